What follows belongs to an exercise in optimizing a design on an open flow for small area, a short achievable clock period and few clock cycles per item; a production flow would make more cautious choices.
Where RTL was checked, it was by simulation tests only, not by an equivalence proof against the original.
Order is by start time. A run may have started before the one above it ended, and the first run may already hold edits.
The series may have gaps, and a smaller design here may also do less where the tests do not look.
Function not checked in runs 3 to 10 and 21 to 26: the RTL went through the layout flow alone.
Power and IR drop assume default switching activity.

==> design.v <==
module ble_sync_correlator (
    input  wire [47:0] window,    
    input  wire [31:0] aa,
    input  wire        phy2m,
    output wire        hit
);
    reg  [47:0] pattern;
    reg  [47:0] mask;
    integer k;
    always @(*) begin
        for (k = 0; k < 32; k = k + 1)
            pattern[k] = aa[31 - k];
        for (k = 32; k < 48; k = k + 1)
            pattern[k] = aa[0] ^ k[0] ^ 1'b1;
        mask = phy2m ? 48'hFFFF_FFFF_FFFF : 48'h00FF_FFFF_FFFF;
    end
    wire [47:0] diff = (window ^ pattern) & mask;
    reg [5:0] mismatches;
    integer j;
    always @(*) begin
        mismatches = 6'd0;
        for (j = 0; j < 48; j = j + 1)
            mismatches = mismatches + {5'd0, diff[j]};
    end
    assign hit = (mismatches <= 6'd4);
endmodule
module ble_whitener (
    input  wire       clk,
    input  wire       load,       
    input  wire [5:0] channel,
    input  wire       step,
    output wire       wbit
);
    reg [6:0] s;
    assign wbit = s[0];
    always @(posedge clk) begin
        if (load)
            s <= {1'b1, channel};
        else if (step)
            s <= {s[5:0], s[6] ^ s[3]};
    end
endmodule
module ble_crc24 (
    input  wire        clk,
    input  wire        load,      
    input  wire [23:0] init,
    input  wire        shift,     
    input  wire        din,
    output reg  [23:0] crc
);
    wire fb = crc[23] ^ din;
    always @(posedge clk) begin
        if (load)
            crc <= init;
        else if (shift)
            crc <= {crc[22:0], 1'b0} ^ (fb ? 24'h00065B : 24'h000000);
    end
endmodule
module ble_rx_deframer (
    input  wire        clk,
    input  wire        rst,             
    input  wire [31:0] cfg_aa,
    input  wire        cfg_phy2m,       
    input  wire [5:0]  cfg_channel,
    input  wire        cfg_whiten,
    input  wire [23:0] cfg_crc_init,
    input  wire        bit_valid,
    input  wire        bit_data,
    input  wire        bit_last,
    output wire        bit_ready,
    output reg         pdu_valid,
    output reg  [7:0]  pdu_data,
    output wire        res_valid,
    output wire [11:0] res_flags,
    output wire [15:0] res_sync_pos,
    output wire [31:0] res_aa,
    output wire [15:0] res_hdr,
    output wire [7:0]  res_pdu_len,
    output wire [23:0] res_crc,
    output wire [23:0] res_crc_rx,
    output wire [15:0] res_nbits
);
    reg         finish;         
    reg  [15:0] nbits;          
    reg  [46:0] hist;           
    reg         synced;
    reg         frame_done;     
    reg  [15:0] sync_pos;
    reg  [31:0] aa_rx;
    reg  [2:0]  bitcnt;         
    reg  [8:0]  bytecnt;        
    reg  [7:0]  byte_sr;
    reg  [7:0]  hdr0;
    reg  [7:0]  hdr1;           
    reg  [23:0] crc_rx;
    assign bit_ready = ~finish;
    wire take = bit_valid & bit_ready;
    wire [47:0] window = {hist, bit_data};
    wire        corr_hit;
    ble_sync_correlator u_corr (
        .window (window),
        .aa     (cfg_aa),
        .phy2m  (cfg_phy2m),
        .hit    (corr_hit)
    );
    wire [5:0]  lp_m1    = cfg_phy2m ? 6'd47 : 6'd39;
    wire        win_full = (nbits >= {10'd0, lp_m1});
    wire        sync_now = take & ~synced & win_full & corr_hit;
    wire wbit;
    ble_whitener u_white (
        .clk     (clk),
        .load    (sync_now),
        .channel (cfg_channel),
        .step    (take & synced & ~frame_done),
        .wbit    (wbit)
    );
    wire dbit = bit_data ^ (cfg_whiten & wbit);
    wire       in_frame  = take & synced & ~frame_done;
    wire [8:0] pdu_bytes = {1'b0, hdr1} + 9'd2;           
    wire       in_pdu    = (bytecnt < 9'd2) | (bytecnt < pdu_bytes);
    wire [23:0] crc_reg;
    ble_crc24 u_crc (
        .clk   (clk),
        .load  (sync_now),
        .init  (cfg_crc_init),
        .shift (in_frame & in_pdu),
        .din   (dbit),
        .crc   (crc_reg)
    );
    wire [7:0] byte_next = {dbit, byte_sr[7:1]};
    integer i;
    always @(posedge clk) begin
        pdu_valid <= 1'b0;
        if (rst) begin
            finish     <= 1'b0;
            nbits      <= 16'd0;
            synced     <= 1'b0;
            frame_done <= 1'b0;
        end else if (finish) begin
            finish     <= 1'b0;
            nbits      <= 16'd0;
            synced     <= 1'b0;
            frame_done <= 1'b0;
        end else if (take) begin
            nbits <= nbits + 16'd1;
            hist  <= window[46:0];
            if (bit_last)
                finish <= 1'b1;
            if (sync_now) begin
                synced   <= 1'b1;
                sync_pos <= nbits - {10'd0, lp_m1};
                for (i = 0; i < 32; i = i + 1)
                    aa_rx[i] <= window[31 - i];
                bitcnt   <= 3'd0;
                bytecnt  <= 9'd0;
            end else if (synced & ~frame_done) begin
                byte_sr <= byte_next;
                bitcnt  <= bitcnt + 3'd1;
                if (~in_pdu)
                    crc_rx <= {dbit, crc_rx[23:1]};
                if (bitcnt == 3'd7) begin
                    bytecnt <= bytecnt + 9'd1;
                    if (bytecnt == 9'd0)
                        hdr0 <= byte_next;
                    if (bytecnt == 9'd1)
                        hdr1 <= byte_next;
                    if (in_pdu) begin
                        pdu_valid <= 1'b1;
                        pdu_data  <= byte_next;
                    end
                    if (bytecnt >= 9'd2 && bytecnt == pdu_bytes + 9'd2)
                        frame_done <= 1'b1;
                end
            end
        end
    end
    wire        hdr_valid = synced & (bytecnt >= 9'd2);
    reg  [23:0] crc_calc;
    always @(*) begin
        for (i = 0; i < 24; i = i + 1)
            crc_calc[i] = crc_reg[23 - i];
    end
    wire        crc_ok  = frame_done & (crc_calc == crc_rx);
    wire [3:0]  exit_st = ~synced ? 4'd7 : (frame_done ? 4'd10 : 4'd9);
    assign res_valid    = finish;
    assign res_flags    = {exit_st, 4'b0000, hdr_valid, synced, crc_ok, crc_ok};
    assign res_sync_pos = synced ? sync_pos : 16'd0;
    assign res_aa       = synced ? aa_rx : 32'd0;
    assign res_hdr      = hdr_valid ? {hdr1, hdr0} : 16'd0;
    assign res_pdu_len  = frame_done ? hdr1 : (hdr_valid ? 8'd2 : 8'd0);
    assign res_crc      = frame_done ? crc_calc : 24'd0;
    assign res_crc_rx   = frame_done ? crc_rx : 24'd0;
    assign res_nbits    = nbits;
endmodule
==> run.sh <==
#!/bin/bash
# synth_recipe.tcl (not shown) runs the flow's synth.tcl, then flattens the netlist and writes it again
# the make line also repeats each setting of config.mk as NAME=value (left out here)
make -C /OpenROAD-flow-scripts/flow DESIGN_CONFIG=/design/flow/config.mk WORK_HOME=/design/flow/orfs CLKGATE_MAP_FILE= SYNTH_SCRIPT=/design/flow/synth_recipe.tcl finish
==> config.mk <==
export PLATFORM = sky130hd
export DESIGN_NAME = ble_rx_deframer
export DESIGN_NICKNAME = ble_rx_deframer
export VERILOG_FILES = /design/flow/design.v
export SDC_FILE = /design/flow/constraint.sdc
export NUM_CORES = 4
export LEC_CHECK = 0
export CAP_MARGIN = 20
export CORE_MARGIN = 2
export CORE_UTILIZATION = 40
export PLACE_DENSITY = 0.6
export SLEW_MARGIN = 20
==> constraint.sdc <==
create_clock -name core_clock -period 8.5 [get_ports {clk}]
set_input_delay 1.7000 -clock core_clock [delete_from_list [all_inputs] [get_ports {clk}]]
set_output_delay 1.7000 -clock core_clock [all_outputs]
set_load 0.01 [all_outputs]
==> results of run 1 <==
## kinds of logic (layout without fill, tap and decap cells)
group | Yosys count | after routing | synth area share (%)
buffers and inverters | 98 | 334 | 4.249
muxes | 3 | 3 | 0.2677
AOI/OAI and AO/OA | 48 | 48 | 3.156
other | 1 | 4 | 0.03343
and+or+nand+nor | 354 | 354 | 16.84
adders and majority gates | 67 | 67 | 10.08
DFF | 213 | 213 | 55.14
xor gates and xnor gates | 131 | 131 | 10.23
## layout by cell type (no fill, tap or decap), types with 3 or more instances in the layout
master	n
a211oi_1	3
a21oi_1	9
a21oi_2	5
a32oi_1	3
and2_1	125
and2_2	5
and3_1	6
and4_1	4
buf_12	7
buf_4	10
clkbuf_1	5
clkbuf_16	25
clkdlybuf4s50_1	223
clkinv_2	8
conb_1	4
dfxtp_1	20
edfxtp_1	192
fa_1	39
ha_1	28
inv_1	49
mux2i_1	3
nand2_1	101
nand3_1	20
nand4_1	4
nor2_1	49
nor2b_1	6
nor3_1	7
nor3b_1	4
nor4_1	6
o21ai_0	14
xnor2_1	67
xor2_1	64
## cell usage after synthesis (all sizes together), types with 2 or more instances
library cell  count  area share (%)
nand2           101             3.4
xor2             64             5.0
dfxtp            21             3.7
nor2b             6            0.33
nor4              6            0.33
nand4             4            0.22
nor3              8            0.46
o21ai            16            0.71
a21boi            2            0.13
a21oi            14            0.79
clkbuf           26            0.96
nor3b             4            0.27
ha               28             3.1
nand3            20            0.89
nor2             49             1.6
mux2i             3            0.27
o211ai            2            0.26
fa               39             7.0
and2            130             7.3
nor4b             2            0.29
or4               2            0.20
and3              7            0.40
buf              21             1.5
xnor2            67             5.2
a211oi            4            0.38
edfxtp          192              51
and4              4            0.31
inv              49             1.6
a32oi             3            0.23
or2               2            0.11
## metrics by stage
| step | setup slack (ps) | total power [mW] |
|---|---|---|
| floorplan | 49.32 | 2.534 |
| global placement | -68.34 | 2.848 |
| detailed placement | -111.6 | 2.899 |
| CTS | 430.0 | 3.961 |
| global route | 146.0 | 4.257 |
| finish | 467.8 | 3.887 |
## routing by layer
metal | track usage (%) | wire length (um)
met1 | 24.39 | 11580
met2 | 31.03 | 12970
met3 | 3.083 | 1456
met4 | 4.090 | 470
met5 | 0 | 13
## worst max-delay path, delay by kind of cell
family | cells | cell delay (ps)
AND/OR/NAND/NOR | 2 | 420
XOR/XNOR | 2 | 300
AO/OA/AOI/OAI | 3 | 320
adder cells (fa/ha/maj) | 10 | 4820
buffers and inverters | 3 | 740
## how the worst max path moves through the flow
stage,slack (ps),to,depth (start not counted),from
3_3_place_gp,-70,u_crc.crc[4]$_DFFE_PP_,20,bit_data
4_1_cts,430,u_crc.crc[4]$_DFFE_PP_,20,bit_data
6_report,470,u_crc.crc[4]$_DFFE_PP_,20,bit_data
5_1_grt,150,u_crc.crc[1]$_DFFE_PP_,20,bit_data
3_5_place_dp,-110,u_crc.crc[4]$_DFFE_PP_,20,bit_data
2_1_floorplan,50,u_crc.crc[0]$_DFFE_PP_,18,cfg_aa[0]
## cell type report
type                            count  area [um2]  area share (%)
Clock inverter                     13       121.4          0.8277
Sequential cell                   213        6187           42.20
Timing Repair Buffer              240        2447           16.69
Inverter                           49       183.9           1.254
Multi-Input combinational cell    607        4578           31.22
Clock buffer                       32       671.9           4.582
Tap cell                          378       473.0           3.226
## power by group through the flow
stage / Sequential [mW] / Combinational (mW) / Clock (mW)
after floorplan: 1.17 / 1.36 / 0
after global placement: 1.18 / 1.67 / 0
after detailed placement: 1.18 / 1.72 / 0
after CTS: 1.15 / 1.74 / 1.07
after global routing: 1.16 / 1.99 / 1.11
final: 1.15 / 1.69 / 1.04
==> results.txt, run 1 <==
Synth warnings=4; unrepaired setup endpoints after global routing=no; FF-to-FF setup slack=1590 ps; share of layout cells above drive strength 1=7.192%; Peak VDD IR=0.4801 mV; FF-to-FF End=u_crc.crc[4]$_DFFE_PP_; Tcrit/Tclk final=94.50%; CTS tree=done; largest net degree at the start of global routing=56; Clock Power Share=26.8%; Cells after Synth=915; vias per cell=4.696; number of port buffers=223; Least-Margin Pin Slew=919.2 ps; Die W=171.5 um; post-DR wirelength/cell=17.29 um; H-tree lvl count=1; WHS=464.3 ps; gr usage total=18.21%; Logic pwr share=43.5%; Largest regs=hist x47, aa_rx x32; hold depth=2; die span in y=171.5 um; WS Path Type=in2reg; Setup Buffers After CTS=0; final instance area=14660 um2; #FFs+latches synth=213; status=finished clean; R2R depth=19; relative slew slack=38.28%; CP Data Required Time=8770 ps; HP Start=u_white.s[5]$_DFFE_PP_; CP Max Fanout=17; routability cong.=0.8235; Iteration-0 DRC Markers=426; clock latency (worst-skew pair)=530 ps; P_int=2.523 mW; worst stage delay on the critical path=530 ps; Net Sw Power=1.363 mW; Vias=7195; CTS Root Cell=clkbuf_16; Bufs on Longest Clock Path=3; Antenna Nets Post-Route=0; Most used DFF post-synth=edfxtp_1; Congestion Overflow GR=0; total die area=29400 um2; area grow syn2layout=30.70%; Max-Cap Viols=0; HP Class=reg2reg; register area share after synthesis=55.14%; setup TNS=0 ps; CORE AREA=27710 um2; Leak=5.390 nW; sequential share of power=29.7%; crit path DAT=8300 ps; max reg flops=47; Worst R2R Start=hist[0]$_DFFE_PP_; slowest CP cell=fa_1; Layout Cells excl Fill=1532; CP dominant cell by count=fa_1; Syn Std Cell Area=11220 um2; Total Nets Final=1272; first-pass GRT wire length=41050 um; Max Slew Vio Count=0; Setup crit end kind=register; Final Hold Vio Count=0; post-synth cell types=59; post-cts hold buffer count=0; number of global-route vias before repair=7422; Reg with most FFs=hist; Net Sw Frac=35.08%; initial antenna violation count=1; Layout fillers=2470; Setup violations, final=0; CTS clock-pin slew for the worst setup and hold paths=60 ps; Final Skew=16.10 ps; CTS Buf Count=25; DP HPWL=19750 um; Final min period=8032 ps; syn_area_per_cell=12.26 um2; number of synthesized flops with an enable pin=192; Inst Count DP=1487; initial core utilization=40.49%; Worst setup SP type=primary input; placed cell areas=13870 um2; num rows=61; routed wire length=26490 um; Ports=228; CP cell instances=clkdlybuf4s50_1 -> xor2_1 -> ha_1 -> inv_1 -> fa_1 -> fa_1 -> fa_1 -> fa_1 -> fa_1 -> fa_1 -> fa_1 -> fa_1 -> fa_1 -> xor2_1 -> a21oi_1 -> nor4b_4 -> o211ai_4 -> buf_4 -> nor2_1 -> a21oi_2; cts repair resizes=0; power per cell area=265.1 nW/um2; asr flop ratio synth=0%; post-layout util=52.92%; clock sink count=213; Min-Delay Endpoint=u_white.s[6]$_SDFFE_PN1P_; # DRC=0; # diodes=0; Fmax=0.1245 GHz; DR pass1 iterations=4
Testbench counts, summed over its fixed seeds: cycles 147,127, bits 146,743.
==> inputs of run 2 (changes only) <==
==> design.v (replaced) <==
module ble_sync_correlator (
    input  wire [47:0] window,
    input  wire [31:0] aa,
    input  wire        phy2m,
    output wire        hit
);
    reg  [47:0] diff;
    integer k;
    always @(*) begin
        for (k = 0; k < 32; k = k + 1)
            diff[k] = window[k] ^ aa[31 - k];
        for (k = 32; k < 48; k = k + 1)
            diff[k] = window[k] ^ aa[0] ^ k[0] ^ 1'b1;
        if (!phy2m)
            diff[47:40] = 8'd0;
    end
    reg [5:0] mismatches;
    integer j;
    always @(*) begin
        mismatches = 6'd0;
        for (j = 0; j < 48; j = j + 1)
            mismatches = mismatches + {5'd0, diff[j]};
    end
    assign hit = (mismatches <= 6'd4);
endmodule
module ble_rx_deframer (
    input  wire        clk,
    input  wire        rst,             
    input  wire [31:0] cfg_aa,
    input  wire        cfg_phy2m,       
    input  wire [5:0]  cfg_channel,
    input  wire        cfg_whiten,
    input  wire [23:0] cfg_crc_init,
    input  wire        bit_valid,
    input  wire        bit_data,
    input  wire        bit_last,
    output wire        bit_ready,
    output reg         pdu_valid,
    output wire [7:0]  pdu_data,
    output wire        res_valid,
    output wire [11:0] res_flags,
    output wire [15:0] res_sync_pos,
    output wire [31:0] res_aa,
    output wire [15:0] res_hdr,
    output wire [7:0]  res_pdu_len,
    output wire [23:0] res_crc,
    output wire [23:0] res_crc_rx,
    output wire [15:0] res_nbits
);
    localparam [1:0] PH_HDR = 2'd0, PH_PAY = 2'd1, PH_CRC = 2'd2, PH_DONE = 2'd3;
    reg         ready_r;
    reg         d0, nv, l0;
    reg  [47:1] hist;
    reg         hdr15;
    reg  [31:0] aa_r;
    reg         phy_r, wht_r;
    reg  [15:0] nbits, pos;
    reg         ev, hitr, synced, frozen;
    reg  [23:0] crc, sr;
    reg  [6:0]  wh;
    reg  [2:0]  bitcnt;
    reg         hb;
    reg  [7:0]  bc;
    reg  [1:0]  ph;
    reg         mism, fin;
    assign bit_ready = ready_r;
    wire take = bit_valid & ready_r;
    wire synced_any = synced | hitr;
    wire done       = (ph == PH_DONE);
    wire hdr_valid  = (ph != PH_HDR);
    wire clr        = fin & ~done;
    wire tend       = clr & (bc[2:0] == 3'd6) & (bitcnt == 3'd7);
    assign res_valid = (nv & l0 & done) | (fin & done) | tend;
    wire start = rst | res_valid;
    wire full = (|nbits[15:6]) | (nbits[5] & nbits[4]) | (nbits[5] & nbits[3] & ~phy_r);
    wire hit;
    ble_sync_correlator u_corr (
        .window ({hist, d0}),
        .aa     (aa_r),
        .phy2m  (phy_r),
        .hit    (hit)
    );
    wire fbit     = nv & synced_any & ~done;
    wire dbit     = d0 ^ (wht_r & wh[0]);
    wire sin      = dbit & ~clr;
    wire byte_end = fbit & (bitcnt == 3'd7);
    wire [7:0] len = {hist[33], hist[34], hist[35], hist[36], hist[37], hist[38], hist[39], hist[40]};
    wire bc_eq    = (bc == len);
    wire in_pdu   = (ph == PH_HDR) | ((ph == PH_PAY) & ~bc_eq);
    wire shift_en = (take | clr) & ~frozen & ~(hitr & nv);
    wire up_en    = synced_any ? ((fbit & (ph == PH_HDR)) | (clr & ~hdr_valid)) : shift_en;
    wire crc_fb  = crc[23] ^ dbit;
    wire crc_run = fbit & in_pdu;
    wire crc_sin = clr ? 1'b0 : (crc_run ? crc_fb : crc[23]);
    wire crc_tap = crc_run & crc_fb;
    always @(posedge clk) begin
        aa_r  <= cfg_aa;
        phy_r <= cfg_phy2m;
        wht_r <= cfg_whiten;
        if (rst)
            ready_r <= 1'b1;
        else if (take & bit_last)
            ready_r <= 1'b0;
        else if (res_valid)
            ready_r <= 1'b1;
        nv <= take & ~rst;
        l0 <= take & bit_last & ~rst;
        if (take | clr)
            d0 <= bit_data & ~clr;
        if (shift_en)
            hist[32:1] <= {hist[31:1], d0};
        if (up_en) begin
            hist[47:34] <= hist[46:33];
            hist[33]    <= synced_any ? sin : hist[32];
            hdr15       <= hist[47];
        end
        nbits <= start ? 16'd0 : nbits + {15'd0, take};
        pos   <= (start | (clr & ~synced_any)) ? 16'd0 : pos + {15'd0, ev & ~hitr};
        ev    <= ~start & nv & full & ~synced_any;
        hitr  <= ~start & nv & full & ~synced_any & hit;
        synced <= ~start & synced_any;
        frozen <= ~start & (frozen | (synced_any & (take | clr | (hitr & nv))));
        if (~synced_any)
            wh <= {1'b1, cfg_channel};
        else if (fbit)
            wh <= {wh[5:0], wh[6] ^ wh[3]};
        if (~synced_any & ~clr)
            crc <= cfg_crc_init;
        else if (fbit | clr)
            crc <= {crc[22:0], crc_sin} ^ ({24{crc_tap}} & 24'h00065A);
        if (start | ~synced_any)
            mism <= 1'b0;
        else if (fbit & ~in_pdu)
            mism <= mism | (crc[23] ^ dbit);
        if (fbit | clr)
            sr <= {sin, sr[23:1]};
        pdu_valid <= ~start & byte_end & in_pdu;
        if (start) begin
            ph     <= PH_HDR;
            hb     <= 1'b0;
            bitcnt <= 3'd0;
            bc     <= 8'd0;
        end else if (nv & l0 & ~done) begin
            bitcnt <= 3'd0;
            bc     <= 8'd0;
            if (byte_end) begin
                case (ph)
                    PH_HDR: if (hb) ph <= PH_PAY;
                    PH_PAY: if (bc_eq) ph <= PH_CRC;
                    PH_CRC: if (bc == 8'd2) ph <= PH_DONE;
                    default: ;
                endcase
            end
        end else if (clr) begin
            {bc[2:0], bitcnt} <= {bc[2:0], bitcnt} + 6'd1;
        end else if (~synced_any) begin
            ph     <= PH_HDR;
            hb     <= 1'b0;
            bitcnt <= 3'd0;
            bc     <= 8'd0;
        end else if (fbit) begin
            bitcnt <= bitcnt + 3'd1;
            if (byte_end) begin
                case (ph)
                    PH_HDR: begin
                        hb <= 1'b1;
                        if (hb) ph <= PH_PAY;
                    end
                    PH_PAY: begin
                        if (bc_eq) begin
                            ph <= PH_CRC;
                            bc <= 8'd1;
                        end else
                            bc <= bc + 8'd1;
                    end
                    PH_CRC: begin
                        if (bc == 8'd2) ph <= PH_DONE;
                        bc <= bc + 8'd1;
                    end
                    default: ;
                endcase
            end
        end
        if (rst)
            fin <= 1'b0;
        else if (res_valid)
            fin <= 1'b0;
        else if (nv & l0 & ~done)
            fin <= 1'b1;
    end
    wire crc_ok = done & ~mism;
    wire [3:0] exit_st = ~synced ? 4'd7 : (done ? 4'd10 : 4'd9);
    genvar g;
    generate
        for (g = 0; g < 32; g = g + 1) begin : g_aa
            assign res_aa[g] = hist[32 - g];
        end
        for (g = 1; g < 16; g = g + 1) begin : g_hdr
            assign res_hdr[g] = hist[48 - g];
        end
        for (g = 0; g < 24; g = g + 1) begin : g_crc
            assign res_crc[g] = crc[23 - g];
        end
    endgenerate
    assign res_hdr[0]   = hdr15;
    assign res_flags    = {exit_st, 4'b0000, hdr_valid, synced, crc_ok, crc_ok};
    assign res_sync_pos = pos;
    assign res_pdu_len  = done ? len : {6'd0, hdr_valid, 1'b0};
    assign res_crc_rx   = sr;
    assign res_nbits    = nbits;
    assign pdu_data     = sr[23:16];
endmodule
==> run 2 against run 1 <==
Net effect:
- non-clock buffer count fell by 10
- combinational power rose by 11%
- sequential share of layout area fell by 2.1 points
- fmax rose by 29%
- still clean on timing, DRC and antenna
- first-iteration DRC count fell by 24%
- register-to-register slack improved by 710 ps
- clock power fell by about 20%
- cell count fell by 13%
- hold slack got worse by 12 ps
- clock-buffer cell count fell by 12
==> results.txt, run 2 <==
Yosys top cell area share=33.38% (was 51.39%); clock sink count=194 (was 213); delay-heaviest family, CP=adder cells (unchanged); HP Class=reg2reg (unchanged); routed wire length=22200 um (was 26490 um); share of layout cells above drive strength 1=5.163% (was 7.192%); CP dominant cell by count=fa_1 (unchanged); most common cell after layout, fill and taps aside=clkdlybuf4s50_1 (unchanged); R2R depth=14 (was 19); # DRC=0 (unchanged); post-synth cell types=60 (was 59); initial antenna violation count=0 (was 1); syn_area_per_cell=11.15 um2 (was 12.26 um2); Final Hold Vio Count=0 (unchanged); cell taking the most area after synthesis=edfxtp_1 (unchanged); CTS Buf Count=17 (was 25); clock latency (worst-skew pair)=430 ps (was 530 ps); number of synthesized flops with an enable pin=103 (was 192); Antenna Nets Post-Route=0 (unchanged); WP buf/inv=0 (was 3); total design power=3.786 mW (was 3.887 mW); unrepaired setup endpoints after global routing=no (unchanged); vias per cell=4.968 (was 4.696); Leak=4.611 nW (was 5.390 nW); routability cong.=0.8866 (was 0.8235); slowest CP cell=dfxtp_1 (was fa_1); Cells after Synth=831 (was 915); #FFs+latches synth=194 (was 213); most frequent cells in the layout=clkdlybuf4s50_1 (223), nand2_1 (114), edfxtp_1 (103) (was clkdlybuf4s50_1 (223), edfxtp_1 (192), and2_1 (125)); area grow syn2layout=32.30% (was 30.70%); number of port buffers=223 (unchanged); Worst setup SP type=register (was primary input); FF-to-FF setup slack=2300 ps (was 1590 ps); asr flop ratio synth=0% (unchanged); Crit. path cell count=14 (was 20); Max Slew Vio Count=0 (unchanged); CORE AREA=22710 um2 (was 27710 um2); CP cell instances=xnor2_1 -> nand2_1 -> fa_1 -> fa_1 -> fa_1 -> fa_1 -> fa_1 -> fa_1 -> fa_1 -> fa_1 -> fa_1 -> xor2_1 -> a21oi_1 -> and4b_1 (was clkdlybuf4s50_1 -> xor2_1 -> ha_1 -> inv_1 -> fa_1 -> fa_1 -> fa_1 -> fa_1 -> fa_1 -> fa_1 -> fa_1 -> fa_1 -> fa_1 -> xor2_1 -> a21oi_1 -> nor4b_4 -> o211ai_4 -> buf_4 -> nor2_1 -> a21oi_2); Fmax=0.1612 GHz (was 0.1245 GHz); first-pass GRT wire length=35360 um (was 41050 um); DP HPWL=16120 um (was 19750 um); setup TNS=0 ps (unchanged); number of global-route vias before repair=6596 (was 7422); Ports=228 (unchanged); Total Nets Final=1162 (was 1272); initial core utilization=40.80% (was 40.49%); num rows=55 (was 61); Setup violations, final=0 (unchanged); Synth warnings=2 (was 4); Setup Buffers After CTS=0 (unchanged); status=finished clean (unchanged); Final Skew=12.68 ps (was 16.10 ps); Vias=6613 (was 7195); post-DR wirelength/cell=16.68 um (was 17.29 um); # diodes=0 (unchanged); final instance area=12260 um2 (was 14660 um2); Iteration-0 DRC Markers=324 (was 426); Peak VDD IR=0.4322 mV (was 0.4801 mV); gr usage total=18.69% (was 18.21%); count leader, synth=nand2_1 (was edfxtp_1); Inst Count DP=1299 (was 1487); CTS clock-pin slew for the worst setup and hold paths=70 ps (was 60 ps); Tcrit/Tclk final=72.98% (was 94.50%); Syn Std Cell Area=9266 um2 (was 11220 um2); Congestion Overflow GR=0 (unchanged); crit path DAT=6520 ps (was 8300 ps); total die area=24400 um2 (was 29400 um2); largest net degree at the start of global routing=33 (was 56); CTS tree=done (unchanged); CTS Root Cell=clkbuf_16 (unchanged); CP Data Required Time=8820 ps (was 8770 ps); relative slew slack=31.47% (was 38.28%); Max-Cap Viols=0 (unchanged); Reg with most FFs=hist (unchanged); Setup crit end kind=register (unchanged); FF-to-FF End=hitr$_DFF_P_ (was u_crc.crc[4]$_DFFE_PP_); worst stage delay on the critical path=880 ps (was 530 ps); Layout Cells excl Fill=1331 (was 1532); placed cell areas=11660 um2 (was 13870 um2); CP Max Fanout=17 (unchanged); Largest regs=hist x47, aa_r x32 (was hist x47, aa_rx x32); post-cts hold buffer count=0 (unchanged); max reg flops=47 (unchanged); Post-synth top cells=nand2_1 (114), edfxtp_1 (103), dfxtp_1 (91) (was edfxtp_1 (192), and2_1 (127), nand2_1 (101)); Final min period=6203 ps (was 8032 ps); Worst R2R Start=aa_r[0]$_DFF_P_ (was hist[0]$_DFFE_PP_); Synth area leaders=edfxtp_1 (33%), dfxtp_1 (20%), fa_1 (8.2%) (was edfxtp_1 (51%), and2_1 (7.1%), fa_1 (7.0%)); Bufs on Longest Clock Path=2 (was 3); crit path from=aa_r[0]$_DFF_P_ (was bit_data); cts repair resizes=0 (unchanged); WS Path Type=reg2reg (was in2reg); H-tree lvl count=4 (was 1); die span in y=156.2 um (was 171.5 um); register area share after synthesis=53.04% (was 55.14%); Most used DFF post-synth=edfxtp_1 (unchanged); DR pass1 iterations=5 (was 4); Least-Margin Pin Slew=1027 ps (was 919.2 ps); Die W=156.2 um (was 171.5 um); crit path to=hitr$_DFF_P_ (was u_crc.crc[4]$_DFFE_PP_); power per cell area=308.8 nW/um2 (was 265.1 nW/um2)
==> run 2: layer usage <==
metal	track usage, %	vias up	part of all wire [%]
met3	5.028	10	6.1
met5	0	-	0
met1	26.33	3200	47
met2	29.08	192	46
li1	-	3211	-
met4	3.976	0	0.68
==> run 2: layout make-up <==
type,count,area [um2]
clock buffer,20,457.9
clock inverter,12,145.1
fill,2017,10450
inverter,55,206.4
multi-input combinational,535,3894
sequential,194,4915
tap,285,356.6
timing repair buffer,230,2285
==> run 2: logic make-up after synthesis <==
| kind of cell | share of synthesized area, % |
|---|---|
| muxes | 0.2160 |
| adders and majority gates | 11.18 |
| AOI/OAI and AO/OA | 5.779 |
| buffers and inverters | 5.266 |
| and+or+nand+nor | 16.47 |
| xor gates and xnor gates | 8.007 |
| other | 0.04047 |
| DFF | 53.04 |
==> run 2: worst register-to-register path, cell delays in order (launching register included) <==
cell     delay [ps]
dfxtp_1         880
xnor2_1         210
nand2_1         110
fa_1            590
fa_1            440
fa_1            470
fa_1            550
fa_1            460
fa_1            540
fa_1            520
fa_1            470
fa_1            410
xor2_1          150
a21oi_1         110
and4b_1         190
==> run 2: report_power, final <==
group | leakage, nW | total (mW) | internal [mW] | switching (mW)
sequential | 1.75 | 1.07 | 1.03 | 0.0399
combinational | 2.57 | 1.88 | 0.928 | 0.953
clock | 0.286 | 0.833 | 0.459 | 0.375
total | 4.61 | 3.79 | 2.42 | 1.37
==> run 2: stage by stage <==
step / utilization [%] / worst slack (ps) / hold slack (ps)
6_report: 53.98 / 2297 / 451.9
5_1_grt: 53.98 / 1999 / 468.2
4_1_cts: 53.98 / 2254 / 451.3
3_5_place_dp: 51.33 / 2317 / 441.0
3_3_place_gp: 51.33 / 2380 / 431.2
2_1_floorplan: - / 2555 / 433.3
==> run 2: how the worst min path moves through the flow <==
stage,slack [ps],depth (start not counted),end,startpoint
2_1_floorplan,430,2,wh[6]$_SDFFE_PP1P_,wh[5]$_DFFE_PP_
3_3_place_gp,430,0,sr[13]$_DFFE_PP_,sr[14]$_DFFE_PP_
3_5_place_dp,440,0,sr[12]$_DFFE_PP_,sr[13]$_DFFE_PP_
4_1_cts,450,0,sr[12]$_DFFE_PP_,sr[13]$_DFFE_PP_
5_1_grt,470,0,sr[11]$_DFFE_PP_,sr[12]$_DFFE_PP_
6_report,450,0,sr[12]$_DFFE_PP_,sr[13]$_DFFE_PP_
Testbench counts for the RTL of run 2, summed over its fixed seeds: cycles 147,147, bits 146,743.
==> inputs of run 3 (changes only) <==
--- a/design.v
+++ b/design.v
@@ -1,26 +1,52 @@
 module ble_sync_correlator (
-    input  wire [47:0] window,
+    input  wire [31:0] window,    
     input  wire [31:0] aa,
-    input  wire        phy2m,
-    output wire        hit
+    output wire        ok,
+    output wire [2:0]  cnt
 );
-    reg  [47:0] diff;
-    integer k;
+    wire [31:0] d;
+    genvar k;
+    generate
+        for (k = 0; k < 32; k = k + 1) begin : g_d
+            assign d[k] = window[k] ^ aa[31 - k];
+        end
+    endgenerate
+    wire [9:0] s1a, c1a;
+    generate
+        for (k = 0; k < 10; k = k + 1) begin : g_l1
+            assign {c1a[k], s1a[k]} = d[3*k] + d[3*k+1] + d[3*k+2];
+        end
+    endgenerate
+    wire [3:0] s1b, c1b;
+    assign {c1b[0], s1b[0]} = s1a[0] + s1a[1] + s1a[2];
+    assign {c1b[1], s1b[1]} = s1a[3] + s1a[4] + s1a[5];
+    assign {c1b[2], s1b[2]} = s1a[6] + s1a[7] + s1a[8];
+    assign {c1b[3], s1b[3]} = s1a[9] + d[30] + d[31];
+    wire s1c, c1c, w1, c1d;
+    assign {c1c, s1c} = s1b[0] + s1b[1] + s1b[2];
+    assign {c1d, w1}  = s1c + s1b[3];
+    wire [15:0] t = {c1d, c1c, c1b, c1a};
+    wire [4:0] s2a, c2a;
+    generate
+        for (k = 0; k < 5; k = k + 1) begin : g_l2
+            assign {c2a[k], s2a[k]} = t[3*k] + t[3*k+1] + t[3*k+2];
+        end
+    endgenerate
+    wire s2b, c2b, s2c, c2c, w2, c2d;
+    assign {c2b, s2b} = s2a[0] + s2a[1] + s2a[2];
+    assign {c2c, s2c} = s2a[3] + s2a[4] + t[15];
+    assign {c2d, w2}  = s2b + s2c;
+    wire [7:0] u = {c2d, c2c, c2b, c2a};
+    wire any4 = |u;
+    reg  two4;
+    integer i, j;
     always @(*) begin
-        for (k = 0; k < 32; k = k + 1)
-            diff[k] = window[k] ^ aa[31 - k];
-        for (k = 32; k < 48; k = k + 1)
-            diff[k] = window[k] ^ aa[0] ^ k[0] ^ 1'b1;
-        if (!phy2m)
-            diff[47:40] = 8'd0;
+        two4 = 1'b0;
+        for (i = 0; i < 8; i = i + 1)
+            for (j = i + 1; j < 8; j = j + 1)
+                two4 = two4 | (u[i] & u[j]);
     end
-    reg [5:0] mismatches;
-    integer j;
-    always @(*) begin
-        mismatches = 6'd0;
-        for (j = 0; j < 48; j = j + 1)
-            mismatches = mismatches + {5'd0, diff[j]};
-    end
-    assign hit = (mismatches <= 6'd4);
+    assign ok  = ~two4;
+    assign cnt = {any4, w2, w1};
 endmodule
 module ble_rx_deframer (
@@ -74,11 +100,22 @@
     wire start = rst | res_valid;
     wire full = (|nbits[15:6]) | (nbits[5] & nbits[4]) | (nbits[5] & nbits[3] & ~phy_r);
-    wire hit;
+    wire       aa_ok;
+    wire [2:0] aa_cnt;
     ble_sync_correlator u_corr (
-        .window ({hist, d0}),
+        .window ({hist[31:1], d0}),
         .aa     (aa_r),
-        .phy2m  (phy_r),
-        .hit    (hit)
+        .ok     (aa_ok),
+        .cnt    (aa_cnt)
     );
+    reg        u;                           
+    reg  [4:0] psum;                        
+    wire       ge32   = |nbits[15:5];
+    wire       e_in   = (hist[31] ^ ~u) & ge32;
+    wire       e_out  = ((phy_r ? hist[47] : hist[39]) ^ ~u) & full;
+    wire       q      = aa_r[0] ^ ~u;
+    wire [4:0] lpre   = phy_r ? 5'd16 : 5'd8;
+    wire [4:0] pm     = q ? (lpre - psum) : psum;
+    wire [3:0] tot    = {1'b0, aa_cnt} + {1'b0, pm[2:0]};
+    wire       hit    = aa_ok & (pm[4:3] == 2'b00) & (tot <= 4'd4);
     wire fbit     = nv & synced_any & ~done;
     wire dbit     = d0 ^ (wht_r & wh[0]);
@@ -116,4 +153,9 @@
         end
         nbits <= start ? 16'd0 : nbits + {15'd0, take};
+        u     <= u ^ take;
+        if (start)
+            psum <= 5'd0;
+        else if (take)
+            psum <= psum + {4'd0, e_in} - {4'd0, e_out};
         pos   <= (start | (clr & ~synced_any)) ? 16'd0 : pos + {15'd0, ev & ~hitr};
         ev    <= ~start & nv & full & ~synced_any;
--- a/config.mk
+++ b/config.mk
@@ -10,3 +10,4 @@
 export CORE_UTILIZATION = 40
 export PLACE_DENSITY = 0.6
+export SETUP_SLACK_MARGIN = 4.0
 export SLEW_MARGIN = 20
==> run 3 against run 2 <==
Net effect:
- highest routed layer unchanged
- cell count rose by 0.98%
- critical path depth rose by 4
- cell area rose by 0.55%
- clock-buffer cell count fell by 1
==> results.txt, run 3 <==
max reg flops=47 (unchanged); CTS Buf Count=17 (unchanged); number of synthesized flops with an enable pin=103 (unchanged); gr usage total=17.89% (was 18.69%); Setup violations, final=0 (unchanged); Tcrit/Tclk final=55.24% (was 72.98%); Synth area leaders=edfxtp_1 (34%), dfxtp_1 (21%), fa_1 (5.2%) (was edfxtp_1 (33%), dfxtp_1 (20%), fa_1 (8.2%)); P_int=1.868 mW (was 2.419 mW); routed wire length=21500 um (was 22200 um); met1 GRT Util=24.56% (was 26.33%); CP Max Fanout=4 (was 17); power per cell area=219.6 nW/um2 (was 308.8 nW/um2); met3 Use GR=5.222% (was 5.028%); CP Data Required Time=8870 ps (was 8820 ps); Clock Power Share=28.2% (was 22.0%); WS Path Type=reg2reg (unchanged); Bufs on Longest Clock Path=2 (unchanged); post-layout util=54.45% (was 53.98%); area grow syn2layout=33.68% (was 32.30%); Largest regs=hist x47, aa_r x32 (unchanged); Setup crit end kind=register (unchanged); Least-Margin Pin Slew=1043 ps (was 1027 ps); largest net degree at the start of global routing=38 (was 33); Leak=4.705 nW (was 4.611 nW); CTS tree=done (unchanged); H-tree lvl count=4 (unchanged); Net Sw Frac=31.00% (was 36.12%); # diodes=0 (unchanged); total design power=2.707 mW (was 3.786 mW); clock latency (worst-skew pair)=430 ps (about the same); Post-synth top cells=nand2_1 (122), edfxtp_1 (103), dfxtp_1 (97) (was nand2_1 (114), edfxtp_1 (103), dfxtp_1 (91)); Peak VDD IR=0.2050 mV (was 0.4322 mV); HP Class=reg2reg (unchanged); sequential share of power=41.0% (was 28.3%); Final min period=4696 ps (was 6203 ps); Iteration-0 DRC Markers=356 (was 324); Worst setup SP type=register (unchanged); vias per cell=4.943 (was 4.968); post-DR wirelength/cell=16.00 um (was 16.68 um); CTS Root Cell=clkbuf_16 (unchanged); # DRC=0 (unchanged); cell taking the most area after synthesis=edfxtp_1 (unchanged); initial core utilization=40.73% (was 40.80%); Ports=228 (unchanged); Layout Cells excl Fill=1344 (was 1331); layer with the highest usage=met2 (unchanged); first-pass GRT wire length=34010 um (was 35360 um); setup TNS=0 ps (unchanged); initial antenna violation count=0 (unchanged); total die area=24280 um2 (was 24400 um2); Final Hold Vio Count=0 (unchanged); asr flop ratio synth=0% (unchanged); most common cell after layout, fill and taps aside=clkdlybuf4s50_1 (unchanged); Die W=155.8 um (was 156.2 um); register area share after synthesis=54.60% (was 53.04%); DR pass1 iterations=4 (was 5); Vias=6643 (was 6613); routability cong.=0.8366 (was 0.8866); CTS clock-pin slew for the worst setup and hold paths=80 ps (was 70 ps); Max Slew Vio Count=0 (unchanged); Congestion Overflow GR=0 (unchanged); status=finished clean (unchanged); DP HPWL=15260 um (was 16120 um); unrepaired setup endpoints after global routing=yes (was no); CORE AREA=22640 um2 (was 22710 um2); Synth warnings=2 (unchanged); syn_area_per_cell=11.00 um2 (was 11.15 um2); number of port buffers=223 (unchanged); Reg with most FFs=hist (unchanged); Net Sw Power=0.8392 mW (was 1.367 mW); post-cts hold buffer count=0 (unchanged); post-synth cell types=69 (was 60); crit path DAT=5060 ps (was 6520 ps); Logic pwr share=30.8% (was 49.7%); number of global-route vias before repair=6464 (was 6596); Total Nets Final=1164 (was 1162); clock sink count=200 (was 194); Max-Cap Viols=0 (unchanged); share of layout cells above drive strength 1=6.988% (was 5.163%); Cells after Synth=838 (was 831); Most used DFF post-synth=edfxtp_1 (unchanged); M2 GR Usage=27.94% (was 29.08%); Syn Std Cell Area=9221 um2 (was 9266 um2); Yosys top cell area share=33.54% (was 33.38%); Antenna Nets Post-Route=0 (unchanged); Fmax=0.2130 GHz (was 0.1612 GHz); count leader, synth=nand2_1 (unchanged); num rows=55 (unchanged); Final Skew=9.537 ps (was 12.68 ps); Inst Count DP=1305 (was 1299); #FFs+latches synth=200 (was 194); die span in y=155.8 um (was 156.2 um); most frequent cells in the layout=clkdlybuf4s50_1 (223), nand2_1 (122), edfxtp_1 (103) (was clkdlybuf4s50_1 (223), nand2_1 (114), edfxtp_1 (103)); relative slew slack=30.30% (was 31.47%)
## run 3: kinds of logic after synthesis
| logic type | count (synthesis) | share of synthesized area (%) |
|---|---|---|
| compound gates | 89 | 6.499 |
| xor+xnor | 83 | 8.046 |
| fa+ha+maj | 49 | 8.602 |
| buf+inv | 94 | 4.790 |
| flops | 200 | 54.60 |
| mux | 9 | 1.004 |
| other cells | 1 | 0.04067 |
| simple gates | 313 | 16.42 |
## run 3: critical path, stage by stage (launching register included)
cell and delay [ps]:
edfxtp_1 440, xnor2_2 160, fa_1 520, fa_1 540
inv_1 50, fa_2 380, inv_2 60, fa_1 420
fa_1 510, inv_2 50, ha_4 160, nor2_1 90
nand3_1 120, ha_4 300, xnor2_1 100, o22ai_1 100
a211oi_1 180, o2111ai_1 140, and4bb_2 300
## run 3: layout make-up
cell class / count / area [um2]
timing repair buffer: 237 / 2345
inverter: 43 / 165.2
sequential: 200 / 5035
clock inverter: 13 / 112.6
multi-input combinational: 547 / 3880
clock buffer: 19 / 432.9
tap: 285 / 356.6
fill: 1998 / 10310
## run 3: through the flow
step | worst slack (ps) | hold slack, ps | area, um2
after floorplan | 3952 | 433.3 | 9255
after global placement | 3854 | 430.7 | 11630
after detailed placement | 3803 | 432.1 | 11630
after CTS | 3823 | 451.9 | 12230
after global routing | 3613 | 460.8 | 12330
final | 3804 | 449.5 | 12330
## run 3: power groups by stage
stage | registers (mW) | logic, mW | clock network (mW)
6_report | 1.11 | 0.833 | 0.765
5_1_grt | 1.12 | 0.950 | 0.828
4_1_cts | 1.11 | 0.829 | 0.789
3_5_place_dp | 1.13 | 0.810 | 0
3_3_place_gp | 1.13 | 0.786 | 0
2_1_floorplan | 1.13 | 0.572 | 0
## run 3: final timing paths
path	cells after the start	slack (ps)	end	from
hold reg to reg	0	450	sr[14]$_DFFE_PP_	sr[15]$_DFFE_PP_
hold / removal	0	450	sr[14]$_DFFE_PP_	sr[15]$_DFFE_PP_
setup / recovery	18	3800	hitr$_DFF_P_	hist[11]$_DFFE_PP_
setup reg to reg	18	3800	hitr$_DFF_P_	hist[11]$_DFFE_PP_
## run 3: repair_timing
item / in CTS / in global routing
setup buffers: 3 / 3
pin swaps: 2 / 1
resized for setup: 3 / 9
setup endpoints to repair: 1 / 2
## run 3: layer usage
layer  share of wire [%]  vias up
li1                    -     3284
met1                  46     3155
met2                  46      188
met5                   0        -
met3                 6.7       16
met4                 1.1        0
==> inputs of run 4 (changes only) <==
--- a/config.mk
+++ b/config.mk
@@ -10,4 +10,3 @@
 export CORE_UTILIZATION = 40
 export PLACE_DENSITY = 0.6
-export SETUP_SLACK_MARGIN = 4.0
 export SLEW_MARGIN = 20
==> run 4 against run 3 <==
Net effect:
- sequential cell count did not move
- critical path depth is 1 lower
- cell count fell by 0.52%
- hold slack got worse by 1.6 ps
- die area stayed put
- combinational power is 12% lower
- clock-buffer cell count unchanged
- setup slack got worse by 320 ps
- clock power up 2%
- largest cell class unchanged
- largest power group unchanged
==> results.txt, run 4 <==
Total Nets Final=1157 (was 1164); Worst R2R Start=d0$_DFFE_PN_ (was hist[11]$_DFFE_PP_); FF-to-FF setup slack=3490 ps (was 3800 ps); status=finished clean (unchanged); syn_area_per_cell=11.00 um2 (unchanged); routed wire length=21260 um (was 21500 um); worst stage delay on the critical path=550 ps (was 540 ps); Max Slew Vio Count=0 (unchanged); Most used DFF post-synth=edfxtp_1 (unchanged); CTS tree=done (unchanged); M2 GR Usage=28.30% (was 27.94%); Die W=155.8 um (unchanged); Final Hold Vio Count=0 (unchanged); H-tree lvl count=4 (unchanged); slowest CP cell=fa_1 (unchanged); PnR worst setup slack=3487 ps (was 3804 ps); Reg with most FFs=hist (unchanged); met1 GRT Util=23.92% (was 24.56%); dpl ws=3469 ps (was 3803 ps); # diodes=0 (unchanged); Layout fillers=2013 (was 1998); number of synthesized flops with an enable pin=103 (unchanged); R2R depth=17 (was 18); # DRC=0 (unchanged); Layout Cells excl Fill=1337 (was 1344); CTS clock-pin slew for the worst setup and hold paths=80 ps (about the same); WS Path Type=reg2reg (unchanged); first-pass GRT wire length=33940 um (was 34010 um); Synth area leaders=edfxtp_1 (34%), dfxtp_1 (21%), fa_1 (5.2%) (unchanged); power per cell area=215.4 nW/um2 (was 219.6 nW/um2); HP Start=hist[45]$_DFFE_PP_ (was sr[15]$_DFFE_PP_); Congestion Overflow GR=0 (unchanged); Final Skew=11.09 ps (was 9.537 ps); post-cts hold buffer count=0 (unchanged); area grow syn2layout=32.08% (was 33.68%); Tcrit/Tclk final=58.97% (was 55.24%); CP Max Fanout=4 (unchanged); Bufs on Longest Clock Path=2 (unchanged); Synth warnings=2 (unchanged); clock latency (worst-skew pair)=430 ps (about the same); Post-synth top cells=nand2_1 (122), edfxtp_1 (103), dfxtp_1 (97) (unchanged); total die area=24280 um2 (unchanged); count leader, synth=nand2_1 (unchanged); CP cell instances=xor2_1 -> fa_1 -> inv_1 -> fa_1 -> inv_1 -> fa_1 -> inv_1 -> fa_1 -> fa_1 -> inv_1 -> ha_1 -> fa_1 -> nor2_1 -> o22ai_1 -> a211oi_1 -> o2111ai_1 -> and4bb_2 (was xnor2_2 -> fa_1 -> fa_1 -> inv_1 -> fa_2 -> inv_2 -> fa_1 -> fa_1 -> inv_2 -> ha_4 -> nor2_1 -> nand3_1 -> ha_4 -> xnor2_1 -> o22ai_1 -> a211oi_1 -> o2111ai_1 -> and4bb_2); most common cell after layout, fill and taps aside=clkdlybuf4s50_1 (unchanged); Ports=228 (unchanged); number of global-route vias before repair=6418 (was 6464); largest net degree at the start of global routing=39 (was 38); clock sink count=200 (unchanged); Cells after Synth=838 (unchanged); Setup Buffers After CTS=0 (was 3); CTS Root Cell=clkbuf_16 (unchanged); Iteration-0 DRC Markers=395 (was 356); asr flop ratio synth=0% (unchanged); unrepaired setup endpoints after global routing=no (was yes); Vias=6594 (was 6643); CORE AREA=22640 um2 (unchanged); cell taking the most area after synthesis=edfxtp_1 (unchanged); Fmax=0.1995 GHz (was 0.2130 GHz); hold depth=0 (unchanged); gr usage total=17.74% (was 17.89%); #FFs+latches synth=200 (unchanged); Min-Delay Endpoint=hist[46]$_DFFE_PP_ (was sr[14]$_DFFE_PP_); num rows=55 (unchanged); number of port buffers=223 (unchanged); most frequent cells in the layout=clkdlybuf4s50_1 (223), nand2_1 (122), edfxtp_1 (103) (unchanged); Setup violations, final=0 (unchanged); CP dominant cell by count=fa_1 (unchanged); met3 Use GR=5.278% (was 5.222%); crit path DAT=5380 ps (was 5060 ps); layer with the highest usage=met2 (unchanged); Syn Std Cell Area=9221 um2 (unchanged); Final min period=5013 ps (was 4696 ps); Peak VDD IR=0.2221 mV (was 0.2050 mV); CP Data Required Time=8870 ps (about the same); Yosys top cell area share=33.54% (unchanged); Antenna Nets Post-Route=0 (unchanged); vias per cell=4.932 (was 4.943); cts repair resizes=0 (was 3); FF-to-FF End=hitr$_DFF_P_ (unchanged); Least-Margin Pin Slew=1052 ps (was 1043 ps); CTS Buf Count=17 (unchanged); setup TNS=0 ps (unchanged); Leak=4.640 nW (was 4.705 nW); die span in y=155.8 um (unchanged); Worst setup SP type=register (unchanged); relative slew slack=29.67% (was 30.30%); Setup crit end kind=register (unchanged); Max-Cap Viols=0 (unchanged); initial antenna violation count=0 (unchanged); WHS=447.9 ps (was 449.5 ps); DR pass1 iterations=5 (was 4); max reg flops=47 (unchanged); Inst Count DP=1305 (unchanged); HP Class=reg2reg (unchanged); routability cong.=0.8204 (was 0.8366); share of layout cells above drive strength 1=4.943% (was 6.988%); register area share after synthesis=54.60% (unchanged); post-synth cell types=69 (unchanged); DP HPWL=15230 um (was 15260 um); post-DR wirelength/cell=15.90 um (was 16.00 um); Largest regs=hist x47, aa_r x32 (unchanged); initial core utilization=40.73% (unchanged)
-- run 4: final cells by class --
type | count | area, um2 | share of cell area [%]
sequential | 200 | 5035 | 41.34
multi-input combinational | 547 | 3780 | 31.04
timing repair buffer | 230 | 2285 | 18.76
clock buffer | 19 | 452.9 | 3.719
tap | 285 | 356.6 | 2.928
inverter | 43 | 161.4 | 1.325
clock inverter | 13 | 108.9 | 0.8938
-- run 4: report_power, final --
group | leakage, nW | internal, mW | switching, mW
sequential | 1.80 | 1.07 | 0.0414
combinational | 2.56 | 0.356 | 0.379
clock | 0.280 | 0.400 | 0.379
total | 4.64 | 1.82 | 0.799
-- run 4: worst max path at each step --
stage / endpoint / from / cells past startpoint / slack (ps)
2_1_floorplan: hist[10]$_DFFE_PP_ / bit_valid / 4 / 3460
3_3_place_gp: hitr$_DFF_P_ / d0$_DFFE_PN_ / 17 / 3570
3_5_place_dp: hitr$_DFF_P_ / d0$_DFFE_PN_ / 17 / 3470
4_1_cts: hitr$_DFF_P_ / d0$_DFFE_PN_ / 17 / 3460
5_1_grt: hitr$_DFF_P_ / d0$_DFFE_PN_ / 19 / 3200
6_report: hitr$_DFF_P_ / d0$_DFFE_PN_ / 17 / 3490
-- run 4: critical path, delay by kind of cell (launching register included) --
kind | cells | cell delay, ps
adders and majority gates | 7 | 3240
AOI/OAI and AO/OA | 3 | 410
xor gates and xnor gates | 1 | 210
and+or+nand+nor | 2 | 410
DFF | 1 | 450
buffers and inverters | 4 | 230
-- run 4: per-stage QoR --
stage / total power, mW / utilization [%] / cell area (um2)
final: 2.623 / 53.79 / 12180
after global routing: 2.808 / 53.79 / 12180
after CTS: 2.662 / 53.79 / 12180
after detailed placement: 1.870 / 51.31 / 11620
after global placement: 1.844 / 51.31 / 11620
after floorplan: 1.644 / - / 9233
-- run 4: cells by family after synthesis --
logic type | after synthesis | share of synthesized area (%)
compound gates | 89 | 6.499
xor+xnor | 83 | 8.046
fa+ha+maj | 49 | 8.602
buf+inv | 94 | 4.790
flops | 200 | 54.60
mux | 9 | 1.004
other cells | 1 | 0.04067
simple gates | 313 | 16.42
-- run 4: layer usage --
layer	up-vias	wire length, um
met3	14	1386
li1	3259	-
met1	3135	9872
met4	0	203
met2	186	9794
met5	-	0
==> inputs of run 5 (changes only) <==
--- a/design.v
+++ b/design.v
@@ -2,6 +2,5 @@
     input  wire [31:0] window,    
     input  wire [31:0] aa,
-    output wire        ok,
-    output wire [2:0]  cnt
+    output wire [4:0]  ge
 );
     wire [31:0] d;
@@ -12,41 +11,44 @@
         end
     endgenerate
-    wire [9:0] s1a, c1a;
-    generate
-        for (k = 0; k < 10; k = k + 1) begin : g_l1
-            assign {c1a[k], s1a[k]} = d[3*k] + d[3*k+1] + d[3*k+2];
-        end
-    endgenerate
-    wire [3:0] s1b, c1b;
-    assign {c1b[0], s1b[0]} = s1a[0] + s1a[1] + s1a[2];
-    assign {c1b[1], s1b[1]} = s1a[3] + s1a[4] + s1a[5];
-    assign {c1b[2], s1b[2]} = s1a[6] + s1a[7] + s1a[8];
-    assign {c1b[3], s1b[3]} = s1a[9] + d[30] + d[31];
-    wire s1c, c1c, w1, c1d;
-    assign {c1c, s1c} = s1b[0] + s1b[1] + s1b[2];
-    assign {c1d, w1}  = s1c + s1b[3];
-    wire [15:0] t = {c1d, c1c, c1b, c1a};
-    wire [4:0] s2a, c2a;
-    generate
-        for (k = 0; k < 5; k = k + 1) begin : g_l2
-            assign {c2a[k], s2a[k]} = t[3*k] + t[3*k+1] + t[3*k+2];
-        end
-    endgenerate
-    wire s2b, c2b, s2c, c2c, w2, c2d;
-    assign {c2b, s2b} = s2a[0] + s2a[1] + s2a[2];
-    assign {c2c, s2c} = s2a[3] + s2a[4] + t[15];
-    assign {c2d, w2}  = s2b + s2c;
-    wire [7:0] u = {c2d, c2c, c2b, c2a};
-    wire any4 = |u;
-    reg  two4;
-    integer i, j;
-    always @(*) begin
-        two4 = 1'b0;
-        for (i = 0; i < 8; i = i + 1)
-            for (j = i + 1; j < 8; j = j + 1)
-                two4 = two4 | (u[i] & u[j]);
-    end
-    assign ok  = ~two4;
-    assign cnt = {any4, w2, w1};
+    wire [1:0] p [0:15];
+    generate
+        for (k = 0; k < 16; k = k + 1) begin : g_p
+            assign p[k] = {d[2*k] & d[2*k+1], d[2*k] | d[2*k+1]};
+        end
+    endgenerate
+    wire [3:0] q [0:7];
+    generate
+        for (k = 0; k < 8; k = k + 1) begin : g_q
+            ble_therm_merge #(.W(2)) u_m (.a({3'd0, p[2*k]}), .b({3'd0, p[2*k+1]}), .c(q[k]));
+        end
+    endgenerate
+    wire [4:0] o [0:3];
+    generate
+        for (k = 0; k < 4; k = k + 1) begin : g_o
+            ble_therm_merge #(.W(5)) u_m (.a({1'b0, q[2*k]}), .b({1'b0, q[2*k+1]}), .c(o[k]));
+        end
+    endgenerate
+    wire [4:0] h0, h1;
+    ble_therm_merge #(.W(5)) u_h0 (.a(o[0]), .b(o[1]), .c(h0));
+    ble_therm_merge #(.W(5)) u_h1 (.a(o[2]), .b(o[3]), .c(h1));
+    ble_therm_merge #(.W(5)) u_t  (.a(h0), .b(h1), .c(ge));
+endmodule
+module ble_therm_merge #(parameter W = 5) (
+    input  wire [4:0]   a,
+    input  wire [4:0]   b,
+    output wire [W-1:0] c
+);
+    wire [5:0] ax = {a, 1'b1};    
+    wire [5:0] bx = {b, 1'b1};
+    genvar n, i;
+    generate
+        for (n = 1; n <= W; n = n + 1) begin : g_n
+            wire [n:0] t;
+            for (i = 0; i <= n; i = i + 1) begin : g_i
+                assign t[i] = ax[i] & bx[n - i];
+            end
+            assign c[n-1] = |t;
+        end
+    endgenerate
 endmodule
 module ble_rx_deframer (
@@ -100,11 +102,9 @@
     wire start = rst | res_valid;
     wire full = (|nbits[15:6]) | (nbits[5] & nbits[4]) | (nbits[5] & nbits[3] & ~phy_r);
-    wire       aa_ok;
-    wire [2:0] aa_cnt;
+    wire [4:0] aa_ge;
     ble_sync_correlator u_corr (
         .window ({hist[31:1], d0}),
         .aa     (aa_r),
-        .ok     (aa_ok),
-        .cnt    (aa_cnt)
+        .ge     (aa_ge)
     );
     reg        u;                           
@@ -116,6 +116,17 @@
     wire [4:0] lpre   = phy_r ? 5'd16 : 5'd8;
     wire [4:0] pm     = q ? (lpre - psum) : psum;
-    wire [3:0] tot    = {1'b0, aa_cnt} + {1'b0, pm[2:0]};
-    wire       hit    = aa_ok & (pm[4:3] == 2'b00) & (tot <= 4'd4);
+    wire       hit    = (pm == 5'd0) ? ~aa_ge[4] :
+                        (pm == 5'd1) ? ~aa_ge[3] :
+                        (pm == 5'd2) ? ~aa_ge[2] :
+                        (pm == 5'd3) ? ~aa_ge[1] :
+                        (pm == 5'd4) ? ~aa_ge[0] : 1'b0;
+    wire [15:0] nbits_inc, pos_inc;
+    genvar gi;
+    generate
+        for (gi = 0; gi < 16; gi = gi + 1) begin : g_cnt
+            assign nbits_inc[gi] = nbits[gi] ^ (take & ((gi == 0) | &nbits[(gi > 0 ? gi - 1 : 0):0]));
+            assign pos_inc[gi]   = pos[gi] ^ ((ev & ~hitr) & ((gi == 0) | &pos[(gi > 0 ? gi - 1 : 0):0]));
+        end
+    endgenerate
     wire fbit     = nv & synced_any & ~done;
     wire dbit     = d0 ^ (wht_r & wh[0]);
@@ -152,5 +163,5 @@
             hdr15       <= hist[47];
         end
-        nbits <= start ? 16'd0 : nbits + {15'd0, take};
+        nbits <= start ? 16'd0 : nbits_inc;
         u     <= u ^ take;
         if (start)
@@ -158,5 +169,5 @@
         else if (take)
             psum <= psum + {4'd0, e_in} - {4'd0, e_out};
-        pos   <= (start | (clr & ~synced_any)) ? 16'd0 : pos + {15'd0, ev & ~hitr};
+        pos   <= (start | (clr & ~synced_any)) ? 16'd0 : pos_inc;
         ev    <= ~start & nv & full & ~synced_any;
         hitr  <= ~start & nv & full & ~synced_any & hit;
--- a/config.mk
+++ b/config.mk
@@ -10,3 +10,4 @@
 export CORE_UTILIZATION = 40
 export PLACE_DENSITY = 0.6
+export SETUP_SLACK_MARGIN = 4.0
 export SLEW_MARGIN = 20
==> run 5 against run 4 <==
Net effect:
- critical path depth shrank 13
- critical path type is now reg2out
- synthesized cell count shrank 6.9%
- sequential power barely moved
- largest cell class unchanged
- cell count decreased by 3.5%
- synthesized area is 5.5% lower
- highest routed layer unchanged
- critical endpoint is now res_valid
==> results.txt, run 5 <==
Setup crit end kind=output pin (was register); sequential share of power=51.1% (was 42.3%); num rows=54 (was 55); CP Data Required Time=6800 ps (was 8870 ps); Final Hold Vio Count=0 (unchanged); setup TNS=0 ps (unchanged); number of port buffers=223 (unchanged); # DRC=0 (unchanged); Final Skew=12.02 ps (was 11.09 ps); area grow syn2layout=35.16% (was 32.08%); Max-Cap Viols=0 (unchanged); Layout Cells excl Fill=1290 (was 1337); Synth area leaders=edfxtp_1 (35%), dfxtp_1 (22%), xor2_1 (6.7%) (was edfxtp_1 (34%), dfxtp_1 (21%), fa_1 (5.2%)); crit path DAT=2320 ps (was 5380 ps); hold depth=0 (unchanged); Inst Count DP=1257 (was 1305); Max Slew Vio Count=0 (unchanged); largest net degree at the start of global routing=34 (was 39); syn_area_per_cell=11.18 um2 (was 11.00 um2); post-synth cell types=62 (was 69); FF-to-FF End=psum[4]$_SDFFE_PP0P_ (was hitr$_DFF_P_); Net Sw Frac=24.80% (was 30.48%); Setup violations, final=0 (unchanged); share of layout cells above drive strength 1=7.327% (was 4.943%); # diodes=0 (unchanged); clock latency (worst-skew pair)=430 ps (about the same); sequential cell area=5035 um2 (unchanged); Peak VDD IR=0.1201 mV (was 0.2221 mV); post-layout util=54.50% (was 53.79%); routability cong.=0.8446 (was 0.8204); Vias=6325 (was 6594); Most used DFF post-synth=edfxtp_1 (unchanged); R2R depth=13 (was 17); Worst R2R Start=nbits[7]$_SDFF_PP0_ (was d0$_DFFE_PN_); Clock Power Share=37.3% (was 29.7%); area taken by multi-input logic gates=3410 um2 (was 3780 um2); Tcrit/Tclk final=47.29% (was 58.97%); Reg with most FFs=hist (unchanged); Least-Margin Pin Slew=887.5 ps (was 1052 ps); CTS tree=done (unchanged); Layout fillers=1900 (was 2013); Syn Std Cell Area=8718 um2 (was 9221 um2); initial antenna violation count=0 (unchanged); post-DR wirelength/cell=15.47 um (was 15.90 um); gr usage total=17.48% (was 17.74%); Logic pwr share=11.6% (was 28.0%); initial core utilization=40.32% (was 40.73%); cts repair resizes=0 (unchanged); max reg flops=47 (unchanged); Antenna Nets Post-Route=0 (unchanged); post-cts hold buffer count=0 (unchanged); count leader, synth=edfxtp_1 (was nand2_1); Die W=151.6 um (was 155.8 um); clock sink count=200 (unchanged); HP Start=sr[4]$_DFFE_PP_ (was hist[45]$_DFFE_PP_); Net Sw Power=0.5359 mW (was 0.7995 mW); die span in y=151.6 um (was 155.8 um); Ports=228 (unchanged); total design power=2.161 mW (was 2.623 mW); Yosys top cell area share=35.48% (was 33.54%); CTS clock-pin slew for the worst setup and hold paths=70 ps (was 80 ps); WS Path Type=reg2out (was reg2reg); P_int=1.625 mW (was 1.823 mW); total die area=22990 um2 (was 24280 um2); Bufs on Longest Clock Path=2 (unchanged); CP Max Fanout=17 (was 4); Min-Delay Endpoint=sr[3]$_DFFE_PP_ (was hist[46]$_DFFE_PP_); Synth warnings=2 (unchanged); #FFs+latches synth=200 (unchanged); Post-synth top cells=edfxtp_1 (103), dfxtp_1 (97), nor2_1 (92) (was nand2_1 (122), edfxtp_1 (103), dfxtp_1 (97)); number of global-route vias before repair=6153 (was 6418); CTS Root Cell=clkbuf_16 (unchanged); vias per cell=4.903 (was 4.932); routed wire length=19960 um (was 21260 um); DP HPWL=14630 um (was 15230 um); FF-to-FF setup slack=5390 ps (was 3490 ps); first-pass GRT wire length=31470 um (was 33940 um); Cells after Synth=780 (was 838); register area share after synthesis=57.75% (was 54.60%); Iteration-0 DRC Markers=261 (was 395); status=finished clean (unchanged); power per cell area=183.4 nW/um2 (was 215.4 nW/um2); asr flop ratio synth=0% (unchanged); number of synthesized flops with an enable pin=103 (unchanged); Final min period=4019 ps (was 5013 ps); Leak=4.323 nW (was 4.640 nW); Worst setup SP type=register (unchanged); most frequent cells in the layout=clkdlybuf4s50_1 (223), edfxtp_1 (103), dfxtp_1 (97) (was clkdlybuf4s50_1 (223), nand2_1 (122), edfxtp_1 (103)); unrepaired setup endpoints after global routing=no (unchanged); Setup Buffers After CTS=0 (unchanged); Total Nets Final=1087 (was 1157); most common cell after layout, fill and taps aside=clkdlybuf4s50_1 (unchanged); relative slew slack=40.29% (was 29.67%); cell taking the most area after synthesis=edfxtp_1 (unchanged); H-tree lvl count=4 (unchanged); HP Class=reg2reg (unchanged); DR pass1 iterations=4 (was 5); CORE AREA=21620 um2 (was 22640 um2); CTS Buf Count=17 (unchanged); Congestion Overflow GR=0 (unchanged); Fmax=0.2488 GHz (was 0.1995 GHz); Largest regs=hist x47, aa_r x32 (unchanged)
==> run 5: changes by cell type after synthesis, sizes merged, moves of 9 or more <==
cell	before	now
a211oi	8	17
a21oi	22	37
buf	28	19
fa	24	1
inv	42	28
mux2	2	18
nand2	122	71
nand3	29	19
nor2	60	92
xnor2	48	29
xor2	34	67
==> run 5: kinds of logic after synthesis <==
| group | count (synthesis) | share of synthesized area [%] |
|---|---|---|
| AND/OR/NAND/NOR | 268 | 14.84 |
| flip-flops | 200 | 57.75 |
| multiplexers | 19 | 2.440 |
| AO/OA/AOI/OAI | 112 | 8.625 |
| adder cells (fa/ha/maj) | 22 | 3.215 |
| buffers and inverters | 62 | 3.444 |
| XOR/XNOR | 96 | 9.644 |
| other | 1 | 0.04301 |
==> run 5: final cells by class <==
cell class              count  share of cell area, %
multi-input cells         521                  28.93
clock buffers              20                  3.876
inverters                  28                 0.8919
repair buffers            229                  19.49
flip-flops and latches    200                  42.73
clock inverters            12                  1.104
well taps                 280                  2.973
==> run 5: worst max-delay path by stage <==
stage / start / to / slack [ps]
finish: ph[0]$_SDFFE_PP0P_ / res_valid / 4480
detailed placement: bit_valid / nbits[15]$_SDFF_PP0_ / 4540
global placement: bit_valid / nbits[15]$_SDFF_PP0_ / 4580
CTS: ph[0]$_SDFFE_PP0P_ / res_valid / 4430
global route: ph[0]$_SDFFE_PP0P_ / res_valid / 4270
floorplan: bit_valid / hist[10]$_DFFE_PP_ / 4720
==> run 5: critical path: stages (launching register included) <==
cell             delay, ps
dfxtp_1                380
ha_1                   540
a31oi_1                150
nor2_1                 210
clkdlybuf4s50_1        620
==> run 5: through the flow <==
step	cell area (um2)	hold slack [ps]	worst slack, ps
floorplan	8735	433.3	4715
global placement	11170	432.5	4578
detailed placement	11170	439.7	4542
CTS	11750	458.2	4429
global route	11780	466.7	4265
finish	11780	454.0	4481
==> run 5: per-layer routing <==
metal	routed length [um]	share of wire, %	global-route usage (%)
met1	9472	47	23.70
met2	8523	43	26.54
met3	1764	8.8	6.257
met4	199	1.0	4.815
met5	0	0	0
==> run 5: power by group through the flow <==
stage,Combinational [mW],Clock (mW),Sequential (mW)
after floorplan,0.123,0,1.13
after global placement,0.250,0,1.13
after detailed placement,0.252,0,1.13
after CTS,0.254,0.834,1.10
after global routing,0.278,0.875,1.11
final,0.251,0.806,1.10
==> inputs of run 6 (changes only) <==
--- a/config.mk
+++ b/config.mk
@@ -10,4 +10,3 @@
 export CORE_UTILIZATION = 40
 export PLACE_DENSITY = 0.6
-export SETUP_SLACK_MARGIN = 4.0
 export SLEW_MARGIN = 20
==> run 6 against run 5 <==
Net effect:
- global-route usage is 0.053 points lower
- die area stayed put
- hold slack gained 0.78 ps
- fmax is 0.85% higher
- still clean on timing, DRC and antenna
- clock-buffer cell count is 3 lower
==> results.txt, run 6 <==
status=finished clean (unchanged); CTS Buf Count=17 (unchanged); CTS clock-pin slew for the worst setup and hold paths=80 ps (was 70 ps); Vias=6373 (was 6325); Post-synth top cells=edfxtp_1 (103), dfxtp_1 (97), nor2_1 (92) (unchanged); Antenna Nets Post-Route=0 (unchanged); Iteration-0 DRC Markers=322 (was 261); first-pass GRT wire length=31190 um (was 31470 um); DP HPWL=14840 um (was 14630 um); CP Data Required Time=6800 ps (about the same); Total Nets Final=1085 (was 1087); WHS=454.8 ps (was 454.0 ps); Reg with most FFs=hist (unchanged); post-cts hold buffer count=0 (unchanged); CORE AREA=21620 um2 (unchanged); Worst setup SP type=register (unchanged); # DRC=0 (unchanged); register area share after synthesis=57.75% (unchanged); die span in y=151.6 um (unchanged); Final Skew=12.35 ps (was 12.02 ps); Max Slew Vio Count=0 (unchanged); num rows=54 (unchanged); R2R depth=13 (unchanged); Setup violations, final=0 (unchanged); Synth area leaders=edfxtp_1 (35%), dfxtp_1 (22%), xor2_1 (6.7%) (unchanged); Layout fillers=1920 (was 1900); final instance area=11780 um2 (unchanged); Ports=228 (unchanged); # diodes=0 (unchanged); count leader, synth=edfxtp_1 (unchanged); Setup Buffers After CTS=0 (unchanged); Congestion Overflow GR=0 (unchanged); Setup crit end kind=output pin (unchanged); H-tree lvl count=4 (unchanged); DR pass1 iterations=5 (was 4); Most used DFF post-synth=edfxtp_1 (unchanged); Leak=4.310 nW (was 4.323 nW); sequential cell area=5035 um2 (unchanged); most common cell after layout, fill and taps aside=clkdlybuf4s50_1 (unchanged); Yosys top cell area share=35.48% (unchanged); largest net degree at the start of global routing=33 (was 34); routed wire length=19950 um (was 19960 um); WS Path Type=reg2out (unchanged); CP Max Fanout=17 (unchanged); initial antenna violation count=0 (unchanged); Cells after Synth=780 (unchanged); unrepaired setup endpoints after global routing=no (unchanged); asr flop ratio synth=0% (unchanged); clock latency (worst-skew pair)=440 ps (was 430 ps); number of port buffers=223 (unchanged); max reg flops=47 (unchanged); Peak VDD IR=0.1295 mV (was 0.1201 mV); cts repair resizes=0 (unchanged); Fmax=0.2509 GHz (was 0.2488 GHz); total die area=22990 um2 (unchanged); hold depth=0 (unchanged); relative slew slack=31.14% (was 40.29%); area taken by multi-input logic gates=3412 um2 (was 3410 um2); Synth warnings=2 (unchanged); Bufs on Longest Clock Path=2 (unchanged); FF-to-FF setup slack=5380 ps (was 5390 ps); Syn Std Cell Area=8718 um2 (unchanged); number of global-route vias before repair=6079 (was 6153); placed cell areas=11160 um2 (was 11170 um2); syn_area_per_cell=11.18 um2 (unchanged); HP Class=reg2reg (unchanged); #FFs+latches synth=200 (unchanged); routability cong.=0.8441 (was 0.8446); dpl ws=4401 ps (was 4542 ps); Final min period=3985 ps (was 4019 ps); crit path DAT=2290 ps (was 2320 ps); Max-Cap Viols=0 (unchanged); Tcrit/Tclk final=46.89% (was 47.29%); gr usage total=17.43% (was 17.48%); share of layout cells above drive strength 1=7.341% (was 7.327%); clock sink count=200 (unchanged); area grow syn2layout=35.16% (unchanged); number of synthesized flops with an enable pin=103 (unchanged); CTS Root Cell=clkbuf_16 (unchanged); CTS tree=done (unchanged); most frequent cells in the layout=clkdlybuf4s50_1 (223), edfxtp_1 (103), dfxtp_1 (97) (unchanged); Least-Margin Pin Slew=1032 ps (was 887.5 ps); initial core utilization=40.32% (unchanged); Final Hold Vio Count=0 (unchanged); Largest regs=hist x47, aa_r x32 (unchanged); setup TNS=0 ps (unchanged); PnR worst setup slack=4515 ps (was 4481 ps); cell taking the most area after synthesis=edfxtp_1 (unchanged); power per cell area=185.2 nW/um2 (was 183.4 nW/um2); post-DR wirelength/cell=15.49 um (was 15.47 um); post-synth cell types=62 (unchanged); vias per cell=4.948 (was 4.903); Die W=151.6 um (unchanged)
run 6: cell counts after synthesis:
Identical to the previous run, type by type.
run 6: where the power goes:
part	internal [mW]	total, mW	switching, mW
Sequential	1.06	1.10	0.0381
Clock	0.404	0.828	0.423
Combinational	0.128	0.252	0.124
Total	1.60	2.18	0.585
run 6: per-layer routing:
layer,up-vias,global-route usage [%],share of wire [%]
met5,-,0,0
met4,0,4.954,1.5
met3,24,5.958,7.9
met2,206,27.35,45
met1,2986,23.00,45
li1,3157,-,-
run 6: cell type report:
cell class / instances / area share, %
multi-input combinational: 521 / 28.96
tap: 280 / 2.973
clock inverter: 15 / 1.646
inverter: 28 / 0.8919
timing repair buffer: 227 / 19.20
sequential: 200 / 42.73
clock buffer: 17 / 3.610
run 6: path summary, 6_finish.rpt:
check,from,end
max,ph[0]$_SDFFE_PP0P_,res_valid
min,hist[43]$_DFFE_PP_,hist[44]$_DFFE_PP_
max reg2reg,nbits[7]$_SDFF_PP0_,psum[4]$_SDFFE_PP0P_
min reg2reg,hist[43]$_DFFE_PP_,hist[44]$_DFFE_PP_
run 6: logic make-up (layout without fill, tap and decap cells):
| family | count (synthesis) | after routing | share of synthesized area, % |
|---|---|---|---|
| AND/OR/NAND/NOR | 268 | 268 | 14.84 |
| other | 1 | 4 | 0.04301 |
| XOR/XNOR | 96 | 96 | 9.644 |
| multiplexers | 19 | 19 | 2.440 |
| buffers and inverters | 62 | 287 | 3.444 |
| AO/OA/AOI/OAI | 112 | 112 | 8.625 |
| adder cells (fa/ha/maj) | 22 | 22 | 3.215 |
| flip-flops | 200 | 200 | 57.75 |
run 6: critical path: stages (launching register included):
cell and delay [ps]:
dfxtp_1 400, ha_1 510, a31oi_1 150, nor2_1 200, clkdlybuf4s50_1 590
run 6: metrics by stage:
stage	total power [mW]	std cells	utilization, %
after floorplan	1.251	783	-
after global placement	1.376	1256	51.61
after detailed placement	1.378	1256	51.63
after CTS	2.206	1288	54.49
after global routing	2.275	1288	54.50
final	2.183	1288	54.50
==> inputs of run 7 (changes only) <==
--- a/design.v
+++ b/design.v
@@ -92,4 +92,5 @@
     reg  [1:0]  ph;
     reg         mism, fin;
+    reg         rv_r, ge32_r, full_r;
     assign bit_ready = ready_r;
     wire take = bit_valid & ready_r;
@@ -98,8 +99,7 @@
     wire hdr_valid  = (ph != PH_HDR);
     wire clr        = fin & ~done;
-    wire tend       = clr & (bc[2:0] == 3'd6) & (bitcnt == 3'd7);
-    assign res_valid = (nv & l0 & done) | (fin & done) | tend;
-    wire start = rst | res_valid;
-    wire full = (|nbits[15:6]) | (nbits[5] & nbits[4]) | (nbits[5] & nbits[3] & ~phy_r);
+    assign res_valid = rv_r;
+    wire start = rst | rv_r;
+    wire full = full_r | (nbits[5] & (nbits[4] | (nbits[3] & ~phy_r)));
     wire [4:0] aa_ge;
     ble_sync_correlator u_corr (
@@ -110,5 +110,5 @@
     reg        u;                           
     reg  [4:0] psum;                        
-    wire       ge32   = |nbits[15:5];
+    wire       ge32   = ge32_r | nbits[5];
     wire       e_in   = (hist[31] ^ ~u) & ge32;
     wire       e_out  = ((phy_r ? hist[47] : hist[39]) ^ ~u) & full;
@@ -138,4 +138,5 @@
     wire shift_en = (take | clr) & ~frozen & ~(hitr & nv);
     wire up_en    = synced_any ? ((fbit & (ph == PH_HDR)) | (clr & ~hdr_valid)) : shift_en;
+    wire done_next = done | (byte_end & (ph == PH_CRC) & (bc == 8'd2));
     wire crc_fb  = crc[23] ^ dbit;
     wire crc_run = fbit & in_pdu;
@@ -165,8 +166,12 @@
         nbits <= start ? 16'd0 : nbits_inc;
         u     <= u ^ take;
+        ge32_r <= ~start & ge32;
+        full_r <= ~start & full;
         if (start)
             psum <= 5'd0;
-        else if (take)
-            psum <= psum + {4'd0, e_in} - {4'd0, e_out};
+        else if (take & e_in & ~e_out)
+            psum <= psum + 5'd1;
+        else if (take & ~e_in & e_out)
+            psum <= psum - 5'd1;
         pos   <= (start | (clr & ~synced_any)) ? 16'd0 : pos_inc;
         ev    <= ~start & nv & full & ~synced_any;
@@ -235,4 +240,6 @@
             end
         end
+        rv_r <= ~start & ((((take & bit_last) | (nv & l0 & ~done)) & done_next) |
+                          (clr & (bc[2:0] == 3'd6) & (bitcnt == 3'd6)));
         if (rst)
             fin <= 1'b0;
==> flow/run.sh (new file) <==
#!/bin/bash
# Standard ORFS layout (standard.sh), with plain buf_1 cells as the
# port buffers instead of the default delay-buffer cell.
set -euo pipefail
cd "$(dirname "${BASH_SOURCE[0]}")/.."
export BUFFER_PORTS_ARGS="-buffer_cell sky130_fd_sc_hd__buf_1"
bash standard.sh > standard.log 2>&1
==> standard.sh (new file) <==
#!/bin/bash
# synth_recipe.tcl (not shown) runs the flow's synth.tcl, then flattens the netlist and writes it again
# the make line also repeats each setting of config.mk as NAME=value (left out here)
make -C /OpenROAD-flow-scripts/flow DESIGN_CONFIG=/design/flow/config.mk WORK_HOME=/design/flow/orfs CLKGATE_MAP_FILE= SYNTH_SCRIPT=/design/flow/synth_recipe.tcl "${@:-finish}"
--- a/config.mk
+++ b/config.mk
@@ -10,3 +10,4 @@
 export CORE_UTILIZATION = 40
 export PLACE_DENSITY = 0.6
+export SETUP_SLACK_MARGIN = 5.0
 export SLEW_MARGIN = 20
removed: run.sh
==> run 7 against run 6 <==
Net effect:
- clock power is 8.1% higher
- hold slack got worse by 12 ps
- critical path depth increased by 1
- first-iteration DRC count is 3.7% lower
- critical endpoint is now res_pdu_len[1]
- largest cell class unchanged
==> results.txt, run 7 <==
total die area=23150 um2 (was 22990 um2); Leak=3.731 nW (was 4.310 nW); delay-heaviest family, CP=flip-flops (was buffers and inverters); sequential share of power=50.6% (was 50.5%); final instance area=10530 um2 (was 11780 um2); first-pass GRT wire length=31410 um (was 31190 um); cts repair resizes=3 (was 0); #FFs+latches synth=203 (was 200); syn_area_per_cell=11.28 um2 (was 11.18 um2); Net Sw Power=0.5248 mW (was 0.5853 mW); clock sink count=203 (was 200); dpl ws=4573 ps (was 4401 ps); Most used DFF post-synth=edfxtp_1 (unchanged); HP Start=sr[10]$_DFFE_PP_ (was hist[43]$_DFFE_PP_); gr usage total=16.33% (was 17.43%); register area share after synthesis=58.04% (was 57.75%); slowest CP cell=dfxtp_1 (was clkdlybuf4s50_1); unrepaired setup endpoints after global routing=no (unchanged); Setup crit end kind=output pin (unchanged); P_int=1.685 mW (was 1.597 mW); Bufs on Longest Clock Path=3 (was 2); Min-Delay Endpoint=sr[9]$_DFFE_PP_ (was hist[44]$_DFFE_PP_); routed wire length=19510 um (was 19950 um); most frequent cells in the layout=buf_1 (223), edfxtp_1 (103), dfxtp_1 (99) (was clkdlybuf4s50_1 (223), edfxtp_1 (103), dfxtp_1 (97)); Fmax=0.2951 GHz (was 0.2509 GHz); H-tree lvl count=1 (was 4); Yosys top cell area share=35.23% (was 35.48%); hold depth=0 (unchanged); Max Slew Vio Count=0 (unchanged); setup TNS=0 ps (unchanged); CP cell instances=inv_1 -> ha_1 -> inv_1 -> mux2_2 -> buf_1 (was ha_1 -> a31oi_1 -> nor2_1 -> clkdlybuf4s50_1); WS Path Type=reg2out (unchanged); Setup Buffers After CTS=0 (unchanged); Layout fillers=2065 (was 1920); CP dominant cell by count=inv_1; post-DR wirelength/cell=15.08 um (was 15.49 um); CP Max Fanout=5 (was 17); Worst setup SP type=register (unchanged); total design power=2.209 mW (was 2.183 mW); status=finished clean (unchanged); count leader, synth=edfxtp_1 (unchanged); share of layout cells above drive strength 1=7.700% (was 7.341%); initial core utilization=40.48% (was 40.32%); Syn Std Cell Area=8778 um2 (was 8718 um2); Total Nets Final=1086 (was 1085); CTS tree=done (unchanged); Final min period=3389 ps (was 3985 ps); num rows=54 (unchanged); routability cong.=0.8158 (was 0.8441); CP Data Required Time=6800 ps (about the same); most common cell after layout, fill and taps aside=buf_1 (was clkdlybuf4s50_1); Iteration-0 DRC Markers=310 (was 322); largest net degree at the start of global routing=33 (unchanged); max reg flops=47 (unchanged); Setup violations, final=0 (unchanged); clock latency (worst-skew pair)=500 ps (was 440 ps); DR pass1 iterations=4 (was 5); Tcrit/Tclk final=39.87% (was 46.89%); Congestion Overflow GR=0 (unchanged); Final Skew=17.79 ps (was 12.35 ps); FF-to-FF setup slack=5660 ps (was 5380 ps); CTS Root Cell=clkbuf_16 (unchanged); Worst R2R Start=phy_r$_DFF_P_ (was nbits[7]$_SDFF_PP0_); relative slew slack=34.08% (was 31.14%); power per cell area=209.8 nW/um2 (was 185.2 nW/um2); Reg with most FFs=hist (unchanged); number of port buffers=223 (unchanged); Post-synth top cells=edfxtp_1 (103), dfxtp_1 (100), nor2_1 (94) (was edfxtp_1 (103), dfxtp_1 (97), nor2_1 (92)); R2R depth=12 (was 13); initial antenna violation count=1 (was 0); Layout Cells excl Fill=1294 (was 1288); Antenna Nets Post-Route=0 (unchanged); Peak VDD IR=0.1088 mV (was 0.1295 mV); # DRC=0 (unchanged); Synth area leaders=edfxtp_1 (35%), dfxtp_1 (23%), xor2_1 (5.2%) (was edfxtp_1 (35%), dfxtp_1 (22%), xor2_1 (6.7%)); number of global-route vias before repair=6091 (was 6079); area grow syn2layout=19.95% (was 35.16%); FF-to-FF End=psum[4]$_SDFFE_PN0P_ (was psum[4]$_SDFFE_PP0P_); Inst Count DP=1253 (was 1256); Die W=152.1 um (was 151.6 um); Least-Margin Pin Slew=987.6 ps (was 1032 ps); CTS Buf Count=23 (was 17); asr flop ratio synth=0% (unchanged); Ports=228 (unchanged); HP Class=reg2reg (unchanged); WP buf/inv=3 (was 1); Max-Cap Viols=0 (unchanged); Logic pwr share=8.9% (was 11.5%); crit path DAT=1690 ps (was 2290 ps); CORE AREA=21690 um2 (was 21620 um2); Synth warnings=2 (unchanged); Final Hold Vio Count=0 (unchanged); Largest regs=hist x47, aa_r x32 (unchanged); DP HPWL=14040 um (was 14840 um); vias per cell=4.897 (was 4.948); die span in y=152.1 um (was 151.6 um); placed cell areas=9824 um2 (was 11160 um2); CTS clock-pin slew for the worst setup and hold paths=60 ps (was 80 ps); number of synthesized flops with an enable pin=103 (unchanged); Cells after Synth=778 (was 780); Net Sw Frac=23.75% (was 26.82%); PnR worst setup slack=5111 ps (was 4515 ps); cell taking the most area after synthesis=edfxtp_1 (unchanged); post-synth cell types=68 (was 62); Clock Power Share=40.5% (was 37.9%); Vias=6337 (was 6373); worst stage delay on the critical path=410 ps (was 590 ps); post-cts hold buffer count=0 (unchanged)
==> run 7: cell count changes after synthesis, moves of 6 or more <==
cell / delta
a211oi_1: -11
inv_1: -6
nand2_1: -7
nor4_1: -7
xnor2_1: +13
xor2_1: -15
==> run 7: kinds of logic (layout without fill, tap and decap cells) <==
group                    after synthesis  count (layout)  synth area share (%)
AND/OR/NAND/NOR                      259             259                 14.30
flip-flops                           203             203                 58.04
AO/OA/AOI/OAI                        122             122                 9.279
XOR/XNOR                              95              95                 9.564
buffers and inverters                 57             289                 3.221
adder cells (fa/ha/maj)               22              22                 3.136
multiplexers                          19              19                 2.423
other                                  1               5               0.04272
==> run 7: final cells by class <==
cell class                 count  area [um2]  share of cell area, %
sequential                   203        5096                  48.40
multi-input combinational    521        3451                  32.77
timing repair buffer         227       867.1                  8.234
clock buffer                  34       656.9                  6.238
tap                          280       350.3                  3.327
inverter                      22       82.58                 0.7842
clock inverter                 6       23.77                 0.2258
antenna                        1       2.502                0.02376
==> run 7: metal layers <==
metal | wire length [um] | vias to the layer above | GRT usage (%)
met5 | 0 | - | 0
met4 | 520 | 0 | 4.851
met3 | 1319 | 33 | 4.721
met2 | 8570 | 199 | 25.46
met1 | 9102 | 2942 | 22.20
li1 | - | 3163 | -
==> run 7: power by group through the flow <==
stage,logic [mW],registers [mW],clock network [mW]
2_1_floorplan,0.122,1.14,0
3_3_place_gp,0.195,1.14,0
3_5_place_dp,0.197,1.14,0
4_1_cts,0.199,1.12,0.928
5_1_grt,0.222,1.12,0.962
6_report,0.197,1.12,0.895
==> run 7: metrics by stage <==
step	hold WS (ps)	utilization, %
after floorplan	433.3	-
after CTS	446.5	48.50
after global placement	429.7	45.30
after detailed placement	433.7	45.30
after global routing	459.7	48.55
final	442.8	48.55
==> run 7: how the worst max path moves through the flow <==
stage	startpoint	endpoint	cells past startpoint
detailed placement	bit_valid	psum[4]$_SDFFE_PN0P_	11
global placement	bit_valid	psum[4]$_SDFFE_PN0P_	11
finish	ph[1]$_SDFFE_PN0P_	res_pdu_len[1]	5
global route	bit_valid	psum[4]$_SDFFE_PN0P_	11
CTS	ph[1]$_SDFFE_PN0P_	res_pdu_len[1]	5
floorplan	bit_valid	psum[4]$_SDFFE_PN0P_	10
==> inputs of run 8 (changes only) <==
==> run.sh (new file) <==
#!/bin/bash
# synth_recipe.tcl (not shown) runs the flow's synth.tcl, then flattens the netlist and writes it again
# the make line also repeats each setting of config.mk as NAME=value (left out here)
make -C /OpenROAD-flow-scripts/flow DESIGN_CONFIG=/design/flow/config.mk WORK_HOME=/design/flow/orfs CLKGATE_MAP_FILE= SYNTH_SCRIPT=/design/flow/synth_recipe.tcl finish
removed: flow/run.sh
removed: standard.sh
==> run 8 against run 7 <==
Net effect:
- clock-buffer cell count shrank 2
- highest routed layer unchanged
- die area unchanged
- clock power up 2%
- sequential share of layout area down 6.0 points
- core utilization is 7.0 points higher
- setup slack got worse by 41 ps
==> results.txt, run 8 <==
status=finished clean (unchanged); sequential cell area=5100 um2 (was 5096 um2); Max Slew Vio Count=0 (unchanged); WS Path Type=reg2out (unchanged); PnR worst setup slack=5071 ps (was 5111 ps); CP Data Required Time=6800 ps (about the same); largest net degree at the start of global routing=33 (unchanged); placed cell areas=11220 um2 (was 9824 um2); Final Hold Vio Count=0 (unchanged); clock latency (worst-skew pair)=500 ps (about the same); max reg flops=47 (unchanged); post-layout util=55.52% (was 48.55%); complex-gate fraction of the synthesized area=9.279% (unchanged); Vias=6474 (was 6337); Tcrit/Tclk final=40.35% (was 39.87%); cell taking the most area after synthesis=edfxtp_1 (unchanged); Cells after Synth=778 (unchanged); most common cell after layout, fill and taps aside=clkdlybuf4s50_1 (was buf_1); CP Max Fanout=6 (was 5); Post-synth top cells=edfxtp_1 (103), dfxtp_1 (100), nor2_1 (94) (unchanged); Net Sw Frac=23.65% (was 23.75%); Least-Margin Pin Slew=972.8 ps (was 987.6 ps); WHS=448.4 ps (was 442.8 ps); share of layout cells above drive strength 1=9.883% (was 7.700%); setup TNS=0 ps (unchanged); Largest regs=hist x47, aa_r x32 (unchanged); Layout fillers=1908 (was 2065); Die W=152.1 um (unchanged); CTS Buf Count=23 (unchanged); Net Sw Power=0.5396 mW (was 0.5248 mW); number of global-route vias before repair=6121 (was 6091); area taken by multi-input logic gates=3503 um2 (was 3451 um2); Synth warnings=2 (unchanged); Yosys top cell area share=35.23% (unchanged); number of port buffers=223 (unchanged); Iteration-0 DRC Markers=377 (was 310); number of synthesized flops with an enable pin=103 (unchanged); gr usage total=16.85% (was 16.33%); sequential share of power=48.9% (was 50.6%); initial core utilization=40.48% (unchanged); final instance area=12040 um2 (was 10530 um2); Worst setup SP type=register (unchanged); Most used DFF post-synth=edfxtp_1 (unchanged); CTS clock-pin slew for the worst setup and hold paths=60 ps (about the same); CTS Root Cell=clkbuf_16 (unchanged); main combinational cell family by area after synthesis=simple AND/OR/NAND/NOR gates (unchanged); XOR/XNOR Fraction of Synth Area=9.564% (unchanged); Reg with most FFs=hist (unchanged); Total Nets Final=1094 (was 1086); Inst Count DP=1253 (unchanged); Fmax=0.2916 GHz (was 0.2951 GHz); power per cell area=189.5 nW/um2 (was 209.8 nW/um2); dpl ws=4220 ps (was 4573 ps); HP Class=reg2reg (unchanged); clock sink count=203 (unchanged); unrepaired setup endpoints after global routing=no (unchanged); Layout Cells excl Fill=1304 (was 1294); first-pass GRT wire length=32310 um (was 31410 um); P_int=1.742 mW (was 1.685 mW); Setup crit end kind=output pin (unchanged); num rows=54 (unchanged); most frequent cells in the layout=clkdlybuf4s50_1 (210), edfxtp_1 (103), dfxtp_1 (98) (was buf_1 (223), edfxtp_1 (103), dfxtp_1 (99)); Peak VDD IR=0.09240 mV (was 0.1088 mV); initial antenna violation count=2 (was 1); #FFs+latches synth=203 (unchanged); Final Skew=9.550 ps (was 17.79 ps); relative slew slack=35.08% (was 34.08%); Final min period=3429 ps (was 3389 ps); vias per cell=4.965 (was 4.897); DP HPWL=14450 um (was 14040 um); Antenna Nets Post-Route=0 (unchanged); total die area=23150 um2 (unchanged); Max-Cap Viols=0 (unchanged); Setup violations, final=0 (unchanged); count leader, synth=edfxtp_1 (unchanged); H-tree lvl count=1 (unchanged); Logic pwr share=11.3% (was 8.9%); crit path DAT=1730 ps (was 1690 ps); asr flop ratio synth=0% (unchanged); simple-gate share of the synthesized area=14.30% (unchanged); adder-cell share of the synthesized area=3.136% (unchanged); Syn Std Cell Area=8778 um2 (unchanged); Leak=4.425 nW (was 3.731 nW); Ports=228 (unchanged); die span in y=152.1 um (unchanged); area grow syn2layout=37.16% (was 19.95%); register area share after synthesis=58.04% (unchanged); post-DR wirelength/cell=15.72 um (was 15.08 um); post-synthesis mux area share=2.423% (unchanged); syn_area_per_cell=11.28 um2 (unchanged); # DRC=0 (unchanged); total design power=2.282 mW (was 2.209 mW); post-synth cell types=68 (unchanged); DR pass1 iterations=5 (was 4); CORE AREA=21690 um2 (unchanged); Synth area leaders=edfxtp_1 (35%), dfxtp_1 (23%), xor2_1 (5.2%) (unchanged); CTS tree=done (unchanged); Clock Power Share=39.8% (was 40.5%); routability cong.=0.8394 (was 0.8158); Congestion Overflow GR=0 (unchanged); routed wire length=20500 um (was 19510 um); Bufs on Longest Clock Path=3 (unchanged)
==> run 8: worst paths after layout <==
| kind | to | slack, ps | depth (start not counted) | start |
|---|---|---|---|---|
| setup / recovery | res_pdu_len[1] | 5070 | 4 | ph[0]$_SDFFE_PN0P_ |
| hold / removal | sr[3]$_DFFE_PP_ | 450 | 0 | sr[4]$_DFFE_PP_ |
| setup reg to reg | bitcnt[0]$_SDFFE_PP0P_ | 5560 | 7 | ph[0]$_SDFFE_PN0P_ |
| hold reg to reg | sr[3]$_DFFE_PP_ | 450 | 0 | sr[4]$_DFFE_PP_ |
==> run 8: cell families after synthesis <==
| group | Yosys count |
|---|---|
| multiplexers | 19 |
| adder cells (fa/ha/maj) | 22 |
| XOR/XNOR | 95 |
| other | 1 |
| AO/OA/AOI/OAI | 122 |
| AND/OR/NAND/NOR | 259 |
| flip-flops | 203 |
| buffers and inverters | 57 |
==> run 8: repair_timing <==
item | in CTS | in global routing
setup buffers | 5 | 3
setup endpoints to repair | 15 | 6
pin swaps | 1 | 2
resized for setup | 25 | 12
gates cloned | 0 | 0
hold buffers | 0 | 0
hold endpoints to repair | 0 | 0
==> run 8: cell type report <==
cell class / instances / share of cell area [%]
Multi-Input combinational cell: 521 / 29.10
Clock inverter: 9 / 0.3325
Clock buffer: 32 / 5.404
Timing Repair Buffer: 235 / 19.17
Antenna cell: 2 / 0.04157
Sequential cell: 203 / 42.36
Inverter: 22 / 0.6859
Tap cell: 280 / 2.910
==> run 8: metal layers <==
| layer | vias to the layer above | track usage, % | wire length, um |
|---|---|---|---|
| li1 | 3192 | - | - |
| met1 | 3022 | 22.70 | 9243 |
| met2 | 227 | 26.02 | 9020 |
| met3 | 33 | 5.319 | 1683 |
| met4 | 0 | 5.340 | 554 |
| met5 | - | 0 | 0 |
==> run 8: critical path, cell delays in order, from the launching register on <==
cell	delay (ps)
dfxtp_4	380
ha_4	190
buf_4	120
mux2_2	320
clkdlybuf4s15_1	230
==> run 8: power groups by stage <==
stage / clock [mW] / sequential [mW] / combinational [mW]
4_1_cts: 0.938 / 1.12 / 0.257
3_5_place_dp: 0 / 1.14 / 0.255
2_1_floorplan: 0 / 1.14 / 0.122
5_1_grt: 0.970 / 1.12 / 0.280
6_report: 0.909 / 1.12 / 0.257
3_3_place_gp: 0 / 1.14 / 0.254
==> inputs of run 9 (changes only) <==
--- a/design.v
+++ b/design.v
@@ -76,5 +76,4 @@
     output wire [15:0] res_nbits
 );
-    localparam [1:0] PH_HDR = 2'd0, PH_PAY = 2'd1, PH_CRC = 2'd2, PH_DONE = 2'd3;
     reg         ready_r;
     reg         d0, nv, l0;
@@ -90,12 +89,19 @@
     reg         hb;
     reg  [7:0]  bc;
-    reg  [1:0]  ph;
+    reg         p_hdr, p_pay, p_crc, done;    
     reg         mism, fin;
     reg         rv_r, ge32_r, full_r;
+    reg         u;                            
+    reg  [4:0]  psum;                         
     assign bit_ready = ready_r;
-    wire take = bit_valid & ready_r;
+    wire take_in = bit_valid & ready_r;
+    reg  take, data, last;
+    always @(posedge clk) begin
+        take <= take_in & ~rst;
+        data <= bit_data;
+        last <= bit_last;
+    end
     wire synced_any = synced | hitr;
-    wire done       = (ph == PH_DONE);
-    wire hdr_valid  = (ph != PH_HDR);
+    wire hdr_valid  = ~p_hdr;
     wire clr        = fin & ~done;
     assign res_valid = rv_r;
@@ -108,6 +114,4 @@
         .ge     (aa_ge)
     );
-    reg        u;                           
-    reg  [4:0] psum;                        
     wire       ge32   = ge32_r | nbits[5];
     wire       e_in   = (hist[31] ^ ~u) & ge32;
@@ -121,4 +125,6 @@
                         (pm == 5'd3) ? ~aa_ge[1] :
                         (pm == 5'd4) ? ~aa_ge[0] : 1'b0;
+    wire [4:0] psum_adj = (e_in & ~e_out) ? psum + 5'd1 :
+                          (~e_in & e_out) ? psum - 5'd1 : psum;
     wire [15:0] nbits_inc, pos_inc;
     genvar gi;
@@ -135,8 +141,9 @@
     wire [7:0] len = {hist[33], hist[34], hist[35], hist[36], hist[37], hist[38], hist[39], hist[40]};
     wire bc_eq    = (bc == len);
-    wire in_pdu   = (ph == PH_HDR) | ((ph == PH_PAY) & ~bc_eq);
+    wire bc_2     = (bc == 8'd2);
+    wire in_pdu   = p_hdr | (p_pay & ~bc_eq);
     wire shift_en = (take | clr) & ~frozen & ~(hitr & nv);
-    wire up_en    = synced_any ? ((fbit & (ph == PH_HDR)) | (clr & ~hdr_valid)) : shift_en;
-    wire done_next = done | (byte_end & (ph == PH_CRC) & (bc == 8'd2));
+    wire up_en    = synced_any ? ((fbit & p_hdr) | (clr & ~hdr_valid)) : shift_en;
+    wire done_next = done | (byte_end & p_crc & bc_2);
     wire crc_fb  = crc[23] ^ dbit;
     wire crc_run = fbit & in_pdu;
@@ -149,12 +156,12 @@
         if (rst)
             ready_r <= 1'b1;
-        else if (take & bit_last)
+        else if (take_in & bit_last)
             ready_r <= 1'b0;
         else if (res_valid)
             ready_r <= 1'b1;
         nv <= take & ~rst;
-        l0 <= take & bit_last & ~rst;
+        l0 <= take & last & ~rst;
         if (take | clr)
-            d0 <= bit_data & ~clr;
+            d0 <= data & ~clr;
         if (shift_en)
             hist[32:1] <= {hist[31:1], d0};
@@ -164,17 +171,13 @@
             hdr15       <= hist[47];
         end
-        nbits <= start ? 16'd0 : nbits_inc;
-        u     <= u ^ take;
+        nbits  <= start ? 16'd0 : nbits_inc;
+        u      <= u ^ take;
         ge32_r <= ~start & ge32;
         full_r <= ~start & full;
-        if (start)
-            psum <= 5'd0;
-        else if (take & e_in & ~e_out)
-            psum <= psum + 5'd1;
-        else if (take & ~e_in & e_out)
-            psum <= psum - 5'd1;
-        pos   <= (start | (clr & ~synced_any)) ? 16'd0 : pos_inc;
-        ev    <= ~start & nv & full & ~synced_any;
-        hitr  <= ~start & nv & full & ~synced_any & hit;
+        if (start | take)
+            psum <= start ? 5'd0 : psum_adj;
+        pos    <= (start | (clr & ~synced_any)) ? 16'd0 : pos_inc;
+        ev     <= ~start & nv & full & ~synced_any;
+        hitr   <= ~start & nv & full & ~synced_any & hit;
         synced <= ~start & synced_any;
         frozen <= ~start & (frozen | (synced_any & (take | clr | (hitr & nv))));
@@ -195,54 +198,42 @@
         pdu_valid <= ~start & byte_end & in_pdu;
         if (start) begin
-            ph     <= PH_HDR;
-            hb     <= 1'b0;
+            p_hdr <= 1'b1;
+            p_pay <= 1'b0;
+            p_crc <= 1'b0;
+            done  <= 1'b0;
+        end else if (byte_end) begin
+            if (p_hdr & hb) begin
+                p_hdr <= 1'b0;
+                p_pay <= 1'b1;
+            end
+            if (p_pay & bc_eq) begin
+                p_pay <= 1'b0;
+                p_crc <= 1'b1;
+            end
+            if (p_crc & bc_2) begin
+                p_crc <= 1'b0;
+                done  <= 1'b1;
+            end
+        end
+        if (start | (nv & l0 & ~done)) begin
             bitcnt <= 3'd0;
             bc     <= 8'd0;
-        end else if (nv & l0 & ~done) begin
-            bitcnt <= 3'd0;
-            bc     <= 8'd0;
-            if (byte_end) begin
-                case (ph)
-                    PH_HDR: if (hb) ph <= PH_PAY;
-                    PH_PAY: if (bc_eq) ph <= PH_CRC;
-                    PH_CRC: if (bc == 8'd2) ph <= PH_DONE;
-                    default: ;
-                endcase
-            end
         end else if (clr) begin
             {bc[2:0], bitcnt} <= {bc[2:0], bitcnt} + 6'd1;
         end else if (~synced_any) begin
-            ph     <= PH_HDR;
-            hb     <= 1'b0;
             bitcnt <= 3'd0;
             bc     <= 8'd0;
         end else if (fbit) begin
             bitcnt <= bitcnt + 3'd1;
-            if (byte_end) begin
-                case (ph)
-                    PH_HDR: begin
-                        hb <= 1'b1;
-                        if (hb) ph <= PH_PAY;
-                    end
-                    PH_PAY: begin
-                        if (bc_eq) begin
-                            ph <= PH_CRC;
-                            bc <= 8'd1;
-                        end else
-                            bc <= bc + 8'd1;
-                    end
-                    PH_CRC: begin
-                        if (bc == 8'd2) ph <= PH_DONE;
-                        bc <= bc + 8'd1;
-                    end
-                    default: ;
-                endcase
-            end
-        end
-        rv_r <= ~start & ((((take & bit_last) | (nv & l0 & ~done)) & done_next) |
+            if (byte_end & ~p_hdr)
+                bc <= (p_pay & bc_eq) ? 8'd1 : bc + 8'd1;
+        end
+        if (start | ~synced_any)
+            hb <= 1'b0;
+        else if (byte_end)
+            hb <= 1'b1;
+        rv_r <= ~start & ((((take & last) | (nv & l0 & ~done)) & done_next) |
                           (clr & (bc[2:0] == 3'd6) & (bitcnt == 3'd6)));
-        if (rst)
-            fin <= 1'b0;
-        else if (res_valid)
+        if (start)
             fin <= 1'b0;
         else if (nv & l0 & ~done)
==> flow/run.sh (new file) <==
#!/bin/bash
# Standard ORFS layout (standard.sh), with plain buf_1 cells as the
# port buffers instead of the default delay-buffer cell.
set -euo pipefail
cd "$(dirname "${BASH_SOURCE[0]}")/.."
export BUFFER_PORTS_ARGS="-buffer_cell sky130_fd_sc_hd__buf_1"
bash standard.sh > standard.log 2>&1
==> standard.sh (new file) <==
#!/bin/bash
# synth_recipe.tcl (not shown) runs the flow's synth.tcl, then flattens the netlist and writes it again
# the make line also repeats each setting of config.mk as NAME=value (left out here)
make -C /OpenROAD-flow-scripts/flow DESIGN_CONFIG=/design/flow/config.mk WORK_HOME=/design/flow/orfs CLKGATE_MAP_FILE= SYNTH_SCRIPT=/design/flow/synth_recipe.tcl "${@:-finish}"
removed: run.sh
==> run 9 against run 8 <==
Net effect:
- setup slack gained 59 ps
- critical path type unchanged
- clock-buffer cell count grew 2
- sequential cell count grew 5
- hold slack lost 2.4 ps
- register-to-register slack gained 160 ps
- combinational power shrank 31%
- clock power grew 8.5%
- critical path depth shrank 2
- clock skew grew 12 ps
- core utilization shrank 6.4 points
==> results.txt, run 9 <==
status=finished clean (unchanged); share of layout cells above drive strength 1=7.738% (was 9.883%); post-layout util=49.11% (was 55.52%); power per cell area=213.3 nW/um2 (was 189.5 nW/um2); Post-synth top cells=edfxtp_1 (108), dfxtp_1 (100), nor2_1 (83) (was edfxtp_1 (103), dfxtp_1 (100), nor2_1 (94)); DP HPWL=13400 um (was 14450 um); Leak=3.737 nW (was 4.425 nW); worst stage delay on the critical path=650 ps (was 380 ps); relative slew slack=34.36% (was 35.08%); number of synthesized flops with an enable pin=108 (was 103); most common cell after layout, fill and taps aside=buf_1 (was clkdlybuf4s50_1); Tcrit/Tclk final=39.66% (was 40.35%); Final Hold Vio Count=0 (unchanged); Most used DFF post-synth=edfxtp_1 (unchanged); Synth area leaders=edfxtp_1 (36%), dfxtp_1 (22%), xor2_1 (5.9%) (was edfxtp_1 (35%), dfxtp_1 (23%), xor2_1 (5.2%)); count leader, synth=edfxtp_1 (unchanged); Peak VDD IR=0.1733 mV (was 0.09240 mV); CORE AREA=21820 um2 (was 21690 um2); #FFs+latches synth=208 (was 203); Final Skew=21.78 ps (was 9.550 ps); WS Path Type=reg2out (unchanged); setup TNS=0 ps (unchanged); asr flop ratio synth=0% (unchanged); CTS tree=done (unchanged); # diodes=0 (was 2); most frequent cells in the layout=buf_1 (223), edfxtp_1 (108), dfxtp_1 (100) (was clkdlybuf4s50_1 (210), edfxtp_1 (103), dfxtp_1 (98)); cell taking the most area after synthesis=edfxtp_1 (unchanged); CP Max Fanout=17 (was 6); num rows=54 (unchanged); initial core utilization=40.86% (was 40.48%); Worst setup SP type=register (unchanged); cts repair resizes=0 (was 25); Layout Cells excl Fill=1288 (was 1304); post-DR wirelength/cell=14.70 um (was 15.72 um); Vias=6347 (was 6474); CTS Root Cell=clkbuf_16 (unchanged); CTS clock-pin slew for the worst setup and hold paths=60 ps (about the same); Yosys top cell area share=36.37% (was 35.23%); max reg flops=47 (unchanged); clock sink count=208 (was 203); Synth warnings=2 (unchanged); number of global-route vias before repair=6131 (was 6121); Layout fillers=2068 (was 1908); CP Data Required Time=6800 ps (about the same); Antenna Nets Post-Route=0 (unchanged); Max-Cap Viols=0 (unchanged); post-cts hold buffer count=0 (unchanged); unrepaired setup endpoints after global routing=no (unchanged); delay-heaviest family, CP=flip-flops (unchanged); Max Slew Vio Count=0 (unchanged); Final min period=3371 ps (was 3429 ps); clock latency (worst-skew pair)=520 ps (was 500 ps); CTS Buf Count=24 (was 23); Ports=228 (unchanged); Congestion Overflow GR=0 (unchanged); routability cong.=0.8412 (was 0.8394); Bufs on Longest Clock Path=3 (unchanged); DR pass1 iterations=4 (was 5); Fmax=0.2967 GHz (was 0.2916 GHz); Inst Count DP=1243 (was 1253); CP cell instances=nor2b_1 -> buf_1 (was ha_4 -> buf_4 -> mux2_2 -> clkdlybuf4s15_1); Setup Buffers After CTS=0 (was 5); total design power=2.286 mW (was 2.282 mW); number of port buffers=223 (unchanged); # DRC=0 (unchanged); die span in y=153.3 um (was 152.1 um); Least-Margin Pin Slew=982.5 ps (was 972.8 ps); Setup crit end kind=output pin (unchanged); crit path DAT=1670 ps (was 1730 ps); Setup violations, final=0 (unchanged); first-pass GRT wire length=30870 um (was 32310 um); largest net degree at the start of global routing=33 (unchanged); Cells after Synth=770 (was 778); Iteration-0 DRC Markers=351 (was 377); H-tree lvl count=1 (unchanged); slowest CP cell=dfxtp_1 (was dfxtp_4); post-synth cell types=61 (was 68); Total Nets Final=1074 (was 1094); Syn Std Cell Area=8916 um2 (was 8778 um2); register area share after synthesis=58.83% (was 58.04%); vias per cell=4.928 (was 4.965); HP Class=reg2reg (unchanged); Largest regs=hist x47, aa_r x32 (unchanged); total die area=23500 um2 (was 23150 um2); Die W=153.3 um (was 152.1 um); WP buf/inv=1 (was 2); Reg with most FFs=hist (unchanged); initial antenna violation count=0 (was 2); gr usage total=15.81% (was 16.85%); routed wire length=18940 um (was 20500 um); area grow syn2layout=20.19% (was 37.16%); syn_area_per_cell=11.58 um2 (was 11.28 um2)
run 9: changes by cell type in the layout (fill, tap and decap cells not counted), moves of 9 or more:
cell / delta
buf_1: +223
clkdlybuf4s50_1: -210
dlygate4sd2_1: -11
nor3_1: +11
xnor2_1: -9
nor2_1: -9
a211oi_1: +10
run 9: area by class of cell:
type | count | area, um2 | area share (%)
sequential | 208 | 5245 | 48.94
multi-input combinational | 512 | 3426 | 31.97
timing repair buffer | 226 | 859.6 | 8.021
clock buffer | 34 | 679.4 | 6.340
tap | 280 | 350.3 | 3.269
clock inverter | 10 | 88.84 | 0.8290
inverter | 18 | 67.56 | 0.6305
run 9: final timing paths:
check / to / slack (ps) / depth (start not counted) / from
max: res_flags[0] / 5130 / 2 / done$_SDFFE_PN0P_
min: sr[9]$_DFFE_PP_ / 450 / 0 / sr[10]$_DFFE_PP_
max reg2reg: psum[4]$_SDFFCE_PN0P_ / 5720 / 11 / nbits[3]$_SDFF_PN0_
min reg2reg: sr[9]$_DFFE_PP_ / 450 / 0 / sr[10]$_DFFE_PP_
run 9: through the flow:
stage / worst slack, ps / hold slack [ps] / area, um2
4_1_cts: 5134 / 448.9 / 10710
5_1_grt: 5048 / 458.3 / 10720
2_1_floorplan: 5633 / 430.8 / 8927
3_5_place_dp: 4771 / 435.3 / 9938
3_3_place_gp: 4863 / 431.2 / 9938
6_report: 5129 / 446.0 / 10720
run 9: cell families (layout without fill, tap and decap cells):
group	count (synthesis)	after routing	share of synthesized area, %
xor gates and xnor gates	95	95	9.627
buffers and inverters	53	288	2.989
DFF	208	208	58.83
and+or+nand+nor	268	268	15.35
other	1	4	0.04206
adders and majority gates	15	15	2.189
AOI/OAI and AO/OA	111	111	8.602
muxes	19	19	2.372
run 9: worst reg2reg max path, cell delays in order (launching register included):
cell and delay, ps:
dfxtp_1 350, nor2b_1 150, o21a_1 220, or2_2 320, nand2_1 100, nand2_1 180, fa_1 510, a21o_1 170
a21oi_1 160, xnor2_1 150, xnor2_1 150, nor2_1 60
run 9: metal layers:
| layer | global-route usage, % | share of wire (%) | up-vias |
|---|---|---|---|
| met5 | 0 | 0 | - |
| met4 | 4.101 | 2.3 | 0 |
| met3 | 3.714 | 6.8 | 34 |
| met2 | 24.49 | 43 | 185 |
| met1 | 22.40 | 47 | 2956 |
| li1 | - | - | 3172 |
run 9: report_power, final:
group,internal (mW),switching [mW]
Combinational,0.0677,0.109
Clock,0.588,0.397
Sequential,1.09,0.0296
==> inputs of run 10 (changes only) <==
--- a/design.v
+++ b/design.v
@@ -96,10 +96,7 @@
     assign bit_ready = ready_r;
     wire take_in = bit_valid & ready_r;
-    reg  take, data, last;
-    always @(posedge clk) begin
-        take <= take_in & ~rst;
-        data <= bit_data;
-        last <= bit_last;
-    end
+    wire take = take_in;
+    wire data = bit_data;
+    wire last = bit_last;
     wire synced_any = synced | hitr;
     wire hdr_valid  = ~p_hdr;
==> run 10 against run 9 <==
Net effect:
- still clean on timing, DRC and antenna
- core utilization shrank 0.52 points
- cell area shrank 2.0%
- clock power shrank 3.5%
- critical path depth is the same
- critical path type unchanged
- largest power group unchanged
==> results.txt, run 10 <==
status=finished clean (unchanged); Most used DFF post-synth=edfxtp_1 (unchanged); crit path DAT=1670 ps (about the same); # diodes=0 (unchanged); asr flop ratio synth=0% (unchanged); dpl ws=4912 ps (was 4771 ps); post-DR wirelength/cell=14.64 um (was 14.70 um); clock latency (worst-skew pair)=500 ps (was 520 ps); WHS=440.0 ps (was 446.0 ps); CP Data Required Time=6800 ps (about the same); Worst setup SP type=register (unchanged); Cells after Synth=766 (was 770); number of global-route vias before repair=5712 (was 6131); CP Max Fanout=17 (unchanged); Yosys top cell area share=37.16% (was 36.37%); initial antenna violation count=0 (unchanged); Layout Cells excl Fill=1281 (was 1288); Logic pwr share=9.5% (was 7.8%); placed cell areas=9756 um2 (was 9938 um2); HP Start=sr[15]$_DFFE_PP_ (was sr[10]$_DFFE_PP_); Post-synth top cells=edfxtp_1 (108), dfxtp_1 (97), nor2_1 (80) (was edfxtp_1 (108), dfxtp_1 (100), nor2_1 (83)); Syn Std Cell Area=8727 um2 (was 8916 um2); CORE AREA=21620 um2 (was 21820 um2); die span in y=151.7 um (was 153.3 um); gr usage total=15.55% (was 15.81%); CTS Root Cell=clkbuf_16 (unchanged); Iteration-0 DRC Markers=282 (was 351); Tcrit/Tclk final=39.64% (was 39.66%); syn_area_per_cell=11.39 um2 (was 11.58 um2); final instance area=10500 um2 (was 10720 um2); crit path from=done$_SDFFE_PN0P_ (unchanged); DP HPWL=13540 um (was 13400 um); DR pass1 iterations=4 (unchanged); register area share after synthesis=59.41% (was 58.83%); first-pass GRT wire length=28500 um (was 30870 um); Ports=228 (unchanged); most frequent cells in the layout=buf_1 (223), edfxtp_1 (108), dfxtp_1 (97) (was buf_1 (223), edfxtp_1 (108), dfxtp_1 (100)); Setup Buffers After CTS=0 (unchanged); Worst R2R Start=hist[31]$_DFFE_PP_ (was nbits[3]$_SDFF_PN0_); count leader, synth=edfxtp_1 (unchanged); Bufs on Longest Clock Path=3 (unchanged); Layout fillers=2035 (was 2068); PnR worst setup slack=5131 ps (was 5129 ps); Vias=6167 (was 6347); Synth warnings=2 (unchanged); cts repair resizes=0 (unchanged); routability cong.=0.8268 (was 0.8412); Net Sw Frac=24.35% (was 23.47%); area taken by multi-input logic gates=3273 um2 (was 3426 um2); CTS tree=done (unchanged); Inst Count DP=1237 (was 1243); number of synthesized flops with an enable pin=108 (unchanged); sequential share of power=49.3% (was 49.1%); sequential cell area=5185 um2 (was 5245 um2); Setup violations, final=0 (unchanged); routed wire length=18760 um (was 18940 um); clock sink count=205 (was 208); unrepaired setup endpoints after global routing=no (unchanged); area grow syn2layout=20.36% (was 20.19%); Reg with most FFs=hist (unchanged); number of port buffers=223 (unchanged); Final Hold Vio Count=0 (unchanged); initial core utilization=40.36% (was 40.86%); WS Path Type=reg2out (unchanged); total die area=23020 um2 (was 23500 um2); num rows=54 (unchanged); Final Skew=6.876 ps (was 21.78 ps); max reg flops=47 (unchanged); Synth area leaders=edfxtp_1 (37%), dfxtp_1 (22%), xnor2_1 (5.0%) (was edfxtp_1 (36%), dfxtp_1 (22%), xor2_1 (5.9%)); share of layout cells above drive strength 1=7.992% (was 7.738%); Die W=151.7 um (was 153.3 um); post-cts hold buffer count=0 (unchanged); P_int=1.747 mW (was 1.750 mW); Peak VDD IR=0.1312 mV (was 0.1733 mV); most common cell after layout, fill and taps aside=buf_1 (unchanged); CTS Buf Count=24 (unchanged); post-synth cell types=64 (was 61); Antenna Nets Post-Route=0 (unchanged); #FFs+latches synth=205 (was 208); H-tree lvl count=1 (unchanged); CTS clock-pin slew for the worst setup and hold paths=60 ps (about the same); Fmax=0.2968 GHz (was 0.2967 GHz); Leak=3.720 nW (was 3.737 nW); Largest regs=hist x47, aa_r x32 (unchanged); # DRC=0 (unchanged); setup TNS=0 ps (unchanged); Setup crit end kind=output pin (unchanged); HP Class=reg2reg (unchanged); Final min period=3369 ps (was 3371 ps); Max Slew Vio Count=0 (unchanged); Least-Margin Pin Slew=942.5 ps (was 982.5 ps); power per cell area=219.9 nW/um2 (was 213.3 nW/um2); relative slew slack=37.10% (was 34.36%); vias per cell=4.814 (was 4.928); Congestion Overflow GR=0 (unchanged); Total Nets Final=1067 (was 1074); Max-Cap Viols=0 (unchanged); Clock Power Share=41.2% (was 43.1%); Net Sw Power=0.5623 mW (was 0.5365 mW); largest net degree at the start of global routing=33 (unchanged); cell taking the most area after synthesis=edfxtp_1 (unchanged)
==> run 10: logic make-up (layout without fill, tap and decap cells) <==
logic type / after synthesis / count (layout) / share of synthesized area (%)
other cells: 1 / 4 / 0.04297
simple gates: 264 / 264 / 14.45
flops: 205 / 205 / 59.41
mux: 18 / 18 / 2.308
buf+inv: 62 / 294 / 3.455
xor+xnor: 96 / 96 / 10.15
compound gates: 104 / 104 / 7.828
fa+ha+maj: 16 / 16 / 2.351
==> run 10: path summary, 6_finish.rpt <==
kind | endpoint | slack, ps | cells after the start
setup / recovery | res_flags[0] | 5130 | 2
hold / removal | sr[14]$_DFFE_PP_ | 440 | 0
setup reg to reg | hitr$_DFF_P_ | 5560 | 9
hold reg to reg | sr[14]$_DFFE_PP_ | 440 | 0
==> run 10: power groups by stage <==
stage               clock network, mW  logic, mW  registers, mW
floorplan                           0      0.142           1.16
global placement                    0      0.218           1.16
detailed placement                  0      0.220           1.16
CTS                             0.982      0.222           1.14
global route                     1.02      0.247           1.14
finish                          0.951      0.220           1.14
==> run 10: layout make-up <==
type	instances	area share, %
repair buffers	226	8.183
flip-flops and latches	205	49.36
well taps	280	3.335
inverters	24	0.8577
clock buffers	33	6.528
multi-input cells	502	31.16
clock inverters	11	0.5718
==> run 10: critical path, cell delays in order, from the launching register on <==
cell     delay [ps]
dfxtp_1         630
nor2b_1         340
buf_1           190
==> run 10: through the flow <==
stage          utilization [%]  total power [mW]
5_1_grt                  48.58             2.407
3_3_place_gp             45.09             1.377
6_report                 48.58             2.310
2_1_floorplan                -             1.306
4_1_cts                  48.57             2.343
3_5_place_dp             45.12             1.379
==> run 10: metal layers <==
metal / vias to the layer above / track usage, % / routed length (um)
li1: 3114 / - / -
met1: 2841 / 20.89 / 8577
met2: 174 / 24.68 / 8395
met3: 38 / 3.713 / 1286
met4: 0 / 5.370 / 496
met5: - / 0 / 0
==> inputs of run 11 (changes only) <==
--- a/design.v
+++ b/design.v
@@ -169,5 +169,5 @@
         end
         nbits  <= start ? 16'd0 : nbits_inc;
-        u      <= u ^ take;
+        u      <= ~start & (u ^ take);
         ge32_r <= ~start & ge32;
         full_r <= ~start & full;
==> flow/run.sh (replaced) <==
#!/bin/bash
# Standard ORFS layout (standard.sh), with plain buf_1 cells as the
# port buffers instead of the default delay-buffer cell, and a larger setup
# margin for the resizer's timing repair.
set -euo pipefail
cd "$(dirname "${BASH_SOURCE[0]}")/.."
export BUFFER_PORTS_ARGS="-buffer_cell sky130_fd_sc_hd__buf_1"
export SETUP_SLACK_MARGIN=5.6
bash standard.sh > standard.log 2>&1
--- a/config.mk
+++ b/config.mk
@@ -10,4 +10,3 @@
 export CORE_UTILIZATION = 40
 export PLACE_DENSITY = 0.6
-export SETUP_SLACK_MARGIN = 5.0
 export SLEW_MARGIN = 20
==> run 11 against run 10 <==
Net effect:
- still clean
- die area rose by 0.22%
- sequential share of layout area decreased by 1.5 points
- via count up 4.1%
- critical path type unchanged
==> results.txt, run 11 <==
status=finished clean (unchanged); Antenna Nets Post-Route=0 (unchanged); crit path DAT=1250 ps (was 1670 ps); routability cong.=0.8150 (was 0.8268); CTS Root Cell=clkbuf_16 (unchanged); main combinational cell family by area after synthesis=simple AND/OR/NAND/NOR gates (unchanged); Least-Margin Pin Slew=991.1 ps (was 942.5 ps); initial antenna violation count=0 (unchanged); dpl ws=4925 ps (was 4912 ps); Reg with most FFs=hist (unchanged); Iteration-0 DRC Markers=293 (was 282); cell taking the most area after synthesis=edfxtp_1 (unchanged); number of synthesized flops with an enable pin=108 (unchanged); XOR/XNOR Fraction of Synth Area=9.941% (was 10.15%); Leak=3.940 nW (was 3.720 nW); # DRC=0 (unchanged); Peak VDD IR=0.1664 mV (was 0.1312 mV); Post-synth top cells=edfxtp_1 (108), dfxtp_1 (97), nor2_1 (79) (was edfxtp_1 (108), dfxtp_1 (97), nor2_1 (80)); post-cts hold buffer count=0 (unchanged); share of layout cells above drive strength 1=13.12% (was 7.992%); most common cell after layout, fill and taps aside=buf_1 (unchanged); routed wire length=19500 um (was 18760 um); CP Max Fanout=3 (was 17); Largest regs=hist x47, aa_r x32 (unchanged); CTS clock-pin slew for the worst setup and hold paths=60 ps (about the same); Ports=228 (unchanged); sequential cell area=5195 um2 (was 5185 um2); total design power=2.311 mW (was 2.310 mW); #FFs+latches synth=205 (unchanged); area grow syn2layout=24.06% (was 20.36%); setup TNS=0 ps (unchanged); Net Sw Power=0.5600 mW (was 0.5623 mW); Cells after Synth=765 (was 766); Setup violations, final=0 (unchanged); HP Class=reg2reg (unchanged); first-pass GRT wire length=31630 um (was 28500 um); PnR worst setup slack=5549 ps (was 5131 ps); Congestion Overflow GR=0 (unchanged); number of port buffers=223 (unchanged); unrepaired setup endpoints after global routing=yes (was no); Final Hold Vio Count=0 (unchanged); Clock Power Share=41.4% (was 41.2%); Fmax=0.3389 GHz (was 0.2968 GHz); Layout fillers=1988 (was 2035); Most used DFF post-synth=edfxtp_1 (unchanged); syn_area_per_cell=11.43 um2 (was 11.39 um2); simple-gate share of the synthesized area=14.52% (was 14.45%); Vias=6419 (was 6167); total die area=23070 um2 (was 23020 um2); relative slew slack=33.85% (was 37.10%); number of global-route vias before repair=6183 (was 5712); CP Data Required Time=6800 ps (about the same); Synth warnings=2 (unchanged); R2R depth=11 (was 9); hold depth=0 (unchanged); Syn Std Cell Area=8747 um2 (was 8727 um2); sequential share of power=49.0% (was 49.3%); register area share after synthesis=59.28% (was 59.41%); Bufs on Longest Clock Path=3 (unchanged); initial core utilization=40.46% (was 40.36%); P_int=1.751 mW (was 1.747 mW); Setup crit end kind=output pin (unchanged); Final Skew=9.166 ps (was 6.876 ps); clock sink count=205 (unchanged); Yosys top cell area share=37.08% (was 37.16%); asr flop ratio synth=0% (unchanged); Logic pwr share=9.6% (was 9.5%); Max-Cap Viols=0 (unchanged); Synth area leaders=edfxtp_1 (37%), dfxtp_1 (22%), xnor2_1 (5.0%) (unchanged); DR pass1 iterations=4 (unchanged); num rows=54 (unchanged); Max Slew Vio Count=0 (unchanged); post-synth cell types=66 (was 64); post-DR wirelength/cell=14.99 um (was 14.64 um); Total Nets Final=1088 (was 1067); vias per cell=4.934 (was 4.814); post-synthesis mux area share=2.303% (was 2.308%); power per cell area=213.0 nW/um2 (was 219.9 nW/um2); clock latency (worst-skew pair)=510 ps (was 500 ps); Die W=151.9 um (was 151.7 um); Net Sw Frac=24.23% (was 24.35%); # diodes=0 (unchanged); CTS tree=done (unchanged); adder-cell share of the synthesized area=2.360% (was 2.351%); die span in y=151.9 um (was 151.7 um); complex-gate fraction of the synthesized area=8.153% (was 7.828%); CTS Buf Count=23 (was 24); most frequent cells in the layout=buf_1 (213), edfxtp_1 (108), dfxtp_1 (91) (was buf_1 (223), edfxtp_1 (108), dfxtp_1 (97)); count leader, synth=edfxtp_1 (unchanged); largest net degree at the start of global routing=33 (unchanged); Tcrit/Tclk final=34.71% (was 39.64%); max reg flops=47 (unchanged); gr usage total=16.40% (was 15.55%); WS Path Type=reg2out (unchanged); CORE AREA=21620 um2 (unchanged); Final min period=2951 ps (was 3369 ps); H-tree lvl count=1 (unchanged); DP HPWL=14080 um (was 13540 um); area taken by multi-input logic gates=3403 um2 (was 3273 um2); Worst setup SP type=register (unchanged)
-- run 11: power by group through the flow --
| stage | clock (mW) | sequential, mW | combinational (mW) |
|---|---|---|---|
| after floorplan | 0 | 1.16 | 0.133 |
| after global placement | 0 | 1.16 | 0.202 |
| after detailed placement | 0 | 1.16 | 0.207 |
| after CTS | 0.989 | 1.13 | 0.217 |
| after global routing | 1.03 | 1.14 | 0.246 |
| final | 0.958 | 1.13 | 0.221 |
-- run 11: kinds of logic after synthesis --
family / Yosys count
simple gates: 262
flops: 205
compound gates: 107
xor+xnor: 95
buf+inv: 61
mux: 18
fa+ha+maj: 16
other cells: 1
-- run 11: final cells by class --
cell class / count / share of cell area, %
Clock buffer: 30 / 5.915
Clock inverter: 12 / 0.9109
Inverter: 24 / 0.8763
Multi-Input combinational cell: 502 / 31.36
Sequential cell: 205 / 47.87
Tap cell: 280 / 3.228
Timing Repair Buffer: 248 / 9.835
-- run 11: final timing paths --
| check | from | endpoint | slack, ps |
|---|---|---|---|
| worst max-delay path | hist[40]$_DFFE_PP_ | res_pdu_len[0] | 5550 |
| worst min-delay path | sr[12]$_DFFE_PP_ | sr[11]$_DFFE_PP_ | 450 |
| worst max register to register | psum[1]$_SDFFCE_PN0P_ | hitr$_DFF_P_ | 5700 |
| worst min register to register | sr[12]$_DFFE_PP_ | sr[11]$_DFFE_PP_ | 450 |
-- run 11: timing repair --
item                       4_1_cts  5_1_grt
setup endpoints to repair       22       17
pin swaps                        9        7
gates resized for setup         15       15
setup buffers                   17        5
-- run 11: routing by layer --
| metal | GRT usage (%) | vias to the layer above | wire length (um) |
|---|---|---|---|
| li1 | - | 3171 | - |
| met1 | 22.79 | 3013 | 9101 |
| met2 | 26.00 | 208 | 8737 |
| met3 | 3.537 | 27 | 1290 |
| met4 | 4.717 | 0 | 372 |
| met5 | 0 | - | 0 |
-- run 11: through the flow --
| stage | cells | utilization [%] | hold WS (ps) | area, um2 |
|---|---|---|---|---|
| after floorplan | 768 | - | 433.3 | 8865 |
| after global placement | 1237 | 45.64 | 429.7 | 9867 |
| after detailed placement | 1237 | 45.65 | 433.3 | 9871 |
| after CTS | 1296 | 49.79 | 447.1 | 10770 |
| after global routing | 1301 | 50.19 | 451.3 | 10850 |
| final | 1301 | 50.19 | 445.8 | 10850 |
-- run 11: critical path, cell delays in order, from the launching register on --
cell and delay (ps):
edfxtp_1 430, and2_1 180, buf_2 130
Testbench counts for the RTL of run 11, summed over its fixed seeds: cycles 147,147, bits 146,743.
==> inputs of run 12 (changes only) <==
--- a/config.mk
+++ b/config.mk
@@ -9,4 +9,7 @@
 export CORE_MARGIN = 2
 export CORE_UTILIZATION = 40
+export CTS_BUF_LIST = sky130_fd_sc_hd__clkbuf_8
+export CTS_CLUSTER_DIAMETER = 60
+export CTS_CLUSTER_SIZE = 16
 export PLACE_DENSITY = 0.6
 export SLEW_MARGIN = 20
==> run 12 against run 11 <==
Net effect:
- still clean
- wire length is 1.8% higher
- clock-buffer cell count decreased by 5
- via count up 0.69%
- critical endpoint is now res_pdu_len[2]
- cell count increased by 0.61%
- setup slack lost 59 ps
- critical path depth up 1
==> results.txt, run 12 <==
largest net degree at the start of global routing=33 (unchanged); syn_area_per_cell=11.43 um2 (unchanged); Fmax=0.3323 GHz (was 0.3389 GHz); #FFs+latches synth=205 (unchanged); Final Skew=27.20 ps (was 9.166 ps); Bufs on Longest Clock Path=3 (unchanged); CORE AREA=21620 um2 (unchanged); Tcrit/Tclk final=35.41% (was 34.71%); routability cong.=0.8150 (unchanged); asr flop ratio synth=0% (unchanged); Max-Cap Viols=0 (unchanged); Layout Cells excl Fill=1309 (was 1301); Min-Delay Endpoint=sr[11]$_DFFE_PP_ (unchanged); main combinational cell family by area after synthesis=simple AND/OR/NAND/NOR gates (unchanged); clock latency (worst-skew pair)=540 ps (was 510 ps); num rows=54 (unchanged); Antenna Nets Post-Route=0 (unchanged); XOR/XNOR Fraction of Synth Area=9.941% (unchanged); area grow syn2layout=23.90% (was 24.06%); Synth warnings=2 (unchanged); number of synthesized flops with an enable pin=108 (unchanged); Iteration-0 DRC Markers=253 (was 293); complex-gate fraction of the synthesized area=8.153% (unchanged); register area share after synthesis=59.28% (unchanged); die span in y=151.9 um (unchanged); crit path from=done$_SDFFE_PN0P_ (was hist[40]$_DFFE_PP_); Vias=6463 (was 6419); Total Nets Final=1097 (was 1088); Congestion Overflow GR=0 (unchanged); relative slew slack=32.94% (was 33.85%); power per cell area=193.7 nW/um2 (was 213.0 nW/um2); Worst R2R Start=hist[8]$_DFFE_PP_ (was psum[1]$_SDFFCE_PN0P_); # DRC=0 (unchanged); hold depth=0 (unchanged); FF-to-FF setup slack=5650 ps (was 5700 ps); HP Start=sr[12]$_DFFE_PP_ (unchanged); status=finished clean (unchanged); routed wire length=19860 um (was 19500 um); Leak=3.960 nW (was 3.940 nW); DP HPWL=14080 um (unchanged); number of global-route vias before repair=6183 (unchanged); Setup crit end kind=output pin (unchanged); most frequent cells in the layout=buf_1 (200), edfxtp_1 (108), dfxtp_1 (85) (was buf_1 (213), edfxtp_1 (108), dfxtp_1 (91)); Synth area leaders=edfxtp_1 (37%), dfxtp_1 (22%), xnor2_1 (5.0%) (unchanged); Max Slew Vio Count=0 (unchanged); setup TNS=0 ps (unchanged); Reg with most FFs=hist (unchanged); WS Path Type=reg2out (unchanged); CTS Root Cell=clkbuf_8 (was clkbuf_16); WHS=455.8 ps (was 445.8 ps); CTS tree=done (unchanged); FF-to-FF End=hitr$_DFF_P_ (unchanged); vias per cell=4.937 (was 4.934); clock sink count=205 (unchanged); most common cell after layout, fill and taps aside=buf_1 (unchanged); Post-synth top cells=edfxtp_1 (108), dfxtp_1 (97), nor2_1 (79) (unchanged); H-tree lvl count=1 (unchanged); Cells after Synth=765 (unchanged); Peak VDD IR=0.1307 mV (was 0.1664 mV); gr usage total=16.43% (was 16.40%); unrepaired setup endpoints after global routing=yes (unchanged); R2R depth=10 (was 11); number of port buffers=223 (unchanged); Ports=228 (unchanged); initial antenna violation count=0 (unchanged); Syn Std Cell Area=8747 um2 (unchanged); post-synth cell types=66 (unchanged); post-DR wirelength/cell=15.17 um (was 14.99 um); Yosys top cell area share=37.08% (unchanged); CTS Buf Count=22 (was 23); Inst Count DP=1237 (unchanged); simple-gate share of the synthesized area=14.52% (unchanged); initial core utilization=40.46% (unchanged); crit path DAT=1310 ps (was 1250 ps); Most used DFF post-synth=edfxtp_1 (unchanged); post-synthesis mux area share=2.303% (unchanged); Worst setup SP type=register (unchanged); Final min period=3010 ps (was 2951 ps); total design power=2.099 mW (was 2.311 mW); CP Max Fanout=7 (was 3); DR pass1 iterations=5 (was 4); # diodes=0 (unchanged); Largest regs=hist x47, aa_r x32 (unchanged); Die W=151.9 um (unchanged); share of layout cells above drive strength 1=16.91% (was 13.12%); HP Class=reg2reg (unchanged); post-cts hold buffer count=0 (unchanged); first-pass GRT wire length=31640 um (was 31630 um); cell taking the most area after synthesis=edfxtp_1 (unchanged); adder-cell share of the synthesized area=2.360% (unchanged); CTS clock-pin slew for the worst setup and hold paths=100 ps (was 60 ps); total die area=23070 um2 (unchanged); Final Hold Vio Count=0 (unchanged); Least-Margin Pin Slew=1005 ps (was 991.1 ps); count leader, synth=edfxtp_1 (unchanged); CP Data Required Time=6800 ps (about the same); Setup violations, final=0 (unchanged); max reg flops=47 (unchanged)
-- run 12: routing by layer --
layer  wire length (um)  vias up  global-route usage (%)
li1                   -     3184                       -
met1               9378     3046                   22.76
met2               8824      200                   26.25
met3               1192       33                   3.451
met4                463        0                   4.584
met5                  0        -                       0
-- run 12: repair_timing --
item | in CTS | in global routing
setup buffers | 24 | 8
pin swaps | 5 | 5
setup endpoints to repair | 32 | 36
gates resized for setup | 43 | 26
-- run 12: through the flow --
stage	setup WS (ps)	util, %	cell area, um2
after floorplan	5338	-	8865
after global placement	4986	45.64	9867
after detailed placement	4925	45.65	9871
after CTS	5475	49.50	10700
after global routing	5436	50.13	10840
final	5490	50.13	10840
-- run 12: worst max-delay path: stages (launching register included) --
cell and delay, ps:
dfxtp_4 370, buf_12 130, and2_4 150, buf_6 110
-- run 12: kinds of logic (layout without fill, tap and decap cells) --
family	count (synthesis)	count (layout)
compound gates	107	107
xor+xnor	95	95
simple gates	262	262
mux	18	18
flops	205	205
fa+ha+maj	16	16
other cells	1	4
buf+inv	61	322
-- run 12: where the power goes --
part | total (mW) | internal (mW) | leakage [nW] | switching [mW]
logic | 0.228 | 0.0958 | 1.84 | 0.132
clock network | 0.743 | 0.354 | 0.265 | 0.389
registers | 1.13 | 1.09 | 1.86 | 0.0364
total | 2.10 | 1.54 | 3.96 | 0.557
-- run 12: layout make-up --
type                       instances  area (um2)
clock buffer                      25       344.1
clock inverter                    15       182.7
fill                            1987       10780
inverter                          24       95.09
multi-input combinational        502        3440
sequential                       205        5207
tap                              280       350.3
timing repair buffer             258        1219
-- run 12: how the worst max path moves through the flow --
| stage | cells after the start | to | slack (ps) |
|---|---|---|---|
| after floorplan | 4 | hist[10]$_DFFE_PP_ | 5340 |
| after global placement | 10 | nbits[15]$_SDFF_PN0_ | 4990 |
| after detailed placement | 10 | hitr$_DFF_P_ | 4920 |
| after CTS | 3 | res_flags[0] | 5470 |
| after global routing | 3 | res_pdu_len[1] | 5440 |
| final | 3 | res_pdu_len[2] | 5490 |
==> inputs of run 13 (changes only) <==
==> flow/run.sh (replaced) <==
#!/bin/bash
# Standard ORFS layout (standard.sh) with: plain buf_1 cells as the
# port buffers, a larger setup margin for the resizer's timing repair, and a
# clock tree of clkbuf_8 buffers without dummy loads.
set -euo pipefail
cd "$(dirname "${BASH_SOURCE[0]}")/.."
export BUFFER_PORTS_ARGS="-buffer_cell sky130_fd_sc_hd__buf_1"
export SETUP_SLACK_MARGIN=5.6
export CTS_ARGS="-sink_clustering_enable -repair_clock_nets -dont_use_dummy_load -buf_list sky130_fd_sc_hd__clkbuf_8 -sink_clustering_size 16 -sink_clustering_max_diameter 60"
bash standard.sh > standard.log 2>&1
--- a/config.mk
+++ b/config.mk
@@ -9,7 +9,4 @@
 export CORE_MARGIN = 2
 export CORE_UTILIZATION = 40
-export CTS_BUF_LIST = sky130_fd_sc_hd__clkbuf_8
-export CTS_CLUSTER_DIAMETER = 60
-export CTS_CLUSTER_SIZE = 16
 export PLACE_DENSITY = 0.6
 export SLEW_MARGIN = 20
==> run 13 against run 12 <==
Net effect:
- still clean
- clock skew rose by 21 ps
- sequential power is essentially flat
- first-iteration DRC count rose by 18%
- setup slack improved by 3.6 ps
- largest power group unchanged
- highest routed layer unchanged
==> results.txt, run 13 <==
status=finished clean (unchanged); gr usage total=16.34% (was 16.43%); share of layout cells above drive strength 1=14.97% (was 16.91%); Bufs on Longest Clock Path=3 (unchanged); relative slew slack=32.58% (was 32.94%); cell taking the most area after synthesis=edfxtp_1 (unchanged); CTS Buf Count=22 (unchanged); post-cts hold buffer count=0 (unchanged); most common cell after layout, fill and taps aside=buf_1 (unchanged); Inst Count DP=1237 (unchanged); final instance area=10600 um2 (was 10840 um2); met1 GRT Util=22.72% (was 22.76%); Most used DFF post-synth=edfxtp_1 (unchanged); DR pass1 iterations=4 (was 5); area grow syn2layout=21.13% (was 23.90%); Logic pwr share=11.9% (was 10.8%); CTS Root Cell=clkbuf_8 (unchanged); count leader, synth=edfxtp_1 (unchanged); Setup crit end kind=output pin (unchanged); num rows=54 (unchanged); Post-synth top cells=edfxtp_1 (108), dfxtp_1 (97), nor2_1 (79) (unchanged); Final min period=3006 ps (was 3010 ps); Clock Power Share=28.6% (was 35.4%); XOR/XNOR Fraction of Synth Area=9.941% (unchanged); Cells after Synth=765 (unchanged); Die W=151.9 um (unchanged); Final Hold Vio Count=0 (unchanged); setup TNS=0 ps (unchanged); Syn Std Cell Area=8747 um2 (unchanged); total die area=23070 um2 (unchanged); Synth warnings=2 (unchanged); DP HPWL=14080 um (unchanged); met3 Use GR=3.166% (was 3.451%); Congestion Overflow GR=0 (unchanged); adder-cell share of the synthesized area=2.360% (unchanged); Least-Margin Pin Slew=1010 ps (was 1005 ps); #FFs+latches synth=205 (unchanged); Synth area leaders=edfxtp_1 (37%), dfxtp_1 (22%), xnor2_1 (5.0%) (unchanged); # DRC=0 (unchanged); Max-Cap Viols=0 (unchanged); CP Data Required Time=6800 ps (about the same); Yosys top cell area share=37.08% (unchanged); # diodes=0 (unchanged); first-pass GRT wire length=31410 um (was 31640 um); post-DR wirelength/cell=15.15 um (was 15.17 um); Max Slew Vio Count=0 (unchanged); Vias=6405 (was 6463); number of global-route vias before repair=6132 (was 6183); Peak VDD IR=0.1301 mV (was 0.1307 mV); H-tree lvl count=1 (unchanged); register area share after synthesis=59.28% (unchanged); Fmax=0.3327 GHz (was 0.3323 GHz); CTS tree=done (unchanged); layer with the highest usage=met2 (unchanged); unrepaired setup endpoints after global routing=yes (unchanged); M2 GR Usage=26.04% (was 26.25%); routability cong.=0.8150 (unchanged); sequential share of power=59.5% (was 53.8%); syn_area_per_cell=11.43 um2 (unchanged); WS Path Type=reg2out (unchanged); HP Class=reg2reg (unchanged); Ports=228 (unchanged); initial antenna violation count=0 (unchanged); placed cell areas=9871 um2 (unchanged); Tcrit/Tclk final=35.37% (was 35.41%); Net Sw Frac=25.31% (was 26.56%); number of port buffers=223 (unchanged); CTS clock-pin slew for the worst setup and hold paths=90 ps (was 100 ps); WHS=451.2 ps (was 455.8 ps); Reg with most FFs=hist (unchanged); post-synth cell types=66 (unchanged); Antenna Nets Post-Route=0 (unchanged); crit path DAT=1310 ps (about the same); Leak=3.843 nW (was 3.960 nW); asr flop ratio synth=0% (unchanged); post-synthesis mux area share=2.303% (unchanged); simple-gate share of the synthesized area=14.52% (unchanged); FF-to-FF setup slack=5650 ps (about the same); Total Nets Final=1095 (was 1097); main combinational cell family by area after synthesis=simple AND/OR/NAND/NOR gates (unchanged); clock latency (worst-skew pair)=540 ps (about the same); Layout Cells excl Fill=1289 (was 1309); vias per cell=4.969 (was 4.937); Worst setup SP type=register (unchanged); max reg flops=47 (unchanged); clock sink count=205 (unchanged); P_int=1.418 mW (was 1.541 mW); Largest regs=hist x47, aa_r x32 (unchanged); Iteration-0 DRC Markers=298 (was 253); initial core utilization=40.46% (unchanged); number of synthesized flops with an enable pin=108 (unchanged); largest net degree at the start of global routing=33 (unchanged); die span in y=151.9 um (unchanged); power per cell area=179.2 nW/um2 (was 193.7 nW/um2); complex-gate fraction of the synthesized area=8.153% (unchanged); CORE AREA=21620 um2 (unchanged); CP Max Fanout=7 (unchanged); Layout fillers=2012 (was 1987); Final Skew=48.68 ps (was 27.20 ps); Net Sw Power=0.4805 mW (was 0.5574 mW); Setup violations, final=0 (unchanged); most frequent cells in the layout=buf_1 (201), edfxtp_1 (108), dfxtp_1 (88) (was buf_1 (200), edfxtp_1 (108), dfxtp_1 (85)); routed wire length=19530 um (was 19860 um)
## run 13: cell counts after synthesis
Identical to the previous run, type by type.
## run 13: final cells by class
cell class                      instances  area (um2)  area share (%)
Clock buffer                           22       302.8           2.858
Multi-Input combinational cell        502        3435           32.42
Sequential cell                       205        5204           49.11
Timing Repair Buffer                  256        1209           11.41
Tap cell                              280       350.3           3.307
Inverter                               24       95.09          0.8975
## run 13: critical path: stages, from the launching register on
cell and delay (ps):
dfxtp_4 360, buf_12 130, and2_4 150, buf_6 110
## run 13: per-layer routing
metal,vias to the layer above,share of wire (%),wire length (um)
li1,3162,-,-
met1,3008,47,9202
met2,204,45,8703
met3,31,6.0,1163
met4,0,2.4,464
met5,-,0,0
## run 13: per-stage QoR
stage	worst slack, ps	total power [mW]	util [%]
detailed placement	4925	1.362	45.65
finish	5494	1.899	49.00
floorplan	5338	1.292	-
global placement	4986	1.358	45.64
global route	5443	1.990	49.00
CTS	5480	1.921	48.34
## run 13: timing repair
action | 4_1_cts | 5_1_grt
gates cloned | 0 | 0
setup buffers | 21 | 9
pin swaps | 6 | 3
endpoints found under the setup margin | 29 | 34
resized for setup | 40 | 27
## run 13: power by group through the flow
stage                     registers (mW)  logic, mW  clock network, mW
final                               1.13      0.226              0.543
after global routing                1.14      0.251              0.603
after CTS                           1.13      0.220              0.570
after detailed placement            1.16      0.207                  0
after global placement              1.16      0.202                  0
after floorplan                     1.16      0.133                  0
## run 13: final timing paths
kind / startpoint / cells past startpoint / to
worst max-delay path: done$_SDFFE_PN0P_ / 3 / res_pdu_len[2]
worst max register to register: hist[10]$_DFFE_PP_ / 10 / hitr$_DFF_P_
worst min register to register: sr[12]$_DFFE_PP_ / 0 / sr[11]$_DFFE_PP_
worst min-delay path: sr[12]$_DFFE_PP_ / 0 / sr[11]$_DFFE_PP_
## run 13: cell families (layout without fill, tap and decap cells)
kind of cell / Yosys count / in the layout
buffers and inverters: 61 / 302
adders and majority gates: 16 / 16
other: 1 / 4
and+or+nand+nor: 262 / 262
DFF: 205 / 205
muxes: 18 / 18
xor gates and xnor gates: 95 / 95
AOI/OAI and AO/OA: 107 / 107
==> inputs of run 14 (changes only) <==
==> flow/run.sh (replaced) <==
#!/bin/bash
# Standard ORFS layout (standard.sh) with: plain buf_1 cells as the
# port buffers, a larger setup margin for the resizer's timing repair, and a
# clock tree of clkbuf_4 buffers without dummy loads.
set -euo pipefail
cd "$(dirname "${BASH_SOURCE[0]}")/.."
export BUFFER_PORTS_ARGS="-buffer_cell sky130_fd_sc_hd__buf_1"
export SETUP_SLACK_MARGIN=5.6
export CTS_ARGS="-sink_clustering_enable -repair_clock_nets -dont_use_dummy_load -buf_list sky130_fd_sc_hd__clkbuf_4 -sink_clustering_size 10 -sink_clustering_max_diameter 40"
bash standard.sh > standard.log 2>&1
==> run 14 against run 13 <==
Net effect:
- still clean on timing, DRC and antenna
- combinational power rose by 23%
- total power decreased by 1.3%
- cell area grew 12%
- clock power shrank 13%
- register-to-register slack got worse by 40 ps
- clock-buffer cell count rose by 9
- via count rose by 8.5%
- fmax fell by 4.1%
- synthesized cell count did not move
- non-clock buffer count grew 108
- cell count up 9.2%
- critical endpoint is now res_pdu_len[3]
==> results.txt, run 14 <==
Peak VDD IR=0.1229 mV (was 0.1301 mV); Most used DFF post-synth=edfxtp_1 (unchanged); Reg with most FFs=hist (unchanged); crit path from=hist[37]$_DFFE_PP_ (was done$_SDFFE_PN0P_); max reg flops=47 (unchanged); crit path to=res_pdu_len[3] (was res_pdu_len[2]); register area share after synthesis=59.28% (unchanged); largest net degree at the start of global routing=33 (unchanged); routed wire length=21260 um (was 19530 um); clock sink count=205 (unchanged); Synth area leaders=edfxtp_1 (37%), dfxtp_1 (22%), xnor2_1 (5.0%) (unchanged); syn_area_per_cell=11.43 um2 (unchanged); Max Slew Vio Count=0 (unchanged); WS Path Type=reg2out (unchanged); share of layout cells above drive strength 1=36.77% (was 14.97%); num rows=54 (unchanged); Least-Margin Pin Slew=998.9 ps (was 1010 ps); number of global-route vias before repair=6700 (was 6132); Leak=4.820 nW (was 3.843 nW); first-pass GRT wire length=33490 um (was 31410 um); Vias=6948 (was 6405); routability cong.=0.8150 (unchanged); DP HPWL=14080 um (unchanged); Worst setup SP type=register (unchanged); asr flop ratio synth=0% (unchanged); PnR worst setup slack=5366 ps (was 5494 ps); Total Nets Final=1212 (was 1095); Final min period=3134 ps (was 3006 ps); most frequent cells in the layout=buf_4 (136), edfxtp_1 (108), buf_1 (92) (was buf_1 (201), edfxtp_1 (108), dfxtp_1 (88)); most common cell after layout, fill and taps aside=buf_4 (was buf_1); CP Max Fanout=3 (was 7); Syn Std Cell Area=8747 um2 (unchanged); clock latency (worst-skew pair)=680 ps (was 540 ps); post-layout util=54.70% (was 49.00%); number of port buffers=223 (unchanged); # DRC=0 (unchanged); Setup violations, final=0 (unchanged); Max-Cap Viols=0 (unchanged); DR pass1 iterations=5 (was 4); vias per cell=4.938 (was 4.969); HP Class=reg2reg (unchanged); Final Skew=45.69 ps (was 48.68 ps); post-cts hold buffer count=0 (unchanged); Tcrit/Tclk final=36.87% (was 35.37%); gr usage total=17.33% (was 16.34%); total design power=1.874 mW (was 1.899 mW); Yosys top cell area share=37.08% (unchanged); number of synthesized flops with an enable pin=108 (unchanged); setup TNS=0 ps (unchanged); R2R depth=11 (was 10); Largest regs=hist x47, aa_r x32 (unchanged); status=finished clean (unchanged); FF-to-FF setup slack=5610 ps (was 5650 ps); die span in y=151.9 um (unchanged); Die W=151.9 um (unchanged); Setup crit end kind=output pin (unchanged); post-DR wirelength/cell=15.11 um (was 15.15 um); Inst Count DP=1237 (unchanged); dpl ws=4925 ps (unchanged); total die area=23070 um2 (unchanged); Fmax=0.3191 GHz (was 0.3327 GHz); post-synth cell types=66 (unchanged); Antenna Nets Post-Route=0 (unchanged); CTS Buf Count=31 (was 22); relative slew slack=33.33% (was 32.58%); Final Hold Vio Count=0 (unchanged); initial antenna violation count=1 (was 0); CTS tree=done (unchanged); count leader, synth=edfxtp_1 (unchanged); cell taking the most area after synthesis=edfxtp_1 (unchanged); Bufs on Longest Clock Path=3 (unchanged); Post-synth top cells=edfxtp_1 (108), dfxtp_1 (97), nor2_1 (79) (unchanged); H-tree lvl count=1 (unchanged); Congestion Overflow GR=0 (unchanged); CP Data Required Time=6800 ps (about the same); area grow syn2layout=35.20% (was 21.13%); power per cell area=158.5 nW/um2 (was 179.2 nW/um2); FF-to-FF End=hitr$_DFF_P_ (unchanged); Worst R2R Start=hist[8]$_DFFE_PP_ (was hist[10]$_DFFE_PP_); #FFs+latches synth=205 (unchanged); crit path DAT=1430 ps (was 1310 ps); Iteration-0 DRC Markers=296 (was 298); Ports=228 (unchanged); CTS Root Cell=clkbuf_4 (was clkbuf_8); CORE AREA=21620 um2 (unchanged); Synth warnings=2 (unchanged); Layout Cells excl Fill=1407 (was 1289); initial core utilization=40.46% (unchanged); unrepaired setup endpoints after global routing=yes (unchanged); CTS clock-pin slew for the worst setup and hold paths=100 ps (was 90 ps); Cells after Synth=765 (unchanged)
-- run 14: power breakdown --
group,leakage (nW),switching (mW),internal [mW],total (mW)
Clock,0.143,0.309,0.166,0.475
Sequential,1.88,0.0315,1.09,1.12
Combinational,2.80,0.147,0.130,0.277
Total,4.82,0.488,1.39,1.87
-- run 14: routing by layer --
| layer | share of wire (%) | global-route usage [%] | vias up |
|---|---|---|---|
| li1 | - | - | 3410 |
| met1 | 46 | 23.33 | 3270 |
| met2 | 46 | 28.19 | 229 |
| met3 | 5.8 | 3.508 | 39 |
| met4 | 2.3 | 5.652 | 0 |
| met5 | 0 | 0 | - |
-- run 14: through the flow --
stage               instance area, um2  hold WS [ps]
global placement                  9867         429.7
global route                     11830         454.3
CTS                              11310         454.6
detailed placement                9871         433.3
floorplan                         8865         433.3
finish                           11830         434.7
-- run 14: worst min path at each step --
stage / depth (start not counted) / slack, ps / start / to
global route: 0 / 450 / hist[13]$_DFFE_PP_ / hist[14]$_DFFE_PP_
detailed placement: 0 / 430 / sr[12]$_DFFE_PP_ / sr[11]$_DFFE_PP_
finish: 0 / 430 / hist[13]$_DFFE_PP_ / hist[14]$_DFFE_PP_
global placement: 0 / 430 / hist[41]$_DFFE_PP_ / hist[42]$_DFFE_PP_
floorplan: 2 / 430 / wh[5]$_DFFE_PP_ / wh[6]$_SDFFE_PP1P_
CTS: 0 / 450 / hist[13]$_DFFE_PP_ / hist[14]$_DFFE_PP_
-- run 14: critical path: stages, from the launching register on --
cell	delay (ps)
edfxtp_1	440
and2_4	190
buf_2	130
-- run 14: kinds of logic (layout without fill, tap and decap cells) --
family,after synthesis,after routing,share of synthesized area (%)
AOI/OAI and AO/OA,107,107,8.154
xor gates and xnor gates,95,95,9.941
adders and majority gates,16,16,2.360
buffers and inverters,61,419,3.404
DFF,205,205,59.28
muxes,18,18,2.303
other,1,5,0.04287
and+or+nand+nor,262,262,14.52
-- run 14: area by class of cell --
type | instances | area, um2
Antenna cell | 1 | 2.502
Clock buffer | 31 | 232.7
Fill cell | 1864 | 9794
Inverter | 24 | 95.09
Multi-Input combinational cell | 502 | 3486
Sequential cell | 205 | 5263
Tap cell | 280 | 350.3
Timing Repair Buffer | 364 | 2397
-- run 14: what timing repair did --
item                       4_1_cts  5_1_grt
pin swaps                        1        7
setup buffers                  105       33
gates cloned                     0        0
gates resized for setup        153      120
setup endpoints to repair      155      150
==> inputs of run 15 (changes only) <==
--- a/design.v
+++ b/design.v
@@ -94,4 +94,6 @@
     reg         u;                            
     reg  [4:0]  psum;                         
+    reg         rst_d;                        
+    reg         o_nsyn, o_f9, o_f8, o_hv, o_ok;  
     assign bit_ready = ready_r;
     wire take_in = bit_valid & ready_r;
@@ -99,5 +101,5 @@
     wire data = bit_data;
     wire last = bit_last;
-    wire synced_any = synced | hitr;
+    wire synced_any = synced | (hitr & ~rst_d);
     wire hdr_valid  = ~p_hdr;
     wire clr        = fin & ~done;
@@ -147,6 +149,16 @@
     wire crc_sin = clr ? 1'b0 : (crc_run ? crc_fb : crc[23]);
     wire crc_tap = crc_run & crc_fb;
+    wire synced_n = ~start & synced_any;
+    wire done_n   = ~start & done_next;
+    wire p_hdr_n  = start | (p_hdr & ~(byte_end & hb));
+    wire mism_n   = (start | ~synced_any) ? 1'b0 :
+                    (fbit & ~in_pdu) ? (mism | (crc[23] ^ dbit)) : mism;
     always @(posedge clk) begin
         aa_r  <= cfg_aa;
+        o_nsyn <= ~synced_n;
+        o_f9   <= ~synced_n | done_n;
+        o_f8   <= ~(synced_n & done_n);
+        o_hv   <= ~p_hdr_n;
+        o_ok   <= done_n & ~mism_n;
         phy_r <= cfg_phy2m;
         wht_r <= cfg_whiten;
@@ -176,6 +188,7 @@
         pos    <= (start | (clr & ~synced_any)) ? 16'd0 : pos_inc;
         ev     <= ~start & nv & full & ~synced_any;
-        hitr   <= ~start & nv & full & ~synced_any & hit;
-        synced <= ~start & synced_any;
+        hitr   <= nv & full & ~synced_any & hit;
+        rst_d  <= rst;
+        synced <= synced_n;
         frozen <= ~start & (frozen | (synced_any & (take | clr | (hitr & nv))));
         if (~synced_any)
@@ -187,8 +200,5 @@
         else if (fbit | clr)
             crc <= {crc[22:0], crc_sin} ^ ({24{crc_tap}} & 24'h00065A);
-        if (start | ~synced_any)
-            mism <= 1'b0;
-        else if (fbit & ~in_pdu)
-            mism <= mism | (crc[23] ^ dbit);
+        mism <= mism_n;
         if (fbit | clr)
             sr <= {sin, sr[23:1]};
@@ -237,6 +247,4 @@
             fin <= 1'b1;
     end
-    wire crc_ok = done & ~mism;
-    wire [3:0] exit_st = ~synced ? 4'd7 : (done ? 4'd10 : 4'd9);
     genvar g;
     generate
@@ -252,5 +260,5 @@
     endgenerate
     assign res_hdr[0]   = hdr15;
-    assign res_flags    = {exit_st, 4'b0000, hdr_valid, synced, crc_ok, crc_ok};
+    assign res_flags    = {synced, o_nsyn, o_f9, o_f8, 4'b0000, o_hv, synced, o_ok, o_ok};
     assign res_sync_pos = pos;
     assign res_pdu_len  = done ? len : {6'd0, hdr_valid, 1'b0};
==> flow/run.sh (replaced) <==
#!/bin/bash
# Standard ORFS layout (standard.sh) with: plain buf_1 cells as the
# port buffers, a larger setup margin for the resizer's timing repair, and a
# clock tree of clkbuf_8 buffers without dummy loads.
set -euo pipefail
cd "$(dirname "${BASH_SOURCE[0]}")/.."
export BUFFER_PORTS_ARGS="-buffer_cell sky130_fd_sc_hd__buf_1"
export SETUP_SLACK_MARGIN=5.6
export CTS_ARGS="-sink_clustering_enable -repair_clock_nets -dont_use_dummy_load -buf_list sky130_fd_sc_hd__clkbuf_8 -sink_clustering_size 16 -sink_clustering_max_diameter 60"
bash standard.sh > standard.log 2>&1
==> run 15 against run 14 <==
Net effect:
- global-route usage decreased by 1.2 points
- sequential share of layout area increased by 6.3 points
- fmax increased by 5.7%
- cell area decreased by 12%
- critical path type unchanged
==> results.txt, run 15 <==
Cells after Synth=764 (was 765); H-tree lvl count=1 (unchanged); Syn Std Cell Area=8768 um2 (was 8747 um2); register area share after synthesis=60.50% (was 59.28%); routability cong.=0.8196 (was 0.8150); post-DR wirelength/cell=14.74 um (was 15.11 um); dpl ws=4823 ps (was 4925 ps); unrepaired setup endpoints after global routing=yes (unchanged); area grow syn2layout=19.32% (was 35.20%); Max Slew Vio Count=0 (unchanged); Least-Margin Pin Slew=976.1 ps (was 998.9 ps); clock latency (worst-skew pair)=540 ps (was 680 ps); HP Class=reg2reg (unchanged); routed wire length=18980 um (was 21260 um); PnR worst setup slack=5534 ps (was 5366 ps); post-synthesis mux area share=2.412% (was 2.303%); number of synthesized flops with an enable pin=108 (unchanged); initial core utilization=40.43% (was 40.46%); CORE AREA=21690 um2 (was 21620 um2); DR pass1 iterations=4 (was 5); Max-Cap Viols=0 (unchanged); power per cell area=182.2 nW/um2 (was 158.5 nW/um2); Total Nets Final=1094 (was 1212); final instance area=10460 um2 (was 11830 um2); XOR/XNOR Fraction of Synth Area=9.289% (was 9.941%); share of layout cells above drive strength 1=12.10% (was 36.77%); Bufs on Longest Clock Path=3 (unchanged); initial antenna violation count=0 (was 1); # diodes=0 (was 1); DP HPWL=13380 um (was 14080 um); syn_area_per_cell=11.48 um2 (was 11.43 um2); setup TNS=0 ps (unchanged); post-layout util=48.24% (was 54.70%); simple-gate share of the synthesized area=13.83% (was 14.52%); Congestion Overflow GR=0 (unchanged); relative slew slack=34.86% (was 33.33%); cell taking the most area after synthesis=edfxtp_1 (unchanged); CP cell instances=and2_1 -> buf_2 (was and2_4 -> buf_2); CTS Root Cell=clkbuf_8 (was clkbuf_4); Leak=3.772 nW (was 4.820 nW); count leader, synth=edfxtp_1 (unchanged); Layout fillers=2044 (was 1864); gr usage total=16.08% (was 17.33%); main combinational cell family by area after synthesis=simple AND/OR/NAND/NOR gates (unchanged); Peak VDD IR=0.09234 mV (was 0.1229 mV); Setup crit end kind=output pin (unchanged); crit path DAT=1270 ps (was 1430 ps); CTS Buf Count=21 (was 31); Final Skew=66.12 ps (was 45.69 ps); asr flop ratio synth=0% (unchanged); slowest CP cell=edfxtp_1 (unchanged); worst stage delay on the critical path=440 ps (about the same); Yosys top cell area share=36.99% (was 37.08%); post-cts hold buffer count=0 (unchanged); #FFs+latches synth=211 (was 205); Largest regs=hist x47, aa_r x32 (unchanged); # DRC=0 (unchanged); Final Hold Vio Count=0 (unchanged); Post-synth top cells=edfxtp_1 (108), dfxtp_1 (103), nor2_1 (81) (was edfxtp_1 (108), dfxtp_1 (97), nor2_1 (79)); Final min period=2966 ps (was 3134 ps); Worst setup SP type=register (unchanged); Reg with most FFs=hist (unchanged); number of port buffers=223 (unchanged); placed cell areas=9828 um2 (was 9871 um2); status=finished clean (unchanged); complex-gate fraction of the synthesized area=8.362% (was 8.153%); Setup violations, final=0 (unchanged); post-synth cell types=59 (was 66); WHS=426.3 ps (was 434.7 ps); clock sink count=211 (was 205); most frequent cells in the layout=buf_1 (208), edfxtp_1 (108), dfxtp_1 (96) (was buf_4 (136), edfxtp_1 (108), buf_1 (92)); FF-to-FF setup slack=5800 ps (was 5610 ps); CTS clock-pin slew for the worst setup and hold paths=90 ps (was 100 ps); Vias=6308 (was 6948); Ports=228 (unchanged); max reg flops=47 (unchanged); delay-heaviest family, CP=flip-flops (unchanged); WP buf/inv=1 (unchanged); die span in y=152.1 um (was 151.9 um); largest net degree at the start of global routing=33 (unchanged); num rows=54 (unchanged); Antenna Nets Post-Route=0 (unchanged); CTS tree=done (unchanged); most common cell after layout, fill and taps aside=buf_1 (was buf_4); Synth warnings=2 (unchanged); Tcrit/Tclk final=34.90% (was 36.87%); Synth area leaders=edfxtp_1 (37%), dfxtp_1 (24%), xnor2_1 (5.1%) (was edfxtp_1 (37%), dfxtp_1 (22%), xnor2_1 (5.0%)); vias per cell=4.898 (was 4.938); Fmax=0.3371 GHz (was 0.3191 GHz); CP Max Fanout=3 (unchanged); total die area=23120 um2 (was 23070 um2); CP Data Required Time=6800 ps (about the same); Die W=152.1 um (was 151.9 um); Iteration-0 DRC Markers=339 (was 296); Most used DFF post-synth=edfxtp_1 (unchanged); number of global-route vias before repair=6068 (was 6700); first-pass GRT wire length=31050 um (was 33490 um); adder-cell share of the synthesized area=2.226% (was 2.360%); WS Path Type=reg2out (unchanged)
-- run 15: changes by cell type after synthesis, moves of 4 or more --
| cell | change |
|---|---|
| a211oi_1 | -4 |
| a21oi_1 | -8 |
| inv_1 | -4 |
| o21ai_0 | +8 |
| nand2_1 | +5 |
| nand3_1 | +4 |
| xnor2_2 | -5 |
| dfxtp_1 | +6 |
| or2_2 | -4 |
| nor2b_1 | -4 |
-- run 15: path summary, 6_finish.rpt --
check | endpoint | start | cells after the start
worst max-delay path | res_pdu_len[7] | hist[33]$_DFFE_PP_ | 2
worst min-delay path | sr[4]$_DFFE_PP_ | sr[5]$_DFFE_PP_ | 0
worst max register to register | psum[4]$_SDFFCE_PN0P_ | hist[39]$_DFFE_PP_ | 12
worst min register to register | sr[4]$_DFFE_PP_ | sr[5]$_DFFE_PP_ | 0
-- run 15: where the power goes --
| group | internal (mW) | switching [mW] | total, mW | leakage (nW) |
|---|---|---|---|---|
| Combinational | 0.0893 | 0.125 | 0.214 | 1.72 |
| Sequential | 1.12 | 0.0335 | 1.15 | 1.90 |
| Clock | 0.220 | 0.317 | 0.538 | 0.151 |
-- run 15: cells by family after synthesis --
| family | Yosys count |
|---|---|
| fa+ha+maj | 15 |
| compound gates | 108 |
| other cells | 1 |
| flops | 211 |
| mux | 19 |
| xor+xnor | 93 |
| buf+inv | 57 |
| simple gates | 260 |
-- run 15: layout make-up --
type                       count  area (um2)  share of cell area [%]
inverter                      20       75.07                  0.7175
tap                          280       350.3                   3.348
multi-input combinational    499        3284                   31.39
sequential                   211        5316                   50.81
timing repair buffer         257        1147                   10.97
clock buffer                  21       289.0                   2.763
-- run 15: through the flow --
stage	power, mW	instances
after floorplan	1.307	767
after global routing	1.999	1288
final	1.906	1288
after detailed placement	1.375	1236
after CTS	1.927	1272
after global placement	1.371	1236
-- run 15: layer usage --
layer / vias up / share of wire [%] / global-route usage, % / routed length (um)
met3: 37 / 7.7 / 4.278 / 1467
li1: 3154 / - / - / -
met2: 208 / 42 / 23.60 / 8039
met1: 2909 / 48 / 23.19 / 9035
met5: - / 0 / 0 / 0
met4: 0 / 2.3 / 5.296 / 442
-- run 15: repair_timing --
| item | in CTS | in global routing |
|---|---|---|
| pin swaps | 8 | 5 |
| setup buffers | 15 | 16 |
| gates resized for setup | 20 | 25 |
| endpoints found under the setup margin | 18 | 28 |
Testbench counts for the RTL of run 15, summed over its fixed seeds: cycles 147,147, bits 146,743.
==> inputs of run 16 (changes only) <==
--- a/config.mk
+++ b/config.mk
@@ -6,4 +6,5 @@
 export NUM_CORES = 4
 export LEC_CHECK = 0
+export ABC_AREA = 1
 export CAP_MARGIN = 20
 export CORE_MARGIN = 2
==> run 16 against run 15 <==
Net effect:
- sequential share of layout area is 3.7 points lower
- synthesized cell count is 49% higher
- sequential cell count stayed put
- still clean
- combinational power is 5% higher
- cell count is 33% higher
- first-iteration DRC count is 47% higher
- critical endpoint is now res_pdu_len[1]
- non-clock buffer count is 4 lower
- wire length is 17% higher
- fmax is 1.5% lower
- total power is 0.98% higher
==> results.txt, run 16 <==
status=finished clean (unchanged); DR pass1 iterations=6 (was 4); crit path from=done$_SDFFE_PN0P_ (was hist[33]$_DFFE_PP_); area grow syn2layout=17.94% (was 19.32%); Largest regs=hist x47, aa_r x32 (unchanged); syn_area_per_cell=8.380 um2 (was 11.48 um2); delay-heaviest family, CP=flip-flops (unchanged); num rows=56 (was 54); post-synth cell types=40 (was 59); post-DR wirelength/cell=12.96 um (was 14.74 um); FF-to-FF End=psum[4]$_SDFFCE_PN0P_ (unchanged); Antenna Nets Post-Route=0 (unchanged); Crit. path cell count=4 (was 2); H-tree lvl count=1 (unchanged); Max-Cap Viols=0 (unchanged); CTS clock-pin slew for the worst setup and hold paths=100 ps (was 90 ps); PnR worst setup slack=5490 ps (was 5534 ps); Peak VDD IR=0.1029 mV (was 0.09234 mV); Ports=228 (unchanged); DP HPWL=16200 um (was 13380 um); post-layout util=48.04% (was 48.24%); Final Hold Vio Count=0 (unchanged); Bufs on Longest Clock Path=3 (unchanged); routed wire length=22120 um (was 18980 um); crit path to=res_pdu_len[1] (was res_pdu_len[7]); max reg flops=47 (unchanged); CP Max Fanout=6 (was 3); slowest CP cell=dfxtp_4 (was edfxtp_1); WP buf/inv=2 (was 1); initial core utilization=40.74% (was 40.43%); share of layout cells above drive strength 1=8.652% (was 12.10%); Inst Count DP=1657 (was 1236); number of global-route vias before repair=7059 (was 6068); Synth area leaders=edfxtp_1 (34%), dfxtp_1 (22%), nand2_1 (15%) (was edfxtp_1 (37%), dfxtp_1 (24%), xnor2_1 (5.1%)); Post-synth top cells=nand2_1 (389), inv_1 (171), nor2_1 (114) (was edfxtp_1 (108), dfxtp_1 (103), nor2_1 (81)); setup TNS=0 ps (unchanged); Fmax=0.3322 GHz (was 0.3371 GHz); clock latency (worst-skew pair)=540 ps (about the same); number of port buffers=223 (unchanged); CORE AREA=23470 um2 (was 21690 um2); Final min period=3010 ps (was 2966 ps); Setup violations, final=0 (unchanged); Most used DFF post-synth=edfxtp_1 (unchanged); Setup crit end kind=output pin (unchanged); Total Nets Final=1473 (was 1094); clock sink count=211 (unchanged); placed cell areas=10690 um2 (was 9828 um2); Iteration-0 DRC Markers=500 (was 339); Final Skew=66.38 ps (was 66.12 ps); gr usage total=17.06% (was 16.08%); Leak=5.180 nW (was 3.772 nW); CTS Root Cell=clkbuf_8 (unchanged); CTS tree=done (unchanged); count leader, synth=nand2_1 (was edfxtp_1); Max Slew Vio Count=0 (unchanged); Worst R2R Start=hist[39]$_DFFE_PP_ (unchanged); CTS Buf Count=21 (unchanged); FF-to-FF setup slack=5630 ps (was 5800 ps); number of synthesized flops with an enable pin=108 (unchanged); Vias=7821 (was 6308); relative slew slack=44.76% (was 34.86%); WHS=452.3 ps (was 426.3 ps); asr flop ratio synth=0% (unchanged); first-pass GRT wire length=34340 um (was 31050 um); Synth warnings=2 (unchanged); cell taking the most area after synthesis=edfxtp_1 (unchanged); routability cong.=0.8362 (was 0.8196); Least-Margin Pin Slew=827.7 ps (was 976.1 ps); Worst setup SP type=register (unchanged); CP cell instances=buf_6 -> nand2_1 -> o21ai_2 -> buf_2 (was and2_1 -> buf_2); power per cell area=170.7 nW/um2 (was 182.2 nW/um2); worst stage delay on the critical path=370 ps (was 440 ps); crit path DAT=1310 ps (was 1270 ps); dpl ws=4897 ps (was 4823 ps); register area share after synthesis=55.48% (was 60.50%); total die area=25160 um2 (was 23120 um2); # DRC=0 (unchanged); Die W=158.6 um (was 152.1 um); #FFs+latches synth=211 (unchanged); Layout Cells excl Fill=1707 (was 1288); HP Class=reg2reg (unchanged); unrepaired setup endpoints after global routing=yes (unchanged); largest net degree at the start of global routing=34 (was 33); die span in y=158.6 um (was 152.1 um); Cells after Synth=1141 (was 764); initial antenna violation count=1 (was 0); WS Path Type=reg2out (unchanged); Tcrit/Tclk final=35.41% (was 34.90%); total design power=1.925 mW (was 1.906 mW); R2R depth=15 (was 12); most frequent cells in the layout=nand2_1 (383), buf_1 (204), inv_1 (168) (was buf_1 (208), edfxtp_1 (108), dfxtp_1 (96)); vias per cell=4.582 (was 4.898); Syn Std Cell Area=9562 um2 (was 8768 um2); most common cell after layout, fill and taps aside=nand2_1 (was buf_1); Reg with most FFs=hist (unchanged); CP Data Required Time=6800 ps (about the same); Congestion Overflow GR=0 (unchanged); Yosys top cell area share=33.92% (was 36.99%); final instance area=11280 um2 (was 10460 um2)
[run 16: cell types whose count changed in the layout (fill, tap and decap cells not counted), sizes merged, moves of 17 or more]
cell / previous run / this run
inv: 20 / 173
mux2: 17 / 0
nand2: 78 / 396
nor2: 81 / 125
o21ai: 23 / 41
xnor2: 51 / 12
xor2: 42 / 13
[run 16: kinds of logic (layout without fill, tap and decap cells)]
logic type               Yosys count  in the layout  share of synthesized area [%]
adder cells (fa/ha/maj)           15             15                          2.041
AND/OR/NAND/NOR                  594            595                          26.00
XOR/XNOR                          25             25                          2.290
AO/OA/AOI/OAI                     88             88                          5.169
other                              1              5                        0.03922
flip-flops                       211            211                          55.48
buffers and inverters            207            449                          8.977
[run 16: timing repair]
action,4_1_cts,5_1_grt
setup buffers,13,14
pin swaps,1,2
gates cloned,0,1
hold buffers,0,0
resized for setup,8,43
setup endpoints to repair,38,77
[run 16: area by class of cell]
type,count,area [um2]
antenna,1,2.502
sequential,211,5313
fill,2348,12200
multi-input combinational,727,3492
timing repair buffer,253,1112
inverter,175,669.4
clock buffer,21,289.0
tap,319,399.1
[run 16: worst register-to-register path: stages (launching register included)]
cell,delay [ps]
edfxtp_1,440
buf_4,170
inv_1,110
o21ai_0,120
or2_2,290
nand3_1,120
nand2_2,130
fa_1,470
nand2_1,70
inv_1,50
nor2_1,80
nor2_1,50
nor2_1,100
xor2_1,180
xor2_1,160
nor2_1,50
[run 16: power by group]
group,total [mW],internal [mW],switching (mW)
registers,1.16,1.12,0.0362
clock network,0.542,0.221,0.321
logic,0.225,0.0832,0.142
[run 16: metal layers]
metal	up-vias	GRT usage, %	wire, um
li1	4045	-	-
met1	3526	22.70	9857
met2	219	27.99	10290
met3	31	4.164	1573
met4	0	4.204	403
met5	-	0	0
[run 16: worst min-delay path by stage]
stage / start / end / cells past startpoint
2_1_floorplan: full_r$_DFF_P_ / full_r$_DFF_P_ / 2
3_5_place_dp: hist[45]$_DFFE_PP_ / hist[46]$_DFFE_PP_ / 0
4_1_cts: hist[44]$_DFFE_PP_ / hist[45]$_DFFE_PP_ / 0
5_1_grt: hist[46]$_DFFE_PP_ / hist[47]$_DFFE_PP_ / 0
6_report: hist[44]$_DFFE_PP_ / hist[45]$_DFFE_PP_ / 0
3_3_place_gp: sr[7]$_DFFE_PP_ / sr[6]$_DFFE_PP_ / 0
==> inputs of run 17 (changes only) <==
--- a/config.mk
+++ b/config.mk
@@ -6,8 +6,7 @@
 export NUM_CORES = 4
 export LEC_CHECK = 0
-export ABC_AREA = 1
 export CAP_MARGIN = 20
 export CORE_MARGIN = 2
-export CORE_UTILIZATION = 40
-export PLACE_DENSITY = 0.6
+export CORE_UTILIZATION = 60
+export PLACE_DENSITY = 0.75
 export SLEW_MARGIN = 20
==> run 17 against run 16 <==
Net effect:
- clock skew is 51 ps lower
- highest routed layer unchanged
- critical endpoint is now res_pdu_len[7]
- critical path depth is 2 lower
- synthesized area is 8.3% lower
- critical path type unchanged
- still clean on timing, DRC and antenna
- global-route usage is 5.2 points higher
- cell count is 30% lower
==> results.txt, run 17 <==
Least-Margin Pin Slew=1039 ps (was 827.7 ps); WS Path Type=reg2out (unchanged); Post-synth top cells=edfxtp_1 (108), dfxtp_1 (103), nor2_1 (81) (was nand2_1 (389), inv_1 (171), nor2_1 (114)); Final min period=2941 ps (was 3010 ps); post-synth cell types=59 (was 40); Layout fillers=1123 (was 2348); clock sink count=211 (unchanged); Max Slew Vio Count=0 (unchanged); # diodes=0 (was 1); Most used DFF post-synth=edfxtp_1 (unchanged); Yosys top cell area share=36.99% (was 33.92%); Final Hold Vio Count=0 (unchanged); Antenna Nets Post-Route=0 (unchanged); relative slew slack=30.57% (was 44.76%); number of global-route vias before repair=5802 (was 7059); Layout Cells excl Fill=1187 (was 1707); Fmax=0.3400 GHz (was 0.3322 GHz); die span in y=124.9 um (was 158.6 um); Cells after Synth=764 (was 1141); Bufs on Longest Clock Path=3 (unchanged); count leader, synth=edfxtp_1 (was nand2_1); CP Data Required Time=6800 ps (about the same); setup TNS=0 ps (unchanged); total die area=15600 um2 (was 25160 um2); H-tree lvl count=1 (unchanged); num rows=44 (was 56); first-pass GRT wire length=28610 um (was 34340 um); CTS Buf Count=17 (was 21); unrepaired setup endpoints after global routing=yes (unchanged); clock latency (worst-skew pair)=500 ps (was 540 ps); max reg flops=47 (unchanged); Congestion Overflow GR=0 (unchanged); largest net degree at the start of global routing=33 (was 34); Leak=3.730 nW (was 5.180 nW); CP Max Fanout=3 (was 6); register area share after synthesis=60.50% (was 55.48%); asr flop ratio synth=0% (unchanged); Synth area leaders=edfxtp_1 (37%), dfxtp_1 (24%), xnor2_1 (5.1%) (was edfxtp_1 (34%), dfxtp_1 (22%), nand2_1 (15%)); Final Skew=15.16 ps (was 66.38 ps); crit path DAT=1240 ps (was 1310 ps); Tcrit/Tclk final=34.60% (was 35.41%); number of port buffers=223 (unchanged); Max-Cap Viols=0 (unchanged); #FFs+latches synth=211 (unchanged); cell taking the most area after synthesis=edfxtp_1 (unchanged); Iteration-0 DRC Markers=409 (was 500); DR pass1 iterations=5 (was 6); Setup violations, final=0 (unchanged); routability cong.=0.8189 (was 0.8362); status=finished clean (unchanged); WHS=453.0 ps (was 452.3 ps); syn_area_per_cell=11.48 um2 (was 8.380 um2); gr usage total=22.27% (was 17.06%); Total Nets Final=1089 (was 1473); initial antenna violation count=0 (was 1); post-layout util=71.25% (was 48.04%); DP HPWL=12890 um (was 16200 um); Peak VDD IR=0.1297 mV (was 0.1029 mV); post-cts hold buffer count=0 (unchanged); number of synthesized flops with an enable pin=108 (unchanged); area grow syn2layout=17.21% (was 17.94%); CTS Root Cell=clkbuf_8 (unchanged); Largest regs=hist x47, aa_r x32 (unchanged); most frequent cells in the layout=buf_1 (211), edfxtp_1 (108), dfxtp_1 (99) (was nand2_1 (383), buf_1 (204), inv_1 (168)); Setup crit end kind=output pin (unchanged); Ports=228 (unchanged); Inst Count DP=1140 (was 1657); Worst setup SP type=register (unchanged); Syn Std Cell Area=8768 um2 (was 9562 um2); share of layout cells above drive strength 1=10.67% (was 8.652%); FF-to-FF setup slack=5800 ps (was 5630 ps); power per cell area=179.8 nW/um2 (was 170.7 nW/um2); HP Class=reg2reg (unchanged); initial core utilization=60.79% (was 40.74%); # DRC=0 (unchanged); most common cell after layout, fill and taps aside=buf_1 (was nand2_1); routed wire length=18270 um (was 22120 um); Vias=6424 (was 7821); Reg with most FFs=hist (unchanged); Synth warnings=2 (unchanged); vias per cell=5.412 (was 4.582); CORE AREA=14420 um2 (was 23470 um2); CTS clock-pin slew for the worst setup and hold paths=90 ps (was 100 ps); CTS tree=done (unchanged); Die W=124.9 um (was 158.6 um); post-DR wirelength/cell=15.39 um (was 12.96 um)
-- run 17: cell types whose count changed after synthesis, sizes merged, moves of 17 or more --
cell / delta
xor2: +29
inv: -155
o21ai: -18
mux2: +17
xnor2: +39
nor2: -44
nand2: -317
-- run 17: critical path, stage by stage, from the launching register on --
cell and delay (ps):
edfxtp_1 460, and2_1 170, buf_2 130
-- run 17: power by group --
part	internal, mW	switching [mW]
registers	1.12	0.0341
logic	0.0909	0.125
clock network	0.181	0.297
total	1.39	0.456
-- run 17: timing repair --
item,4_1_cts,5_1_grt
pin swaps,5,5
gates resized for setup,17,28
setup buffers,16,14
endpoints found under the setup margin,13,24
-- run 17: final cells by class --
| type | instances | area [um2] | area share (%) |
|---|---|---|---|
| Multi-Input combinational cell | 499 | 3267 | 31.79 |
| Sequential cell | 211 | 5313 | 51.69 |
| Timing Repair Buffer | 256 | 1159 | 11.27 |
| Tap cell | 184 | 230.2 | 2.240 |
| Inverter | 20 | 75.07 | 0.7305 |
| Clock buffer | 17 | 234.0 | 2.277 |
-- run 17: worst paths after layout --
check                     startpoint                  to  depth (start not counted)
hold / removal      sr[12]$_DFFE_PP_    sr[11]$_DFFE_PP_                          0
hold reg to reg     sr[12]$_DFFE_PP_    sr[11]$_DFFE_PP_                          0
setup reg to reg   done$_SDFFE_PN0P_  bc[5]$_SDFFE_PP0P_                          8
setup / recovery  hist[33]$_DFFE_PP_      res_pdu_len[7]                          2
-- run 17: cell families after synthesis --
kind of cell             after synthesis  share of synthesized area, %
adder cells (fa/ha/maj)               15                         2.226
multiplexers                          19                         2.411
buffers and inverters                 57                         3.339
XOR/XNOR                              93                         9.289
AND/OR/NAND/NOR                      260                         13.83
other                                  1                       0.04277
AO/OA/AOI/OAI                        108                         8.362
flip-flops                           211                         60.50
-- run 17: metrics by stage --
stage / worst slack (ps) / area, um2 / total power [mW]
2_1_floorplan: 4745 / 8830 / 1.307
3_3_place_gp: 4854 / 9704 / 1.367
3_5_place_dp: 4747 / 9704 / 1.372
4_1_cts: 5555 / 10090 / 1.849
5_1_grt: 5442 / 10280 / 1.925
6_report: 5559 / 10280 / 1.848
-- run 17: per-layer routing --
metal | global-route usage [%] | vias up | part of all wire (%)
met4 | 5.359 | 0 | 2.0
met1 | 33.79 | 3039 | 49
met3 | 4.038 | 27 | 6.2
li1 | - | 3150 | -
met5 | 0 | - | 0
met2 | 33.59 | 208 | 43
==> inputs of run 18 (changes only) <==
--- a/flow/run.sh
+++ b/flow/run.sh
@@ -6,5 +6,5 @@
 cd "$(dirname "${BASH_SOURCE[0]}")/.."
 export BUFFER_PORTS_ARGS="-buffer_cell sky130_fd_sc_hd__buf_1"
-export SETUP_SLACK_MARGIN=5.6
+export SETUP_SLACK_MARGIN=5.8
 export CTS_ARGS="-sink_clustering_enable -repair_clock_nets -dont_use_dummy_load -buf_list sky130_fd_sc_hd__clkbuf_8 -sink_clustering_size 16 -sink_clustering_max_diameter 60"
 bash standard.sh > standard.log 2>&1
--- a/config.mk
+++ b/config.mk
@@ -8,5 +8,5 @@
 export CAP_MARGIN = 20
 export CORE_MARGIN = 2
-export CORE_UTILIZATION = 60
-export PLACE_DENSITY = 0.75
+export CORE_UTILIZATION = 40
+export PLACE_DENSITY = 0.6
 export SLEW_MARGIN = 20
==> run 18 against run 17 <==
Net effect:
- setup slack lost 37 ps
- clock-buffer cell count increased by 5
- still clean on timing, DRC and antenna
- critical endpoint unchanged
- register-to-register slack gained 110 ps
- critical path type unchanged
==> results.txt, run 18 <==
power per cell area=167.5 nW/um2 (was 179.8 nW/um2); Congestion Overflow GR=0 (unchanged); status=finished clean (unchanged); Worst setup SP type=register (unchanged); Iteration-0 DRC Markers=379 (was 409); CORE AREA=21690 um2 (was 14420 um2); CTS Buf Count=22 (was 17); main combinational cell family by area after synthesis=simple AND/OR/NAND/NOR gates (unchanged); register area share after synthesis=60.50% (unchanged); Yosys top cell area share=36.99% (unchanged); total design power=1.972 mW (was 1.848 mW); post-DR wirelength/cell=15.16 um (was 15.39 um); Max-Cap Viols=0 (unchanged); clock latency (worst-skew pair)=570 ps (was 500 ps); share of layout cells above drive strength 1=35.79% (was 10.67%); Final Hold Vio Count=0 (unchanged); Most used DFF post-synth=edfxtp_1 (unchanged); Die W=152.1 um (was 124.9 um); Setup violations, final=0 (unchanged); clock sink count=211 (unchanged); H-tree lvl count=1 (unchanged); CTS Root Cell=clkbuf_8 (unchanged); first-pass GRT wire length=32960 um (was 28610 um); simple-gate share of the synthesized area=13.83% (unchanged); gr usage total=17.14% (was 22.27%); Bufs on Longest Clock Path=3 (unchanged); #FFs+latches synth=211 (unchanged); Layout fillers=1893 (was 1123); Synth area leaders=edfxtp_1 (37%), dfxtp_1 (24%), xnor2_1 (5.1%) (unchanged); Leak=4.758 nW (was 3.730 nW); Ports=228 (unchanged); complex-gate fraction of the synthesized area=8.362% (unchanged); Worst R2R Start=hist[8]$_DFFE_PP_ (was done$_SDFFE_PN0P_); count leader, synth=edfxtp_1 (unchanged); num rows=54 (was 44); number of port buffers=223 (unchanged); P_int=1.472 mW (was 1.391 mW); initial core utilization=40.43% (was 60.79%); area grow syn2layout=34.32% (was 17.21%); Post-synth top cells=edfxtp_1 (108), dfxtp_1 (103), nor2_1 (81) (unchanged); Antenna Nets Post-Route=0 (unchanged); HP Class=reg2reg (unchanged); setup TNS=0 ps (unchanged); routability cong.=0.8198 (was 0.8189); Net Sw Frac=25.37% (was 24.68%); Max Slew Vio Count=0 (unchanged); post-synth cell types=59 (unchanged); sequential share of power=58.2% (was 62.5%); Vias=6742 (was 6424); Total Nets Final=1187 (was 1089); post-synthesis mux area share=2.412% (unchanged); post-cts hold buffer count=0 (unchanged); XOR/XNOR Fraction of Synth Area=9.289% (unchanged); number of synthesized flops with an enable pin=108 (unchanged); total die area=23120 um2 (was 15600 um2); adder-cell share of the synthesized area=2.226% (unchanged); unrepaired setup endpoints after global routing=yes (unchanged); Least-Margin Pin Slew=804.5 ps (was 1039 ps); Peak VDD IR=0.08441 mV (was 0.1297 mV); Tcrit/Tclk final=35.03% (was 34.60%); Final Skew=100.2 ps (was 15.16 ps); Fmax=0.3358 GHz (was 0.3400 GHz); WS Path Type=reg2out (unchanged); Logic pwr share=13.4% (was 11.7%); number of global-route vias before repair=6505 (was 5802); most frequent cells in the layout=buf_4 (122), edfxtp_1 (108), buf_1 (86) (was buf_1 (211), edfxtp_1 (108), dfxtp_1 (99)); most common cell after layout, fill and taps aside=buf_4 (was buf_1); # DRC=0 (unchanged); Cells after Synth=764 (unchanged); crit path DAT=1280 ps (was 1240 ps); Net Sw Power=0.5004 mW (was 0.4561 mW); # diodes=0 (unchanged); die span in y=152.1 um (was 124.9 um); initial antenna violation count=0 (unchanged); Synth warnings=2 (unchanged); HP Start=sr[10]$_DFFE_PP_ (was sr[12]$_DFFE_PP_); CP Max Fanout=3 (unchanged); Setup crit end kind=output pin (unchanged); CTS tree=done (unchanged); Final min period=2978 ps (was 2941 ps); largest net degree at the start of global routing=33 (unchanged); crit path from=hist[33]$_DFFE_PP_ (unchanged); Largest regs=hist x47, aa_r x32 (unchanged); cell taking the most area after synthesis=edfxtp_1 (unchanged); Clock Power Share=28.4% (was 25.8%); DP HPWL=13500 um (was 12890 um); Layout Cells excl Fill=1381 (was 1187); relative slew slack=46.25% (was 30.57%); Reg with most FFs=hist (unchanged); routed wire length=20940 um (was 18270 um); Inst Count DP=1236 (was 1140); syn_area_per_cell=11.48 um2 (unchanged); R2R depth=9 (was 8); max reg flops=47 (unchanged); CP Data Required Time=6800 ps (about the same); Syn Std Cell Area=8768 um2 (unchanged); DR pass1 iterations=6 (was 5); asr flop ratio synth=0% (unchanged); vias per cell=4.882 (was 5.412); CTS clock-pin slew for the worst setup and hold paths=100 ps (was 90 ps); hold depth=0 (unchanged)
-- run 18: power groups by stage --
stage	logic [mW]	clock network [mW]	registers [mW]
6_report	0.265	0.560	1.15
5_1_grt	0.292	0.611	1.15
4_1_cts	0.240	0.584	1.15
3_5_place_dp	0.194	0	1.18
3_3_place_gp	0.191	0	1.18
2_1_floorplan	0.121	0	1.19
-- run 18: area by class of cell --
cell class	count	area, um2	share of cell area, %
Sequential cell	211	5384	45.71
Multi-Input combinational cell	499	3430	29.12
Timing Repair Buffer	348	2227	18.91
Tap cell	280	350.3	2.975
Clock buffer	22	302.8	2.571
Inverter	20	78.83	0.6693
Timing Repair inverter	1	5.005	0.04249
-- run 18: critical path: stages, from the launching register on --
cell and delay [ps]:
edfxtp_1 430, and2_1 160, buf_2 130
-- run 18: cell families (layout without fill, tap and decap cells) --
kind of cell	Yosys count	after routing
adder cells (fa/ha/maj)	15	15
flip-flops	211	211
multiplexers	19	19
XOR/XNOR	93	93
AO/OA/AOI/OAI	108	108
AND/OR/NAND/NOR	260	260
other	1	4
buffers and inverters	57	391
-- run 18: layer usage --
| metal | global-route usage (%) | vias up | part of all wire [%] | wire length, um |
|---|---|---|---|---|
| met5 | 0 | - | 0 | 0 |
| met3 | 3.594 | 36 | 5.6 | 1168 |
| met4 | 4.851 | 0 | 2.4 | 506 |
| met1 | 24.26 | 3162 | 47 | 9833 |
| met2 | 26.77 | 201 | 45 | 9427 |
| li1 | - | 3343 | - | - |
-- run 18: final timing paths --
check | to | slack (ps)
setup / recovery | res_pdu_len[7] | 5520
hold / removal | sr[9]$_DFFE_PP_ | 460
setup reg to reg | hitr$_DFF_P_ | 5910
hold reg to reg | sr[9]$_DFFE_PP_ | 460
-- run 18: repair_timing --
action / CTS / global route
pin swaps: 6 / 13
cloned: 0 / 1
setup endpoints to repair: 179 / 204
gates resized for setup: 150 / 127
setup buffers: 92 / 30
-- run 18: through the flow --
step | util (%) | setup WS (ps) | cell area (um2) | hold WS [ps]
2_1_floorplan | - | 4745 | 8830 | 433.3
3_3_place_gp | 45.30 | 4845 | 9824 | 427.3
3_5_place_dp | 45.32 | 4825 | 9828 | 436.2
4_1_cts | 51.57 | 5478 | 11180 | 435.0
5_1_grt | 54.30 | 5420 | 11780 | 477.6
6_report | 54.30 | 5522 | 11780 | 459.6
==> inputs of run 19 (changes only) <==
--- a/flow/run.sh
+++ b/flow/run.sh
@@ -6,5 +6,5 @@
 cd "$(dirname "${BASH_SOURCE[0]}")/.."
 export BUFFER_PORTS_ARGS="-buffer_cell sky130_fd_sc_hd__buf_1"
-export SETUP_SLACK_MARGIN=5.8
+export SETUP_SLACK_MARGIN=5.6
 export CTS_ARGS="-sink_clustering_enable -repair_clock_nets -dont_use_dummy_load -buf_list sky130_fd_sc_hd__clkbuf_8 -sink_clustering_size 16 -sink_clustering_max_diameter 60"
 bash standard.sh > standard.log 2>&1
--- a/config.mk
+++ b/config.mk
@@ -8,5 +8,5 @@
 export CAP_MARGIN = 20
 export CORE_MARGIN = 2
-export CORE_UTILIZATION = 40
-export PLACE_DENSITY = 0.6
+export CORE_UTILIZATION = 70
+export PLACE_DENSITY = 0.85
 export SLEW_MARGIN = 20
==> run 19 against run 18 <==
Net effect:
- still clean on timing, DRC and antenna
- combinational power fell by 18%
- sequential share of layout area rose by 5.9 points
- clock-buffer cell count fell by 5
- synthesized cell count did not move
- first-iteration DRC count rose by 53%
- critical endpoint is now res_pdu_len[1]
==> results.txt, run 19 <==
status=finished clean (unchanged); relative slew slack=38.90% (was 46.25%); H-tree lvl count=1 (unchanged); Final min period=2997 ps (was 2978 ps); CTS clock-pin slew for the worst setup and hold paths=100 ps (about the same); setup TNS=0 ps (unchanged); Fmax=0.3336 GHz (was 0.3358 GHz); Peak VDD IR=0.1422 mV (was 0.08441 mV); area grow syn2layout=17.34% (was 34.32%); crit path DAT=1300 ps (was 1280 ps); register area share after synthesis=60.50% (unchanged); total die area=13440 um2 (was 23120 um2); syn_area_per_cell=11.48 um2 (unchanged); clock sink count=211 (unchanged); first-pass GRT wire length=30320 um (was 32960 um); delay-heaviest family, CP=flip-flops (unchanged); Reg with most FFs=hist (unchanged); die span in y=115.9 um (was 152.1 um); Leak=3.731 nW (was 4.758 nW); R2R depth=11 (was 9); PnR worst setup slack=5503 ps (was 5522 ps); clock latency (worst-skew pair)=530 ps (was 570 ps); CORE AREA=12110 um2 (was 21690 um2); Synth area leaders=edfxtp_1 (37%), dfxtp_1 (24%), xnor2_1 (5.1%) (unchanged); routability cong.=0.8582 (was 0.8198); post-layout util=84.95% (was 54.30%); total design power=1.857 mW (was 1.972 mW); Cells after Synth=764 (unchanged); asr flop ratio synth=0% (unchanged); Ports=228 (unchanged); Congestion Overflow GR=0 (unchanged); Least-Margin Pin Slew=915.5 ps (was 804.5 ps); DP HPWL=13980 um (was 13500 um); dpl ws=4796 ps (was 4825 ps); most common cell after layout, fill and taps aside=buf_1 (was buf_4); HP Class=reg2reg (unchanged); Post-synth top cells=edfxtp_1 (108), dfxtp_1 (103), nor2_1 (81) (unchanged); Setup crit end kind=output pin (unchanged); post-cts hold buffer count=0 (unchanged); num rows=40 (was 54); Largest regs=hist x47, aa_r x32 (unchanged); initial core utilization=72.40% (was 40.43%); most frequent cells in the layout=buf_1 (209), edfxtp_1 (108), dfxtp_1 (99) (was buf_4 (122), edfxtp_1 (108), buf_1 (86)); vias per cell=5.744 (was 4.882); number of port buffers=223 (unchanged); number of synthesized flops with an enable pin=108 (unchanged); gr usage total=28.42% (was 17.14%); initial antenna violation count=0 (unchanged); max reg flops=47 (unchanged); power per cell area=180.5 nW/um2 (was 167.5 nW/um2); WS Path Type=reg2out (unchanged); WP buf/inv=1 (unchanged); Layout fillers=660 (was 1893); Setup violations, final=0 (unchanged); CP Data Required Time=6800 ps (about the same); Bufs on Longest Clock Path=3 (unchanged); CTS Buf Count=17 (was 22); Die W=115.9 um (was 152.1 um); Total Nets Final=1086 (was 1187); DR top layer=met4 (unchanged); Syn Std Cell Area=8768 um2 (unchanged); placed cell areas=9684 um2 (was 9828 um2); count leader, synth=edfxtp_1 (unchanged); Final Skew=58.86 ps (was 100.2 ps); CTS tree=done (unchanged); DR pass1 iterations=5 (was 6); DRT met1 WL=8369 um (was 9833 um); final instance area=10290 um2 (was 11780 um2); Antenna Nets Post-Route=0 (unchanged); met2 wire length=10060 um (was 9427 um); Synth warnings=2 (unchanged); CP Max Fanout=2 (was 3); #FFs+latches synth=211 (unchanged); # diodes=0 (unchanged); post-DR wirelength/cell=17.63 um (was 15.16 um); largest net degree at the start of global routing=33 (unchanged); met3 WL=1737 um (was 1168 um); Iteration-0 DRC Markers=579 (was 379); cell taking the most area after synthesis=edfxtp_1 (unchanged); CTS Root Cell=clkbuf_8 (unchanged); CP cell instances=nand2_2 -> o21ai_4 -> buf_6 (was and2_1 -> buf_2); Vias=6709 (was 6742); Worst setup SP type=register (unchanged); Yosys top cell area share=36.99% (unchanged); hold depth=0 (unchanged); slowest CP cell=edfxtp_1 (unchanged); post-synth cell types=59 (unchanged); Crit. path cell count=3 (was 2); unrepaired setup endpoints after global routing=yes (unchanged); Max-Cap Viols=0 (unchanged); share of layout cells above drive strength 1=11.40% (was 35.79%); worst stage delay on the critical path=470 ps (was 430 ps); Tcrit/Tclk final=35.26% (was 35.03%); Final Hold Vio Count=0 (unchanged); Most used DFF post-synth=edfxtp_1 (unchanged); Max Slew Vio Count=0 (unchanged); routed wire length=20590 um (was 20940 um); # DRC=0 (unchanged); number of global-route vias before repair=6258 (was 6505)
==> run 19: cell count changes in the layout (fill, tap and decap cells not counted), sizes merged <==
| cell | delta |
|---|---|
| inv | +1 |
| clkbuf | -75 |
| buf | -25 |
| clkinvlp | -2 |
==> run 19: power breakdown <==
part	internal (mW)	total (mW)	switching, mW
combinational	0.0858	0.217	0.131
clock	0.180	0.484	0.304
sequential	1.12	1.16	0.0365
total	1.39	1.86	0.471
==> run 19: cell type report <==
class	count	area, um2	share of cell area, %
Sequential cell	211	5313	51.64
Tap cell	168	210.2	2.043
Inverter	20	75.07	0.7297
Multi-Input combinational cell	499	3297	32.04
Clock buffer	17	234.0	2.274
Timing Repair Buffer	253	1160	11.27
==> run 19: final timing paths <==
| kind | start | endpoint | slack (ps) |
|---|---|---|---|
| max | hist[39]$_DFFE_PP_ | res_pdu_len[1] | 5500 |
| min | hist[42]$_DFFE_PP_ | hist[43]$_DFFE_PP_ | 450 |
| max reg2reg | phy_r$_DFF_P_ | hitr$_DFF_P_ | 5690 |
| min reg2reg | hist[42]$_DFFE_PP_ | hist[43]$_DFFE_PP_ | 450 |
==> run 19: logic make-up (layout without fill, tap and decap cells) <==
group | Yosys count | in the layout | share of synthesized area (%)
flops | 211 | 211 | 60.50
buf+inv | 57 | 290 | 3.339
xor+xnor | 93 | 93 | 9.289
simple gates | 260 | 260 | 13.83
compound gates | 108 | 108 | 8.362
other cells | 1 | 4 | 0.04277
mux | 19 | 19 | 2.411
fa+ha+maj | 15 | 15 | 2.226
==> run 19: per-stage QoR <==
| step | hold WS [ps] | cells |
|---|---|---|
| CTS | 455.9 | 1160 |
| global placement | 430.9 | 1124 |
| floorplan | 433.3 | 767 |
| finish | 450.3 | 1168 |
| detailed placement | 431.7 | 1124 |
| global route | 471.3 | 1168 |
==> run 19: metal layers <==
metal / up-vias / GRT usage [%]
met5: - / 0
met4: 0 / 6.587
met3: 41 / 5.178
met2: 337 / 48.15
met1: 3196 / 38.65
li1: 3135 / -
==> run 19: worst reg2reg max path, delay by kind of cell (launching register included) <==
family,cells,cell delay [ps]
AO/OA/AOI/OAI,5,910
flip-flops,1,400
XOR/XNOR,1,200
buffers and inverters,1,90
AND/OR/NAND/NOR,3,750
adder cells (fa/ha/maj),1,350
==> run 19: timing repair <==
action / in CTS / in global routing
setup buffers: 19 / 8
setup endpoints to repair: 14 / 20
resized for setup: 26 / 29
pin swaps: 5 / 4
==> inputs of run 20 (changes only) <==
--- a/flow/run.sh
+++ b/flow/run.sh
@@ -6,5 +6,5 @@
 cd "$(dirname "${BASH_SOURCE[0]}")/.."
 export BUFFER_PORTS_ARGS="-buffer_cell sky130_fd_sc_hd__buf_1"
-export SETUP_SLACK_MARGIN=5.6
+export SETUP_SLACK_MARGIN=5.45
 export CTS_ARGS="-sink_clustering_enable -repair_clock_nets -dont_use_dummy_load -buf_list sky130_fd_sc_hd__clkbuf_8 -sink_clustering_size 16 -sink_clustering_max_diameter 60"
 bash standard.sh > standard.log 2>&1
--- a/config.mk
+++ b/config.mk
@@ -8,5 +8,5 @@
 export CAP_MARGIN = 20
 export CORE_MARGIN = 2
-export CORE_UTILIZATION = 70
-export PLACE_DENSITY = 0.85
+export CORE_UTILIZATION = 60
+export PLACE_DENSITY = 0.75
 export SLEW_MARGIN = 20
==> run 20 against run 19 <==
Net effect:
- still clean
- cell area shrank 2.4%
- wire length shrank 13%
- clock power about the same
- critical path depth is 1 lower
- total power down 1.2%
- register-to-register slack improved by 20 ps
- clock skew shrank 17 ps
- combinational power down 9.7%
- highest routed layer unchanged
==> results.txt, run 20 <==
Final min period=2996 ps (was 2997 ps); total die area=15600 um2 (was 13440 um2); final instance area=10040 um2 (was 10290 um2); layer with the highest usage=met1 (was met2); Cells after Synth=764 (unchanged); FF-to-FF End=bc[7]$_SDFFE_PP0P_ (was hitr$_DFF_P_); gr usage total=22.30% (was 28.42%); number of port buffers=223 (unchanged); max reg flops=47 (unchanged); power per cell area=182.9 nW/um2 (was 180.5 nW/um2); Max-Cap Viols=0 (unchanged); most common cell after layout, fill and taps aside=buf_1 (unchanged); Vias=6412 (was 6709); HP Class=reg2reg (unchanged); Leak=3.578 nW (was 3.731 nW); Synth warnings=2 (unchanged); initial core utilization=60.79% (was 72.40%); number of synthesized flops with an enable pin=108 (unchanged); first-pass GRT wire length=28710 um (was 30320 um); Final Hold Vio Count=0 (unchanged); Yosys top cell area share=36.99% (unchanged); vias per cell=5.499 (was 5.744); clock latency (worst-skew pair)=500 ps (was 530 ps); crit path DAT=1300 ps (about the same); Post-synth top cells=edfxtp_1 (108), dfxtp_1 (103), nor2_1 (81) (unchanged); CP cell instances=and2_1 -> buf_1 (was nand2_2 -> o21ai_4 -> buf_6); post-synth cell types=59 (unchanged); Ports=228 (unchanged); CORE AREA=14420 um2 (was 12110 um2); total design power=1.836 mW (was 1.857 mW); relative slew slack=37.61% (was 38.90%); Final Skew=42.25 ps (was 58.86 ps); Fmax=0.3338 GHz (was 0.3336 GHz); Worst R2R Start=hitr$_DFF_P_ (was phy_r$_DFF_P_); Peak VDD IR=0.1300 mV (was 0.1422 mV); R2R depth=8 (was 11); syn_area_per_cell=11.48 um2 (unchanged); routed wire length=17970 um (was 20590 um); hold depth=0 (unchanged); Tcrit/Tclk final=35.24% (was 35.26%); DP HPWL=12920 um (was 13980 um); status=finished clean (unchanged); P_int=1.378 mW (was 1.386 mW); sequential share of power=63.0% (was 62.3%); Iteration-0 DRC Markers=417 (was 579); Bufs on Longest Clock Path=3 (unchanged); count leader, synth=edfxtp_1 (unchanged); routability cong.=0.8191 (was 0.8582); Inst Count DP=1140 (was 1124); Least-Margin Pin Slew=934.9 ps (was 915.5 ps); asr flop ratio synth=0% (unchanged); Min-Delay Endpoint=hist[4]$_DFFE_PP_ (was hist[43]$_DFFE_PP_); slowest CP cell=edfxtp_1 (unchanged); Die W=124.9 um (was 115.9 um); DR pass1 iterations=5 (unchanged); cell taking the most area after synthesis=edfxtp_1 (unchanged); Max Slew Vio Count=0 (unchanged); #FFs+latches synth=211 (unchanged); post-DR wirelength/cell=15.42 um (was 17.63 um); met3 Use GR=3.522% (was 5.178%); unrepaired setup endpoints after global routing=no (was yes); # DRC=0 (unchanged); register area share after synthesis=60.50% (unchanged); CP Max Fanout=4 (was 2); Syn Std Cell Area=8768 um2 (unchanged); # diodes=0 (unchanged); Synth area leaders=edfxtp_1 (37%), dfxtp_1 (24%), xnor2_1 (5.1%) (unchanged); share of layout cells above drive strength 1=7.536% (was 11.40%); Layout fillers=1143 (was 660); Largest regs=hist x47, aa_r x32 (unchanged); post-cts hold buffer count=0 (unchanged); CTS Buf Count=17 (unchanged); Net Sw Frac=24.91% (was 25.35%); Congestion Overflow GR=0 (unchanged); number of global-route vias before repair=5765 (was 6258); FF-to-FF setup slack=5710 ps (was 5690 ps); Reg with most FFs=hist (unchanged); die span in y=124.9 um (was 115.9 um); CP Data Required Time=6800 ps (about the same); met1 GRT Util=33.93% (was 38.65%); worst stage delay on the critical path=480 ps (was 470 ps); CTS tree=done (unchanged); CTS Root Cell=clkbuf_8 (unchanged); Clock Power Share=26.3% (was 26.1%); Net Sw Power=0.4572 mW (was 0.4709 mW); initial antenna violation count=0 (unchanged); area grow syn2layout=14.47% (was 17.34%); largest net degree at the start of global routing=33 (unchanged); H-tree lvl count=1 (unchanged); Layout Cells excl Fill=1166 (was 1168); num rows=44 (was 40); WS Path Type=reg2out (unchanged); setup TNS=0 ps (unchanged); Setup crit end kind=output pin (unchanged); Antenna Nets Post-Route=0 (unchanged); Worst setup SP type=register (unchanged); sequential cell area=5310 um2 (was 5313 um2); M2 GR Usage=33.88% (was 48.15%); WHS=451.2 ps (was 450.3 ps); Total Nets Final=1068 (was 1086); placed cell areas=9704 um2 (was 9684 um2); CTS clock-pin slew for the worst setup and hold paths=100 ps (about the same); Logic pwr share=10.7% (was 11.7%); clock sink count=211 (unchanged); Most used DFF post-synth=edfxtp_1 (unchanged); HP Start=hist[3]$_DFFE_PP_ (was hist[42]$_DFFE_PP_); most frequent cells in the layout=buf_1 (221), edfxtp_1 (108), dfxtp_1 (101) (was buf_1 (209), edfxtp_1 (108), dfxtp_1 (99)); Setup violations, final=0 (unchanged); area taken by multi-input logic gates=3258 um2 (was 3297 um2)
[run 20: cell counts after synthesis]
Identical to the previous run, type by type.
[run 20: layout make-up]
| type | count | area share [%] |
|---|---|---|
| Tap cell | 184 | 2.294 |
| Clock buffer | 17 | 2.331 |
| Timing Repair Buffer | 235 | 9.262 |
| Inverter | 20 | 0.7479 |
| Multi-Input combinational cell | 499 | 32.46 |
| Sequential cell | 211 | 52.90 |
[run 20: repair_timing]
item,in CTS,in global routing
pin swaps,1,1
endpoints found under the setup margin,11,6
resized for setup,5,7
setup buffers,1,8
[run 20: worst max-delay path by stage]
stage                            start              endpoint  slack (ps)  cells after the start
floorplan                    bit_valid       hdr15$_DFFE_PP_        4740                      4
global placement             bit_valid  nbits[15]$_SDFF_PN0_        4850                     10
detailed placement           bit_valid  nbits[15]$_SDFF_PN0_        4730                     10
CTS                 hist[39]$_DFFE_PP_        res_pdu_len[1]        5420                      3
global route        hist[39]$_DFFE_PP_        res_pdu_len[1]        5450                      3
finish              hist[36]$_DFFE_PP_        res_pdu_len[4]        5500                      2
[run 20: metal layers]
layer / part of all wire, % / vias up
met2: 43 / 238
met5: 0 / -
met1: 48 / 3036
met3: 6.9 / 27
met4: 1.7 / 0
li1: - / 3111
[run 20: logic make-up (layout without fill, tap and decap cells)]
kind of cell | after synthesis | after routing | synth area share, %
other cells | 1 | 4 | 0.04277
fa+ha+maj | 15 | 15 | 2.226
xor+xnor | 93 | 93 | 9.289
buf+inv | 57 | 272 | 3.339
compound gates | 108 | 108 | 8.362
mux | 19 | 19 | 2.411
simple gates | 260 | 260 | 13.83
flops | 211 | 211 | 60.50
[run 20: stage by stage]
stage                     utilization [%]  setup WS, ps
final                               69.59          5504
after detailed placement            67.28          4733
after floorplan                         -          4745
after global routing                69.59          5450
after CTS                           69.00          5418
after global placement              67.28          4854
[run 20: power by group through the flow]
| stage | Combinational (mW) | Clock, mW | Sequential (mW) |
|---|---|---|---|
| floorplan | 0.121 | 0 | 1.19 |
| global placement | 0.188 | 0 | 1.18 |
| detailed placement | 0.191 | 0 | 1.18 |
| CTS | 0.193 | 0.500 | 1.16 |
| global route | 0.218 | 0.531 | 1.16 |
| finish | 0.196 | 0.483 | 1.16 |
[run 20: critical path: cells and delay by family, from the launching register on]
family,cells,cell delay (ps)
buffers and inverters,1,120
DFF,1,480
and+or+nand+nor,1,200
==> inputs of run 21 (changes only) <==
--- a/design.v
+++ b/design.v
@@ -94,16 +94,19 @@
     reg         u;                            
     reg  [4:0]  psum;                         
-    reg         rst_d;                        
+    reg         rst_r;                        
     reg         o_nsyn, o_f9, o_f8, o_hv, o_ok;  
     assign bit_ready = ready_r;
     wire take_in = bit_valid & ready_r;
-    wire take = take_in;
-    wire data = bit_data;
-    wire last = bit_last;
-    wire synced_any = synced | (hitr & ~rst_d);
+    reg  take, data, last;
+    always @(posedge clk) begin
+        take <= take_in & ~rst;
+        data <= bit_data;
+        last <= bit_last;
+    end
+    wire synced_any = synced | hitr;
     wire hdr_valid  = ~p_hdr;
     wire clr        = fin & ~done;
     assign res_valid = rv_r;
-    wire start = rst | rv_r;
+    wire start = rst_r | rv_r;
     wire full = full_r | (nbits[5] & (nbits[4] | (nbits[3] & ~phy_r)));
     wire [4:0] aa_ge;
@@ -169,6 +172,6 @@
         else if (res_valid)
             ready_r <= 1'b1;
-        nv <= take & ~rst;
-        l0 <= take & last & ~rst;
+        nv <= take & ~start;
+        l0 <= take & last & ~start;
         if (take | clr)
             d0 <= data & ~clr;
@@ -188,6 +191,6 @@
         pos    <= (start | (clr & ~synced_any)) ? 16'd0 : pos_inc;
         ev     <= ~start & nv & full & ~synced_any;
-        hitr   <= nv & full & ~synced_any & hit;
-        rst_d  <= rst;
+        hitr   <= ~start & nv & full & ~synced_any & hit;
+        rst_r  <= rst;
         synced <= synced_n;
         frozen <= ~start & (frozen | (synced_any & (take | clr | (hitr & nv))));
@@ -203,5 +206,5 @@
         if (fbit | clr)
             sr <= {sin, sr[23:1]};
-        pdu_valid <= ~start & byte_end & in_pdu;
+        pdu_valid <= ~rst & ~start & byte_end & in_pdu;
         if (start) begin
             p_hdr <= 1'b1;
@@ -240,5 +243,5 @@
         else if (byte_end)
             hb <= 1'b1;
-        rv_r <= ~start & ((((take & last) | (nv & l0 & ~done)) & done_next) |
+        rv_r <= ~rst & ~start & ((((take & last) | (nv & l0 & ~done)) & done_next) |
                           (clr & (bc[2:0] == 3'd6) & (bitcnt == 3'd6)));
         if (start)
==> run 21 against run 20 <==
Net effect:
- sequential share of layout area rose by 0.67 points
- core utilization fell by 0.38 points
- sequential power barely moved
- cell area fell by 0.16%
- total power fell by 4.0%
- clock skew fell by 15 ps
- combinational power fell by 25%
- largest cell class unchanged
==> results.txt, run 21 <==
status=finished clean (unchanged); post-synth cell types=65 (was 59); DP HPWL=12590 um (was 12920 um); CP cell instances=and2_1 -> buf_1 (unchanged); Congestion Overflow GR=0 (unchanged); Iteration-0 DRC Markers=306 (was 417); delay-heaviest family, CP=flip-flops (unchanged); most frequent cells in the layout=buf_1 (223), edfxtp_1 (108), dfxtp_1 (105) (was buf_1 (221), edfxtp_1 (108), dfxtp_1 (101)); Syn Std Cell Area=8855 um2 (was 8768 um2); cell taking the most area after synthesis=edfxtp_1 (unchanged); initial antenna violation count=0 (unchanged); WS Path Type=reg2out (unchanged); WHS=457.6 ps (was 451.2 ps); WP buf/inv=1 (unchanged); H-tree lvl count=1 (unchanged); # DRC=0 (unchanged); Max-Cap Viols=0 (unchanged); routability cong.=0.8641 (was 0.8191); Peak VDD IR=0.1409 mV (was 0.1300 mV); Reg with most FFs=hist (unchanged); CP Max Fanout=4 (unchanged); Die W=125.5 um (was 124.9 um); setup TNS=0 ps (unchanged); # diodes=0 (unchanged); Layout fillers=1147 (was 1143); Most used DFF post-synth=edfxtp_1 (unchanged); Synth area leaders=edfxtp_1 (37%), dfxtp_1 (24%), xor2_1 (6.4%) (was edfxtp_1 (37%), dfxtp_1 (24%), xnor2_1 (5.1%)); CTS Buf Count=17 (unchanged); CTS tree=done (unchanged); Worst setup SP type=register (unchanged); CTS Root Cell=clkbuf_8 (unchanged); num rows=44 (unchanged); count leader, synth=edfxtp_1 (unchanged); Post-synth top cells=edfxtp_1 (108), dfxtp_1 (106), nor2_1 (89) (was edfxtp_1 (108), dfxtp_1 (103), nor2_1 (81)); area grow syn2layout=13.17% (was 14.47%); Cells after Synth=763 (was 764); Bufs on Longest Clock Path=3 (unchanged); Final Hold Vio Count=0 (unchanged); largest net degree at the start of global routing=33 (unchanged); DR pass1 iterations=4 (was 5); Total Nets Final=1060 (was 1068); Least-Margin Pin Slew=942.5 ps (was 934.9 ps); number of global-route vias before repair=5730 (was 5765); Setup crit end kind=output pin (unchanged); CTS clock-pin slew for the worst setup and hold paths=90 ps (was 100 ps); Yosys top cell area share=36.63% (was 36.99%); unrepaired setup endpoints after global routing=yes (was no); clock sink count=214 (was 211); gr usage total=21.45% (was 22.30%); Leak=3.628 nW (was 3.578 nW); Antenna Nets Post-Route=0 (unchanged); post-DR wirelength/cell=14.95 um (was 15.42 um); most common cell after layout, fill and taps aside=buf_1 (unchanged); Final Skew=26.75 ps (was 42.25 ps); syn_area_per_cell=11.61 um2 (was 11.48 um2); #FFs+latches synth=214 (was 211); max reg flops=47 (unchanged); share of layout cells above drive strength 1=6.160% (was 7.536%); Tcrit/Tclk final=35.12% (was 35.24%); asr flop ratio synth=0% (unchanged); Fmax=0.3350 GHz (was 0.3338 GHz); register area share after synthesis=60.59% (was 60.50%); clock latency (worst-skew pair)=490 ps (was 500 ps); die span in y=125.5 um (was 124.9 um); crit path DAT=1290 ps (was 1300 ps); CP Data Required Time=6800 ps (about the same); Largest regs=hist x47, aa_r x32 (unchanged); post-cts hold buffer count=0 (unchanged); Vias=6134 (was 6412); CORE AREA=14480 um2 (was 14420 um2); initial core utilization=61.16% (was 60.79%); vias per cell=5.297 (was 5.499); Setup violations, final=0 (unchanged); relative slew slack=37.10% (was 37.61%); power per cell area=175.9 nW/um2 (was 182.9 nW/um2); Ports=228 (unchanged); slowest CP cell=edfxtp_1 (unchanged); number of synthesized flops with an enable pin=108 (unchanged); Final min period=2985 ps (was 2996 ps); first-pass GRT wire length=27970 um (was 28710 um); total die area=15750 um2 (was 15600 um2); Max Slew Vio Count=0 (unchanged); Synth warnings=2 (unchanged); routed wire length=17310 um (was 17970 um); HP Class=reg2reg (unchanged); worst stage delay on the critical path=490 ps (was 480 ps); number of port buffers=223 (unchanged)
==> run 21: changes by cell type after synthesis, moves of 9 or more <==
cell / before / now
nand2_1: 78 / 69
nand3_1: 25 / 15
o211ai_1: 14 / 5
xnor2_1: 51 / 30
xor2_1: 42 / 65
==> run 21: worst paths after layout <==
path                 startpoint        endpoint  slack (ps)  cells after the start
max reg2reg        d0$_DFFE_PN_    hitr$_DFF_P_        5660                      8
min reg2reg      ge32_r$_DFF_P_  ge32_r$_DFF_P_         460                      2
max          hist[40]$_DFFE_PP_  res_pdu_len[0]        5510                      2
min              ge32_r$_DFF_P_  ge32_r$_DFF_P_         460                      2
==> run 21: repair_timing <==
action | 4_1_cts | 5_1_grt
setup buffers | 1 | 2
gates resized for setup | 1 | 3
endpoints found under the setup margin | 8 | 3
==> run 21: worst min-delay path, delay by kind of cell, from the launching register on <==
family,cells,cell delay (ps)
flops,1,320
simple gates,2,110
==> run 21: per-stage QoR <==
step | setup slack [ps] | cells | area, um2 | utilization, % | power (mW)
final | 5515 | 1158 | 10020 | 69.21 | 1.763
after global routing | 5436 | 1158 | 10020 | 69.21 | 1.843
after CTS | 5475 | 1156 | 9988 | 68.99 | 1.781
after detailed placement | 5575 | 1138 | 9746 | 67.31 | 1.309
after global placement | 5707 | 1138 | 9746 | 67.31 | 1.306
after floorplan | 5795 | 766 | 8866 | - | 1.261
==> run 21: area by class of cell <==
class,instances,area [um2],area share (%)
Clock buffer,17,234.0,2.335
Inverter,20,75.07,0.7492
Multi-Input combinational cell,493,3223,32.16
Sequential cell,214,5369,53.58
Tap cell,184,230.2,2.297
Timing Repair Buffer,230,889.6,8.877
==> run 21: logic make-up after synthesis <==
logic type / share of synthesized area (%)
XOR/XNOR: 9.397
flip-flops: 60.59
AO/OA/AOI/OAI: 6.980
other: 0.04235
adder cells (fa/ha/maj): 2.770
AND/OR/NAND/NOR: 14.33
multiplexers: 2.501
buffers and inverters: 3.391
==> run 21: per-layer routing <==
| layer | up-vias | track usage (%) | wire, um |
|---|---|---|---|
| met2 | 206 | 35.90 | 8048 |
| met4 | 0 | 4.575 | 288 |
| met1 | 2846 | 29.10 | 7834 |
| met3 | 23 | 4.621 | 1140 |
| li1 | 3059 | - | - |
| met5 | - | 0 | 0 |
==> run 21: report_power, final <==
part / total (mW) / internal (mW) / switching, mW
Sequential: 1.14 / 1.12 / 0.0238
Clock: 0.476 / 0.181 / 0.295
Combinational: 0.147 / 0.0600 / 0.0868
==> inputs of run 22 (changes only) <==
--- a/flow/run.sh
+++ b/flow/run.sh
@@ -7,4 +7,4 @@
 export BUFFER_PORTS_ARGS="-buffer_cell sky130_fd_sc_hd__buf_1"
 export SETUP_SLACK_MARGIN=5.45
-export CTS_ARGS="-sink_clustering_enable -repair_clock_nets -dont_use_dummy_load -buf_list sky130_fd_sc_hd__clkbuf_8 -sink_clustering_size 16 -sink_clustering_max_diameter 60"
+export CTS_ARGS="-sink_clustering_enable -repair_clock_nets -dont_use_dummy_load -buf_list sky130_fd_sc_hd__clkbuf_8 -sink_clustering_size 16 -sink_clustering_max_diameter 60 -root_buf sky130_fd_sc_hd__clkbuf_16 -distance_between_buffers 1000 -branching_point_buffers_distance 1000"
 bash standard.sh > standard.log 2>&1
==> run 22 against run 21 <==
Net effect:
- still clean
- register-to-register slack got worse by 20 ps
- first-iteration DRC count fell by 12%
- via count fell by 0.34%
- synthesized area unchanged
- clock skew up 2.0 ps
- total power increased by 2.0%
- wire length grew 0.13%
- sequential power hardly changed
- clock-buffer cell count unchanged
- clock power up 7.4%
- critical path type unchanged
- critical endpoint is now res_pdu_len[1]
- largest cell class unchanged
- highest routed layer unchanged
==> results.txt, run 22 <==
# DRC=0 (unchanged); Vias=6113 (was 6134); Final Skew=28.78 ps (was 26.75 ps); post-layout util=69.43% (was 69.21%); Ports=228 (unchanged); Logic pwr share=8.1% (was 8.3%); H-tree lvl count=1 (unchanged); area grow syn2layout=13.52% (was 13.17%); CTS Buf Count=17 (unchanged); relative slew slack=36.79% (was 37.10%); CP cell instances=nand2_1 -> o21ai_0 -> buf_1 (was and2_1 -> buf_1); Total Nets Final=1060 (unchanged); Max Slew Vio Count=0 (unchanged); # diodes=0 (unchanged); main combinational cell family by area after synthesis=simple AND/OR/NAND/NOR gates (unchanged); most common cell after layout, fill and taps aside=buf_1 (unchanged); Net Sw Power=0.4092 mW (was 0.4056 mW); cell taking the most area after synthesis=edfxtp_1 (unchanged); number of port buffers=223 (unchanged); XOR/XNOR Fraction of Synth Area=9.397% (unchanged); Setup crit end kind=output pin (unchanged); gr usage total=21.48% (was 21.45%); Iteration-0 DRC Markers=270 (was 306); #FFs+latches synth=214 (unchanged); CTS tree=done (unchanged); first-pass GRT wire length=27950 um (was 27970 um); initial antenna violation count=0 (unchanged); most frequent cells in the layout=buf_1 (223), edfxtp_1 (108), dfxtp_1 (105) (unchanged); Yosys top cell area share=36.63% (unchanged); total die area=15750 um2 (unchanged); routability cong.=0.8641 (unchanged); number of global-route vias before repair=5738 (was 5730); Tcrit/Tclk final=34.81% (was 35.12%); P_int=1.389 mW (was 1.357 mW); post-synth cell types=65 (unchanged); setup TNS=0 ps (unchanged); Final Hold Vio Count=0 (unchanged); Post-synth top cells=edfxtp_1 (108), dfxtp_1 (106), nor2_1 (89) (unchanged); sequential share of power=63.4% (was 64.7%); max reg flops=47 (unchanged); DP HPWL=12590 um (unchanged); initial core utilization=61.16% (unchanged); num rows=44 (unchanged); Antenna Nets Post-Route=0 (unchanged); power per cell area=178.9 nW/um2 (was 175.9 nW/um2); DR pass1 iterations=4 (unchanged); Bufs on Longest Clock Path=3 (unchanged); post-DR wirelength/cell=14.97 um (was 14.95 um); clock sink count=214 (unchanged); total design power=1.798 mW (was 1.763 mW); WS Path Type=reg2out (unchanged); HP Class=reg2reg (unchanged); final instance area=10050 um2 (was 10020 um2); clock latency (worst-skew pair)=460 ps (was 490 ps); routed wire length=17330 um (was 17310 um); simple-gate share of the synthesized area=14.33% (unchanged); Max-Cap Viols=0 (unchanged); Net Sw Frac=22.76% (was 23.01%); Synth warnings=2 (unchanged); post-cts hold buffer count=0 (unchanged); placed cell areas=9746 um2 (unchanged); Worst setup SP type=register (unchanged); unrepaired setup endpoints after global routing=yes (unchanged); FF-to-FF setup slack=5640 ps (was 5660 ps); Clock Power Share=28.4% (was 27.0%); Setup violations, final=0 (unchanged); die span in y=125.5 um (unchanged); CTS Root Cell=clkbuf_16 (was clkbuf_8); crit path DAT=1260 ps (was 1290 ps); share of layout cells above drive strength 1=6.160% (unchanged); Largest regs=hist x47, aa_r x32 (unchanged); worst stage delay on the critical path=460 ps (was 490 ps); Least-Margin Pin Slew=947.1 ps (was 942.5 ps); largest net degree at the start of global routing=33 (unchanged); Most used DFF post-synth=edfxtp_1 (unchanged); vias per cell=5.279 (was 5.297); register area share after synthesis=60.59% (unchanged); WP buf/inv=1 (unchanged); Reg with most FFs=hist (unchanged); post-synthesis mux area share=2.501% (unchanged); CORE AREA=14480 um2 (unchanged); Die W=125.5 um (unchanged); Peak VDD IR=0.1412 mV (was 0.1409 mV); syn_area_per_cell=11.61 um2 (unchanged); complex-gate fraction of the synthesized area=6.980% (unchanged); count leader, synth=edfxtp_1 (unchanged); asr flop ratio synth=0% (unchanged); CP Data Required Time=6800 ps (about the same); CP Max Fanout=14 (was 4); Final min period=2959 ps (was 2985 ps); delay-heaviest family, CP=flip-flops (unchanged); number of synthesized flops with an enable pin=108 (unchanged); adder-cell share of the synthesized area=2.770% (unchanged); Leak=3.643 nW (was 3.628 nW); CTS clock-pin slew for the worst setup and hold paths=90 ps (about the same); Cells after Synth=763 (unchanged); Synth area leaders=edfxtp_1 (37%), dfxtp_1 (24%), xor2_1 (6.4%) (unchanged); status=finished clean (unchanged); Congestion Overflow GR=0 (unchanged); Fmax=0.3379 GHz (was 0.3350 GHz); Syn Std Cell Area=8855 um2 (unchanged); slowest CP cell=dfxtp_2 (was edfxtp_1)
run 22: cell counts after synthesis:
No cell type changed its count.
run 22: what timing repair did:
item                       CTS  global route
resized for setup            1             2
setup endpoints to repair    7             2
setup buffers                0             3
run 22: cell families after synthesis:
group                      after synthesis
DFF                                    214
other                                    1
AOI/OAI and AO/OA                       93
adders and majority gates               20
xor gates and xnor gates                95
and+or+nand+nor                        261
muxes                                   20
buffers and inverters                   59
run 22: stage by stage:
stage               std cells  worst slack, ps  hold slack [ps]
floorplan                 766             5795            422.0
global placement         1138             5707            431.8
detailed placement       1138             5575            434.5
CTS                      1155             5454            460.4
global route             1158             5436            479.9
finish                   1158             5541            457.7
run 22: metal layers:
layer  up-vias  track usage, %  wire length, um
met1      2853           29.21             7850
li1       3060               -                -
met2       176           35.71             8094
met4         0           4.902              303
met3        24           4.621             1086
met5         -               0                0
run 22: worst paths after layout:
kind	from	to	cells past startpoint
min reg2reg	hist[41]$_DFFE_PP_	hist[42]$_DFFE_PP_	0
max reg2reg	d0$_DFFE_PN_	hitr$_DFF_P_	8
min	hist[41]$_DFFE_PP_	hist[42]$_DFFE_PP_	0
max	done$_SDFFE_PN0P_	res_pdu_len[1]	3
run 22: cell type report:
| type | instances | area (um2) |
|---|---|---|
| clock buffers | 17 | 267.8 |
| inverters | 20 | 75.07 |
| fillers | 1140 | 4427 |
| well taps | 184 | 230.2 |
| flip-flops and latches | 214 | 5366 |
| multi-input cells | 493 | 3223 |
| repair buffers | 230 | 889.6 |
run 22: power groups by stage:
stage	Combinational [mW]	Clock, mW	Sequential, mW
after global routing	0.163	0.570	1.14
after CTS	0.145	0.529	1.14
after global placement	0.142	0	1.16
final	0.147	0.511	1.14
after detailed placement	0.144	0	1.17
after floorplan	0.0933	0	1.17
==> inputs of run 23 (changes only) <==
--- a/design.v
+++ b/design.v
@@ -77,11 +77,12 @@
 );
     reg         ready_r;
-    reg         d0, nv, l0;
-    reg  [47:1] hist;
+    reg         take, data, last;             
+    reg         rst_r;                        
+    reg  [46:0] hist;                         
     reg         hdr15;
     reg  [31:0] aa_r;
     reg         phy_r, wht_r;
     reg  [15:0] nbits, pos;
-    reg         ev, hitr, synced, frozen;
+    reg         ev, hitr, synced;
     reg  [23:0] crc, sr;
     reg  [6:0]  wh;
@@ -94,14 +95,7 @@
     reg         u;                            
     reg  [4:0]  psum;                         
-    reg         rst_r;                        
     reg         o_nsyn, o_f9, o_f8, o_hv, o_ok;  
     assign bit_ready = ready_r;
     wire take_in = bit_valid & ready_r;
-    reg  take, data, last;
-    always @(posedge clk) begin
-        take <= take_in & ~rst;
-        data <= bit_data;
-        last <= bit_last;
-    end
     wire synced_any = synced | hitr;
     wire hdr_valid  = ~p_hdr;
@@ -112,11 +106,11 @@
     wire [4:0] aa_ge;
     ble_sync_correlator u_corr (
-        .window ({hist[31:1], d0}),
+        .window ({hist[30:0], data}),
         .aa     (aa_r),
         .ge     (aa_ge)
     );
     wire       ge32   = ge32_r | nbits[5];
-    wire       e_in   = (hist[31] ^ ~u) & ge32;
-    wire       e_out  = ((phy_r ? hist[47] : hist[39]) ^ ~u) & full;
+    wire       e_in   = (hist[30] ^ ~u) & ge32;
+    wire       e_out  = ((phy_r ? hist[46] : hist[38]) ^ ~u) & full;
     wire       q      = aa_r[0] ^ ~u;
     wire [4:0] lpre   = phy_r ? 5'd16 : 5'd8;
@@ -129,21 +123,24 @@
     wire [4:0] psum_adj = (e_in & ~e_out) ? psum + 5'd1 :
                           (~e_in & e_out) ? psum - 5'd1 : psum;
+    wire        nb_inc = take & ~last;
+    wire        ps_inc = ev & ~hitr;
     wire [15:0] nbits_inc, pos_inc;
     genvar gi;
     generate
         for (gi = 0; gi < 16; gi = gi + 1) begin : g_cnt
-            assign nbits_inc[gi] = nbits[gi] ^ (take & ((gi == 0) | &nbits[(gi > 0 ? gi - 1 : 0):0]));
-            assign pos_inc[gi]   = pos[gi] ^ ((ev & ~hitr) & ((gi == 0) | &pos[(gi > 0 ? gi - 1 : 0):0]));
-        end
-    endgenerate
-    wire fbit     = nv & synced_any & ~done;
-    wire dbit     = d0 ^ (wht_r & wh[0]);
+            assign nbits_inc[gi] = nbits[gi] ^ (nb_inc & ((gi == 0) | &nbits[(gi > 0 ? gi - 1 : 0):0]));
+            assign pos_inc[gi]   = pos[gi] ^ (ps_inc & ((gi == 0) | &pos[(gi > 0 ? gi - 1 : 0):0]));
+        end
+    endgenerate
+    wire fbit     = take & synced_any & ~done;
+    wire dbit     = data ^ (wht_r & wh[0]);
     wire sin      = dbit & ~clr;
     wire byte_end = fbit & (bitcnt == 3'd7);
-    wire [7:0] len = {hist[33], hist[34], hist[35], hist[36], hist[37], hist[38], hist[39], hist[40]};
+    wire [7:0] len = {hist[32], hist[33], hist[34], hist[35], hist[36], hist[37], hist[38], hist[39]};
     wire bc_eq    = (bc == len);
     wire bc_2     = (bc == 8'd2);
     wire in_pdu   = p_hdr | (p_pay & ~bc_eq);
-    wire shift_en = (take | clr) & ~frozen & ~(hitr & nv);
+    wire lastbit  = take & last & ~done;      
+    wire shift_en = (take | clr) & ~synced_any;
     wire up_en    = synced_any ? ((fbit & p_hdr) | (clr & ~hdr_valid)) : shift_en;
     wire done_next = done | (byte_end & p_crc & bc_2);
@@ -158,5 +155,7 @@
                     (fbit & ~in_pdu) ? (mism | (crc[23] ^ dbit)) : mism;
     always @(posedge clk) begin
-        aa_r  <= cfg_aa;
+        aa_r   <= cfg_aa;
+        phy_r  <= cfg_phy2m;
+        wht_r  <= cfg_whiten;
         o_nsyn <= ~synced_n;
         o_f9   <= ~synced_n | done_n;
@@ -164,6 +163,4 @@
         o_hv   <= ~p_hdr_n;
         o_ok   <= done_n & ~mism_n;
-        phy_r <= cfg_phy2m;
-        wht_r <= cfg_whiten;
         if (rst)
             ready_r <= 1'b1;
@@ -172,16 +169,16 @@
         else if (res_valid)
             ready_r <= 1'b1;
-        nv <= take & ~start;
-        l0 <= take & last & ~start;
-        if (take | clr)
-            d0 <= data & ~clr;
+        take  <= take_in & ~rst;
+        data  <= bit_data;
+        last  <= bit_last;
+        rst_r <= rst;
         if (shift_en)
-            hist[32:1] <= {hist[31:1], d0};
+            hist[31:0] <= {hist[30:0], data & ~clr};
         if (up_en) begin
-            hist[47:34] <= hist[46:33];
-            hist[33]    <= synced_any ? sin : hist[32];
-            hdr15       <= hist[47];
-        end
-        nbits  <= start ? 16'd0 : nbits_inc;
+            hist[46:33] <= hist[45:32];
+            hist[32]    <= synced_any ? sin : hist[31];
+            hdr15       <= hist[46];
+        end
+        nbits  <= start ? 16'd1 : nbits_inc;
         u      <= ~start & (u ^ take);
         ge32_r <= ~start & ge32;
@@ -190,9 +187,7 @@
             psum <= start ? 5'd0 : psum_adj;
         pos    <= (start | (clr & ~synced_any)) ? 16'd0 : pos_inc;
-        ev     <= ~start & nv & full & ~synced_any;
-        hitr   <= ~start & nv & full & ~synced_any & hit;
-        rst_r  <= rst;
+        ev     <= ~start & take & full & ~synced_any;
+        hitr   <= ~start & take & full & ~synced_any & hit;
         synced <= synced_n;
-        frozen <= ~start & (frozen | (synced_any & (take | clr | (hitr & nv))));
         if (~synced_any)
             wh <= {1'b1, cfg_channel};
@@ -226,5 +221,5 @@
             end
         end
-        if (start | (nv & l0 & ~done)) begin
+        if (start | lastbit) begin
             bitcnt <= 3'd0;
             bc     <= 8'd0;
@@ -243,9 +238,9 @@
         else if (byte_end)
             hb <= 1'b1;
-        rv_r <= ~rst & ~start & ((((take & last) | (nv & l0 & ~done)) & done_next) |
-                          (clr & (bc[2:0] == 3'd6) & (bitcnt == 3'd6)));
+        rv_r <= ~rst & ~start & ((((take_in & bit_last) | lastbit) & done_next) |
+                                 (clr & (bc[2:0] == 3'd6) & (bitcnt == 3'd6)));
         if (start)
             fin <= 1'b0;
-        else if (nv & l0 & ~done)
+        else if (lastbit)
             fin <= 1'b1;
     end
@@ -253,8 +248,8 @@
     generate
         for (g = 0; g < 32; g = g + 1) begin : g_aa
-            assign res_aa[g] = hist[32 - g];
+            assign res_aa[g] = hist[31 - g];
         end
         for (g = 1; g < 16; g = g + 1) begin : g_hdr
-            assign res_hdr[g] = hist[48 - g];
+            assign res_hdr[g] = hist[47 - g];
         end
         for (g = 0; g < 24; g = g + 1) begin : g_crc
==> run 23 against run 22 <==
Net effect:
- synthesized cell count down 0.26%
- cell area shrank 0.50%
- global-route usage grew 0.35 points
- sequential share of layout area fell by 0.61 points
- critical path depth is 1 lower
- setup slack worse by 2.1 ps
- clock power fell by 1%
- cell count decreased by 0.35%
- sequential power hardly changed
- synthesized area fell by 0.24%
- clock-buffer cell count unchanged
- largest power group unchanged
==> results.txt, run 23 <==
post-cts hold buffer count=0 (unchanged); die span in y=125.3 um (was 125.5 um); Congestion Overflow GR=0 (unchanged); Leak=3.497 nW (was 3.643 nW); Post-synth top cells=edfxtp_1 (107), dfxtp_1 (103), nor2_1 (98) (was edfxtp_1 (108), dfxtp_1 (106), nor2_1 (89)); CP Data Required Time=6800 ps (about the same); Cells after Synth=761 (was 763); # DRC=0 (unchanged); Layout fillers=1178 (was 1140); Vias=6194 (was 6113); CTS clock-pin slew for the worst setup and hold paths=90 ps (about the same); initial antenna violation count=0 (unchanged); post-synth cell types=63 (was 65); Antenna Nets Post-Route=0 (unchanged); clock latency (worst-skew pair)=470 ps (was 460 ps); routed wire length=17350 um (was 17330 um); CTS Buf Count=17 (unchanged); Peak VDD IR=0.1481 mV (was 0.1412 mV); CTS tree=done (unchanged); unrepaired setup endpoints after global routing=no (was yes); Least-Margin Pin Slew=1005 ps (was 947.1 ps); slowest CP cell=edfxtp_1 (was dfxtp_2); most frequent cells in the layout=buf_1 (223), edfxtp_1 (107), dfxtp_1 (102) (was buf_1 (223), edfxtp_1 (108), dfxtp_1 (105)); Synth warnings=2 (unchanged); CORE AREA=14480 um2 (unchanged); #FFs+latches synth=210 (was 214); sequential cell area=5279 um2 (was 5366 um2); cell taking the most area after synthesis=edfxtp_1 (unchanged); number of synthesized flops with an enable pin=107 (was 108); post-synthesis mux area share=2.507% (was 2.501%); max reg flops=47 (unchanged); sequential share of power=62.0% (was 63.4%); CP Max Fanout=4 (was 14); Iteration-0 DRC Markers=335 (was 270); Ports=228 (unchanged); WS Path Type=reg2out (unchanged); largest net degree at the start of global routing=34 (was 33); Yosys top cell area share=36.37% (was 36.63%); Largest regs=hist x47, aa_r x32 (unchanged); main combinational cell family by area after synthesis=simple AND/OR/NAND/NOR gates (unchanged); Syn Std Cell Area=8833 um2 (was 8855 um2); worst stage delay on the critical path=480 ps (was 460 ps); number of port buffers=223 (unchanged); register area share after synthesis=59.72% (was 60.59%); HP Class=reg2reg (unchanged); post-DR wirelength/cell=15.04 um (was 14.97 um); most common cell after layout, fill and taps aside=buf_1 (unchanged); Most used DFF post-synth=edfxtp_1 (unchanged); routability cong.=0.8942 (was 0.8641); Net Sw Power=0.4532 mW (was 0.4092 mW); Max Slew Vio Count=0 (unchanged); Clock Power Share=27.3% (was 28.4%); total design power=1.853 mW (was 1.798 mW); Worst setup SP type=register (unchanged); DR pass1 iterations=5 (was 4); Synth area leaders=edfxtp_1 (36%), dfxtp_1 (23%), xor2_1 (6.1%) (was edfxtp_1 (37%), dfxtp_1 (24%), xor2_1 (6.4%)); syn_area_per_cell=11.61 um2 (about the same); Reg with most FFs=hist (unchanged); Net Sw Frac=24.45% (was 22.76%); CP cell instances=and2_1 -> buf_1 (was nand2_1 -> o21ai_0 -> buf_1); Setup crit end kind=output pin (unchanged); first-pass GRT wire length=28320 um (was 27950 um); complex-gate fraction of the synthesized area=8.045% (was 6.980%); XOR/XNOR Fraction of Synth Area=9.306% (was 9.397%); H-tree lvl count=1 (unchanged); vias per cell=5.367 (was 5.279); status=finished clean (unchanged); share of layout cells above drive strength 1=7.113% (was 6.160%); # diodes=0 (unchanged); asr flop ratio synth=0% (unchanged); Final Hold Vio Count=0 (unchanged); relative slew slack=32.85% (was 36.79%); total die area=15710 um2 (was 15750 um2); DP HPWL=12760 um (was 12590 um); Die W=125.3 um (was 125.5 um); Fmax=0.3377 GHz (was 0.3379 GHz); area taken by multi-input logic gates=3291 um2 (was 3223 um2); Setup violations, final=0 (unchanged); Tcrit/Tclk final=34.84% (was 34.81%); CTS Root Cell=clkbuf_16 (unchanged); adder-cell share of the synthesized area=2.210% (was 2.770%); power per cell area=185.3 nW/um2 (was 178.9 nW/um2); simple-gate share of the synthesized area=14.87% (was 14.33%); initial core utilization=61.01% (was 61.16%); Final Skew=70.56 ps (was 28.78 ps); Final min period=2961 ps (was 2959 ps); num rows=44 (unchanged); area grow syn2layout=13.23% (was 13.52%); P_int=1.400 mW (was 1.389 mW); gr usage total=21.83% (was 21.48%); count leader, synth=edfxtp_1 (unchanged); number of global-route vias before repair=5877 (was 5738); Total Nets Final=1056 (was 1060); Max-Cap Viols=0 (unchanged); clock sink count=210 (was 214); crit path DAT=1260 ps (about the same); Bufs on Longest Clock Path=3 (unchanged); Logic pwr share=10.7% (was 8.1%); setup TNS=0 ps (unchanged)
-- run 23: cell types whose count changed after synthesis, sizes merged, moves of 5 or more --
cell,previous run,this run
a211oi,7,21
a21oi,29,24
maj3,5,0
nand2,69,64
nor2,89,98
nor3,11,16
nor4,7,14
-- run 23: logic make-up after synthesis --
family                     after synthesis
adders and majority gates               15
xor gates and xnor gates                93
buffers and inverters                   56
and+or+nand+nor                        265
DFF                                    210
muxes                                   20
other                                    1
AOI/OAI and AO/OA                      101
-- run 23: metrics by stage --
step | utilization (%) | instance area [um2] | hold WS [ps] | worst slack (ps) | std cells
3_5_place_dp | 67.07 | 9711 | 440.1 | 5588 | 1135
3_3_place_gp | 67.07 | 9711 | 430.5 | 5772 | 1135
6_report | 69.08 | 10000 | 445.5 | 5539 | 1154
4_1_cts | 69.03 | 9995 | 450.2 | 5507 | 1154
5_1_grt | 69.08 | 10000 | 449.3 | 5471 | 1154
2_1_floorplan | - | 8847 | 436.7 | 5875 | 764
-- run 23: layer usage --
metal	up-vias	GRT usage, %	routed length (um)
li1	3078	-	-
met1	2876	31.20	7885
met2	209	34.88	8033
met3	31	3.808	1058
met4	0	5.948	374
met5	-	0	0
-- run 23: repair_timing --
item,in CTS,in global routing
gates resized for setup,1,1
setup endpoints to repair,8,1
setup buffers,2,0
-- run 23: final timing paths --
check	startpoint	end	slack, ps	cells after the start
hold / removal	hist[19]$_DFFE_PP_	hist[20]$_DFFE_PP_	450	0
hold reg to reg	hist[19]$_DFFE_PP_	hist[20]$_DFFE_PP_	450	0
setup / recovery	hist[39]$_DFFE_PP_	res_pdu_len[0]	5540	2
setup reg to reg	psum[0]$_SDFFCE_PP0P_	hitr$_DFF_P_	5770	10
-- run 23: cell type report --
cell class	count	area share, %
clock buffers	17	2.677
inverters	18	0.6755
multi-input cells	498	32.90
flip-flops and latches	210	52.78
well taps	184	2.302
repair buffers	227	8.669
-- run 23: critical path, delay by kind of cell (launching register included) --
kind,cells,cell delay [ps]
flip-flops,1,480
buffers and inverters,1,120
AND/OR/NAND/NOR,1,200
-- run 23: power groups by stage --
stage / Sequential, mW / Combinational [mW] / Clock [mW]
finish: 1.15 / 0.198 / 0.506
global route: 1.16 / 0.221 / 0.556
CTS: 1.15 / 0.199 / 0.524
detailed placement: 1.17 / 0.196 / 0
global placement: 1.17 / 0.192 / 0
floorplan: 1.18 / 0.126 / 0
==> inputs of run 24 (changes only) <==
==> flow/run.sh (replaced) <==
#!/bin/bash
# Standard ORFS layout (standard.sh) with: plain buf_1 cells as the
# port buffers, a larger setup margin for the resizer's timing repair, and a
# clock tree of clkbuf_8 buffers without dummy loads.
set -euo pipefail
cd "$(dirname "${BASH_SOURCE[0]}")/.."
export BUFFER_PORTS_ARGS="-buffer_cell sky130_fd_sc_hd__buf_1"
export SETUP_SLACK_MARGIN=5.45
export CTS_ARGS="-sink_clustering_enable -repair_clock_nets -dont_use_dummy_load -buf_list sky130_fd_sc_hd__clkbuf_8 -sink_clustering_size 16 -sink_clustering_max_diameter 60"
bash standard.sh > standard.log 2>&1
==> run 24 against run 23 <==
Net effect:
- via count is 0.90% higher
- sequential power hardly changed
- sequential cell count unchanged
- critical path depth unchanged
- setup slack lost 29 ps
- clock power down 6.5%
- core utilization increased by 0.13 points
- fmax fell by 0.98%
- synthesized area is the same
- largest cell class unchanged
- highest routed layer unchanged
==> results.txt, run 24 <==
status=finished clean (unchanged); max reg flops=47 (unchanged); cell taking the most area after synthesis=edfxtp_1 (unchanged); clock sink count=210 (unchanged); CTS Buf Count=17 (unchanged); # DRC=0 (unchanged); crit path to=res_pdu_len[6] (was res_pdu_len[0]); crit path from=hist[33]$_DFFE_PP_ (was hist[39]$_DFFE_PP_); clock latency (worst-skew pair)=520 ps (was 470 ps); Yosys top cell area share=36.37% (unchanged); Iteration-0 DRC Markers=358 (was 335); Ports=228 (unchanged); unrepaired setup endpoints after global routing=yes (was no); largest net degree at the start of global routing=34 (unchanged); DP HPWL=12760 um (unchanged); CORE AREA=14480 um2 (unchanged); Largest regs=hist x47, aa_r x32 (unchanged); complex-gate fraction of the synthesized area=8.045% (unchanged); num rows=44 (unchanged); first-pass GRT wire length=28350 um (was 28320 um); adder-cell share of the synthesized area=2.210% (unchanged); simple-gate share of the synthesized area=14.87% (unchanged); post-cts hold buffer count=0 (unchanged); relative slew slack=30.18% (was 32.85%); total design power=1.824 mW (was 1.853 mW); number of global-route vias before repair=5873 (was 5877); Peak VDD IR=0.1485 mV (was 0.1481 mV); share of layout cells above drive strength 1=7.779% (was 7.113%); Die W=125.3 um (unchanged); Syn Std Cell Area=8833 um2 (unchanged); Total Nets Final=1063 (was 1056); Layout fillers=1168 (was 1178); number of port buffers=223 (unchanged); gr usage total=21.80% (was 21.83%); Leak=3.515 nW (was 3.497 nW); Bufs on Longest Clock Path=3 (unchanged); Tcrit/Tclk final=35.18% (was 34.84%); Final Hold Vio Count=0 (unchanged); CTS clock-pin slew for the worst setup and hold paths=90 ps (about the same); CTS Root Cell=clkbuf_8 (was clkbuf_16); Max Slew Vio Count=0 (unchanged); Antenna Nets Post-Route=0 (unchanged); power per cell area=182.0 nW/um2 (was 185.3 nW/um2); most common cell after layout, fill and taps aside=buf_1 (unchanged); Reg with most FFs=hist (unchanged); worst stage delay on the critical path=460 ps (was 480 ps); R2R depth=10 (unchanged); Congestion Overflow GR=0 (unchanged); FF-to-FF setup slack=5780 ps (was 5770 ps); DR pass1 iterations=5 (unchanged); asr flop ratio synth=0% (unchanged); WS Path Type=reg2out (unchanged); post-synth cell types=63 (unchanged); Least-Margin Pin Slew=1045 ps (was 1005 ps); most frequent cells in the layout=buf_1 (223), edfxtp_1 (107), dfxtp_1 (102) (unchanged); area grow syn2layout=13.44% (was 13.23%); # diodes=0 (unchanged); total die area=15710 um2 (unchanged); HP Class=reg2reg (unchanged); syn_area_per_cell=11.61 um2 (unchanged); Post-synth top cells=edfxtp_1 (107), dfxtp_1 (103), nor2_1 (98) (unchanged); slowest CP cell=edfxtp_1 (unchanged); Cells after Synth=761 (unchanged); die span in y=125.3 um (unchanged); CTS tree=done (unchanged); post-synthesis mux area share=2.507% (unchanged); register area share after synthesis=59.72% (unchanged); Worst R2R Start=psum[0]$_SDFFCE_PP0P_ (unchanged); XOR/XNOR Fraction of Synth Area=9.306% (unchanged); #FFs+latches synth=210 (unchanged); count leader, synth=edfxtp_1 (unchanged); number of synthesized flops with an enable pin=107 (unchanged); Max-Cap Viols=0 (unchanged); routed wire length=17390 um (was 17350 um); Most used DFF post-synth=edfxtp_1 (unchanged); Setup crit end kind=output pin (unchanged); H-tree lvl count=1 (unchanged); initial antenna violation count=0 (unchanged); FF-to-FF End=hitr$_DFF_P_ (unchanged); Synth warnings=2 (unchanged); Final Skew=86.37 ps (was 70.56 ps); Vias=6250 (was 6194); Synth area leaders=edfxtp_1 (36%), dfxtp_1 (23%), xor2_1 (6.1%) (unchanged); crit path DAT=1290 ps (was 1260 ps); vias per cell=5.383 (was 5.367); CP cell instances=and2_1 -> buf_1 (unchanged); setup TNS=0 ps (unchanged); post-DR wirelength/cell=14.98 um (was 15.04 um); CP Data Required Time=6800 ps (about the same); main combinational cell family by area after synthesis=simple AND/OR/NAND/NOR gates (unchanged); routability cong.=0.8942 (unchanged); CP Max Fanout=4 (unchanged); Fmax=0.3344 GHz (was 0.3377 GHz); Setup violations, final=0 (unchanged); initial core utilization=61.01% (unchanged); Worst setup SP type=register (unchanged); Final min period=2991 ps (was 2961 ps)
run 24: metal layers:
metal  global-route usage, %  wire length, um  up-vias
met5                       0                0        -
met4                   5.686              360        0
met3                   3.808             1045       30
met2                   34.91             8117      208
met1                   31.20             7862     2919
li1                        -                -     3093
run 24: worst max-delay path: cells and delay by family (launching register included):
| family | cells | cell delay [ps] |
|---|---|---|
| buffers and inverters | 1 | 120 |
| DFF | 1 | 460 |
| and+or+nand+nor | 1 | 190 |
run 24: final cells by class:
cell class,count,area [um2],share of cell area [%]
repair buffers,234,919.6,9.177
flip-flops and latches,210,5279,52.68
clock buffers,17,234.0,2.335
multi-input cells,498,3291,32.84
inverters,18,67.56,0.6742
well taps,184,230.2,2.297
run 24: logic make-up after synthesis:
| logic type | Yosys count |
|---|---|
| AO/OA/AOI/OAI | 101 |
| XOR/XNOR | 93 |
| adder cells (fa/ha/maj) | 15 |
| buffers and inverters | 56 |
| flip-flops | 210 |
| multiplexers | 20 |
| other | 1 |
| AND/OR/NAND/NOR | 265 |
run 24: how the worst min path moves through the flow:
stage               depth (start not counted)  slack (ps)            endpoint          startpoint
CTS                                         0         450  hist[20]$_DFFE_PP_  hist[19]$_DFFE_PP_
global route                                0         450  hist[20]$_DFFE_PP_  hist[19]$_DFFE_PP_
finish                                      0         450  hist[20]$_DFFE_PP_  hist[19]$_DFFE_PP_
global placement                            0         430     sr[7]$_DFFE_PP_     sr[8]$_DFFE_PP_
detailed placement                          0         440     sr[9]$_DFFE_PP_    sr[10]$_DFFE_PP_
floorplan                                   2         440      ge32_r$_DFF_P_      ge32_r$_DFF_P_
run 24: stage by stage:
stage / instance area (um2) / worst slack, ps / utilization [%] / hold slack, ps / instances
finish: 10020 / 5509 / 69.21 / 445.5 / 1161
global route: 10020 / 5449 / 69.21 / 449.4 / 1161
CTS: 9961 / 5454 / 68.80 / 450.2 / 1154
detailed placement: 9711 / 5588 / 67.07 / 440.1 / 1135
global placement: 9711 / 5772 / 67.07 / 430.5 / 1135
floorplan: 8847 / 5875 / - / 436.7 / 764
run 24: timing repair:
item	4_1_cts	5_1_grt
setup buffers	2	7
setup endpoints to repair	8	6
resized for setup	1	1
run 24: report_power, final:
group | leakage [nW] | total [mW] | switching (mW) | internal, mW
logic | 1.51 | 0.202 | 0.127 | 0.0753
registers | 1.89 | 1.15 | 0.0331 | 1.12
clock network | 0.122 | 0.473 | 0.293 | 0.180
total | 3.51 | 1.82 | 0.453 | 1.37
==> inputs of run 25 (changes only) <==
==> flow/run.sh (replaced) <==
#!/bin/bash
# Standard ORFS layout (standard.sh) with: plain buf_1 cells as the
# port buffers, a larger setup margin for the resizer's timing repair, and a
# clock tree of clkbuf_8 buffers without dummy loads.
set -euo pipefail
cd "$(dirname "${BASH_SOURCE[0]}")/.."
export BUFFER_PORTS_ARGS="-buffer_cell sky130_fd_sc_hd__buf_1"
export SETUP_SLACK_MARGIN=5.55
export CTS_ARGS="-sink_clustering_enable -repair_clock_nets -dont_use_dummy_load -buf_list sky130_fd_sc_hd__clkbuf_8 -sink_clustering_size 16 -sink_clustering_max_diameter 60 -root_buf sky130_fd_sc_hd__clkbuf_16 -distance_between_buffers 1000 -branching_point_buffers_distance 1000"
bash standard.sh > standard.log 2>&1
==> run 25 against run 24 <==
Net effect:
- still clean
- global-route usage is 0.45 points higher
- clock-buffer cell count stayed put
- clock power is 7.0% higher
- sequential power hardly changed
- combinational power is 2% higher
- sequential cell count stayed put
- non-clock buffer count is 8 higher
- critical endpoint unchanged
==> results.txt, run 25 <==
status=finished clean (unchanged); Clock Power Share=27.2% (was 25.9%); area grow syn2layout=14.59% (was 13.44%); die span in y=125.3 um (unchanged); Least-Margin Pin Slew=999.5 ps (was 1045 ps); post-layout util=69.91% (was 69.21%); Net Sw Power=0.4561 mW (was 0.4530 mW); CTS Root Cell=clkbuf_16 (was clkbuf_8); Final min period=2918 ps (was 2991 ps); CTS Buf Count=17 (unchanged); Setup crit end kind=output pin (unchanged); CTS tree=done (unchanged); Ports=228 (unchanged); Synth area leaders=edfxtp_1 (36%), dfxtp_1 (23%), xor2_1 (6.1%) (unchanged); DR pass1 iterations=5 (unchanged); routability cong.=0.8942 (unchanged); Max-Cap Viols=0 (unchanged); Peak VDD IR=0.1482 mV (was 0.1485 mV); placed cell areas=9711 um2 (unchanged); Cells after Synth=761 (unchanged); total die area=15710 um2 (unchanged); Most used DFF post-synth=edfxtp_1 (unchanged); max reg flops=47 (unchanged); asr flop ratio synth=0% (unchanged); total design power=1.862 mW (was 1.824 mW); sequential share of power=61.7% (was 63.0%); relative slew slack=33.21% (was 30.18%); Vias=6274 (was 6250); CTS clock-pin slew for the worst setup and hold paths=90 ps (about the same); vias per cell=5.367 (was 5.383); Worst setup SP type=register (unchanged); count leader, synth=edfxtp_1 (unchanged); WS Path Type=reg2out (unchanged); Post-synth top cells=edfxtp_1 (107), dfxtp_1 (103), nor2_1 (98) (unchanged); Die W=125.3 um (unchanged); clock latency (worst-skew pair)=470 ps (was 520 ps); WHS=443.4 ps (was 445.5 ps); number of port buffers=223 (unchanged); Largest regs=hist x47, aa_r x32 (unchanged); initial antenna violation count=0 (unchanged); most common cell after layout, fill and taps aside=buf_1 (unchanged); Synth warnings=2 (unchanged); Logic pwr share=11.1% (about the same); number of synthesized flops with an enable pin=107 (unchanged); CP Max Fanout=3 (was 4); P_int=1.406 mW (was 1.371 mW); # DRC=0 (unchanged); Antenna Nets Post-Route=0 (unchanged); first-pass GRT wire length=28750 um (was 28350 um); DP HPWL=12760 um (unchanged); Net Sw Frac=24.50% (was 24.84%); Setup violations, final=0 (unchanged); CORE AREA=14480 um2 (unchanged); final instance area=10120 um2 (was 10020 um2); initial core utilization=61.01% (unchanged); syn_area_per_cell=11.61 um2 (unchanged); HP Class=reg2reg (unchanged); Tcrit/Tclk final=34.33% (was 35.18%); # diodes=0 (unchanged); post-synth cell types=63 (unchanged); clock sink count=210 (unchanged); routed wire length=17710 um (was 17390 um); num rows=44 (unchanged); gr usage total=22.25% (was 21.80%); crit path DAT=1220 ps (was 1290 ps); CP Data Required Time=6800 ps (about the same); #FFs+latches synth=210 (unchanged); Syn Std Cell Area=8833 um2 (unchanged); cell taking the most area after synthesis=edfxtp_1 (unchanged); Leak=3.573 nW (was 3.515 nW); Bufs on Longest Clock Path=3 (unchanged); setup TNS=0 ps (unchanged); power per cell area=183.9 nW/um2 (was 182.0 nW/um2); register area share after synthesis=59.72% (unchanged); Fmax=0.3427 GHz (was 0.3344 GHz); Max Slew Vio Count=0 (unchanged); Reg with most FFs=hist (unchanged); Yosys top cell area share=36.37% (unchanged); Final Skew=70.46 ps (was 86.37 ps); Total Nets Final=1071 (was 1063); Final Hold Vio Count=0 (unchanged); Iteration-0 DRC Markers=362 (was 358); unrepaired setup endpoints after global routing=yes (unchanged); share of layout cells above drive strength 1=8.731% (was 7.779%); Layout fillers=1156 (was 1168); H-tree lvl count=1 (unchanged); number of global-route vias before repair=5941 (was 5873); post-DR wirelength/cell=15.15 um (was 14.98 um); largest net degree at the start of global routing=34 (unchanged); most frequent cells in the layout=buf_1 (222), edfxtp_1 (107), dfxtp_1 (102) (was buf_1 (223), edfxtp_1 (107), dfxtp_1 (102)); Congestion Overflow GR=0 (unchanged)
## run 25: cell counts after synthesis
No cell type changed its count.
## run 25: logic make-up after synthesis
group / share of synthesized area [%]
AOI/OAI and AO/OA: 8.045
xor gates and xnor gates: 9.306
adders and majority gates: 2.210
buffers and inverters: 3.300
DFF: 59.72
muxes: 2.507
other: 0.04245
and+or+nand+nor: 14.87
## run 25: layout make-up
type / instances / area (um2) / share of cell area, %
Timing Repair Buffer: 242 / 980.9 / 9.691
Multi-Input combinational cell: 498 / 3297 / 32.57
Inverter: 18 / 67.56 / 0.6675
Clock buffer: 17 / 267.8 / 2.645
Tap cell: 184 / 230.2 / 2.274
Sequential cell: 210 / 5279 / 52.15
## run 25: critical path, cell delays in order, from the launching register on
cell and delay (ps):
edfxtp_1 430, and2_1 190, buf_1 120
## run 25: power by group through the flow
| stage | clock, mW | sequential, mW | combinational [mW] |
|---|---|---|---|
| global placement | 0 | 1.17 | 0.192 |
| finish | 0.506 | 1.15 | 0.207 |
| CTS | 0.524 | 1.15 | 0.206 |
| detailed placement | 0 | 1.17 | 0.196 |
| floorplan | 0 | 1.18 | 0.126 |
| global route | 0.557 | 1.16 | 0.231 |
## run 25: final timing paths
path | depth (start not counted) | from | slack (ps) | endpoint
min | 0 | hist[19]$_DFFE_PP_ | 440 | hist[20]$_DFFE_PP_
max | 2 | hist[33]$_DFFE_PP_ | 5580 | res_pdu_len[6]
min reg2reg | 0 | hist[19]$_DFFE_PP_ | 440 | hist[20]$_DFFE_PP_
max reg2reg | 10 | hist[32]$_DFFE_PP_ | 5810 | crc[4]$_DFFE_PP_
## run 25: layer usage
metal	vias up	track usage [%]	share of wire [%]
met5	-	0	0
met4	0	5.948	2.3
met3	34	3.894	5.9
met2	209	36.19	47
met1	2916	31.28	45
li1	3115	-	-
## run 25: repair_timing
item                       in CTS  in global routing
pin swaps                       0                  1
setup buffers                  14                  3
gates resized for setup         1                  4
setup endpoints to repair       8                  9
hold buffers                    0                  0
## run 25: per-stage QoR
step / std cells / worst slack, ps
after CTS: 1166 / 5538
after global routing: 1169 / 5504
final: 1169 / 5582
after detailed placement: 1135 / 5588
after floorplan: 764 / 5875
after global placement: 1135 / 5772
==> inputs of run 26 (changes only) <==
--- a/design.v
+++ b/design.v
@@ -95,5 +95,4 @@
     reg         u;                            
     reg  [4:0]  psum;                         
-    reg         o_nsyn, o_f9, o_f8, o_hv, o_ok;  
     assign bit_ready = ready_r;
     wire take_in = bit_valid & ready_r;
@@ -150,6 +149,4 @@
     wire crc_tap = crc_run & crc_fb;
     wire synced_n = ~start & synced_any;
-    wire done_n   = ~start & done_next;
-    wire p_hdr_n  = start | (p_hdr & ~(byte_end & hb));
     wire mism_n   = (start | ~synced_any) ? 1'b0 :
                     (fbit & ~in_pdu) ? (mism | (crc[23] ^ dbit)) : mism;
@@ -158,9 +155,4 @@
         phy_r  <= cfg_phy2m;
         wht_r  <= cfg_whiten;
-        o_nsyn <= ~synced_n;
-        o_f9   <= ~synced_n | done_n;
-        o_f8   <= ~(synced_n & done_n);
-        o_hv   <= ~p_hdr_n;
-        o_ok   <= done_n & ~mism_n;
         if (rst)
             ready_r <= 1'b1;
@@ -258,5 +250,7 @@
     endgenerate
     assign res_hdr[0]   = hdr15;
-    assign res_flags    = {synced, o_nsyn, o_f9, o_f8, 4'b0000, o_hv, synced, o_ok, o_ok};
+    wire crc_ok = done & ~mism;
+    assign res_flags    = {synced, ~synced, ~synced | done, ~(synced & done), 4'b0000,
+                           hdr_valid, synced, crc_ok, crc_ok};
     assign res_sync_pos = pos;
     assign res_pdu_len  = done ? len : {6'd0, hdr_valid, 1'b0};
--- a/flow/run.sh
+++ b/flow/run.sh
@@ -6,5 +6,5 @@
 cd "$(dirname "${BASH_SOURCE[0]}")/.."
 export BUFFER_PORTS_ARGS="-buffer_cell sky130_fd_sc_hd__buf_1"
-export SETUP_SLACK_MARGIN=5.55
+export SETUP_SLACK_MARGIN=5.45
 export CTS_ARGS="-sink_clustering_enable -repair_clock_nets -dont_use_dummy_load -buf_list sky130_fd_sc_hd__clkbuf_8 -sink_clustering_size 16 -sink_clustering_max_diameter 60 -root_buf sky130_fd_sc_hd__clkbuf_16 -distance_between_buffers 1000 -branching_point_buffers_distance 1000"
 bash standard.sh > standard.log 2>&1
==> run 26 against run 25 <==
Net effect:
- cell count fell by 1.0%
- still clean
- combinational power hardly changed
- register-to-register slack worse by 270 ps
- clock-buffer cell count unchanged
- clock power barely moved
- setup slack worse by 44 ps
- wire length grew 2.0%
- core utilization down 0.36 points
- synthesized area down 0.61%
- clock skew down 50 ps
==> results.txt, run 26 <==
status=finished clean (unchanged); # diodes=0 (unchanged); dpl ws=5433 ps (was 5588 ps); CORE AREA=14420 um2 (was 14480 um2); Max Slew Vio Count=0 (unchanged); vias per cell=5.404 (was 5.367); Final Hold Vio Count=0 (unchanged); Reg with most FFs=hist (unchanged); Total Nets Final=1059 (was 1071); main combinational cell family by area after synthesis=simple AND/OR/NAND/NOR gates (unchanged); slowest CP cell=or4_1 (was edfxtp_1); routability cong.=0.8722 (was 0.8942); post-DR wirelength/cell=15.62 um (was 15.15 um); #FFs+latches synth=205 (was 210); initial antenna violation count=0 (unchanged); Max-Cap Viols=0 (unchanged); worst stage delay on the critical path=490 ps (was 430 ps); Final min period=2962 ps (was 2918 ps); power per cell area=183.6 nW/um2 (was 183.9 nW/um2); first-pass GRT wire length=28700 um (was 28750 um); H-tree lvl count=1 (unchanged); count leader, synth=edfxtp_1 (unchanged); gr usage total=22.13% (was 22.25%); Setup violations, final=0 (unchanged); # DRC=0 (unchanged); Vias=6253 (was 6274); WP buf/inv=1 (unchanged); total design power=1.842 mW (was 1.862 mW); num rows=44 (unchanged); CP cell instances=inv_1 -> ha_1 -> and3b_1 -> or3_1 -> a21oi_2 -> mux2i_2 -> o2111ai_1 -> or4_1 -> a2111o_1 -> o311ai_1 (was and2_1 -> buf_1); Logic pwr share=11.3% (was 11.1%); routed wire length=18070 um (was 17710 um); CTS clock-pin slew for the worst setup and hold paths=100 ps (was 90 ps); CTS Root Cell=clkbuf_16 (unchanged); Syn Std Cell Area=8780 um2 (was 8833 um2); total die area=15620 um2 (was 15710 um2); crit path DAT=3320 ps (was 1220 ps); Net Sw Frac=24.82% (was 24.50%); Antenna Nets Post-Route=0 (unchanged); PnR worst setup slack=5538 ps (was 5582 ps); Most used DFF post-synth=edfxtp_1 (unchanged); P_int=1.385 mW (was 1.406 mW); unrepaired setup endpoints after global routing=yes (unchanged); syn_area_per_cell=11.60 um2 (was 11.61 um2); CTS tree=done (unchanged); area grow syn2layout=14.27% (was 14.59%); asr flop ratio synth=0% (unchanged); Iteration-0 DRC Markers=388 (was 362); die span in y=125.0 um (was 125.3 um); Bufs on Longest Clock Path=3 (unchanged); WHS=450.0 ps (was 443.4 ps); DR pass1 iterations=5 (unchanged); CTS Buf Count=17 (unchanged); post-cts hold buffer count=0 (unchanged); largest net degree at the start of global routing=34 (unchanged); Least-Margin Pin Slew=919.2 ps (was 999.5 ps); adder-cell share of the synthesized area=2.451% (was 2.210%); max reg flops=47 (unchanged); HP Class=reg2reg (unchanged); XOR/XNOR Fraction of Synth Area=10.08% (was 9.306%); Fmax=0.3376 GHz (was 0.3427 GHz); Cells after Synth=757 (was 761); register area share after synthesis=58.94% (was 59.72%); delay-heaviest family, CP=simple AND/OR/NAND/NOR gates (was flip-flops); Die W=125.0 um (was 125.3 um); post-synth cell types=65 (was 63); Setup crit end kind=register (was output pin); share of layout cells above drive strength 1=7.400% (was 8.731%); Inst Count DP=1134 (was 1135); Yosys top cell area share=36.60% (was 36.37%); relative slew slack=38.66% (was 33.21%); setup TNS=0 ps (unchanged); CP Max Fanout=5 (was 3); Final Skew=20.07 ps (was 70.46 ps); Largest regs=hist x47, aa_r x32 (unchanged); number of synthesized flops with an enable pin=107 (unchanged); CP Data Required Time=8860 ps (was 6800 ps); most common cell after layout, fill and taps aside=buf_1 (unchanged); number of port buffers=223 (unchanged); initial core utilization=60.87% (was 61.01%); post-synthesis mux area share=2.408% (was 2.507%); Congestion Overflow GR=0 (unchanged); number of global-route vias before repair=5744 (was 5941); Leak=3.510 nW (was 3.573 nW); most frequent cells in the layout=buf_1 (223), edfxtp_1 (107), dfxtp_1 (96) (was buf_1 (222), edfxtp_1 (107), dfxtp_1 (102)); clock latency (worst-skew pair)=460 ps (was 470 ps); complex-gate fraction of the synthesized area=9.078% (was 8.045%); Synth area leaders=edfxtp_1 (37%), dfxtp_1 (22%), xor2_1 (5.8%) (was edfxtp_1 (36%), dfxtp_1 (23%), xor2_1 (6.1%)); WS Path Type=reg2reg (was reg2out); cell taking the most area after synthesis=edfxtp_1 (unchanged); Post-synth top cells=edfxtp_1 (107), dfxtp_1 (98), nor2_1 (83) (was edfxtp_1 (107), dfxtp_1 (103), nor2_1 (98)); Synth warnings=2 (unchanged); Tcrit/Tclk final=34.84% (was 34.33%); DP HPWL=12800 um (was 12760 um); Net Sw Power=0.4571 mW (was 0.4561 mW); simple-gate share of the synthesized area=13.92% (was 14.87%); Worst setup SP type=register (unchanged); Ports=228 (unchanged); clock sink count=205 (was 210); sequential share of power=61.3% (was 61.7%); Layout Cells excl Fill=1157 (was 1169); Clock Power Share=27.4% (was 27.2%); Peak VDD IR=0.1377 mV (was 0.1482 mV)
==> run 26: changes by cell type after synthesis, sizes merged, moves of 5 or more <==
cell   change
buf        -5
dfxtp      -5
nor2      -14
nor4       -5
o21ai      +5
xnor2      +8
==> run 26: area by class of cell <==
| class | instances | area (um2) |
|---|---|---|
| clock buffers | 17 | 267.8 |
| fillers | 1166 | 4392 |
| inverters | 19 | 71.32 |
| multi-input cells | 502 | 3393 |
| flip-flops and latches | 205 | 5180 |
| well taps | 184 | 230.2 |
| repair buffers | 230 | 889.6 |
==> run 26: cells by family (layout without fill, tap and decap cells) <==
group	Yosys count	in the layout
buffers and inverters	54	266
adder cells (fa/ha/maj)	17	17
AND/OR/NAND/NOR	250	251
flip-flops	205	205
other	1	4
AO/OA/AOI/OAI	113	113
XOR/XNOR	98	98
multiplexers	19	19
==> run 26: layer usage <==
layer  routed length, um  up-vias  global-route usage [%]  part of all wire [%]
met3                1250       21                   5.006                   6.9
met4                 256        0                   4.706                   1.4
met2                8157      204                   34.24                    45
li1                    -     3106                       -                     -
met5                   0        -                       0                     0
met1                8404     2922                   32.53                    47
==> run 26: worst paths after layout <==
| check | from | end | depth (start not counted) | slack (ps) |
|---|---|---|---|---|
| setup reg to reg | psum[1]$_SDFFCE_PP0P_ | hitr$_DFF_P_ | 10 | 5540 |
| hold / removal | sr[5]$_DFFE_PP_ | sr[4]$_DFFE_PP_ | 0 | 450 |
| hold reg to reg | sr[5]$_DFFE_PP_ | sr[4]$_DFFE_PP_ | 0 | 450 |
| setup / recovery | psum[1]$_SDFFCE_PP0P_ | hitr$_DFF_P_ | 10 | 5540 |
==> run 26: per-stage QoR <==
stage | utilization (%) | instance area, um2
after floorplan | - | 8793
after global placement | 67.12 | 9682
after detailed placement | 67.12 | 9682
after CTS | 69.08 | 9965
after global routing | 69.55 | 10030
final | 69.55 | 10030
==> run 26: timing repair <==
| item | 4_1_cts | 5_1_grt |
|---|---|---|
| setup buffers | 1 | 4 |
| gates cloned | 0 | 1 |
| pin swaps | 0 | 3 |
| resized for setup | 3 | 6 |
| setup endpoints to repair | 13 | 20 |
==> run 26: power by group through the flow <==
| stage | clock network (mW) | logic [mW] | registers (mW) |
|---|---|---|---|
| floorplan | 0 | 0.127 | 1.16 |
| global placement | 0 | 0.196 | 1.15 |
| detailed placement | 0 | 0.199 | 1.15 |
| CTS | 0.520 | 0.202 | 1.13 |
| global route | 0.554 | 0.232 | 1.14 |
| finish | 0.505 | 0.208 | 1.13 |
==> inputs of run 27 (changes only) <==
--- a/design.v
+++ b/design.v
@@ -95,4 +95,6 @@
     reg         u;                            
     reg  [4:0]  psum;                         
+    reg         o_nsyn, o_f9, o_f8, o_hv, o_ok;  
+    reg  [7:0]  o_plen;                       
     assign bit_ready = ready_r;
     wire take_in = bit_valid & ready_r;
@@ -149,4 +151,6 @@
     wire crc_tap = crc_run & crc_fb;
     wire synced_n = ~start & synced_any;
+    wire done_n   = ~start & done_next;
+    wire p_hdr_n  = start | (p_hdr & ~(byte_end & hb));
     wire mism_n   = (start | ~synced_any) ? 1'b0 :
                     (fbit & ~in_pdu) ? (mism | (crc[23] ^ dbit)) : mism;
@@ -155,4 +159,10 @@
         phy_r  <= cfg_phy2m;
         wht_r  <= cfg_whiten;
+        o_nsyn <= ~synced_n;
+        o_f9   <= ~synced_n | done_n;
+        o_f8   <= ~(synced_n & done_n);
+        o_hv   <= ~p_hdr_n;
+        o_ok   <= done_n & ~mism_n;
+        o_plen <= done_n ? len : {6'd0, ~p_hdr_n, 1'b0};
         if (rst)
             ready_r <= 1'b1;
@@ -250,9 +260,7 @@
     endgenerate
     assign res_hdr[0]   = hdr15;
-    wire crc_ok = done & ~mism;
-    assign res_flags    = {synced, ~synced, ~synced | done, ~(synced & done), 4'b0000,
-                           hdr_valid, synced, crc_ok, crc_ok};
+    assign res_flags    = {synced, o_nsyn, o_f9, o_f8, 4'b0000, o_hv, synced, o_ok, o_ok};
     assign res_sync_pos = pos;
-    assign res_pdu_len  = done ? len : {6'd0, hdr_valid, 1'b0};
+    assign res_pdu_len  = o_plen;
     assign res_crc_rx   = sr;
     assign res_nbits    = nbits;
==> run 27 against run 26 <==
Net effect:
- still clean
- via count fell by 0.75%
- total power rose by 3.5%
- sequential power rose by 5%
- cell area rose by 1.9%
- combinational power fell by 3%
==> results.txt, run 27 <==
status=finished clean (unchanged); syn_area_per_cell=11.71 um2 (was 11.60 um2); Final Skew=38.68 ps (was 20.07 ps); CTS tree=done (unchanged); CP cell instances=buf_1 (was inv_1 -> ha_1 -> and3b_1 -> or3_1 -> a21oi_2 -> mux2i_2 -> o2111ai_1 -> or4_1 -> a2111o_1 -> o311ai_1); Max-Cap Viols=0 (unchanged); Largest regs=hist x47, aa_r x32 (unchanged); vias per cell=5.322 (was 5.404); Vias=6206 (was 6253); WS Path Type=reg2out (was reg2reg); register area share after synthesis=60.11% (was 58.94%); crit path DAT=1170 ps (was 3320 ps); Worst setup SP type=register (unchanged); Most used DFF post-synth=dfxtp_1 (was edfxtp_1); Tcrit/Tclk final=33.76% (was 34.84%); count leader, synth=dfxtp_1 (was edfxtp_1); Layout Cells excl Fill=1166 (was 1157); DR pass1 iterations=5 (unchanged); num rows=44 (unchanged); Post-synth top cells=dfxtp_1 (111), edfxtp_1 (107), nor2_1 (91) (was edfxtp_1 (107), dfxtp_1 (98), nor2_1 (83)); H-tree lvl count=1 (unchanged); CTS clock-pin slew for the worst setup and hold paths=90 ps (was 100 ps); Leak=3.579 nW (was 3.510 nW); gr usage total=21.04% (was 22.13%); Peak VDD IR=0.1459 mV (was 0.1377 mV); unrepaired setup endpoints after global routing=no (was yes); CTS Root Cell=clkbuf_16 (unchanged); Setup crit end kind=output pin (was register); number of synthesized flops with an enable pin=107 (unchanged); share of layout cells above drive strength 1=6.728% (was 7.400%); Syn Std Cell Area=9042 um2 (was 8780 um2); # DRC=0 (unchanged); Cells after Synth=772 (was 757); WHS=457.0 ps (was 450.0 ps); most frequent cells in the layout=buf_1 (223), dfxtp_1 (111), edfxtp_1 (107) (was buf_1 (223), edfxtp_1 (107), dfxtp_1 (96)); number of port buffers=223 (unchanged); HP Class=reg2reg (unchanged); slowest CP cell=edfxtp_1 (was or4_1); largest net degree at the start of global routing=34 (unchanged); Max Slew Vio Count=0 (unchanged); first-pass GRT wire length=27700 um (was 28700 um); Congestion Overflow GR=0 (unchanged); Antenna Nets Post-Route=0 (unchanged); post-synth cell types=68 (was 65); initial antenna violation count=1 (was 0); #FFs+latches synth=218 (was 205); post-cts hold buffer count=0 (unchanged); Final Hold Vio Count=0 (unchanged); WP buf/inv=1 (unchanged); Least-Margin Pin Slew=1025 ps (was 919.2 ps); Ports=228 (unchanged); power per cell area=186.4 nW/um2 (was 183.6 nW/um2); Total Nets Final=1067 (was 1059); Synth area leaders=edfxtp_1 (36%), dfxtp_1 (25%), xnor2_1 (5.6%) (was edfxtp_1 (37%), dfxtp_1 (22%), xor2_1 (5.8%)); CTS Buf Count=17 (unchanged); routed wire length=17270 um (was 18070 um); initial core utilization=61.75% (was 60.87%); Die W=126.8 um (was 125.0 um); Setup violations, final=0 (unchanged); relative slew slack=31.53% (was 38.66%); clock sink count=218 (was 205); max reg flops=47 (unchanged); total design power=1.906 mW (was 1.842 mW); CORE AREA=14640 um2 (was 14420 um2); Final min period=2870 ps (was 2962 ps); Inst Count DP=1148 (was 1134); Yosys top cell area share=35.53% (was 36.60%); Setup Buffers After CTS=0 (was 1); CP Max Fanout=4 (was 5); clock latency (worst-skew pair)=470 ps (was 460 ps); cts repair resizes=0 (was 3); die span in y=126.8 um (was 125.0 um); setup TNS=0 ps (unchanged); dpl ws=5658 ps (was 5433 ps); area grow syn2layout=13.03% (was 14.27%); CP Data Required Time=6800 ps (was 8860 ps); total die area=16070 um2 (was 15620 um2); cell taking the most area after synthesis=edfxtp_1 (unchanged); Reg with most FFs=hist (unchanged); PnR worst setup slack=5630 ps (was 5538 ps); delay-heaviest family, CP=flip-flops (was simple AND/OR/NAND/NOR gates); asr flop ratio synth=0% (unchanged); number of global-route vias before repair=5691 (was 5744); Iteration-0 DRC Markers=290 (was 388); Fmax=0.3485 GHz (was 0.3376 GHz); Synth warnings=2 (unchanged); post-DR wirelength/cell=14.81 um (was 15.62 um); most common cell after layout, fill and taps aside=buf_1 (unchanged); worst stage delay on the critical path=500 ps (was 490 ps); DP HPWL=12700 um (was 12800 um); Bufs on Longest Clock Path=3 (unchanged); routability cong.=0.8397 (was 0.8722)
[run 27: changes by cell type after synthesis, moves of 8 or more]
cell      change
xnor2_1      +20
nand2_1      +10
xnor2_2      +10
o211ai_1      +9
nor2_1        +8
o21ai_0      -12
a211oi_1     -14
dfxtp_1      +13
nand4_1       +8
xor2_1       -28
[run 27: area by class of cell]
class / count / area (um2)
Antenna cell: 1 / 2.502
Clock buffer: 17 / 267.8
Fill cell: 1164 / 4423
Multi-Input combinational cell: 504 / 3346
Timing Repair Buffer: 226 / 879.6
Sequential cell: 218 / 5435
Tap cell: 184 / 230.2
Inverter: 16 / 60.06
[run 27: logic make-up (layout without fill, tap and decap cells)]
kind of cell / Yosys count / after routing / synth area share [%]
adder cells (fa/ha/maj): 16 / 16 / 2.269
other: 1 / 5 / 0.04147
flip-flops: 218 / 218 / 60.11
XOR/XNOR: 98 / 98 / 10.32
buffers and inverters: 53 / 259 / 3.127
multiplexers: 18 / 18 / 2.228
AND/OR/NAND/NOR: 262 / 262 / 13.66
AO/OA/AOI/OAI: 106 / 106 / 8.247
[run 27: report_power, final]
| part | switching (mW) | internal (mW) | leakage (nW) |
|---|---|---|---|
| Combinational | 0.119 | 0.0820 | 1.49 |
| Clock | 0.303 | 0.213 | 0.138 |
| Sequential | 0.0365 | 1.15 | 1.95 |
| Total | 0.458 | 1.45 | 3.58 |
[run 27: final timing paths]
kind | endpoint | slack [ps] | start | cells past startpoint
worst min-delay path | sr[10]$_DFFE_PP_ | 460 | sr[11]$_DFFE_PP_ | 0
worst max-delay path | res_aa[1] | 5630 | hist[30]$_DFFE_PP_ | 1
worst max register to register | hist[43]$_DFFE_PP_ | 5790 | fin$_SDFFE_PP0P_ | 4
worst min register to register | sr[10]$_DFFE_PP_ | 460 | sr[11]$_DFFE_PP_ | 0
[run 27: layer usage]
metal	share of wire, %	track usage [%]	up-vias
li1	-	-	3119
met1	47	31.03	2843
met2	43	31.83	219
met3	8.4	5.652	25
met4	1.5	4.266	0
met5	0	0	-
[run 27: through the flow]
stage | instance area [um2] | util [%]
6_report | 10220 | 69.80
5_1_grt | 10220 | 69.78
4_1_cts | 10220 | 69.76
3_5_place_dp | 9948 | 67.93
3_3_place_gp | 9921 | 67.75
2_1_floorplan | 9054 | -
[run 27: worst reg2reg max path: stages, from the launching register on]
cell     delay, ps
dfxtp_1        380
nor2b_1        530
nor2_1         150
nor2_4         800
a31o_2         490
Testbench counts for the RTL of run 27, summed over its fixed seeds: cycles 147,147, bits 146,743.
==> inputs of run 28 (changes only) <==
--- a/flow/run.sh
+++ b/flow/run.sh
@@ -6,5 +6,5 @@
 cd "$(dirname "${BASH_SOURCE[0]}")/.."
 export BUFFER_PORTS_ARGS="-buffer_cell sky130_fd_sc_hd__buf_1"
-export SETUP_SLACK_MARGIN=5.45
+export SETUP_SLACK_MARGIN=5.55
 export CTS_ARGS="-sink_clustering_enable -repair_clock_nets -dont_use_dummy_load -buf_list sky130_fd_sc_hd__clkbuf_8 -sink_clustering_size 16 -sink_clustering_max_diameter 60 -root_buf sky130_fd_sc_hd__clkbuf_16 -distance_between_buffers 1000 -branching_point_buffers_distance 1000"
 bash standard.sh > standard.log 2>&1
==> run 28 against run 27 <==
Net effect:
- die area stayed put
- critical endpoint is now res_hdr[9]
- sequential share of layout area grew 0.14 points
- synthesized cell count is the same
- largest power group unchanged
- combinational power about the same
==> results.txt, run 28 <==
Fmax=0.3499 GHz (was 0.3485 GHz); sequential cell area=5435 um2 (unchanged); Ports=228 (unchanged); Final min period=2858 ps (was 2870 ps); Syn Std Cell Area=9042 um2 (unchanged); Peak VDD IR=0.1286 mV (was 0.1459 mV); die span in y=126.8 um (unchanged); Yosys top cell area share=35.53% (unchanged); Iteration-0 DRC Markers=366 (was 290); WS Path Type=reg2out (unchanged); Synth warnings=2 (unchanged); Reg with most FFs=hist (unchanged); Least-Margin Pin Slew=966.0 ps (was 1025 ps); worst stage delay on the critical path=510 ps (was 500 ps); CP Data Required Time=6800 ps (about the same); delay-heaviest family, CP=flip-flops (unchanged); relative slew slack=35.44% (was 31.53%); Layout fillers=1148 (was 1164); post-synth cell types=68 (unchanged); CTS Buf Count=17 (unchanged); initial core utilization=61.75% (unchanged); share of layout cells above drive strength 1=6.735% (was 6.728%); sequential share of power=62.5% (was 62.4%); number of global-route vias before repair=5759 (was 5691); CTS clock-pin slew for the worst setup and hold paths=100 ps (was 90 ps); first-pass GRT wire length=27950 um (was 27700 um); Max Slew Vio Count=0 (unchanged); Leak=3.567 nW (was 3.579 nW); Vias=6279 (was 6206); Congestion Overflow GR=0 (unchanged); Bufs on Longest Clock Path=3 (unchanged); most common cell after layout, fill and taps aside=buf_1 (unchanged); status=finished clean (unchanged); vias per cell=5.394 (was 5.322); number of synthesized flops with an enable pin=107 (unchanged); Setup Buffers After CTS=0 (unchanged); Antenna Nets Post-Route=0 (unchanged); CTS Root Cell=clkbuf_16 (unchanged); initial antenna violation count=0 (was 1); Worst setup SP type=register (unchanged); Tcrit/Tclk final=33.63% (was 33.76%); H-tree lvl count=1 (unchanged); #FFs+latches synth=218 (unchanged); register area share after synthesis=60.11% (unchanged); number of port buffers=223 (unchanged); asr flop ratio synth=0% (unchanged); Net Sw Power=0.4559 mW (was 0.4580 mW); Setup violations, final=0 (unchanged); num rows=44 (unchanged); Largest regs=hist x47, aa_r x32 (unchanged); power per cell area=186.6 nW/um2 (was 186.4 nW/um2); clock sink count=218 (unchanged); HP Class=reg2reg (unchanged); Max-Cap Viols=0 (unchanged); DR pass1 iterations=5 (unchanged); cts repair resizes=0 (unchanged); total die area=16070 um2 (unchanged); clock latency (worst-skew pair)=460 ps (was 470 ps); gr usage total=21.06% (was 21.04%); slowest CP cell=edfxtp_1 (unchanged); cell taking the most area after synthesis=edfxtp_1 (unchanged); Final Hold Vio Count=0 (unchanged); Clock Power Share=27.0% (was 27.1%); # DRC=0 (unchanged); crit path DAT=1160 ps (was 1170 ps); post-DR wirelength/cell=14.80 um (was 14.81 um); Most used DFF post-synth=dfxtp_1 (unchanged); largest net degree at the start of global routing=34 (unchanged); most frequent cells in the layout=buf_1 (223), dfxtp_1 (111), edfxtp_1 (107) (unchanged); Final Skew=18.66 ps (was 38.68 ps); CORE AREA=14640 um2 (unchanged); Post-synth top cells=dfxtp_1 (111), edfxtp_1 (107), nor2_1 (91) (unchanged); CP Max Fanout=5 (was 4); CTS tree=done (unchanged); Cells after Synth=772 (unchanged); count leader, synth=dfxtp_1 (unchanged); Synth area leaders=edfxtp_1 (36%), dfxtp_1 (25%), xnor2_1 (5.6%) (unchanged); setup TNS=0 ps (unchanged); max reg flops=47 (unchanged); post-layout util=69.61% (was 69.80%); Setup crit end kind=output pin (unchanged); routed wire length=17230 um (was 17270 um); Total Nets Final=1066 (was 1067); post-cts hold buffer count=0 (unchanged); # diodes=0 (was 1); P_int=1.446 mW (was 1.448 mW); unrepaired setup endpoints after global routing=no (unchanged); Logic pwr share=10.5% (about the same); CP cell instances=buf_1 (unchanged); DP HPWL=12690 um (was 12700 um); Die W=126.8 um (unchanged); area grow syn2layout=12.73% (was 13.03%); area taken by multi-input logic gates=3348 um2 (was 3346 um2); WP buf/inv=1 (unchanged); routability cong.=0.8676 (was 0.8397); Net Sw Frac=23.97% (was 24.03%); syn_area_per_cell=11.71 um2 (unchanged)
==> run 28: changes by cell type in the layout (fill, tap and decap cells not counted) <==
cell and delta:
diode_2 -1, nand2_2 +1, nand2_1 -1, buf_16 -1
==> run 28: path summary, 6_finish.rpt <==
path | startpoint | slack, ps | end | depth (start not counted)
worst max register to register | fin$_SDFFE_PP0P_ | 5820 | hist[41]$_DFFE_PP_ | 4
worst max-delay path | hist[38]$_DFFE_PP_ | 5640 | res_hdr[9] | 1
worst min register to register | sr[7]$_DFFE_PP_ | 450 | sr[6]$_DFFE_PP_ | 0
worst min-delay path | sr[7]$_DFFE_PP_ | 450 | sr[6]$_DFFE_PP_ | 0
==> run 28: metrics by stage <==
step	hold slack (ps)	std cells	worst slack, ps	power, mW	area [um2]
floorplan	431.5	775	6069	1.350	9056
finish	452.1	1164	5642	1.902	10190
global route	461.4	1164	5558	1.992	10190
detailed placement	434.0	1147	5665	1.413	9921
CTS	453.7	1164	5619	1.921	10190
global placement	431.3	1147	5804	1.408	9921
==> run 28: power groups by stage <==
| stage | logic [mW] | registers [mW] | clock network [mW] |
|---|---|---|---|
| finish | 0.199 | 1.19 | 0.514 |
| global route | 0.222 | 1.20 | 0.573 |
| CTS | 0.200 | 1.19 | 0.531 |
| detailed placement | 0.200 | 1.21 | 0 |
| global placement | 0.196 | 1.21 | 0 |
| floorplan | 0.130 | 1.22 | 0 |
==> run 28: kinds of logic after synthesis <==
group	share of synthesized area, %
XOR/XNOR	10.32
AO/OA/AOI/OAI	8.247
multiplexers	2.228
flip-flops	60.11
AND/OR/NAND/NOR	13.66
other	0.04147
buffers and inverters	3.127
adder cells (fa/ha/maj)	2.269
==> run 28: area by class of cell <==
type | instances | share of cell area (%)
repair buffers | 225 | 8.359
flip-flops and latches | 218 | 53.32
multi-input cells | 504 | 32.85
inverters | 16 | 0.5892
clock buffers | 17 | 2.627
well taps | 184 | 2.259
==> run 28: routing by layer <==
metal / vias up / wire, um / GRT usage [%]
li1: 3117 / - / -
met1: 2902 / 8179 / 31.55
met2: 235 / 7320 / 31.45
met3: 25 / 1429 / 5.483
met4: 0 / 303 / 4.202
met5: - / 0 / 0
==> inputs of run 29 (changes only) <==
==> flow/run.sh (replaced) <==
#!/bin/bash
# Standard ORFS layout (standard.sh) with: plain buf_1 cells as the
# port buffers, a larger setup margin for the resizer's timing repair, and a
# clock tree of clkbuf_8 buffers without dummy loads.
set -euo pipefail
cd "$(dirname "${BASH_SOURCE[0]}")/.."
export BUFFER_PORTS_ARGS="-buffer_cell sky130_fd_sc_hd__buf_1"
export SETUP_SLACK_MARGIN=5.55
export CTS_ARGS="-sink_clustering_enable -repair_clock_nets -dont_use_dummy_load -buf_list sky130_fd_sc_hd__clkbuf_16 -sink_clustering_size 30 -sink_clustering_max_diameter 100 -root_buf sky130_fd_sc_hd__clkbuf_16 -distance_between_buffers 1000 -branching_point_buffers_distance 1000"
bash standard.sh > standard.log 2>&1
==> run 29 against run 28 <==
Net effect:
- still clean on timing, DRC and antenna
- critical path depth stayed put
- cell count fell by 0.43%
- global-route usage decreased by 0.20 points
- critical endpoint unchanged
- highest routed layer unchanged
==> results.txt, run 29 <==
number of global-route vias before repair=5746 (was 5759); Syn Std Cell Area=9042 um2 (unchanged); Bufs on Longest Clock Path=3 (unchanged); Synth warnings=2 (unchanged); Congestion Overflow GR=0 (unchanged); post-synth cell types=68 (unchanged); Worst setup SP type=register (unchanged); FF-to-FF End=psum[4]$_SDFFCE_PP0P_ (was hist[41]$_DFFE_PP_); number of port buffers=223 (unchanged); delay-heaviest family, CP=flip-flops (unchanged); post-DR wirelength/cell=14.95 um (was 14.80 um); power per cell area=188.0 nW/um2 (was 186.6 nW/um2); vias per cell=5.405 (was 5.394); largest net degree at the start of global routing=34 (unchanged); # DRC=0 (unchanged); HP Class=reg2reg (unchanged); syn_area_per_cell=11.71 um2 (unchanged); Max-Cap Viols=0 (unchanged); gr usage total=20.87% (was 21.06%); Layout fillers=1141 (was 1148); CTS Root Cell=clkbuf_16 (unchanged); cts repair resizes=0 (unchanged); CTS clock-pin slew for the worst setup and hold paths=110 ps (was 100 ps); initial core utilization=61.75% (unchanged); unrepaired setup endpoints after global routing=no (unchanged); H-tree lvl count=1 (unchanged); count leader, synth=dfxtp_1 (unchanged); status=finished clean (unchanged); initial antenna violation count=0 (unchanged); CP cell instances=buf_1 (unchanged); worst stage delay on the critical path=510 ps (about the same); cell taking the most area after synthesis=edfxtp_1 (unchanged); Leak=3.565 nW (was 3.567 nW); Final Skew=53.55 ps (was 18.66 ps); Largest regs=hist x47, aa_r x32 (unchanged); Least-Margin Pin Slew=949.7 ps (was 966.0 ps); DP HPWL=12690 um (unchanged); Fmax=0.3502 GHz (was 0.3499 GHz); total design power=1.919 mW (was 1.902 mW); Clock Power Share=27.5% (was 27.0%); Cells after Synth=772 (unchanged); Vias=6264 (was 6279); Net Sw Power=0.4503 mW (was 0.4559 mW); area grow syn2layout=12.88% (was 12.73%); CTS tree=done (unchanged); Setup violations, final=0 (unchanged); Yosys top cell area share=35.53% (unchanged); sequential share of power=62.0% (was 62.5%); WS Path Type=reg2out (unchanged); first-pass GRT wire length=27860 um (was 27950 um); Iteration-0 DRC Markers=403 (was 366); area taken by multi-input logic gates=3354 um2 (was 3348 um2); clock sink count=218 (unchanged); # diodes=0 (unchanged); routed wire length=17330 um (was 17230 um); Inst Count DP=1147 (unchanged); sequential cell area=5435 um2 (unchanged); crit path DAT=1160 ps (about the same); Antenna Nets Post-Route=0 (unchanged); Setup Buffers After CTS=0 (unchanged); Logic pwr share=10.5% (about the same); post-cts hold buffer count=0 (unchanged); Final Hold Vio Count=0 (unchanged); CTS Buf Count=11 (was 17); max reg flops=47 (unchanged); HP Start=hist[19]$_DFFE_PP_ (was sr[7]$_DFFE_PP_); crit path to=res_hdr[9] (unchanged); Post-synth top cells=dfxtp_1 (111), edfxtp_1 (107), nor2_1 (91) (unchanged); CORE AREA=14640 um2 (unchanged); Tcrit/Tclk final=33.59% (was 33.63%); Max Slew Vio Count=0 (unchanged); Worst R2R Start=phy_r$_DFF_P_ (was fin$_SDFFE_PP0P_); most frequent cells in the layout=buf_1 (223), dfxtp_1 (111), edfxtp_1 (107) (unchanged); Most used DFF post-synth=dfxtp_1 (unchanged); CP Max Fanout=5 (unchanged); asr flop ratio synth=0% (unchanged); Net Sw Frac=23.47% (was 23.97%); crit path from=hist[38]$_DFFE_PP_ (unchanged); Total Nets Final=1061 (was 1066); R2R depth=11 (was 4); number of synthesized flops with an enable pin=107 (unchanged); register area share after synthesis=60.11% (unchanged); final instance area=10210 um2 (was 10190 um2); Reg with most FFs=hist (unchanged); Final min period=2855 ps (was 2858 ps); FF-to-FF setup slack=5880 ps (was 5820 ps); clock latency (worst-skew pair)=460 ps (about the same); Setup crit end kind=output pin (unchanged); Synth area leaders=edfxtp_1 (36%), dfxtp_1 (25%), xnor2_1 (5.6%) (unchanged); relative slew slack=36.62% (was 35.44%); placed cell areas=9921 um2 (unchanged); #FFs+latches synth=218 (unchanged); CP Data Required Time=6800 ps (about the same); P_int=1.468 mW (was 1.446 mW); slowest CP cell=edfxtp_1 (unchanged); most common cell after layout, fill and taps aside=buf_1 (unchanged); Crit. path cell count=1 (unchanged); WP buf/inv=1 (unchanged); Ports=228 (unchanged); die span in y=126.8 um (unchanged); num rows=44 (unchanged); Peak VDD IR=0.1758 mV (was 0.1286 mV); post-layout util=69.70% (was 69.61%); setup TNS=0 ps (unchanged); total die area=16070 um2 (unchanged); share of layout cells above drive strength 1=6.256% (was 6.735%); DR pass1 iterations=4 (was 5); Die W=126.8 um (unchanged); routability cong.=0.8676 (unchanged); Layout Cells excl Fill=1159 (was 1164)
-- run 29: cell counts after synthesis --
Identical to the previous run, type by type.
-- run 29: layout make-up --
cell class | count | share of cell area [%]
well taps | 184 | 2.255
repair buffers | 225 | 8.348
clock buffers | 11 | 2.697
multi-input cells | 505 | 32.86
flip-flops and latches | 218 | 53.25
inverters | 16 | 0.5884
-- run 29: how the worst min path moves through the flow --
stage	cells past startpoint	slack, ps	end
final	0	440	hist[20]$_DFFE_PP_
after global routing	0	450	hist[20]$_DFFE_PP_
after CTS	0	440	hist[20]$_DFFE_PP_
after detailed placement	0	430	sr[3]$_DFFE_PP_
after global placement	0	430	sr[6]$_DFFE_PP_
after floorplan	1	430	nbits[0]$_SDFF_PP1_
-- run 29: cell families (layout without fill, tap and decap cells) --
family | after synthesis | after routing | synth area share, %
buffers and inverters | 53 | 252 | 3.127
DFF | 218 | 218 | 60.11
xor gates and xnor gates | 98 | 98 | 10.32
other | 1 | 4 | 0.04147
AOI/OAI and AO/OA | 106 | 106 | 8.247
adders and majority gates | 16 | 16 | 2.269
and+or+nand+nor | 262 | 263 | 13.66
muxes | 18 | 18 | 2.228
-- run 29: power by group through the flow --
| stage | clock [mW] | combinational (mW) | sequential, mW |
|---|---|---|---|
| 2_1_floorplan | 0 | 0.130 | 1.22 |
| 3_3_place_gp | 0 | 0.196 | 1.21 |
| 3_5_place_dp | 0 | 0.200 | 1.21 |
| 4_1_cts | 0.544 | 0.201 | 1.19 |
| 5_1_grt | 0.581 | 0.224 | 1.20 |
| 6_report | 0.528 | 0.202 | 1.19 |
-- run 29: through the flow --
step / hold WS, ps / setup WS [ps]
final: 439.9 / 5645
after global routing: 452.9 / 5593
after CTS: 444.6 / 5617
after detailed placement: 434.0 / 5665
after global placement: 431.3 / 5804
after floorplan: 431.5 / 6069
-- run 29: per-layer routing --
metal | track usage, % | up-vias | share of wire, %
met3 | 5.188 | 16 | 8.3
met5 | 0 | - | 0
li1 | - | 3106 | -
met4 | 3.103 | 0 | 0.92
met2 | 32.02 | 227 | 43
met1 | 31.11 | 2915 | 48
==> inputs of run 30 (changes only) <==
==> flow/run.sh (replaced) <==
#!/bin/bash
# Standard ORFS layout (standard.sh) with: plain buf_1 cells as the
# port buffers, a larger setup margin for the resizer's timing repair, and a
# clock tree of clkbuf_8 buffers without dummy loads.
set -euo pipefail
cd "$(dirname "${BASH_SOURCE[0]}")/.."
export BUFFER_PORTS_ARGS="-buffer_cell sky130_fd_sc_hd__buf_1"
export SETUP_SLACK_MARGIN=5.55
export CTS_ARGS="-sink_clustering_enable -repair_clock_nets -dont_use_dummy_load -buf_list sky130_fd_sc_hd__clkbuf_8 -sink_clustering_size 16 -sink_clustering_max_diameter 60 -root_buf sky130_fd_sc_hd__clkbuf_16 -distance_between_buffers 1000 -branching_point_buffers_distance 1000"
bash standard.sh > standard.log 2>&1
--- a/config.mk
+++ b/config.mk
@@ -8,5 +8,5 @@
 export CAP_MARGIN = 20
 export CORE_MARGIN = 2
-export CORE_UTILIZATION = 60
-export PLACE_DENSITY = 0.75
+export CORE_UTILIZATION = 65
+export PLACE_DENSITY = 0.8
 export SLEW_MARGIN = 20
==> run 30 against run 29 <==
Net effect:
- fmax fell by 1.1%
- global-route usage rose by 3.6 points
- synthesized cell count stayed put
- non-clock buffer count down 1
- register-to-register slack got worse by 40 ps
- via count increased by 3.2%
- critical endpoint unchanged
- largest cell class unchanged
- largest power group unchanged
==> results.txt, run 30 <==
post-synth cell types=68 (unchanged); Final Skew=62.06 ps (was 53.55 ps); Max Slew Vio Count=0 (unchanged); Peak VDD IR=0.1622 mV (was 0.1758 mV); Vias=6465 (was 6264); share of layout cells above drive strength 1=6.837% (was 6.256%); setup TNS=0 ps (unchanged); post-DR wirelength/cell=16.01 um (was 14.95 um); cts repair resizes=0 (unchanged); register area share after synthesis=60.11% (unchanged); Syn Std Cell Area=9042 um2 (unchanged); worst stage delay on the critical path=510 ps (about the same); Worst setup SP type=register (unchanged); total die area=14870 um2 (was 16070 um2); vias per cell=5.573 (was 5.405); Setup crit end kind=output pin (unchanged); count leader, synth=dfxtp_1 (unchanged); Total Nets Final=1066 (was 1061); CP cell instances=buf_1 (unchanged); CTS Buf Count=18 (was 11); Congestion Overflow GR=0 (unchanged); slowest CP cell=edfxtp_1 (unchanged); Post-synth top cells=dfxtp_1 (111), edfxtp_1 (107), nor2_1 (91) (unchanged); final instance area=10200 um2 (was 10210 um2); CORE AREA=13720 um2 (was 14640 um2); HP Class=reg2reg (unchanged); max reg flops=47 (unchanged); main combinational cell family by area after synthesis=simple AND/OR/NAND/NOR gates (unchanged); cell taking the most area after synthesis=edfxtp_1 (unchanged); number of port buffers=223 (unchanged); most common cell after layout, fill and taps aside=buf_1 (unchanged); Yosys top cell area share=35.53% (unchanged); Fmax=0.3463 GHz (was 0.3502 GHz); Synth area leaders=edfxtp_1 (36%), dfxtp_1 (25%), xnor2_1 (5.6%) (unchanged); complex-gate fraction of the synthesized area=8.247% (unchanged); DR pass1 iterations=5 (was 4); Final Hold Vio Count=0 (unchanged); Most used DFF post-synth=dfxtp_1 (unchanged); Die W=121.9 um (was 126.8 um); routability cong.=0.8420 (was 0.8676); Tcrit/Tclk final=33.97% (was 33.59%); Setup violations, final=0 (unchanged); # diodes=0 (unchanged); clock sink count=218 (unchanged); CTS clock-pin slew for the worst setup and hold paths=90 ps (was 110 ps); first-pass GRT wire length=29180 um (was 27860 um); post-synthesis mux area share=2.228% (unchanged); Largest regs=hist x47, aa_r x32 (unchanged); CTS tree=done (unchanged); Iteration-0 DRC Markers=372 (was 403); CP Max Fanout=5 (unchanged); initial core utilization=65.91% (was 61.75%); asr flop ratio synth=0% (unchanged); Setup Buffers After CTS=0 (unchanged); most frequent cells in the layout=buf_1 (223), dfxtp_1 (111), edfxtp_1 (107) (unchanged); power per cell area=188.9 nW/um2 (was 188.0 nW/um2); Leak=3.570 nW (was 3.565 nW); clock latency (worst-skew pair)=470 ps (was 460 ps); Antenna Nets Post-Route=0 (unchanged); num rows=43 (was 44); Max-Cap Viols=0 (unchanged); status=finished clean (unchanged); largest net degree at the start of global routing=34 (unchanged); # DRC=0 (unchanged); Least-Margin Pin Slew=994.5 ps (was 949.7 ps); DP HPWL=13650 um (was 12690 um); delay-heaviest family, CP=flip-flops (unchanged); gr usage total=24.48% (was 20.87%); Synth warnings=2 (unchanged); #FFs+latches synth=218 (unchanged); WS Path Type=reg2out (unchanged); Reg with most FFs=hist (unchanged); total design power=1.927 mW (was 1.919 mW); simple-gate share of the synthesized area=13.66% (unchanged); H-tree lvl count=1 (unchanged); number of synthesized flops with an enable pin=107 (unchanged); Ports=228 (unchanged); CP Data Required Time=6800 ps (about the same); initial antenna violation count=0 (unchanged); number of global-route vias before repair=6038 (was 5746); die span in y=121.9 um (was 126.8 um); Final min period=2888 ps (was 2855 ps); crit path DAT=1190 ps (was 1160 ps); syn_area_per_cell=11.71 um2 (unchanged); unrepaired setup endpoints after global routing=no (unchanged); Cells after Synth=772 (unchanged); area grow syn2layout=12.79% (was 12.88%); routed wire length=18580 um (was 17330 um); adder-cell share of the synthesized area=2.269% (unchanged); post-cts hold buffer count=0 (unchanged); relative slew slack=33.54% (was 36.62%); Bufs on Longest Clock Path=3 (unchanged); WP buf/inv=1 (unchanged); XOR/XNOR Fraction of Synth Area=10.32% (unchanged); placed cell areas=9912 um2 (was 9921 um2); CTS Root Cell=clkbuf_16 (unchanged)
==> run 30: cell counts after synthesis <==
No cell type changed its count.
==> run 30: layout make-up <==
cell class	count	area, um2
Sequential cell	218	5435
Fill cell	1002	3521
Multi-Input combinational cell	504	3352
Inverter	16	60.06
Clock buffer	18	281.5
Timing Repair Buffer	224	844.6
Tap cell	180	225.2
==> run 30: report_power, final <==
part,internal (mW),switching (mW)
Sequential,1.15,0.0370
Combinational,0.0804,0.121
Clock,0.222,0.312
Total,1.46,0.471
==> run 30: layer usage <==
layer  vias up  track usage (%)  part of all wire [%]
met2       268            38.86                    45
met5         -                0                     0
met4         0            6.537                   2.0
met3        34            5.805                   9.0
li1       3120                -                     -
met1      3043            34.15                    44
==> run 30: cells by family (layout without fill, tap and decap cells) <==
family	count (synthesis)	in the layout
compound gates	106	106
xor+xnor	98	98
fa+ha+maj	16	16
buf+inv	53	258
flops	218	218
mux	18	18
other cells	1	4
simple gates	262	262
==> run 30: final timing paths <==
check | start | end | slack (ps) | depth (start not counted)
max | hist[38]$_DFFE_PP_ | res_hdr[9] | 5610 | 1
min | hist[10]$_DFFE_PP_ | hist[11]$_DFFE_PP_ | 440 | 0
max reg2reg | fin$_SDFFE_PP0P_ | hist[44]$_DFFE_PP_ | 5840 | 4
min reg2reg | hist[10]$_DFFE_PP_ | hist[11]$_DFFE_PP_ | 440 | 0
==> run 30: metrics by stage <==
step                      setup WS (ps)  cells  util, %  hold slack, ps
after detailed placement           5666   1142    72.25           433.1
after CTS                          5616   1160    74.30           450.1
after floorplan                    6069    775        -           431.5
after global routing               5583   1160    74.34           469.1
final                              5612   1160    74.34           444.4
after global placement             5783   1142    72.22           432.0
==> inputs of run 31 (changes only) <==
--- a/config.mk
+++ b/config.mk
@@ -8,5 +8,5 @@
 export CAP_MARGIN = 20
 export CORE_MARGIN = 2
-export CORE_UTILIZATION = 65
-export PLACE_DENSITY = 0.8
+export CORE_UTILIZATION = 50
+export PLACE_DENSITY = 0.65
 export SLEW_MARGIN = 20
==> run 31 against run 30 <==
Net effect:
- register-to-register slack about the same
- total power increased by 0.76%
- setup slack improved by 37 ps
- sequential power about the same
- synthesized area unchanged
- sequential share of layout area decreased by 0.43 points
- largest power group unchanged
- cell area increased by 0.82%
- largest cell class unchanged
- hold slack got worse by 3.4 ps
- synthesized cell count unchanged
- cell count increased by 4.5%
==> results.txt, run 31 <==
Final min period=2851 ps (was 2888 ps); Die W=138.5 um (was 121.9 um); share of layout cells above drive strength 1=6.918% (was 6.837%); power per cell area=188.8 nW/um2 (was 188.9 nW/um2); gr usage total=18.34% (was 24.48%); Leak=3.587 nW (was 3.570 nW); Synth warnings=2 (unchanged); DP HPWL=13180 um (was 13650 um); Antenna Nets Post-Route=0 (unchanged); WS Path Type=reg2out (unchanged); HP Start=sr[15]$_DFFE_PP_ (was hist[10]$_DFFE_PP_); CTS clock-pin slew for the worst setup and hold paths=100 ps (was 90 ps); crit path from=hist[30]$_DFFE_PP_ (was hist[38]$_DFFE_PP_); Least-Margin Pin Slew=990.6 ps (was 994.5 ps); post-layout util=57.63% (was 74.34%); setup TNS=0 ps (unchanged); crit path DAT=1150 ps (was 1190 ps); CP cell instances=buf_1 (unchanged); H-tree lvl count=1 (unchanged); post-synth cell types=68 (unchanged); worst stage delay on the critical path=470 ps (was 510 ps); slowest CP cell=edfxtp_1 (unchanged); most common cell after layout, fill and taps aside=buf_1 (unchanged); Final Skew=50.15 ps (was 62.06 ps); CTS Buf Count=19 (was 18); asr flop ratio synth=0% (unchanged); CORE AREA=17840 um2 (was 13720 um2); Setup violations, final=0 (unchanged); Fmax=0.3508 GHz (was 0.3463 GHz); post-DR wirelength/cell=14.98 um (was 16.01 um); CP Max Fanout=4 (was 5); Setup Buffers After CTS=0 (unchanged); Final Hold Vio Count=0 (unchanged); Largest regs=hist x47, aa_r x32 (unchanged); routability cong.=0.8153 (was 0.8420); register area share after synthesis=60.11% (unchanged); Max Slew Vio Count=0 (unchanged); DR pass1 iterations=5 (unchanged); Ports=228 (unchanged); Iteration-0 DRC Markers=263 (was 372); Synth area leaders=edfxtp_1 (36%), dfxtp_1 (25%), xnor2_1 (5.6%) (unchanged); Min-Delay Endpoint=sr[14]$_DFFE_PP_ (was hist[11]$_DFFE_PP_); CP Data Required Time=6800 ps (about the same); # diodes=0 (unchanged); number of synthesized flops with an enable pin=107 (unchanged); clock sink count=218 (unchanged); Peak VDD IR=0.1289 mV (was 0.1622 mV); Worst setup SP type=register (unchanged); FF-to-FF setup slack=5830 ps (was 5840 ps); #FFs+latches synth=218 (unchanged); post-cts hold buffer count=0 (unchanged); cell taking the most area after synthesis=edfxtp_1 (unchanged); Vias=6208 (was 6465); first-pass GRT wire length=29320 um (was 29180 um); WHS=441.0 ps (was 444.4 ps); num rows=49 (was 43); delay-heaviest family, CP=flip-flops (unchanged); Syn Std Cell Area=9042 um2 (unchanged); clock latency (worst-skew pair)=480 ps (was 470 ps); CTS tree=done (unchanged); Yosys top cell area share=35.53% (unchanged); R2R depth=4 (unchanged); Cells after Synth=772 (unchanged); Total Nets Final=1069 (was 1066); Reg with most FFs=hist (unchanged); Layout fillers=1561 (was 1002); unrepaired setup endpoints after global routing=no (unchanged); initial antenna violation count=0 (unchanged); initial core utilization=50.68% (was 65.91%); relative slew slack=33.80% (was 33.54%); vias per cell=5.122 (was 5.573); Setup crit end kind=output pin (unchanged); count leader, synth=dfxtp_1 (unchanged); # DRC=0 (unchanged); Max-Cap Viols=0 (unchanged); total die area=19180 um2 (was 14870 um2); die span in y=138.5 um (was 121.9 um); HP Class=reg2reg (unchanged); sequential cell area=5435 um2 (unchanged); area taken by multi-input logic gates=3346 um2 (was 3352 um2); hold depth=0 (unchanged); FF-to-FF End=hist[43]$_DFFE_PP_ (was hist[44]$_DFFE_PP_); cts repair resizes=0 (unchanged); WP buf/inv=1 (unchanged); Tcrit/Tclk final=33.54% (was 33.97%); area grow syn2layout=13.71% (was 12.79%); syn_area_per_cell=11.71 um2 (unchanged); Congestion Overflow GR=0 (unchanged); most frequent cells in the layout=buf_1 (223), dfxtp_1 (111), edfxtp_1 (107) (unchanged); largest net degree at the start of global routing=34 (unchanged); max reg flops=47 (unchanged); number of global-route vias before repair=5815 (was 6038); routed wire length=18160 um (was 18580 um); number of port buffers=223 (unchanged); Worst R2R Start=fin$_SDFFE_PP0P_ (unchanged); Most used DFF post-synth=dfxtp_1 (unchanged); Post-synth top cells=dfxtp_1 (111), edfxtp_1 (107), nor2_1 (91) (unchanged); Bufs on Longest Clock Path=3 (unchanged); CTS Root Cell=clkbuf_16 (unchanged); status=finished clean (unchanged)
run 31: area by class of cell:
class,instances,share of cell area [%]
timing repair buffer,226,8.360
tap,229,2.787
multi-input combinational,504,32.54
sequential,218,52.86
clock buffer,19,2.872
inverter,16,0.5841
run 31: worst max-delay path by stage:
stage / endpoint / slack (ps) / cells after the start
global placement: hdr15$_DFFE_PP_ / 5750 / 4
global route: res_aa[1] / 5570 / 1
detailed placement: hist[44]$_DFFE_PP_ / 5630 / 4
finish: res_aa[1] / 5650 / 1
floorplan: hdr15$_DFFE_PP_ / 6070 / 4
CTS: res_aa[1] / 5600 / 1
run 31: stage by stage:
step | setup slack (ps) | instance area (um2) | cells | power (mW)
floorplan | 6069 | 9056 | 775 | 1.350
global route | 5570 | 10280 | 1212 | 2.027
finish | 5649 | 10280 | 1212 | 1.941
global placement | 5754 | 9985 | 1193 | 1.411
detailed placement | 5625 | 9985 | 1193 | 1.415
CTS | 5596 | 10280 | 1212 | 1.969
run 31: power breakdown:
part | internal, mW | leakage [nW] | switching, mW
sequential | 1.15 | 1.95 | 0.0362
clock | 0.233 | 0.152 | 0.319
combinational | 0.0810 | 1.49 | 0.119
run 31: cells by family (layout without fill, tap and decap cells):
| kind of cell | count (synthesis) | in the layout | share of synthesized area [%] |
|---|---|---|---|
| simple gates | 262 | 262 | 13.66 |
| buf+inv | 53 | 261 | 3.127 |
| mux | 18 | 18 | 2.228 |
| compound gates | 106 | 106 | 8.247 |
| fa+ha+maj | 16 | 16 | 2.269 |
| other cells | 1 | 4 | 0.04147 |
| xor+xnor | 98 | 98 | 10.32 |
| flops | 218 | 218 | 60.11 |
run 31: routing by layer:
metal  track usage (%)  up-vias  share of wire, %
met5                 0        -                 0
met4             3.867        0               1.3
met3             5.196       21               8.6
met2             27.46      203                42
met1             26.83     2868                48
li1                  -     3116                 -
==> inputs of run 32 (changes only) <==
==> flow/run.sh (replaced) <==
#!/bin/bash
# Standard ORFS layout (standard.sh) with: plain buf_1 cells as the
# port buffers, a larger setup margin for the resizer's timing repair, and a
# clock tree of clkbuf_8 buffers without dummy loads.
set -euo pipefail
cd "$(dirname "${BASH_SOURCE[0]}")/.."
export BUFFER_PORTS_ARGS="-buffer_cell sky130_fd_sc_hd__buf_1"
export SETUP_SLACK_MARGIN=5.55
export CTS_ARGS="-repair_clock_nets -dont_use_dummy_load -buf_list sky130_fd_sc_hd__clkbuf_16 -root_buf sky130_fd_sc_hd__clkbuf_16"
bash standard.sh > standard.log 2>&1
--- a/config.mk
+++ b/config.mk
@@ -8,5 +8,5 @@
 export CAP_MARGIN = 20
 export CORE_MARGIN = 2
-export CORE_UTILIZATION = 50
-export PLACE_DENSITY = 0.65
+export CORE_UTILIZATION = 60
+export PLACE_DENSITY = 0.75
 export SLEW_MARGIN = 20
==> run 32 against run 31 <==
Net effect:
- critical endpoint is now res_hdr[9]
- non-clock buffer count fell by 1
- fmax rose by 1.5%
- critical path type unchanged
- cell count fell by 4.0%
==> results.txt, run 32 <==
Largest regs=hist x47, aa_r x32 (unchanged); most common cell after layout, fill and taps aside=buf_1 (unchanged); CTS clock-pin slew for the worst setup and hold paths=70 ps (was 100 ps); number of global-route vias before repair=5826 (was 5815); CORE AREA=14640 um2 (was 17840 um2); Setup Buffers After CTS=0 (unchanged); Yosys top cell area share=35.53% (unchanged); # DRC=0 (unchanged); Die W=126.8 um (was 138.5 um); #FFs+latches synth=218 (unchanged); WS Path Type=reg2out (unchanged); Worst setup SP type=register (unchanged); area grow syn2layout=14.47% (was 13.71%); worst stage delay on the critical path=500 ps (was 470 ps); Iteration-0 DRC Markers=382 (was 263); Min-Delay Endpoint=sr[3]$_DFFE_PP_ (was sr[14]$_DFFE_PP_); placed cell areas=9921 um2 (was 9985 um2); vias per cell=5.388 (was 5.122); final instance area=10350 um2 (was 10280 um2); register area share after synthesis=60.11% (unchanged); max reg flops=47 (unchanged); post-DR wirelength/cell=14.90 um (was 14.98 um); number of port buffers=223 (unchanged); Max-Cap Viols=0 (unchanged); initial antenna violation count=0 (unchanged); DP HPWL=12690 um (was 13180 um); Bufs on Longest Clock Path=2 (was 3); hold depth=0 (unchanged); Final min period=2809 ps (was 2851 ps); largest net degree at the start of global routing=34 (unchanged); Most used DFF post-synth=dfxtp_1 (unchanged); post-cts hold buffer count=0 (unchanged); total die area=16070 um2 (was 19180 um2); die span in y=126.8 um (was 138.5 um); DR pass1 iterations=5 (unchanged); num rows=44 (was 49); syn_area_per_cell=11.71 um2 (unchanged); Ports=228 (unchanged); clock latency (worst-skew pair)=430 ps (was 480 ps); first-pass GRT wire length=28080 um (was 29320 um); power per cell area=198.3 nW/um2 (was 188.8 nW/um2); Synth warnings=2 (unchanged); gr usage total=21.83% (was 18.34%); routability cong.=0.8676 (was 0.8153); WP buf/inv=1 (unchanged); R2R depth=4 (unchanged); count leader, synth=dfxtp_1 (unchanged); unrepaired setup endpoints after global routing=no (unchanged); Leak=3.638 nW (was 3.587 nW); status=finished clean (unchanged); crit path from=hist[38]$_DFFE_PP_ (was hist[30]$_DFFE_PP_); Reg with most FFs=hist (unchanged); CP Data Required Time=6800 ps (about the same); Setup crit end kind=output pin (unchanged); setup TNS=0 ps (unchanged); Layout fillers=1118 (was 1561); asr flop ratio synth=0% (unchanged); most frequent cells in the layout=buf_1 (223), dfxtp_1 (111), edfxtp_1 (107) (unchanged); CTS Buf Count=17 (was 19); cts repair resizes=0 (unchanged); FF-to-FF End=hist[38]$_DFFE_PP_ (was hist[43]$_DFFE_PP_); Syn Std Cell Area=9042 um2 (unchanged); initial core utilization=61.75% (was 50.68%); sequential cell area=5435 um2 (unchanged); Fmax=0.3560 GHz (was 0.3508 GHz); Tcrit/Tclk final=33.04% (was 33.54%); CTS Root Cell=clkbuf_16 (unchanged); Peak VDD IR=0.1462 mV (was 0.1289 mV); Final Hold Vio Count=0 (unchanged); delay-heaviest family, CP=flip-flops (unchanged); Vias=6272 (was 6208); CTS tree=done (unchanged); Cells after Synth=772 (unchanged); slowest CP cell=edfxtp_1 (unchanged); CP Max Fanout=5 (was 4); Least-Margin Pin Slew=980.5 ps (was 990.6 ps); relative slew slack=34.48% (was 33.80%); number of synthesized flops with an enable pin=107 (unchanged); Max Slew Vio Count=0 (unchanged); crit path DAT=1110 ps (was 1150 ps); Total Nets Final=1066 (was 1069); Antenna Nets Post-Route=0 (unchanged); HP Start=sr[4]$_DFFE_PP_ (was sr[15]$_DFFE_PP_); Final Skew=24.54 ps (was 50.15 ps); Setup violations, final=0 (unchanged); Post-synth top cells=dfxtp_1 (111), edfxtp_1 (107), nor2_1 (91) (unchanged); HP Class=reg2reg (unchanged); Synth area leaders=edfxtp_1 (36%), dfxtp_1 (25%), xnor2_1 (5.6%) (unchanged); WHS=450.0 ps (was 441.0 ps); share of layout cells above drive strength 1=6.735% (was 6.918%); Congestion Overflow GR=0 (unchanged); clock sink count=218 (unchanged); cell taking the most area after synthesis=edfxtp_1 (unchanged); post-synth cell types=68 (unchanged); # diodes=0 (unchanged); H-tree lvl count=4 (was 1); FF-to-FF setup slack=5820 ps (was 5830 ps); CP cell instances=buf_1 (unchanged); Worst R2R Start=fin$_SDFFE_PP0P_ (unchanged); routed wire length=17340 um (was 18160 um); area taken by multi-input logic gates=3348 um2 (was 3346 um2)
[run 32: cell counts after synthesis]
No cell type changed its count.
[run 32: worst max path at each step]
stage | to | slack [ps] | cells after the start
after floorplan | hdr15$_DFFE_PP_ | 6070 | 4
after global placement | hdr15$_DFFE_PP_ | 5800 | 4
after detailed placement | hist[45]$_DFFE_PP_ | 5670 | 4
after CTS | res_aa[1] | 5670 | 1
after global routing | hist[32]$_DFFE_PP_ | 5570 | 4
final | res_hdr[9] | 5690 | 1
[run 32: logic make-up after synthesis]
family,after synthesis,synth area share (%)
other cells,1,0.04147
flops,218,60.11
buf+inv,53,3.127
simple gates,262,13.66
mux,18,2.228
compound gates,106,8.247
xor+xnor,98,10.32
fa+ha+maj,16,2.269
[run 32: power by group]
group	switching, mW	internal [mW]	total, mW
Sequential	0.0362	1.15	1.19
Combinational	0.119	0.0808	0.200
Clock	0.314	0.349	0.663
Total	0.469	1.58	2.05
[run 32: final cells by class]
type	instances	area share (%)
flip-flops and latches	218	52.51
repair buffers	225	8.232
clock buffers	17	4.110
inverters	16	0.5802
well taps	184	2.224
multi-input cells	504	32.35
[run 32: per-layer routing]
| layer | part of all wire (%) | global-route usage, % |
|---|---|---|
| met4 | 1.1 | 6.464 |
| met2 | 44 | 32.50 |
| met5 | 0 | 0 |
| met1 | 47 | 31.00 |
| met3 | 7.9 | 6.959 |
[run 32: metrics by stage]
stage / total power, mW / instances / setup slack (ps) / util [%]
global route: 2.139 / 1164 / 5569 / 70.69
finish: 2.053 / 1164 / 5691 / 70.69
global placement: 1.408 / 1147 / 5804 / 67.75
floorplan: 1.350 / 775 / 6069 / -
detailed placement: 1.413 / 1147 / 5665 / 67.75
CTS: 2.069 / 1164 / 5665 / 70.65
==> inputs of run 33 (changes only) <==
--- a/flow/run.sh
+++ b/flow/run.sh
@@ -7,4 +7,4 @@
 export BUFFER_PORTS_ARGS="-buffer_cell sky130_fd_sc_hd__buf_1"
 export SETUP_SLACK_MARGIN=5.55
-export CTS_ARGS="-repair_clock_nets -dont_use_dummy_load -buf_list sky130_fd_sc_hd__clkbuf_16 -root_buf sky130_fd_sc_hd__clkbuf_16"
+export CTS_ARGS="-repair_clock_nets -dont_use_dummy_load -buf_list {sky130_fd_sc_hd__clkbuf_8 sky130_fd_sc_hd__clkbuf_16} -root_buf sky130_fd_sc_hd__clkbuf_16"
 bash standard.sh > standard.log 2>&1
==> run 33 against run 32 <==
Net effect:
- sequential power is essentially flat
- clock-buffer cell count unchanged
- setup slack did not move
- critical path type unchanged
- largest power group unchanged
==> results.txt, run 33 <==
Worst R2R Start=fin$_SDFFE_PP0P_ (unchanged); post-DR wirelength/cell=14.90 um (unchanged); CP cell instances=buf_1 (unchanged); P_int=1.584 mW (unchanged); Fmax=0.3560 GHz (unchanged); Total Nets Final=1066 (unchanged); total die area=16070 um2 (unchanged); cts repair resizes=0 (unchanged); post-synth cell types=68 (unchanged); Leak=3.638 nW (unchanged); simple-gate share of the synthesized area=13.66% (unchanged); Final min period=2809 ps (unchanged); Setup crit end kind=output pin (unchanged); Final Skew=24.54 ps (unchanged); unrepaired setup endpoints after global routing=no (unchanged); Setup Buffers After CTS=0 (unchanged); Most used DFF post-synth=dfxtp_1 (unchanged); Reg with most FFs=hist (unchanged); Largest regs=hist x47, aa_r x32 (unchanged); Net Sw Power=0.4691 mW (unchanged); CP Data Required Time=6800 ps (about the same); Setup violations, final=0 (unchanged); FF-to-FF End=hist[38]$_DFFE_PP_ (unchanged); number of synthesized flops with an enable pin=107 (unchanged); Synth area leaders=edfxtp_1 (36%), dfxtp_1 (25%), xnor2_1 (5.6%) (unchanged); Max-Cap Viols=0 (unchanged); Antenna Nets Post-Route=0 (unchanged); WS Path Type=reg2out (unchanged); most frequent cells in the layout=buf_1 (223), dfxtp_1 (111), edfxtp_1 (107) (unchanged); HP Class=reg2reg (unchanged); Least-Margin Pin Slew=980.5 ps (unchanged); cell taking the most area after synthesis=edfxtp_1 (unchanged); Layout fillers=1118 (unchanged); XOR/XNOR Fraction of Synth Area=10.32% (unchanged); CTS tree=done (unchanged); Layout Cells excl Fill=1164 (unchanged); Net Sw Frac=22.85% (unchanged); register area share after synthesis=60.11% (unchanged); routed wire length=17340 um (unchanged); number of port buffers=223 (unchanged); Ports=228 (unchanged); gr usage total=21.83% (unchanged); crit path DAT=1110 ps (about the same); CTS clock-pin slew for the worst setup and hold paths=70 ps (about the same); WHS=450.0 ps (unchanged); DP HPWL=12690 um (unchanged); most common cell after layout, fill and taps aside=buf_1 (unchanged); area taken by multi-input logic gates=3348 um2 (unchanged); Min-Delay Endpoint=sr[3]$_DFFE_PP_ (unchanged); CP Max Fanout=5 (unchanged); complex-gate fraction of the synthesized area=8.247% (unchanged); status=finished clean (unchanged); Max Slew Vio Count=0 (unchanged); syn_area_per_cell=11.71 um2 (unchanged); # diodes=0 (unchanged); delay-heaviest family, CP=flip-flops (unchanged); area grow syn2layout=14.47% (unchanged); Tcrit/Tclk final=33.04% (unchanged); clock latency (worst-skew pair)=430 ps (about the same); R2R depth=4 (unchanged); WP buf/inv=1 (unchanged); H-tree lvl count=4 (unchanged); Cells after Synth=772 (unchanged); #FFs+latches synth=218 (unchanged); vias per cell=5.388 (unchanged); count leader, synth=dfxtp_1 (unchanged); initial antenna violation count=0 (unchanged); # DRC=0 (unchanged); hold depth=0 (unchanged); post-synthesis mux area share=2.228% (unchanged); Die W=126.8 um (unchanged); first-pass GRT wire length=28080 um (unchanged); adder-cell share of the synthesized area=2.269% (unchanged); Final Hold Vio Count=0 (unchanged); HP Start=sr[4]$_DFFE_PP_ (unchanged); largest net degree at the start of global routing=34 (unchanged); power per cell area=198.3 nW/um2 (unchanged); max reg flops=47 (unchanged); Congestion Overflow GR=0 (unchanged); CTS Buf Count=17 (unchanged); sequential share of power=58.0% (about the same); DR pass1 iterations=5 (unchanged); Logic pwr share=9.7% (about the same); setup TNS=0 ps (unchanged); post-cts hold buffer count=0 (unchanged); Syn Std Cell Area=9042 um2 (unchanged); Synth warnings=2 (unchanged); Vias=6272 (unchanged); main combinational cell family by area after synthesis=simple AND/OR/NAND/NOR gates (unchanged); slowest CP cell=edfxtp_1 (unchanged); Post-synth top cells=dfxtp_1 (111), edfxtp_1 (107), nor2_1 (91) (unchanged); relative slew slack=34.48% (unchanged); number of global-route vias before repair=5826 (unchanged); CTS Root Cell=clkbuf_16 (unchanged); Inst Count DP=1147 (unchanged); routability cong.=0.8676 (unchanged); clock sink count=218 (unchanged); FF-to-FF setup slack=5820 ps (about the same); Iteration-0 DRC Markers=382 (unchanged); Bufs on Longest Clock Path=2 (unchanged); Clock Power Share=32.3% (about the same); asr flop ratio synth=0% (unchanged); initial core utilization=61.75% (unchanged); sequential cell area=5435 um2 (unchanged); share of layout cells above drive strength 1=6.735% (unchanged); num rows=44 (unchanged); Worst setup SP type=register (unchanged); CORE AREA=14640 um2 (unchanged); Yosys top cell area share=35.53% (unchanged); Peak VDD IR=0.1462 mV (unchanged); die span in y=126.8 um (unchanged); worst stage delay on the critical path=500 ps (about the same)
## run 33: cell counts after synthesis
No cell type changed its count.
## run 33: cell families (layout without fill, tap and decap cells)
group / after synthesis / after routing
and+or+nand+nor: 262 / 262
AOI/OAI and AO/OA: 106 / 106
other: 1 / 4
adders and majority gates: 16 / 16
xor gates and xnor gates: 98 / 98
muxes: 18 / 18
DFF: 218 / 218
buffers and inverters: 53 / 258
## run 33: layout make-up
| class | instances | area share [%] |
|---|---|---|
| clock buffer | 17 | 4.110 |
| sequential | 218 | 52.51 |
| timing repair buffer | 225 | 8.232 |
| inverter | 16 | 0.5802 |
| multi-input combinational | 504 | 32.35 |
| tap | 184 | 2.224 |
## run 33: power groups by stage
stage / Sequential [mW] / Combinational, mW / Clock [mW]
detailed placement: 1.21 / 0.200 / 0
global route: 1.20 / 0.222 / 0.720
CTS: 1.19 / 0.201 / 0.677
floorplan: 1.22 / 0.130 / 0
finish: 1.19 / 0.200 / 0.663
global placement: 1.21 / 0.196 / 0
## run 33: layer usage
| layer | track usage (%) | vias up | part of all wire (%) | wire [um] |
|---|---|---|---|---|
| li1 | - | 3126 | - | - |
| met1 | 31.00 | 2905 | 47 | 8164 |
| met2 | 32.50 | 227 | 44 | 7603 |
| met3 | 6.959 | 14 | 7.9 | 1378 |
| met4 | 6.464 | 0 | 1.1 | 196 |
| met5 | 0 | - | 0 | 0 |
## run 33: metrics by stage
stage	setup slack, ps	power (mW)	cell area (um2)	utilization (%)
global route	5569	2.139	10350	70.69
global placement	5804	1.408	9921	67.75
CTS	5665	2.069	10350	70.65
finish	5691	2.053	10350	70.69
detailed placement	5665	1.413	9921	67.75
floorplan	6069	1.350	9056	-
## run 33: worst max path at each step
stage                       startpoint            endpoint  slack (ps)  cells after the start
floorplan                 hitr$_DFF_P_     hdr15$_DFFE_PP_        6070                      4
global placement          take$_DFF_P_     hdr15$_DFFE_PP_        5800                      4
detailed placement        take$_DFF_P_  hist[45]$_DFFE_PP_        5670                      4
CTS                 hist[30]$_DFFE_PP_           res_aa[1]        5670                      1
global route          fin$_SDFFE_PP0P_  hist[32]$_DFFE_PP_        5570                      4
finish              hist[38]$_DFFE_PP_          res_hdr[9]        5690                      1
==> inputs of run 34 (changes only) <==
--- a/flow/run.sh
+++ b/flow/run.sh
@@ -7,4 +7,4 @@
 export BUFFER_PORTS_ARGS="-buffer_cell sky130_fd_sc_hd__buf_1"
 export SETUP_SLACK_MARGIN=5.55
-export CTS_ARGS="-repair_clock_nets -dont_use_dummy_load -buf_list {sky130_fd_sc_hd__clkbuf_8 sky130_fd_sc_hd__clkbuf_16} -root_buf sky130_fd_sc_hd__clkbuf_16"
+export CTS_ARGS="-repair_clock_nets -dont_use_dummy_load -buf_list sky130_fd_sc_hd__clkbuf_8 -root_buf sky130_fd_sc_hd__clkbuf_16"
 bash standard.sh > standard.log 2>&1
==> run 34 against run 33 <==
Net effect:
- still clean on timing, DRC and antenna
- total power decreased by 8.6%
- hold slack better by 4.4 ps
- sequential cell count stayed put
- combinational power about the same
- clock skew up 14 ps
- wire length down 0.63%
- global-route usage fell by 0.17 points
- critical endpoint is now res_aa[1]
- largest cell class unchanged
==> results.txt, run 34 <==
initial antenna violation count=0 (unchanged); post-synth cell types=68 (unchanged); share of layout cells above drive strength 1=6.735% (unchanged); largest net degree at the start of global routing=34 (unchanged); Fmax=0.3595 GHz (was 0.3560 GHz); syn_area_per_cell=11.71 um2 (unchanged); cell taking the most area after synthesis=edfxtp_1 (unchanged); met1 GRT Util=30.98% (was 31.00%); #FFs+latches synth=218 (unchanged); cts repair resizes=0 (unchanged); Setup crit end kind=output pin (unchanged); Yosys top cell area share=35.53% (unchanged); Worst setup SP type=register (unchanged); P_int=1.424 mW (was 1.584 mW); CP Max Fanout=4 (was 5); register area share after synthesis=60.11% (unchanged); Cells after Synth=772 (unchanged); die span in y=126.8 um (unchanged); Least-Margin Pin Slew=979.1 ps (was 980.5 ps); Most used DFF post-synth=dfxtp_1 (unchanged); Congestion Overflow GR=0 (unchanged); unrepaired setup endpoints after global routing=no (unchanged); vias per cell=5.375 (was 5.388); H-tree lvl count=4 (unchanged); WS Path Type=reg2out (unchanged); most common cell after layout, fill and taps aside=buf_1 (unchanged); WP buf/inv=1 (unchanged); delay-heaviest family, CP=flip-flops (unchanged); Largest regs=hist x47, aa_r x32 (unchanged); Antenna Nets Post-Route=0 (unchanged); Logic pwr share=10.6% (was 9.7%); Tcrit/Tclk final=32.73% (was 33.04%); Vias=6256 (was 6272); Syn Std Cell Area=9042 um2 (unchanged); M2 GR Usage=31.92% (was 32.50%); HP Class=reg2reg (unchanged); clock latency (worst-skew pair)=400 ps (was 430 ps); Leak=3.556 nW (was 3.638 nW); Die W=126.8 um (unchanged); count leader, synth=dfxtp_1 (unchanged); Layout fillers=1152 (was 1118); total die area=16070 um2 (unchanged); slowest CP cell=edfxtp_1 (unchanged); Net Sw Frac=24.07% (was 22.85%); Layout Cells excl Fill=1164 (unchanged); Total Nets Final=1066 (unchanged); power per cell area=184.4 nW/um2 (was 198.3 nW/um2); relative slew slack=34.57% (was 34.48%); Setup violations, final=0 (unchanged); crit path DAT=1080 ps (was 1110 ps); CORE AREA=14640 um2 (unchanged); Synth warnings=2 (unchanged); Max-Cap Viols=0 (unchanged); Reg with most FFs=hist (unchanged); Final Hold Vio Count=0 (unchanged); Setup Buffers After CTS=0 (unchanged); Inst Count DP=1147 (unchanged); area grow syn2layout=12.48% (was 14.47%); layer with the highest usage=met2 (unchanged); # diodes=0 (unchanged); CTS tree=done (unchanged); post-cts hold buffer count=0 (unchanged); Peak VDD IR=0.1505 mV (was 0.1462 mV); Iteration-0 DRC Markers=376 (was 382); CTS Buf Count=17 (unchanged); status=finished clean (unchanged); CP cell instances=buf_1 (unchanged); Synth area leaders=edfxtp_1 (36%), dfxtp_1 (25%), xnor2_1 (5.6%) (unchanged); CP Data Required Time=6800 ps (about the same); most frequent cells in the layout=buf_1 (223), dfxtp_1 (111), edfxtp_1 (107) (unchanged); CTS clock-pin slew for the worst setup and hold paths=110 ps (was 70 ps); CTS Root Cell=clkbuf_16 (unchanged); Final Skew=38.72 ps (was 24.54 ps); Clock Power Share=26.0% (was 32.3%); routability cong.=0.8676 (unchanged); first-pass GRT wire length=27790 um (was 28080 um); Max Slew Vio Count=0 (unchanged); Final min period=2782 ps (was 2809 ps); max reg flops=47 (unchanged); # DRC=0 (unchanged); DP HPWL=12690 um (unchanged); clock sink count=218 (unchanged); asr flop ratio synth=0% (unchanged); number of port buffers=223 (unchanged); Net Sw Power=0.4516 mW (was 0.4691 mW); number of global-route vias before repair=5775 (was 5826); sequential share of power=63.4% (was 58.0%); number of synthesized flops with an enable pin=107 (unchanged); initial core utilization=61.75% (unchanged); Ports=228 (unchanged); num rows=44 (unchanged); Bufs on Longest Clock Path=2 (unchanged); DR pass1 iterations=5 (unchanged); routed wire length=17240 um (was 17340 um); post-DR wirelength/cell=14.81 um (was 14.90 um); Post-synth top cells=dfxtp_1 (111), edfxtp_1 (107), nor2_1 (91) (unchanged); worst stage delay on the critical path=470 ps (was 500 ps); gr usage total=21.66% (was 21.83%); setup TNS=0 ps (unchanged); met3 Use GR=7.634% (was 6.959%)
## run 34: cell families (layout without fill, tap and decap cells)
family,Yosys count,count (layout),synth area share [%]
and+or+nand+nor,262,262,13.66
DFF,218,218,60.11
AOI/OAI and AO/OA,106,106,8.247
xor gates and xnor gates,98,98,10.32
buffers and inverters,53,258,3.127
muxes,18,18,2.228
adders and majority gates,16,16,2.269
other,1,4,0.04147
## run 34: area by class of cell
cell class                      count  area [um2]  share of cell area, %
Clock buffer                       17       245.2                  2.411
Inverter                           16       60.06                 0.5905
Multi-Input combinational cell    504        3348                  32.92
Sequential cell                   218        5435                  53.44
Tap cell                          184       230.2                  2.264
Timing Repair Buffer              225       852.1                  8.377
## run 34: power by group through the flow
stage	registers, mW	clock network [mW]	logic, mW
floorplan	1.22	0	0.130
detailed placement	1.21	0	0.200
CTS	1.19	0.501	0.200
global placement	1.21	0	0.196
finish	1.19	0.487	0.200
global route	1.20	0.541	0.222
## run 34: path summary, 6_finish.rpt
path                                         start                  to  slack, ps  depth (start not counted)
worst max-delay path            hist[30]$_DFFE_PP_           res_aa[1]       5720                          1
worst min-delay path              sr[10]$_DFFE_PP_     sr[9]$_DFFE_PP_        450                          0
worst max register to register    fin$_SDFFE_PP0P_  hist[44]$_DFFE_PP_       5840                          4
worst min register to register    sr[10]$_DFFE_PP_     sr[9]$_DFFE_PP_        450                          0
## run 34: per-stage QoR
step                setup WS, ps  cell area [um2]  total power, mW  utilization, %  hold WS [ps]
floorplan                   6069             9056            1.350               -         431.5
detailed placement          5665             9921            1.413           67.75         434.0
global placement            5804             9921            1.408           67.75         431.3
CTS                         5683            10170            1.891           69.42         457.6
global route                5561            10170            1.959           69.45         466.2
finish                      5718            10170            1.876           69.45         454.4
## run 34: routing by layer
metal	vias up	wire length, um	share of wire, %
li1	3120	-	-
met1	2906	8244	48
met2	217	7446	43
met3	13	1401	8.1
met4	0	143	0.83
met5	-	0	0
==> inputs of run 35 (changes only) <==
--- a/flow/run.sh
+++ b/flow/run.sh
@@ -7,4 +7,4 @@
 export BUFFER_PORTS_ARGS="-buffer_cell sky130_fd_sc_hd__buf_1"
 export SETUP_SLACK_MARGIN=5.55
-export CTS_ARGS="-repair_clock_nets -dont_use_dummy_load -buf_list sky130_fd_sc_hd__clkbuf_8 -root_buf sky130_fd_sc_hd__clkbuf_16"
+export CTS_ARGS="-repair_clock_nets -dont_use_dummy_load -buf_list sky130_fd_sc_hd__clkbuf_8 -root_buf sky130_fd_sc_hd__clkbuf_8"
 bash standard.sh > standard.log 2>&1
==> run 35 against run 34 <==
Net effect:
- sequential power barely moved
- setup slack got worse by 74 ps
- clock power fell by 3%
- cell count did not move
- global-route usage did not move
- core utilization fell by 0.077 points
- total power fell by 0.71%
- critical path depth did not move
- combinational power barely moved
- largest cell class unchanged
==> results.txt, run 35 <==
WS Path Type=reg2out (unchanged); Layout fillers=1155 (was 1152); Final Hold Vio Count=0 (unchanged); CTS Root Cell=clkbuf_8 (was clkbuf_16); Cells after Synth=772 (unchanged); Final min period=2856 ps (was 2782 ps); Max Slew Vio Count=0 (unchanged); Iteration-0 DRC Markers=370 (was 376); share of layout cells above drive strength 1=6.735% (unchanged); number of synthesized flops with an enable pin=107 (unchanged); Synth area leaders=edfxtp_1 (36%), dfxtp_1 (25%), xnor2_1 (5.6%) (unchanged); total design power=1.863 mW (was 1.876 mW); post-synth cell types=68 (unchanged); Peak VDD IR=0.1501 mV (was 0.1505 mV); asr flop ratio synth=0% (unchanged); Setup violations, final=0 (unchanged); Setup Buffers After CTS=0 (unchanged); Max-Cap Viols=0 (unchanged); most frequent cells in the layout=buf_1 (223), dfxtp_1 (111), edfxtp_1 (107) (unchanged); CP cell instances=buf_1 (unchanged); CTS clock-pin slew for the worst setup and hold paths=110 ps (about the same); post-DR wirelength/cell=14.81 um (about the same); setup TNS=0 ps (unchanged); Ports=228 (unchanged); H-tree lvl count=4 (unchanged); relative slew slack=35.70% (was 34.57%); unrepaired setup endpoints after global routing=no (unchanged); Leak=3.551 nW (was 3.556 nW); most common cell after layout, fill and taps aside=buf_1 (unchanged); Congestion Overflow GR=0 (unchanged); CP Data Required Time=6800 ps (about the same); Worst setup SP type=register (unchanged); syn_area_per_cell=11.71 um2 (unchanged); number of global-route vias before repair=5775 (unchanged); Synth warnings=2 (unchanged); WHS=454.7 ps (was 454.4 ps); CP Max Fanout=5 (was 4); cts repair resizes=0 (unchanged); Fmax=0.3502 GHz (was 0.3595 GHz); FF-to-FF setup slack=5830 ps (was 5840 ps); Setup crit end kind=output pin (unchanged); Antenna Nets Post-Route=0 (unchanged); routed wire length=17230 um (was 17240 um); Total Nets Final=1066 (unchanged); CTS tree=done (unchanged); total die area=16070 um2 (unchanged); area grow syn2layout=12.36% (was 12.48%); WP buf/inv=1 (unchanged); sequential cell area=5435 um2 (unchanged); power per cell area=183.3 nW/um2 (was 184.4 nW/um2); Most used DFF post-synth=dfxtp_1 (unchanged); Least-Margin Pin Slew=962.3 ps (was 979.1 ps); # DRC=0 (unchanged); CTS Buf Count=17 (unchanged); clock sink count=218 (unchanged); max reg flops=47 (unchanged); Die W=126.8 um (unchanged); M2 GR Usage=31.92% (unchanged); #FFs+latches synth=218 (unchanged); CORE AREA=14640 um2 (unchanged); layer with the highest usage=met2 (unchanged); met3 Use GR=7.634% (unchanged); Syn Std Cell Area=9042 um2 (unchanged); crit path DAT=1160 ps (was 1080 ps); Yosys top cell area share=35.53% (unchanged); largest net degree at the start of global routing=34 (unchanged); DR pass1 iterations=5 (unchanged); met1 GRT Util=30.98% (unchanged); worst stage delay on the critical path=510 ps (was 470 ps); routability cong.=0.8676 (unchanged); initial antenna violation count=0 (unchanged); delay-heaviest family, CP=flip-flops (unchanged); DP HPWL=12690 um (unchanged); status=finished clean (unchanged); # diodes=0 (unchanged); count leader, synth=dfxtp_1 (unchanged); vias per cell=5.378 (was 5.375); number of port buffers=223 (unchanged); Post-synth top cells=dfxtp_1 (111), edfxtp_1 (107), nor2_1 (91) (unchanged); area taken by multi-input logic gates=3348 um2 (unchanged); slowest CP cell=edfxtp_1 (unchanged); first-pass GRT wire length=27790 um (unchanged); cell taking the most area after synthesis=edfxtp_1 (unchanged); HP Class=reg2reg (unchanged); Reg with most FFs=hist (unchanged); gr usage total=21.66% (unchanged); post-cts hold buffer count=0 (unchanged); initial core utilization=61.75% (unchanged); Largest regs=hist x47, aa_r x32 (unchanged); die span in y=126.8 um (unchanged); clock latency (worst-skew pair)=480 ps (was 400 ps); Final Skew=38.02 ps (was 38.72 ps); Bufs on Longest Clock Path=2 (unchanged); num rows=44 (unchanged); Vias=6260 (was 6256); register area share after synthesis=60.11% (unchanged); Tcrit/Tclk final=33.60% (was 32.73%)
-- run 35: cell counts after synthesis --
Identical to the previous run, type by type.
-- run 35: power breakdown --
| group | total (mW) | switching (mW) | internal [mW] |
|---|---|---|---|
| combinational | 0.200 | 0.119 | 0.0808 |
| clock | 0.474 | 0.296 | 0.178 |
| sequential | 1.19 | 0.0361 | 1.15 |
-- run 35: metrics by stage --
step | util (%) | setup WS (ps) | area, um2 | std cells
2_1_floorplan | - | 6069 | 9056 | 775
3_3_place_gp | 67.75 | 5804 | 9921 | 1147
3_5_place_dp | 67.75 | 5665 | 9921 | 1147
4_1_cts | 69.34 | 5595 | 10150 | 1164
5_1_grt | 69.38 | 5561 | 10160 | 1164
6_report | 69.38 | 5644 | 10160 | 1164
-- run 35: cell type report --
| type | instances | area share (%) |
|---|---|---|
| Clock buffer | 17 | 2.303 |
| Inverter | 16 | 0.5911 |
| Tap cell | 184 | 2.266 |
| Multi-Input combinational cell | 504 | 32.96 |
| Timing Repair Buffer | 225 | 8.387 |
| Sequential cell | 218 | 53.50 |
-- run 35: kinds of logic after synthesis --
kind of cell | after synthesis | share of synthesized area [%]
simple gates | 262 | 13.66
buf+inv | 53 | 3.127
other cells | 1 | 0.04147
mux | 18 | 2.228
flops | 218 | 60.11
fa+ha+maj | 16 | 2.269
compound gates | 106 | 8.247
xor+xnor | 98 | 10.32
-- run 35: worst paths after layout --
| kind | from | end | cells past startpoint |
|---|---|---|---|
| hold / removal | sr[10]$_DFFE_PP_ | sr[9]$_DFFE_PP_ | 0 |
| setup / recovery | hist[38]$_DFFE_PP_ | res_hdr[9] | 1 |
| hold reg to reg | sr[10]$_DFFE_PP_ | sr[9]$_DFFE_PP_ | 0 |
| setup reg to reg | fin$_SDFFE_PP0P_ | hist[44]$_DFFE_PP_ | 4 |
-- run 35: layer usage --
| layer | routed length, um | vias to the layer above |
|---|---|---|
| met5 | 0 | - |
| met3 | 1437 | 12 |
| met4 | 132 | 0 |
| met2 | 7449 | 230 |
| li1 | - | 3119 |
| met1 | 8215 | 2899 |
==> inputs of run 36 (changes only) <==
--- a/flow/run.sh
+++ b/flow/run.sh
@@ -6,5 +6,5 @@
 cd "$(dirname "${BASH_SOURCE[0]}")/.."
 export BUFFER_PORTS_ARGS="-buffer_cell sky130_fd_sc_hd__buf_1"
-export SETUP_SLACK_MARGIN=5.55
-export CTS_ARGS="-repair_clock_nets -dont_use_dummy_load -buf_list sky130_fd_sc_hd__clkbuf_8 -root_buf sky130_fd_sc_hd__clkbuf_8"
+export SETUP_SLACK_MARGIN=5.3
+export CTS_ARGS="-repair_clock_nets -dont_use_dummy_load -buf_list sky130_fd_sc_hd__clkbuf_8 -root_buf sky130_fd_sc_hd__clkbuf_16"
 bash standard.sh > standard.log 2>&1
==> run 36 against run 35 <==
Net effect:
- total power increased by 0.63%
- first-iteration DRC count decreased by 2.2%
- cell area increased by 0.38%
- clock power increased by 2%
- synthesized area unchanged
- still clean on timing, DRC and antenna
- critical path type unchanged
- sequential cell count unchanged
- clock-buffer cell count unchanged
==> results.txt, run 36 <==
most common cell after layout, fill and taps aside=buf_1 (unchanged); asr flop ratio synth=0% (unchanged); routed wire length=17180 um (was 17230 um); area taken by multi-input logic gates=3346 um2 (was 3348 um2); Net Sw Power=0.4486 mW (was 0.4510 mW); post-synth cell types=68 (unchanged); PnR worst setup slack=5726 ps (was 5644 ps); register area share after synthesis=60.11% (unchanged); WS Path Type=reg2out (unchanged); crit path DAT=1070 ps (was 1160 ps); cts repair resizes=0 (unchanged); clock latency (worst-skew pair)=380 ps (was 480 ps); Largest regs=hist x47, aa_r x32 (unchanged); Max-Cap Viols=0 (unchanged); Bufs on Longest Clock Path=2 (unchanged); HP Class=reg2reg (unchanged); Tcrit/Tclk final=32.64% (was 33.60%); slowest CP cell=edfxtp_1 (unchanged); Congestion Overflow GR=0 (unchanged); number of synthesized flops with an enable pin=107 (unchanged); cell taking the most area after synthesis=edfxtp_1 (unchanged); Iteration-0 DRC Markers=362 (was 370); die span in y=126.8 um (unchanged); post-cts hold buffer count=0 (unchanged); Cells after Synth=772 (unchanged); syn_area_per_cell=11.71 um2 (unchanged); Setup violations, final=0 (unchanged); vias per cell=5.332 (was 5.378); Peak VDD IR=0.1618 mV (was 0.1501 mV); number of global-route vias before repair=5676 (was 5775); routability cong.=0.8397 (was 0.8676); Syn Std Cell Area=9042 um2 (unchanged); Synth warnings=2 (unchanged); Layout fillers=1168 (was 1155); relative slew slack=34.53% (was 35.70%); Antenna Nets Post-Route=0 (unchanged); CORE AREA=14640 um2 (unchanged); HP Start=sr[11]$_DFFE_PP_ (was sr[10]$_DFFE_PP_); sequential cell area=5435 um2 (unchanged); CP Data Required Time=6800 ps (about the same); dpl ws=5658 ps (was 5665 ps); Leak=3.568 nW (was 3.551 nW); CTS Root Cell=clkbuf_16 (was clkbuf_8); DR pass1 iterations=5 (unchanged); Final Skew=29.76 ps (was 38.02 ps); Setup crit end kind=output pin (unchanged); Final min period=2774 ps (was 2856 ps); Total Nets Final=1067 (was 1066); gr usage total=21.40% (was 21.66%); largest net degree at the start of global routing=34 (unchanged); DP HPWL=12700 um (was 12690 um); Ports=228 (unchanged); CP cell instances=buf_1 (unchanged); Synth area leaders=edfxtp_1 (36%), dfxtp_1 (25%), xnor2_1 (5.6%) (unchanged); Worst setup SP type=register (unchanged); Setup Buffers After CTS=0 (unchanged); crit path from=hist[30]$_DFFE_PP_ (was hist[38]$_DFFE_PP_); count leader, synth=dfxtp_1 (unchanged); Vias=6217 (was 6260); Yosys top cell area share=35.53% (unchanged); max reg flops=47 (unchanged); Clock Power Share=25.8% (was 25.4%); setup TNS=0 ps (unchanged); Final Hold Vio Count=0 (unchanged); initial core utilization=61.75% (unchanged); CTS clock-pin slew for the worst setup and hold paths=100 ps (was 110 ps); Logic pwr share=10.7% (about the same); post-layout util=69.64% (was 69.38%); #FFs+latches synth=218 (unchanged); CP Max Fanout=4 (was 5); first-pass GRT wire length=27530 um (was 27790 um); # DRC=0 (unchanged); post-DR wirelength/cell=14.73 um (was 14.81 um); Post-synth top cells=dfxtp_1 (111), edfxtp_1 (107), nor2_1 (91) (unchanged); most frequent cells in the layout=buf_1 (223), dfxtp_1 (111), edfxtp_1 (107) (unchanged); initial antenna violation count=1 (was 0); unrepaired setup endpoints after global routing=no (unchanged); number of port buffers=223 (unchanged); Least-Margin Pin Slew=979.7 ps (was 962.3 ps); Reg with most FFs=hist (unchanged); area grow syn2layout=12.79% (was 12.36%); clock sink count=218 (unchanged); CTS Buf Count=17 (unchanged); total die area=16070 um2 (unchanged); WP buf/inv=1 (unchanged); Net Sw Frac=23.93% (was 24.21%); sequential share of power=63.5% (was 63.8%); CTS tree=done (unchanged); share of layout cells above drive strength 1=6.728% (was 6.735%); Most used DFF post-synth=dfxtp_1 (unchanged); Worst R2R Start=fin$_SDFFE_PP0P_ (unchanged); power per cell area=183.8 nW/um2 (was 183.3 nW/um2); num rows=44 (unchanged); H-tree lvl count=4 (unchanged); Max Slew Vio Count=0 (unchanged); status=finished clean (unchanged); worst stage delay on the critical path=490 ps (was 510 ps); P_int=1.426 mW (was 1.412 mW); Fmax=0.3604 GHz (was 0.3502 GHz); Die W=126.8 um (unchanged); delay-heaviest family, CP=flip-flops (unchanged)
## run 36: cell counts after synthesis
No cell type changed its count.
## run 36: worst paths after layout
path / slack (ps) / endpoint / cells after the start
hold reg to reg: 450 / sr[10]$_DFFE_PP_ / 0
setup / recovery: 5730 / res_aa[1] / 1
setup reg to reg: 5870 / hist[33]$_DFFE_PP_ / 4
hold / removal: 450 / sr[10]$_DFFE_PP_ / 0
## run 36: cells by family after synthesis
family,synth area share (%)
mux,2.228
fa+ha+maj,2.269
other cells,0.04147
xor+xnor,10.32
flops,60.11
buf+inv,3.127
simple gates,13.66
compound gates,8.247
## run 36: final cells by class
type | count | area share (%)
antenna | 1 | 0.02454
inverter | 16 | 0.5889
timing repair buffer | 226 | 8.625
clock buffer | 17 | 2.405
tap | 184 | 2.257
sequential | 218 | 53.29
multi-input combinational | 504 | 32.81
## run 36: layer usage
layer / routed length, um / GRT usage (%) / part of all wire [%]
met5: 0 / 0 / 0
met4: 145 / 4.977 / 0.84
met3: 1370 / 6.917 / 8.0
met2: 7490 / 31.86 / 44
met1: 8169 / 30.95 / 48
## run 36: power groups by stage
| stage | Sequential, mW | Combinational, mW | Clock (mW) |
|---|---|---|---|
| after floorplan | 1.22 | 0.130 | 0 |
| after global placement | 1.21 | 0.195 | 0 |
| after detailed placement | 1.21 | 0.201 | 0 |
| after CTS | 1.19 | 0.202 | 0.497 |
| after global routing | 1.20 | 0.224 | 0.534 |
| final | 1.19 | 0.201 | 0.484 |
## run 36: through the flow
step	hold WS, ps	cells	instance area (um2)	power [mW]
floorplan	431.5	775	9054	1.350
global placement	432.1	1147	9921	1.407
detailed placement	436.7	1148	9948	1.414
CTS	457.5	1165	10190	1.889
global route	458.8	1165	10200	1.954
finish	454.1	1166	10200	1.874

-- afterwards: timing with drivers on the ports --
The flow's constraints put no driver on any port. The routed layouts listed below were extracted and timed again, unchanged, in two steps.
Step 1 sets driving cells, clkbuf_16 on the clock port and buf_2 on the other inputs (assumed; they add their load-dependent delay and slew).
Step 2 also shifts input and output timing later by t, the mid clock arrival at the registers, as if the neighbouring blocks saw the same clock.
a / b / c = ideal / step 1 / step 2; a / b = the first two.
run | shift t [ns] | setup slack, ns | worst hold slack (ns) | latest minus earliest clock arrival (ns)
run 1 | 0.567 | 0.468 / 0.494 / -0.073 | 0.464 / 0.464 / 0.464 | 0.016 / 0.016
run 2 | 0.472 | 2.297 / 2.297 / 2.297 | 0.452 / 0.452 / 0.452 | 0.014 / 0.014
run 3 | 0.471 | 3.804 / 3.804 / 3.804 | 0.450 / 0.450 / 0.450 | 0.011 / 0.011
run 4 | 0.471 | 3.487 / 3.487 / 3.487 | 0.448 / 0.448 / 0.448 | 0.013 / 0.013
run 5 | 0.475 | 4.481 / 4.434 / 4.547 | 0.454 / 0.454 / 0.454 | 0.012 / 0.013
run 6 | 0.478 | 4.515 / 4.469 / 4.379 | 0.455 / 0.455 / 0.455 | 0.015 / 0.015
run 7 | 0.536 | 5.111 / 5.064 / 4.643 | 0.443 / 0.443 / 0.443 | 0.018 / 0.018
run 8 | 0.539 | 5.071 / 5.024 / 4.728 | 0.448 / 0.448 / 0.448 | 0.009 / 0.010
run 9 | 0.557 | 5.129 / 5.083 / 4.779 | 0.446 / 0.446 / 0.446 | 0.022 / 0.022
run 10 | 0.547 | 5.131 / 5.085 / 4.861 | 0.440 / 0.440 / 0.440 | 0.008 / 0.008
run 11 | 0.549 | 5.549 / 5.505 / 5.088 | 0.446 / 0.446 / 0.446 | 0.012 / 0.012
run 12 | 0.570 | 5.490 / 5.450 / 5.071 | 0.456 / 0.456 / 0.456 | 0.028 / 0.028
run 13 | 0.559 | 5.494 / 5.453 / 5.056 | 0.451 / 0.451 / 0.451 | 0.049 / 0.049
run 14 | 0.689 | 5.366 / 5.328 / 4.945 | 0.435 / 0.435 / 0.435 | 0.060 / 0.060
run 15 | 0.547 | 5.534 / 5.491 / 5.168 | 0.426 / 0.426 / 0.426 | 0.068 / 0.068
run 16 | 0.557 | 5.490 / 5.445 / 5.082 | 0.452 / 0.452 / 0.452 | 0.069 / 0.069
run 17 | 0.532 | 5.559 / 5.519 / 5.057 | 0.453 / 0.453 / 0.453 | 0.015 / 0.015
run 18 | 0.565 | 5.522 / 5.479 / 5.264 | 0.460 / 0.460 / 0.460 | 0.100 / 0.100
run 19 | 0.542 | 5.503 / 5.463 / 5.061 | 0.450 / 0.450 / 0.450 | 0.063 / 0.062
run 20 | 0.522 | 5.504 / 5.466 / 5.005 | 0.451 / 0.451 / 0.451 | 0.048 / 0.048
run 21 | 0.520 | 5.515 / 5.477 / 5.665 | 0.458 / 0.458 / 0.458 | 0.033 / 0.033
run 22 | 0.495 | 5.541 / 5.496 / 5.637 | 0.458 / 0.458 / 0.458 | 0.033 / 0.032
run 23 | 0.480 | 5.539 / 5.494 / 5.765 | 0.445 / 0.445 / 0.445 | 0.071 / 0.070
run 24 | 0.519 | 5.509 / 5.469 / 5.779 | 0.446 / 0.446 / 0.446 | 0.086 / 0.086
run 25 | 0.480 | 5.582 / 5.538 / 5.812 | 0.443 / 0.443 / 0.443 | 0.071 / 0.071
run 26 | 0.490 | 5.538 / 5.500 / 5.538 | 0.450 / 0.450 / 0.450 | 0.024 / 0.024
run 27 | 0.494 | 5.630 / 5.589 / 5.795 | 0.457 / 0.457 / 0.457 | 0.039 / 0.039
run 28 | 0.493 | 5.642 / 5.601 / 5.820 | 0.452 / 0.452 / 0.452 | 0.019 / 0.019
run 29 | 0.474 | 5.645 / 5.603 / 5.881 | 0.440 / 0.440 / 0.440 | 0.057 / 0.057
run 30 | 0.477 | 5.612 / 5.572 / 5.839 | 0.444 / 0.444 / 0.444 | 0.063 / 0.062
run 31 | 0.498 | 5.649 / 5.608 / 5.833 | 0.441 / 0.441 / 0.441 | 0.050 / 0.050
run 32 | 0.459 | 5.691 / 5.652 / 5.818 | 0.450 / 0.450 / 0.450 | 0.024 / 0.025
run 33 | 0.459 | 5.691 / 5.652 / 5.818 | 0.450 / 0.450 / 0.450 | 0.024 / 0.025
run 34 | 0.422 | 5.718 / 5.679 / 5.836 | 0.454 / 0.454 / 0.454 | 0.039 / 0.039
run 35 | 0.494 | 5.644 / 5.609 / 5.834 | 0.455 / 0.455 / 0.455 | 0.038 / 0.038
run 36 | 0.411 | 5.726 / 5.684 / 5.871 | 0.454 / 0.454 / 0.454 | 0.032 / 0.032
Met with ideal ports but missed after step 2: setup timing in run 1. For run 1, which loses most, drivers alone change the setup slack by +0.026 ns; drivers and shift together by -0.541 ns.
